This is an optimization exercise on Yosys and OpenROAD, whose aim is small area, a short achievable clock period and few clock cycles per item, not a production implementation.
Where RTL was checked, it was by simulation tests only, not by an equivalence proof against the original.
The runs stand in the order in which they began. Some may have run side by side, so a run need not build on the results above it, and the first need not be the original design.
Some runs may be left out. An edit can pass the tests and still lose a function that they never use.
The RTL of runs 3, 4, 7, 10 to 16 and 18 was laid out without a check of its function.

==> design/flow/design.v <==
module isg_extract (
    input  wire        clk,
    input  wire        rst,         
    input  wire        cfg_we,
    input  wire [5:0]  cfg_addr,
    input  wire [5:0]  cfg_pos,
    input  wire [6:0]  npos,        
    input  wire [31:0] qstep,       
    input  wire        variant,     
    input  wire        in_valid,
    input  wire [7:0]  in_data,
    output wire        in_ready,
    output reg         done,
    output reg  [63:0] bits_out
);
    localparam [2:0] S_LOAD = 3'd0,
                     S_ROW  = 3'd1,
                     S_COL  = 3'd2,
                     S_DIV  = 3'd3,
                     S_BIT  = 3'd4,
                     S_DONE = 3'd5,
                     S_PREP = 3'd6;
    localparam integer NW = 34;
    reg [2:0]  state;
    reg [5:0]  pos_tab [0:63];
    reg [7:0]  smp     [0:63];
    reg signed [26:0] y_mem [0:63];
    reg [5:0]  ld_cnt;
    reg [8:0]  idx;           
    reg [2:0]  cidx;          
    reg [6:0]  p;             
    reg signed [47:0] acc;
    reg [63:0] bits;
    reg [5:0]     dcnt;
    reg           neg_r;
    reg [32:0]    d_r;
    reg [NW-1:0]  quo;
    reg [NW-1:0]  rem;
    reg signed [16:0] tq;
    reg [2:0] t_u, t_x;
    always @* begin
        case ({t_u, t_x})
            6'o00, 6'o01, 6'o02, 6'o03, 6'o04, 6'o05, 6'o06, 6'o07: tq = 17'sd23170;
            6'o10: tq =  17'sd32138; 6'o11: tq =  17'sd27246; 6'o12: tq =  17'sd18205; 6'o13: tq =  17'sd6393;
            6'o14: tq = -17'sd6393; 6'o15: tq = -17'sd18205; 6'o16: tq = -17'sd27246; 6'o17: tq = -17'sd32138;
            6'o20: tq =  17'sd30274; 6'o21: tq =  17'sd12540; 6'o22: tq = -17'sd12540; 6'o23: tq = -17'sd30274;
            6'o24: tq = -17'sd30274; 6'o25: tq = -17'sd12540; 6'o26: tq =  17'sd12540; 6'o27: tq =  17'sd30274;
            6'o30: tq =  17'sd27246; 6'o31: tq = -17'sd6393; 6'o32: tq = -17'sd32138; 6'o33: tq = -17'sd18205;
            6'o34: tq =  17'sd18205; 6'o35: tq =  17'sd32138; 6'o36: tq =  17'sd6393; 6'o37: tq = -17'sd27246;
            6'o40: tq =  17'sd23170; 6'o41: tq = -17'sd23170; 6'o42: tq = -17'sd23170; 6'o43: tq =  17'sd23170;
            6'o44: tq =  17'sd23170; 6'o45: tq = -17'sd23170; 6'o46: tq = -17'sd23170; 6'o47: tq =  17'sd23170;
            6'o50: tq =  17'sd18205; 6'o51: tq = -17'sd32138; 6'o52: tq =  17'sd6393; 6'o53: tq =  17'sd27246;
            6'o54: tq = -17'sd27246; 6'o55: tq = -17'sd6393; 6'o56: tq =  17'sd32138; 6'o57: tq = -17'sd18205;
            6'o60: tq =  17'sd12540; 6'o61: tq = -17'sd30274; 6'o62: tq =  17'sd30274; 6'o63: tq = -17'sd12540;
            6'o64: tq = -17'sd12540; 6'o65: tq =  17'sd30274; 6'o66: tq = -17'sd30274; 6'o67: tq =  17'sd12540;
            6'o70: tq =  17'sd6393; 6'o71: tq = -17'sd18205; 6'o72: tq =  17'sd27246; 6'o73: tq = -17'sd32138;
            6'o74: tq =  17'sd32138; 6'o75: tq = -17'sd27246; 6'o76: tq =  17'sd18205; 6'o77: tq = -17'sd6393;
            default: tq = 17'sd0;
        endcase
    end
    wire [5:0] cur_pos = pos_tab[p[5:0]];
    wire [2:0] pu = cur_pos[5:3];
    wire [2:0] pv = cur_pos[2:0];
    wire [2:0] r_u = idx[8:6];
    wire [2:0] r_y = idx[5:3];
    wire [2:0] r_x = idx[2:0];
    reg signed [26:0] mul_a;
    always @* begin
        if (state == S_ROW) begin
            t_u   = r_u;
            t_x   = r_x;
            mul_a = $signed({19'd0, smp[{r_x, r_y}]});
        end else begin
            t_u   = pv;
            t_x   = cidx;
            mul_a = y_mem[{pu, cidx}];
        end
    end
    wire signed [43:0] prod = mul_a * tq;
    wire signed [47:0] acc_next = acc + {{4{prod[43]}}, prod};
    wire signed [47:0] coef  = (acc + 48'sd32768) >>> 16;
    wire [31:0]        q_eff = variant ? 32'h0001_0000 : qstep;
    wire signed [35:0] num   = (coef[35:0] <<< 1) + $signed({4'd0, q_eff});
    wire [35:0]        num_mag = num[35] ? -num : num;
    wire [NW:0]  rem_sh = {rem, quo[NW-1]};
    wire [NW:0]  trial  = rem_sh - {2'b00, d_r};
    wire         fits   = ~trial[NW];
    wire k_lsb = quo[0] ^ (neg_r & (rem != {NW{1'b0}}));
    assign in_ready = (state == S_LOAD);
    always @(posedge clk) begin
        if (cfg_we)
            pos_tab[cfg_addr] <= cfg_pos;
    end
    always @(posedge clk) begin
        if (rst) begin
            state  <= S_LOAD;
            ld_cnt <= 6'd0;
            done   <= 1'b0;
        end else begin
            done <= 1'b0;
            case (state)
                S_LOAD: begin
                    if (in_valid) begin
                        smp[ld_cnt] <= in_data;
                        ld_cnt      <= ld_cnt + 6'd1;
                        if (ld_cnt == 6'd63) begin
                            idx   <= 9'd0;
                            acc   <= 48'sd0;
                            state <= S_ROW;
                        end
                    end
                end
                S_ROW: begin
                    if (r_x == 3'd7) begin
                        y_mem[{r_u, r_y}] <= acc_next[26:0];
                        acc <= 48'sd0;
                    end else begin
                        acc <= acc_next;
                    end
                    idx <= idx + 9'd1;
                    if (idx == 9'd511) begin
                        p     <= 7'd0;
                        cidx  <= 3'd0;
                        bits  <= 64'd0;
                        state <= S_COL;
                    end
                end
                S_COL: begin
                    cidx <= cidx + 3'd1;
                    acc  <= acc_next;
                    if (cidx == 3'd7)
                        state <= S_PREP;
                end
                S_PREP: begin
                    acc   <= 48'sd0;
                    neg_r <= num[35];
                    d_r   <= {q_eff, 1'b0};
                    quo   <= num_mag[NW-1:0];
                    rem   <= {NW{1'b0}};
                    dcnt  <= NW[5:0];
                    state <= S_DIV;
                end
                S_DIV: begin
                    if (fits)
                        rem <= trial[NW-1:0];
                    else
                        rem <= rem_sh[NW-1:0];
                    quo  <= {quo[NW-2:0], fits};
                    dcnt <= dcnt - 6'd1;
                    if (dcnt == 6'd1)
                        state <= S_BIT;
                end
                S_BIT: begin
                    bits[p[5:0]] <= k_lsb;
                    p <= p + 7'd1;
                    if (p + 7'd1 >= npos)
                        state <= S_DONE;
                    else
                        state <= S_COL;
                end
                S_DONE: begin
                    bits_out <= bits;
                    done     <= 1'b1;
                    state    <= S_LOAD;
                end
                default: state <= S_LOAD;
            endcase
        end
    end
endmodule
==> design/flow/run.sh <==
#!/bin/bash
# synth_recipe.tcl (not shown) runs the flow's synth.tcl, then flattens the netlist and writes it again
# the make line also repeats each setting of config.mk as NAME=value (left out here)
make -C /OpenROAD-flow-scripts/flow DESIGN_CONFIG=/design/flow/config.mk WORK_HOME=/design/flow/orfs CLKGATE_MAP_FILE= SYNTH_SCRIPT=/design/flow/synth_recipe.tcl finish
==> design/flow/config.mk <==
export PLATFORM = sky130hd
export DESIGN_NAME = isg_extract
export DESIGN_NICKNAME = isg_extract
export VERILOG_FILES = /design/flow/design.v
export SDC_FILE = /design/flow/constraint.sdc
export NUM_CORES = 4
export LEC_CHECK = 0
export CAP_MARGIN = 20
export CORE_MARGIN = 2
export CORE_UTILIZATION = 40
export PLACE_DENSITY = 0.6
export SLEW_MARGIN = 20
==> design/flow/constraint.sdc <==
create_clock -name core_clock -period 13.0 [get_ports {clk}]
set_input_delay 2.6000 -clock core_clock [delete_from_list [all_inputs] [get_ports {clk}]]
set_output_delay 2.6000 -clock core_clock [all_outputs]
set_load 0.01 [all_outputs]
==> results of run 1 <==
## registers in the layout, indices dropped and copies added, names as in the netlist, 34 cells and up, named ones only
| register | flops |
|---|---|
| y_mem | 1728 |
| smp | 512 |
| pos_tab | 384 |
| bits | 64 |
| bits_out | 64 |
| acc | 48 |
| quo | 34 |
| rem | 34 |
## area by class of cell
cell class / instances / area (um^2)
inverters: 573 / 2150
repair buffers: 438 / 4110
clock inverters: 189 / 1940
well taps: 4578 / 5730
clock buffers: 388 / 8360
flip-flops and latches: 2948 / 88300
multi-input cells: 4250 / 47700
fillers: 29306 / 188000
diodes: 4 / 10.0
## worst max-delay path, delay by kind of cell, from the launching register on
family                     cells  cell delay (ps)
DFF                            1              460
and+or+nand+nor                9             2130
AOI/OAI and AO/OA             14             3560
adders and majority gates      8             3170
buffers and inverters          7              870
xor gates and xnor gates       1              140
muxes                          3             1870
## cell families (layout without fill, tap and decap cells)
kind of cell               count (synthesis)  after routing  synth area share
muxes                                    891            892             0.140
and+or+nand+nor                         1642           1642            0.0569
other                                      0              4                 0
adders and majority gates                698            698            0.0872
buffers and inverters                    946           1588            0.0283
AOI/OAI and AO/OA                        789            790            0.0374
xor gates and xnor gates                 228            228            0.0145
DFF                                     2948           2948             0.636
## cell usage in the layout, fill, tap and decap left out, types with 15 or more instances in the layout
cell | Yosys | routed
a211oi_1 | 26 | 25
a21o_1 | 88 | 88
a21oi_1 | 213 | 207
a21oi_2 | 19 | 23
a22oi_1 | 26 | 25
a22oi_2 | 14 | 15
a31oi_1 | 30 | 29
and2_1 | 167 | 166
and3_1 | 36 | 36
buf_12 | 0 | 41
buf_4 | 28 | 272
bufinv_16 | 0 | 30
clkbuf_1 | 231 | 63
clkbuf_16 | 0 | 325
clkdlybuf4s50_1 | 0 | 115
clkinv_1 | 0 | 71
clkinv_2 | 0 | 50
dfxtp_1 | 22 | 16
edfxtp_1 | 2926 | 2926
fa_1 | 450 | 450
ha_1 | 248 | 246
inv_1 | 571 | 569
mux2i_1 | 44 | 42
mux4_2 | 834 | 833
nand2_1 | 443 | 442
nand2b_1 | 56 | 55
nand3_1 | 71 | 71
nand4_1 | 26 | 26
nor2_1 | 483 | 413
nor2_4 | 2 | 72
nor2b_1 | 166 | 163
nor3_1 | 86 | 82
o211ai_1 | 19 | 19
o21a_1 | 26 | 26
o21ai_0 | 171 | 170
o21bai_1 | 20 | 20
o31ai_1 | 18 | 18
xnor2_1 | 145 | 134
xor2_1 | 82 | 71
## metrics by stage
| stage | area (um^2) | setup TNS (ps) | utilization |
|---|---|---|---|
| 2_1_floorplan | 139000 | 0 | - |
| 3_3_place_gp | 147000 | 0 | 0.426 |
| 3_5_place_dp | 148000 | 0 | 0.427 |
| 4_1_cts | 158000 | 0 | 0.457 |
| 5_1_grt | 158000 | -76.7 | 0.458 |
| 6_report | 158000 | 0 | 0.458 |
## what timing repair did
item                                    4_1_cts  5_1_grt
endpoints found under the setup margin        0       11
hold endpoints to repair                      0        0
gates resized for setup                       0       24
hold buffers                                  0        0
setup buffers                                 0        6
## final timing paths
check                          from  slack [ps]  cells past startpoint                      to
max                       flip-flop         440                     42       acc[42]$_DFFE_PP_
min reg2reg  bits[26]$_SDFFCE_PP0P_         450                      0  bits_out[26]$_DFFE_PP_
max reg2reg               flip-flop         440                     42       acc[42]$_DFFE_PP_
min          bits[26]$_SDFFCE_PP0P_         450                      0  bits_out[26]$_DFFE_PP_
## metal layers
metal	share of wire	GRT usage	up-vias	wire length [um]
li1	-	-	31962	-
met1	0.43	0.282	39883	151000
met2	0.48	0.325	2668	170000
met3	0.064	0.0259	502	22600
met4	0.031	0.0597	0	10800
met5	0	0	-	0
==> qor.csv, run 1 <==
metric,value,unit
run status,no timing/DRC/antenna violations,
largest area contributor in the netlist,edfxtp_1,
"Arr. time, crit path",13180,ps
post-DP HPWL,227000,um
actual slew at the worst max-slew pin,1110,ps
layout cell share with drive strength beyond 1,0.208,
Clock transition at path regs,60,ps
final hold violations,0,
crit path max-delay cell type,mux4_2,
top cell type's share of synthesized area,0.633,
"Setup violations, final",0,
count of nets after finishing,9293,
Die Y,593,um
DP Cell Count,12775,
syn nets,8904,
# H-tree levels,5,
Layout Cells excl Fill,13368,
"Distinct cells, synth",98,
CTS tree,done,
Required @ worst endpoint,13630,ps
max_cap viols,0,
Critical Path End Type,flip-flop,
antenna violations before repair,10,
largest net degree at the start of global routing,112,
first-pass GRT wire length,521000,um
Slew HR,0.256,
DR iter-0 viols,8034,
Worst Path Max Fanout,24,
Initial Utilization,0.401,
Synth Register Bits,2948,
minimum clock period after layout,12560,ps
Clock Path Buffers,4,
global-route usage over all layers,0.200,
Post-synth EDFFs,2926,
remaining global-route overflow,0,
largest stage delay on the critical path,760,ps
IO Pins,130,
DRT Wirelength,355000,um
Setup WS pre-CTS,186,ps
wire per inst,26.6,um
port buffer count,129,
Final ANT Viol Nets,0,
asr flop ratio synth,0,
final worst slack,443,ps
TritonCTS buffer count,320,
Rows,216,
"Cell Area, Synth",0.139,mm^2
Root Driver,clkbuf_16,
Slew Limit Fails,0,
most frequent CP cell,fa_1,
Critical Path Source Type,flip-flop,
Most used DFF post-synth,edfxtp_1,
top post-synthesis cells by area,"edfxtp_1 63%, mux4_2 14%, fa_1 6.5%, ha_1 2.2%, inv_1 1.5%",
Final GP Congestion,0.881,
core area,0.346,mm^2
Worst-Skew Late Latency,940,ps
CP Class,flip-flop to flip-flop,
die footprint,0.352,mm^2
area delta synth->final,14.0,%
Post-synth top cells,"2,926 x edfxtp_1, 834 x mux4_2, 571 x inv_1",
DRT Pass-1 Iters,6,
Worst Hold Slack,452,ps
drt via density,5.61,
HP Class,flip-flop to flip-flop,
period utilisation layout,0.966,
post-synthesis cell count,8142,
most numerous cell in the Yosys netlist,edfxtp_1,
clk sinks,2948,
Die Wd,593,um
YS warnings,1,
number of global-route vias before repair,76849,
f_max,79.6,MHz
DRC viols,0,
post-synthesis sequential area ratio,0.636,
clk_skew,102,ps
Avg Inst Size Synth,17.1,um^2
routed vias,75015,
Testbench counts, summed over its fixed seeds: cycles 295,528, items 320.
Power of run 1 is left out: the tool's default activity adds up to more than one toggle a clock period on the data nets, which glitch-free logic cannot reach.
==> run 2: too many edits to list; what changed since run 1 <==
design/flow/design.v: 170 -> 1908 lines; modules unchanged: 0
  isg_extract: edited, 170 -> 694 lines, not shown
  csa_row: new, 758 lines, shown in part
  csa_mac: new, 456 lines, not shown
==> module csa_row as of run 2, first 12 of 758 lines <==
module csa_row (input wire [11:0] rb0_0_u, input wire [11:0] rb0_1_u, input wire [11:0] rb0_2_u, input wire [11:0] rb0_3_u, input wire [11:0] rb0_4_u, input wire [11:0] rb0_5_u, input wire [11:0] rb0_6_u, input wire [11:0] rb0_7_u, input wire [14:0] rb0_ng, input wire [10:0] rb1_0_u, input wire [10:0] rb1_1_u, input wire [10:0] rb1_2_u, input wire [10:0] rb1_3_u, input wire [10:0] rb1_4_u, input wire [10:0] rb1_5_u, input wire [10:0] rb1_6_u, input wire [10:0] rb1_7_u, input wire [14:0] rb1_ng, input wire [9:0] rb2_0_u, input wire [9:0] rb2_1_u, input wire [9:0] rb2_2_u, input wire [9:0] rb2_3_u, input wire [9:0] rb2_4_u, input wire [9:0] rb2_5_u, input wire [9:0] rb2_6_u, input wire [9:0] rb2_7_u, input wire [14:0] rb2_ng, input wire [9:0] rb3_0_u, input wire [9:0] rb3_1_u, input wire [9:0] rb3_2_u, input wire [9:0] rb3_3_u, input wire [9:0] rb3_4_u, input wire [9:0] rb3_5_u, input wire [9:0] rb3_6_u, input wire [9:0] rb3_7_u, input wire [14:0] rb3_ng, output wire [25:0] s, output wire [25:0] c);
  wire w1 = rb0_0_u[6] ^ rb0_1_u[4];
  wire w2 = rb0_0_u[6] & rb0_1_u[4];
  wire w3 = rb0_0_u[7] ^ rb0_1_u[5] ^ rb0_2_u[3];
  wire w4 = (rb0_0_u[7] & rb0_1_u[5]) | (rb0_0_u[7] & rb0_2_u[3]) | (rb0_1_u[5] & rb0_2_u[3]);
  wire w5 = rb0_0_u[8] ^ rb0_1_u[6] ^ rb0_2_u[4];
  wire w6 = (rb0_0_u[8] & rb0_1_u[6]) | (rb0_0_u[8] & rb0_2_u[4]) | (rb0_1_u[6] & rb0_2_u[4]);
  wire w7 = rb0_3_u[2] ^ rb0_4_u[0] ^ rb0_ng[8];
  wire w8 = (rb0_3_u[2] & rb0_4_u[0]) | (rb0_3_u[2] & rb0_ng[8]) | (rb0_4_u[0] & rb0_ng[8]);
  wire w9 = rb1_0_u[8] ^ rb1_1_u[6] ^ rb1_2_u[4];
  wire w10 = (rb1_0_u[8] & rb1_1_u[6]) | (rb1_0_u[8] & rb1_2_u[4]) | (rb1_1_u[6] & rb1_2_u[4]);
  wire w11 = rb0_0_u[9] ^ rb0_1_u[7] ^ rb0_2_u[5];
==> run 2 against run 1 <==
Compared with the run above: critical path depth is 19 lower; sequential share of layout area is 13 points lower; die area is 30% lower; still clean; highest routed layer is now met5.
==> qor.csv, run 2 <==
metric,value,unit,change
number of global-route vias before repair,63597,,-17%
minimum clock period after layout,7850,ps,-4700 ps
actual slew at the worst max-slew pin,1200,ps,+84.8 ps
asr flop ratio synth,0,,unchanged
Most used DFF post-synth,dfxtp_1,,
crit path max-delay cell type,ha_1,,
drt via density,5.24,,-6.6%
minimum setup slack among reg-to-reg paths,5150,ps,+4700 ps
Top Family by Delay on Critical Path,adder cells,,
CP Class,flip-flop to flip-flop,,
Hold Startpoint,resv[10]$_SDFF_PP0_,,
layout cell share with drive strength beyond 1,0.0787,,-0.130
die footprint,0.245,mm^2,-30%
Post-synth EDFFs,607,,-79%
Slew Limit Fails,0,,unchanged
Register-to-Register Path Depth,23,,-45%
remaining global-route overflow,0,,unchanged
area delta synth->final,12.1,%,
DRT Wirelength,248000,um,-30%
Root Driver,clkbuf_16,,
first-pass GRT wire length,382000,um,-27%
largest area contributor in the netlist,dfxtp_1,,
routed vias,62597,,-17%
post-synthesis cell count,8599,,+5.6%
Rows,180,,-17%
largest net degree at the start of global routing,110,,-1.8%
WP depth,23,,-45%
Clock transition at path regs,60,ps,about the same
Critical Path Source Type,flip-flop,,
syn nets,9601,,+7.8%
most frequent CP cell,fa_1,,
CTS tree,done,,
Synth Register Bits,2029,,-31%
Worst Path Max Fanout,42,,+75%
f_max,127,MHz,+60%
max reg flops,512,,-70%
R2R Path End,accv[37]$_DFF_P_,,
"commonest cells after routing, fill and taps aside","1,412 x dfxtp_1, 848 x inv_1, 607 x edfxtp_1",,
Final ANT Viol Nets,0,,unchanged
post-cts hold buffer count,0,,unchanged
Initial Utilization,0.401,,about the same
"most common cell after layout, fill and taps aside",dfxtp_1,,
wire per inst,20.8,um,-22%
clk_skew,84.5,ps,-17.1 ps
Die Wd,495,um,-17%
Final GP Congestion,0.936,,+6.2%
final hold violations,0,,unchanged
RSZ-0062 raised after global routing,no,,
Avg Inst Size Synth,11.2,um^2,-34%
most numerous cell in the Yosys netlist,dfxtp_1,,
"Setup violations, final",0,,unchanged
"Buf+Inv Stages, Crit Path",3,,-4
period utilisation layout,0.604,,-0.362
run status,no timing/DRC/antenna violations,,
Crit Reg-Reg Startpoint,mk[1]$_DFF_P_,,
post-route setup TNS,0,ps,unchanged
Post-synth top cells,"1,422 x dfxtp_1, 849 x inv_1, 607 x edfxtp_1",,
IO Pins,130,,unchanged
Die Y,495,um,-17%
Worst-Skew Late Latency,900,ps,-40 ps
Slew HR,0.191,,-0.0649
largest stage delay on the critical path,930,ps,+170 ps
TritonCTS buffer count,201,,-37%
port buffer count,129,,unchanged
"Cell Area, Synth",0.0963,mm^2,-31%
post-synthesis sequential area ratio,0.485,,-0.151
global-route usage over all layers,0.201,,+0.000876
clk sinks,2029,,-31%
DRC viols,0,,unchanged
Clock Path Buffers,3,,-1
top post-synthesis cells by area,"dfxtp_1 30%, edfxtp_1 19%, fa_1 10%, ha_1 5.6%, xnor2_1 4.0%",,
post-CTS setup buffer count,0,,unchanged
core area,0.240,mm^2,-31%
"Distinct cells, synth",98,,unchanged
post-layout instance area,0.108,mm^2,-32%
DP Area,0.101,mm^2,-32%
Critical Path End Type,flip-flop,,
DRT Pass-1 Iters,8,,+2
count of nets after finishing,9583,,+3.1%
DR iter-0 viols,5344,,-33%
max_cap viols,0,,unchanged
YS warnings,1,,unchanged
Required @ worst endpoint,13730,ps,+100 ps
most flop-heavy register,ringv,,
"Critical Path, Cell by Cell",buf_4 -> ha_1 -> a22oi_1 -> xor2_1 -> ha_1 -> fa_1 -> fa_1 -> fa_1 -> inv_1 -> fa_1 -> inv_1 -> ha_1 -> nand2_1 -> nor2_1 -> or4b_2 -> a32oi_1 -> a31oi_1 -> o31ai_1 -> a221o_1 -> a21oi_1 -> nor2_1 -> a31oi_1 -> xnor2_1,,
# H-tree levels,4,,-1
"Arr. time, crit path",8580,ps,-4600 ps
post-DP HPWL,181000,um,-21%
top cell type's share of synthesized area,0.295,,-0.337
post-CTS resize count,0,,unchanged
biggest regs,"ringv (512), pos_tab (384), accv (352)",,
Hold Crit Depth,0,,unchanged
HP Class,flip-flop to flip-flop,,
antenna violations before repair,8,,-2
hold endpoint,resv[46]$_DFF_P_,,
[run 2: worst max path at each step]
stage	start	to
after detailed placement	mk[1]$_DFF_P_	accv[37]$_DFF_P_
after global routing	mk[1]$_DFF_P_	accv[37]$_DFF_P_
final	mk[1]$_DFF_P_	accv[37]$_DFF_P_
after global placement	mk[1]$_DFF_P_	accv[37]$_DFF_P_
after CTS	mk[1]$_DFF_P_	accv[37]$_DFF_P_
after floorplan	posr[0]$_DFF_P_	sa_c[9]$_DFF_P_
[run 2: worst reg2reg max path: cells and delay by family, from the launching register on]
kind | cells | cell delay, ps
compound gates | 7 | 2010
xor+xnor | 2 | 330
fa+ha+maj | 7 | 3560
buf+inv | 3 | 360
flops | 1 | 300
simple gates | 4 | 1120
[run 2: metal layers]
layer	track usage	share of wire
met5	0	0.000052
met4	0.0759	0.039
met3	0.0269	0.051
met2	0.327	0.47
met1	0.272	0.44
[run 2: stage by stage]
step            util  instances  setup slack, ps  hold slack (ps)
4_1_cts        0.450      11944             5220              260
3_3_place_gp   0.420      11562             5350              310
3_5_place_dp   0.420      11563             5290              312
5_1_grt        0.450      11946             4810              258
2_1_floorplan      -       8599             5900              310
6_report       0.450      11946             5150              263
[run 2: logic make-up after synthesis]
logic type / share of synthesized area
AND/OR/NAND/NOR: 0.0763
XOR/XNOR: 0.0668
AO/OA/AOI/OAI: 0.118
flip-flops: 0.485
buffers and inverters: 0.0512
multiplexers: 0.0422
adder cells (fa/ha/maj): 0.161
other: 0.0000389
[run 2: area by class of cell]
class | instances | area [um^2]
Fill cell | 22228 | 132000
Sequential cell | 2029 | 46700
Multi-Input combinational cell | 5263 | 44900
Clock buffer | 278 | 5830
Tap cell | 3185 | 3990
Inverter | 854 | 3210
Timing Repair Buffer | 232 | 2070
Clock inverter | 103 | 1290
Antenna cell | 2 | 5.00
Testbench counts for the RTL of run 2, summed over its fixed seeds: cycles 26,050, items 320.
Power of run 2 is left out for the same reason.
==> run 3: changes to the inputs <==
--- a/design/flow/design.v
+++ b/design/flow/design.v
@@ -456,9 +456,4 @@
         b_u <= a2_u; b_v <= a2_v; b_x <= a2_x; b_j <= a2_j; b_k <= a2_k; b_tag <= a2_tag;
     end
-    reg  [351:0] accv;
-    wire [43:0]  acc_head = accv[351:308];
-    wire         c_first = (b_x == 3'd0);
-    wire [43:0]  c_accin = c_first ? ((b_u == 3'd0 && b_v == 3'd0) ? 44'd4397866188800 : 44'd0)
-                                   : acc_head;
     reg [15:0] mk;
   always @* begin
@@ -581,7 +576,19 @@
   wire [26:0] mb_7_u = {~mb_7_t[26], mb_7_t[25:0]};
   wire [14:0] mb_ng = {mb_7_neg, 1'b0, mb_6_neg, 1'b0, mb_5_neg, 1'b0, mb_4_neg, 1'b0, mb_3_neg, 1'b0, mb_2_neg, 1'b0, mb_1_neg, 1'b0, mb_0_neg};
-  wire [43:0] mc_s, mc_c;
-  csa_mac u_csa_mac (.mb_0_u(mb_0_u), .mb_1_u(mb_1_u), .mb_2_u(mb_2_u), .mb_3_u(mb_3_u), .mb_4_u(mb_4_u), .mb_5_u(mb_5_u), .mb_6_u(mb_6_u), .mb_7_u(mb_7_u), .mb_ng(mb_ng), .c_accin(c_accin), .s(mc_s), .c(mc_c));
-    wire [43:0] z_new = mc_s + mc_c;
+  wire [40:0] mc_s, mc_c;
+  csa_mac u_csa_mac (.mb_0_u(mb_0_u), .mb_1_u(mb_1_u), .mb_2_u(mb_2_u), .mb_3_u(mb_3_u), .mb_4_u(mb_4_u), .mb_5_u(mb_5_u), .mb_6_u(mb_6_u), .mb_7_u(mb_7_u), .mb_ng(mb_ng), .s(mc_s), .c(mc_c));
+    reg signed [40:0] p_prod;
+    reg [2:0]  p_x, p_j, p_k;
+    reg        p_tag, p_dc;
+    always @(posedge clk) begin
+        p_prod <= mc_s + mc_c;
+        p_x <= b_x; p_j <= b_j; p_k <= b_k; p_tag <= b_tag;
+        p_dc <= (b_u == 3'd0) && (b_v == 3'd0);
+    end
+    reg  [351:0] accv;
+    wire [43:0]  acc_head = accv[351:308];
+    wire         c_first = (p_x == 3'd0);
+    wire [43:0]  c_accin = c_first ? (p_dc ? 44'd4397866188800 : 44'd0) : acc_head;
+    wire [43:0]  z_new = c_accin + {{3{p_prod[40]}}, p_prod};
     always @(posedge clk)
         accv <= {accv[307:0], z_new};
@@ -590,10 +597,10 @@
     reg [5:0]  h_p;
     reg        h_tag;
-    wire [6:0] c_p = {1'b0, b_k, b_j};
+    wire [6:0] c_p = {1'b0, p_k, p_j};
     always @(posedge clk) begin
         h_z   <= z_new;
         h_p   <= c_p[5:0];
-        h_tag <= b_tag;
-        h_v   <= ~rst & rev_ok & (b_x == 3'd7) & (c_p < npos_r);
+        h_tag <= p_tag;
+        h_v   <= ~rst & rev_ok & (p_x == 3'd7) & (c_p < npos_r);
     end
     wire [27:0] h_c = h_z[43:16] + {27'd0, h_z[15]};
@@ -638,5 +645,6 @@
     reg [5:0]  dp;
     wire signed [33:0] n_val = {{5{head_c[27]}}, head_c, 1'b0} + {2'b00, qstep_r};
-    wire [33:0] n_abs = n_val[33] ? -n_val : n_val;
+    wire [33:0] n_neg = ~{{5{head_c[27]}}, head_c, 1'b0} + ~{2'b00, qstep_r} + 34'd2;
+    wire [33:0] n_abs = n_val[33] ? n_neg : n_val;
     wire [34:0] r1  = {drem, 1'b0};
     wire [34:0] t1  = r1 - {2'b00, dn};
@@ -650,4 +658,5 @@
     wire        res_bit = variant_r ? dpbit : (dq ^ (dneg & (drem != 34'd0)));
     reg [6:0] res_cnt;
+    reg       done_i;
     wire last_res = wr && ({res_cnt + 7'd1} == npos_r);
     always @(posedge clk) begin
@@ -675,7 +684,8 @@
     always @(posedge clk) begin
         if (rst) begin
-            done <= 1'b0; res_cnt <= 7'd0; out_tag <= 1'b0; blk_out <= 2'd0;
+            done <= 1'b0; done_i <= 1'b0; res_cnt <= 7'd0; out_tag <= 1'b0; blk_out <= 2'd0;
         end else begin
             done <= last_res;
+            done_i <= last_res;
             if (last_res) begin
                 res_cnt <= 7'd0; out_tag <= ~out_tag;
@@ -688,5 +698,5 @@
             if (wr && dp == bi[5:0])
                 bits_out[bi] <= res_bit;
-            else if (done)
+            else if (done_i)
                 bits_out[bi] <= 1'b0;
         end
@@ -1451,291 +1461,291 @@
   assign c = {w753, w751, w749, w747, w745, w743, w741, w739, w737, w735, w733, w731, w729, w727, w725, w723, w721, w719, w717, w715, w713, w711, w709, w707, w705, rb3_ng[0]};
 endmodule
-module csa_mac (input wire [26:0] mb_0_u, input wire [26:0] mb_1_u, input wire [26:0] mb_2_u, input wire [26:0] mb_3_u, input wire [26:0] mb_4_u, input wire [26:0] mb_5_u, input wire [26:0] mb_6_u, input wire [26:0] mb_7_u, input wire [14:0] mb_ng, input wire [43:0] c_accin, output wire [43:0] s, output wire [43:0] c);
-  wire w1 = mb_0_u[14] ^ mb_1_u[12];
-  wire w2 = mb_0_u[14] & mb_1_u[12];
-  wire w3 = mb_0_u[15] ^ mb_1_u[13];
-  wire w4 = mb_0_u[15] & mb_1_u[13];
-  wire w5 = mb_0_u[16] ^ mb_1_u[14];
-  wire w6 = mb_0_u[16] & mb_1_u[14];
-  wire w7 = mb_0_u[17] ^ mb_1_u[15];
-  wire w8 = mb_0_u[17] & mb_1_u[15];
-  wire w9 = mb_0_u[18] ^ mb_1_u[16];
-  wire w10 = mb_0_u[18] & mb_1_u[16];
-  wire w11 = mb_0_u[19] ^ mb_1_u[17];
-  wire w12 = mb_0_u[19] & mb_1_u[17];
-  wire w13 = mb_0_u[20] ^ mb_1_u[18];
-  wire w14 = mb_0_u[20] & mb_1_u[18];
-  wire w15 = mb_0_u[21] ^ mb_1_u[19];
-  wire w16 = mb_0_u[21] & mb_1_u[19];
-  wire w17 = mb_0_u[22] ^ mb_1_u[20];
-  wire w18 = mb_0_u[22] & mb_1_u[20];
-  wire w19 = mb_0_u[23] ^ mb_1_u[21];
-  wire w20 = mb_0_u[23] & mb_1_u[21];
-  wire w21 = mb_0_u[24] ^ mb_1_u[22];
-  wire w22 = mb_0_u[24] & mb_1_u[22];
-  wire w23 = mb_0_u[25] ^ mb_1_u[23];
-  wire w24 = mb_0_u[25] & mb_1_u[23];
-  wire w25 = mb_0_u[26] ^ mb_1_u[24] ^ mb_2_u[22];
-  wire w26 = (mb_0_u[26] & mb_1_u[24]) | (mb_0_u[26] & mb_2_u[22]) | (mb_1_u[24] & mb_2_u[22]);
-  wire w27 = mb_1_u[25] ^ mb_2_u[23];
-  wire w28 = mb_1_u[25] & mb_2_u[23];
-  wire w29 = mb_0_u[8] ^ mb_1_u[6];
-  wire w30 = mb_0_u[8] & mb_1_u[6];
-  wire w31 = mb_0_u[9] ^ mb_1_u[7] ^ mb_2_u[5];
-  wire w32 = (mb_0_u[9] & mb_1_u[7]) | (mb_0_u[9] & mb_2_u[5]) | (mb_1_u[7] & mb_2_u[5]);
-  wire w33 = mb_0_u[10] ^ mb_1_u[8] ^ mb_2_u[6];
-  wire w34 = (mb_0_u[10] & mb_1_u[8]) | (mb_0_u[10] & mb_2_u[6]) | (mb_1_u[8] & mb_2_u[6]);
-  wire w35 = mb_3_u[4] ^ mb_4_u[2];
-  wire w36 = mb_3_u[4] & mb_4_u[2];
-  wire w37 = mb_0_u[11] ^ mb_1_u[9] ^ mb_2_u[7];
-  wire w38 = (mb_0_u[11] & mb_1_u[9]) | (mb_0_u[11] & mb_2_u[7]) | (mb_1_u[9] & mb_2_u[7]);
-  wire w39 = mb_3_u[5] ^ mb_4_u[3] ^ mb_5_u[1];
-  wire w40 = (mb_3_u[5] & mb_4_u[3]) | (mb_3_u[5] & mb_5_u[1]) | (mb_4_u[3] & mb_5_u[1]);
-  wire w41 = mb_0_u[12] ^ mb_1_u[10] ^ mb_2_u[8];
-  wire w42 = (mb_0_u[12] & mb_1_u[10]) | (mb_0_u[12] & mb_2_u[8]) | (mb_1_u[10] & mb_2_u[8]);
-  wire w43 = mb_3_u[6] ^ mb_4_u[4] ^ mb_5_u[2];
-  wire w44 = (mb_3_u[6] & mb_4_u[4]) | (mb_3_u[6] & mb_5_u[2]) | (mb_4_u[4] & mb_5_u[2]);
-  wire w45 = mb_6_u[0] ^ mb_ng[12];
-  wire w46 = mb_6_u[0] & mb_ng[12];
-  wire w47 = mb_0_u[13] ^ mb_1_u[11] ^ mb_2_u[9];
-  wire w48 = (mb_0_u[13] & mb_1_u[11]) | (mb_0_u[13] & mb_2_u[9]) | (mb_1_u[11] & mb_2_u[9]);
-  wire w49 = mb_3_u[7] ^ mb_4_u[5] ^ mb_5_u[3];
-  wire w50 = (mb_3_u[7] & mb_4_u[5]) | (mb_3_u[7] & mb_5_u[3]) | (mb_4_u[5] & mb_5_u[3]);
-  wire w51 = mb_6_u[1] ^ mb_ng[13] ^ c_accin[13];
-  wire w52 = (mb_6_u[1] & mb_ng[13]) | (mb_6_u[1] & c_accin[13]) | (mb_ng[13] & c_accin[13]);
-  wire w53 = w1 ^ mb_2_u[10] ^ mb_3_u[8];
-  wire w54 = (w1 & mb_2_u[10]) | (w1 & mb_3_u[8]) | (mb_2_u[10] & mb_3_u[8]);
-  wire w55 = mb_4_u[6] ^ mb_5_u[4] ^ mb_6_u[2];
-  wire w56 = (mb_4_u[6] & mb_5_u[4]) | (mb_4_u[6] & mb_6_u[2]) | (mb_5_u[4] & mb_6_u[2]);
-  wire w57 = mb_7_u[0] ^ mb_ng[14] ^ c_accin[14];
-  wire w58 = (mb_7_u[0] & mb_ng[14]) | (mb_7_u[0] & c_accin[14]) | (mb_ng[14] & c_accin[14]);
-  wire w59 = w2 ^ w3 ^ mb_2_u[11];
-  wire w60 = (w2 & w3) | (w2 & mb_2_u[11]) | (w3 & mb_2_u[11]);
-  wire w61 = mb_3_u[9] ^ mb_4_u[7] ^ mb_5_u[5];
-  wire w62 = (mb_3_u[9] & mb_4_u[7]) | (mb_3_u[9] & mb_5_u[5]) | (mb_4_u[7] & mb_5_u[5]);
-  wire w63 = mb_6_u[3] ^ mb_7_u[1] ^ c_accin[15];
-  wire w64 = (mb_6_u[3] & mb_7_u[1]) | (mb_6_u[3] & c_accin[15]) | (mb_7_u[1] & c_accin[15]);
-  wire w65 = w4 ^ w5 ^ mb_2_u[12];
-  wire w66 = (w4 & w5) | (w4 & mb_2_u[12]) | (w5 & mb_2_u[12]);
-  wire w67 = mb_3_u[10] ^ mb_4_u[8] ^ mb_5_u[6];
-  wire w68 = (mb_3_u[10] & mb_4_u[8]) | (mb_3_u[10] & mb_5_u[6]) | (mb_4_u[8] & mb_5_u[6]);
-  wire w69 = mb_6_u[4] ^ mb_7_u[2] ^ c_accin[16];
-  wire w70 = (mb_6_u[4] & mb_7_u[2]) | (mb_6_u[4] & c_accin[16]) | (mb_7_u[2] & c_accin[16]);
-  wire w71 = w6 ^ w7 ^ mb_2_u[13];
-  wire w72 = (w6 & w7) | (w6 & mb_2_u[13]) | (w7 & mb_2_u[13]);
-  wire w73 = mb_3_u[11] ^ mb_4_u[9] ^ mb_5_u[7];
-  wire w74 = (mb_3_u[11] & mb_4_u[9]) | (mb_3_u[11] & mb_5_u[7]) | (mb_4_u[9] & mb_5_u[7]);
-  wire w75 = mb_6_u[5] ^ mb_7_u[3] ^ c_accin[17];
-  wire w76 = (mb_6_u[5] & mb_7_u[3]) | (mb_6_u[5] & c_accin[17]) | (mb_7_u[3] & c_accin[17]);
-  wire w77 = w8 ^ w9 ^ mb_2_u[14];
-  wire w78 = (w8 & w9) | (w8 & mb_2_u[14]) | (w9 & mb_2_u[14]);
-  wire w79 = mb_3_u[12] ^ mb_4_u[10] ^ mb_5_u[8];
-  wire w80 = (mb_3_u[12] & mb_4_u[10]) | (mb_3_u[12] & mb_5_u[8]) | (mb_4_u[10] & mb_5_u[8]);
-  wire w81 = mb_6_u[6] ^ mb_7_u[4] ^ c_accin[18];
-  wire w82 = (mb_6_u[6] & mb_7_u[4]) | (mb_6_u[6] & c_accin[18]) | (mb_7_u[4] & c_accin[18]);
-  wire w83 = w10 ^ w11 ^ mb_2_u[15];
-  wire w84 = (w10 & w11) | (w10 & mb_2_u[15]) | (w11 & mb_2_u[15]);
-  wire w85 = mb_3_u[13] ^ mb_4_u[11] ^ mb_5_u[9];
-  wire w86 = (mb_3_u[13] & mb_4_u[11]) | (mb_3_u[13] & mb_5_u[9]) | (mb_4_u[11] & mb_5_u[9]);
-  wire w87 = mb_6_u[7] ^ mb_7_u[5] ^ c_accin[19];
-  wire w88 = (mb_6_u[7] & mb_7_u[5]) | (mb_6_u[7] & c_accin[19]) | (mb_7_u[5] & c_accin[19]);
-  wire w89 = w12 ^ w13 ^ mb_2_u[16];
-  wire w90 = (w12 & w13) | (w12 & mb_2_u[16]) | (w13 & mb_2_u[16]);
-  wire w91 = mb_3_u[14] ^ mb_4_u[12] ^ mb_5_u[10];
-  wire w92 = (mb_3_u[14] & mb_4_u[12]) | (mb_3_u[14] & mb_5_u[10]) | (mb_4_u[12] & mb_5_u[10]);
-  wire w93 = mb_6_u[8] ^ mb_7_u[6] ^ c_accin[20];
-  wire w94 = (mb_6_u[8] & mb_7_u[6]) | (mb_6_u[8] & c_accin[20]) | (mb_7_u[6] & c_accin[20]);
-  wire w95 = w14 ^ w15 ^ mb_2_u[17];
-  wire w96 = (w14 & w15) | (w14 & mb_2_u[17]) | (w15 & mb_2_u[17]);
-  wire w97 = mb_3_u[15] ^ mb_4_u[13] ^ mb_5_u[11];
-  wire w98 = (mb_3_u[15] & mb_4_u[13]) | (mb_3_u[15] & mb_5_u[11]) | (mb_4_u[13] & mb_5_u[11]);
-  wire w99 = mb_6_u[9] ^ mb_7_u[7] ^ c_accin[21];
-  wire w100 = (mb_6_u[9] & mb_7_u[7]) | (mb_6_u[9] & c_accin[21]) | (mb_7_u[7] & c_accin[21]);
-  wire w101 = w16 ^ w17 ^ mb_2_u[18];
-  wire w102 = (w16 & w17) | (w16 & mb_2_u[18]) | (w17 & mb_2_u[18]);
-  wire w103 = mb_3_u[16] ^ mb_4_u[14] ^ mb_5_u[12];
-  wire w104 = (mb_3_u[16] & mb_4_u[14]) | (mb_3_u[16] & mb_5_u[12]) | (mb_4_u[14] & mb_5_u[12]);
-  wire w105 = mb_6_u[10] ^ mb_7_u[8] ^ c_accin[22];
-  wire w106 = (mb_6_u[10] & mb_7_u[8]) | (mb_6_u[10] & c_accin[22]) | (mb_7_u[8] & c_accin[22]);
-  wire w107 = w18 ^ w19 ^ mb_2_u[19];
-  wire w108 = (w18 & w19) | (w18 & mb_2_u[19]) | (w19 & mb_2_u[19]);
-  wire w109 = mb_3_u[17] ^ mb_4_u[15] ^ mb_5_u[13];
-  wire w110 = (mb_3_u[17] & mb_4_u[15]) | (mb_3_u[17] & mb_5_u[13]) | (mb_4_u[15] & mb_5_u[13]);
-  wire w111 = mb_6_u[11] ^ mb_7_u[9] ^ c_accin[23];
-  wire w112 = (mb_6_u[11] & mb_7_u[9]) | (mb_6_u[11] & c_accin[23]) | (mb_7_u[9] & c_accin[23]);
-  wire w113 = w20 ^ w21 ^ mb_2_u[20];
-  wire w114 = (w20 & w21) | (w20 & mb_2_u[20]) | (w21 & mb_2_u[20]);
-  wire w115 = mb_3_u[18] ^ mb_4_u[16] ^ mb_5_u[14];
-  wire w116 = (mb_3_u[18] & mb_4_u[16]) | (mb_3_u[18] & mb_5_u[14]) | (mb_4_u[16] & mb_5_u[14]);
-  wire w117 = mb_6_u[12] ^ mb_7_u[10] ^ c_accin[24];
-  wire w118 = (mb_6_u[12] & mb_7_u[10]) | (mb_6_u[12] & c_accin[24]) | (mb_7_u[10] & c_accin[24]);
-  wire w119 = w22 ^ w23 ^ mb_2_u[21];
-  wire w120 = (w22 & w23) | (w22 & mb_2_u[21]) | (w23 & mb_2_u[21]);
-  wire w121 = mb_3_u[19] ^ mb_4_u[17] ^ mb_5_u[15];
-  wire w122 = (mb_3_u[19] & mb_4_u[17]) | (mb_3_u[19] & mb_5_u[15]) | (mb_4_u[17] & mb_5_u[15]);
-  wire w123 = mb_6_u[13] ^ mb_7_u[11] ^ c_accin[25];
-  wire w124 = (mb_6_u[13] & mb_7_u[11]) | (mb_6_u[13] & c_accin[25]) | (mb_7_u[11] & c_accin[25]);
-  wire w125 = w24 ^ w25 ^ mb_3_u[20];
-  wire w126 = (w24 & w25) | (w24 & mb_3_u[20]) | (w25 & mb_3_u[20]);
-  wire w127 = mb_4_u[18] ^ mb_5_u[16] ^ mb_6_u[14];
-  wire w128 = (mb_4_u[18] & mb_5_u[16]) | (mb_4_u[18] & mb_6_u[14]) | (mb_5_u[16] & mb_6_u[14]);
-  wire w129 = mb_7_u[12] ^ c_accin[26] ^ 1'b1;
-  wire w130 = (mb_7_u[12] & c_accin[26]) | (mb_7_u[12] & 1'b1) | (c_accin[26] & 1'b1);
-  wire w131 = w26 ^ w27 ^ mb_3_u[21];
-  wire w132 = (w26 & w27) | (w26 & mb_3_u[21]) | (w27 & mb_3_u[21]);
-  wire w133 = mb_4_u[19] ^ mb_5_u[17] ^ mb_6_u[15];
-  wire w134 = (mb_4_u[19] & mb_5_u[17]) | (mb_4_u[19] & mb_6_u[15]) | (mb_5_u[17] & mb_6_u[15]);
-  wire w135 = mb_7_u[13] ^ c_accin[27] ^ 1'b1;
-  wire w136 = (mb_7_u[13] & c_accin[27]) | (mb_7_u[13] & 1'b1) | (c_accin[27] & 1'b1);
-  wire w137 = w28 ^ mb_1_u[26] ^ mb_2_u[24];
-  wire w138 = (w28 & mb_1_u[26]) | (w28 & mb_2_u[24]) | (mb_1_u[26] & mb_2_u[24]);
-  wire w139 = mb_3_u[22] ^ mb_4_u[20] ^ mb_5_u[18];
-  wire w140 = (mb_3_u[22] & mb_4_u[20]) | (mb_3_u[22] & mb_5_u[18]) | (mb_4_u[20] & mb_5_u[18]);
-  wire w141 = mb_6_u[16] ^ mb_7_u[14] ^ c_accin[28];
-  wire w142 = (mb_6_u[16] & mb_7_u[14]) | (mb_6_u[16] & c_accin[28]) | (mb_7_u[14] & c_accin[28]);
-  wire w143 = mb_2_u[25] ^ mb_3_u[23] ^ mb_4_u[21];
-  wire w144 = (mb_2_u[25] & mb_3_u[23]) | (mb_2_u[25] & mb_4_u[21]) | (mb_3_u[23] & mb_4_u[21]);
-  wire w145 = mb_5_u[19] ^ mb_6_u[17] ^ mb_7_u[15];
-  wire w146 = (mb_5_u[19] & mb_6_u[17]) | (mb_5_u[19] & mb_7_u[15]) | (mb_6_u[17] & mb_7_u[15]);
-  wire w147 = c_accin[29] ^ 1'b1;
-  wire w148 = c_accin[29] & 1'b1;
-  wire w149 = mb_2_u[26] ^ mb_3_u[24] ^ mb_4_u[22];
-  wire w150 = (mb_2_u[26] & mb_3_u[24]) | (mb_2_u[26] & mb_4_u[22]) | (mb_3_u[24] & mb_4_u[22]);
-  wire w151 = mb_5_u[20] ^ mb_6_u[18] ^ mb_7_u[16];
-  wire w152 = (mb_5_u[20] & mb_6_u[18]) | (mb_5_u[20] & mb_7_u[16]) | (mb_6_u[18] & mb_7_u[16]);
-  wire w153 = mb_3_u[25] ^ mb_4_u[23] ^ mb_5_u[21];
-  wire w154 = (mb_3_u[25] & mb_4_u[23]) | (mb_3_u[25] & mb_5_u[21]) | (mb_4_u[23] & mb_5_u[21]);
-  wire w155 = mb_6_u[19] ^ mb_7_u[17];
-  wire w156 = mb_6_u[19] & mb_7_u[17];
-  wire w157 = mb_3_u[26] ^ mb_4_u[24] ^ mb_5_u[22];
-  wire w158 = (mb_3_u[26] & mb_4_u[24]) | (mb_3_u[26] & mb_5_u[22]) | (mb_4_u[24] & mb_5_u[22]);
-  wire w159 = mb_4_u[25] ^ mb_5_u[23];
-  wire w160 = mb_4_u[25] & mb_5_u[23];
-  wire w161 = mb_0_u[4] ^ mb_1_u[2];
-  wire w162 = mb_0_u[4] & mb_1_u[2];
-  wire w163 = mb_0_u[5] ^ mb_1_u[3] ^ mb_2_u[1];
-  wire w164 = (mb_0_u[5] & mb_1_u[3]) | (mb_0_u[5] & mb_2_u[1]) | (mb_1_u[3] & mb_2_u[1]);
-  wire w165 = mb_0_u[6] ^ mb_1_u[4] ^ mb_2_u[2];
-  wire w166 = (mb_0_u[6] & mb_1_u[4]) | (mb_0_u[6] & mb_2_u[2]) | (mb_1_u[4] & mb_2_u[2]);
-  wire w167 = mb_3_u[0] ^ mb_ng[6];
-  wire w168 = mb_3_u[0] & mb_ng[6];
-  wire w169 = mb_0_u[7] ^ mb_1_u[5] ^ mb_2_u[3];
-  wire w170 = (mb_0_u[7] & mb_1_u[5]) | (mb_0_u[7] & mb_2_u[3]) | (mb_1_u[5] & mb_2_u[3]);
-  wire w171 = mb_3_u[1] ^ mb_ng[7] ^ c_accin[7];
-  wire w172 = (mb_3_u[1] & mb_ng[7]) | (mb_3_u[1] & c_accin[7]) | (mb_ng[7] & c_accin[7]);
-  wire w173 = w29 ^ mb_2_u[4] ^ mb_3_u[2];
-  wire w174 = (w29 & mb_2_u[4]) | (w29 & mb_3_u[2]) | (mb_2_u[4] & mb_3_u[2]);
-  wire w175 = mb_4_u[0] ^ mb_ng[8] ^ c_accin[8];
-  wire w176 = (mb_4_u[0] & mb_ng[8]) | (mb_4_u[0] & c_accin[8]) | (mb_ng[8] & c_accin[8]);
-  wire w177 = w30 ^ w31 ^ mb_3_u[3];
-  wire w178 = (w30 & w31) | (w30 & mb_3_u[3]) | (w31 & mb_3_u[3]);
-  wire w179 = mb_4_u[1] ^ mb_ng[9] ^ c_accin[9];
-  wire w180 = (mb_4_u[1] & mb_ng[9]) | (mb_4_u[1] & c_accin[9]) | (mb_ng[9] & c_accin[9]);
-  wire w181 = w32 ^ w33 ^ w35;
-  wire w182 = (w32 & w33) | (w32 & w35) | (w33 & w35);
-  wire w183 = mb_5_u[0] ^ mb_ng[10] ^ c_accin[10];
-  wire w184 = (mb_5_u[0] & mb_ng[10]) | (mb_5_u[0] & c_accin[10]) | (mb_ng[10] & c_accin[10]);
-  wire w185 = w34 ^ w36 ^ w37;
-  wire w186 = (w34 & w36) | (w34 & w37) | (w36 & w37);
-  wire w187 = w39 ^ mb_ng[11] ^ c_accin[11];
-  wire w188 = (w39 & mb_ng[11]) | (w39 & c_accin[11]) | (mb_ng[11] & c_accin[11]);
-  wire w189 = w38 ^ w40 ^ w41;
-  wire w190 = (w38 & w40) | (w38 & w41) | (w40 & w41);
-  wire w191 = w43 ^ w45 ^ c_accin[12];
-  wire w192 = (w43 & w45) | (w43 & c_accin[12]) | (w45 & c_accin[12]);
-  wire w193 = w42 ^ w44 ^ w46;
-  wire w194 = (w42 & w44) | (w42 & w46) | (w44 & w46);
-  wire w195 = w47 ^ w49 ^ w51;
-  wire w196 = (w47 & w49) | (w47 & w51) | (w49 & w51);
-  wire w197 = w48 ^ w50 ^ w52;
-  wire w198 = (w48 & w50) | (w48 & w52) | (w50 & w52);
-  wire w199 = w53 ^ w55 ^ w57;
-  wire w200 = (w53 & w55) | (w53 & w57) | (w55 & w57);
-  wire w201 = w54 ^ w56 ^ w58;
-  wire w202 = (w54 & w56) | (w54 & w58) | (w56 & w58);
-  wire w203 = w59 ^ w61 ^ w63;
-  wire w204 = (w59 & w61) | (w59 & w63) | (w61 & w63);
-  wire w205 = w60 ^ w62 ^ w64;
-  wire w206 = (w60 & w62) | (w60 & w64) | (w62 & w64);
-  wire w207 = w65 ^ w67 ^ w69;
-  wire w208 = (w65 & w67) | (w65 & w69) | (w67 & w69);
-  wire w209 = w66 ^ w68 ^ w70;
-  wire w210 = (w66 & w68) | (w66 & w70) | (w68 & w70);
-  wire w211 = w71 ^ w73 ^ w75;
-  wire w212 = (w71 & w73) | (w71 & w75) | (w73 & w75);
-  wire w213 = w72 ^ w74 ^ w76;
-  wire w214 = (w72 & w74) | (w72 & w76) | (w74 & w76);
-  wire w215 = w77 ^ w79 ^ w81;
-  wire w216 = (w77 & w79) | (w77 & w81) | (w79 & w81);
-  wire w217 = w78 ^ w80 ^ w82;
-  wire w218 = (w78 & w80) | (w78 & w82) | (w80 & w82);
-  wire w219 = w83 ^ w85 ^ w87;
-  wire w220 = (w83 & w85) | (w83 & w87) | (w85 & w87);
-  wire w221 = w84 ^ w86 ^ w88;
-  wire w222 = (w84 & w86) | (w84 & w88) | (w86 & w88);
-  wire w223 = w89 ^ w91 ^ w93;
-  wire w224 = (w89 & w91) | (w89 & w93) | (w91 & w93);
-  wire w225 = w90 ^ w92 ^ w94;
-  wire w226 = (w90 & w92) | (w90 & w94) | (w92 & w94);
-  wire w227 = w95 ^ w97 ^ w99;
-  wire w228 = (w95 & w97) | (w95 & w99) | (w97 & w99);
-  wire w229 = w96 ^ w98 ^ w100;
-  wire w230 = (w96 & w98) | (w96 & w100) | (w98 & w100);
-  wire w231 = w101 ^ w103 ^ w105;
-  wire w232 = (w101 & w103) | (w101 & w105) | (w103 & w105);
-  wire w233 = w102 ^ w104 ^ w106;
-  wire w234 = (w102 & w104) | (w102 & w106) | (w104 & w106);
-  wire w235 = w107 ^ w109 ^ w111;
-  wire w236 = (w107 & w109) | (w107 & w111) | (w109 & w111);
-  wire w237 = w108 ^ w110 ^ w112;
-  wire w238 = (w108 & w110) | (w108 & w112) | (w110 & w112);
-  wire w239 = w113 ^ w115 ^ w117;
-  wire w240 = (w113 & w115) | (w113 & w117) | (w115 & w117);
-  wire w241 = w114 ^ w116 ^ w118;
-  wire w242 = (w114 & w116) | (w114 & w118) | (w116 & w118);
-  wire w243 = w119 ^ w121 ^ w123;
-  wire w244 = (w119 & w121) | (w119 & w123) | (w121 & w123);
-  wire w245 = w120 ^ w122 ^ w124;
-  wire w246 = (w120 & w122) | (w120 & w124) | (w122 & w124);
-  wire w247 = w125 ^ w127 ^ w129;
-  wire w248 = (w125 & w127) | (w125 & w129) | (w127 & w129);
-  wire w249 = w126 ^ w128 ^ w130;
-  wire w250 = (w126 & w128) | (w126 & w130) | (w128 & w130);
-  wire w251 = w131 ^ w133 ^ w135;
-  wire w252 = (w131 & w133) | (w131 & w135) | (w133 & w135);
-  wire w253 = w132 ^ w134 ^ w136;
-  wire w254 = (w132 & w134) | (w132 & w136) | (w134 & w136);
-  wire w255 = w137 ^ w139 ^ w141;
-  wire w256 = (w137 & w139) | (w137 & w141) | (w139 & w141);
-  wire w257 = w138 ^ w140 ^ w142;
-  wire w258 = (w138 & w140) | (w138 & w142) | (w140 & w142);
-  wire w259 = w143 ^ w145 ^ w147;
-  wire w260 = (w143 & w145) | (w143 & w147) | (w145 & w147);
-  wire w261 = w144 ^ w146 ^ w148;
-  wire w262 = (w144 & w146) | (w144 & w148) | (w146 & w148);
-  wire w263 = w149 ^ w151 ^ c_accin[30];
-  wire w264 = (w149 & w151) | (w149 & c_accin[30]) | (w151 & c_accin[30]);
-  wire w265 = w150 ^ w152 ^ w153;
-  wire w266 = (w150 & w152) | (w150 & w153) | (w152 & w153);
-  wire w267 = w155 ^ c_accin[31] ^ 1'b1;
-  wire w268 = (w155 & c_accin[31]) | (w155 & 1'b1) | (c_accin[31] & 1'b1);
-  wire w269 = w154 ^ w156 ^ w157;
-  wire w270 = (w154 & w156) | (w154 & w157) | (w156 & w157);
-  wire w271 = mb_6_u[20] ^ mb_7_u[18] ^ c_accin[32];
-  wire w272 = (mb_6_u[20] & mb_7_u[18]) | (mb_6_u[20] & c_accin[32]) | (mb_7_u[18] & c_accin[32]);
-  wire w273 = w158 ^ w159 ^ mb_6_u[21];
-  wire w274 = (w158 & w159) | (w158 & mb_6_u[21]) | (w159 & mb_6_u[21]);
-  wire w275 = mb_7_u[19] ^ c_accin[33] ^ 1'b1;
-  wire w276 = (mb_7_u[19] & c_accin[33]) | (mb_7_u[19] & 1'b1) | (c_accin[33] & 1'b1);
-  wire w277 = w160 ^ mb_4_u[26] ^ mb_5_u[24];
-  wire w278 = (w160 & mb_4_u[26]) | (w160 & mb_5_u[24]) | (mb_4_u[26] & mb_5_u[24]);
-  wire w279 = mb_6_u[22] ^ mb_7_u[20] ^ c_accin[34];
-  wire w280 = (mb_6_u[22] & mb_7_u[20]) | (mb_6_u[22] & c_accin[34]) | (mb_7_u[20] & c_accin[34]);
-  wire w281 = mb_5_u[25] ^ mb_6_u[23] ^ mb_7_u[21];
-  wire w282 = (mb_5_u[25] & mb_6_u[23]) | (mb_5_u[25] & mb_7_u[21]) | (mb_6_u[23] & mb_7_u[21]);
-  wire w283 = c_accin[35] ^ 1'b1;
-  wire w284 = c_accin[35] & 1'b1;
-  wire w285 = mb_5_u[26] ^ mb_6_u[24] ^ mb_7_u[22];
-  wire w286 = (mb_5_u[26] & mb_6_u[24]) | (mb_5_u[26] & mb_7_u[22]) | (mb_6_u[24] & mb_7_u[22]);
+module csa_mac (input wire [26:0] mb_0_u, input wire [26:0] mb_1_u, input wire [26:0] mb_2_u, input wire [26:0] mb_3_u, input wire [26:0] mb_4_u, input wire [26:0] mb_5_u, input wire [26:0] mb_6_u, input wire [26:0] mb_7_u, input wire [14:0] mb_ng, output wire [40:0] s, output wire [40:0] c);
+  wire w1 = mb_0_u[10] ^ mb_1_u[8];
+  wire w2 = mb_0_u[10] & mb_1_u[8];
+  wire w3 = mb_0_u[11] ^ mb_1_u[9] ^ mb_2_u[7];
+  wire w4 = (mb_0_u[11] & mb_1_u[9]) | (mb_0_u[11] & mb_2_u[7]) | (mb_1_u[9] & mb_2_u[7]);
+  wire w5 = mb_0_u[12] ^ mb_1_u[10] ^ mb_2_u[8];
+  wire w6 = (mb_0_u[12] & mb_1_u[10]) | (mb_0_u[12] & mb_2_u[8]) | (mb_1_u[10] & mb_2_u[8]);
+  wire w7 = mb_3_u[6] ^ mb_4_u[4];
+  wire w8 = mb_3_u[6] & mb_4_u[4];
+  wire w9 = mb_0_u[13] ^ mb_1_u[11] ^ mb_2_u[9];
+  wire w10 = (mb_0_u[13] & mb_1_u[11]) | (mb_0_u[13] & mb_2_u[9]) | (mb_1_u[11] & mb_2_u[9]);
+  wire w11 = mb_3_u[7] ^ mb_4_u[5] ^ mb_5_u[3];
+  wire w12 = (mb_3_u[7] & mb_4_u[5]) | (mb_3_u[7] & mb_5_u[3]) | (mb_4_u[5] & mb_5_u[3]);
+  wire w13 = mb_0_u[14] ^ mb_1_u[12] ^ mb_2_u[10];
+  wire w14 = (mb_0_u[14] & mb_1_u[12]) | (mb_0_u[14] & mb_2_u[10]) | (mb_1_u[12] & mb_2_u[10]);
+  wire w15 = mb_3_u[8] ^ mb_4_u[6] ^ mb_5_u[4];
+  wire w16 = (mb_3_u[8] & mb_4_u[6]) | (mb_3_u[8] & mb_5_u[4]) | (mb_4_u[6] & mb_5_u[4]);
+  wire w17 = mb_6_u[2] ^ mb_7_u[0];
+  wire w18 = mb_6_u[2] & mb_7_u[0];
+  wire w19 = mb_0_u[15] ^ mb_1_u[13] ^ mb_2_u[11];
+  wire w20 = (mb_0_u[15] & mb_1_u[13]) | (mb_0_u[15] & mb_2_u[11]) | (mb_1_u[13] & mb_2_u[11]);
+  wire w21 = mb_3_u[9] ^ mb_4_u[7] ^ mb_5_u[5];
+  wire w22 = (mb_3_u[9] & mb_4_u[7]) | (mb_3_u[9] & mb_5_u[5]) | (mb_4_u[7] & mb_5_u[5]);
+  wire w23 = mb_6_u[3] ^ mb_7_u[1];
+  wire w24 = mb_6_u[3] & mb_7_u[1];
+  wire w25 = mb_0_u[16] ^ mb_1_u[14] ^ mb_2_u[12];
+  wire w26 = (mb_0_u[16] & mb_1_u[14]) | (mb_0_u[16] & mb_2_u[12]) | (mb_1_u[14] & mb_2_u[12]);
+  wire w27 = mb_3_u[10] ^ mb_4_u[8] ^ mb_5_u[6];
+  wire w28 = (mb_3_u[10] & mb_4_u[8]) | (mb_3_u[10] & mb_5_u[6]) | (mb_4_u[8] & mb_5_u[6]);
+  wire w29 = mb_6_u[4] ^ mb_7_u[2];
+  wire w30 = mb_6_u[4] & mb_7_u[2];
+  wire w31 = mb_0_u[17] ^ mb_1_u[15] ^ mb_2_u[13];
+  wire w32 = (mb_0_u[17] & mb_1_u[15]) | (mb_0_u[17] & mb_2_u[13]) | (mb_1_u[15] & mb_2_u[13]);
+  wire w33 = mb_3_u[11] ^ mb_4_u[9] ^ mb_5_u[7];
+  wire w34 = (mb_3_u[11] & mb_4_u[9]) | (mb_3_u[11] & mb_5_u[7]) | (mb_4_u[9] & mb_5_u[7]);
+  wire w35 = mb_6_u[5] ^ mb_7_u[3];
+  wire w36 = mb_6_u[5] & mb_7_u[3];
+  wire w37 = mb_0_u[18] ^ mb_1_u[16] ^ mb_2_u[14];
+  wire w38 = (mb_0_u[18] & mb_1_u[16]) | (mb_0_u[18] & mb_2_u[14]) | (mb_1_u[16] & mb_2_u[14]);
+  wire w39 = mb_3_u[12] ^ mb_4_u[10] ^ mb_5_u[8];
+  wire w40 = (mb_3_u[12] & mb_4_u[10]) | (mb_3_u[12] & mb_5_u[8]) | (mb_4_u[10] & mb_5_u[8]);
+  wire w41 = mb_6_u[6] ^ mb_7_u[4];
+  wire w42 = mb_6_u[6] & mb_7_u[4];
+  wire w43 = mb_0_u[19] ^ mb_1_u[17] ^ mb_2_u[15];
+  wire w44 = (mb_0_u[19] & mb_1_u[17]) | (mb_0_u[19] & mb_2_u[15]) | (mb_1_u[17] & mb_2_u[15]);
+  wire w45 = mb_3_u[13] ^ mb_4_u[11] ^ mb_5_u[9];
+  wire w46 = (mb_3_u[13] & mb_4_u[11]) | (mb_3_u[13] & mb_5_u[9]) | (mb_4_u[11] & mb_5_u[9]);
+  wire w47 = mb_6_u[7] ^ mb_7_u[5];
+  wire w48 = mb_6_u[7] & mb_7_u[5];
+  wire w49 = mb_0_u[20] ^ mb_1_u[18] ^ mb_2_u[16];
+  wire w50 = (mb_0_u[20] & mb_1_u[18]) | (mb_0_u[20] & mb_2_u[16]) | (mb_1_u[18] & mb_2_u[16]);
+  wire w51 = mb_3_u[14] ^ mb_4_u[12] ^ mb_5_u[10];
+  wire w52 = (mb_3_u[14] & mb_4_u[12]) | (mb_3_u[14] & mb_5_u[10]) | (mb_4_u[12] & mb_5_u[10]);
+  wire w53 = mb_6_u[8] ^ mb_7_u[6];
+  wire w54 = mb_6_u[8] & mb_7_u[6];
+  wire w55 = mb_0_u[21] ^ mb_1_u[19] ^ mb_2_u[17];
+  wire w56 = (mb_0_u[21] & mb_1_u[19]) | (mb_0_u[21] & mb_2_u[17]) | (mb_1_u[19] & mb_2_u[17]);
+  wire w57 = mb_3_u[15] ^ mb_4_u[13] ^ mb_5_u[11];
+  wire w58 = (mb_3_u[15] & mb_4_u[13]) | (mb_3_u[15] & mb_5_u[11]) | (mb_4_u[13] & mb_5_u[11]);
+  wire w59 = mb_6_u[9] ^ mb_7_u[7];
+  wire w60 = mb_6_u[9] & mb_7_u[7];
+  wire w61 = mb_0_u[22] ^ mb_1_u[20] ^ mb_2_u[18];
+  wire w62 = (mb_0_u[22] & mb_1_u[20]) | (mb_0_u[22] & mb_2_u[18]) | (mb_1_u[20] & mb_2_u[18]);
+  wire w63 = mb_3_u[16] ^ mb_4_u[14] ^ mb_5_u[12];
+  wire w64 = (mb_3_u[16] & mb_4_u[14]) | (mb_3_u[16] & mb_5_u[12]) | (mb_4_u[14] & mb_5_u[12]);
+  wire w65 = mb_6_u[10] ^ mb_7_u[8];
+  wire w66 = mb_6_u[10] & mb_7_u[8];
+  wire w67 = mb_0_u[23] ^ mb_1_u[21] ^ mb_2_u[19];
+  wire w68 = (mb_0_u[23] & mb_1_u[21]) | (mb_0_u[23] & mb_2_u[19]) | (mb_1_u[21] & mb_2_u[19]);
+  wire w69 = mb_3_u[17] ^ mb_4_u[15] ^ mb_5_u[13];
+  wire w70 = (mb_3_u[17] & mb_4_u[15]) | (mb_3_u[17] & mb_5_u[13]) | (mb_4_u[15] & mb_5_u[13]);
+  wire w71 = mb_6_u[11] ^ mb_7_u[9];
+  wire w72 = mb_6_u[11] & mb_7_u[9];
+  wire w73 = mb_0_u[24] ^ mb_1_u[22] ^ mb_2_u[20];
+  wire w74 = (mb_0_u[24] & mb_1_u[22]) | (mb_0_u[24] & mb_2_u[20]) | (mb_1_u[22] & mb_2_u[20]);
+  wire w75 = mb_3_u[18] ^ mb_4_u[16] ^ mb_5_u[14];
+  wire w76 = (mb_3_u[18] & mb_4_u[16]) | (mb_3_u[18] & mb_5_u[14]) | (mb_4_u[16] & mb_5_u[14]);
+  wire w77 = mb_6_u[12] ^ mb_7_u[10];
+  wire w78 = mb_6_u[12] & mb_7_u[10];
+  wire w79 = mb_0_u[25] ^ mb_1_u[23] ^ mb_2_u[21];
+  wire w80 = (mb_0_u[25] & mb_1_u[23]) | (mb_0_u[25] & mb_2_u[21]) | (mb_1_u[23] & mb_2_u[21]);
+  wire w81 = mb_3_u[19] ^ mb_4_u[17] ^ mb_5_u[15];
+  wire w82 = (mb_3_u[19] & mb_4_u[17]) | (mb_3_u[19] & mb_5_u[15]) | (mb_4_u[17] & mb_5_u[15]);
+  wire w83 = mb_6_u[13] ^ mb_7_u[11];
+  wire w84 = mb_6_u[13] & mb_7_u[11];
+  wire w85 = mb_0_u[26] ^ mb_1_u[24] ^ mb_2_u[22];
+  wire w86 = (mb_0_u[26] & mb_1_u[24]) | (mb_0_u[26] & mb_2_u[22]) | (mb_1_u[24] & mb_2_u[22]);
+  wire w87 = mb_3_u[20] ^ mb_4_u[18] ^ mb_5_u[16];
+  wire w88 = (mb_3_u[20] & mb_4_u[18]) | (mb_3_u[20] & mb_5_u[16]) | (mb_4_u[18] & mb_5_u[16]);
+  wire w89 = mb_6_u[14] ^ mb_7_u[12] ^ 1'b1;
+  wire w90 = (mb_6_u[14] & mb_7_u[12]) | (mb_6_u[14] & 1'b1) | (mb_7_u[12] & 1'b1);
+  wire w91 = mb_1_u[25] ^ mb_2_u[23] ^ mb_3_u[21];
+  wire w92 = (mb_1_u[25] & mb_2_u[23]) | (mb_1_u[25] & mb_3_u[21]) | (mb_2_u[23] & mb_3_u[21]);
+  wire w93 = mb_4_u[19] ^ mb_5_u[17] ^ mb_6_u[15];
+  wire w94 = (mb_4_u[19] & mb_5_u[17]) | (mb_4_u[19] & mb_6_u[15]) | (mb_5_u[17] & mb_6_u[15]);
+  wire w95 = mb_7_u[13] ^ 1'b1;
+  wire w96 = mb_7_u[13] & 1'b1;
+  wire w97 = mb_1_u[26] ^ mb_2_u[24] ^ mb_3_u[22];
+  wire w98 = (mb_1_u[26] & mb_2_u[24]) | (mb_1_u[26] & mb_3_u[22]) | (mb_2_u[24] & mb_3_u[22]);
+  wire w99 = mb_4_u[20] ^ mb_5_u[18] ^ mb_6_u[16];
+  wire w100 = (mb_4_u[20] & mb_5_u[18]) | (mb_4_u[20] & mb_6_u[16]) | (mb_5_u[18] & mb_6_u[16]);
+  wire w101 = mb_2_u[25] ^ mb_3_u[23] ^ mb_4_u[21];
+  wire w102 = (mb_2_u[25] & mb_3_u[23]) | (mb_2_u[25] & mb_4_u[21]) | (mb_3_u[23] & mb_4_u[21]);
+  wire w103 = mb_5_u[19] ^ mb_6_u[17];
+  wire w104 = mb_5_u[19] & mb_6_u[17];
+  wire w105 = mb_2_u[26] ^ mb_3_u[24] ^ mb_4_u[22];
+  wire w106 = (mb_2_u[26] & mb_3_u[24]) | (mb_2_u[26] & mb_4_u[22]) | (mb_3_u[24] & mb_4_u[22]);
+  wire w107 = mb_3_u[25] ^ mb_4_u[23];
+  wire w108 = mb_3_u[25] & mb_4_u[23];
+  wire w109 = mb_0_u[6] ^ mb_1_u[4];
+  wire w110 = mb_0_u[6] & mb_1_u[4];
+  wire w111 = mb_0_u[7] ^ mb_1_u[5] ^ mb_2_u[3];
+  wire w112 = (mb_0_u[7] & mb_1_u[5]) | (mb_0_u[7] & mb_2_u[3]) | (mb_1_u[5] & mb_2_u[3]);
+  wire w113 = mb_0_u[8] ^ mb_1_u[6] ^ mb_2_u[4];
+  wire w114 = (mb_0_u[8] & mb_1_u[6]) | (mb_0_u[8] & mb_2_u[4]) | (mb_1_u[6] & mb_2_u[4]);
+  wire w115 = mb_3_u[2] ^ mb_4_u[0];
+  wire w116 = mb_3_u[2] & mb_4_u[0];
+  wire w117 = mb_0_u[9] ^ mb_1_u[7] ^ mb_2_u[5];
+  wire w118 = (mb_0_u[9] & mb_1_u[7]) | (mb_0_u[9] & mb_2_u[5]) | (mb_1_u[7] & mb_2_u[5]);
+  wire w119 = mb_3_u[3] ^ mb_4_u[1] ^ mb_ng[9];
+  wire w120 = (mb_3_u[3] & mb_4_u[1]) | (mb_3_u[3] & mb_ng[9]) | (mb_4_u[1] & mb_ng[9]);
+  wire w121 = w1 ^ mb_2_u[6] ^ mb_3_u[4];
+  wire w122 = (w1 & mb_2_u[6]) | (w1 & mb_3_u[4]) | (mb_2_u[6] & mb_3_u[4]);
+  wire w123 = mb_4_u[2] ^ mb_5_u[0] ^ mb_ng[10];
+  wire w124 = (mb_4_u[2] & mb_5_u[0]) | (mb_4_u[2] & mb_ng[10]) | (mb_5_u[0] & mb_ng[10]);
+  wire w125 = w2 ^ w3 ^ mb_3_u[5];
+  wire w126 = (w2 & w3) | (w2 & mb_3_u[5]) | (w3 & mb_3_u[5]);
+  wire w127 = mb_4_u[3] ^ mb_5_u[1] ^ mb_ng[11];
+  wire w128 = (mb_4_u[3] & mb_5_u[1]) | (mb_4_u[3] & mb_ng[11]) | (mb_5_u[1] & mb_ng[11]);
+  wire w129 = w4 ^ w5 ^ w7;
+  wire w130 = (w4 & w5) | (w4 & w7) | (w5 & w7);
+  wire w131 = mb_5_u[2] ^ mb_6_u[0] ^ mb_ng[12];
+  wire w132 = (mb_5_u[2] & mb_6_u[0]) | (mb_5_u[2] & mb_ng[12]) | (mb_6_u[0] & mb_ng[12]);
+  wire w133 = w6 ^ w8 ^ w9;
+  wire w134 = (w6 & w8) | (w6 & w9) | (w8 & w9);
+  wire w135 = w11 ^ mb_6_u[1] ^ mb_ng[13];
+  wire w136 = (w11 & mb_6_u[1]) | (w11 & mb_ng[13]) | (mb_6_u[1] & mb_ng[13]);
+  wire w137 = w10 ^ w12 ^ w13;
+  wire w138 = (w10 & w12) | (w10 & w13) | (w12 & w13);
+  wire w139 = w15 ^ w17 ^ mb_ng[14];
+  wire w140 = (w15 & w17) | (w15 & mb_ng[14]) | (w17 & mb_ng[14]);
+  wire w141 = w14 ^ w16 ^ w18;
+  wire w142 = (w14 & w16) | (w14 & w18) | (w16 & w18);
+  wire w143 = w19 ^ w21 ^ w23;
+  wire w144 = (w19 & w21) | (w19 & w23) | (w21 & w23);
+  wire w145 = w20 ^ w22 ^ w24;
+  wire w146 = (w20 & w22) | (w20 & w24) | (w22 & w24);
+  wire w147 = w25 ^ w27 ^ w29;
+  wire w148 = (w25 & w27) | (w25 & w29) | (w27 & w29);
+  wire w149 = w26 ^ w28 ^ w30;
+  wire w150 = (w26 & w28) | (w26 & w30) | (w28 & w30);
+  wire w151 = w31 ^ w33 ^ w35;
+  wire w152 = (w31 & w33) | (w31 & w35) | (w33 & w35);
+  wire w153 = w32 ^ w34 ^ w36;
+  wire w154 = (w32 & w34) | (w32 & w36) | (w34 & w36);
+  wire w155 = w37 ^ w39 ^ w41;
+  wire w156 = (w37 & w39) | (w37 & w41) | (w39 & w41);
+  wire w157 = w38 ^ w40 ^ w42;
+  wire w158 = (w38 & w40) | (w38 & w42) | (w40 & w42);
+  wire w159 = w43 ^ w45 ^ w47;
+  wire w160 = (w43 & w45) | (w43 & w47) | (w45 & w47);
+  wire w161 = w44 ^ w46 ^ w48;
+  wire w162 = (w44 & w46) | (w44 & w48) | (w46 & w48);
+  wire w163 = w49 ^ w51 ^ w53;
+  wire w164 = (w49 & w51) | (w49 & w53) | (w51 & w53);
+  wire w165 = w50 ^ w52 ^ w54;
+  wire w166 = (w50 & w52) | (w50 & w54) | (w52 & w54);
+  wire w167 = w55 ^ w57 ^ w59;
+  wire w168 = (w55 & w57) | (w55 & w59) | (w57 & w59);
+  wire w169 = w56 ^ w58 ^ w60;
+  wire w170 = (w56 & w58) | (w56 & w60) | (w58 & w60);
+  wire w171 = w61 ^ w63 ^ w65;
+  wire w172 = (w61 & w63) | (w61 & w65) | (w63 & w65);
+  wire w173 = w62 ^ w64 ^ w66;
+  wire w174 = (w62 & w64) | (w62 & w66) | (w64 & w66);
+  wire w175 = w67 ^ w69 ^ w71;
+  wire w176 = (w67 & w69) | (w67 & w71) | (w69 & w71);
+  wire w177 = w68 ^ w70 ^ w72;
+  wire w178 = (w68 & w70) | (w68 & w72) | (w70 & w72);
+  wire w179 = w73 ^ w75 ^ w77;
+  wire w180 = (w73 & w75) | (w73 & w77) | (w75 & w77);
+  wire w181 = w74 ^ w76 ^ w78;
+  wire w182 = (w74 & w76) | (w74 & w78) | (w76 & w78);
+  wire w183 = w79 ^ w81 ^ w83;
+  wire w184 = (w79 & w81) | (w79 & w83) | (w81 & w83);
+  wire w185 = w80 ^ w82 ^ w84;
+  wire w186 = (w80 & w82) | (w80 & w84) | (w82 & w84);
+  wire w187 = w85 ^ w87 ^ w89;
+  wire w188 = (w85 & w87) | (w85 & w89) | (w87 & w89);
+  wire w189 = w86 ^ w88 ^ w90;
+  wire w190 = (w86 & w88) | (w86 & w90) | (w88 & w90);
+  wire w191 = w91 ^ w93 ^ w95;
+  wire w192 = (w91 & w93) | (w91 & w95) | (w93 & w95);
+  wire w193 = w92 ^ w94 ^ w96;
+  wire w194 = (w92 & w94) | (w92 & w96) | (w94 & w96);
+  wire w195 = w97 ^ w99 ^ mb_7_u[14];
+  wire w196 = (w97 & w99) | (w97 & mb_7_u[14]) | (w99 & mb_7_u[14]);
+  wire w197 = w98 ^ w100 ^ w101;
+  wire w198 = (w98 & w100) | (w98 & w101) | (w100 & w101);
+  wire w199 = w103 ^ mb_7_u[15] ^ 1'b1;
+  wire w200 = (w103 & mb_7_u[15]) | (w103 & 1'b1) | (mb_7_u[15] & 1'b1);
+  wire w201 = w102 ^ w104 ^ w105;
+  wire w202 = (w102 & w104) | (w102 & w105) | (w104 & w105);
+  wire w203 = mb_5_u[20] ^ mb_6_u[18] ^ mb_7_u[16];
+  wire w204 = (mb_5_u[20] & mb_6_u[18]) | (mb_5_u[20] & mb_7_u[16]) | (mb_6_u[18] & mb_7_u[16]);
+  wire w205 = w106 ^ w107 ^ mb_5_u[21];
+  wire w206 = (w106 & w107) | (w106 & mb_5_u[21]) | (w107 & mb_5_u[21]);
+  wire w207 = mb_6_u[19] ^ mb_7_u[17] ^ 1'b1;
+  wire w208 = (mb_6_u[19] & mb_7_u[17]) | (mb_6_u[19] & 1'b1) | (mb_7_u[17] & 1'b1);
+  wire w209 = w108 ^ mb_3_u[26] ^ mb_4_u[24];
+  wire w210 = (w108 & mb_3_u[26]) | (w108 & mb_4_u[24]) | (mb_3_u[26] & mb_4_u[24]);
+  wire w211 = mb_5_u[22] ^ mb_6_u[20] ^ mb_7_u[18];
+  wire w212 = (mb_5_u[22] & mb_6_u[20]) | (mb_5_u[22] & mb_7_u[18]) | (mb_6_u[20] & mb_7_u[18]);
+  wire w213 = mb_4_u[25] ^ mb_5_u[23] ^ mb_6_u[21];
+  wire w214 = (mb_4_u[25] & mb_5_u[23]) | (mb_4_u[25] & mb_6_u[21]) | (mb_5_u[23] & mb_6_u[21]);
+  wire w215 = mb_7_u[19] ^ 1'b1;
+  wire w216 = mb_7_u[19] & 1'b1;
+  wire w217 = mb_4_u[26] ^ mb_5_u[24] ^ mb_6_u[22];
+  wire w218 = (mb_4_u[26] & mb_5_u[24]) | (mb_4_u[26] & mb_6_u[22]) | (mb_5_u[24] & mb_6_u[22]);
+  wire w219 = mb_5_u[25] ^ mb_6_u[23];
+  wire w220 = mb_5_u[25] & mb_6_u[23];
+  wire w221 = mb_0_u[4] ^ mb_1_u[2];
+  wire w222 = mb_0_u[4] & mb_1_u[2];
+  wire w223 = mb_0_u[5] ^ mb_1_u[3] ^ mb_2_u[1];
+  wire w224 = (mb_0_u[5] & mb_1_u[3]) | (mb_0_u[5] & mb_2_u[1]) | (mb_1_u[3] & mb_2_u[1]);
+  wire w225 = w109 ^ mb_2_u[2] ^ mb_3_u[0];
+  wire w226 = (w109 & mb_2_u[2]) | (w109 & mb_3_u[0]) | (mb_2_u[2] & mb_3_u[0]);
+  wire w227 = w110 ^ w111 ^ mb_3_u[1];
+  wire w228 = (w110 & w111) | (w110 & mb_3_u[1]) | (w111 & mb_3_u[1]);
+  wire w229 = w112 ^ w113 ^ w115;
+  wire w230 = (w112 & w113) | (w112 & w115) | (w113 & w115);
+  wire w231 = w114 ^ w116 ^ w117;
+  wire w232 = (w114 & w116) | (w114 & w117) | (w116 & w117);
+  wire w233 = w118 ^ w120 ^ w121;
+  wire w234 = (w118 & w120) | (w118 & w121) | (w120 & w121);
+  wire w235 = w122 ^ w124 ^ w125;
+  wire w236 = (w122 & w124) | (w122 & w125) | (w124 & w125);
+  wire w237 = w126 ^ w128 ^ w129;
+  wire w238 = (w126 & w128) | (w126 & w129) | (w128 & w129);
+  wire w239 = w130 ^ w132 ^ w133;
+  wire w240 = (w130 & w132) | (w130 & w133) | (w132 & w133);
+  wire w241 = w134 ^ w136 ^ w137;
+  wire w242 = (w134 & w136) | (w134 & w137) | (w136 & w137);
+  wire w243 = w138 ^ w140 ^ w141;
+  wire w244 = (w138 & w140) | (w138 & w141) | (w140 & w141);
+  wire w245 = w142 ^ w144 ^ w145;
+  wire w246 = (w142 & w144) | (w142 & w145) | (w144 & w145);
+  wire w247 = w146 ^ w148 ^ w149;
+  wire w248 = (w146 & w148) | (w146 & w149) | (w148 & w149);
+  wire w249 = w150 ^ w152 ^ w153;
+  wire w250 = (w150 & w152) | (w150 & w153) | (w152 & w153);
+  wire w251 = w154 ^ w156 ^ w157;
+  wire w252 = (w154 & w156) | (w154 & w157) | (w156 & w157);
+  wire w253 = w158 ^ w160 ^ w161;
+  wire w254 = (w158 & w160) | (w158 & w161) | (w160 & w161);
+  wire w255 = w162 ^ w164 ^ w165;
+  wire w256 = (w162 & w164) | (w162 & w165) | (w164 & w165);
+  wire w257 = w166 ^ w168 ^ w169;
+  wire w258 = (w166 & w168) | (w166 & w169) | (w168 & w169);
+  wire w259 = w170 ^ w172 ^ w173;
+  wire w260 = (w170 & w172) | (w170 & w173) | (w172 & w173);
+  wire w261 = w174 ^ w176 ^ w177;
+  wire w262 = (w174 & w176) | (w174 & w177) | (w176 & w177);
+  wire w263 = w178 ^ w180 ^ w181;
+  wire w264 = (w178 & w180) | (w178 & w181) | (w180 & w181);
+  wire w265 = w182 ^ w184 ^ w185;
+  wire w266 = (w182 & w184) | (w182 & w185) | (w184 & w185);
+  wire w267 = w186 ^ w188 ^ w189;
+  wire w268 = (w186 & w188) | (w186 & w189) | (w188 & w189);
+  wire w269 = w190 ^ w192 ^ w193;
+  wire w270 = (w190 & w192) | (w190 & w193) | (w192 & w193);
+  wire w271 = w194 ^ w196 ^ w197;
+  wire w272 = (w194 & w196) | (w194 & w197) | (w196 & w197);
+  wire w273 = w198 ^ w200 ^ w201;
+  wire w274 = (w198 & w200) | (w198 & w201) | (w200 & w201);
+  wire w275 = w202 ^ w204 ^ w205;
+  wire w276 = (w202 & w204) | (w202 & w205) | (w204 & w205);
+  wire w277 = w206 ^ w208 ^ w209;
+  wire w278 = (w206 & w208) | (w206 & w209) | (w208 & w209);
+  wire w279 = w210 ^ w212 ^ w213;
+  wire w280 = (w210 & w212) | (w210 & w213) | (w212 & w213);
+  wire w281 = w214 ^ w216 ^ w217;
+  wire w282 = (w214 & w216) | (w214 & w217) | (w216 & w217);
+  wire w283 = w218 ^ w219 ^ mb_7_u[21];
+  wire w284 = (w218 & w219) | (w218 & mb_7_u[21]) | (w219 & mb_7_u[21]);
+  wire w285 = w220 ^ mb_5_u[26] ^ mb_6_u[24];
+  wire w286 = (w220 & mb_5_u[26]) | (w220 & mb_6_u[24]) | (mb_5_u[26] & mb_6_u[24]);
   wire w287 = mb_6_u[25] ^ mb_7_u[23];
   wire w288 = mb_6_u[25] & mb_7_u[23];
@@ -1744,165 +1754,77 @@
   wire w291 = mb_0_u[3] ^ mb_1_u[1] ^ mb_ng[3];
   wire w292 = (mb_0_u[3] & mb_1_u[1]) | (mb_0_u[3] & mb_ng[3]) | (mb_1_u[1] & mb_ng[3]);
-  wire w293 = w161 ^ mb_2_u[0] ^ mb_ng[4];
-  wire w294 = (w161 & mb_2_u[0]) | (w161 & mb_ng[4]) | (mb_2_u[0] & mb_ng[4]);
-  wire w295 = w162 ^ w163 ^ mb_ng[5];
-  wire w296 = (w162 & w163) | (w162 & mb_ng[5]) | (w163 & mb_ng[5]);
-  wire w297 = w164 ^ w165 ^ w167;
-  wire w298 = (w164 & w165) | (w164 & w167) | (w165 & w167);
-  wire w299 = w166 ^ w168 ^ w169;
-  wire w300 = (w166 & w168) | (w166 & w169) | (w168 & w169);
-  wire w301 = w170 ^ w172 ^ w173;
-  wire w302 = (w170 & w172) | (w170 & w173) | (w172 & w173);
-  wire w303 = w174 ^ w176 ^ w177;
-  wire w304 = (w174 & w176) | (w174 & w177) | (w176 & w177);
-  wire w305 = w178 ^ w180 ^ w181;
-  wire w306 = (w178 & w180) | (w178 & w181) | (w180 & w181);
-  wire w307 = w182 ^ w184 ^ w185;
-  wire w308 = (w182 & w184) | (w182 & w185) | (w184 & w185);
-  wire w309 = w186 ^ w188 ^ w189;
-  wire w310 = (w186 & w188) | (w186 & w189) | (w188 & w189);
-  wire w311 = w190 ^ w192 ^ w193;
-  wire w312 = (w190 & w192) | (w190 & w193) | (w192 & w193);
-  wire w313 = w194 ^ w196 ^ w197;
-  wire w314 = (w194 & w196) | (w194 & w197) | (w196 & w197);
-  wire w315 = w198 ^ w200 ^ w201;
-  wire w316 = (w198 & w200) | (w198 & w201) | (w200 & w201);
-  wire w317 = w202 ^ w204 ^ w205;
-  wire w318 = (w202 & w204) | (w202 & w205) | (w204 & w205);
-  wire w319 = w206 ^ w208 ^ w209;
-  wire w320 = (w206 & w208) | (w206 & w209) | (w208 & w209);
-  wire w321 = w210 ^ w212 ^ w213;
-  wire w322 = (w210 & w212) | (w210 & w213) | (w212 & w213);
-  wire w323 = w214 ^ w216 ^ w217;
-  wire w324 = (w214 & w216) | (w214 & w217) | (w216 & w217);
-  wire w325 = w218 ^ w220 ^ w221;
-  wire w326 = (w218 & w220) | (w218 & w221) | (w220 & w221);
-  wire w327 = w222 ^ w224 ^ w225;
-  wire w328 = (w222 & w224) | (w222 & w225) | (w224 & w225);
-  wire w329 = w226 ^ w228 ^ w229;
-  wire w330 = (w226 & w228) | (w226 & w229) | (w228 & w229);
-  wire w331 = w230 ^ w232 ^ w233;
-  wire w332 = (w230 & w232) | (w230 & w233) | (w232 & w233);
-  wire w333 = w234 ^ w236 ^ w237;
-  wire w334 = (w234 & w236) | (w234 & w237) | (w236 & w237);
-  wire w335 = w238 ^ w240 ^ w241;
-  wire w336 = (w238 & w240) | (w238 & w241) | (w240 & w241);
-  wire w337 = w242 ^ w244 ^ w245;
-  wire w338 = (w242 & w244) | (w242 & w245) | (w244 & w245);
-  wire w339 = w246 ^ w248 ^ w249;
-  wire w340 = (w246 & w248) | (w246 & w249) | (w248 & w249);
-  wire w341 = w250 ^ w252 ^ w253;
-  wire w342 = (w250 & w252) | (w250 & w253) | (w252 & w253);
-  wire w343 = w254 ^ w256 ^ w257;
-  wire w344 = (w254 & w256) | (w254 & w257) | (w256 & w257);
-  wire w345 = w258 ^ w260 ^ w261;
-  wire w346 = (w258 & w260) | (w258 & w261) | (w260 & w261);
-  wire w347 = w262 ^ w264 ^ w265;
-  wire w348 = (w262 & w264) | (w262 & w265) | (w264 & w265);
-  wire w349 = w266 ^ w268 ^ w269;
-  wire w350 = (w266 & w268) | (w266 & w269) | (w268 & w269);
-  wire w351 = w270 ^ w272 ^ w273;
-  wire w352 = (w270 & w272) | (w270 & w273) | (w272 & w273);
-  wire w353 = w274 ^ w276 ^ w277;
-  wire w354 = (w274 & w276) | (w274 & w277) | (w276 & w277);
-  wire w355 = w278 ^ w280 ^ w281;
-  wire w356 = (w278 & w280) | (w278 & w281) | (w280 & w281);
-  wire w357 = w282 ^ w284 ^ w285;
-  wire w358 = (w282 & w284) | (w282 & w285) | (w284 & w285);
-  wire w359 = w286 ^ w287 ^ c_accin[37];
-  wire w360 = (w286 & w287) | (w286 & c_accin[37]) | (w287 & c_accin[37]);
+  wire w293 = w221 ^ mb_2_u[0] ^ mb_ng[4];
+  wire w294 = (w221 & mb_2_u[0]) | (w221 & mb_ng[4]) | (mb_2_u[0] & mb_ng[4]);
+  wire w295 = w222 ^ w223 ^ mb_ng[5];
+  wire w296 = (w222 & w223) | (w222 & mb_ng[5]) | (w223 & mb_ng[5]);
+  wire w297 = w224 ^ w225 ^ mb_ng[6];
+  wire w298 = (w224 & w225) | (w224 & mb_ng[6]) | (w225 & mb_ng[6]);
+  wire w299 = w226 ^ w227 ^ mb_ng[7];
+  wire w300 = (w226 & w227) | (w226 & mb_ng[7]) | (w227 & mb_ng[7]);
+  wire w301 = w228 ^ w229 ^ mb_ng[8];
+  wire w302 = (w228 & w229) | (w228 & mb_ng[8]) | (w229 & mb_ng[8]);
+  wire w303 = w230 ^ w231 ^ w119;
+  wire w304 = (w230 & w231) | (w230 & w119) | (w231 & w119);
+  wire w305 = w232 ^ w233 ^ w123;
+  wire w306 = (w232 & w233) | (w232 & w123) | (w233 & w123);
+  wire w307 = w234 ^ w235 ^ w127;
+  wire w308 = (w234 & w235) | (w234 & w127) | (w235 & w127);
+  wire w309 = w236 ^ w237 ^ w131;
+  wire w310 = (w236 & w237) | (w236 & w131) | (w237 & w131);
+  wire w311 = w238 ^ w239 ^ w135;
+  wire w312 = (w238 & w239) | (w238 & w135) | (w239 & w135);
+  wire w313 = w240 ^ w241 ^ w139;
+  wire w314 = (w240 & w241) | (w240 & w139) | (w241 & w139);
+  wire w315 = w242 ^ w243 ^ w143;
+  wire w316 = (w242 & w243) | (w242 & w143) | (w243 & w143);
+  wire w317 = w244 ^ w245 ^ w147;
+  wire w318 = (w244 & w245) | (w244 & w147) | (w245 & w147);
+  wire w319 = w246 ^ w247 ^ w151;
+  wire w320 = (w246 & w247) | (w246 & w151) | (w247 & w151);
+  wire w321 = w248 ^ w249 ^ w155;
+  wire w322 = (w248 & w249) | (w248 & w155) | (w249 & w155);
+  wire w323 = w250 ^ w251 ^ w159;
+  wire w324 = (w250 & w251) | (w250 & w159) | (w251 & w159);
+  wire w325 = w252 ^ w253 ^ w163;
+  wire w326 = (w252 & w253) | (w252 & w163) | (w253 & w163);
+  wire w327 = w254 ^ w255 ^ w167;
+  wire w328 = (w254 & w255) | (w254 & w167) | (w255 & w167);
+  wire w329 = w256 ^ w257 ^ w171;
+  wire w330 = (w256 & w257) | (w256 & w171) | (w257 & w171);
+  wire w331 = w258 ^ w259 ^ w175;
+  wire w332 = (w258 & w259) | (w258 & w175) | (w259 & w175);
+  wire w333 = w260 ^ w261 ^ w179;
+  wire w334 = (w260 & w261) | (w260 & w179) | (w261 & w179);
+  wire w335 = w262 ^ w263 ^ w183;
+  wire w336 = (w262 & w263) | (w262 & w183) | (w263 & w183);
+  wire w337 = w264 ^ w265 ^ w187;
+  wire w338 = (w264 & w265) | (w264 & w187) | (w265 & w187);
+  wire w339 = w266 ^ w267 ^ w191;
+  wire w340 = (w266 & w267) | (w266 & w191) | (w267 & w191);
+  wire w341 = w268 ^ w269 ^ w195;
+  wire w342 = (w268 & w269) | (w268 & w195) | (w269 & w195);
+  wire w343 = w270 ^ w271 ^ w199;
+  wire w344 = (w270 & w271) | (w270 & w199) | (w271 & w199);
+  wire w345 = w272 ^ w273 ^ w203;
+  wire w346 = (w272 & w273) | (w272 & w203) | (w273 & w203);
+  wire w347 = w274 ^ w275 ^ w207;
+  wire w348 = (w274 & w275) | (w274 & w207) | (w275 & w207);
+  wire w349 = w276 ^ w277 ^ w211;
+  wire w350 = (w276 & w277) | (w276 & w211) | (w277 & w211);
+  wire w351 = w278 ^ w279 ^ w215;
+  wire w352 = (w278 & w279) | (w278 & w215) | (w279 & w215);
+  wire w353 = w280 ^ w281 ^ mb_7_u[20];
+  wire w354 = (w280 & w281) | (w280 & mb_7_u[20]) | (w281 & mb_7_u[20]);
+  wire w355 = w282 ^ w283 ^ 1'b1;
+  wire w356 = (w282 & w283) | (w282 & 1'b1) | (w283 & 1'b1);
+  wire w357 = w284 ^ w285 ^ mb_7_u[22];
+  wire w358 = (w284 & w285) | (w284 & mb_7_u[22]) | (w285 & mb_7_u[22]);
+  wire w359 = w286 ^ w287 ^ 1'b1;
+  wire w360 = (w286 & w287) | (w286 & 1'b1) | (w287 & 1'b1);
   wire w361 = w288 ^ mb_6_u[26] ^ mb_7_u[24];
   wire w362 = (w288 & mb_6_u[26]) | (w288 & mb_7_u[24]) | (mb_6_u[26] & mb_7_u[24]);
-  wire w363 = mb_7_u[25] ^ c_accin[39];
-  wire w364 = mb_7_u[25] & c_accin[39];
-  wire w365 = mb_0_u[0] ^ mb_ng[0];
-  wire w366 = mb_0_u[0] & mb_ng[0];
-  wire w367 = mb_0_u[1] ^ mb_ng[1] ^ c_accin[1];
-  wire w368 = (mb_0_u[1] & mb_ng[1]) | (mb_0_u[1] & c_accin[1]) | (mb_ng[1] & c_accin[1]);
-  wire w369 = w289 ^ mb_ng[2] ^ c_accin[2];
-  wire w370 = (w289 & mb_ng[2]) | (w289 & c_accin[2]) | (mb_ng[2] & c_accin[2]);
-  wire w371 = w290 ^ w291 ^ c_accin[3];
-  wire w372 = (w290 & w291) | (w290 & c_accin[3]) | (w291 & c_accin[3]);
-  wire w373 = w292 ^ w293 ^ c_accin[4];
-  wire w374 = (w292 & w293) | (w292 & c_accin[4]) | (w293 & c_accin[4]);
-  wire w375 = w294 ^ w295 ^ c_accin[5];
-  wire w376 = (w294 & w295) | (w294 & c_accin[5]) | (w295 & c_accin[5]);
-  wire w377 = w296 ^ w297 ^ c_accin[6];
-  wire w378 = (w296 & w297) | (w296 & c_accin[6]) | (w297 & c_accin[6]);
-  wire w379 = w298 ^ w299 ^ w171;
-  wire w380 = (w298 & w299) | (w298 & w171) | (w299 & w171);
-  wire w381 = w300 ^ w301 ^ w175;
-  wire w382 = (w300 & w301) | (w300 & w175) | (w301 & w175);
-  wire w383 = w302 ^ w303 ^ w179;
-  wire w384 = (w302 & w303) | (w302 & w179) | (w303 & w179);
-  wire w385 = w304 ^ w305 ^ w183;
-  wire w386 = (w304 & w305) | (w304 & w183) | (w305 & w183);
-  wire w387 = w306 ^ w307 ^ w187;
-  wire w388 = (w306 & w307) | (w306 & w187) | (w307 & w187);
-  wire w389 = w308 ^ w309 ^ w191;
-  wire w390 = (w308 & w309) | (w308 & w191) | (w309 & w191);
-  wire w391 = w310 ^ w311 ^ w195;
-  wire w392 = (w310 & w311) | (w310 & w195) | (w311 & w195);
-  wire w393 = w312 ^ w313 ^ w199;
-  wire w394 = (w312 & w313) | (w312 & w199) | (w313 & w199);
-  wire w395 = w314 ^ w315 ^ w203;
-  wire w396 = (w314 & w315) | (w314 & w203) | (w315 & w203);
-  wire w397 = w316 ^ w317 ^ w207;
-  wire w398 = (w316 & w317) | (w316 & w207) | (w317 & w207);
-  wire w399 = w318 ^ w319 ^ w211;
-  wire w400 = (w318 & w319) | (w318 & w211) | (w319 & w211);
-  wire w401 = w320 ^ w321 ^ w215;
-  wire w402 = (w320 & w321) | (w320 & w215) | (w321 & w215);
-  wire w403 = w322 ^ w323 ^ w219;
-  wire w404 = (w322 & w323) | (w322 & w219) | (w323 & w219);
-  wire w405 = w324 ^ w325 ^ w223;
-  wire w406 = (w324 & w325) | (w324 & w223) | (w325 & w223);
-  wire w407 = w326 ^ w327 ^ w227;
-  wire w408 = (w326 & w327) | (w326 & w227) | (w327 & w227);
-  wire w409 = w328 ^ w329 ^ w231;
-  wire w410 = (w328 & w329) | (w328 & w231) | (w329 & w231);
-  wire w411 = w330 ^ w331 ^ w235;
-  wire w412 = (w330 & w331) | (w330 & w235) | (w331 & w235);
-  wire w413 = w332 ^ w333 ^ w239;
-  wire w414 = (w332 & w333) | (w332 & w239) | (w333 & w239);
-  wire w415 = w334 ^ w335 ^ w243;
-  wire w416 = (w334 & w335) | (w334 & w243) | (w335 & w243);
-  wire w417 = w336 ^ w337 ^ w247;
-  wire w418 = (w336 & w337) | (w336 & w247) | (w337 & w247);
-  wire w419 = w338 ^ w339 ^ w251;
-  wire w420 = (w338 & w339) | (w338 & w251) | (w339 & w251);
-  wire w421 = w340 ^ w341 ^ w255;
-  wire w422 = (w340 & w341) | (w340 & w255) | (w341 & w255);
-  wire w423 = w342 ^ w343 ^ w259;
-  wire w424 = (w342 & w343) | (w342 & w259) | (w343 & w259);
-  wire w425 = w344 ^ w345 ^ w263;
-  wire w426 = (w344 & w345) | (w344 & w263) | (w345 & w263);
-  wire w427 = w346 ^ w347 ^ w267;
-  wire w428 = (w346 & w347) | (w346 & w267) | (w347 & w267);
-  wire w429 = w348 ^ w349 ^ w271;
-  wire w430 = (w348 & w349) | (w348 & w271) | (w349 & w271);
-  wire w431 = w350 ^ w351 ^ w275;
-  wire w432 = (w350 & w351) | (w350 & w275) | (w351 & w275);
-  wire w433 = w352 ^ w353 ^ w279;
-  wire w434 = (w352 & w353) | (w352 & w279) | (w353 & w279);
-  wire w435 = w354 ^ w355 ^ w283;
-  wire w436 = (w354 & w355) | (w354 & w283) | (w355 & w283);
-  wire w437 = w356 ^ w357 ^ c_accin[36];
-  wire w438 = (w356 & w357) | (w356 & c_accin[36]) | (w357 & c_accin[36]);
-  wire w439 = w358 ^ w359 ^ 1'b1;
-  wire w440 = (w358 & w359) | (w358 & 1'b1) | (w359 & 1'b1);
-  wire w441 = w360 ^ w361 ^ c_accin[38];
-  wire w442 = (w360 & w361) | (w360 & c_accin[38]) | (w361 & c_accin[38]);
-  wire w443 = w362 ^ w363 ^ 1'b1;
-  wire w444 = (w362 & w363) | (w362 & 1'b1) | (w363 & 1'b1);
-  wire w445 = w364 ^ mb_7_u[26] ^ c_accin[40];
-  wire w446 = (w364 & mb_7_u[26]) | (w364 & c_accin[40]) | (mb_7_u[26] & c_accin[40]);
-  wire w447 = c_accin[41] ^ 1'b1;
-  wire w448 = c_accin[41] & 1'b1;
-  wire w449 = c_accin[42] ^ 1'b1;
-  wire w450 = c_accin[42] & 1'b1;
-  wire w451 = c_accin[43] ^ 1'b1;
-  wire w452 = c_accin[43] & 1'b1;
-  assign s = {w450, w448, w446, w444, w442, w440, w438, w436, w434, w432, w430, w428, w426, w424, w422, w420, w418, w416, w414, w412, w410, w408, w406, w404, w402, w400, w398, w396, w394, w392, w390, w388, w386, w384, w382, w380, w378, w376, w374, w372, w370, w368, w366, w365};
-  assign c = {w451, w449, w447, w445, w443, w441, w439, w437, w435, w433, w431, w429, w427, w425, w423, w421, w419, w417, w415, w413, w411, w409, w407, w405, w403, w401, w399, w397, w395, w393, w391, w389, w387, w385, w383, w381, w379, w377, w375, w373, w371, w369, w367, c_accin[0]};
+  wire w363 = mb_7_u[25] ^ 1'b1;
+  wire w364 = mb_7_u[25] & 1'b1;
+  assign s = {w364, w362, w360, w358, w356, w354, w352, w350, w348, w346, w344, w342, w340, w338, w336, w334, w332, w330, w328, w326, w324, w322, w320, w318, w316, w314, w312, w310, w308, w306, w304, w302, w300, w298, w296, w294, w292, w290, w289, mb_0_u[1], mb_0_u[0]};
+  assign c = {mb_7_u[26], w363, w361, w359, w357, w355, w353, w351, w349, w347, w345, w343, w341, w339, w337, w335, w333, w331, w329, w327, w325, w323, w321, w319, w317, w315, w313, w311, w309, w307, w305, w303, w301, w299, w297, w295, w293, w291, mb_ng[2], mb_ng[1], mb_ng[0]};
 endmodule
--- a/design/flow/config.mk
+++ b/design/flow/config.mk
@@ -6,4 +6,5 @@
 export NUM_CORES = 4
 export LEC_CHECK = 0
+export ABC_CLOCK_PERIOD_IN_PS = 4500
 export CAP_MARGIN = 20
 export CORE_MARGIN = 2
==> run 3 against run 2 <==
Compared with the run above: still clean; via count up 3.4%; non-clock buffer count unchanged; final cell count up 4.1%; first-iteration DRC count down 5.9%; synthesized area up 3.0%; count of clock-buffer cells in the layout down 5; maximum frequency down 0.60%.
==> qor.csv, run 3 <==
metric,value,unit,change
clk sinks,2081,,+2.6%
routed vias,64709,,+3.4%
YS warnings,1,,unchanged
Final ANT Viol Nets,0,,unchanged
Clock transition at path regs,60,ps,about the same
first-pass GRT wire length,393000,um,+3.1%
clk_skew,68.9,ps,-15.6 ps
post-CTS setup buffer count,0,,unchanged
Post-synth top cells,"1,474 x dfxtp_1, 903 x inv_1, 607 x edfxtp_1",,
wire per inst,20.6,um,-0.83%
Clock Path Buffers,3,,unchanged
CP Class,flip-flop to flip-flop,,
port buffer count,129,,unchanged
"Distinct cells, synth",93,,-5.1%
CTS tree,done,,
drt via density,5.20,,-0.72%
Root Driver,clkbuf_16,,
crit path max-delay cell type,a21oi_1,,
most frequent CP cell,fa_1,,
minimum setup slack among reg-to-reg paths,5100,ps,-50 ps
count of nets after finishing,10007,,+4.4%
core area,0.246,mm^2,+2.5%
max reg flops,512,,unchanged
run status,no timing/DRC/antenna violations,,
Critical Path End Type,flip-flop,,
Hold Startpoint,ringv[143]$_DFF_P_,,
Worst Path Max Fanout,72,,+71%
Slew Limit Fails,0,,unchanged
DRT Pass-1 Iters,6,,-2
actual slew at the worst max-slew pin,1180,ps,-22.9 ps
Die Wd,502,um,+1.5%
# H-tree levels,4,,unchanged
"most common cell after layout, fill and taps aside",dfxtp_1,,
"Arr. time, crit path",8610,ps,+30 ps
Initial Utilization,0.403,,+0.00165
"Critical Path, Cell by Cell",buf_4 -> ha_2 -> buf_4 -> nor2b_1 -> a21oi_1 -> nor2_1 -> a21oi_1 -> o21ai_0 -> xor2_1 -> fa_1 -> fa_1 -> fa_1 -> inv_1 -> fa_1 -> inv_1 -> fa_1 -> fa_1 -> inv_1 -> fa_1,,
Die Y,502,um,+1.5%
remaining global-route overflow,0,,unchanged
DRT Wirelength,256000,um,+3.3%
origin of the worst setup path,posr[0]$_DFF_P_,,
post-DP HPWL,187000,um,+3.6%
period utilisation layout,0.608,,+0.00364
Slew HR,0.216,,+0.0254
DR iter-0 viols,5031,,-5.9%
Critical Path Source Type,flip-flop,,
antenna violations before repair,2,,-6
TritonCTS buffer count,207,,+3.0%
largest net degree at the start of global routing,78,,-29%
number of global-route vias before repair,65448,,+2.9%
largest stage delay on the critical path,790,ps,-140 ps
IO Pins,130,,unchanged
"Cell Area, Synth",0.0992,mm^2,+3.0%
global-route usage over all layers,0.202,,+0.000912
Reg area,0.0478,mm^2,+2.2%
Crit Reg-Reg Startpoint,posr[0]$_DFF_P_,,
post-synthesis sequential area ratio,0.481,,-0.00341
Final GP Congestion,0.983,,+5.0%
post-route setup TNS,0,ps,unchanged
Synth Register Bits,2081,,+2.6%
DRC viols,0,,unchanged
post-cts hold buffer count,0,,unchanged
Post-synth EDFFs,607,,unchanged
most flop-heavy register,ringv,,
minimum clock period after layout,7900,ps,+47.3 ps
largest area contributor in the netlist,dfxtp_1,,
Required @ worst endpoint,13710,ps,-20 ps
Worst-Skew Late Latency,880,ps,-20 ps
max_cap viols,0,,unchanged
post-CTS resize count,0,,unchanged
post-synthesis cell count,8929,,+3.8%
area delta synth->final,12.2,%,
layout cell share with drive strength beyond 1,0.0750,,-0.00369
multi-input combinational cell area,0.0465,mm^2,+3.6%
Fillers,22573,,+1.6%
die footprint,0.252,mm^2,+2.9%
biggest regs,"ringv (512), pos_tab (384), accv (352)",,
top cell type's share of synthesized area,0.297,,+0.00202
asr flop ratio synth,0,,unchanged
"commonest cells after routing, fill and taps aside","1,463 x dfxtp_1, 904 x inv_1, 607 x edfxtp_1",,
Avg Inst Size Synth,11.1,um^2,-0.85%
RSZ-0062 raised after global routing,no,,
f_max,127,MHz,-0.60%
most numerous cell in the Yosys netlist,dfxtp_1,,
syn nets,9992,,+4.1%
top post-synthesis cells by area,"dfxtp_1 30%, edfxtp_1 18%, fa_1 9.4%, ha_1 6.7%, xnor2_1 4.5%",,
Rows,182,,+1.1%
"Setup violations, final",0,,unchanged
Most used DFF post-synth,dfxtp_1,,
final hold violations,0,,unchanged
HP Class,flip-flop to flip-flop,,
## run 3: cell types whose count changed after synthesis, moves of 42 or more
cell / change
nand2_1: -68
o21ai_0: +62
xnor2_1: +78
a21o_1: +62
a21oi_1: +87
ha_1: +97
a22o_1: -42
dfxtp_1: +52
inv_1: +54
## run 3: cell type report
type / instances / area share
antenna: 2 / 0.0000450
tap: 3312 / 0.0372
clock buffer: 273 / 0.0538
timing repair buffer: 232 / 0.0186
clock inverter: 116 / 0.0130
sequential: 2081 / 0.429
inverter: 916 / 0.0309
multi-input combinational: 5506 / 0.417
## run 3: cells by family (layout without fill, tap and decap cells)
family | count (synthesis) | count (layout) | share of synthesized area
compound gates | 1888 | 1888 | 0.122
xor+xnor | 818 | 818 | 0.0724
fa+ha+maj | 999 | 999 | 0.161
buf+inv | 1342 | 1537 | 0.0511
flops | 2081 | 2081 | 0.481
mux | 218 | 218 | 0.0385
other cells | 1 | 3 | 0.0000378
simple gates | 1582 | 1582 | 0.0729
## run 3: path summary, 6_finish.rpt
| path | to | cells after the start |
|---|---|---|
| setup / recovery | sa_c[14]$_DFF_P_ | 19 |
| setup reg to reg | sa_c[14]$_DFF_P_ | 19 |
| hold reg to reg | ringv[151]$_DFF_P_ | 0 |
| hold / removal | ringv[151]$_DFF_P_ | 0 |
## run 3: per-stage QoR
stage / setup slack (ps) / hold WS [ps] / util / std cells / area (um^2)
detailed placement: 5290 / 312 / 0.422 / 12046 / 104000
finish: 5100 / 266 / 0.452 / 12438 / 111000
global placement: 5320 / 310 / 0.422 / 12044 / 104000
CTS: 5250 / 256 / 0.452 / 12435 / 111000
global route: 4860 / 265 / 0.452 / 12437 / 111000
floorplan: 5610 / 310 / - / 8929 / 99200
## run 3: critical path: cells and delay by family, from the launching register on
family | cells | cell delay (ps)
compound gates | 3 | 1250
buf+inv | 5 | 1390
xor+xnor | 1 | 220
simple gates | 2 | 260
flops | 1 | 700
fa+ha+maj | 8 | 3790
## run 3: metal layers
metal  vias up  track usage  routed length [um]
met4         2       0.0828               11000
met5         -            0                  18
met1     31801        0.267              111000
met3       477       0.0280               14100
li1      30426            -                   -
met2      2003        0.332              120000
Power of run 3 is left out for the same reason.
==> run 4: changes to the inputs <==
--- a/design/flow/config.mk
+++ b/design/flow/config.mk
@@ -6,8 +6,8 @@
 export NUM_CORES = 4
 export LEC_CHECK = 0
-export ABC_CLOCK_PERIOD_IN_PS = 4500
+export ABC_CLOCK_PERIOD_IN_PS = 3500
 export CAP_MARGIN = 20
 export CORE_MARGIN = 2
-export CORE_UTILIZATION = 40
-export PLACE_DENSITY = 0.6
+export CORE_UTILIZATION = 50
+export PLACE_DENSITY = 0.65
 export SLEW_MARGIN = 20
==> run 4 against run 3 <==
Compared with the run above: clock skew shrank 17 ps; critical path depth rose by 1; global-route usage grew 4.7 points; final cell count shrank 5.6%; sequential cell count is the same; worst hold slack gained 36 ps; design area fell by 1.1%; register-to-register slack worse by 60 ps; via count is 0.33% higher; largest cell class unchanged.
==> qor.csv, run 4 <==
metric,value,unit,change
"most common cell after layout, fill and taps aside",dfxtp_1,,
post-DP HPWL,185000,um,-1.4%
# H-tree levels,4,,unchanged
Fillers,16760,,-26%
wire per inst,21.6,um,+4.9%
TritonCTS buffer count,200,,-3.4%
post-CTS resize count,0,,unchanged
routed vias,64920,,+0.33%
"Arr. time, crit path",8700,ps,+90 ps
DRT Pass-1 Iters,16,,+10
"Cell Area, Synth",0.0992,mm^2,unchanged
Avg Inst Size Synth,11.1,um^2,unchanged
Slew Limit Fails,0,,unchanged
largest area contributor in the netlist,dfxtp_1,,
period utilisation layout,0.613,,+0.00500
clk sinks,2081,,unchanged
final hold violations,0,,unchanged
Most used DFF post-synth,dfxtp_1,,
first-pass GRT wire length,390000,um,-0.87%
DRC viols,0,,unchanged
"Distinct cells, synth",93,,unchanged
Required @ worst endpoint,13740,ps,+30 ps
DRT Wirelength,254000,um,-0.93%
Worst-Skew Late Latency,880,ps,about the same
Post-synth EDFFs,607,,unchanged
post-synthesis cell count,8929,,unchanged
post-cts hold buffer count,0,,unchanged
count of nets after finishing,9987,,-0.20%
Clock transition at path regs,60,ps,about the same
actual slew at the worst max-slew pin,1170,ps,-2.91 ps
layout cell share with drive strength beyond 1,0.0704,,-0.00461
Clock Path Buffers,3,,unchanged
Die Y,449,um,-10%
Final GP Congestion,0.997,,+1.4%
Final ANT Viol Nets,0,,unchanged
number of global-route vias before repair,65166,,-0.43%
RSZ-0062 raised after global routing,no,,
remaining global-route overflow,0,,unchanged
top post-synthesis cells by area,"dfxtp_1 30%, edfxtp_1 18%, fa_1 9.4%, ha_1 6.7%, xnor2_1 4.5%",,
Critical Path Source Type,flip-flop,,
Initial Utilization,0.503,,+0.100
f_max,126,MHz,-0.81%
top cell type's share of synthesized area,0.297,,unchanged
global-route usage over all layers,0.249,,+0.0470
Slew HR,0.218,,+0.00194
DR iter-0 viols,5351,,+6.4%
Rows,163,,-10%
max reg flops,512,,unchanged
YS warnings,1,,unchanged
Post-synth top cells,"1,474 x dfxtp_1, 903 x inv_1, 607 x edfxtp_1",,
area delta synth->final,11.1,%,
post-synthesis sequential area ratio,0.481,,unchanged
biggest regs,"ringv (512), pos_tab (384), accv (352)",,
post-route setup TNS,0,ps,unchanged
CTS tree,done,,
asr flop ratio synth,0,,unchanged
most numerous cell in the Yosys netlist,dfxtp_1,,
max_cap viols,0,,unchanged
Worst Path Max Fanout,31,,-57%
drt via density,5.53,,+6.3%
largest net degree at the start of global routing,78,,unchanged
syn nets,9992,,unchanged
Synth Register Bits,2081,,unchanged
Die Wd,449,um,-10%
HP Class,flip-flop to flip-flop,,
Root Driver,clkbuf_16,,
port buffer count,129,,unchanged
post-CTS setup buffer count,0,,unchanged
most flop-heavy register,ringv,,
"Setup violations, final",0,,unchanged
run status,no timing/DRC/antenna violations,,
Critical Path End Type,flip-flop,,
"commonest cells after routing, fill and taps aside","1,463 x dfxtp_1, 903 x inv_1, 607 x edfxtp_1",,
core area,0.197,mm^2,-20%
die footprint,0.202,mm^2,-20%
minimum clock period after layout,7970,ps,+64.9 ps
antenna violations before repair,9,,+7
CP Class,flip-flop to flip-flop,,
IO Pins,130,,unchanged
clk_skew,51.5,ps,-17.5 ps
==> run 4: cell counts after synthesis <==
Identical to the previous run, type by type.
==> run 4: stage by stage <==
stage	util	cell area, um^2	hold slack, ps	std cells	worst slack, ps
2_1_floorplan	-	99200	310	8929	5610
3_3_place_gp	0.522	103000	310	11361	5230
3_5_place_dp	0.522	103000	312	11362	5170
4_1_cts	0.558	110000	292	11737	5170
5_1_grt	0.559	110000	296	11742	4860
6_report	0.559	110000	301	11743	5030
==> run 4: worst max-delay path: stages (launching register included) <==
cell	delay (ps)
dfxtp_1	310
buf_4	350
clkinv_1	400
ha_2	490
nand2_1	650
inv_2	390
nor2_1	610
a32o_1	610
a22oi_1	200
xnor2_1	190
fa_1	530
inv_1	60
fa_1	450
fa_1	540
inv_1	50
fa_1	470
inv_1	50
fa_1	430
fa_1	520
inv_1	50
fa_1	430
==> run 4: worst paths after layout <==
kind              cells past startpoint                end         startpoint  slack (ps)
hold / removal                        0  resv[159]$_DFF_P_  resv[123]$_DFF_P_         300
setup / recovery                     20   sa_c[17]$_DFF_P_    posr[1]$_DFF_P_        5030
setup reg to reg                     20   sa_c[17]$_DFF_P_    posr[1]$_DFF_P_        5030
hold reg to reg                       0  resv[159]$_DFF_P_  resv[123]$_DFF_P_         300
==> run 4: layer usage <==
| layer | vias to the layer above | wire (um) | track usage |
|---|---|---|---|
| li1 | 30390 | - | - |
| met1 | 31770 | 111000 | 0.337 |
| met2 | 2238 | 116000 | 0.395 |
| met3 | 522 | 15700 | 0.0396 |
| met4 | 0 | 11800 | 0.111 |
| met5 | - | 0 | 0 |
==> run 4: kinds of logic after synthesis <==
logic type / synth area share
AND/OR/NAND/NOR: 0.0729
XOR/XNOR: 0.0724
flip-flops: 0.481
other: 0.0000378
multiplexers: 0.0385
AO/OA/AOI/OAI: 0.122
adder cells (fa/ha/maj): 0.161
buffers and inverters: 0.0511
==> run 4: cell type report <==
class                      instances  area [um^2]  share of cell area
sequential                      2081        47800               0.434
multi-input combinational       5506        46500               0.422
clock buffer                     286         5950              0.0540
inverter                         916         3440              0.0312
tap                             2640         3300              0.0300
timing repair buffer             219         1980              0.0179
clock inverter                    89         1230              0.0111
antenna                            6         15.0            0.000136
Power of run 4 is left out for the same reason.
==> run 5: changes to the inputs <==
--- a/design/flow/design.v
+++ b/design/flow/design.v
@@ -84,71 +84,31 @@
     reg [4:0]  dcnt;
     wire       any_pend;
+    wire       last_res;
     reg        fast;
     wire idle_all  = (ld_cnt == 6'd0) && (blk_out == 2'd0);
-    wire park      = (c == 6'd63) && idle_all;
-    wire [5:0] c_next = (park && !accept) ? c : c + 6'd1;
-    wire [5:0] ld_next = accept ? ld_cnt + 6'd1 : ld_cnt;
-    wire blk_now   = accept && (ld_cnt == 6'd63);
-    wire so_now    = stream_ok & smp_v & accept;
     wire [3:0] ptot = ({1'b0, npos_r} + 8'd7) >> 3;
-    wire [3:0] pl_n = blk_now ? ((rev_stream && so_now) ? ptot - 4'd1 : ptot) : pleft;
-    wire [2:0] k_n  = blk_now ? ((rev_stream && so_now) ? 3'd1 : 3'd0) : knext;
-    wire ldtag_n    = ld_tag ^ blk_now;
     wire quiet      = !rev_stream && !rev_recirc && !any_pend && !dbusy;
     wire thr        = fast || quiet || idle_all;
-    reg d_load, d_stream, d_recirc, d_tag;
-    reg [2:0] d_k;
-    always @* begin
-        d_load = 1'b0; d_stream = 1'b0; d_recirc = 1'b0; d_tag = ldtag_n; d_k = 3'd0;
-        if (pl_n != 4'd0) begin
-            if (thr) begin
-                d_recirc = 1'b1; d_k = k_n; d_tag = ~ldtag_n;
-            end
-        end else if (ld_next == 6'd0) begin
-            if (thr) begin
-                d_load = 1'b1; d_stream = 1'b1;
-            end
-        end else begin
-            d_load = 1'b1;
-        end
-    end
-    wire rev_start = (c == 6'd63) && (c_next == 6'd0);
-    wire rev_load_n = rev_start ? nrev_load : rev_load;
-    wire nload_n    = (c_next == 6'd63) ? d_load : nrev_load;
-    wire ir_next    = (c_next == 6'd63) ? (nload_n && ld_next == 6'd0)
-                                        : (rev_load_n && (c_next + 6'd1 == ld_next));
+    localparam integer SW = 39;
+    wire [SW-1:0] st_now = {c, ld_cnt, in_ready_r, ld_tag, pleft, knext,
+                            nrev_load, nrev_stream, nrev_recirc, nrev_tag, nrev_k,
+                            rev_load, rev_stream, rev_recirc, rev_tag, rev_k,
+                            stream_ok, rev_ok, blk_out};
+    wire [SW-1:0] st_a0, st_a1;
+    wire blk_a1;
+    isg_sched u_s0 (.acc(1'b0), .st(st_now), .smp_v(smp_v), .ptot(ptot), .thr(thr),
+                    .idle_all(idle_all), .last_res(last_res), .nx(st_a0), .blk_now());
+    isg_sched u_s1 (.acc(1'b1), .st(st_now), .smp_v(smp_v), .ptot(ptot), .thr(thr),
+                    .idle_all(idle_all), .last_res(last_res), .nx(st_a1), .blk_now(blk_a1));
+    wire blk_now = accept & blk_a1;
+    wire [SW-1:0] st_rst = {6'd63, 6'd0, 1'b1, 1'b0, 4'd0, 3'd0,
+                            1'b1, 1'b1, 1'b0, 1'b0, 3'd0,
+                            1'b0, 1'b0, 1'b0, 1'b0, 3'd0,
+                            1'b0, 1'b0, 2'd0};
     always @(posedge clk) begin
-        if (rst) begin
-            c <= 6'd63; ld_cnt <= 6'd0; in_ready_r <= 1'b1;
-            rev_load <= 1'b0; rev_stream <= 1'b0; rev_recirc <= 1'b0; rev_tag <= 1'b0; rev_k <= 3'd0;
-            nrev_load <= 1'b1; nrev_stream <= 1'b1; nrev_recirc <= 1'b0; nrev_tag <= 1'b0; nrev_k <= 3'd0;
-            stream_ok <= 1'b0; rev_ok <= 1'b0; pleft <= 4'd0; knext <= 3'd0; ld_tag <= 1'b0;
-        end else begin
-            c <= c_next;
-            ld_cnt <= ld_next;
-            in_ready_r <= ir_next;
-            ld_tag <= ldtag_n;
-            if (blk_now) begin
-                pleft <= pl_n; knext <= k_n;
-            end
-            if (c_next == 6'd63) begin
-                nrev_load <= d_load; nrev_stream <= d_stream; nrev_recirc <= d_recirc;
-                nrev_tag <= d_tag; nrev_k <= d_k;
-            end
-            if (rev_start) begin
-                rev_load <= nrev_load; rev_stream <= nrev_stream; rev_recirc <= nrev_recirc;
-                rev_tag <= nrev_tag; rev_k <= nrev_k;
-                stream_ok <= nrev_stream;
-                if (nrev_recirc) begin
-                    pleft <= pleft - 4'd1; knext <= knext + 3'd1;
-                end
-            end else begin
-                stream_ok <= stream_ok & smp_v;
-            end
-            if (c == 6'd63 && c_next == 6'd0)
-                rev_ok <= rev_recirc | (rev_stream & stream_ok & smp_v);
-            else if (c == 6'd63)
-                rev_ok <= 1'b0;
-        end
+        {c, ld_cnt, in_ready_r, ld_tag, pleft, knext,
+         nrev_load, nrev_stream, nrev_recirc, nrev_tag, nrev_k,
+         rev_load, rev_stream, rev_recirc, rev_tag, rev_k,
+         stream_ok, rev_ok, blk_out} <= rst ? st_rst : (accept ? st_a1 : st_a0);
     end
     always @(posedge clk) begin
@@ -167,15 +127,14 @@
         r_tag <= meta_tag;
     end
-    wire [2:0] a_v = posr[2:0];
-    wire [2:0] a_u = posr[5:3];
+    wire [2:0] q_v = posr[2:0];
     reg signed [10:0] rx0;
     reg signed [9:0]  rx1;
     reg signed [8:0]  rx2, rx3;
     always @* begin
-        if (a_v[0]) begin
+        if (q_v[0]) begin
             rx0 = f_o0; rx1 = f_o1; rx2 = f_o2; rx3 = f_o3;
         end else begin
             rx2 = 9'sd0; rx3 = 9'sd0;
-            case (a_v[2:1])
+            case (q_v[2:1])
                 2'd0: begin rx0 = f_dc; rx1 = 10'sd0; end
                 2'd2: begin rx0 = f_d4; rx1 = 10'sd0; end
@@ -184,7 +143,16 @@
         end
     end
+    reg signed [10:0] p_rx0;
+    reg signed [9:0]  p_rx1;
+    reg signed [8:0]  p_rx2, p_rx3;
+    reg [2:0]  a_u, a_v, a_x, a_j, a_k;
+    reg        a_tag;
+    always @(posedge clk) begin
+        p_rx0 <= rx0; p_rx1 <= rx1; p_rx2 <= rx2; p_rx3 <= rx3;
+        a_u <= posr[5:3]; a_v <= posr[2:0]; a_x <= f_x; a_j <= r_j; a_k <= r_k; a_tag <= r_tag;
+    end
     reg [15:0] rk0;
   always @* begin
-    case (a_v)
+    case (q_v)
       3'd0: rk0 = 16'h5a82;
       3'd1: rk0 = 16'h7d8a;
@@ -200,5 +168,5 @@
   reg [15:0] rk1;
   always @* begin
-    case (a_v)
+    case (q_v)
       3'd0: rk1 = 16'h0000;
       3'd1: rk1 = 16'h6a6e;
@@ -214,5 +182,5 @@
   reg [15:0] rk2;
   always @* begin
-    case (a_v)
+    case (q_v)
       3'd0: rk2 = 16'h0000;
       3'd1: rk2 = 16'h471d;
@@ -228,5 +196,5 @@
   reg [15:0] rk3;
   always @* begin
-    case (a_v)
+    case (q_v)
       3'd0: rk3 = 16'h0000;
       3'd1: rk3 = 16'h18f9;
@@ -240,200 +208,264 @@
     endcase
   end
-  wire signed [11:0] rb0_x = rx0;
-  wire rb0_0_one = rk0[0] ^ 1'b0;
-  wire rb0_0_two = (rk0[1] & ~rk0[0] & ~1'b0) | (~rk0[1] & rk0[0] & 1'b0);
-  wire rb0_0_neg = rk0[1] & ~(rk0[0] & 1'b0);
+  wire rb0_0_one_d = rk0[0] ^ 1'b0;
+  wire rb0_0_two_d = (rk0[1] & ~rk0[0] & ~1'b0) | (~rk0[1] & rk0[0] & 1'b0);
+  wire rb0_0_neg_d = rk0[1] & ~(rk0[0] & 1'b0);
+  reg rb0_0_one, rb0_0_two, rb0_0_neg;
+  always @(posedge clk) begin rb0_0_one <= rb0_0_one_d; rb0_0_two <= rb0_0_two_d; rb0_0_neg <= rb0_0_neg_d; end
+  wire rb0_1_one_d = rk0[2] ^ rk0[1];
+  wire rb0_1_two_d = (rk0[3] & ~rk0[2] & ~rk0[1]) | (~rk0[3] & rk0[2] & rk0[1]);
+  wire rb0_1_neg_d = rk0[3] & ~(rk0[2] & rk0[1]);
+  reg rb0_1_one, rb0_1_two, rb0_1_neg;
+  always @(posedge clk) begin rb0_1_one <= rb0_1_one_d; rb0_1_two <= rb0_1_two_d; rb0_1_neg <= rb0_1_neg_d; end
+  wire rb0_2_one_d = rk0[4] ^ rk0[3];
+  wire rb0_2_two_d = (rk0[5] & ~rk0[4] & ~rk0[3]) | (~rk0[5] & rk0[4] & rk0[3]);
+  wire rb0_2_neg_d = rk0[5] & ~(rk0[4] & rk0[3]);
+  reg rb0_2_one, rb0_2_two, rb0_2_neg;
+  always @(posedge clk) begin rb0_2_one <= rb0_2_one_d; rb0_2_two <= rb0_2_two_d; rb0_2_neg <= rb0_2_neg_d; end
+  wire rb0_3_one_d = rk0[6] ^ rk0[5];
+  wire rb0_3_two_d = (rk0[7] & ~rk0[6] & ~rk0[5]) | (~rk0[7] & rk0[6] & rk0[5]);
+  wire rb0_3_neg_d = rk0[7] & ~(rk0[6] & rk0[5]);
+  reg rb0_3_one, rb0_3_two, rb0_3_neg;
+  always @(posedge clk) begin rb0_3_one <= rb0_3_one_d; rb0_3_two <= rb0_3_two_d; rb0_3_neg <= rb0_3_neg_d; end
+  wire rb0_4_one_d = rk0[8] ^ rk0[7];
+  wire rb0_4_two_d = (rk0[9] & ~rk0[8] & ~rk0[7]) | (~rk0[9] & rk0[8] & rk0[7]);
+  wire rb0_4_neg_d = rk0[9] & ~(rk0[8] & rk0[7]);
+  reg rb0_4_one, rb0_4_two, rb0_4_neg;
+  always @(posedge clk) begin rb0_4_one <= rb0_4_one_d; rb0_4_two <= rb0_4_two_d; rb0_4_neg <= rb0_4_neg_d; end
+  wire rb0_5_one_d = rk0[10] ^ rk0[9];
+  wire rb0_5_two_d = (rk0[11] & ~rk0[10] & ~rk0[9]) | (~rk0[11] & rk0[10] & rk0[9]);
+  wire rb0_5_neg_d = rk0[11] & ~(rk0[10] & rk0[9]);
+  reg rb0_5_one, rb0_5_two, rb0_5_neg;
+  always @(posedge clk) begin rb0_5_one <= rb0_5_one_d; rb0_5_two <= rb0_5_two_d; rb0_5_neg <= rb0_5_neg_d; end
+  wire rb0_6_one_d = rk0[12] ^ rk0[11];
+  wire rb0_6_two_d = (rk0[13] & ~rk0[12] & ~rk0[11]) | (~rk0[13] & rk0[12] & rk0[11]);
+  wire rb0_6_neg_d = rk0[13] & ~(rk0[12] & rk0[11]);
+  reg rb0_6_one, rb0_6_two, rb0_6_neg;
+  always @(posedge clk) begin rb0_6_one <= rb0_6_one_d; rb0_6_two <= rb0_6_two_d; rb0_6_neg <= rb0_6_neg_d; end
+  wire rb0_7_one_d = rk0[14] ^ rk0[13];
+  wire rb0_7_two_d = (rk0[15] & ~rk0[14] & ~rk0[13]) | (~rk0[15] & rk0[14] & rk0[13]);
+  wire rb0_7_neg_d = rk0[15] & ~(rk0[14] & rk0[13]);
+  reg rb0_7_one, rb0_7_two, rb0_7_neg;
+  always @(posedge clk) begin rb0_7_one <= rb0_7_one_d; rb0_7_two <= rb0_7_two_d; rb0_7_neg <= rb0_7_neg_d; end
+  wire signed [11:0] rb0_x = p_rx0;
   wire [11:0] rb0_0_m = ({12{rb0_0_one}} & rb0_x) | ({12{rb0_0_two}} & {rb0_x[10:0], 1'b0});
   wire [11:0] rb0_0_t = rb0_0_m ^ {12{rb0_0_neg}};
   wire [11:0] rb0_0_u = {~rb0_0_t[11], rb0_0_t[10:0]};
-  wire rb0_1_one = rk0[2] ^ rk0[1];
-  wire rb0_1_two = (rk0[3] & ~rk0[2] & ~rk0[1]) | (~rk0[3] & rk0[2] & rk0[1]);
-  wire rb0_1_neg = rk0[3] & ~(rk0[2] & rk0[1]);
   wire [11:0] rb0_1_m = ({12{rb0_1_one}} & rb0_x) | ({12{rb0_1_two}} & {rb0_x[10:0], 1'b0});
   wire [11:0] rb0_1_t = rb0_1_m ^ {12{rb0_1_neg}};
   wire [11:0] rb0_1_u = {~rb0_1_t[11], rb0_1_t[10:0]};
-  wire rb0_2_one = rk0[4] ^ rk0[3];
-  wire rb0_2_two = (rk0[5] & ~rk0[4] & ~rk0[3]) | (~rk0[5] & rk0[4] & rk0[3]);
-  wire rb0_2_neg = rk0[5] & ~(rk0[4] & rk0[3]);
   wire [11:0] rb0_2_m = ({12{rb0_2_one}} & rb0_x) | ({12{rb0_2_two}} & {rb0_x[10:0], 1'b0});
   wire [11:0] rb0_2_t = rb0_2_m ^ {12{rb0_2_neg}};
   wire [11:0] rb0_2_u = {~rb0_2_t[11], rb0_2_t[10:0]};
-  wire rb0_3_one = rk0[6] ^ rk0[5];
-  wire rb0_3_two = (rk0[7] & ~rk0[6] & ~rk0[5]) | (~rk0[7] & rk0[6] & rk0[5]);
-  wire rb0_3_neg = rk0[7] & ~(rk0[6] & rk0[5]);
   wire [11:0] rb0_3_m = ({12{rb0_3_one}} & rb0_x) | ({12{rb0_3_two}} & {rb0_x[10:0], 1'b0});
   wire [11:0] rb0_3_t = rb0_3_m ^ {12{rb0_3_neg}};
   wire [11:0] rb0_3_u = {~rb0_3_t[11], rb0_3_t[10:0]};
-  wire rb0_4_one = rk0[8] ^ rk0[7];
-  wire rb0_4_two = (rk0[9] & ~rk0[8] & ~rk0[7]) | (~rk0[9] & rk0[8] & rk0[7]);
-  wire rb0_4_neg = rk0[9] & ~(rk0[8] & rk0[7]);
   wire [11:0] rb0_4_m = ({12{rb0_4_one}} & rb0_x) | ({12{rb0_4_two}} & {rb0_x[10:0], 1'b0});
   wire [11:0] rb0_4_t = rb0_4_m ^ {12{rb0_4_neg}};
   wire [11:0] rb0_4_u = {~rb0_4_t[11], rb0_4_t[10:0]};
-  wire rb0_5_one = rk0[10] ^ rk0[9];
-  wire rb0_5_two = (rk0[11] & ~rk0[10] & ~rk0[9]) | (~rk0[11] & rk0[10] & rk0[9]);
-  wire rb0_5_neg = rk0[11] & ~(rk0[10] & rk0[9]);
   wire [11:0] rb0_5_m = ({12{rb0_5_one}} & rb0_x) | ({12{rb0_5_two}} & {rb0_x[10:0], 1'b0});
   wire [11:0] rb0_5_t = rb0_5_m ^ {12{rb0_5_neg}};
   wire [11:0] rb0_5_u = {~rb0_5_t[11], rb0_5_t[10:0]};
-  wire rb0_6_one = rk0[12] ^ rk0[11];
-  wire rb0_6_two = (rk0[13] & ~rk0[12] & ~rk0[11]) | (~rk0[13] & rk0[12] & rk0[11]);
-  wire rb0_6_neg = rk0[13] & ~(rk0[12] & rk0[11]);
   wire [11:0] rb0_6_m = ({12{rb0_6_one}} & rb0_x) | ({12{rb0_6_two}} & {rb0_x[10:0], 1'b0});
   wire [11:0] rb0_6_t = rb0_6_m ^ {12{rb0_6_neg}};
   wire [11:0] rb0_6_u = {~rb0_6_t[11], rb0_6_t[10:0]};
-  wire rb0_7_one = rk0[14] ^ rk0[13];
-  wire rb0_7_two = (rk0[15] & ~rk0[14] & ~rk0[13]) | (~rk0[15] & rk0[14] & rk0[13]);
-  wire rb0_7_neg = rk0[15] & ~(rk0[14] & rk0[13]);
   wire [11:0] rb0_7_m = ({12{rb0_7_one}} & rb0_x) | ({12{rb0_7_two}} & {rb0_x[10:0], 1'b0});
   wire [11:0] rb0_7_t = rb0_7_m ^ {12{rb0_7_neg}};
   wire [11:0] rb0_7_u = {~rb0_7_t[11], rb0_7_t[10:0]};
   wire [14:0] rb0_ng = {rb0_7_neg, 1'b0, rb0_6_neg, 1'b0, rb0_5_neg, 1'b0, rb0_4_neg, 1'b0, rb0_3_neg, 1'b0, rb0_2_neg, 1'b0, rb0_1_neg, 1'b0, rb0_0_neg};
-  wire signed [10:0] rb1_x = rx1;
-  wire rb1_0_one = rk1[0] ^ 1'b0;
-  wire rb1_0_two = (rk1[1] & ~rk1[0] & ~1'b0) | (~rk1[1] & rk1[0] & 1'b0);
-  wire rb1_0_neg = rk1[1] & ~(rk1[0] & 1'b0);
+  wire rb1_0_one_d = rk1[0] ^ 1'b0;
+  wire rb1_0_two_d = (rk1[1] & ~rk1[0] & ~1'b0) | (~rk1[1] & rk1[0] & 1'b0);
+  wire rb1_0_neg_d = rk1[1] & ~(rk1[0] & 1'b0);
+  reg rb1_0_one, rb1_0_two, rb1_0_neg;
+  always @(posedge clk) begin rb1_0_one <= rb1_0_one_d; rb1_0_two <= rb1_0_two_d; rb1_0_neg <= rb1_0_neg_d; end
+  wire rb1_1_one_d = rk1[2] ^ rk1[1];
+  wire rb1_1_two_d = (rk1[3] & ~rk1[2] & ~rk1[1]) | (~rk1[3] & rk1[2] & rk1[1]);
+  wire rb1_1_neg_d = rk1[3] & ~(rk1[2] & rk1[1]);
+  reg rb1_1_one, rb1_1_two, rb1_1_neg;
+  always @(posedge clk) begin rb1_1_one <= rb1_1_one_d; rb1_1_two <= rb1_1_two_d; rb1_1_neg <= rb1_1_neg_d; end
+  wire rb1_2_one_d = rk1[4] ^ rk1[3];
+  wire rb1_2_two_d = (rk1[5] & ~rk1[4] & ~rk1[3]) | (~rk1[5] & rk1[4] & rk1[3]);
+  wire rb1_2_neg_d = rk1[5] & ~(rk1[4] & rk1[3]);
+  reg rb1_2_one, rb1_2_two, rb1_2_neg;
+  always @(posedge clk) begin rb1_2_one <= rb1_2_one_d; rb1_2_two <= rb1_2_two_d; rb1_2_neg <= rb1_2_neg_d; end
+  wire rb1_3_one_d = rk1[6] ^ rk1[5];
+  wire rb1_3_two_d = (rk1[7] & ~rk1[6] & ~rk1[5]) | (~rk1[7] & rk1[6] & rk1[5]);
+  wire rb1_3_neg_d = rk1[7] & ~(rk1[6] & rk1[5]);
+  reg rb1_3_one, rb1_3_two, rb1_3_neg;
+  always @(posedge clk) begin rb1_3_one <= rb1_3_one_d; rb1_3_two <= rb1_3_two_d; rb1_3_neg <= rb1_3_neg_d; end
+  wire rb1_4_one_d = rk1[8] ^ rk1[7];
+  wire rb1_4_two_d = (rk1[9] & ~rk1[8] & ~rk1[7]) | (~rk1[9] & rk1[8] & rk1[7]);
+  wire rb1_4_neg_d = rk1[9] & ~(rk1[8] & rk1[7]);
+  reg rb1_4_one, rb1_4_two, rb1_4_neg;
+  always @(posedge clk) begin rb1_4_one <= rb1_4_one_d; rb1_4_two <= rb1_4_two_d; rb1_4_neg <= rb1_4_neg_d; end
+  wire rb1_5_one_d = rk1[10] ^ rk1[9];
+  wire rb1_5_two_d = (rk1[11] & ~rk1[10] & ~rk1[9]) | (~rk1[11] & rk1[10] & rk1[9]);
+  wire rb1_5_neg_d = rk1[11] & ~(rk1[10] & rk1[9]);
+  reg rb1_5_one, rb1_5_two, rb1_5_neg;
+  always @(posedge clk) begin rb1_5_one <= rb1_5_one_d; rb1_5_two <= rb1_5_two_d; rb1_5_neg <= rb1_5_neg_d; end
+  wire rb1_6_one_d = rk1[12] ^ rk1[11];
+  wire rb1_6_two_d = (rk1[13] & ~rk1[12] & ~rk1[11]) | (~rk1[13] & rk1[12] & rk1[11]);
+  wire rb1_6_neg_d = rk1[13] & ~(rk1[12] & rk1[11]);
+  reg rb1_6_one, rb1_6_two, rb1_6_neg;
+  always @(posedge clk) begin rb1_6_one <= rb1_6_one_d; rb1_6_two <= rb1_6_two_d; rb1_6_neg <= rb1_6_neg_d; end
+  wire rb1_7_one_d = rk1[14] ^ rk1[13];
+  wire rb1_7_two_d = (rk1[15] & ~rk1[14] & ~rk1[13]) | (~rk1[15] & rk1[14] & rk1[13]);
+  wire rb1_7_neg_d = rk1[15] & ~(rk1[14] & rk1[13]);
+  reg rb1_7_one, rb1_7_two, rb1_7_neg;
+  always @(posedge clk) begin rb1_7_one <= rb1_7_one_d; rb1_7_two <= rb1_7_two_d; rb1_7_neg <= rb1_7_neg_d; end
+  wire signed [10:0] rb1_x = p_rx1;
   wire [10:0] rb1_0_m = ({11{rb1_0_one}} & rb1_x) | ({11{rb1_0_two}} & {rb1_x[9:0], 1'b0});
   wire [10:0] rb1_0_t = rb1_0_m ^ {11{rb1_0_neg}};
   wire [10:0] rb1_0_u = {~rb1_0_t[10], rb1_0_t[9:0]};
-  wire rb1_1_one = rk1[2] ^ rk1[1];
-  wire rb1_1_two = (rk1[3] & ~rk1[2] & ~rk1[1]) | (~rk1[3] & rk1[2] & rk1[1]);
-  wire rb1_1_neg = rk1[3] & ~(rk1[2] & rk1[1]);
   wire [10:0] rb1_1_m = ({11{rb1_1_one}} & rb1_x) | ({11{rb1_1_two}} & {rb1_x[9:0], 1'b0});
   wire [10:0] rb1_1_t = rb1_1_m ^ {11{rb1_1_neg}};
   wire [10:0] rb1_1_u = {~rb1_1_t[10], rb1_1_t[9:0]};
-  wire rb1_2_one = rk1[4] ^ rk1[3];
-  wire rb1_2_two = (rk1[5] & ~rk1[4] & ~rk1[3]) | (~rk1[5] & rk1[4] & rk1[3]);
-  wire rb1_2_neg = rk1[5] & ~(rk1[4] & rk1[3]);
   wire [10:0] rb1_2_m = ({11{rb1_2_one}} & rb1_x) | ({11{rb1_2_two}} & {rb1_x[9:0], 1'b0});
   wire [10:0] rb1_2_t = rb1_2_m ^ {11{rb1_2_neg}};
   wire [10:0] rb1_2_u = {~rb1_2_t[10], rb1_2_t[9:0]};
-  wire rb1_3_one = rk1[6] ^ rk1[5];
-  wire rb1_3_two = (rk1[7] & ~rk1[6] & ~rk1[5]) | (~rk1[7] & rk1[6] & rk1[5]);
-  wire rb1_3_neg = rk1[7] & ~(rk1[6] & rk1[5]);
   wire [10:0] rb1_3_m = ({11{rb1_3_one}} & rb1_x) | ({11{rb1_3_two}} & {rb1_x[9:0], 1'b0});
   wire [10:0] rb1_3_t = rb1_3_m ^ {11{rb1_3_neg}};
   wire [10:0] rb1_3_u = {~rb1_3_t[10], rb1_3_t[9:0]};
-  wire rb1_4_one = rk1[8] ^ rk1[7];
-  wire rb1_4_two = (rk1[9] & ~rk1[8] & ~rk1[7]) | (~rk1[9] & rk1[8] & rk1[7]);
-  wire rb1_4_neg = rk1[9] & ~(rk1[8] & rk1[7]);
   wire [10:0] rb1_4_m = ({11{rb1_4_one}} & rb1_x) | ({11{rb1_4_two}} & {rb1_x[9:0], 1'b0});
   wire [10:0] rb1_4_t = rb1_4_m ^ {11{rb1_4_neg}};
   wire [10:0] rb1_4_u = {~rb1_4_t[10], rb1_4_t[9:0]};
-  wire rb1_5_one = rk1[10] ^ rk1[9];
-  wire rb1_5_two = (rk1[11] & ~rk1[10] & ~rk1[9]) | (~rk1[11] & rk1[10] & rk1[9]);
-  wire rb1_5_neg = rk1[11] & ~(rk1[10] & rk1[9]);
   wire [10:0] rb1_5_m = ({11{rb1_5_one}} & rb1_x) | ({11{rb1_5_two}} & {rb1_x[9:0], 1'b0});
   wire [10:0] rb1_5_t = rb1_5_m ^ {11{rb1_5_neg}};
   wire [10:0] rb1_5_u = {~rb1_5_t[10], rb1_5_t[9:0]};
-  wire rb1_6_one = rk1[12] ^ rk1[11];
-  wire rb1_6_two = (rk1[13] & ~rk1[12] & ~rk1[11]) | (~rk1[13] & rk1[12] & rk1[11]);
-  wire rb1_6_neg = rk1[13] & ~(rk1[12] & rk1[11]);
   wire [10:0] rb1_6_m = ({11{rb1_6_one}} & rb1_x) | ({11{rb1_6_two}} & {rb1_x[9:0], 1'b0});
   wire [10:0] rb1_6_t = rb1_6_m ^ {11{rb1_6_neg}};
   wire [10:0] rb1_6_u = {~rb1_6_t[10], rb1_6_t[9:0]};
-  wire rb1_7_one = rk1[14] ^ rk1[13];
-  wire rb1_7_two = (rk1[15] & ~rk1[14] & ~rk1[13]) | (~rk1[15] & rk1[14] & rk1[13]);
-  wire rb1_7_neg = rk1[15] & ~(rk1[14] & rk1[13]);
   wire [10:0] rb1_7_m = ({11{rb1_7_one}} & rb1_x) | ({11{rb1_7_two}} & {rb1_x[9:0], 1'b0});
   wire [10:0] rb1_7_t = rb1_7_m ^ {11{rb1_7_neg}};
   wire [10:0] rb1_7_u = {~rb1_7_t[10], rb1_7_t[9:0]};
   wire [14:0] rb1_ng = {rb1_7_neg, 1'b0, rb1_6_neg, 1'b0, rb1_5_neg, 1'b0, rb1_4_neg, 1'b0, rb1_3_neg, 1'b0, rb1_2_neg, 1'b0, rb1_1_neg, 1'b0, rb1_0_neg};
-  wire signed [9:0] rb2_x = rx2;
-  wire rb2_0_one = rk2[0] ^ 1'b0;
-  wire rb2_0_two = (rk2[1] & ~rk2[0] & ~1'b0) | (~rk2[1] & rk2[0] & 1'b0);
-  wire rb2_0_neg = rk2[1] & ~(rk2[0] & 1'b0);
+  wire rb2_0_one_d = rk2[0] ^ 1'b0;
+  wire rb2_0_two_d = (rk2[1] & ~rk2[0] & ~1'b0) | (~rk2[1] & rk2[0] & 1'b0);
+  wire rb2_0_neg_d = rk2[1] & ~(rk2[0] & 1'b0);
+  reg rb2_0_one, rb2_0_two, rb2_0_neg;
+  always @(posedge clk) begin rb2_0_one <= rb2_0_one_d; rb2_0_two <= rb2_0_two_d; rb2_0_neg <= rb2_0_neg_d; end
+  wire rb2_1_one_d = rk2[2] ^ rk2[1];
+  wire rb2_1_two_d = (rk2[3] & ~rk2[2] & ~rk2[1]) | (~rk2[3] & rk2[2] & rk2[1]);
+  wire rb2_1_neg_d = rk2[3] & ~(rk2[2] & rk2[1]);
+  reg rb2_1_one, rb2_1_two, rb2_1_neg;
+  always @(posedge clk) begin rb2_1_one <= rb2_1_one_d; rb2_1_two <= rb2_1_two_d; rb2_1_neg <= rb2_1_neg_d; end
+  wire rb2_2_one_d = rk2[4] ^ rk2[3];
+  wire rb2_2_two_d = (rk2[5] & ~rk2[4] & ~rk2[3]) | (~rk2[5] & rk2[4] & rk2[3]);
+  wire rb2_2_neg_d = rk2[5] & ~(rk2[4] & rk2[3]);
+  reg rb2_2_one, rb2_2_two, rb2_2_neg;
+  always @(posedge clk) begin rb2_2_one <= rb2_2_one_d; rb2_2_two <= rb2_2_two_d; rb2_2_neg <= rb2_2_neg_d; end
+  wire rb2_3_one_d = rk2[6] ^ rk2[5];
+  wire rb2_3_two_d = (rk2[7] & ~rk2[6] & ~rk2[5]) | (~rk2[7] & rk2[6] & rk2[5]);
+  wire rb2_3_neg_d = rk2[7] & ~(rk2[6] & rk2[5]);
+  reg rb2_3_one, rb2_3_two, rb2_3_neg;
+  always @(posedge clk) begin rb2_3_one <= rb2_3_one_d; rb2_3_two <= rb2_3_two_d; rb2_3_neg <= rb2_3_neg_d; end
+  wire rb2_4_one_d = rk2[8] ^ rk2[7];
+  wire rb2_4_two_d = (rk2[9] & ~rk2[8] & ~rk2[7]) | (~rk2[9] & rk2[8] & rk2[7]);
+  wire rb2_4_neg_d = rk2[9] & ~(rk2[8] & rk2[7]);
+  reg rb2_4_one, rb2_4_two, rb2_4_neg;
+  always @(posedge clk) begin rb2_4_one <= rb2_4_one_d; rb2_4_two <= rb2_4_two_d; rb2_4_neg <= rb2_4_neg_d; end
+  wire rb2_5_one_d = rk2[10] ^ rk2[9];
+  wire rb2_5_two_d = (rk2[11] & ~rk2[10] & ~rk2[9]) | (~rk2[11] & rk2[10] & rk2[9]);
+  wire rb2_5_neg_d = rk2[11] & ~(rk2[10] & rk2[9]);
+  reg rb2_5_one, rb2_5_two, rb2_5_neg;
+  always @(posedge clk) begin rb2_5_one <= rb2_5_one_d; rb2_5_two <= rb2_5_two_d; rb2_5_neg <= rb2_5_neg_d; end
+  wire rb2_6_one_d = rk2[12] ^ rk2[11];
+  wire rb2_6_two_d = (rk2[13] & ~rk2[12] & ~rk2[11]) | (~rk2[13] & rk2[12] & rk2[11]);
+  wire rb2_6_neg_d = rk2[13] & ~(rk2[12] & rk2[11]);
+  reg rb2_6_one, rb2_6_two, rb2_6_neg;
+  always @(posedge clk) begin rb2_6_one <= rb2_6_one_d; rb2_6_two <= rb2_6_two_d; rb2_6_neg <= rb2_6_neg_d; end
+  wire rb2_7_one_d = rk2[14] ^ rk2[13];
+  wire rb2_7_two_d = (rk2[15] & ~rk2[14] & ~rk2[13]) | (~rk2[15] & rk2[14] & rk2[13]);
+  wire rb2_7_neg_d = rk2[15] & ~(rk2[14] & rk2[13]);
+  reg rb2_7_one, rb2_7_two, rb2_7_neg;
+  always @(posedge clk) begin rb2_7_one <= rb2_7_one_d; rb2_7_two <= rb2_7_two_d; rb2_7_neg <= rb2_7_neg_d; end
+  wire signed [9:0] rb2_x = p_rx2;
   wire [9:0] rb2_0_m = ({10{rb2_0_one}} & rb2_x) | ({10{rb2_0_two}} & {rb2_x[8:0], 1'b0});
   wire [9:0] rb2_0_t = rb2_0_m ^ {10{rb2_0_neg}};
   wire [9:0] rb2_0_u = {~rb2_0_t[9], rb2_0_t[8:0]};
-  wire rb2_1_one = rk2[2] ^ rk2[1];
-  wire rb2_1_two = (rk2[3] & ~rk2[2] & ~rk2[1]) | (~rk2[3] & rk2[2] & rk2[1]);
-  wire rb2_1_neg = rk2[3] & ~(rk2[2] & rk2[1]);
   wire [9:0] rb2_1_m = ({10{rb2_1_one}} & rb2_x) | ({10{rb2_1_two}} & {rb2_x[8:0], 1'b0});
   wire [9:0] rb2_1_t = rb2_1_m ^ {10{rb2_1_neg}};
   wire [9:0] rb2_1_u = {~rb2_1_t[9], rb2_1_t[8:0]};
-  wire rb2_2_one = rk2[4] ^ rk2[3];
-  wire rb2_2_two = (rk2[5] & ~rk2[4] & ~rk2[3]) | (~rk2[5] & rk2[4] & rk2[3]);
-  wire rb2_2_neg = rk2[5] & ~(rk2[4] & rk2[3]);
   wire [9:0] rb2_2_m = ({10{rb2_2_one}} & rb2_x) | ({10{rb2_2_two}} & {rb2_x[8:0], 1'b0});
   wire [9:0] rb2_2_t = rb2_2_m ^ {10{rb2_2_neg}};
   wire [9:0] rb2_2_u = {~rb2_2_t[9], rb2_2_t[8:0]};
-  wire rb2_3_one = rk2[6] ^ rk2[5];
-  wire rb2_3_two = (rk2[7] & ~rk2[6] & ~rk2[5]) | (~rk2[7] & rk2[6] & rk2[5]);
-  wire rb2_3_neg = rk2[7] & ~(rk2[6] & rk2[5]);
   wire [9:0] rb2_3_m = ({10{rb2_3_one}} & rb2_x) | ({10{rb2_3_two}} & {rb2_x[8:0], 1'b0});
   wire [9:0] rb2_3_t = rb2_3_m ^ {10{rb2_3_neg}};
   wire [9:0] rb2_3_u = {~rb2_3_t[9], rb2_3_t[8:0]};
-  wire rb2_4_one = rk2[8] ^ rk2[7];
-  wire rb2_4_two = (rk2[9] & ~rk2[8] & ~rk2[7]) | (~rk2[9] & rk2[8] & rk2[7]);
-  wire rb2_4_neg = rk2[9] & ~(rk2[8] & rk2[7]);
   wire [9:0] rb2_4_m = ({10{rb2_4_one}} & rb2_x) | ({10{rb2_4_two}} & {rb2_x[8:0], 1'b0});
   wire [9:0] rb2_4_t = rb2_4_m ^ {10{rb2_4_neg}};
   wire [9:0] rb2_4_u = {~rb2_4_t[9], rb2_4_t[8:0]};
-  wire rb2_5_one = rk2[10] ^ rk2[9];
-  wire rb2_5_two = (rk2[11] & ~rk2[10] & ~rk2[9]) | (~rk2[11] & rk2[10] & rk2[9]);
-  wire rb2_5_neg = rk2[11] & ~(rk2[10] & rk2[9]);
   wire [9:0] rb2_5_m = ({10{rb2_5_one}} & rb2_x) | ({10{rb2_5_two}} & {rb2_x[8:0], 1'b0});
   wire [9:0] rb2_5_t = rb2_5_m ^ {10{rb2_5_neg}};
   wire [9:0] rb2_5_u = {~rb2_5_t[9], rb2_5_t[8:0]};
-  wire rb2_6_one = rk2[12] ^ rk2[11];
-  wire rb2_6_two = (rk2[13] & ~rk2[12] & ~rk2[11]) | (~rk2[13] & rk2[12] & rk2[11]);
-  wire rb2_6_neg = rk2[13] & ~(rk2[12] & rk2[11]);
   wire [9:0] rb2_6_m = ({10{rb2_6_one}} & rb2_x) | ({10{rb2_6_two}} & {rb2_x[8:0], 1'b0});
   wire [9:0] rb2_6_t = rb2_6_m ^ {10{rb2_6_neg}};
   wire [9:0] rb2_6_u = {~rb2_6_t[9], rb2_6_t[8:0]};
-  wire rb2_7_one = rk2[14] ^ rk2[13];
-  wire rb2_7_two = (rk2[15] & ~rk2[14] & ~rk2[13]) | (~rk2[15] & rk2[14] & rk2[13]);
-  wire rb2_7_neg = rk2[15] & ~(rk2[14] & rk2[13]);
   wire [9:0] rb2_7_m = ({10{rb2_7_one}} & rb2_x) | ({10{rb2_7_two}} & {rb2_x[8:0], 1'b0});
   wire [9:0] rb2_7_t = rb2_7_m ^ {10{rb2_7_neg}};
   wire [9:0] rb2_7_u = {~rb2_7_t[9], rb2_7_t[8:0]};
   wire [14:0] rb2_ng = {rb2_7_neg, 1'b0, rb2_6_neg, 1'b0, rb2_5_neg, 1'b0, rb2_4_neg, 1'b0, rb2_3_neg, 1'b0, rb2_2_neg, 1'b0, rb2_1_neg, 1'b0, rb2_0_neg};
-  wire signed [9:0] rb3_x = rx3;
-  wire rb3_0_one = rk3[0] ^ 1'b0;
-  wire rb3_0_two = (rk3[1] & ~rk3[0] & ~1'b0) | (~rk3[1] & rk3[0] & 1'b0);
-  wire rb3_0_neg = rk3[1] & ~(rk3[0] & 1'b0);
+  wire rb3_0_one_d = rk3[0] ^ 1'b0;
+  wire rb3_0_two_d = (rk3[1] & ~rk3[0] & ~1'b0) | (~rk3[1] & rk3[0] & 1'b0);
+  wire rb3_0_neg_d = rk3[1] & ~(rk3[0] & 1'b0);
+  reg rb3_0_one, rb3_0_two, rb3_0_neg;
+  always @(posedge clk) begin rb3_0_one <= rb3_0_one_d; rb3_0_two <= rb3_0_two_d; rb3_0_neg <= rb3_0_neg_d; end
+  wire rb3_1_one_d = rk3[2] ^ rk3[1];
+  wire rb3_1_two_d = (rk3[3] & ~rk3[2] & ~rk3[1]) | (~rk3[3] & rk3[2] & rk3[1]);
+  wire rb3_1_neg_d = rk3[3] & ~(rk3[2] & rk3[1]);
+  reg rb3_1_one, rb3_1_two, rb3_1_neg;
+  always @(posedge clk) begin rb3_1_one <= rb3_1_one_d; rb3_1_two <= rb3_1_two_d; rb3_1_neg <= rb3_1_neg_d; end
+  wire rb3_2_one_d = rk3[4] ^ rk3[3];
+  wire rb3_2_two_d = (rk3[5] & ~rk3[4] & ~rk3[3]) | (~rk3[5] & rk3[4] & rk3[3]);
+  wire rb3_2_neg_d = rk3[5] & ~(rk3[4] & rk3[3]);
+  reg rb3_2_one, rb3_2_two, rb3_2_neg;
+  always @(posedge clk) begin rb3_2_one <= rb3_2_one_d; rb3_2_two <= rb3_2_two_d; rb3_2_neg <= rb3_2_neg_d; end
+  wire rb3_3_one_d = rk3[6] ^ rk3[5];
+  wire rb3_3_two_d = (rk3[7] & ~rk3[6] & ~rk3[5]) | (~rk3[7] & rk3[6] & rk3[5]);
+  wire rb3_3_neg_d = rk3[7] & ~(rk3[6] & rk3[5]);
+  reg rb3_3_one, rb3_3_two, rb3_3_neg;
+  always @(posedge clk) begin rb3_3_one <= rb3_3_one_d; rb3_3_two <= rb3_3_two_d; rb3_3_neg <= rb3_3_neg_d; end
+  wire rb3_4_one_d = rk3[8] ^ rk3[7];
+  wire rb3_4_two_d = (rk3[9] & ~rk3[8] & ~rk3[7]) | (~rk3[9] & rk3[8] & rk3[7]);
+  wire rb3_4_neg_d = rk3[9] & ~(rk3[8] & rk3[7]);
+  reg rb3_4_one, rb3_4_two, rb3_4_neg;
+  always @(posedge clk) begin rb3_4_one <= rb3_4_one_d; rb3_4_two <= rb3_4_two_d; rb3_4_neg <= rb3_4_neg_d; end
+  wire rb3_5_one_d = rk3[10] ^ rk3[9];
+  wire rb3_5_two_d = (rk3[11] & ~rk3[10] & ~rk3[9]) | (~rk3[11] & rk3[10] & rk3[9]);
+  wire rb3_5_neg_d = rk3[11] & ~(rk3[10] & rk3[9]);
+  reg rb3_5_one, rb3_5_two, rb3_5_neg;
+  always @(posedge clk) begin rb3_5_one <= rb3_5_one_d; rb3_5_two <= rb3_5_two_d; rb3_5_neg <= rb3_5_neg_d; end
+  wire rb3_6_one_d = rk3[12] ^ rk3[11];
+  wire rb3_6_two_d = (rk3[13] & ~rk3[12] & ~rk3[11]) | (~rk3[13] & rk3[12] & rk3[11]);
+  wire rb3_6_neg_d = rk3[13] & ~(rk3[12] & rk3[11]);
+  reg rb3_6_one, rb3_6_two, rb3_6_neg;
+  always @(posedge clk) begin rb3_6_one <= rb3_6_one_d; rb3_6_two <= rb3_6_two_d; rb3_6_neg <= rb3_6_neg_d; end
+  wire rb3_7_one_d = rk3[14] ^ rk3[13];
+  wire rb3_7_two_d = (rk3[15] & ~rk3[14] & ~rk3[13]) | (~rk3[15] & rk3[14] & rk3[13]);
+  wire rb3_7_neg_d = rk3[15] & ~(rk3[14] & rk3[13]);
+  reg rb3_7_one, rb3_7_two, rb3_7_neg;
+  always @(posedge clk) begin rb3_7_one <= rb3_7_one_d; rb3_7_two <= rb3_7_two_d; rb3_7_neg <= rb3_7_neg_d; end
+  wire signed [9:0] rb3_x = p_rx3;
   wire [9:0] rb3_0_m = ({10{rb3_0_one}} & rb3_x) | ({10{rb3_0_two}} & {rb3_x[8:0], 1'b0});
   wire [9:0] rb3_0_t = rb3_0_m ^ {10{rb3_0_neg}};
   wire [9:0] rb3_0_u = {~rb3_0_t[9], rb3_0_t[8:0]};
-  wire rb3_1_one = rk3[2] ^ rk3[1];
-  wire rb3_1_two = (rk3[3] & ~rk3[2] & ~rk3[1]) | (~rk3[3] & rk3[2] & rk3[1]);
-  wire rb3_1_neg = rk3[3] & ~(rk3[2] & rk3[1]);
   wire [9:0] rb3_1_m = ({10{rb3_1_one}} & rb3_x) | ({10{rb3_1_two}} & {rb3_x[8:0], 1'b0});
   wire [9:0] rb3_1_t = rb3_1_m ^ {10{rb3_1_neg}};
   wire [9:0] rb3_1_u = {~rb3_1_t[9], rb3_1_t[8:0]};
-  wire rb3_2_one = rk3[4] ^ rk3[3];
-  wire rb3_2_two = (rk3[5] & ~rk3[4] & ~rk3[3]) | (~rk3[5] & rk3[4] & rk3[3]);
-  wire rb3_2_neg = rk3[5] & ~(rk3[4] & rk3[3]);
   wire [9:0] rb3_2_m = ({10{rb3_2_one}} & rb3_x) | ({10{rb3_2_two}} & {rb3_x[8:0], 1'b0});
   wire [9:0] rb3_2_t = rb3_2_m ^ {10{rb3_2_neg}};
   wire [9:0] rb3_2_u = {~rb3_2_t[9], rb3_2_t[8:0]};
-  wire rb3_3_one = rk3[6] ^ rk3[5];
-  wire rb3_3_two = (rk3[7] & ~rk3[6] & ~rk3[5]) | (~rk3[7] & rk3[6] & rk3[5]);
-  wire rb3_3_neg = rk3[7] & ~(rk3[6] & rk3[5]);
   wire [9:0] rb3_3_m = ({10{rb3_3_one}} & rb3_x) | ({10{rb3_3_two}} & {rb3_x[8:0], 1'b0});
   wire [9:0] rb3_3_t = rb3_3_m ^ {10{rb3_3_neg}};
   wire [9:0] rb3_3_u = {~rb3_3_t[9], rb3_3_t[8:0]};
-  wire rb3_4_one = rk3[8] ^ rk3[7];
-  wire rb3_4_two = (rk3[9] & ~rk3[8] & ~rk3[7]) | (~rk3[9] & rk3[8] & rk3[7]);
-  wire rb3_4_neg = rk3[9] & ~(rk3[8] & rk3[7]);
   wire [9:0] rb3_4_m = ({10{rb3_4_one}} & rb3_x) | ({10{rb3_4_two}} & {rb3_x[8:0], 1'b0});
   wire [9:0] rb3_4_t = rb3_4_m ^ {10{rb3_4_neg}};
   wire [9:0] rb3_4_u = {~rb3_4_t[9], rb3_4_t[8:0]};
-  wire rb3_5_one = rk3[10] ^ rk3[9];
-  wire rb3_5_two = (rk3[11] & ~rk3[10] & ~rk3[9]) | (~rk3[11] & rk3[10] & rk3[9]);
-  wire rb3_5_neg = rk3[11] & ~(rk3[10] & rk3[9]);
   wire [9:0] rb3_5_m = ({10{rb3_5_one}} & rb3_x) | ({10{rb3_5_two}} & {rb3_x[8:0], 1'b0});
   wire [9:0] rb3_5_t = rb3_5_m ^ {10{rb3_5_neg}};
   wire [9:0] rb3_5_u = {~rb3_5_t[9], rb3_5_t[8:0]};
-  wire rb3_6_one = rk3[12] ^ rk3[11];
-  wire rb3_6_two = (rk3[13] & ~rk3[12] & ~rk3[11]) | (~rk3[13] & rk3[12] & rk3[11]);
-  wire rb3_6_neg = rk3[13] & ~(rk3[12] & rk3[11]);
   wire [9:0] rb3_6_m = ({10{rb3_6_one}} & rb3_x) | ({10{rb3_6_two}} & {rb3_x[8:0], 1'b0});
   wire [9:0] rb3_6_t = rb3_6_m ^ {10{rb3_6_neg}};
   wire [9:0] rb3_6_u = {~rb3_6_t[9], rb3_6_t[8:0]};
-  wire rb3_7_one = rk3[14] ^ rk3[13];
-  wire rb3_7_two = (rk3[15] & ~rk3[14] & ~rk3[13]) | (~rk3[15] & rk3[14] & rk3[13]);
-  wire rb3_7_neg = rk3[15] & ~(rk3[14] & rk3[13]);
   wire [9:0] rb3_7_m = ({10{rb3_7_one}} & rb3_x) | ({10{rb3_7_two}} & {rb3_x[8:0], 1'b0});
   wire [9:0] rb3_7_t = rb3_7_m ^ {10{rb3_7_neg}};
@@ -447,5 +479,5 @@
     always @(posedge clk) begin
         sa_s <= ra_s; sa_c <= ra_c;
-        a2_u <= a_u; a2_v <= a_v; a2_x <= f_x; a2_j <= r_j; a2_k <= r_k; a2_tag <= r_tag;
+        a2_u <= a_u; a2_v <= a_v; a2_x <= a_x; a2_j <= a_j; a2_k <= a_k; a2_tag <= a_tag;
     end
     reg signed [25:0] b_r;
@@ -576,19 +608,19 @@
   wire [26:0] mb_7_u = {~mb_7_t[26], mb_7_t[25:0]};
   wire [14:0] mb_ng = {mb_7_neg, 1'b0, mb_6_neg, 1'b0, mb_5_neg, 1'b0, mb_4_neg, 1'b0, mb_3_neg, 1'b0, mb_2_neg, 1'b0, mb_1_neg, 1'b0, mb_0_neg};
-  wire [40:0] mc_s, mc_c;
+  wire [43:0] mc_s, mc_c;
   csa_mac u_csa_mac (.mb_0_u(mb_0_u), .mb_1_u(mb_1_u), .mb_2_u(mb_2_u), .mb_3_u(mb_3_u), .mb_4_u(mb_4_u), .mb_5_u(mb_5_u), .mb_6_u(mb_6_u), .mb_7_u(mb_7_u), .mb_ng(mb_ng), .s(mc_s), .c(mc_c));
-    reg signed [40:0] p_prod;
-    reg [2:0]  p_x, p_j, p_k;
-    reg        p_tag, p_dc;
+    reg [43:0] m_s, m_c;
+    reg [2:0]  m_x, m_j, m_k;
+    reg        m_tag, m_dc;
     always @(posedge clk) begin
-        p_prod <= mc_s + mc_c;
-        p_x <= b_x; p_j <= b_j; p_k <= b_k; p_tag <= b_tag;
-        p_dc <= (b_u == 3'd0) && (b_v == 3'd0);
+        m_s <= mc_s; m_c <= mc_c;
+        m_x <= b_x; m_j <= b_j; m_k <= b_k; m_tag <= b_tag;
+        m_dc <= (b_u == 3'd0) && (b_v == 3'd0);
     end
     reg  [351:0] accv;
     wire [43:0]  acc_head = accv[351:308];
-    wire         c_first = (p_x == 3'd0);
-    wire [43:0]  c_accin = c_first ? (p_dc ? 44'd4397866188800 : 44'd0) : acc_head;
-    wire [43:0]  z_new = c_accin + {{3{p_prod[40]}}, p_prod};
+    wire         c_first = (m_x == 3'd0);
+    wire [43:0]  c_accin = c_first ? (m_dc ? 44'd4397866188800 : 44'd0) : acc_head;
+    wire [43:0]  z_new = c_accin + m_s + m_c;
     always @(posedge clk)
         accv <= {accv[307:0], z_new};
@@ -597,10 +629,10 @@
     reg [5:0]  h_p;
     reg        h_tag;
-    wire [6:0] c_p = {1'b0, p_k, p_j};
+    wire [6:0] c_p = {1'b0, m_k, m_j};
     always @(posedge clk) begin
         h_z   <= z_new;
         h_p   <= c_p[5:0];
-        h_tag <= p_tag;
-        h_v   <= ~rst & rev_ok & (p_x == 3'd7) & (c_p < npos_r);
+        h_tag <= m_tag;
+        h_v   <= ~rst & rev_ok & (m_x == 3'd7) & (c_p < npos_r);
     end
     wire [27:0] h_c = h_z[43:16] + {27'd0, h_z[15]};
@@ -640,24 +672,32 @@
         fast <= variant_r || ((qn[31] || qn == 32'd0) && s_norm <= 5'd12);
     end
-    wire [32:0] dn = {qn, 1'b0};
+    reg [35:0] dv1, dv2, dv3;
+    reg [4:0]  dsteps;
+    wire [35:0] dva = s_norm[0] ? {2'b00, qn, 2'b00} : {3'b000, qn, 1'b0};
+    always @(posedge clk) begin
+        dv1 <= dva;
+        dv2 <= {dva[34:0], 1'b0};
+        dv3 <= dva + {dva[34:0], 1'b0};
+        dsteps <= ({1'b0, s_norm} + 6'd1) >> 1;
+    end
     reg [33:0] drem;
     reg        dneg, dq, dpbit;
     reg [5:0]  dp;
-    wire signed [33:0] n_val = {{5{head_c[27]}}, head_c, 1'b0} + {2'b00, qstep_r};
-    wire [33:0] n_neg = ~{{5{head_c[27]}}, head_c, 1'b0} + ~{2'b00, qstep_r} + 34'd2;
+    wire [33:0] n_c2  = {{5{head_c[27]}}, head_c, 1'b0};
+    wire [33:0] n_val = n_c2 + {2'b00, qstep_r};
+    wire [33:0] n_neg = ~n_c2 + ~{2'b00, qstep_r} + 34'd2;
     wire [33:0] n_abs = n_val[33] ? n_neg : n_val;
-    wire [34:0] r1  = {drem, 1'b0};
-    wire [34:0] t1  = r1 - {2'b00, dn};
-    wire        q1  = ~t1[34];
-    wire [33:0] r1n = q1 ? t1[33:0] : r1[33:0];
-    wire [34:0] r2  = {r1n, 1'b0};
-    wire [34:0] t2  = r2 - {2'b00, dn};
-    wire        q2  = ~t2[34];
-    wire [33:0] r2n = q2 ? t2[33:0] : r2[33:0];
+    wire [36:0] r4  = {1'b0, drem, 2'b00};
+    wire [36:0] t1  = r4 - {1'b0, dv1};
+    wire [36:0] t2  = r4 - {1'b0, dv2};
+    wire [36:0] t3  = r4 - {1'b0, dv3};
+    wire ge1 = ~t1[36], ge2 = ~t2[36], ge3 = ~t3[36];
+    wire [33:0] rnext = ge3 ? t3[33:0] : ge2 ? t2[33:0] : ge1 ? t1[33:0] : r4[33:0];
+    wire        qodd  = ge3 | (ge1 & ~ge2);
     wire        wr  = dbusy && (dcnt == 5'd0);
     wire        res_bit = variant_r ? dpbit : (dq ^ (dneg & (drem != 34'd0)));
     reg [6:0] res_cnt;
     reg       done_i;
-    wire last_res = wr && ({res_cnt + 7'd1} == npos_r);
+    assign last_res = wr && ({res_cnt + 7'd1} == npos_r);
     always @(posedge clk) begin
         if (rst) begin
@@ -670,13 +710,9 @@
             dpbit <= head_c[16] ^ head_c[15];
             dp    <= head_p;
-            dcnt  <= variant_r ? 5'd0 : s_norm;
+            dcnt  <= variant_r ? 5'd0 : dsteps;
         end else if (wr) begin
             dbusy <= 1'b0;
         end else if (dbusy) begin
-            if (dcnt >= 5'd2) begin
-                drem <= r2n; dq <= q2; dcnt <= dcnt - 5'd2;
-            end else begin
-                drem <= r1n; dq <= q1; dcnt <= dcnt - 5'd1;
-            end
+            drem <= rnext; dq <= qodd; dcnt <= dcnt - 5'd1;
         end
     end
@@ -684,5 +720,5 @@
     always @(posedge clk) begin
         if (rst) begin
-            done <= 1'b0; done_i <= 1'b0; res_cnt <= 7'd0; out_tag <= 1'b0; blk_out <= 2'd0;
+            done <= 1'b0; done_i <= 1'b0; res_cnt <= 7'd0; out_tag <= 1'b0;
         end else begin
             done <= last_res;
@@ -693,5 +729,4 @@
                 res_cnt <= res_cnt + 7'd1;
             end
-            blk_out <= blk_out + {1'b0, blk_now} - {1'b0, last_res};
         end
         for (bi = 0; bi < 64; bi = bi + 1) begin
@@ -703,4 +738,72 @@
     end
 endmodule
+module isg_sched (
+    input  wire        acc,
+    input  wire [38:0] st,
+    input  wire        smp_v,
+    input  wire [3:0]  ptot,
+    input  wire        thr,
+    input  wire        idle_all,
+    input  wire        last_res,
+    output wire [38:0] nx,
+    output wire        blk_now
+);
+    wire [5:0] c, ld_cnt;
+    wire       in_ready_r, ld_tag;
+    wire [3:0] pleft;
+    wire [2:0] knext;
+    wire       nrev_load, nrev_stream, nrev_recirc, nrev_tag;
+    wire [2:0] nrev_k;
+    wire       rev_load, rev_stream, rev_recirc, rev_tag;
+    wire [2:0] rev_k;
+    wire       stream_ok, rev_ok;
+    wire [1:0] blk_out;
+    assign {c, ld_cnt, in_ready_r, ld_tag, pleft, knext,
+            nrev_load, nrev_stream, nrev_recirc, nrev_tag, nrev_k,
+            rev_load, rev_stream, rev_recirc, rev_tag, rev_k,
+            stream_ok, rev_ok, blk_out} = st;
+    wire park      = (c == 6'd63) && idle_all;
+    wire [5:0] c_next  = (park && !acc) ? c : c + 6'd1;
+    wire [5:0] ld_next = acc ? ld_cnt + 6'd1 : ld_cnt;
+    assign blk_now = acc && (ld_cnt == 6'd63);
+    wire so_now    = stream_ok & smp_v & acc;
+    wire [3:0] pl_n = blk_now ? ((rev_stream && so_now) ? ptot - 4'd1 : ptot) : pleft;
+    wire [2:0] k_n  = blk_now ? ((rev_stream && so_now) ? 3'd1 : 3'd0) : knext;
+    wire ldtag_n    = ld_tag ^ blk_now;
+    reg d_load, d_stream, d_recirc, d_tag;
+    reg [2:0] d_k;
+    always @* begin
+        d_load = 1'b0; d_stream = 1'b0; d_recirc = 1'b0; d_tag = ldtag_n; d_k = 3'd0;
+        if (pl_n != 4'd0) begin
+            if (thr) begin
+                d_recirc = 1'b1; d_k = k_n; d_tag = ~ldtag_n;
+            end
+        end else if (ld_next == 6'd0) begin
+            if (thr) begin
+                d_load = 1'b1; d_stream = 1'b1;
+            end
+        end else begin
+            d_load = 1'b1;
+        end
+    end
+    wire rev_start  = (c == 6'd63) && (c_next == 6'd0);
+    wire rev_load_n = rev_start ? nrev_load : rev_load;
+    wire nload_n    = (c_next == 6'd63) ? d_load : nrev_load;
+    wire ir_next    = (c_next == 6'd63) ? (nload_n && ld_next == 6'd0)
+                                        : (rev_load_n && (c_next + 6'd1 == ld_next));
+    wire upd_n = (c_next == 6'd63);
+    wire [3:0] pleft_n = rev_start && nrev_recirc ? pleft - 4'd1 : (blk_now ? pl_n : pleft);
+    wire [2:0] knext_n = rev_start && nrev_recirc ? knext + 3'd1 : (blk_now ? k_n : knext);
+    wire [1:0] blk_out_n = blk_out + {1'b0, blk_now} - {1'b0, last_res};
+    wire rev_ok_n = rev_start ? (rev_recirc | (rev_stream & stream_ok & smp_v))
+                              : ((c == 6'd63) ? 1'b0 : rev_ok);
+    assign nx = {c_next, ld_next, ir_next, ldtag_n, pleft_n, knext_n,
+                 upd_n ? d_load : nrev_load, upd_n ? d_stream : nrev_stream,
+                 upd_n ? d_recirc : nrev_recirc, upd_n ? d_tag : nrev_tag, upd_n ? d_k : nrev_k,
+                 rev_start ? nrev_load : rev_load, rev_start ? nrev_stream : rev_stream,
+                 rev_start ? nrev_recirc : rev_recirc, rev_start ? nrev_tag : rev_tag,
+                 rev_start ? nrev_k : rev_k,
+                 rev_start ? nrev_stream : (stream_ok & smp_v), rev_ok_n, blk_out_n};
+endmodule
 module csa_row (input wire [11:0] rb0_0_u, input wire [11:0] rb0_1_u, input wire [11:0] rb0_2_u, input wire [11:0] rb0_3_u, input wire [11:0] rb0_4_u, input wire [11:0] rb0_5_u, input wire [11:0] rb0_6_u, input wire [11:0] rb0_7_u, input wire [14:0] rb0_ng, input wire [10:0] rb1_0_u, input wire [10:0] rb1_1_u, input wire [10:0] rb1_2_u, input wire [10:0] rb1_3_u, input wire [10:0] rb1_4_u, input wire [10:0] rb1_5_u, input wire [10:0] rb1_6_u, input wire [10:0] rb1_7_u, input wire [14:0] rb1_ng, input wire [9:0] rb2_0_u, input wire [9:0] rb2_1_u, input wire [9:0] rb2_2_u, input wire [9:0] rb2_3_u, input wire [9:0] rb2_4_u, input wire [9:0] rb2_5_u, input wire [9:0] rb2_6_u, input wire [9:0] rb2_7_u, input wire [14:0] rb2_ng, input wire [9:0] rb3_0_u, input wire [9:0] rb3_1_u, input wire [9:0] rb3_2_u, input wire [9:0] rb3_3_u, input wire [9:0] rb3_4_u, input wire [9:0] rb3_5_u, input wire [9:0] rb3_6_u, input wire [9:0] rb3_7_u, input wire [14:0] rb3_ng, output wire [25:0] s, output wire [25:0] c);
   wire w1 = rb0_0_u[6] ^ rb0_1_u[4];
@@ -1461,5 +1564,5 @@
   assign c = {w753, w751, w749, w747, w745, w743, w741, w739, w737, w735, w733, w731, w729, w727, w725, w723, w721, w719, w717, w715, w713, w711, w709, w707, w705, rb3_ng[0]};
 endmodule
-module csa_mac (input wire [26:0] mb_0_u, input wire [26:0] mb_1_u, input wire [26:0] mb_2_u, input wire [26:0] mb_3_u, input wire [26:0] mb_4_u, input wire [26:0] mb_5_u, input wire [26:0] mb_6_u, input wire [26:0] mb_7_u, input wire [14:0] mb_ng, output wire [40:0] s, output wire [40:0] c);
+module csa_mac (input wire [26:0] mb_0_u, input wire [26:0] mb_1_u, input wire [26:0] mb_2_u, input wire [26:0] mb_3_u, input wire [26:0] mb_4_u, input wire [26:0] mb_5_u, input wire [26:0] mb_6_u, input wire [26:0] mb_7_u, input wire [14:0] mb_ng, output wire [43:0] s, output wire [43:0] c);
   wire w1 = mb_0_u[10] ^ mb_1_u[8];
   wire w2 = mb_0_u[10] & mb_1_u[8];
@@ -1826,5 +1929,5 @@
   wire w363 = mb_7_u[25] ^ 1'b1;
   wire w364 = mb_7_u[25] & 1'b1;
-  assign s = {w364, w362, w360, w358, w356, w354, w352, w350, w348, w346, w344, w342, w340, w338, w336, w334, w332, w330, w328, w326, w324, w322, w320, w318, w316, w314, w312, w310, w308, w306, w304, w302, w300, w298, w296, w294, w292, w290, w289, mb_0_u[1], mb_0_u[0]};
-  assign c = {mb_7_u[26], w363, w361, w359, w357, w355, w353, w351, w349, w347, w345, w343, w341, w339, w337, w335, w333, w331, w329, w327, w325, w323, w321, w319, w317, w315, w313, w311, w309, w307, w305, w303, w301, w299, w297, w295, w293, w291, mb_ng[2], mb_ng[1], mb_ng[0]};
+  assign s = {1'b1, 1'b1, 1'b1, w364, w362, w360, w358, w356, w354, w352, w350, w348, w346, w344, w342, w340, w338, w336, w334, w332, w330, w328, w326, w324, w322, w320, w318, w316, w314, w312, w310, w308, w306, w304, w302, w300, w298, w296, w294, w292, w290, w289, mb_0_u[1], mb_0_u[0]};
+  assign c = {1'b0, 1'b0, 1'b0, mb_7_u[26], w363, w361, w359, w357, w355, w353, w351, w349, w347, w345, w343, w341, w339, w337, w335, w333, w331, w329, w327, w325, w323, w321, w319, w317, w315, w313, w311, w309, w307, w305, w303, w301, w299, w297, w295, w293, w291, mb_ng[2], mb_ng[1], mb_ng[0]};
 endmodule
--- a/design/flow/config.mk
+++ b/design/flow/config.mk
@@ -6,8 +6,8 @@
 export NUM_CORES = 4
 export LEC_CHECK = 0
-export ABC_CLOCK_PERIOD_IN_PS = 3500
+export ABC_CLOCK_PERIOD_IN_PS = 4000
 export CAP_MARGIN = 20
 export CORE_MARGIN = 2
-export CORE_UTILIZATION = 50
-export PLACE_DENSITY = 0.65
+export CORE_UTILIZATION = 40
+export PLACE_DENSITY = 0.6
 export SLEW_MARGIN = 20
==> run 5 against run 4 <==
Compared with the run above: worst hold slack got worse by 35 ps; register-to-register slack improved by 2500 ps; critical endpoint is now accv[41]$_DFF_P_; count of clock-buffer cells in the layout rose by 28; worst setup slack improved by 2500 ps; die area rose by 33%; via count rose by 2.4%; synthesized cell count rose by 3.3%; final cell count rose by 10%; sequential share of layout area rose by 0.93 points.
==> qor.csv, run 5 <==
metric,value,unit,change
f_max,184,MHz,+46%
most numerous cell in the Yosys netlist,dfxtp_1,,
DR iter-0 viols,4647,,-13%
remaining global-route overflow,0,,unchanged
first-pass GRT wire length,395000,um,+1.4%
post-synthesis adder-cell area fraction,0.163,,+0.00162
Clock transition at path regs,60,ps,about the same
Final GP Congestion,0.904,,-9.3%
Fillers,23951,,+43%
Initial Utilization,0.402,,-0.101
"Arr. time, crit path",6250,ps,-2450 ps
post-cts hold buffer count,0,,unchanged
clk_skew,68.7,ps,+17.2 ps
max_cap viols,0,,unchanged
post-CTS setup buffer count,0,,unchanged
minimum clock period after layout,5440,ps,-2530 ps
final hold violations,0,,unchanged
run status,no timing/DRC/antenna violations,,
Worst-Skew Late Latency,920,ps,+40 ps
most flop-heavy register,ringv,,
# H-tree levels,4,,unchanged
largest area contributor in the netlist,dfxtp_1,,
Worst Hold Slack,267,ps,-34.8 ps
TritonCTS buffer count,235,,+18%
layout cell share with drive strength beyond 1,0.0732,,+0.00287
post-synthesis sequential area ratio,0.496,,+0.0151
core area,0.263,mm^2,+33%
Post-synth top cells,"1,711 x dfxtp_1, 860 x inv_1, 607 x edfxtp_1",,
Crit Reg-Reg Startpoint,m_x[2]$_DFF_P_,,
post-CTS resize count,0,,unchanged
simple-gate share of the synthesized area,0.0673,,-0.00559
DRT Wirelength,253000,um,-0.38%
minimum setup slack among reg-to-reg paths,7560,ps,+2530 ps
Hold Startpoint,ringv[176]$_DFF_P_,,
"most common cell after layout, fill and taps aside",dfxtp_1,,
compound-gate portion of the synthesized area,0.115,,-0.00791
max reg flops,512,,unchanged
top post-synthesis cells by area,"dfxtp_1 32%, edfxtp_1 17%, fa_1 9.7%, ha_1 6.7%, xnor2_1 4.4%",,
Worst Path Max Fanout,36,,+16%
mux cell area share after synthesis,0.0381,,-0.000370
largest family of logic cells by synthesized area,adder cells,,
post-DP HPWL,182000,um,-1.4%
count of nets after finishing,10353,,+3.7%
"Distinct cells, synth",95,,+2.2%
"commonest cells after routing, fill and taps aside","1,699 x dfxtp_1, 861 x inv_1, 607 x edfxtp_1",,
largest net degree at the start of global routing,78,,unchanged
global-route usage over all layers,0.185,,-0.0638
Most used DFF post-synth,dfxtp_1,,
"Setup violations, final",0,,unchanged
HP Class,flip-flop to flip-flop,,
Critical Path Source Type,flip-flop,,
RSZ-0062 raised after global routing,no,,
Critical Path End Type,flip-flop,,
Slew Limit Fails,0,,unchanged
drt via density,5.14,,-7.0%
top cell type's share of synthesized area,0.324,,+0.0264
asr flop ratio synth,0,,unchanged
Rows,188,,+15%
antenna violations before repair,11,,+2
clk sinks,2318,,+11%
wire per inst,19.6,um,-9.6%
Clock Path Buffers,4,,+1
DRT Pass-1 Iters,6,,-10
die footprint,0.268,mm^2,+33%
Die Wd,518,um,+15%
Avg Inst Size Synth,11.5,um^2,+3.2%
Post-synth EDFFs,607,,unchanged
Required @ worst endpoint,13810,ps,+70 ps
YS warnings,2,,+1
Synth Register Bits,2318,,+11%
routed vias,66469,,+2.4%
Die Y,518,um,+15%
Root Driver,clkbuf_16,,
number of global-route vias before repair,68276,,+4.8%
DP Cell Count,12495,,+10%
XOR/XNOR Fraction of Synth Area,0.0740,,+0.00167
Slew HR,0.236,,+0.0178
origin of the worst setup path,m_x[2]$_DFF_P_,,
port buffer count,129,,unchanged
"Cell Area, Synth",0.106,mm^2,+6.6%
IO Pins,130,,unchanged
DRC viols,0,,unchanged
post-route setup TNS,0,ps,unchanged
Final ANT Viol Nets,0,,unchanged
syn nets,10363,,+3.7%
area delta synth->final,12.1,%,
biggest regs,"ringv (512), pos_tab (384), accv (352)",,
period utilisation layout,0.418,,-0.194
actual slew at the worst max-slew pin,1140,ps,-34.4 ps
CTS tree,done,,
Layout Cells excl Fill,12934,,+10%
post-synthesis cell count,9227,,+3.3%
CP Class,flip-flop to flip-flop,,
run 5: cell type report:
class,count,area [um^2],area share
antenna,10,25.0,0.000211
clock buffer,314,6700,0.0565
clock inverter,115,1450,0.0122
inverter,870,3270,0.0276
multi-input combinational,5602,48400,0.408
sequential,2318,52500,0.443
tap,3515,4400,0.0371
timing repair buffer,190,1770,0.0149
run 5: cell families (layout without fill, tap and decap cells):
logic type,count (synthesis),count (layout)
muxes,239,239
AOI/OAI and AO/OA,1847,1847
and+or+nand+nor,1550,1550
xor gates and xnor gates,893,893
adders and majority gates,1072,1072
buffers and inverters,1307,1489
other,1,11
DFF,2318,2318
run 5: worst paths after layout:
check / end / depth (start not counted)
worst max register to register: accv[41]$_DFF_P_ / 18
worst max-delay path: accv[41]$_DFF_P_ / 18
worst min-delay path: ringv[184]$_DFF_P_ / 0
worst min register to register: ringv[184]$_DFF_P_ / 0
run 5: layer usage:
layer,routed length [um],vias up,track usage
li1,-,31380,-
met1,112000,32567,0.248
met2,117000,2024,0.301
met4,9180,0,0.0698
met3,14700,498,0.0282
met5,0,-,0
run 5: through the flow:
step	utilization	setup WS, ps	cell area (um^2)
floorplan	-	7640	106000
global placement	0.420	7290	110000
detailed placement	0.420	7290	110000
CTS	0.451	7460	118000
global route	0.451	7200	119000
finish	0.451	7560	119000
run 5: worst max-delay path, stage by stage (launching register included):
cell and delay [ps]:
dfxtp_1 310, or3_1 560, buf_4 330, and2_1 220, ha_1 270, ha_1 230
fa_1 480, a21o_1 180, a21oi_1 280, o21ai_1 150, a2111o_1 420, a41oi_2 290
o21ai_1 230, o21ai_1 360, o31ai_1 240, a31o_2 290, a21o_1 170, a21oi_1 160
xnor2_1 140
Testbench counts for the RTL of run 5, summed over its fixed seeds: cycles 26,066, items 320.
Power of run 5 is left out for the same reason.
==> run 6: changes to the inputs <==
--- a/design/flow/config.mk
+++ b/design/flow/config.mk
@@ -6,5 +6,4 @@
 export NUM_CORES = 4
 export LEC_CHECK = 0
-export ABC_CLOCK_PERIOD_IN_PS = 4000
 export CAP_MARGIN = 20
 export CORE_MARGIN = 2
==> run 6 against run 5 <==
Compared with the run above: wire length unchanged; global-route usage unchanged; worst setup slack unchanged; non-clock buffer count unchanged; worst hold slack unchanged; via count unchanged; critical path type unchanged; highest routed layer unchanged.
==> qor.csv, run 6 <==
metric,value,unit,change
core area,0.263,mm^2,unchanged
Required @ worst endpoint,13810,ps,about the same
Post-synth top cells,"1,711 x dfxtp_1, 860 x inv_1, 607 x edfxtp_1",,
global-route usage over all layers,0.185,,unchanged
DRT Pass-1 Iters,6,,unchanged
RSZ-0062 raised after global routing,no,,
period utilisation layout,0.418,,unchanged
"Arr. time, crit path",6250,ps,about the same
actual slew at the worst max-slew pin,1140,ps,unchanged
first-pass GRT wire length,395000,um,unchanged
post-synthesis sequential area ratio,0.496,,unchanged
max_cap viols,0,,unchanged
DRC viols,0,,unchanged
area delta synth->final,12.1,%,unchanged
final hold violations,0,,unchanged
wire per inst,19.6,um,unchanged
Setup WS pre-CTS,7290,ps,unchanged
remaining global-route overflow,0,,unchanged
syn nets,10363,,unchanged
"Cell Area, Synth",0.106,mm^2,unchanged
CTS tree,done,,
IO Pins,130,,unchanged
"Critical Path, Cell by Cell",or3_1 -> buf_4 -> and2_1 -> ha_1 -> ha_1 -> fa_1 -> a21o_1 -> a21oi_1 -> o21ai_1 -> a2111o_1 -> a41oi_2 -> o21ai_1 -> o21ai_1 -> o31ai_1 -> a31o_2 -> a21o_1 -> a21oi_1 -> xnor2_1,,
post-DP HPWL,182000,um,unchanged
largest stage delay on the critical path,560,ps,about the same
largest area contributor in the netlist,dfxtp_1,,
minimum clock period after layout,5440,ps,unchanged
Final GP Congestion,0.904,,unchanged
Root Driver,clkbuf_16,,
post-synthesis adder-cell area fraction,0.163,,unchanged
Critical Path End Type,flip-flop,,
Die Wd,518,um,unchanged
post-cts hold buffer count,0,,unchanged
biggest regs,"ringv (512), pos_tab (384), accv (352)",,
Avg Inst Size Synth,11.5,um^2,unchanged
Slew Limit Fails,0,,unchanged
number of global-route vias before repair,68276,,unchanged
XOR/XNOR Fraction of Synth Area,0.0740,,unchanged
HP Class,flip-flop to flip-flop,,
post-route setup TNS,0,ps,unchanged
largest family of logic cells by synthesized area,adder cells,,
Die Y,518,um,unchanged
"most common cell after layout, fill and taps aside",dfxtp_1,,
final worst slack,7560,ps,unchanged
post-synthesis cell count,9227,,unchanged
crit path max-delay cell type,or3_1,,
post-CTS resize count,0,,unchanged
asr flop ratio synth,0,,unchanged
drt via density,5.14,,unchanged
clk_skew,68.7,ps,unchanged
routed vias,66469,,unchanged
Final ANT Viol Nets,0,,unchanged
Critical Path Source Type,flip-flop,,
Slew HR,0.236,,unchanged
YS warnings,2,,unchanged
Post-synth EDFFs,607,,unchanged
# H-tree levels,4,,unchanged
most flop-heavy register,ringv,,
Most used DFF post-synth,dfxtp_1,,
layout cell share with drive strength beyond 1,0.0732,,unchanged
Top Family by Delay on Critical Path,compound AO/OA/AOI/OAI gates,,
Rows,188,,unchanged
"commonest cells after routing, fill and taps aside","1,699 x dfxtp_1, 861 x inv_1, 607 x edfxtp_1",,
CP Class,flip-flop to flip-flop,,
"Setup violations, final",0,,unchanged
Register-to-Register Path Depth,18,,unchanged
Worst Path Max Fanout,36,,unchanged
f_max,184,MHz,unchanged
Clock transition at path regs,60,ps,about the same
top cell type's share of synthesized area,0.324,,unchanged
simple-gate share of the synthesized area,0.0673,,unchanged
antenna violations before repair,11,,unchanged
compound-gate portion of the synthesized area,0.115,,unchanged
port buffer count,129,,unchanged
most frequent CP cell,o21ai_1,,
largest net degree at the start of global routing,78,,unchanged
die footprint,0.268,mm^2,unchanged
Synth Register Bits,2318,,unchanged
TritonCTS buffer count,235,,unchanged
Initial Utilization,0.402,,unchanged
Clock Path Buffers,4,,unchanged
max reg flops,512,,unchanged
DR iter-0 viols,4647,,unchanged
Hold Crit Depth,0,,unchanged
run status,no timing/DRC/antenna violations,,
mux cell area share after synthesis,0.0381,,unchanged
clk sinks,2318,,unchanged
"Buf+Inv Stages, Crit Path",1,,unchanged
most numerous cell in the Yosys netlist,dfxtp_1,,
"Distinct cells, synth",95,,unchanged
post-CTS setup buffer count,0,,unchanged
DRT Wirelength,253000,um,unchanged
WP depth,18,,unchanged
top post-synthesis cells by area,"dfxtp_1 32%, edfxtp_1 17%, fa_1 9.7%, ha_1 6.7%, xnor2_1 4.4%",,
count of nets after finishing,10353,,unchanged
Worst-Skew Late Latency,920,ps,about the same
[run 6: cell counts in the layout (fill, tap and decap cells not counted)]
No cell type changed its count.
[run 6: final timing paths]
| kind | start | slack [ps] | to |
|---|---|---|---|
| worst min-delay path | ringv[176]$_DFF_P_ | 270 | ringv[184]$_DFF_P_ |
| worst min register to register | ringv[176]$_DFF_P_ | 270 | ringv[184]$_DFF_P_ |
| worst max register to register | m_x[2]$_DFF_P_ | 7560 | accv[41]$_DFF_P_ |
| worst max-delay path | m_x[2]$_DFF_P_ | 7560 | accv[41]$_DFF_P_ |
[run 6: final cells by class]
cell class                      instances  area [um^2]
Antenna cell                           10         25.0
Multi-Input combinational cell       5602        48400
Timing Repair Buffer                  190         1770
Inverter                              870         3270
Clock inverter                        115         1450
Tap cell                             3515         4400
Clock buffer                          314         6700
Fill cell                           23951       144000
Sequential cell                      2318        52500
[run 6: metrics by stage]
| stage | utilization | std cells | hold WS, ps | cell area [um^2] |
|---|---|---|---|---|
| global route | 0.451 | 12931 | 271 | 119000 |
| global placement | 0.420 | 12494 | 310 | 110000 |
| CTS | 0.451 | 12924 | 266 | 118000 |
| detailed placement | 0.420 | 12495 | 312 | 110000 |
| finish | 0.451 | 12934 | 267 | 119000 |
| floorplan | - | 9227 | 310 | 106000 |
[run 6: routing by layer]
| layer | wire length (um) | track usage | part of all wire |
|---|---|---|---|
| met2 | 117000 | 0.301 | 0.46 |
| met1 | 112000 | 0.248 | 0.44 |
| met4 | 9180 | 0.0698 | 0.036 |
| met3 | 14700 | 0.0282 | 0.058 |
| met5 | 0 | 0 | 0 |
[run 6: cell families after synthesis]
family / count (synthesis)
flip-flops: 2318
AO/OA/AOI/OAI: 1847
AND/OR/NAND/NOR: 1550
buffers and inverters: 1307
adder cells (fa/ha/maj): 1072
XOR/XNOR: 893
multiplexers: 239
other: 1
[run 6: worst reg2reg max path: stages, from the launching register on]
cell and delay (ps):
dfxtp_1 310, or3_1 560, buf_4 330, and2_1 260, ha_1 270, ha_1 230
fa_1 480, a21o_1 180, a21oi_1 280, o21ai_1 150, a2111o_1 420, a41oi_2 290
o21ai_1 230, o21ai_1 360, o31ai_1 240, a31o_2 300, a21o_1 170, a21oi_1 160
xnor2_1 140
Power of run 6 is left out for the same reason.
==> run 7: too many edits to list; what changed since run 6 <==
design/flow/design.v: 1933 -> 1884 lines; modules unchanged: 2
  isg_extract: edited, 739 -> 706 lines, not shown
  csa_row: edited, 758 -> 742 lines, shown in part
==> module csa_row as of run 7, first 18 of 742 lines <==
module csa_row (input wire [16:0] rd0_0_u, input wire [16:0] rd0_1_u, input wire [16:0] rd0_2_u, input wire [16:0] rd0_3_u, input wire [16:0] rd0_4_u, input wire [16:0] rd0_5_u, input wire [10:0] rng0, input wire [16:0] rd1_0_u, input wire [16:0] rd1_1_u, input wire [16:0] rd1_2_u, input wire [16:0] rd1_3_u, input wire [16:0] rd1_4_u, input wire [8:0] rng1, input wire [16:0] rd2_0_u, input wire [16:0] rd2_1_u, input wire [16:0] rd2_2_u, input wire [16:0] rd2_3_u, input wire [16:0] rd2_4_u, input wire [8:0] rng2, input wire [16:0] rd3_0_u, input wire [16:0] rd3_1_u, input wire [16:0] rd3_2_u, input wire [16:0] rd3_3_u, input wire [16:0] rd3_4_u, input wire [8:0] rng3, output wire [25:0] s, output wire [25:0] c);
  wire w1 = rd0_0_u[6] ^ rd0_1_u[4];
  wire w2 = rd0_0_u[6] & rd0_1_u[4];
  wire w3 = rd0_0_u[7] ^ rd0_1_u[5] ^ rd0_2_u[3];
  wire w4 = (rd0_0_u[7] & rd0_1_u[5]) | (rd0_0_u[7] & rd0_2_u[3]) | (rd0_1_u[5] & rd0_2_u[3]);
  wire w5 = rd0_0_u[8] ^ rd0_1_u[6] ^ rd0_2_u[4];
  wire w6 = (rd0_0_u[8] & rd0_1_u[6]) | (rd0_0_u[8] & rd0_2_u[4]) | (rd0_1_u[6] & rd0_2_u[4]);
  wire w7 = rd0_3_u[2] ^ rd0_4_u[0] ^ rng0[8];
  wire w8 = (rd0_3_u[2] & rd0_4_u[0]) | (rd0_3_u[2] & rng0[8]) | (rd0_4_u[0] & rng0[8]);
  wire w9 = rd1_0_u[8] ^ rd1_1_u[6] ^ rd1_2_u[4];
  wire w10 = (rd1_0_u[8] & rd1_1_u[6]) | (rd1_0_u[8] & rd1_2_u[4]) | (rd1_1_u[6] & rd1_2_u[4]);
  wire w11 = rd0_0_u[9] ^ rd0_1_u[7] ^ rd0_2_u[5];
  wire w12 = (rd0_0_u[9] & rd0_1_u[7]) | (rd0_0_u[9] & rd0_2_u[5]) | (rd0_1_u[7] & rd0_2_u[5]);
  wire w13 = rd0_3_u[3] ^ rd0_4_u[1] ^ rng0[9];
  wire w14 = (rd0_3_u[3] & rd0_4_u[1]) | (rd0_3_u[3] & rng0[9]) | (rd0_4_u[1] & rng0[9]);
  wire w15 = rd1_0_u[9] ^ rd1_1_u[7];
  wire w16 = rd1_0_u[9] & rd1_1_u[7];
  wire w17 = rd0_0_u[10] ^ rd0_1_u[8] ^ rd0_2_u[6];
==> run 7 against run 6 <==
Compared with the run above: first-iteration DRC count increased by 7.7%; maximum frequency increased by 0.24%; final cell count is 2.9% higher; register-to-register slack barely moved; wire length grew 5.2%; die area is 0.77% higher; worst hold slack improved by 23 ps; sequential share of layout area down 0.32 points.
==> qor.csv, run 7 <==
metric,value,unit,change
CTS tree,done,,
DRT Pass-1 Iters,24,,+18
Final ANT Viol Nets,0,,unchanged
Slew Limit Fails,0,,unchanged
Final GP Congestion,0.928,,+2.7%
most flop-heavy register,ringv,,
drt via density,5.15,,+0.13%
Critical Path End Type,flip-flop,,
max_cap viols,0,,unchanged
clk sinks,2330,,+0.52%
core area,0.265,mm^2,+0.89%
Rows,189,,+0.53%
post-route setup TNS,0,ps,unchanged
YS warnings,2,,unchanged
largest area contributor in the netlist,dfxtp_1,,
largest family of logic cells by synthesized area,adder cells,,
Layout Cells excl Fill,13311,,+2.9%
"Critical Path, Cell by Cell",or3_2 -> buf_4 -> and2_1 -> ha_1 -> ha_1 -> fa_1 -> a21o_1 -> a21oi_1 -> o21bai_1 -> a21oi_1 -> o21ai_1 -> a31oi_1 -> a21oi_1 -> a2111oi_0 -> o21ai_0 -> a21oi_1 -> xnor2_1,,
simple-gate share of the synthesized area,0.0750,,+0.00769
asr flop ratio synth,0,,unchanged
Synth Register Bits,2330,,+0.52%
final worst slack,7570,ps,+12.8 ps
DRC viols,0,,unchanged
compound-gate portion of the synthesized area,0.112,,-0.00204
DP Cell Count,12839,,+2.8%
"Arr. time, crit path",6230,ps,-20 ps
count of nets after finishing,10677,,+3.1%
Worst Path Max Fanout,45,,+25%
run status,no timing/DRC/antenna violations,,
post-synthesis cell count,9533,,+3.3%
"commonest cells after routing, fill and taps aside","1,721 x dfxtp_1, 948 x inv_1, 598 x edfxtp_1",,
max reg flops,512,,unchanged
CP Class,flip-flop to flip-flop,,
Setup WS pre-CTS,7420,ps,+126 ps
top post-synthesis cells by area,"dfxtp_1 33%, edfxtp_1 17%, fa_1 9.8%, ha_1 6.4%, xnor2_1 4.2%",,
# H-tree levels,4,,unchanged
area delta synth->final,12.3,%,
post-cts hold buffer count,0,,unchanged
Post-synth EDFFs,598,,-1.5%
post-synthesis sequential area ratio,0.494,,-0.00241
routed vias,68495,,+3.0%
actual slew at the worst max-slew pin,1150,ps,+14.8 ps
period utilisation layout,0.417,,-0.000985
layout cell share with drive strength beyond 1,0.0674,,-0.00582
post-CTS setup buffer count,0,,unchanged
largest stage delay on the critical path,900,ps,+340 ps
Post-synth top cells,"1,732 x dfxtp_1, 948 x inv_1, 598 x edfxtp_1",,
Die Wd,520,um,+0.38%
Most used DFF post-synth,dfxtp_1,,
mux cell area share after synthesis,0.0328,,-0.00526
Worst-Skew Late Latency,910,ps,about the same
Critical Path Source Type,flip-flop,,
IO Pins,130,,unchanged
die footprint,0.271,mm^2,+0.77%
"most common cell after layout, fill and taps aside",dfxtp_1,,
clk_skew,57.0,ps,-11.7 ps
port buffer count,129,,unchanged
"Cell Area, Synth",0.107,mm^2,+0.78%
TritonCTS buffer count,237,,+0.85%
Avg Inst Size Synth,11.2,um^2,-2.5%
Clock Path Buffers,4,,unchanged
f_max,184,MHz,+0.24%
HP Class,flip-flop to flip-flop,,
number of global-route vias before repair,70199,,+2.8%
final hold violations,0,,unchanged
largest net degree at the start of global routing,119,,+53%
Root Driver,clkbuf_16,,
syn nets,10664,,+2.9%
Slew HR,0.231,,-0.00478
first-pass GRT wire length,411000,um,+4.0%
crit path max-delay cell type,a2111oi_0,,
Top Family by Delay on Critical Path,compound AO/OA/AOI/OAI gates,,
antenna violations before repair,13,,+2
minimum clock period after layout,5430,ps,-12.8 ps
most numerous cell in the Yosys netlist,dfxtp_1,,
RSZ-0062 raised after global routing,no,,
post-DP HPWL,191000,um,+5.2%
"Distinct cells, synth",101,,+6.3%
Initial Utilization,0.402,,-0.000466
"Buf+Inv Stages, Crit Path",1,,unchanged
remaining global-route overflow,0,,unchanged
top cell type's share of synthesized area,0.325,,+0.00145
XOR/XNOR Fraction of Synth Area,0.0742,,+0.000112
post-CTS resize count,0,,unchanged
most frequent CP cell,a21oi_1,,
DRT Wirelength,266000,um,+5.2%
Fillers,24304,,+1.5%
Clock transition at path regs,60,ps,about the same
post-synthesis adder-cell area fraction,0.162,,-0.00121
multi-input combinational cell area,0.0487,mm^2,+0.63%
Die Y,520,um,+0.38%
DR iter-0 viols,5003,,+7.7%
Reg area,0.0526,mm^2,+0.26%
"Setup violations, final",0,,unchanged
Required @ worst endpoint,13810,ps,about the same
global-route usage over all layers,0.193,,+0.00809
biggest regs,"ringv (512), pos_tab (384), accv (308)",,
wire per inst,20.0,um,+2.3%
-- run 7: cell types whose count changed after synthesis, sizes merged, moves of 26 or more --
cell    previous run  this run
mux2i             75       177
inv              864       952
o21bai           149        67
mux4             127        48
a22oi            373       431
a21oi            443       388
a21o             142        88
nor2             515       563
nand3            113       154
o21ai            370       410
nand2            466       504
nor3              63        99
o221ai             7        33
o22ai             10        36
-- run 7: logic make-up after synthesis --
group | Yosys count
compound gates | 1822
fa+ha+maj | 1067
xor+xnor | 900
simple gates | 1738
buf+inv | 1395
mux | 281
flops | 2330
-- run 7: area by class of cell --
class / count / share of cell area
inverters: 957 / 0.0300
clock inverters: 111 / 0.0114
flip-flops and latches: 2330 / 0.440
clock buffers: 328 / 0.0575
well taps: 3533 / 0.0369
repair buffers: 212 / 0.0166
diodes: 32 / 0.000669
multi-input cells: 5808 / 0.407
-- run 7: stage by stage --
stage | area, um^2 | util | hold slack (ps)
2_1_floorplan | 107000 | - | 310
3_3_place_gp | 111000 | 0.420 | 309
3_5_place_dp | 111000 | 0.420 | 312
4_1_cts | 120000 | 0.451 | 286
5_1_grt | 120000 | 0.452 | 293
6_report | 120000 | 0.452 | 290
-- run 7: final timing paths --
path,start,endpoint,slack (ps),depth (start not counted)
setup / recovery,m_x[2]$_DFF_P_,n_zl[21]$_DFF_P_,7570,17
hold / removal,ringv[166]$_DFF_P_,ringv[174]$_DFF_P_,290,0
setup reg to reg,m_x[2]$_DFF_P_,n_zl[21]$_DFF_P_,7570,17
hold reg to reg,ringv[166]$_DFF_P_,ringv[174]$_DFF_P_,290,0
-- run 7: per-layer routing --
metal,share of wire,up-vias,global-route usage
met5,0.000079,-,0
met4,0.044,4,0.0833
met3,0.054,511,0.0281
met2,0.47,2003,0.321
met1,0.43,33549,0.250
li1,-,32428,-
Power of run 7 is left out for the same reason.
==> run 8: changes to the inputs <==
--- a/design/flow/design.v
+++ b/design/flow/design.v
@@ -429,11 +429,11 @@
   wire [16:0] rd3_4_u = {~rd3_4_t[16], rd3_4_t[15:0]};
   wire [8:0] rng3 = {rd3_4_neg, 1'b0, rd3_3_neg, 1'b0, rd3_2_neg, 1'b0, rd3_1_neg, 1'b0, rd3_0_neg};
-  wire [25:0] ra_s, ra_c;
-  csa_row u_csa_row (.rd0_0_u(rd0_0_u), .rd0_1_u(rd0_1_u), .rd0_2_u(rd0_2_u), .rd0_3_u(rd0_3_u), .rd0_4_u(rd0_4_u), .rd0_5_u(rd0_5_u), .rng0(rng0), .rd1_0_u(rd1_0_u), .rd1_1_u(rd1_1_u), .rd1_2_u(rd1_2_u), .rd1_3_u(rd1_3_u), .rd1_4_u(rd1_4_u), .rng1(rng1), .rd2_0_u(rd2_0_u), .rd2_1_u(rd2_1_u), .rd2_2_u(rd2_2_u), .rd2_3_u(rd2_3_u), .rd2_4_u(rd2_4_u), .rng2(rng2), .rd3_0_u(rd3_0_u), .rd3_1_u(rd3_1_u), .rd3_2_u(rd3_2_u), .rd3_3_u(rd3_3_u), .rd3_4_u(rd3_4_u), .rng3(rng3), .s(ra_s), .c(ra_c));
-    reg [25:0] sa_s, sa_c;
+  wire [25:0] ra_0, ra_1, ra_2, ra_3;
+  csa_row u_csa_row (.rd0_0_u(rd0_0_u), .rd0_1_u(rd0_1_u), .rd0_2_u(rd0_2_u), .rd0_3_u(rd0_3_u), .rd0_4_u(rd0_4_u), .rd0_5_u(rd0_5_u), .rng0(rng0), .rd1_0_u(rd1_0_u), .rd1_1_u(rd1_1_u), .rd1_2_u(rd1_2_u), .rd1_3_u(rd1_3_u), .rd1_4_u(rd1_4_u), .rng1(rng1), .rd2_0_u(rd2_0_u), .rd2_1_u(rd2_1_u), .rd2_2_u(rd2_2_u), .rd2_3_u(rd2_3_u), .rd2_4_u(rd2_4_u), .rng2(rng2), .rd3_0_u(rd3_0_u), .rd3_1_u(rd3_1_u), .rd3_2_u(rd3_2_u), .rd3_3_u(rd3_3_u), .rd3_4_u(rd3_4_u), .rng3(rng3), .o0(ra_0), .o1(ra_1), .o2(ra_2), .o3(ra_3));
+    reg [25:0] sa_0, sa_1, sa_2, sa_3;
     reg [2:0]  a2_u, a2_v, a2_x, a2_j, a2_k;
     reg        a2_tag;
     always @(posedge clk) begin
-        sa_s <= ra_s; sa_c <= ra_c;
+        sa_0 <= ra_0; sa_1 <= ra_1; sa_2 <= ra_2; sa_3 <= ra_3;
         a2_u <= a_u; a2_v <= a_v; a2_x <= a_x; a2_j <= a_j; a2_k <= a_k; a2_tag <= a_tag;
     end
@@ -442,5 +442,5 @@
     reg        b_tag;
     always @(posedge clk) begin
-        b_r <= sa_s + sa_c;
+        b_r <= sa_0 + sa_1 + sa_2 + sa_3;
         b_u <= a2_u; b_v <= a2_v; b_x <= a2_x; b_j <= a2_j; b_k <= a2_k; b_tag <= a2_tag;
     end
@@ -773,5 +773,5 @@
                  rev_start ? nrev_stream : (stream_ok & smp_v), rev_ok_n, blk_out_n};
 endmodule
-module csa_row (input wire [16:0] rd0_0_u, input wire [16:0] rd0_1_u, input wire [16:0] rd0_2_u, input wire [16:0] rd0_3_u, input wire [16:0] rd0_4_u, input wire [16:0] rd0_5_u, input wire [10:0] rng0, input wire [16:0] rd1_0_u, input wire [16:0] rd1_1_u, input wire [16:0] rd1_2_u, input wire [16:0] rd1_3_u, input wire [16:0] rd1_4_u, input wire [8:0] rng1, input wire [16:0] rd2_0_u, input wire [16:0] rd2_1_u, input wire [16:0] rd2_2_u, input wire [16:0] rd2_3_u, input wire [16:0] rd2_4_u, input wire [8:0] rng2, input wire [16:0] rd3_0_u, input wire [16:0] rd3_1_u, input wire [16:0] rd3_2_u, input wire [16:0] rd3_3_u, input wire [16:0] rd3_4_u, input wire [8:0] rng3, output wire [25:0] s, output wire [25:0] c);
+module csa_row (input wire [16:0] rd0_0_u, input wire [16:0] rd0_1_u, input wire [16:0] rd0_2_u, input wire [16:0] rd0_3_u, input wire [16:0] rd0_4_u, input wire [16:0] rd0_5_u, input wire [10:0] rng0, input wire [16:0] rd1_0_u, input wire [16:0] rd1_1_u, input wire [16:0] rd1_2_u, input wire [16:0] rd1_3_u, input wire [16:0] rd1_4_u, input wire [8:0] rng1, input wire [16:0] rd2_0_u, input wire [16:0] rd2_1_u, input wire [16:0] rd2_2_u, input wire [16:0] rd2_3_u, input wire [16:0] rd2_4_u, input wire [8:0] rng2, input wire [16:0] rd3_0_u, input wire [16:0] rd3_1_u, input wire [16:0] rd3_2_u, input wire [16:0] rd3_3_u, input wire [16:0] rd3_4_u, input wire [8:0] rng3, output wire [25:0] o0, output wire [25:0] o1, output wire [25:0] o2, output wire [25:0] o3);
   wire w1 = rd0_0_u[6] ^ rd0_1_u[4];
   wire w2 = rd0_0_u[6] & rd0_1_u[4];
@@ -1408,110 +1408,8 @@
   wire w633 = w534 ^ rd0_5_u[15];
   wire w634 = w534 & rd0_5_u[15];
-  wire w635 = w535 ^ rng2[0];
-  wire w636 = w535 & rng2[0];
-  wire w637 = w536 ^ w537 ^ w539;
-  wire w638 = (w536 & w537) | (w536 & w539) | (w537 & w539);
-  wire w639 = w538 ^ w540 ^ w541;
-  wire w640 = (w538 & w540) | (w538 & w541) | (w540 & w541);
-  wire w641 = w542 ^ w544 ^ w545;
-  wire w642 = (w542 & w544) | (w542 & w545) | (w544 & w545);
-  wire w643 = w546 ^ w548 ^ w549;
-  wire w644 = (w546 & w548) | (w546 & w549) | (w548 & w549);
-  wire w645 = w550 ^ w552 ^ w553;
-  wire w646 = (w550 & w552) | (w550 & w553) | (w552 & w553);
-  wire w647 = w554 ^ w556 ^ w557;
-  wire w648 = (w554 & w556) | (w554 & w557) | (w556 & w557);
-  wire w649 = w558 ^ w560 ^ w561;
-  wire w650 = (w558 & w560) | (w558 & w561) | (w560 & w561);
-  wire w651 = w562 ^ w564 ^ w565;
-  wire w652 = (w562 & w564) | (w562 & w565) | (w564 & w565);
-  wire w653 = w566 ^ w568 ^ w569;
-  wire w654 = (w566 & w568) | (w566 & w569) | (w568 & w569);
-  wire w655 = w570 ^ w572 ^ w573;
-  wire w656 = (w570 & w572) | (w570 & w573) | (w572 & w573);
-  wire w657 = w574 ^ w576 ^ w577;
-  wire w658 = (w574 & w576) | (w574 & w577) | (w576 & w577);
-  wire w659 = w578 ^ w580 ^ w581;
-  wire w660 = (w578 & w580) | (w578 & w581) | (w580 & w581);
-  wire w661 = w582 ^ w584 ^ w585;
-  wire w662 = (w582 & w584) | (w582 & w585) | (w584 & w585);
-  wire w663 = w586 ^ w588 ^ w589;
-  wire w664 = (w586 & w588) | (w586 & w589) | (w588 & w589);
-  wire w665 = w590 ^ w592 ^ w593;
-  wire w666 = (w590 & w592) | (w590 & w593) | (w592 & w593);
-  wire w667 = w594 ^ w596 ^ w597;
-  wire w668 = (w594 & w596) | (w594 & w597) | (w596 & w597);
-  wire w669 = w598 ^ w600 ^ w601;
-  wire w670 = (w598 & w600) | (w598 & w601) | (w600 & w601);
-  wire w671 = w602 ^ w604 ^ w605;
-  wire w672 = (w602 & w604) | (w602 & w605) | (w604 & w605);
-  wire w673 = w606 ^ w608 ^ w609;
-  wire w674 = (w606 & w608) | (w606 & w609) | (w608 & w609);
-  wire w675 = w610 ^ w612 ^ w613;
-  wire w676 = (w610 & w612) | (w610 & w613) | (w612 & w613);
-  wire w677 = w614 ^ w616 ^ w617;
-  wire w678 = (w614 & w616) | (w614 & w617) | (w616 & w617);
-  wire w679 = w618 ^ w620 ^ w621;
-  wire w680 = (w618 & w620) | (w618 & w621) | (w620 & w621);
-  wire w681 = w622 ^ w624 ^ w625;
-  wire w682 = (w622 & w624) | (w622 & w625) | (w624 & w625);
-  wire w683 = w626 ^ w628 ^ w629;
-  wire w684 = (w626 & w628) | (w626 & w629) | (w628 & w629);
-  wire w685 = w630 ^ w632 ^ w633;
-  wire w686 = (w630 & w632) | (w630 & w633) | (w632 & w633);
-  wire w687 = w635 ^ rd3_0_u[0];
-  wire w688 = w635 & rd3_0_u[0];
-  wire w689 = w636 ^ w637 ^ rng3[1];
-  wire w690 = (w636 & w637) | (w636 & rng3[1]) | (w637 & rng3[1]);
-  wire w691 = w638 ^ w639 ^ w543;
-  wire w692 = (w638 & w639) | (w638 & w543) | (w639 & w543);
-  wire w693 = w640 ^ w641 ^ w547;
-  wire w694 = (w640 & w641) | (w640 & w547) | (w641 & w547);
-  wire w695 = w642 ^ w643 ^ w551;
-  wire w696 = (w642 & w643) | (w642 & w551) | (w643 & w551);
-  wire w697 = w644 ^ w645 ^ w555;
-  wire w698 = (w644 & w645) | (w644 & w555) | (w645 & w555);
-  wire w699 = w646 ^ w647 ^ w559;
-  wire w700 = (w646 & w647) | (w646 & w559) | (w647 & w559);
-  wire w701 = w648 ^ w649 ^ w563;
-  wire w702 = (w648 & w649) | (w648 & w563) | (w649 & w563);
-  wire w703 = w650 ^ w651 ^ w567;
-  wire w704 = (w650 & w651) | (w650 & w567) | (w651 & w567);
-  wire w705 = w652 ^ w653 ^ w571;
-  wire w706 = (w652 & w653) | (w652 & w571) | (w653 & w571);
-  wire w707 = w654 ^ w655 ^ w575;
-  wire w708 = (w654 & w655) | (w654 & w575) | (w655 & w575);
-  wire w709 = w656 ^ w657 ^ w579;
-  wire w710 = (w656 & w657) | (w656 & w579) | (w657 & w579);
-  wire w711 = w658 ^ w659 ^ w583;
-  wire w712 = (w658 & w659) | (w658 & w583) | (w659 & w583);
-  wire w713 = w660 ^ w661 ^ w587;
-  wire w714 = (w660 & w661) | (w660 & w587) | (w661 & w587);
-  wire w715 = w662 ^ w663 ^ w591;
-  wire w716 = (w662 & w663) | (w662 & w591) | (w663 & w591);
-  wire w717 = w664 ^ w665 ^ w595;
-  wire w718 = (w664 & w665) | (w664 & w595) | (w665 & w595);
-  wire w719 = w666 ^ w667 ^ w599;
-  wire w720 = (w666 & w667) | (w666 & w599) | (w667 & w599);
-  wire w721 = w668 ^ w669 ^ w603;
-  wire w722 = (w668 & w669) | (w668 & w603) | (w669 & w603);
-  wire w723 = w670 ^ w671 ^ w607;
-  wire w724 = (w670 & w671) | (w670 & w607) | (w671 & w607);
-  wire w725 = w672 ^ w673 ^ w611;
-  wire w726 = (w672 & w673) | (w672 & w611) | (w673 & w611);
-  wire w727 = w674 ^ w675 ^ w615;
-  wire w728 = (w674 & w675) | (w674 & w615) | (w675 & w615);
-  wire w729 = w676 ^ w677 ^ w619;
-  wire w730 = (w676 & w677) | (w676 & w619) | (w677 & w619);
-  wire w731 = w678 ^ w679 ^ w623;
-  wire w732 = (w678 & w679) | (w678 & w623) | (w679 & w623);
-  wire w733 = w680 ^ w681 ^ w627;
-  wire w734 = (w680 & w681) | (w680 & w627) | (w681 & w627);
-  wire w735 = w682 ^ w683 ^ w631;
-  wire w736 = (w682 & w683) | (w682 & w631) | (w683 & w631);
-  wire w737 = w684 ^ w685 ^ 1'b1;
-  wire w738 = (w684 & w685) | (w684 & 1'b1) | (w685 & 1'b1);
-  assign s = {w736, w734, w732, w730, w728, w726, w724, w722, w720, w718, w716, w714, w712, w710, w708, w706, w704, w702, w700, w698, w696, w694, w692, w690, w688, w687};
-  assign c = {w737, w735, w733, w731, w729, w727, w725, w723, w721, w719, w717, w715, w713, w711, w709, w707, w705, w703, w701, w699, w697, w695, w693, w691, w689, rng3[0]};
+  assign o0 = {w630, w626, w622, w618, w614, w610, w606, w602, w598, w594, w590, w586, w582, w578, w574, w570, w566, w562, w558, w554, w550, w546, w542, w538, w536, w535};
+  assign o1 = {w632, w628, w624, w620, w616, w612, w608, w604, w600, w596, w592, w588, w584, w580, w576, w572, w568, w564, w560, w556, w552, w548, w544, w540, w537, rng2[0]};
+  assign o2 = {w633, w629, w625, w621, w617, w613, w609, w605, w601, w597, w593, w589, w585, w581, w577, w573, w569, w565, w561, w557, w553, w549, w545, w541, w539, rd3_0_u[0]};
+  assign o3 = {1'b1, w631, w627, w623, w619, w615, w611, w607, w603, w599, w595, w591, w587, w583, w579, w575, w571, w567, w563, w559, w555, w551, w547, w543, rng3[1], rng3[0]};
 endmodule
 module csa_mac (input wire [26:0] mb_0_u, input wire [26:0] mb_1_u, input wire [26:0] mb_2_u, input wire [26:0] mb_3_u, input wire [26:0] mb_4_u, input wire [26:0] mb_5_u, input wire [26:0] mb_6_u, input wire [26:0] mb_7_u, input wire [14:0] mb_ng, output wire [43:0] s, output wire [43:0] c);
==> run 8 against run 7 <==
Compared with the run above: critical path depth down 2; sequential share of layout area up 0.77 points; highest routed layer is now met4; maximum frequency up 5.9%; global-route usage down 0.55 points; via count down 2.6%.
==> qor.csv, run 8 <==
metric,value,unit,change
"Distinct cells, synth",97,,-4.0%
remaining global-route overflow,0,,unchanged
layout cell share with drive strength beyond 1,0.0781,,+0.0107
Most used DFF post-synth,dfxtp_1,,
wire per inst,19.9,um,-0.42%
count of nets after finishing,10394,,-2.7%
syn nets,10372,,-2.7%
DP Cell Count,12551,,-2.2%
IO Pins,130,,unchanged
Die Wd,520,um,about the same
HP Class,flip-flop to flip-flop,,
YS warnings,2,,unchanged
area delta synth->final,12.4,%,about the same
Clock transition at path regs,60,ps,about the same
port buffer count,129,,unchanged
hold endpoint,accv[111]$_DFF_P_,,
DRT Pass-1 Iters,6,,-75%
clk sinks,2379,,+2.1%
largest net degree at the start of global routing,69,,-42%
Critical Path End Type,flip-flop,,
global-route usage over all layers,0.188,,-0.00546
post-DP HPWL,184000,um,-3.8%
Post-synth top cells,"1,781 x dfxtp_1, 852 x inv_1, 598 x edfxtp_1",,
run status,no timing/DRC/antenna violations,,
die footprint,0.271,mm^2,+0.10%
"Cell Area, Synth",0.107,mm^2,+0.11%
post-cts hold buffer count,0,,unchanged
post-synthesis sequential area ratio,0.503,,+0.00867
asr flop ratio synth,0,,unchanged
post-CTS resize count,0,,unchanged
minimum clock period after layout,5120,ps,-303 ps
biggest regs,"ringv (512), pos_tab (384), accv (308)",,
DRT Wirelength,259000,um,-2.7%
Slew Limit Fails,0,,unchanged
post-route setup TNS,0,ps,unchanged
top cell type's share of synthesized area,0.334,,+0.00885
number of global-route vias before repair,68035,,-3.1%
Hold Crit Depth,0,,unchanged
Crit Reg-Reg Startpoint,m_x[1]$_DFF_P_,,
max_cap viols,0,,unchanged
largest area contributor in the netlist,dfxtp_1,,
"most common cell after layout, fill and taps aside",dfxtp_1,,
most numerous cell in the Yosys netlist,dfxtp_1,,
antenna violations before repair,4,,-9
period utilisation layout,0.394,,-0.0233
DR iter-0 viols,5109,,+2.1%
R2R Path End,n_cy$_DFF_P_,,
# H-tree levels,4,,unchanged
final hold violations,0,,unchanged
Hold Startpoint,accv[67]$_DFF_P_,,
routed vias,66737,,-2.6%
core area,0.265,mm^2,unchanged
actual slew at the worst max-slew pin,1190,ps,+33.2 ps
Register-to-Register Path Depth,15,,-2
Fillers,23977,,-1.3%
first-pass GRT wire length,398000,um,-3.2%
CTS tree,done,,
Root Driver,clkbuf_16,,
Worst Path Max Fanout,45,,unchanged
Worst-Skew Late Latency,940,ps,+30 ps
Initial Utilization,0.402,,+0.000425
Die Y,520,um,about the same
clk_skew,116,ps,+59.2 ps
Synth Register Bits,2379,,+2.1%
TritonCTS buffer count,242,,+2.1%
"Arr. time, crit path",5840,ps,-390 ps
DRC viols,0,,unchanged
Layout Cells excl Fill,13006,,-2.3%
post-CTS setup buffer count,0,,unchanged
Required @ worst endpoint,13720,ps,-90 ps
post-synthesis cell count,9240,,-3.1%
Clock Path Buffers,4,,unchanged
Final GP Congestion,0.939,,+1.2%
f_max,195,MHz,+5.9%
RSZ-0062 raised after global routing,no,,
Avg Inst Size Synth,11.5,um^2,+3.3%
Final ANT Viol Nets,0,,unchanged
Rows,189,,unchanged
top post-synthesis cells by area,"dfxtp_1 33%, edfxtp_1 17%, fa_1 9.8%, ha_1 6.4%, xnor2_1 4.3%",,
CP Class,flip-flop to flip-flop,,
Slew HR,0.208,,-0.0232
"commonest cells after routing, fill and taps aside","1,767 x dfxtp_1, 852 x inv_1, 598 x edfxtp_1",,
minimum setup slack among reg-to-reg paths,7880,ps,+300 ps
Post-synth EDFFs,598,,unchanged
Critical Path Source Type,flip-flop,,
max reg flops,512,,unchanged
drt via density,5.13,,-0.28%
most flop-heavy register,ringv,,
"Setup violations, final",0,,unchanged
run 8: changes by cell type in the layout (fill, tap and decap cells not counted), moves of 32 or more:
| cell | before | now |
|---|---|---|
| o22ai_1 | 36 | 4 |
| a21oi_1 | 383 | 345 |
| mux4_2 | 48 | 126 |
| mux2i_1 | 177 | 79 |
| o21ai_0 | 384 | 348 |
| inv_1 | 948 | 852 |
| dfxtp_1 | 1721 | 1767 |
run 8: worst max-delay path, stage by stage, from the launching register on:
cell and delay [ps]:
dfxtp_1 310, or3_2 870, and2_1 350, fa_1 490, ha_1 320, a21o_1 160, a21oi_1 230, nor2b_1 70
o21ai_0 220, a21oi_1 230, a211oi_1 440, nor4_1 130, a211o_1 330, o211ai_1 280, o211ai_1 200, o31a_1 260
run 8: per-stage QoR:
stage / setup slack [ps] / cell area, um^2 / hold WS (ps) / util
global placement: 7010 / 111000 / 310 / 0.420
global route: 7490 / 120000 / 284 / 0.452
finish: 7880 / 120000 / 281 / 0.452
floorplan: 7830 / 107000 / 310 / -
detailed placement: 7060 / 111000 / 312 / 0.420
CTS: 7780 / 120000 / 278 / 0.452
run 8: layout make-up:
type	instances	area [um^2]	share of cell area
Sequential cell	2379	53600	0.448
Multi-Input combinational cell	5579	48300	0.403
Clock buffer	327	7090	0.0591
Tap cell	3533	4420	0.0369
Inverter	856	3210	0.0268
Timing Repair Buffer	204	1860	0.0155
Clock inverter	124	1340	0.0111
Antenna cell	4	10.0	0.0000835
run 8: worst max-delay path by stage:
stage / start / end / slack [ps]
floorplan: rst / dq$_SDFFCE_PP0P_ / 7830
global placement: in_valid / pleft[0]$_SDFFE_PP0P_ / 7010
detailed placement: in_valid / pleft[0]$_SDFFE_PP0P_ / 7060
CTS: m_x[1]$_DFF_P_ / n_cy$_DFF_P_ / 7780
global route: m_x[1]$_DFF_P_ / n_cy$_DFF_P_ / 7490
finish: m_x[1]$_DFF_P_ / n_cy$_DFF_P_ / 7880
run 8: cell families (layout without fill, tap and decap cells):
logic type / Yosys count / in the layout / synth area share
flip-flops: 2379 / 2379 / 0.503
adder cells (fa/ha/maj): 1068 / 1068 / 0.162
other: 0 / 4 / 0
buffers and inverters: 1282 / 1511 / 0.0455
AND/OR/NAND/NOR: 1675 / 1675 / 0.0732
XOR/XNOR: 893 / 893 / 0.0735
multiplexers: 249 / 249 / 0.0387
AO/OA/AOI/OAI: 1694 / 1694 / 0.105
run 8: layer usage:
layer	part of all wire	global-route usage	vias to the layer above	wire length, um
met4	0.038	0.0742	0	9880
met3	0.057	0.0271	511	14800
li1	-	-	31505	-
met1	0.43	0.243	32666	111000
met5	0	0	-	0
met2	0.48	0.316	2055	123000
Testbench counts for the RTL of run 8, summed over its fixed seeds: cycles 26,074, items 320.
Power of run 8 is left out for the same reason.
==> run 9: changes to the inputs <==
--- a/design/flow/config.mk
+++ b/design/flow/config.mk
@@ -6,4 +6,5 @@
 export NUM_CORES = 4
 export LEC_CHECK = 0
+export ABC_AREA = 1
 export CAP_MARGIN = 20
 export CORE_MARGIN = 2
==> run 9 against run 8 <==
Compared with the run above: maximum frequency up 3.8%; design area rose by 2.1%; still clean on timing, DRC and antenna; sequential cell count unchanged; register-to-register slack gained 190 ps.
==> qor.csv, run 9 <==
metric,value,unit,change
TritonCTS buffer count,243,,+0.41%
"commonest cells after routing, fill and taps aside","1,774 x dfxtp_1, 1,390 x inv_1, 1,194 x nand2_1",,
final hold violations,0,,unchanged
minimum setup slack among reg-to-reg paths,8060,ps,+190 ps
Most used DFF post-synth,dfxtp_1,,
post-synthesis cell count,10900,,+18%
"Buf+Inv Stages, Crit Path",3,,+3
syn nets,12032,,+16%
"Arr. time, crit path",5720,ps,-120 ps
area delta synth->final,12.4,%,about the same
post-CTS resize count,0,,unchanged
HP Class,flip-flop to flip-flop,,
clk_skew,69.3,ps,-46.9 ps
post-synthesis sequential area ratio,0.493,,-0.0100
final worst slack,8060,ps,+187 ps
post-DP HPWL,233000,um,+27%
layout cell share with drive strength beyond 1,0.0589,,-0.0193
Required @ worst endpoint,13780,ps,+60 ps
DRT Pass-1 Iters,6,,unchanged
max_cap viols,0,,unchanged
Fillers,25484,,+6.3%
Rows,191,,+1.1%
DRT Wirelength,310000,um,+20%
Final ANT Viol Nets,0,,unchanged
"Cell Area, Synth",0.109,mm^2,+2.0%
"Critical Path, Cell by Cell",clkinv_1 -> o22ai_1 -> xor2_1 -> fa_1 -> inv_1 -> fa_1 -> fa_1 -> inv_1 -> fa_1 -> fa_1,,
count of nets after finishing,12130,,+17%
core area,0.271,mm^2,+2.1%
top cell type's share of synthesized area,0.328,,-0.00666
number of global-route vias before repair,76753,,+13%
largest net degree at the start of global routing,97,,+41%
top post-synthesis cells by area,"dfxtp_1 33%, edfxtp_1 16%, fa_1 9.6%, ha_1 6.3%, xor2_1 6.2%",,
drt via density,5.19,,+1.1%
routed vias,76688,,+15%
Final GP Congestion,0.950,,+1.2%
largest area contributor in the netlist,dfxtp_1,,
most flop-heavy register,ringv,,
actual slew at the worst max-slew pin,1130,ps,-59.6 ps
die footprint,0.276,mm^2,+2.0%
run status,no timing/DRC/antenna violations,,
Clock transition at path regs,60,ps,about the same
"Setup violations, final",0,,unchanged
period utilisation layout,0.380,,-0.0144
Worst-Skew Late Latency,910,ps,-30 ps
Die Y,526,um,+1.0%
CTS tree,done,,
post-route setup TNS,0,ps,unchanged
most frequent CP cell,fa_1,,
Avg Inst Size Synth,9.99,um^2,-14%
global-route usage over all layers,0.219,,+0.0311
Die Wd,526,um,+1.0%
DRC viols,0,,unchanged
largest stage delay on the critical path,850,ps,-20 ps
DR iter-0 viols,6652,,+30%
port buffer count,129,,unchanged
Initial Utilization,0.402,,-0.000422
antenna violations before repair,11,,+7
RSZ-0062 raised after global routing,no,,
post-cts hold buffer count,0,,unchanged
IO Pins,130,,unchanged
multi-input combinational cell area,0.0483,mm^2,unchanged
most numerous cell in the Yosys netlist,dfxtp_1,,
f_max,203,MHz,+3.8%
minimum clock period after layout,4940,ps,-187 ps
YS warnings,2,,unchanged
biggest regs,"ringv (512), pos_tab (384), accv (308)",,
first-pass GRT wire length,468000,um,+18%
Critical Path End Type,flip-flop,,
Root Driver,clkbuf_16,,
Synth Register Bits,2379,,unchanged
Reg area,0.0536,mm^2,about the same
Critical Path Source Type,flip-flop,,
max reg flops,512,,unchanged
crit path max-delay cell type,clkinv_1,,
"Distinct cells, synth",79,,-19%
Worst Path Max Fanout,19,,-58%
clk sinks,2379,,unchanged
Top Family by Delay on Critical Path,adder cells,,
Slew Limit Fails,0,,unchanged
Clock Path Buffers,4,,unchanged
Post-synth EDFFs,598,,unchanged
Setup WS pre-CTS,7630,ps,+565 ps
Slew HR,0.248,,+0.0400
# H-tree levels,4,,unchanged
Post-synth top cells,"1,781 x dfxtp_1, 1,390 x inv_1, 1,194 x nand2_1",,
wire per inst,20.9,um,+5.2%
post-CTS setup buffer count,0,,unchanged
asr flop ratio synth,0,,unchanged
remaining global-route overflow,0,,unchanged
CP Class,flip-flop to flip-flop,,
"most common cell after layout, fill and taps aside",dfxtp_1,,
[run 9: cell types whose count changed after synthesis, moves of 83 or more]
cell	before	now
clkbuf_1	360	277
nand2_1	474	1194
xor2_1	368	771
a21oi_1	346	483
nor2_1	550	871
a22oi_1	437	4
mux4_2	126	0
o22ai_1	4	537
o21ai_0	349	693
inv_1	852	1390
nand2b_1	101	1
nand3_1	125	277
xnor2_1	524	113
[run 9: path summary, 6_finish.rpt]
path / start / to / cells past startpoint
setup / recovery: p_rk3[3]$_DFF_P_ / sa_3[8]$_DFF_P_ / 10
setup reg to reg: p_rk3[3]$_DFF_P_ / sa_3[8]$_DFF_P_ / 10
hold / removal: ringv[137]$_DFF_P_ / ringv[145]$_DFF_P_ / 0
hold reg to reg: ringv[137]$_DFF_P_ / ringv[145]$_DFF_P_ / 0
[run 9: area by class of cell]
cell class,instances,share of cell area
Antenna cell,4,0.0000818
Clock buffer,328,0.0588
Tap cell,3570,0.0365
Inverter,1470,0.0451
Clock inverter,125,0.0109
Multi-Input combinational cell,6695,0.395
Sequential cell,2379,0.438
Timing Repair Buffer,209,0.0155
[run 9: cell families (layout without fill, tap and decap cells)]
group / Yosys count / in the layout / synth area share
AOI/OAI and AO/OA: 2092 / 2092 / 0.110
DFF: 2379 / 2379 / 0.493
muxes: 6 / 6 / 0.000621
and+or+nand+nor: 2640 / 2640 / 0.102
adders and majority gates: 1069 / 1069 / 0.159
buffers and inverters: 1826 / 2132 / 0.0643
xor gates and xnor gates: 888 / 888 / 0.0718
other: 0 / 4 / 0
[run 9: metrics by stage]
step / hold slack [ps] / area, um^2 / instances / utilization
after CTS: 239 / 122000 / 14776 / 0.452
after global routing: 248 / 122000 / 14778 / 0.452
after global placement: 310 / 114000 / 14322 / 0.420
after floorplan: 310 / 109000 / 10900 / -
final: 271 / 122000 / 14780 / 0.452
after detailed placement: 312 / 114000 / 14323 / 0.420
[run 9: layer usage]
metal	vias to the layer above	routed length (um)	GRT usage
met2	2727	141000	0.352
li1	36137	-	-
met1	37220	137000	0.298
met4	2	13600	0.0903
met5	-	12	0
met3	602	18100	0.0265
Power of run 9 is left out for the same reason.
==> run 10: changes to the inputs <==
--- a/design/flow/design.v
+++ b/design/flow/design.v
@@ -429,11 +429,11 @@
   wire [16:0] rd3_4_u = {~rd3_4_t[16], rd3_4_t[15:0]};
   wire [8:0] rng3 = {rd3_4_neg, 1'b0, rd3_3_neg, 1'b0, rd3_2_neg, 1'b0, rd3_1_neg, 1'b0, rd3_0_neg};
-  wire [25:0] ra_0, ra_1, ra_2, ra_3;
-  csa_row u_csa_row (.rd0_0_u(rd0_0_u), .rd0_1_u(rd0_1_u), .rd0_2_u(rd0_2_u), .rd0_3_u(rd0_3_u), .rd0_4_u(rd0_4_u), .rd0_5_u(rd0_5_u), .rng0(rng0), .rd1_0_u(rd1_0_u), .rd1_1_u(rd1_1_u), .rd1_2_u(rd1_2_u), .rd1_3_u(rd1_3_u), .rd1_4_u(rd1_4_u), .rng1(rng1), .rd2_0_u(rd2_0_u), .rd2_1_u(rd2_1_u), .rd2_2_u(rd2_2_u), .rd2_3_u(rd2_3_u), .rd2_4_u(rd2_4_u), .rng2(rng2), .rd3_0_u(rd3_0_u), .rd3_1_u(rd3_1_u), .rd3_2_u(rd3_2_u), .rd3_3_u(rd3_3_u), .rd3_4_u(rd3_4_u), .rng3(rng3), .o0(ra_0), .o1(ra_1), .o2(ra_2), .o3(ra_3));
-    reg [25:0] sa_0, sa_1, sa_2, sa_3;
+  wire [25:0] ra_0, ra_1, ra_2, ra_3, ra_4, ra_5;
+  csa_row u_csa_row (.rd0_0_u(rd0_0_u), .rd0_1_u(rd0_1_u), .rd0_2_u(rd0_2_u), .rd0_3_u(rd0_3_u), .rd0_4_u(rd0_4_u), .rd0_5_u(rd0_5_u), .rng0(rng0), .rd1_0_u(rd1_0_u), .rd1_1_u(rd1_1_u), .rd1_2_u(rd1_2_u), .rd1_3_u(rd1_3_u), .rd1_4_u(rd1_4_u), .rng1(rng1), .rd2_0_u(rd2_0_u), .rd2_1_u(rd2_1_u), .rd2_2_u(rd2_2_u), .rd2_3_u(rd2_3_u), .rd2_4_u(rd2_4_u), .rng2(rng2), .rd3_0_u(rd3_0_u), .rd3_1_u(rd3_1_u), .rd3_2_u(rd3_2_u), .rd3_3_u(rd3_3_u), .rd3_4_u(rd3_4_u), .rng3(rng3), .o0(ra_0), .o1(ra_1), .o2(ra_2), .o3(ra_3), .o4(ra_4), .o5(ra_5));
+    reg [25:0] sa_0, sa_1, sa_2, sa_3, sa_4, sa_5;
     reg [2:0]  a2_u, a2_v, a2_x, a2_j, a2_k;
     reg        a2_tag;
     always @(posedge clk) begin
-        sa_0 <= ra_0; sa_1 <= ra_1; sa_2 <= ra_2; sa_3 <= ra_3;
+        sa_0 <= ra_0; sa_1 <= ra_1; sa_2 <= ra_2; sa_3 <= ra_3; sa_4 <= ra_4; sa_5 <= ra_5;
         a2_u <= a_u; a2_v <= a_v; a2_x <= a_x; a2_j <= a_j; a2_k <= a_k; a2_tag <= a_tag;
     end
@@ -442,5 +442,5 @@
     reg        b_tag;
     always @(posedge clk) begin
-        b_r <= sa_0 + sa_1 + sa_2 + sa_3;
+        b_r <= sa_0 + sa_1 + sa_2 + sa_3 + sa_4 + sa_5;
         b_u <= a2_u; b_v <= a2_v; b_x <= a2_x; b_j <= a2_j; b_k <= a2_k; b_tag <= a2_tag;
     end
@@ -569,14 +569,14 @@
     reg [43:0] m_s, m_c;
     reg [2:0]  m_x, m_j, m_k;
-    reg        m_tag, m_dc;
+    reg        m_tag, m_dc, m_first;
     always @(posedge clk) begin
         m_s <= mc_s; m_c <= mc_c;
         m_x <= b_x; m_j <= b_j; m_k <= b_k; m_tag <= b_tag;
-        m_dc <= (b_u == 3'd0) && (b_v == 3'd0);
+        m_dc <= (b_x == 3'd0) && (b_u == 3'd0) && (b_v == 3'd0);
+        m_first <= (b_x == 3'd0);
     end
     reg  [307:0] accv;
     wire [43:0]  acc_head = accv[307:264];
-    wire         c_first = (m_x == 3'd0);
-    wire [43:0]  c_accin = c_first ? (m_dc ? 44'd4397866188800 : 44'd0) : acc_head;
+    wire [43:0]  c_accin = (acc_head & {44{~m_first}}) | (44'd4397866188800 & {44{m_dc}});
     wire [43:0]  cs_x = c_accin ^ m_s ^ m_c;
     wire [43:0]  cs_y = {(c_accin[42:0] & m_s[42:0]) | (c_accin[42:0] & m_c[42:0]) | (m_s[42:0] & m_c[42:0]), 1'b0};
@@ -641,10 +641,8 @@
         fast <= variant_r || ((qn[31] || qn == 32'd0) && s_norm <= 5'd12);
     end
-    reg [35:0] dv1, dv2, dv3;
+    reg [35:0] dv3;
     reg [4:0]  dsteps;
     wire [35:0] dva = s_norm[0] ? {2'b00, qn, 2'b00} : {3'b000, qn, 1'b0};
     always @(posedge clk) begin
-        dv1 <= dva;
-        dv2 <= {dva[34:0], 1'b0};
         dv3 <= dva + {dva[34:0], 1'b0};
         dsteps <= ({1'b0, s_norm} + 6'd1) >> 1;
@@ -657,4 +655,6 @@
     wire [33:0] n_neg = ~n_c2 + ~{2'b00, qstep_r} + 34'd2;
     wire [33:0] n_abs = n_val[33] ? n_neg : n_val;
+    wire [35:0] dv1 = dva;
+    wire [35:0] dv2 = {dva[34:0], 1'b0};
     wire [36:0] r4  = {1'b0, drem, 2'b00};
     wire [36:0] t1  = r4 - {1'b0, dv1};
@@ -773,5 +773,5 @@
                  rev_start ? nrev_stream : (stream_ok & smp_v), rev_ok_n, blk_out_n};
 endmodule
-module csa_row (input wire [16:0] rd0_0_u, input wire [16:0] rd0_1_u, input wire [16:0] rd0_2_u, input wire [16:0] rd0_3_u, input wire [16:0] rd0_4_u, input wire [16:0] rd0_5_u, input wire [10:0] rng0, input wire [16:0] rd1_0_u, input wire [16:0] rd1_1_u, input wire [16:0] rd1_2_u, input wire [16:0] rd1_3_u, input wire [16:0] rd1_4_u, input wire [8:0] rng1, input wire [16:0] rd2_0_u, input wire [16:0] rd2_1_u, input wire [16:0] rd2_2_u, input wire [16:0] rd2_3_u, input wire [16:0] rd2_4_u, input wire [8:0] rng2, input wire [16:0] rd3_0_u, input wire [16:0] rd3_1_u, input wire [16:0] rd3_2_u, input wire [16:0] rd3_3_u, input wire [16:0] rd3_4_u, input wire [8:0] rng3, output wire [25:0] o0, output wire [25:0] o1, output wire [25:0] o2, output wire [25:0] o3);
+module csa_row (input wire [16:0] rd0_0_u, input wire [16:0] rd0_1_u, input wire [16:0] rd0_2_u, input wire [16:0] rd0_3_u, input wire [16:0] rd0_4_u, input wire [16:0] rd0_5_u, input wire [10:0] rng0, input wire [16:0] rd1_0_u, input wire [16:0] rd1_1_u, input wire [16:0] rd1_2_u, input wire [16:0] rd1_3_u, input wire [16:0] rd1_4_u, input wire [8:0] rng1, input wire [16:0] rd2_0_u, input wire [16:0] rd2_1_u, input wire [16:0] rd2_2_u, input wire [16:0] rd2_3_u, input wire [16:0] rd2_4_u, input wire [8:0] rng2, input wire [16:0] rd3_0_u, input wire [16:0] rd3_1_u, input wire [16:0] rd3_2_u, input wire [16:0] rd3_3_u, input wire [16:0] rd3_4_u, input wire [8:0] rng3, output wire [25:0] o0, output wire [25:0] o1, output wire [25:0] o2, output wire [25:0] o3, output wire [25:0] o4, output wire [25:0] o5);
   wire w1 = rd0_0_u[6] ^ rd0_1_u[4];
   wire w2 = rd0_0_u[6] & rd0_1_u[4];
@@ -1308,108 +1308,10 @@
   wire w533 = rd0_4_u[16] ^ rd0_5_u[14] ^ rd1_4_u[16];
   wire w534 = (rd0_4_u[16] & rd0_5_u[14]) | (rd0_4_u[16] & rd1_4_u[16]) | (rd0_5_u[14] & rd1_4_u[16]);
-  wire w535 = w395 ^ rng1[0] ^ rd2_0_u[0];
-  wire w536 = (w395 & rng1[0]) | (w395 & rd2_0_u[0]) | (rng1[0] & rd2_0_u[0]);
-  wire w537 = w396 ^ w397 ^ w399;
-  wire w538 = (w396 & w397) | (w396 & w399) | (w397 & w399);
-  wire w539 = rng2[1] ^ rd3_0_u[1];
-  wire w540 = rng2[1] & rd3_0_u[1];
-  wire w541 = w398 ^ w400 ^ w401;
-  wire w542 = (w398 & w400) | (w398 & w401) | (w400 & w401);
-  wire w543 = w403 ^ w405 ^ rng3[2];
-  wire w544 = (w403 & w405) | (w403 & rng3[2]) | (w405 & rng3[2]);
-  wire w545 = w402 ^ w404 ^ w406;
-  wire w546 = (w402 & w404) | (w402 & w406) | (w404 & w406);
-  wire w547 = w407 ^ w409 ^ w411;
-  wire w548 = (w407 & w409) | (w407 & w411) | (w409 & w411);
-  wire w549 = w408 ^ w410 ^ w412;
-  wire w550 = (w408 & w410) | (w408 & w412) | (w410 & w412);
-  wire w551 = w413 ^ w415 ^ w417;
-  wire w552 = (w413 & w415) | (w413 & w417) | (w415 & w417);
-  wire w553 = w414 ^ w416 ^ w418;
-  wire w554 = (w414 & w416) | (w414 & w418) | (w416 & w418);
-  wire w555 = w419 ^ w421 ^ w423;
-  wire w556 = (w419 & w421) | (w419 & w423) | (w421 & w423);
-  wire w557 = w420 ^ w422 ^ w424;
-  wire w558 = (w420 & w422) | (w420 & w424) | (w422 & w424);
-  wire w559 = w425 ^ w427 ^ w429;
-  wire w560 = (w425 & w427) | (w425 & w429) | (w427 & w429);
-  wire w561 = w426 ^ w428 ^ w430;
-  wire w562 = (w426 & w428) | (w426 & w430) | (w428 & w430);
-  wire w563 = w431 ^ w433 ^ w435;
-  wire w564 = (w431 & w433) | (w431 & w435) | (w433 & w435);
-  wire w565 = w432 ^ w434 ^ w436;
-  wire w566 = (w432 & w434) | (w432 & w436) | (w434 & w436);
-  wire w567 = w437 ^ w439 ^ w441;
-  wire w568 = (w437 & w439) | (w437 & w441) | (w439 & w441);
-  wire w569 = w438 ^ w440 ^ w442;
-  wire w570 = (w438 & w440) | (w438 & w442) | (w440 & w442);
-  wire w571 = w443 ^ w445 ^ w447;
-  wire w572 = (w443 & w445) | (w443 & w447) | (w445 & w447);
-  wire w573 = w444 ^ w446 ^ w448;
-  wire w574 = (w444 & w446) | (w444 & w448) | (w446 & w448);
-  wire w575 = w449 ^ w451 ^ w453;
-  wire w576 = (w449 & w451) | (w449 & w453) | (w451 & w453);
-  wire w577 = w450 ^ w452 ^ w454;
-  wire w578 = (w450 & w452) | (w450 & w454) | (w452 & w454);
-  wire w579 = w455 ^ w457 ^ w459;
-  wire w580 = (w455 & w457) | (w455 & w459) | (w457 & w459);
-  wire w581 = w456 ^ w458 ^ w460;
-  wire w582 = (w456 & w458) | (w456 & w460) | (w458 & w460);
-  wire w583 = w461 ^ w463 ^ w465;
-  wire w584 = (w461 & w463) | (w461 & w465) | (w463 & w465);
-  wire w585 = w462 ^ w464 ^ w466;
-  wire w586 = (w462 & w464) | (w462 & w466) | (w464 & w466);
-  wire w587 = w467 ^ w469 ^ w471;
-  wire w588 = (w467 & w469) | (w467 & w471) | (w469 & w471);
-  wire w589 = w468 ^ w470 ^ w472;
-  wire w590 = (w468 & w470) | (w468 & w472) | (w470 & w472);
-  wire w591 = w473 ^ w475 ^ w477;
-  wire w592 = (w473 & w475) | (w473 & w477) | (w475 & w477);
-  wire w593 = w474 ^ w476 ^ w478;
-  wire w594 = (w474 & w476) | (w474 & w478) | (w476 & w478);
-  wire w595 = w479 ^ w481 ^ w483;
-  wire w596 = (w479 & w481) | (w479 & w483) | (w481 & w483);
-  wire w597 = w480 ^ w482 ^ w484;
-  wire w598 = (w480 & w482) | (w480 & w484) | (w482 & w484);
-  wire w599 = w485 ^ w487 ^ w489;
-  wire w600 = (w485 & w487) | (w485 & w489) | (w487 & w489);
-  wire w601 = w486 ^ w488 ^ w490;
-  wire w602 = (w486 & w488) | (w486 & w490) | (w488 & w490);
-  wire w603 = w491 ^ w493 ^ w495;
-  wire w604 = (w491 & w493) | (w491 & w495) | (w493 & w495);
-  wire w605 = w492 ^ w494 ^ w496;
-  wire w606 = (w492 & w494) | (w492 & w496) | (w494 & w496);
-  wire w607 = w497 ^ w499 ^ w501;
-  wire w608 = (w497 & w499) | (w497 & w501) | (w499 & w501);
-  wire w609 = w498 ^ w500 ^ w502;
-  wire w610 = (w498 & w500) | (w498 & w502) | (w500 & w502);
-  wire w611 = w503 ^ w505 ^ w507;
-  wire w612 = (w503 & w505) | (w503 & w507) | (w505 & w507);
-  wire w613 = w504 ^ w506 ^ w508;
-  wire w614 = (w504 & w506) | (w504 & w508) | (w506 & w508);
-  wire w615 = w509 ^ w511 ^ w513;
-  wire w616 = (w509 & w511) | (w509 & w513) | (w511 & w513);
-  wire w617 = w510 ^ w512 ^ w514;
-  wire w618 = (w510 & w512) | (w510 & w514) | (w512 & w514);
-  wire w619 = w515 ^ w517 ^ w519;
-  wire w620 = (w515 & w517) | (w515 & w519) | (w517 & w519);
-  wire w621 = w516 ^ w518 ^ w520;
-  wire w622 = (w516 & w518) | (w516 & w520) | (w518 & w520);
-  wire w623 = w521 ^ w523 ^ w525;
-  wire w624 = (w521 & w523) | (w521 & w525) | (w523 & w525);
-  wire w625 = w522 ^ w524 ^ w526;
-  wire w626 = (w522 & w524) | (w522 & w526) | (w524 & w526);
-  wire w627 = w527 ^ w529 ^ w531;
-  wire w628 = (w527 & w529) | (w527 & w531) | (w529 & w531);
-  wire w629 = w528 ^ w530 ^ w532;
-  wire w630 = (w528 & w530) | (w528 & w532) | (w530 & w532);
-  wire w631 = w533 ^ rd2_4_u[16] ^ rd3_4_u[16];
-  wire w632 = (w533 & rd2_4_u[16]) | (w533 & rd3_4_u[16]) | (rd2_4_u[16] & rd3_4_u[16]);
-  wire w633 = w534 ^ rd0_5_u[15];
-  wire w634 = w534 & rd0_5_u[15];
-  assign o0 = {w630, w626, w622, w618, w614, w610, w606, w602, w598, w594, w590, w586, w582, w578, w574, w570, w566, w562, w558, w554, w550, w546, w542, w538, w536, w535};
-  assign o1 = {w632, w628, w624, w620, w616, w612, w608, w604, w600, w596, w592, w588, w584, w580, w576, w572, w568, w564, w560, w556, w552, w548, w544, w540, w537, rng2[0]};
-  assign o2 = {w633, w629, w625, w621, w617, w613, w609, w605, w601, w597, w593, w589, w585, w581, w577, w573, w569, w565, w561, w557, w553, w549, w545, w541, w539, rd3_0_u[0]};
-  assign o3 = {1'b1, w631, w627, w623, w619, w615, w611, w607, w603, w599, w595, w591, w587, w583, w579, w575, w571, w567, w563, w559, w555, w551, w547, w543, rng3[1], rng3[0]};
+  assign o0 = {w534, w528, w522, w516, w510, w504, w498, w492, w486, w480, w474, w468, w462, w456, w450, w444, w438, w432, w426, w420, w414, w408, w402, w398, w396, w395};
+  assign o1 = {rd0_5_u[15], w530, w524, w518, w512, w506, w500, w494, w488, w482, w476, w470, w464, w458, w452, w446, w440, w434, w428, w422, w416, w410, w404, w400, w397, rng1[0]};
+  assign o2 = {1'b1, w532, w526, w520, w514, w508, w502, w496, w490, w484, w478, w472, w466, w460, w454, w448, w442, w436, w430, w424, w418, w412, w406, w401, w399, rd2_0_u[0]};
+  assign o3 = {1'b0, w533, w527, w521, w515, w509, w503, w497, w491, w485, w479, w473, w467, w461, w455, w449, w443, w437, w431, w425, w419, w413, w407, w403, rng2[1], rng2[0]};
+  assign o4 = {1'b0, rd2_4_u[16], w529, w523, w517, w511, w505, w499, w493, w487, w481, w475, w469, w463, w457, w451, w445, w439, w433, w427, w421, w415, w409, w405, rd3_0_u[1], rd3_0_u[0]};
+  assign o5 = {1'b0, rd3_4_u[16], w531, w525, w519, w513, w507, w501, w495, w489, w483, w477, w471, w465, w459, w453, w447, w441, w435, w429, w423, w417, w411, rng3[2], rng3[1], rng3[0]};
 endmodule
 module csa_mac (input wire [26:0] mb_0_u, input wire [26:0] mb_1_u, input wire [26:0] mb_2_u, input wire [26:0] mb_3_u, input wire [26:0] mb_4_u, input wire [26:0] mb_5_u, input wire [26:0] mb_6_u, input wire [26:0] mb_7_u, input wire [14:0] mb_ng, output wire [43:0] s, output wire [43:0] c);
--- a/design/flow/config.mk
+++ b/design/flow/config.mk
@@ -9,5 +9,5 @@
 export CAP_MARGIN = 20
 export CORE_MARGIN = 2
-export CORE_UTILIZATION = 40
-export PLACE_DENSITY = 0.6
+export CORE_UTILIZATION = 55
+export PLACE_DENSITY = 0.7
 export SLEW_MARGIN = 20
==> run 10 against run 9 <==
Compared with the run above: via count grew 4.2%; maximum frequency shrank 0.58%; critical endpoint is now drem[15]$_DFFE_PP_; still clean on timing, DRC and antenna; utilization is 16 points higher; critical path depth down 1; synthesized cell count rose by 5.3%; wire length up 1.1%; sequential share of layout area grew 0.17 points; sequential cell count up 16.
==> qor.csv, run 10 <==
metric,value,unit,change
Die Y,453,um,-14%
Clock Path Buffers,3,,-1
DRT Wirelength,313000,um,+1.1%
XOR/XNOR Fraction of Synth Area,0.0678,,-0.00400
final hold violations,0,,unchanged
Avg Inst Size Synth,9.68,um^2,-3.1%
largest net degree at the start of global routing,102,,+5.2%
"commonest cells after routing, fill and taps aside","1,790 x dfxtp_1, 1,638 x inv_1, 1,493 x nand2_1",,
IO Pins,130,,unchanged
Required @ worst endpoint,13490,ps,-290 ps
YS warnings,2,,unchanged
max_cap viols,0,,unchanged
"Arr. time, crit path",5460,ps,-260 ps
count of nets after finishing,12671,,+4.5%
routed vias,79895,,+4.2%
post-synthesis adder-cell area fraction,0.155,,-0.00340
f_max,201,MHz,-0.58%
max reg flops,512,,unchanged
die footprint,0.206,mm^2,-26%
actual slew at the worst max-slew pin,1280,ps,+154 ps
RSZ-0062 raised after global routing,no,,
first-pass GRT wire length,472000,um,+0.76%
Rows,164,,-14%
biggest regs,"ringv (512), pos_tab (384), accv (308)",,
post-route setup TNS,0,ps,unchanged
Final GP Congestion,1.00,,+5.6%
# H-tree levels,4,,unchanged
DR iter-0 viols,7610,,+14%
"Distinct cells, synth",76,,-3.8%
simple-gate share of the synthesized area,0.116,,+0.0139
global-route usage over all layers,0.301,,+0.0819
Post-synth top cells,"1,797 x dfxtp_1, 1,637 x inv_1, 1,493 x nand2_1",,
largest family of logic cells by synthesized area,adder cells,,
area delta synth->final,10.3,%,
remaining global-route overflow,0,,unchanged
DRT Pass-1 Iters,8,,+2
most flop-heavy register,ringv,,
Post-synth EDFFs,598,,unchanged
Initial Utilization,0.555,,+0.153
asr flop ratio synth,0,,unchanged
core area,0.200,mm^2,-26%
post-synthesis cell count,11483,,+5.3%
CTS tree,done,,
minimum clock period after layout,4960,ps,+28.7 ps
Worst Path Max Fanout,57,,+38
Clock transition at path regs,60,ps,about the same
Critical Path End Type,flip-flop,,
port buffer count,129,,unchanged
Worst-Skew Late Latency,920,ps,about the same
Critical Path Source Type,primary input,,
compound-gate portion of the synthesized area,0.104,,-0.00630
post-CTS resize count,0,,unchanged
post-cts hold buffer count,0,,unchanged
most numerous cell in the Yosys netlist,dfxtp_1,,
antenna violations before repair,4,,-7
CP Class,primary input to flip-flop,,
layout cell share with drive strength beyond 1,0.0527,,-0.00623
"most common cell after layout, fill and taps aside",dfxtp_1,,
period utilisation layout,0.382,,+0.00221
"Cell Area, Synth",0.111,mm^2,+2.1%
drt via density,5.55,,+7.0%
run status,no timing/DRC/antenna violations,,
post-synthesis sequential area ratio,0.485,,-0.00717
post-DP HPWL,234000,um,+0.20%
TritonCTS buffer count,227,,-6.6%
DRC viols,0,,unchanged
Root Driver,clkbuf_16,,
syn nets,12613,,+4.8%
post-CTS setup buffer count,0,,unchanged
Die Wd,453,um,-14%
largest area contributor in the netlist,dfxtp_1,,
mux cell area share after synthesis,0.000507,,-0.000114
HP Class,flip-flop to flip-flop,,
wire per inst,21.7,um,+3.8%
clk_skew,92.0,ps,+22.7 ps
number of global-route vias before repair,79551,,+3.6%
Most used DFF post-synth,dfxtp_1,,
Slew Limit Fails,0,,unchanged
Synth Register Bits,2395,,+0.67%
"Setup violations, final",0,,unchanged
Slew HR,0.137,,-0.111
top cell type's share of synthesized area,0.324,,-0.00381
top post-synthesis cells by area,"dfxtp_1 32%, edfxtp_1 16%, fa_1 9.4%, ha_1 6.1%, xor2_1 6.0%",,
clk sinks,2395,,+0.67%
Final ANT Viol Nets,0,,unchanged
==> run 10: kinds of logic after synthesis <==
| group | Yosys count |
|---|---|
| AND/OR/NAND/NOR | 3076 |
| flip-flops | 2395 |
| buffers and inverters | 2073 |
| AO/OA/AOI/OAI | 2007 |
| adder cells (fa/ha/maj) | 1067 |
| XOR/XNOR | 860 |
| multiplexers | 5 |
==> run 10: worst paths after layout <==
path / depth (start not counted) / slack (ps) / end / startpoint
setup / recovery: 9 / 8040 / drem[15]$_DFFE_PP_ / rst
hold / removal: 0 / 250 / resv[194]$_DFF_P_ / resv[158]$_DFF_P_
setup reg to reg: 20 / 8220 / drem[33]$_DFFE_PP_ / s_norm[0]$_SDFFE_PP0P_
hold reg to reg: 0 / 250 / resv[194]$_DFF_P_ / resv[158]$_DFF_P_
==> run 10: layout make-up <==
cell class / instances / area (um^2)
multi-input cells: 7015 / 49300
flip-flops and latches: 2395 / 53900
repair buffers: 192 / 1770
well taps: 2656 / 3320
diodes: 3 / 7.51
clock buffers: 305 / 6450
clock inverters: 118 / 1360
fillers: 16770 / 77700
inverters: 1710 / 6430
==> run 10: worst max-delay path: stages <==
cell     delay (ps)
buf_2           150
buf_4           260
nor2_4          150
buf_4           670
inv_2           520
nand2_1         260
inv_1           140
nor2_4           90
buf_4           480
==> run 10: layer usage <==
metal | up-vias | track usage | part of all wire
met3 | 779 | 0.0430 | 0.069
met2 | 3248 | 0.489 | 0.46
li1 | 37456 | - | -
met5 | - | 0 | 0
met4 | 0 | 0.158 | 0.060
met1 | 38412 | 0.391 | 0.41
==> run 10: stage by stage <==
stage          area (um^2)  cells   util  hold slack (ps)  worst slack (ps)
4_1_cts             123000  14389  0.612              248              8140
6_report            123000  14394  0.612              252              8040
3_5_place_dp        115000  13966  0.573              312              7240
2_1_floorplan       111000  11483      -              310              7810
5_1_grt             123000  14393  0.612              242              7830
3_3_place_gp        115000  13966  0.573              310              7260
Power of run 10 is left out for the same reason.
==> run 11: changes to the inputs <==
--- a/design/flow/design.v
+++ b/design/flow/design.v
@@ -636,15 +636,14 @@
         if (idle_all || idle_d) begin
             qn <= qstep_r; s_norm <= 5'd0;
-        end else if (!qn[31] && qn != 32'd0) begin
-            qn <= {qn[30:0], 1'b0}; s_norm <= s_norm + 5'd1;
+        end else if (qn[31:30] == 2'b00 && qn != 32'd0) begin
+            qn <= {qn[29:0], 2'b00}; s_norm <= s_norm + 5'd2;
         end
-        fast <= variant_r || ((qn[31] || qn == 32'd0) && s_norm <= 5'd12);
+        fast <= variant_r || ((qn[31:30] != 2'b00 || qn == 32'd0) && s_norm <= 5'd12);
     end
-    reg [35:0] dv3;
-    reg [4:0]  dsteps;
-    wire [35:0] dva = s_norm[0] ? {2'b00, qn, 2'b00} : {3'b000, qn, 1'b0};
+    reg [34:0] dv3;
+    reg [3:0]  dsteps;
     always @(posedge clk) begin
-        dv3 <= dva + {dva[34:0], 1'b0};
-        dsteps <= ({1'b0, s_norm} + 6'd1) >> 1;
+        dv3 <= {qn, 1'b0} + {qn, 2'b00};
+        dsteps <= s_norm[4:1];
     end
     reg [33:0] drem;
@@ -655,10 +654,8 @@
     wire [33:0] n_neg = ~n_c2 + ~{2'b00, qstep_r} + 34'd2;
     wire [33:0] n_abs = n_val[33] ? n_neg : n_val;
-    wire [35:0] dv1 = dva;
-    wire [35:0] dv2 = {dva[34:0], 1'b0};
     wire [36:0] r4  = {1'b0, drem, 2'b00};
-    wire [36:0] t1  = r4 - {1'b0, dv1};
-    wire [36:0] t2  = r4 - {1'b0, dv2};
-    wire [36:0] t3  = r4 - {1'b0, dv3};
+    wire [36:0] t1  = r4 - {4'b0000, qn, 1'b0};
+    wire [36:0] t2  = r4 - {3'b000, qn, 2'b00};
+    wire [36:0] t3  = r4 - {2'b00, dv3};
     wire ge1 = ~t1[36], ge2 = ~t2[36], ge3 = ~t3[36];
     wire [33:0] rnext = ge3 ? t3[33:0] : ge2 ? t2[33:0] : ge1 ? t1[33:0] : r4[33:0];
@@ -678,5 +675,5 @@
             dpbit <= head_c[16] ^ head_c[15];
             dp    <= head_p;
-            dcnt  <= variant_r ? 5'd0 : dsteps;
+            dcnt  <= variant_r ? 5'd0 : {1'b0, dsteps};
         end else if (wr) begin
             dbusy <= 1'b0;
==> run 11 against run 10 <==
Compared with the run above: non-clock buffer count shrank 2; critical endpoint is now knext[2]$_SDFFE_PP0P_; highest routed layer unchanged; die area decreased by 1.7%; still clean; worst hold slack better by 15 ps; utilization increased by 0.20 points; count of clock-buffer cells in the layout shrank 8; first-iteration DRC count down 11%.
==> qor.csv, run 11 <==
metric,value,unit,change
number of global-route vias before repair,76790,,-3.5%
most flop-heavy register,ringv,,
post-DP HPWL,216000,um,-7.7%
top post-synthesis cells by area,"dfxtp_1 33%, edfxtp_1 16%, fa_1 9.6%, ha_1 6.4%, xor2_1 6.1%",,
"Distinct cells, synth",70,,-7.9%
Rows,163,,-0.61%
RSZ-0062 raised after global routing,no,,
Most used DFF post-synth,dfxtp_1,,
"commonest cells after routing, fill and taps aside","1,787 x dfxtp_1, 1,511 x inv_1, 1,216 x nand2_1",,
Required @ worst endpoint,13840,ps,+350 ps
max_cap viols,0,,unchanged
syn nets,12169,,-3.5%
largest area contributor in the netlist,dfxtp_1,,
Slew HR,0.204,,+0.0673
Worst-Skew Late Latency,910,ps,about the same
YS warnings,2,,unchanged
clk sinks,2392,,-0.13%
Initial Utilization,0.554,,-0.00118
post-CTS setup buffer count,0,,unchanged
most frequent CP cell,a21oi_1,,
biggest regs,"ringv (512), pos_tab (384), accv (308)",,
Avg Inst Size Synth,9.90,um^2,+2.3%
Fillers,16323,,-2.7%
post-route setup TNS,0,ps,unchanged
Post-synth EDFFs,598,,unchanged
first-pass GRT wire length,448000,um,-5.1%
DRC viols,0,,unchanged
global-route usage over all layers,0.285,,-0.0158
DR iter-0 viols,6771,,-11%
post-synthesis cell count,11027,,-4.0%
Synth Register Bits,2392,,-0.13%
Slew Limit Fails,0,,unchanged
Final GP Congestion,1.00,,about the same
"Critical Path, Cell by Cell",buf_2 -> buf_4 -> nor2_1 -> buf_4 -> inv_1 -> a21oi_1 -> a21oi_2 -> inv_2 -> a21oi_1 -> o21ai_1 -> a21oi_1,,
clk_skew,89.9,ps,-2.06 ps
TritonCTS buffer count,227,,unchanged
Worst Path Max Fanout,29,,-49%
Critical Path Source Type,primary input,,
count of nets after finishing,12234,,-3.4%
largest net degree at the start of global routing,112,,+9.8%
# H-tree levels,4,,unchanged
"most common cell after layout, fill and taps aside",dfxtp_1,,
Clock transition at path regs,70,ps,about the same
most numerous cell in the Yosys netlist,dfxtp_1,,
"Cell Area, Synth",0.109,mm^2,-1.7%
routed vias,76719,,-4.0%
Top Family by Delay on Critical Path,buffers and inverters,,
wire per inst,20.9,um,-4.0%
IO Pins,130,,unchanged
"Setup violations, final",0,,unchanged
period utilisation layout,0.382,,+0.000529
CP Class,primary input to flip-flop,,
layout cell share with drive strength beyond 1,0.0494,,-0.00327
crit path max-delay cell type,buf_2,,
Die Y,450,um,-0.86%
DRT Pass-1 Iters,8,,unchanged
Final ANT Viol Nets,0,,unchanged
top cell type's share of synthesized area,0.329,,+0.00517
largest stage delay on the critical path,590,ps,-80 ps
"Buf+Inv Stages, Crit Path",5,,-1
Reg area,0.0539,mm^2,-0.11%
DRT Wirelength,291000,um,-7.0%
area delta synth->final,10.9,%,
final hold violations,0,,unchanged
post-synthesis sequential area ratio,0.493,,+0.00803
antenna violations before repair,6,,+2
multi-input combinational cell area,0.0481,mm^2,-2.5%
Clock Path Buffers,3,,unchanged
remaining global-route overflow,0,,unchanged
minimum clock period after layout,4970,ps,+6.88 ps
HP Class,flip-flop to flip-flop,,
post-CTS resize count,0,,unchanged
port buffer count,129,,unchanged
"Arr. time, crit path",5810,ps,+350 ps
core area,0.197,mm^2,-1.5%
run status,no timing/DRC/antenna violations,,
Critical Path End Type,flip-flop,,
asr flop ratio synth,0,,unchanged
Root Driver,clkbuf_16,,
Die Wd,450,um,-0.86%
die footprint,0.202,mm^2,-1.7%
f_max,201,MHz,-0.14%
actual slew at the worst max-slew pin,1190,ps,-88.7 ps
Post-synth top cells,"1,794 x dfxtp_1, 1,513 x inv_1, 1,216 x nand2_1",,
max reg flops,512,,unchanged
drt via density,5.50,,-0.84%
CTS tree,done,,
post-cts hold buffer count,0,,unchanged
[run 11: changes by cell type after synthesis, sizes merged, moves of 23 or more]
cell / previous run / this run
inv: 1666 / 1531
nand2: 1512 / 1224
nand4: 88 / 63
nor2: 966 / 918
nor3: 65 / 102
or2: 54 / 31
[run 11: final timing paths]
check	from	endpoint	slack (ps)	cells after the start
hold / removal	resv[151]$_DFF_P_	resv[187]$_DFF_P_	270	0
setup / recovery	rst	knext[2]$_SDFFE_PP0P_	8030	11
hold reg to reg	resv[151]$_DFF_P_	resv[187]$_DFF_P_	270	0
setup reg to reg	mk[9]$_DFF_P_	m_c[17]$_DFF_P_	8370	9
[run 11: final cells by class]
type | instances | area share
multi-input combinational | 6708 | 0.397
clock inverter | 138 | 0.0142
inverter | 1573 | 0.0488
tap | 2640 | 0.0273
timing repair buffer | 190 | 0.0145
sequential | 2392 | 0.445
clock buffer | 297 | 0.0533
antenna | 1 | 0.0000207
[run 11: worst register-to-register path, stage by stage (launching register included)]
cell and delay, ps:
dfxtp_1 340, ha_1 200, nor2_1 730, clkinv_2 810, xor2_1 380, fa_1 520, fa_1 440, fa_1 520
inv_1 60, fa_1 450
[run 11: per-stage QoR]
stage                util  std cells  setup slack [ps]  hold WS [ps]  cell area, um^2
floorplan               -      11027              8080           310           109000
global placement    0.572      13501              7170           310           113000
detailed placement  0.573      13502              7180           312           113000
CTS                 0.614      13937              7980           256           121000
global route        0.614      13939              7840           270           121000
finish              0.614      13939              8030           268           121000
[run 11: routing by layer]
metal	wire length, um	vias to the layer above	global-route usage	share of wire
li1	-	36290	-	-
met1	123000	36885	0.375	0.42
met2	135000	2877	0.462	0.46
met3	18300	667	0.0423	0.063
met4	15300	0	0.138	0.053
met5	0	-	0	0
[run 11: kinds of logic after synthesis]
logic type | Yosys count | synth area share
buffers and inverters | 1927 | 0.0668
AO/OA/AOI/OAI | 2041 | 0.107
flip-flops | 2392 | 0.493
multiplexers | 6 | 0.000619
XOR/XNOR | 868 | 0.0696
AND/OR/NAND/NOR | 2714 | 0.103
adder cells (fa/ha/maj) | 1079 | 0.159
Power of run 11 is left out for the same reason.
--- run 12: outline of the changes from run 11 ---
design/flow/design.v: 1681 -> 1792 lines; modules unchanged: 1
  isg_extract: edited, 703 -> 719 lines, not shown
  isg_div: new, 51 lines
  csa_row: edited, 542 -> 572 lines, shown in part
  csa_mac: edited, 368 -> 382 lines, not shown
==> module isg_div as of run 12 <==
module isg_div (
    input  wire        clk,
    input  wire        rst,
    input  wire        take,
    input  wire [32:0] x,
    input  wire        neg,
    input  wire        pbit,
    input  wire [5:0]  p,
    input  wire        variant,
    input  wire [3:0]  steps,
    input  wire [31:0] qn,
    input  wire [34:0] dv3,
    output reg         busy,
    output wire        free,
    output wire        wr,
    output wire        wbit,
    output reg  [5:0]  wp
);
    reg [33:0] rem;
    reg [3:0]  cnt;
    reg        dneg, dq, dpb, dvar;
    wire       first = take;
    wire [33:0] rsrc = first ? {1'b0, x} : rem;
    wire [36:0] r4  = {1'b0, rsrc, 2'b00};
    wire [36:0] t1  = r4 - {4'b0000, qn, 1'b0};
    wire [36:0] t2  = r4 - {3'b000, qn, 2'b00};
    wire [36:0] t3  = r4 - {2'b00, dv3};
    wire ge1 = ~t1[36], ge2 = ~t2[36], ge3 = ~t3[36];
    wire [33:0] rnext = ge3 ? t3[33:0] : ge2 ? t2[33:0] : ge1 ? t1[33:0] : r4[33:0];
    wire        qodd  = ge3 | (ge1 & ~ge2);
    assign wr   = busy && (cnt == 4'd0);
    assign free = !busy || wr;
    assign wbit = dvar ? dpb : (dq ^ (dneg & (rem != 34'd0)));
    always @(posedge clk) begin
        if (rst) begin
            busy <= 1'b0; cnt <= 4'd0;
        end else if (take) begin
            busy <= 1'b1;
            dneg <= neg; dpb <= pbit; dvar <= variant; wp <= p;
            if (variant || steps == 4'd0) begin
                rem <= {1'b0, x}; dq <= 1'b0; cnt <= 4'd0;
            end else begin
                rem <= rnext; dq <= qodd; cnt <= steps - 4'd1;
            end
        end else if (wr) begin
            busy <= 1'b0;
        end else if (busy) begin
            rem <= rnext; dq <= qodd; cnt <= cnt - 4'd1;
        end
    end
endmodule
==> module csa_row as of run 12, first 15 of 572 lines <==
module csa_row (input wire [16:0] rd0_0_u, input wire [16:0] rd0_1_u, input wire [16:0] rd0_2_u, input wire [16:0] rd0_3_u, input wire [16:0] rd0_4_u, input wire [16:0] rd0_5_u, input wire [10:0] rng0, input wire [16:0] rd1_0_u, input wire [16:0] rd1_1_u, input wire [16:0] rd1_2_u, input wire [16:0] rd1_3_u, input wire [16:0] rd1_4_u, input wire [16:0] rd1_5_u, input wire [10:0] rng1, input wire [16:0] rd2_0_u, input wire [16:0] rd2_1_u, input wire [16:0] rd2_2_u, input wire [16:0] rd2_3_u, input wire [16:0] rd2_4_u, input wire [8:0] rng2, input wire [16:0] rd3_0_u, input wire [16:0] rd3_1_u, input wire [16:0] rd3_2_u, input wire [16:0] rd3_3_u, input wire [16:0] rd3_4_u, input wire [8:0] rng3, output wire [26:0] o0, output wire [26:0] o1, output wire [26:0] o2, output wire [26:0] o3, output wire [26:0] o4, output wire [26:0] o5);
  wire w1 = rd0_0_u[6] ^ rd0_1_u[4];
  wire w2 = rd0_0_u[6] & rd0_1_u[4];
  wire w3 = rd0_0_u[7] ^ rd0_1_u[5] ^ rd0_2_u[3];
  wire w4 = (rd0_0_u[7] & rd0_1_u[5]) | (rd0_0_u[7] & rd0_2_u[3]) | (rd0_1_u[5] & rd0_2_u[3]);
  wire w5 = rd0_0_u[8] ^ rd0_1_u[6] ^ rd0_2_u[4];
  wire w6 = (rd0_0_u[8] & rd0_1_u[6]) | (rd0_0_u[8] & rd0_2_u[4]) | (rd0_1_u[6] & rd0_2_u[4]);
  wire w7 = rd0_3_u[2] ^ rd0_4_u[0] ^ rng0[8];
  wire w8 = (rd0_3_u[2] & rd0_4_u[0]) | (rd0_3_u[2] & rng0[8]) | (rd0_4_u[0] & rng0[8]);
  wire w9 = rd1_0_u[8] ^ rd1_1_u[6] ^ rd1_2_u[4];
  wire w10 = (rd1_0_u[8] & rd1_1_u[6]) | (rd1_0_u[8] & rd1_2_u[4]) | (rd1_1_u[6] & rd1_2_u[4]);
  wire w11 = rd0_0_u[9] ^ rd0_1_u[7] ^ rd0_2_u[5];
  wire w12 = (rd0_0_u[9] & rd0_1_u[7]) | (rd0_0_u[9] & rd0_2_u[5]) | (rd0_1_u[7] & rd0_2_u[5]);
  wire w13 = rd0_3_u[3] ^ rd0_4_u[1] ^ rng0[9];
  wire w14 = (rd0_3_u[3] & rd0_4_u[1]) | (rd0_3_u[3] & rng0[9]) | (rd0_4_u[1] & rng0[9]);
==> run 12 against run 11 <==
Compared with the run above: design area grew 27%; sequential share of layout area shrank 4.7 points; worst hold slack lost 8.7 ps; utilization shrank 0.70 points; largest cell class is now multi-input combinational cells.
==> qor.csv, run 12 <==
metric,value,unit,change
run status,no timing/DRC/antenna violations,,
Root Driver,clkbuf_16,,
largest area contributor in the netlist,dfxtp_1,,
largest net degree at the start of global routing,103,,-8.0%
most numerous cell in the Yosys netlist,nand2_1,,
YS warnings,11,,+9
CTS tree,done,,
mux cell area share after synthesis,0.00156,,+0.000946
Fillers,21724,,+33%
Avg Inst Size Synth,9.17,um^2,-7.4%
Post-synth EDFFs,728,,+22%
most flop-heavy register,ringv,,
global-route usage over all layers,0.308,,+0.0227
Final ANT Viol Nets,0,,unchanged
"Distinct cells, synth",63,,-10%
Worst Path Max Fanout,56,,+93%
multi-input combinational cell area,0.0689,mm^2,+43%
Clock transition at path regs,70,ps,about the same
routed vias,105840,,+38%
critical path endpoint,u_d0.rem[21]$_DFFE_PP_,,
largest family of logic cells by synthesized area,adder cells,,
"Cell Area, Synth",0.140,mm^2,+28%
Die Wd,508,um,+13%
DRC viols,0,,unchanged
top cell type's share of synthesized area,0.281,,-0.0483
top post-synthesis cells by area,"dfxtp_1 28%, edfxtp_1 16%, ha_1 8.5%, fa_1 8.3%, xor2_1 6.3%",,
asr flop ratio synth,0,,unchanged
max_cap viols,0,,unchanged
syn nets,16851,,+38%
number of global-route vias before repair,102513,,+33%
f_max,112,MHz,-44%
Worst Hold Slack,259,ps,-8.74 ps
remaining global-route overflow,0,,unchanged
"Setup violations, final",0,,unchanged
Critical Path End Type,flip-flop,,
post-layout util,0.607,,-0.00702
Die Y,508,um,+13%
post-CTS resize count,0,,unchanged
minimum clock period after layout,8930,ps,+3960 ps
Reg area,0.0612,mm^2,+14%
Initial Utilization,0.552,,-0.00139
biggest regs,"ringv (568), pos_tab (384), resv (344)",,
Critical Path Source Type,primary input,,
origin of the worst setup path,rst,,
die footprint,0.259,mm^2,+28%
Post-synth top cells,"2,215 x nand2_1, 2,070 x inv_1, 1,962 x dfxtp_1",,
global routing usage on met3,0.0574,,+0.0151
DRT Pass-1 Iters,7,,-1
final hold violations,0,,unchanged
Most used DFF post-synth,dfxtp_1,,
Slew HR,0.203,,-0.00117
crit path max-delay cell type,inv_1,,
period utilisation layout,0.687,,+0.304
TritonCTS buffer count,291,,+28%
largest stage delay on the critical path,530,ps,-60 ps
HP Class,flip-flop to flip-flop,,
DRT Wirelength,403000,um,+39%
CP Class,primary input to flip-flop,,
post-synthesis adder-cell area fraction,0.167,,+0.00785
Final GP Congestion,1.04,,+3.6%
post-synthesis cell count,15263,,+38%
minimum setup slack among reg-to-reg paths,6420,ps,-1950 ps
count of nets after finishing,16869,,+38%
port buffer count,129,,unchanged
clk_skew,117,ps,+26.6 ps
IO Pins,130,,unchanged
compound-gate portion of the synthesized area,0.128,,+0.0212
post-cts hold buffer count,0,,unchanged
actual slew at the worst max-slew pin,1190,ps,+1.76 ps
Clock Path Buffers,4,,+1
Synth Register Bits,2690,,+12%
Register-to-Register Path Depth,27,,+18
grt met1 use,0.406,,+0.0317
simple-gate share of the synthesized area,0.121,,+0.0181
Required @ worst endpoint,13710,ps,-130 ps
DR iter-0 viols,10524,,+55%
clk sinks,2690,,+12%
Layout Cells excl Fill,18864,,+35%
post-synthesis sequential area ratio,0.437,,-0.0566
most frequent CP cell,nand2_1,,
GRT busiest layer,met2,,
post-CTS setup buffer count,0,,unchanged
RSZ-0062 raised after global routing,no,,
met2 usage in global routing,0.487,,+0.0246
# H-tree levels,5,,+1
R2R Path End,u_d0.rem[21]$_DFFE_PP_,,
Crit Reg-Reg Startpoint,u_d0.cnt[0]$_SDFFE_PP0P_,,
max reg flops,568,,+11%
antenna violations before repair,13,,+7
first-pass GRT wire length,612000,um,+37%
"Arr. time, crit path",9640,ps,+3830 ps
post-DP HPWL,304000,um,+41%
wire per inst,21.4,um,+2.4%
drt via density,5.61,,+1.9%
"commonest cells after routing, fill and taps aside","2,215 x nand2_1, 2,068 x inv_1, 1,952 x dfxtp_1",,
layout cell share with drive strength beyond 1,0.0461,,-0.00330
post-route setup TNS,0,ps,unchanged
"most common cell after layout, fill and taps aside",nand2_1,,
area delta synth->final,9.94,%,
Worst-Skew Late Latency,1000,ps,+90 ps
DP Cell Count,18354,,+36%
Slew Limit Fails,0,,unchanged
core area,0.253,mm^2,+29%
Rows,185,,+13%
XOR/XNOR Fraction of Synth Area,0.0733,,+0.00365
[run 12: cell types whose count changed after synthesis, moves of 68 or more]
cell      delta
dfxtp_1    +168
nand3_1    +128
inv_1      +557
nand2_1    +999
edfxtp_1   +130
ha_1       +389
o22ai_1    +118
o21bai_1    +68
a21oi_1    +305
nor2_1     +168
clkbuf_1   +148
xor2_1     +242
o21ai_0    +249
o211ai_1    +93
[run 12: critical path, delay by kind of cell]
family          cells  cell delay [ps]
fa+ha+maj           2              790
compound gates      4             1410
buf+inv             7             3060
simple gates       13             1680
[run 12: cells by family (layout without fill, tap and decap cells)]
| kind of cell | Yosys count | after routing |
|---|---|---|
| simple gates | 4122 | 4122 |
| xor+xnor | 1171 | 1171 |
| compound gates | 3074 | 3074 |
| buf+inv | 2660 | 2887 |
| flops | 2690 | 2690 |
| mux | 21 | 21 |
| other cells | 0 | 8 |
| fa+ha+maj | 1525 | 1525 |
[run 12: how the worst min path moves through the flow]
stage	slack, ps	endpoint	from	depth (start not counted)
after floorplan	310	a2_first$_DFF_P_	a_first$_DFF_P_	0
after global placement	310	resv[301]$_DFF_P_	resv[258]$_DFF_P_	0
after global routing	260	resv[254]$_DFF_P_	resv[211]$_DFF_P_	0
final	260	resv[254]$_DFF_P_	resv[211]$_DFF_P_	0
after detailed placement	310	ringv[156]$_DFF_P_	ringv[148]$_DFF_P_	0
after CTS	250	resv[254]$_DFF_P_	resv[211]$_DFF_P_	0
[run 12: per-stage QoR]
step                instance area (um^2)  setup WS (ps)
floorplan                         140000           5770
global placement                  144000           3250
detailed placement                144000           3250
CTS                               154000           4270
global route                      154000           3830
finish                            154000           4070
[run 12: final cells by class]
cell class / instances / share of cell area
Sequential cell: 2690 / 0.397
Multi-Input combinational cell: 9913 / 0.448
Timing Repair Buffer: 244 / 0.0140
Tap cell: 3366 / 0.0274
Clock inverter: 115 / 0.00711
Clock buffer: 387 / 0.0538
Inverter: 2141 / 0.0523
Antenna cell: 8 / 0.000130
[run 12: layer usage]
metal  vias up  wire [um]
li1      50377          -
met1     50168     168000
met2      4331     182000
met3       954      31100
met4        10      22000
met5         -        111
Power of run 12 is left out for the same reason.
==> run 13: changes to the inputs <==
--- a/design/flow/design.v
+++ b/design/flow/design.v
@@ -30,14 +30,14 @@
             pos_tab[cfg_addr_r] <= cfg_pos_r;
     end
-    reg  [5:0] c;             
-    reg  [5:0] ld_cnt;        
+    wire [5:0] c;             
+    wire [5:0] ld_cnt;        
     reg        in_ready_r;
     reg        smp_v;
     reg  [7:0] smp_r;         
     assign in_ready = in_ready_r;
-    wire accept = in_valid & in_ready_r & ~rst;
+    wire accept = in_valid & in_ready_r;
     always @(posedge clk) begin
         smp_r <= {~in_data[7], in_data[6:0]};
-        smp_v <= accept;
+        smp_v <= accept & ~rst;
     end
     reg  [567:0] ringv;
@@ -95,13 +95,14 @@
         end
     end
-    reg        rev_load, rev_stream, rev_recirc, rev_tag;
-    reg [2:0]  rev_k;
-    reg        nrev_load, nrev_stream, nrev_recirc, nrev_tag;
-    reg [2:0]  nrev_k;
-    reg        stream_ok, rev_ok;
-    reg [3:0]  pleft;
-    reg [2:0]  knext;
-    reg        ld_tag;
-    reg [1:0]  blk_out;       
+    wire       rev_load, rev_stream, rev_recirc, rev_tag;
+    wire [2:0] rev_k;
+    wire       nrev_load, nrev_stream, nrev_recirc, nrev_tag;
+    wire [2:0] nrev_k;
+    wire       stream_ok, rev_ok;
+    wire [3:0] pleft;
+    wire [2:0] knext;
+    wire       ld_tag;
+    wire [1:0] blk_out;       
+    wire       ir_cur;
     reg        idle_d;
     reg [2:0]  prev_k;        
@@ -116,8 +117,11 @@
     wire thr        = fast || quiet || idle_all;
     localparam integer SW = 39;
-    wire [SW-1:0] st_now = {c, ld_cnt, in_ready_r, ld_tag, pleft, knext,
-                            nrev_load, nrev_stream, nrev_recirc, nrev_tag, nrev_k,
-                            rev_load, rev_stream, rev_recirc, rev_tag, rev_k,
-                            stream_ok, rev_ok, blk_out};
+    reg  [SW-1:0] st_r0, st_r1;
+    reg           sel_r;
+    wire [SW-1:0] st_now = sel_r ? st_r1 : st_r0;
+    assign {c, ld_cnt, ir_cur, ld_tag, pleft, knext,
+            nrev_load, nrev_stream, nrev_recirc, nrev_tag, nrev_k,
+            rev_load, rev_stream, rev_recirc, rev_tag, rev_k,
+            stream_ok, rev_ok, blk_out} = st_now;
     wire [SW-1:0] st_a0, st_a1;
     wire blk_a1;
@@ -131,8 +135,10 @@
                             1'b0, 1'b0, 2'd0};
     always @(posedge clk) begin
-        {c, ld_cnt, in_ready_r, ld_tag, pleft, knext,
-         nrev_load, nrev_stream, nrev_recirc, nrev_tag, nrev_k,
-         rev_load, rev_stream, rev_recirc, rev_tag, rev_k,
-         stream_ok, rev_ok, blk_out} <= rst ? st_rst : (accept ? st_a1 : st_a0);
+        if (rst) begin
+            st_r0 <= st_rst; st_r1 <= st_rst; sel_r <= 1'b0; in_ready_r <= 1'b1;
+        end else begin
+            st_r0 <= st_a0; st_r1 <= st_a1; sel_r <= accept;
+            in_ready_r <= accept ? st_a1[SW-13] : st_a0[SW-13];
+        end
         if (c == 6'd63) begin
             prev_k <= rev_k; prev_tag <= rev_tag;
==> run 13 against run 12 <==
Compared with the run above: die area up 1.1%; non-clock buffer count up 19; critical endpoint is now u_d0.rem[13]$_DFFE_PP_; register-to-register slack worse by 260 ps; via count up 0.94%; wire length up 0.18%.
==> qor.csv, run 13 <==
metric,value,unit,change
"Arr. time, crit path",8400,ps,-1240 ps
most frequent CP cell,nand2_1,,
# H-tree levels,5,,unchanged
HP Class,flip-flop to flip-flop,,
hold endpoint,resv[226]$_DFF_P_,,
DRC viols,0,,unchanged
Crit Reg-Reg Startpoint,sel_r$_SDFF_PP0_,,
TritonCTS buffer count,288,,-1.0%
run status,no timing/DRC/antenna violations,,
Hold Startpoint,resv[183]$_DFF_P_,,
DRT Wirelength,404000,um,+0.18%
Worst-Skew Late Latency,880,ps,-120 ps
clk sinks,2729,,+1.4%
first-pass GRT wire length,614000,um,+0.38%
top post-synthesis cells by area,"dfxtp_1 28%, edfxtp_1 15%, ha_1 8.3%, fa_1 8.2%, xor2_1 6.2%",,
core area,0.256,mm^2,+1.1%
post-DP HPWL,306000,um,+0.80%
Clock Path Buffers,4,,unchanged
final hold violations,0,,unchanged
"commonest cells after routing, fill and taps aside","2,168 x nand2_1, 2,067 x inv_1, 1,992 x dfxtp_1",,
wire per inst,21.2,um,-1.0%
"Setup violations, final",0,,unchanged
remaining global-route overflow,0,,unchanged
Most used DFF post-synth,dfxtp_1,,
Initial Utilization,0.552,,about the same
Post-synth top cells,"2,170 x nand2_1, 2,070 x inv_1, 2,001 x dfxtp_1",,
most flop-heavy register,ringv,,
largest net degree at the start of global routing,135,,+31%
Root Driver,clkbuf_16,,
post-CTS resize count,0,,unchanged
area delta synth->final,9.95,%,about the same
top cell type's share of synthesized area,0.283,,+0.00248
"most common cell after layout, fill and taps aside",nand2_1,,
Rows,186,,+0.54%
"Distinct cells, synth",81,,+29%
RSZ-0062 raised after global routing,no,,
CP Class,primary input to flip-flop,,
minimum clock period after layout,7860,ps,-1070 ps
period utilisation layout,0.605,,-0.0822
f_max,127,MHz,+14%
largest stage delay on the critical path,470,ps,-60 ps
Hold Crit Depth,0,,unchanged
max reg flops,568,,unchanged
Worst Path Max Fanout,55,,-1.8%
max_cap viols,0,,unchanged
post-route setup TNS,0,ps,unchanged
Required @ worst endpoint,13540,ps,-170 ps
antenna violations before repair,15,,+2
minimum setup slack among reg-to-reg paths,6160,ps,-260 ps
CTS tree,done,,
layout cell share with drive strength beyond 1,0.0504,,+0.00430
Critical Path Source Type,primary input,,
asr flop ratio synth,0,,unchanged
Slew Limit Fails,0,,unchanged
global-route usage over all layers,0.302,,-0.00550
post-synthesis sequential area ratio,0.438,,+0.000790
post-synthesis cell count,15450,,+1.2%
Final ANT Viol Nets,0,,unchanged
die footprint,0.261,mm^2,+1.1%
Post-synth EDFFs,728,,unchanged
port buffer count,129,,unchanged
Critical Path End Type,flip-flop,,
Die Y,511,um,+0.54%
Die Wd,511,um,+0.54%
crit path max-delay cell type,nand2_1,,
most numerous cell in the Yosys netlist,nand2_1,,
"Cell Area, Synth",0.141,mm^2,+1.1%
post-CTS setup buffer count,0,,unchanged
syn nets,17032,,+1.1%
Clock transition at path regs,60,ps,about the same
IO Pins,130,,unchanged
post-cts hold buffer count,0,,unchanged
Register-to-Register Path Depth,21,,-22%
count of nets after finishing,17046,,+1.0%
drt via density,5.60,,-0.27%
actual slew at the worst max-slew pin,1230,ps,+31.6 ps
Avg Inst Size Synth,9.16,um^2,-0.13%
biggest regs,"ringv (568), pos_tab (384), resv (344)",,
routed vias,106838,,+0.94%
largest area contributor in the netlist,dfxtp_1,,
Synth Register Bits,2729,,+1.4%
number of global-route vias before repair,103183,,+0.65%
YS warnings,11,,unchanged
DR iter-0 viols,10576,,+0.49%
clk_skew,88.0,ps,-28.5 ps
DRT Pass-1 Iters,8,,+1
R2R Path End,posr[2]$_DFF_P_,,
Final GP Congestion,1.03,,-1.4%
Slew HR,0.182,,-0.0213
## run 13: critical path: cells and delay by family
family,cells,cell delay [ps]
AND/OR/NAND/NOR,14,2610
buffers and inverters,7,2010
AO/OA/AOI/OAI,5,760
adder cells (fa/ha/maj),1,340
## run 13: per-stage QoR
step | area [um^2] | setup WS (ps) | hold WS, ps | cells | util
finish | 156000 | 5140 | 298 | 19094 | 0.607
global route | 156000 | 4750 | 307 | 19090 | 0.607
CTS | 155000 | 5320 | 295 | 19078 | 0.607
detailed placement | 146000 | 4450 | 312 | 18557 | 0.570
global placement | 146000 | 4430 | 310 | 18555 | 0.570
floorplan | 141000 | 4900 | 310 | 15450 | -
## run 13: worst max path at each step
stage | from | to
finish | rst | u_d0.rem[13]$_DFFE_PP_
global route | rst | u_d0.rem[13]$_DFFE_PP_
CTS | rst | u_d0.rem[13]$_DFFE_PP_
detailed placement | rst | u_d0.rem[13]$_DFFE_PP_
global placement | rst | u_d0.rem[12]$_DFFE_PP_
floorplan | sel_r$_SDFF_PP0_ | posr[5]$_DFF_P_
## run 13: area by class of cell
cell class	count	area, um^2
diodes	15	37.5
inverters	2137	8030
clock inverters	133	1410
fillers	21871	101000
repair buffers	263	2340
flip-flops and latches	2729	61900
clock buffers	388	8080
well taps	3384	4230
multi-input cells	10045	69500
## run 13: cells by family (layout without fill, tap and decap cells)
group           after synthesis  after routing  share of synthesized area
compound gates             3066           3066                      0.125
other cells                   0             15                          0
flops                      2729           2729                      0.438
fa+ha+maj                  1519           1519                      0.165
buf+inv                    2676           2921                     0.0720
xor+xnor                   1162           1162                     0.0720
simple gates               4281           4281                      0.127
mux                          17             17                    0.00125
## run 13: per-layer routing
metal,part of all wire,vias up,global-route usage
met5,0.000064,-,0
met4,0.039,4,0.109
met3,0.076,740,0.0443
met2,0.44,4267,0.469
met1,0.44,50808,0.430
li1,-,51019,-
Power of run 13 is left out for the same reason.
--- run 14: outline of the changes from run 13 ---
design/flow/design.v: 1798 -> 1784 lines; modules unchanged: 1
  isg_extract: edited, 725 -> 708 lines, not shown
  csa_row: edited, 572 -> 640 lines, shown in part
  csa_mac: edited, 382 -> 368 lines, not shown
  removed: isg_div
==> module csa_row as of run 14, first 17 of 640 lines <==
module csa_row (input wire [16:0] rd0_0_u, input wire [16:0] rd0_1_u, input wire [16:0] rd0_2_u, input wire [16:0] rd0_3_u, input wire [16:0] rd0_4_u, input wire [16:0] rd0_5_u, input wire [10:0] rng0, input wire [16:0] rd1_0_u, input wire [16:0] rd1_1_u, input wire [16:0] rd1_2_u, input wire [16:0] rd1_3_u, input wire [16:0] rd1_4_u, input wire [8:0] rng1, input wire [16:0] rd2_0_u, input wire [16:0] rd2_1_u, input wire [16:0] rd2_2_u, input wire [16:0] rd2_3_u, input wire [16:0] rd2_4_u, input wire [8:0] rng2, input wire [16:0] rd3_0_u, input wire [16:0] rd3_1_u, input wire [16:0] rd3_2_u, input wire [16:0] rd3_3_u, input wire [16:0] rd3_4_u, input wire [8:0] rng3, output wire [25:0] o0, output wire [25:0] o1, output wire [25:0] o2, output wire [25:0] o3);
  wire w1 = rd0_0_u[6] ^ rd0_1_u[4];
  wire w2 = rd0_0_u[6] & rd0_1_u[4];
  wire w3 = rd0_0_u[7] ^ rd0_1_u[5] ^ rd0_2_u[3];
  wire w4 = (rd0_0_u[7] & rd0_1_u[5]) | (rd0_0_u[7] & rd0_2_u[3]) | (rd0_1_u[5] & rd0_2_u[3]);
  wire w5 = rd0_0_u[8] ^ rd0_1_u[6] ^ rd0_2_u[4];
  wire w6 = (rd0_0_u[8] & rd0_1_u[6]) | (rd0_0_u[8] & rd0_2_u[4]) | (rd0_1_u[6] & rd0_2_u[4]);
  wire w7 = rd0_3_u[2] ^ rd0_4_u[0] ^ rng0[8];
  wire w8 = (rd0_3_u[2] & rd0_4_u[0]) | (rd0_3_u[2] & rng0[8]) | (rd0_4_u[0] & rng0[8]);
  wire w9 = rd1_0_u[8] ^ rd1_1_u[6] ^ rd1_2_u[4];
  wire w10 = (rd1_0_u[8] & rd1_1_u[6]) | (rd1_0_u[8] & rd1_2_u[4]) | (rd1_1_u[6] & rd1_2_u[4]);
  wire w11 = rd0_0_u[9] ^ rd0_1_u[7] ^ rd0_2_u[5];
  wire w12 = (rd0_0_u[9] & rd0_1_u[7]) | (rd0_0_u[9] & rd0_2_u[5]) | (rd0_1_u[7] & rd0_2_u[5]);
  wire w13 = rd0_3_u[3] ^ rd0_4_u[1] ^ rng0[9];
  wire w14 = (rd0_3_u[3] & rd0_4_u[1]) | (rd0_3_u[3] & rng0[9]) | (rd0_4_u[1] & rng0[9]);
  wire w15 = rd1_0_u[9] ^ rd1_1_u[7];
  wire w16 = rd1_0_u[9] & rd1_1_u[7];
==> run 14 against run 13 <==
Compared with the run above: global-route usage increased by 0.96 points; non-clock buffer count decreased by 56; register-to-register slack improved by 2100 ps; die area decreased by 22%; critical path type is now flip-flop to output port; highest routed layer unchanged.
==> qor.csv, run 14 <==
metric,value,unit,change
GRT busiest layer,met2,,
post-DP HPWL,237000,um,-23%
Critical Path End Type,output port,,
"Critical Path, Cell by Cell",clkdlybuf4s50_1,,
largest area contributor in the netlist,dfxtp_1,,
syn nets,12354,,-27%
clk sinks,2384,,-13%
routed vias,78790,,-26%
port buffer count,129,,unchanged
Post-synth EDFFs,598,,-18%
TritonCTS buffer count,228,,-21%
f_max,210,MHz,+65%
post-route setup TNS,0,ps,unchanged
Root Driver,clkbuf_16,,
"most common cell after layout, fill and taps aside",dfxtp_1,,
DRT Pass-1 Iters,6,,-2
YS warnings,2,,-9
DRC viols,0,,unchanged
"Setup violations, final",0,,unchanged
RSZ-0062 raised after global routing,no,,
crit path max-delay cell type,clkdlybuf4s50_1,,
clk_skew,101,ps,+13.4 ps
first-pass GRT wire length,483000,um,-21%
max_cap viols,0,,unchanged
most flop-heavy register,ringv,,
Required @ worst endpoint,10400,ps,-3140 ps
simple-gate share of the synthesized area,0.113,,-0.0138
mux cell area share after synthesis,0.00114,,-0.000110
biggest regs,"ringv (512), pos_tab (384), accv (308)",,
DR iter-0 viols,7702,,-27%
Critical Path Source Type,flip-flop,,
most numerous cell in the Yosys netlist,dfxtp_1,,
Die Wd,451,um,-12%
post-synthesis sequential area ratio,0.488,,+0.0503
# H-tree levels,4,,-1
Avg Inst Size Synth,9.82,um^2,+7.2%
wire per inst,22.7,um,+7.2%
post-synthesis adder-cell area fraction,0.158,,-0.00667
grt met1 use,0.414,,-0.0156
"Buf+Inv Stages, Crit Path",1,,-6
IO Pins,130,,unchanged
DRT Wirelength,321000,um,-21%
"Arr. time, crit path",2150,ps,-6250 ps
minimum clock period after layout,4750,ps,-3110 ps
top post-synthesis cells by area,"dfxtp_1 32%, edfxtp_1 16%, fa_1 9.5%, ha_1 6.4%, xor2_1 6.1%",,
antenna violations before repair,4,,-11
Slew HR,0.204,,+0.0220
Rows,164,,-12%
Worst Path Max Fanout,1,,-98%
CTS tree,done,,
CP Class,flip-flop to output port,,
Clock transition at path regs,70,ps,about the same
post-cts hold buffer count,0,,unchanged
Fillers,16419,,-25%
Final GP Congestion,0.978,,-4.6%
global-route usage over all layers,0.312,,+0.00961
Final ANT Viol Nets,0,,unchanged
"Cell Area, Synth",0.110,mm^2,-22%
Clock Path Buffers,3,,-1
Die Y,451,um,-12%
Synth Register Bits,2384,,-13%
Worst-Skew Late Latency,900,ps,+20 ps
layout cell share with drive strength beyond 1,0.0544,,+0.00404
largest net degree at the start of global routing,111,,-18%
die footprint,0.204,mm^2,-22%
Hold Startpoint,resv[98]$_DFF_P_,,
max reg flops,512,,-9.9%
remaining global-route overflow,0,,unchanged
Most used DFF post-synth,dfxtp_1,,
drt via density,5.57,,-0.41%
area delta synth->final,11.1,%,
post-synthesis cell count,11210,,-27%
"commonest cells after routing, fill and taps aside","1,779 x dfxtp_1, 1,458 x nand2_1, 1,457 x inv_1",,
global routing usage on met3,0.0502,,+0.00589
Slew Limit Fails,0,,unchanged
top cell type's share of synthesized area,0.325,,+0.0417
Top Family by Delay on Critical Path,buffers and inverters,,
"Distinct cells, synth",72,,-11%
origin of the worst setup path,done$_SDFF_PP0_,,
Setup WS pre-CTS,8170,ps,+3720 ps
count of nets after finishing,12421,,-27%
number of global-route vias before repair,78701,,-24%
met2 usage in global routing,0.499,,+0.0300
DP Cell Count,13701,,-26%
largest stage delay on the critical path,660,ps,+190 ps
actual slew at the worst max-slew pin,1190,ps,-38.7 ps
Initial Utilization,0.553,,about the same
post-CTS resize count,0,,unchanged
run status,no timing/DRC/antenna violations,,
largest family of logic cells by synthesized area,adder cells,,
HP Class,flip-flop to flip-flop,,
final hold violations,0,,unchanged
asr flop ratio synth,0,,unchanged
XOR/XNOR Fraction of Synth Area,0.0686,,-0.00345
final worst slack,8250,ps,+3110 ps
period utilisation layout,0.365,,-0.239
core area,0.199,mm^2,-22%
post-CTS setup buffer count,0,,unchanged
compound-gate portion of the synthesized area,0.105,,-0.0200
Post-synth top cells,"1,786 x dfxtp_1, 1,459 x nand2_1, 1,457 x inv_1",,
Layout Cells excl Fill,14139,,-26%
Crit Reg-Reg Startpoint,sel_r$_SDFF_PP0_,,
run 14: cell families (layout without fill, tap and decap cells):
family / Yosys count / in the layout
and+or+nand+nor: 2972 / 2972
DFF: 2384 / 2384
AOI/OAI and AO/OA: 2002 / 2002
buffers and inverters: 1897 / 2168
adders and majority gates: 1081 / 1081
xor gates and xnor gates: 862 / 862
muxes: 12 / 12
other: 0 / 2
run 14: final timing paths:
| kind | slack (ps) | cells past startpoint | endpoint |
|---|---|---|---|
| worst min-delay path | 270 | 0 | resv[134]$_DFF_P_ |
| worst max register to register | 8270 | 15 | st_r0[24]$_SDFF_PP0_ |
| worst min register to register | 270 | 0 | resv[134]$_DFF_P_ |
| worst max-delay path | 8250 | 1 | done |
run 14: routing by layer:
metal | vias up | share of wire
met3 | 738 | 0.073
met1 | 37850 | 0.42
met2 | 3293 | 0.46
met5 | - | 0.000041
li1 | 36907 | -
met4 | 2 | 0.052
run 14: cell type report:
class | count | area (um^2) | area share
Sequential cell | 2384 | 53700 | 0.439
Multi-Input combinational cell | 6929 | 49200 | 0.402
Clock buffer | 326 | 6870 | 0.0561
Inverter | 1527 | 5730 | 0.0469
Tap cell | 2656 | 3320 | 0.0272
Timing Repair Buffer | 207 | 1930 | 0.0158
Clock inverter | 108 | 1520 | 0.0124
Antenna cell | 2 | 5.00 | 0.0000409
run 14: through the flow:
stage / hold slack (ps) / instance area (um^2) / util
floorplan: 310 / 110000 / -
global placement: 310 / 114000 / 0.571
detailed placement: 312 / 114000 / 0.572
CTS: 270 / 122000 / 0.614
global route: 274 / 122000 / 0.614
finish: 266 / 122000 / 0.614
Power of run 14 is left out for the same reason.
==> run 15: changes to the inputs <==
--- a/design/flow/config.mk
+++ b/design/flow/config.mk
@@ -9,5 +9,5 @@
 export CAP_MARGIN = 20
 export CORE_MARGIN = 2
-export CORE_UTILIZATION = 55
-export PLACE_DENSITY = 0.7
+export CORE_UTILIZATION = 65
+export PLACE_DENSITY = 0.75
 export SLEW_MARGIN = 20
==> run 15 against run 14 <==
Compared with the run above: non-clock buffer count is 8 lower; sequential share of layout area rose by 0.44 points; worst hold slack gained 25 ps; still clean on timing, DRC and antenna; global-route usage up 6.2 points; maximum frequency down 12%; critical path type is now flip-flop to flip-flop; critical path depth grew 18; worst setup slack lost 650 ps; register-to-register slack got worse by 670 ps; critical endpoint is now st_r0[24]$_SDFF_PP0_; sequential cell count did not move; design area is 0.99% lower; via count is 4.2% higher; synthesized cell count unchanged.
==> qor.csv, run 15 <==
metric,value,unit,change
Worst Path Max Fanout,117,,+116
f_max,185,MHz,-12%
period utilisation layout,0.416,,+0.0501
Post-synth EDFFs,598,,unchanged
"Cell Area, Synth",0.110,mm^2,unchanged
Setup WS pre-CTS,7420,ps,-745 ps
post-DP HPWL,230000,um,-2.6%
most flop-heavy register,ringv,,
port buffer count,129,,unchanged
clk_skew,54.4,ps,-47.0 ps
routed vias,82137,,+4.2%
Post-synth top cells,"1,786 x dfxtp_1, 1,459 x nand2_1, 1,457 x inv_1",,
Crit Reg-Reg Startpoint,sel_r$_SDFF_PP0_,,
TritonCTS buffer count,218,,-4.4%
RSZ-0062 raised after global routing,no,,
post-route setup TNS,0,ps,unchanged
max reg flops,512,,unchanged
Clock transition at path regs,70,ps,about the same
"Distinct cells, synth",72,,unchanged
post-CTS setup buffer count,0,,unchanged
remaining global-route overflow,0,,unchanged
Hold Startpoint,ringv[201]$_DFF_P_,,
hold endpoint,ringv[209]$_DFF_P_,,
DRC viols,0,,unchanged
Die Wd,416,um,-7.9%
"Setup violations, final",0,,unchanged
minimum clock period after layout,5400,ps,+652 ps
run status,no timing/DRC/antenna violations,,
Avg Inst Size Synth,9.82,um^2,unchanged
max_cap viols,0,,unchanged
top cell type's share of synthesized area,0.325,,unchanged
"most common cell after layout, fill and taps aside",dfxtp_1,,
minimum setup slack among reg-to-reg paths,7600,ps,-670 ps
Fillers,11675,,-29%
syn nets,12354,,unchanged
DRT Wirelength,328000,um,+2.3%
number of global-route vias before repair,82023,,+4.2%
Worst-Skew Late Latency,890,ps,about the same
DR iter-0 viols,9810,,+27%
Required @ worst endpoint,13810,ps,+3410 ps
post-synthesis cell count,11210,,unchanged
"commonest cells after routing, fill and taps aside","1,778 x dfxtp_1, 1,458 x nand2_1, 1,456 x inv_1",,
most numerous cell in the Yosys netlist,dfxtp_1,,
top post-synthesis cells by area,"dfxtp_1 32%, edfxtp_1 16%, fa_1 9.5%, ha_1 6.4%, xor2_1 6.1%",,
wire per inst,24.0,um,+5.8%
Rows,151,,-7.9%
Layout Cells excl Fill,13673,,-3.3%
biggest regs,"ringv (512), pos_tab (384), accv (308)",,
Register-to-Register Path Depth,19,,+4
# H-tree levels,4,,unchanged
IO Pins,130,,unchanged
largest area contributor in the netlist,dfxtp_1,,
HP Class,flip-flop to flip-flop,,
Most used DFF post-synth,dfxtp_1,,
core area,0.169,mm^2,-15%
antenna violations before repair,3,,-1
DP Area,0.113,mm^2,-0.54%
"Arr. time, crit path",6210,ps,+4060 ps
Clock Path Buffers,3,,unchanged
Final GP Congestion,1.02,,+4.3%
first-pass GRT wire length,493000,um,+2.2%
Initial Utilization,0.652,,+0.0993
Die Y,416,um,-7.9%
final worst slack,7600,ps,-652 ps
post-synthesis sequential area ratio,0.488,,unchanged
actual slew at the worst max-slew pin,1150,ps,-33.5 ps
Slew HR,0.221,,+0.0175
CP Class,flip-flop to flip-flop,,
die footprint,0.173,mm^2,-15%
Final ANT Viol Nets,0,,unchanged
Root Driver,clkbuf_16,,
Synth Register Bits,2384,,unchanged
DRT Pass-1 Iters,9,,+3
post-cts hold buffer count,0,,unchanged
asr flop ratio synth,0,,unchanged
post-CTS resize count,0,,unchanged
Slew Limit Fails,0,,unchanged
DP Cell Count,13256,,-3.2%
R2R Path End,st_r0[24]$_SDFF_PP0_,,
area delta synth->final,10.0,%,
count of nets after finishing,12403,,-0.14%
final hold violations,0,,unchanged
largest net degree at the start of global routing,118,,+6.3%
Critical Path End Type,flip-flop,,
post-layout instance area,0.121,mm^2,-0.99%
drt via density,6.01,,+7.8%
global-route usage over all layers,0.373,,+0.0617
Hold Crit Depth,0,,unchanged
CTS tree,done,,
YS warnings,2,,unchanged
Critical Path Source Type,flip-flop,,
clk sinks,2384,,unchanged
layout cell share with drive strength beyond 1,0.0540,,-0.000483
[run 15: cell type report]
type                       instances  area (um^2)  area share
antenna                            1         2.50   0.0000207
clock buffer                     288         6380      0.0526
clock inverter                   127         1430      0.0118
inverter                        1527         5740      0.0474
multi-input combinational       6929        49200       0.406
sequential                      2384        53700       0.444
tap                             2218         2780      0.0229
timing repair buffer             199         1850      0.0152
[run 15: worst max-delay path by stage]
stage | from | end | slack, ps
6_report | sel_r$_SDFF_PP0_ | st_r0[24]$_SDFF_PP0_ | 7600
5_1_grt | sel_r$_SDFF_PP0_ | in_ready_r$_SDFF_PP1_ | 7150
4_1_cts | sel_r$_SDFF_PP0_ | in_ready_r$_SDFF_PP1_ | 7400
3_5_place_dp | sel_r$_SDFF_PP0_ | in_ready_r$_SDFF_PP1_ | 7420
3_3_place_gp | sel_r$_SDFF_PP0_ | in_ready_r$_SDFF_PP1_ | 7460
2_1_floorplan | rst | dq$_SDFFCE_PP0P_ | 7730
[run 15: worst max-delay path: stages, from the launching register on]
cell and delay (ps):
dfxtp_2 310, buf_4 450, inv_2 400, nand2_1 210, nand2_4 310, inv_6 650
ha_2 460, inv_2 50, buf_4 770, nand2_1 130, nand2_1 170, inv_1 80
ha_1 200, nand2_1 60, nor2_1 90, nand3_2 280, nor2_4 100, inv_2 150
o21ai_0 110, a21oi_1 190
[run 15: through the flow]
step | util | hold slack, ps
floorplan | - | 310
global placement | 0.670 | 309
detailed placement | 0.671 | 312
CTS | 0.717 | 289
global route | 0.717 | 299
finish | 0.717 | 292
[run 15: layer usage]
| layer | up-vias | GRT usage | wire (um) |
|---|---|---|---|
| li1 | 36890 | - | - |
| met1 | 39421 | 0.483 | 128000 |
| met2 | 4780 | 0.607 | 153000 |
| met3 | 1046 | 0.0609 | 27600 |
| met4 | 0 | 0.196 | 20200 |
| met5 | - | 0 | 0 |
[run 15: kinds of logic (layout without fill, tap and decap cells)]
| group | Yosys count | after routing | synth area share |
|---|---|---|---|
| buffers and inverters | 1897 | 2141 | 0.0658 |
| AO/OA/AOI/OAI | 2002 | 2002 | 0.105 |
| adder cells (fa/ha/maj) | 1081 | 1081 | 0.158 |
| AND/OR/NAND/NOR | 2972 | 2972 | 0.113 |
| flip-flops | 2384 | 2384 | 0.488 |
| other | 0 | 1 | 0 |
| multiplexers | 12 | 12 | 0.00114 |
| XOR/XNOR | 862 | 862 | 0.0686 |
Power of run 15 is left out for the same reason.
==> run 16: changes to the inputs <==
--- a/design/flow/design.v
+++ b/design/flow/design.v
@@ -30,11 +30,12 @@
             pos_tab[cfg_addr_r] <= cfg_pos_r;
     end
-    wire [5:0] c;             
-    wire [5:0] ld_cnt;        
+    reg  [5:0] c;             
+    reg  [5:0] ld_cnt;        
     reg        in_ready_r;
     reg        smp_v;
     reg  [7:0] smp_r;         
     assign in_ready = in_ready_r;
-    wire accept = in_valid & in_ready_r;
+    wire ir_cur;               
+    wire accept = in_valid & ir_cur;
     always @(posedge clk) begin
         smp_r <= {~in_data[7], in_data[6:0]};
@@ -75,5 +76,4 @@
     wire       ld_tag;
     wire [1:0] blk_out;       
-    wire       ir_cur;
     reg        idle_d;
     reg [2:0]  meta_k;
@@ -89,11 +89,12 @@
     wire thr        = fast || quiet || idle_all;
     localparam integer SW = 39;
-    reg  [SW-1:0] st_r0, st_r1;
-    reg           sel_r;
-    wire [SW-1:0] st_now = sel_r ? st_r1 : st_r0;
-    assign {c, ld_cnt, ir_cur, ld_tag, pleft, knext,
+    reg  [SW-13:0] st_r0, st_r1;
+    reg            sel_r;
+    wire [SW-13:0] st_rest = sel_r ? st_r1 : st_r0;
+    assign {ir_cur, ld_tag, pleft, knext,
             nrev_load, nrev_stream, nrev_recirc, nrev_tag, nrev_k,
             rev_load, rev_stream, rev_recirc, rev_tag, rev_k,
-            stream_ok, rev_ok, blk_out} = st_now;
+            stream_ok, rev_ok, blk_out} = st_rest;
+    wire [SW-1:0] st_now = {c, ld_cnt, st_rest};
     wire [SW-1:0] st_a0, st_a1;
     wire blk_a1;
@@ -108,8 +109,9 @@
     always @(posedge clk) begin
         if (rst) begin
-            st_r0 <= st_rst; st_r1 <= st_rst; sel_r <= 1'b0; in_ready_r <= 1'b1;
+            st_r0 <= st_rst[SW-13:0]; st_r1 <= st_rst[SW-13:0]; sel_r <= 1'b0;
+            in_ready_r <= 1'b1; c <= 6'd63; ld_cnt <= 6'd0;
         end else begin
-            st_r0 <= st_a0; st_r1 <= st_a1; sel_r <= accept;
-            in_ready_r <= accept ? st_a1[SW-13] : st_a0[SW-13];
+            st_r0 <= st_a0[SW-13:0]; st_r1 <= st_a1[SW-13:0]; sel_r <= accept;
+            {c, ld_cnt, in_ready_r} <= accept ? st_a1[SW-1:SW-13] : st_a0[SW-1:SW-13];
         end
     end
@@ -669,4 +671,5 @@
     wire        res_bit = variant_r ? dpbit : (dq ^ (dneg & (drem != 34'd0)));
     reg [6:0] res_cnt;
+    reg       done_pre;
     assign last_res = wr && ({res_cnt + 7'd1} == npos_r);
     always @(posedge clk) begin
@@ -690,7 +693,8 @@
     always @(posedge clk) begin
         if (rst) begin
-            done <= 1'b0; res_cnt <= 7'd0; out_tag <= 1'b0;
+            done <= 1'b0; done_pre <= 1'b0; res_cnt <= 7'd0; out_tag <= 1'b0;
         end else begin
-            done <= last_res;
+            done_pre <= last_res;
+            done <= done_pre;
             if (last_res) begin
                 res_cnt <= 7'd0; out_tag <= ~out_tag;
@@ -702,5 +706,5 @@
             if (wr && dp == bi[5:0])
                 bits_out[bi] <= res_bit;
-            else if (idle_all)
+            else if (idle_all && !done_pre)
                 bits_out[bi] <= 1'b0;
         end
--- a/design/flow/config.mk
+++ b/design/flow/config.mk
@@ -9,5 +9,5 @@
 export CAP_MARGIN = 20
 export CORE_MARGIN = 2
-export CORE_UTILIZATION = 65
-export PLACE_DENSITY = 0.75
+export CORE_UTILIZATION = 55
+export PLACE_DENSITY = 0.7
 export SLEW_MARGIN = 20
==> run 16 against run 15 <==
Compared with the run above: worst hold slack got worse by 77 ps; critical path depth decreased by 10; worst setup slack improved by 150 ps; still clean; highest routed layer is now met5.
==> qor.csv, run 16 <==
metric,value,unit,change
run status,no timing/DRC/antenna violations,,
DRT Pass-1 Iters,6,,-3
Avg Inst Size Synth,9.96,um^2,+1.4%
global-route usage over all layers,0.295,,-0.0788
"Buf+Inv Stages, Crit Path",2,,-5
post-DP HPWL,223000,um,-3.4%
most flop-heavy register,ringv,,
Root Driver,clkbuf_16,,
R2R Path End,m_c[17]$_DFF_P_,,
Final GP Congestion,1.02,,-0.21%
Rows,163,,+7.9%
antenna violations before repair,7,,+4
number of global-route vias before repair,75928,,-7.4%
drt via density,5.58,,-7.0%
Clock Path Buffers,3,,unchanged
CTS tree,done,,
YS warnings,2,,unchanged
IO Pins,130,,unchanged
"commonest cells after routing, fill and taps aside","1,770 x dfxtp_1, 1,379 x inv_1, 1,233 x nand2_1",,
largest net degree at the start of global routing,110,,-6.8%
clk_skew,122,ps,+67.1 ps
Worst Path Max Fanout,21,,-82%
syn nets,12041,,-2.5%
minimum clock period after layout,5250,ps,-152 ps
crit path max-delay cell type,clkinv_1,,
area delta synth->final,10.9,%,
most numerous cell in the Yosys netlist,dfxtp_1,,
DP Cell Count,13372,,+0.88%
Die Wd,448,um,+7.8%
f_max,190,MHz,+2.9%
asr flop ratio synth,0,,unchanged
clk sinks,2375,,-0.38%
port buffer count,129,,unchanged
actual slew at the worst max-slew pin,1150,ps,-4.44 ps
Most used DFF post-synth,dfxtp_1,,
top cell type's share of synthesized area,0.328,,+0.00310
post-route setup TNS,0,ps,unchanged
final hold violations,0,,unchanged
# H-tree levels,4,,unchanged
Worst-Skew Late Latency,920,ps,+30 ps
count of nets after finishing,12107,,-2.4%
largest area contributor in the netlist,dfxtp_1,,
post-CTS setup buffer count,0,,unchanged
wire per inst,21.6,um,-9.8%
"Setup violations, final",0,,unchanged
max_cap viols,0,,unchanged
Slew HR,0.234,,+0.0127
post-CTS resize count,0,,unchanged
Clock transition at path regs,60,ps,about the same
Setup WS pre-CTS,8100,ps,+682 ps
Required @ worst endpoint,13730,ps,-80 ps
Crit Reg-Reg Startpoint,mk[9]$_DFF_P_,,
most frequent CP cell,fa_1,,
Slew Limit Fails,0,,unchanged
Hold Crit Depth,0,,unchanged
top post-synthesis cells by area,"dfxtp_1 33%, edfxtp_1 17%, fa_1 9.6%, ha_1 6.5%, xor2_1 6.2%",,
remaining global-route overflow,0,,unchanged
routed vias,77073,,-6.2%
HP Class,flip-flop to flip-flop,,
post-synthesis sequential area ratio,0.493,,+0.00550
Final ANT Viol Nets,0,,unchanged
TritonCTS buffer count,227,,+4.1%
first-pass GRT wire length,452000,um,-8.4%
Initial Utilization,0.552,,-0.0999
biggest regs,"ringv (512), pos_tab (384), accv (308)",,
"Cell Area, Synth",0.108,mm^2,-1.4%
"most common cell after layout, fill and taps aside",dfxtp_1,,
DRT Wirelength,299000,um,-8.9%
die footprint,0.201,mm^2,+16%
Layout Cells excl Fill,13803,,+0.95%
Post-synth EDFFs,598,,unchanged
post-cts hold buffer count,0,,unchanged
"Critical Path, Cell by Cell",ha_1 -> nor2_1 -> clkinv_1 -> xor2_1 -> fa_1 -> fa_1 -> fa_1 -> inv_1 -> fa_1,,
Synth Register Bits,2375,,-0.38%
minimum setup slack among reg-to-reg paths,7750,ps,+150 ps
WP depth,9,,-10
layout cell share with drive strength beyond 1,0.0506,,-0.00334
Hold Startpoint,ringv[168]$_DFF_P_,,
RSZ-0062 raised after global routing,no,,
Critical Path End Type,flip-flop,,
Die Y,448,um,+7.8%
period utilisation layout,0.404,,-0.0117
Top Family by Delay on Critical Path,adder cells,,
Post-synth top cells,"1,777 x dfxtp_1, 1,381 x inv_1, 1,234 x nand2_1",,
hold endpoint,ringv[176]$_DFF_P_,,
max reg flops,512,,unchanged
final worst slack,7750,ps,+152 ps
"Arr. time, crit path",5980,ps,-230 ps
Critical Path Source Type,flip-flop,,
largest stage delay on the critical path,1220,ps,+450 ps
DRC viols,0,,unchanged
"Distinct cells, synth",69,,-4.2%
post-synthesis cell count,10897,,-2.8%
Register-to-Register Path Depth,9,,-10
CP Class,flip-flop to flip-flop,,
DR iter-0 viols,6922,,-29%
core area,0.197,mm^2,+16%
-- run 16: cell count changes in the layout (fill, tap and decap cells not counted), sizes merged, moves of 39 or more --
| cell | previous run | this run |
|---|---|---|
| nor2 | 867 | 939 |
| o22ai | 478 | 535 |
| o211ai | 82 | 43 |
| inv | 1513 | 1415 |
| nand3 | 350 | 271 |
| nand2 | 1477 | 1241 |
| o221ai | 54 | 5 |
-- run 16: through the flow --
step | instance area [um^2] | hold WS [ps] | util
3_5_place_dp | 112000 | 312 | 0.571
5_1_grt | 120000 | 208 | 0.612
6_report | 120000 | 214 | 0.612
3_3_place_gp | 112000 | 310 | 0.571
2_1_floorplan | 108000 | 310 | -
4_1_cts | 120000 | 208 | 0.612
-- run 16: logic make-up (layout without fill, tap and decap cells) --
logic type | count (synthesis) | count (layout) | synth area share
compound gates | 2053 | 2053 | 0.108
xor+xnor | 886 | 886 | 0.0717
fa+ha+maj | 1081 | 1081 | 0.161
buf+inv | 1802 | 2067 | 0.0630
flops | 2375 | 2375 | 0.493
mux | 8 | 8 | 0.000784
other cells | 0 | 1 | 0
simple gates | 2692 | 2692 | 0.102
-- run 16: worst max path at each step --
stage / start / to / slack [ps]
after floorplan: rst / dq$_SDFFCE_PP0P_ / 8070
after CTS: p_rk3[3]$_DFF_P_ / sa_3[8]$_DFF_P_ / 8190
after detailed placement: rst / out_tag$_SDFFE_PP0P_ / 8100
after global placement: rst / out_tag$_SDFFE_PP0P_ / 8130
final: mk[9]$_DFF_P_ / m_c[17]$_DFF_P_ / 7750
after global routing: mk[9]$_DFF_P_ / m_c[17]$_DFF_P_ / 7590
-- run 16: cell type report --
cell class	instances	area (um^2)
Multi-Input combinational cell	6720	48200
Antenna cell	1	2.50
Clock buffer	309	6530
Timing Repair Buffer	202	1880
Tap cell	2640	3300
Sequential cell	2375	53500
Clock inverter	119	1460
Fill cell	16294	76300
Inverter	1437	5400
-- run 16: metal layers --
metal | up-vias | global-route usage | routed length (um)
met5 | - | 0 | 46
met4 | 8 | 0.130 | 14200
met3 | 614 | 0.0470 | 21400
met2 | 3084 | 0.472 | 137000
met1 | 37414 | 0.395 | 126000
li1 | 35953 | - | -
-- run 16: worst register-to-register path: stages (launching register included) --
cell and delay [ps]:
dfxtp_1 340, ha_1 210, nor2_1 840, clkinv_1 1220, xor2_1 610, fa_1 490, fa_1 430, fa_1 510
inv_1 50, fa_1 440
Power of run 16 is left out for the same reason.
==> run 17: changes to the inputs <==
--- a/design/flow/design.v
+++ b/design/flow/design.v
@@ -36,9 +36,8 @@
     reg  [7:0] smp_r;         
     assign in_ready = in_ready_r;
-    wire ir_cur;               
-    wire accept = in_valid & ir_cur;
+    wire accept = in_valid & in_ready_r & ~rst;
     always @(posedge clk) begin
         smp_r <= {~in_data[7], in_data[6:0]};
-        smp_v <= accept & ~rst;
+        smp_v <= accept;
     end
     reg  [511:0] ringv;
@@ -67,13 +66,13 @@
         end
     end
-    wire       rev_load, rev_stream, rev_recirc, rev_tag;
-    wire [2:0] rev_k;
-    wire       nrev_load, nrev_stream, nrev_recirc, nrev_tag;
-    wire [2:0] nrev_k;
-    wire       stream_ok, rev_ok;
-    wire [3:0] pleft;
-    wire [2:0] knext;
-    wire       ld_tag;
-    wire [1:0] blk_out;       
+    reg        rev_load, rev_stream, rev_recirc, rev_tag;
+    reg [2:0]  rev_k;
+    reg        nrev_load, nrev_stream, nrev_recirc, nrev_tag;
+    reg [2:0]  nrev_k;
+    reg        stream_ok, rev_ok;
+    reg [3:0]  pleft;
+    reg [2:0]  knext;
+    reg        ld_tag;
+    reg [1:0]  blk_out;       
     reg        idle_d;
     reg [2:0]  meta_k;
@@ -89,12 +88,8 @@
     wire thr        = fast || quiet || idle_all;
     localparam integer SW = 39;
-    reg  [SW-13:0] st_r0, st_r1;
-    reg            sel_r;
-    wire [SW-13:0] st_rest = sel_r ? st_r1 : st_r0;
-    assign {ir_cur, ld_tag, pleft, knext,
-            nrev_load, nrev_stream, nrev_recirc, nrev_tag, nrev_k,
-            rev_load, rev_stream, rev_recirc, rev_tag, rev_k,
-            stream_ok, rev_ok, blk_out} = st_rest;
-    wire [SW-1:0] st_now = {c, ld_cnt, st_rest};
+    wire [SW-1:0] st_now = {c, ld_cnt, in_ready_r, ld_tag, pleft, knext,
+                            nrev_load, nrev_stream, nrev_recirc, nrev_tag, nrev_k,
+                            rev_load, rev_stream, rev_recirc, rev_tag, rev_k,
+                            stream_ok, rev_ok, blk_out};
     wire [SW-1:0] st_a0, st_a1;
     wire blk_a1;
@@ -103,4 +98,5 @@
     isg_sched u_s1 (.acc(1'b1), .st(st_now), .smp_v(smp_v), .ptot(ptot), .thr(thr),
                     .idle_all(idle_all), .last_res(last_res), .nx(st_a1), .blk_now(blk_a1));
+    wire blk_now = accept & blk_a1;
     wire [SW-1:0] st_rst = {6'd63, 6'd0, 1'b1, 1'b0, 4'd0, 3'd0,
                             1'b1, 1'b1, 1'b0, 1'b0, 3'd0,
@@ -108,11 +104,8 @@
                             1'b0, 1'b0, 2'd0};
     always @(posedge clk) begin
-        if (rst) begin
-            st_r0 <= st_rst[SW-13:0]; st_r1 <= st_rst[SW-13:0]; sel_r <= 1'b0;
-            in_ready_r <= 1'b1; c <= 6'd63; ld_cnt <= 6'd0;
-        end else begin
-            st_r0 <= st_a0[SW-13:0]; st_r1 <= st_a1[SW-13:0]; sel_r <= accept;
-            {c, ld_cnt, in_ready_r} <= accept ? st_a1[SW-1:SW-13] : st_a0[SW-1:SW-13];
-        end
+        {c, ld_cnt, in_ready_r, ld_tag, pleft, knext,
+         nrev_load, nrev_stream, nrev_recirc, nrev_tag, nrev_k,
+         rev_load, rev_stream, rev_recirc, rev_tag, rev_k,
+         stream_ok, rev_ok, blk_out} <= rst ? st_rst : (accept ? st_a1 : st_a0);
     end
     always @(posedge clk) begin
@@ -643,14 +636,17 @@
         if (idle_all || idle_d) begin
             qn <= qstep_r; s_norm <= 5'd0;
-        end else if (qn[31:30] == 2'b00 && qn != 32'd0) begin
-            qn <= {qn[29:0], 2'b00}; s_norm <= s_norm + 5'd2;
+        end else if (!qn[31] && qn != 32'd0) begin
+            qn <= {qn[30:0], 1'b0}; s_norm <= s_norm + 5'd1;
         end
-        fast <= variant_r || ((qn[31:30] != 2'b00 || qn == 32'd0) && s_norm <= 5'd12);
+        fast <= variant_r || ((qn[31] || qn == 32'd0) && s_norm <= 5'd12);
     end
-    reg [34:0] dv3;
-    reg [3:0]  dsteps;
-    always @(posedge clk) begin
-        dv3 <= {qn, 1'b0} + {qn, 2'b00};
-        dsteps <= s_norm[4:1];
+    reg [35:0] dv1, dv2, dv3;
+    reg [4:0]  dsteps;
+    wire [35:0] dva = s_norm[0] ? {2'b00, qn, 2'b00} : {3'b000, qn, 1'b0};
+    always @(posedge clk) begin
+        dv1 <= dva;
+        dv2 <= {dva[34:0], 1'b0};
+        dv3 <= dva + {dva[34:0], 1'b0};
+        dsteps <= ({1'b0, s_norm} + 6'd1) >> 1;
     end
     reg [33:0] drem;
@@ -662,7 +658,7 @@
     wire [33:0] n_abs = n_val[33] ? n_neg : n_val;
     wire [36:0] r4  = {1'b0, drem, 2'b00};
-    wire [36:0] t1  = r4 - {4'b0000, qn, 1'b0};
-    wire [36:0] t2  = r4 - {3'b000, qn, 2'b00};
-    wire [36:0] t3  = r4 - {2'b00, dv3};
+    wire [36:0] t1  = r4 - {1'b0, dv1};
+    wire [36:0] t2  = r4 - {1'b0, dv2};
+    wire [36:0] t3  = r4 - {1'b0, dv3};
     wire ge1 = ~t1[36], ge2 = ~t2[36], ge3 = ~t3[36];
     wire [33:0] rnext = ge3 ? t3[33:0] : ge2 ? t2[33:0] : ge1 ? t1[33:0] : r4[33:0];
@@ -671,5 +667,4 @@
     wire        res_bit = variant_r ? dpbit : (dq ^ (dneg & (drem != 34'd0)));
     reg [6:0] res_cnt;
-    reg       done_pre;
     assign last_res = wr && ({res_cnt + 7'd1} == npos_r);
     always @(posedge clk) begin
@@ -683,5 +678,5 @@
             dpbit <= head_c[16] ^ head_c[15];
             dp    <= head_p;
-            dcnt  <= variant_r ? 5'd0 : {1'b0, dsteps};
+            dcnt  <= variant_r ? 5'd0 : dsteps;
         end else if (wr) begin
             dbusy <= 1'b0;
@@ -693,8 +688,7 @@
     always @(posedge clk) begin
         if (rst) begin
-            done <= 1'b0; done_pre <= 1'b0; res_cnt <= 7'd0; out_tag <= 1'b0;
+            done <= 1'b0; res_cnt <= 7'd0; out_tag <= 1'b0;
         end else begin
-            done_pre <= last_res;
-            done <= done_pre;
+            done <= last_res;
             if (last_res) begin
                 res_cnt <= 7'd0; out_tag <= ~out_tag;
@@ -706,5 +700,5 @@
             if (wr && dp == bi[5:0])
                 bits_out[bi] <= res_bit;
-            else if (idle_all && !done_pre)
+            else if (idle_all)
                 bits_out[bi] <= 1'b0;
         end
==> run 17 against run 16 <==
Compared with the run above: worst setup slack better by 570 ps; design area up 0.23%; via count about the same; synthesized cell count up 0.30%; synthesized area up 0.23%; wire length down 2.6%; critical path type unchanged; largest cell class unchanged.
==> qor.csv, run 17 <==
metric,value,unit,change
Slew HR,0.282,,+0.0480
TritonCTS buffer count,225,,-0.88%
Register-to-Register Path Depth,16,,+7
Layout Cells excl Fill,13835,,+0.23%
Final ANT Viol Nets,0,,unchanged
routed vias,77068,,-0.0065%
final hold violations,0,,unchanged
antenna violations before repair,5,,-2
global-route usage over all layers,0.284,,-0.0103
remaining global-route overflow,0,,unchanged
DR iter-0 viols,7465,,+7.8%
Hold Startpoint,resv[245]$_DFF_P_,,
minimum setup slack among reg-to-reg paths,8320,ps,+570 ps
DRC viols,0,,unchanged
WP depth,16,,+7
critical path endpoint,dv3[25]$_DFF_P_,,
DRT Wirelength,291000,um,-2.6%
CP Class,flip-flop to flip-flop,,
Die Wd,449,um,+0.11%
HP Class,flip-flop to flip-flop,,
top post-synthesis cells by area,"dfxtp_1 33%, edfxtp_1 17%, fa_1 9.6%, ha_1 6.3%, xor2_1 6.2%",,
top cell type's share of synthesized area,0.328,,about the same
Final GP Congestion,1.00,,-1.7%
Most used DFF post-synth,dfxtp_1,,
post-synthesis sequential area ratio,0.493,,about the same
minimum clock period after layout,4680,ps,-569 ps
clk sinks,2380,,+0.21%
actual slew at the worst max-slew pin,1070,ps,-83.2 ps
largest stage delay on the critical path,700,ps,-520 ps
Synth Register Bits,2380,,+0.21%
Slew Limit Fails,0,,unchanged
clk_skew,68.2,ps,-53.4 ps
YS warnings,2,,unchanged
first-pass GRT wire length,446000,um,-1.2%
"Distinct cells, synth",73,,+5.8%
crit path max-delay cell type,a21boi_0,,
post-route setup TNS,0,ps,unchanged
core area,0.197,mm^2,+0.10%
DRT Pass-1 Iters,6,,unchanged
asr flop ratio synth,0,,unchanged
most frequent CP cell,o21ai_1,,
CTS tree,done,,
"Critical Path, Cell by Cell",buf_4 -> clkinv_1 -> buf_4 -> or2_2 -> o21ai_0 -> inv_1 -> ha_1 -> a21oi_1 -> nand2_1 -> a21oi_1 -> o21ai_1 -> a21boi_0 -> o21ai_1 -> a21boi_0 -> o21ai_1 -> xor2_1,,
Crit Reg-Reg Startpoint,s_norm[0]$_SDFFE_PP0P_,,
Post-synth EDFFs,598,,unchanged
layout cell share with drive strength beyond 1,0.0516,,+0.000946
count of nets after finishing,12121,,+0.12%
wire per inst,21.0,um,-2.9%
origin of the worst setup path,s_norm[0]$_SDFFE_PP0P_,,
max reg flops,512,,unchanged
Critical Path End Type,flip-flop,,
Required @ worst endpoint,13740,ps,about the same
Root Driver,clkbuf_16,,
most numerous cell in the Yosys netlist,dfxtp_1,,
post-synthesis cell count,10930,,+0.30%
DP Cell Count,13402,,+0.22%
RSZ-0062 raised after global routing,no,,
largest net degree at the start of global routing,97,,-12%
most flop-heavy register,ringv,,
"Buf+Inv Stages, Crit Path",4,,+2
Worst Path Max Fanout,43,,+100%
IO Pins,130,,unchanged
post-CTS resize count,0,,unchanged
Post-synth top cells,"1,782 x dfxtp_1, 1,420 x inv_1, 1,198 x nand2_1",,
# H-tree levels,4,,unchanged
largest area contributor in the netlist,dfxtp_1,,
R2R Path End,dv3[25]$_DFF_P_,,
syn nets,12060,,+0.16%
area delta synth->final,10.9,%,about the same
Clock transition at path regs,60,ps,about the same
die footprint,0.201,mm^2,+0.23%
"Arr. time, crit path",5420,ps,-560 ps
Worst-Skew Late Latency,890,ps,-30 ps
f_max,214,MHz,+12%
Clock Path Buffers,3,,unchanged
Initial Utilization,0.553,,+0.000687
Top Family by Delay on Critical Path,compound AO/OA/AOI/OAI gates,,
"Cell Area, Synth",0.109,mm^2,+0.23%
Critical Path Source Type,flip-flop,,
Avg Inst Size Synth,9.95,um^2,about the same
"Setup violations, final",0,,unchanged
number of global-route vias before repair,76493,,+0.74%
post-cts hold buffer count,0,,unchanged
port buffer count,129,,unchanged
max_cap viols,0,,unchanged
"commonest cells after routing, fill and taps aside","1,774 x dfxtp_1, 1,419 x inv_1, 1,198 x nand2_1",,
Die Y,449,um,+0.11%
post-CTS setup buffer count,0,,unchanged
"most common cell after layout, fill and taps aside",dfxtp_1,,
drt via density,5.57,,-0.24%
run status,no timing/DRC/antenna violations,,
biggest regs,"ringv (512), pos_tab (384), accv (308)",,
period utilisation layout,0.360,,-0.0438
Rows,163,,unchanged
post-DP HPWL,215000,um,-3.3%
## run 17: changes by cell type in the layout (fill, tap and decap cells not counted), sizes merged, moves of 18 or more
cell,previous run,this run
nor3,68,95
nand2,1241,1207
o221ai,5,25
o21ai,697,729
nand3,271,294
nor2,939,900
inv,1415,1458
a21oi,507,489
o32ai,25,4
## run 17: area by class of cell
type                            instances  area (um^2)
Clock inverter                        121         1580
Inverter                             1493         5610
Multi-Input combinational cell       6701        48200
Antenna cell                            5         12.5
Sequential cell                      2380        53600
Fill cell                           16224        76200
Clock buffer                          305         6470
Timing Repair Buffer                  190         1780
Tap cell                             2640         3300
## run 17: per-stage QoR
step | util | setup slack, ps | hold slack [ps] | instance area [um^2]
6_report | 0.613 | 8320 | 296 | 121000
4_1_cts | 0.613 | 8180 | 296 | 121000
5_1_grt | 0.613 | 8000 | 298 | 121000
3_5_place_dp | 0.572 | 7420 | 312 | 112000
3_3_place_gp | 0.571 | 7510 | 309 | 112000
2_1_floorplan | - | 8040 | 310 | 109000
## run 17: layer usage
metal	share of wire	global-route usage	vias to the layer above
met5	0.000045	0	-
met4	0.050	0.129	2
met3	0.082	0.0519	696
met2	0.45	0.450	3321
met1	0.41	0.381	36937
li1	-	-	36112
## run 17: worst reg2reg max path: cells and delay by family, from the launching register on
kind / cells / cell delay [ps]
compound gates: 8 / 2400
buf+inv: 4 / 880
simple gates: 2 / 410
fa+ha+maj: 1 / 380
flops: 1 / 310
xor+xnor: 1 / 150
## run 17: worst min-delay path by stage
stage,to,slack [ps],cells past startpoint
6_report,resv[281]$_DFF_P_,300,0
5_1_grt,ringv[153]$_DFF_P_,300,0
4_1_cts,resv[281]$_DFF_P_,300,0
3_5_place_dp,ringv[114]$_DFF_P_,310,0
3_3_place_gp,ringv[358]$_DFF_P_,310,0
2_1_floorplan,a2_j[0]$_DFF_P_,310,0
## run 17: kinds of logic after synthesis
logic type               Yosys count  share of synthesized area
AND/OR/NAND/NOR                 2657                      0.101
flip-flops                      2380                      0.493
AO/OA/AOI/OAI                   2081                      0.110
buffers and inverters           1849                     0.0643
adder cells (fa/ha/maj)         1067                      0.159
XOR/XNOR                         889                     0.0719
multiplexers                       7                   0.000725
Testbench counts for the RTL of run 17, summed over its fixed seeds: cycles 26,074, items 320.
Power of run 17 is left out for the same reason.
==> run 18: changes to the inputs <==
--- a/design/flow/design.v
+++ b/design/flow/design.v
@@ -36,8 +36,9 @@
     reg  [7:0] smp_r;         
     assign in_ready = in_ready_r;
-    wire accept = in_valid & in_ready_r & ~rst;
+    wire ir_cur;               
+    wire accept = in_valid & ir_cur;
     always @(posedge clk) begin
         smp_r <= {~in_data[7], in_data[6:0]};
-        smp_v <= accept;
+        smp_v <= accept & ~rst;
     end
     reg  [511:0] ringv;
@@ -60,5 +61,5 @@
     reg [2:0]         f_x;
     always @(posedge clk) begin
-        if (c[2:0] == 3'd7) begin
+        if (fen) begin
             f_e0 <= e0; f_e1 <= e1; f_e2 <= e2; f_e3 <= e3;
             f_o0 <= o0; f_o1 <= o1; f_o2 <= o2; f_o3 <= o3;
@@ -66,13 +67,13 @@
         end
     end
-    reg        rev_load, rev_stream, rev_recirc, rev_tag;
-    reg [2:0]  rev_k;
-    reg        nrev_load, nrev_stream, nrev_recirc, nrev_tag;
-    reg [2:0]  nrev_k;
-    reg        stream_ok, rev_ok;
-    reg [3:0]  pleft;
-    reg [2:0]  knext;
-    reg        ld_tag;
-    reg [1:0]  blk_out;       
+    wire       rev_load, rev_stream, rev_recirc, rev_tag;
+    wire [2:0] rev_k;
+    wire       nrev_load, nrev_stream, nrev_recirc, nrev_tag;
+    wire [2:0] nrev_k;
+    wire       stream_ok, rev_ok;
+    wire [3:0] pleft;
+    wire [2:0] knext;
+    wire       ld_tag;
+    wire [1:0] blk_out;       
     reg        idle_d;
     reg [2:0]  meta_k;
@@ -88,8 +89,12 @@
     wire thr        = fast || quiet || idle_all;
     localparam integer SW = 39;
-    wire [SW-1:0] st_now = {c, ld_cnt, in_ready_r, ld_tag, pleft, knext,
-                            nrev_load, nrev_stream, nrev_recirc, nrev_tag, nrev_k,
-                            rev_load, rev_stream, rev_recirc, rev_tag, rev_k,
-                            stream_ok, rev_ok, blk_out};
+    reg  [SW-13:0] st_r0, st_r1;
+    reg            sel_r;
+    wire [SW-13:0] st_rest = sel_r ? st_r1 : st_r0;
+    assign {ir_cur, ld_tag, pleft, knext,
+            nrev_load, nrev_stream, nrev_recirc, nrev_tag, nrev_k,
+            rev_load, rev_stream, rev_recirc, rev_tag, rev_k,
+            stream_ok, rev_ok, blk_out} = st_rest;
+    wire [SW-1:0] st_now = {c, ld_cnt, st_rest};
     wire [SW-1:0] st_a0, st_a1;
     wire blk_a1;
@@ -98,21 +103,31 @@
     isg_sched u_s1 (.acc(1'b1), .st(st_now), .smp_v(smp_v), .ptot(ptot), .thr(thr),
                     .idle_all(idle_all), .last_res(last_res), .nx(st_a1), .blk_now(blk_a1));
-    wire blk_now = accept & blk_a1;
     wire [SW-1:0] st_rst = {6'd63, 6'd0, 1'b1, 1'b0, 4'd0, 3'd0,
                             1'b1, 1'b1, 1'b0, 1'b0, 3'd0,
                             1'b0, 1'b0, 1'b0, 1'b0, 3'd0,
                             1'b0, 1'b0, 2'd0};
+    wire [5:0] c_nx = rst ? 6'd63 : (accept ? st_a1[SW-1:SW-6] : st_a0[SW-1:SW-6]);
+    reg        fen, men;
+    reg  [2:0] jr;
+    always @(posedge clk) begin
+        fen <= (c_nx[2:0] == 3'd7);
+        men <= (c_nx[2:0] == 3'd6);
+        jr  <= c_nx[2:0] + 3'd1;
+    end
     always @(posedge clk) begin
-        {c, ld_cnt, in_ready_r, ld_tag, pleft, knext,
-         nrev_load, nrev_stream, nrev_recirc, nrev_tag, nrev_k,
-         rev_load, rev_stream, rev_recirc, rev_tag, rev_k,
-         stream_ok, rev_ok, blk_out} <= rst ? st_rst : (accept ? st_a1 : st_a0);
+        if (rst) begin
+            st_r0 <= st_rst[SW-13:0]; st_r1 <= st_rst[SW-13:0]; sel_r <= 1'b0;
+            in_ready_r <= 1'b1; c <= 6'd63; ld_cnt <= 6'd0;
+        end else begin
+            st_r0 <= st_a0[SW-13:0]; st_r1 <= st_a1[SW-13:0]; sel_r <= accept;
+            {c, ld_cnt, in_ready_r} <= accept ? st_a1[SW-1:SW-13] : st_a0[SW-1:SW-13];
+        end
     end
     always @(posedge clk) begin
-        if (c[2:0] == 3'd6) begin
+        if (men) begin
             meta_k <= rev_k; meta_tag <= rev_tag;
         end
     end
-    wire [2:0] rd_j = c[2:0] + 3'd1;
+    wire [2:0] rd_j = jr;
     reg  [5:0] posr;
     reg  [2:0] r_j, r_k;
@@ -636,17 +651,14 @@
         if (idle_all || idle_d) begin
             qn <= qstep_r; s_norm <= 5'd0;
-        end else if (!qn[31] && qn != 32'd0) begin
-            qn <= {qn[30:0], 1'b0}; s_norm <= s_norm + 5'd1;
+        end else if (qn[31:30] == 2'b00 && qn != 32'd0) begin
+            qn <= {qn[29:0], 2'b00}; s_norm <= s_norm + 5'd2;
         end
-        fast <= variant_r || ((qn[31] || qn == 32'd0) && s_norm <= 5'd12);
+        fast <= variant_r || ((qn[31:30] != 2'b00 || qn == 32'd0) && s_norm <= 5'd12);
     end
-    reg [35:0] dv1, dv2, dv3;
-    reg [4:0]  dsteps;
-    wire [35:0] dva = s_norm[0] ? {2'b00, qn, 2'b00} : {3'b000, qn, 1'b0};
-    always @(posedge clk) begin
-        dv1 <= dva;
-        dv2 <= {dva[34:0], 1'b0};
-        dv3 <= dva + {dva[34:0], 1'b0};
-        dsteps <= ({1'b0, s_norm} + 6'd1) >> 1;
+    reg [34:0] dv3;
+    reg [3:0]  dsteps;
+    always @(posedge clk) begin
+        dv3 <= {qn, 1'b0} + {qn, 2'b00};
+        dsteps <= s_norm[4:1];
     end
     reg [33:0] drem;
@@ -658,7 +670,7 @@
     wire [33:0] n_abs = n_val[33] ? n_neg : n_val;
     wire [36:0] r4  = {1'b0, drem, 2'b00};
-    wire [36:0] t1  = r4 - {1'b0, dv1};
-    wire [36:0] t2  = r4 - {1'b0, dv2};
-    wire [36:0] t3  = r4 - {1'b0, dv3};
+    wire [36:0] t1  = r4 - {4'b0000, qn, 1'b0};
+    wire [36:0] t2  = r4 - {3'b000, qn, 2'b00};
+    wire [36:0] t3  = r4 - {2'b00, dv3};
     wire ge1 = ~t1[36], ge2 = ~t2[36], ge3 = ~t3[36];
     wire [33:0] rnext = ge3 ? t3[33:0] : ge2 ? t2[33:0] : ge1 ? t1[33:0] : r4[33:0];
@@ -667,4 +679,5 @@
     wire        res_bit = variant_r ? dpbit : (dq ^ (dneg & (drem != 34'd0)));
     reg [6:0] res_cnt;
+    reg       done_pre;
     assign last_res = wr && ({res_cnt + 7'd1} == npos_r);
     always @(posedge clk) begin
@@ -678,5 +691,5 @@
             dpbit <= head_c[16] ^ head_c[15];
             dp    <= head_p;
-            dcnt  <= variant_r ? 5'd0 : dsteps;
+            dcnt  <= variant_r ? 5'd0 : {1'b0, dsteps};
         end else if (wr) begin
             dbusy <= 1'b0;
@@ -688,7 +701,8 @@
     always @(posedge clk) begin
         if (rst) begin
-            done <= 1'b0; res_cnt <= 7'd0; out_tag <= 1'b0;
+            done <= 1'b0; done_pre <= 1'b0; res_cnt <= 7'd0; out_tag <= 1'b0;
         end else begin
-            done <= last_res;
+            done_pre <= last_res;
+            done <= done_pre;
             if (last_res) begin
                 res_cnt <= 7'd0; out_tag <= ~out_tag;
@@ -700,5 +714,5 @@
             if (wr && dp == bi[5:0])
                 bits_out[bi] <= res_bit;
-            else if (idle_all)
+            else if (idle_all && !done_pre)
                 bits_out[bi] <= 1'b0;
         end
==> run 18 against run 17 <==
Compared with the run above: wire length is 0.49% lower; utilization is 0.14 points higher; first-iteration DRC count is 1.8% higher; sequential share of layout area is 0.19 points lower; sequential cell count stayed put; critical path depth is 5 lower; synthesized cell count is 0.81% higher; global-route usage is 0.30 points lower; highest routed layer unchanged.
==> qor.csv, run 18 <==
metric,value,unit,change
clk sinks,2380,,unchanged
largest net degree at the start of global routing,193,,+99%
routed vias,77648,,+0.75%
Crit Reg-Reg Startpoint,p_rk3[3]$_DFF_P_,,
Hold Startpoint,accv[198]$_DFF_P_,,
drt via density,5.57,,about the same
DRT Pass-1 Iters,9,,+3
core area,0.197,mm^2,+0.21%
post-synthesis cell count,11018,,+0.81%
post-route setup TNS,0,ps,unchanged
max_cap viols,0,,unchanged
final hold violations,0,,unchanged
die footprint,0.202,mm^2,+0.33%
Post-synth top cells,"1,782 x dfxtp_1, 1,449 x inv_1, 1,313 x nand2_1",,
CTS tree,done,,
post-CTS resize count,0,,unchanged
Slew HR,0.252,,-0.0300
top cell type's share of synthesized area,0.327,,-0.00108
Root Driver,clkbuf_16,,
Worst Path Max Fanout,19,,-56%
"Cell Area, Synth",0.109,mm^2,+0.33%
largest area contributor in the netlist,dfxtp_1,,
Avg Inst Size Synth,9.90,um^2,-0.47%
origin of the worst setup path,p_rk3[3]$_DFF_P_,,
Post-synth EDFFs,598,,unchanged
period utilisation layout,0.373,,+0.0125
# H-tree levels,4,,unchanged
"Distinct cells, synth",76,,+4.1%
Die Y,449,um,+0.16%
Slew Limit Fails,0,,unchanged
Final ANT Viol Nets,0,,unchanged
Reg area,0.0536,mm^2,unchanged
DRC viols,0,,unchanged
multi-input combinational cell area,0.0485,mm^2,+0.54%
post-DP HPWL,211000,um,-2.0%
Required @ worst endpoint,13740,ps,about the same
post-synthesis sequential area ratio,0.492,,-0.00162
Most used DFF post-synth,dfxtp_1,,
top post-synthesis cells by area,"dfxtp_1 33%, edfxtp_1 16%, fa_1 9.5%, ha_1 6.4%, xor2_1 6.1%",,
"Arr. time, crit path",5580,ps,+160 ps
DR iter-0 viols,7602,,+1.8%
syn nets,12163,,+0.85%
Final GP Congestion,0.994,,-0.61%
count of nets after finishing,12234,,+0.93%
most numerous cell in the Yosys netlist,dfxtp_1,,
biggest regs,"ringv (512), pos_tab (384), accv (308)",,
TritonCTS buffer count,227,,+0.89%
most flop-heavy register,ringv,,
remaining global-route overflow,0,,unchanged
"Setup violations, final",0,,unchanged
wire per inst,20.8,um,-1.2%
run status,no timing/DRC/antenna violations,,
first-pass GRT wire length,445000,um,-0.33%
number of global-route vias before repair,76411,,-0.11%
post-CTS setup buffer count,0,,unchanged
Fillers,16240,,+0.099%
f_max,206,MHz,-3.4%
HP Class,flip-flop to flip-flop,,
global-route usage over all layers,0.281,,-0.00301
"commonest cells after routing, fill and taps aside","1,772 x dfxtp_1, 1,447 x inv_1, 1,312 x nand2_1",,
"most common cell after layout, fill and taps aside",dfxtp_1,,
area delta synth->final,11.0,%,
actual slew at the worst max-slew pin,1110,ps,+44.6 ps
asr flop ratio synth,0,,unchanged
antenna violations before repair,4,,-1
Clock transition at path regs,70,ps,about the same
IO Pins,130,,unchanged
Rows,163,,unchanged
minimum clock period after layout,4840,ps,+162 ps
Die Wd,449,um,+0.16%
Critical Path Source Type,flip-flop,,
Clock Path Buffers,3,,unchanged
Setup WS pre-CTS,7670,ps,+242 ps
DRT Wirelength,289000,um,-0.49%
Initial Utilization,0.553,,+0.000678
CP Class,flip-flop to flip-flop,,
Synth Register Bits,2380,,unchanged
port buffer count,129,,unchanged
Worst-Skew Late Latency,910,ps,+20 ps
final worst slack,8160,ps,-162 ps
post-cts hold buffer count,0,,unchanged
layout cell share with drive strength beyond 1,0.0558,,+0.00424
Critical Path End Type,flip-flop,,
YS warnings,2,,unchanged
clk_skew,83.2,ps,+15.1 ps
max reg flops,512,,unchanged
RSZ-0062 raised after global routing,no,,
## run 18: cell count changes after synthesis, sizes merged, moves of 6 or more
cell and change:
xnor2 -14, o21ai -36, clkinv -6, o221ai -6, nand3 +17, ha +15
inv +21, xor2 -9, or2 +24, nor2 -12, a31oi -15, nand2 +121
nor3 -26, o211ai -11
## run 18: cell families (layout without fill, tap and decap cells)
| family | after synthesis | in the layout | synth area share |
|---|---|---|---|
| other | 0 | 3 | 0 |
| AOI/OAI and AO/OA | 2025 | 2025 | 0.107 |
| and+or+nand+nor | 2790 | 2790 | 0.107 |
| muxes | 10 | 10 | 0.000986 |
| DFF | 2380 | 2380 | 0.492 |
| buffers and inverters | 1866 | 2138 | 0.0649 |
| adders and majority gates | 1082 | 1082 | 0.160 |
| xor gates and xnor gates | 865 | 865 | 0.0696 |
## run 18: critical path: stages (launching register included)
cell and delay (ps):
dfxtp_1 310, buf_4 250, clkinv_1 690, o22ai_1 460, xor2_1 140, fa_1 690, inv_1 90, fa_1 510
fa_1 570, inv_1 60, fa_1 520, fa_1 420
## run 18: worst paths after layout
check	cells past startpoint	endpoint	slack, ps
worst max-delay path	11	sa_3[8]$_DFF_P_	8160
worst min-delay path	0	accv[242]$_DFF_P_	250
worst max register to register	11	sa_3[8]$_DFF_P_	8160
worst min register to register	0	accv[242]$_DFF_P_	250
## run 18: final cells by class
cell class / count / share of cell area
Tap cell: 2640 / 0.0273
Timing Repair Buffer: 200 / 0.0153
Clock inverter: 129 / 0.0132
Inverter: 1508 / 0.0468
Multi-Input combinational cell: 6772 / 0.400
Antenna cell: 3 / 0.0000620
Sequential cell: 2380 / 0.443
Clock buffer: 301 / 0.0544
## run 18: per-layer routing
layer	up-vias	part of all wire	wire, um	track usage
met5	-	0.000041	12	0
met4	2	0.044	12600	0.115
met3	620	0.072	20800	0.0411
met2	3188	0.46	132000	0.446
met1	37556	0.43	124000	0.388
li1	36282	-	-	-
## run 18: stage by stage
step / utilization / cells / hold slack, ps / cell area, um^2
CTS: 0.614 / 13928 / 250 / 121000
detailed placement: 0.572 / 13498 / 312 / 113000
global placement: 0.572 / 13498 / 310 / 113000
global route: 0.614 / 13932 / 264 / 121000
floorplan: - / 11018 / 310 / 109000
finish: 0.614 / 13933 / 248 / 121000
Power of run 18 is left out for the same reason.
==> run 19: changes to the inputs <==
--- a/design/flow/design.v
+++ b/design/flow/design.v
@@ -462,5 +462,5 @@
     reg [15:0] mk;
   always @* begin
-    case ({b_u, b_x})
+    case ({a2_u, a2_x})
       6'o00: mk = 16'h5a82;
       6'o01: mk = 16'h5a82;
@@ -530,50 +530,66 @@
     endcase
   end
+  wire mb_0_one_d = mk[0] ^ 1'b0;
+  wire mb_0_two_d = (mk[1] & ~mk[0] & ~1'b0) | (~mk[1] & mk[0] & 1'b0);
+  wire mb_0_neg_d = mk[1] & ~(mk[0] & 1'b0);
+  reg mb_0_one, mb_0_two, mb_0_neg;
+  always @(posedge clk) begin mb_0_one <= mb_0_one_d; mb_0_two <= mb_0_two_d; mb_0_neg <= mb_0_neg_d; end
+  wire mb_1_one_d = mk[2] ^ mk[1];
+  wire mb_1_two_d = (mk[3] & ~mk[2] & ~mk[1]) | (~mk[3] & mk[2] & mk[1]);
+  wire mb_1_neg_d = mk[3] & ~(mk[2] & mk[1]);
+  reg mb_1_one, mb_1_two, mb_1_neg;
+  always @(posedge clk) begin mb_1_one <= mb_1_one_d; mb_1_two <= mb_1_two_d; mb_1_neg <= mb_1_neg_d; end
+  wire mb_2_one_d = mk[4] ^ mk[3];
+  wire mb_2_two_d = (mk[5] & ~mk[4] & ~mk[3]) | (~mk[5] & mk[4] & mk[3]);
+  wire mb_2_neg_d = mk[5] & ~(mk[4] & mk[3]);
+  reg mb_2_one, mb_2_two, mb_2_neg;
+  always @(posedge clk) begin mb_2_one <= mb_2_one_d; mb_2_two <= mb_2_two_d; mb_2_neg <= mb_2_neg_d; end
+  wire mb_3_one_d = mk[6] ^ mk[5];
+  wire mb_3_two_d = (mk[7] & ~mk[6] & ~mk[5]) | (~mk[7] & mk[6] & mk[5]);
+  wire mb_3_neg_d = mk[7] & ~(mk[6] & mk[5]);
+  reg mb_3_one, mb_3_two, mb_3_neg;
+  always @(posedge clk) begin mb_3_one <= mb_3_one_d; mb_3_two <= mb_3_two_d; mb_3_neg <= mb_3_neg_d; end
+  wire mb_4_one_d = mk[8] ^ mk[7];
+  wire mb_4_two_d = (mk[9] & ~mk[8] & ~mk[7]) | (~mk[9] & mk[8] & mk[7]);
+  wire mb_4_neg_d = mk[9] & ~(mk[8] & mk[7]);
+  reg mb_4_one, mb_4_two, mb_4_neg;
+  always @(posedge clk) begin mb_4_one <= mb_4_one_d; mb_4_two <= mb_4_two_d; mb_4_neg <= mb_4_neg_d; end
+  wire mb_5_one_d = mk[10] ^ mk[9];
+  wire mb_5_two_d = (mk[11] & ~mk[10] & ~mk[9]) | (~mk[11] & mk[10] & mk[9]);
+  wire mb_5_neg_d = mk[11] & ~(mk[10] & mk[9]);
+  reg mb_5_one, mb_5_two, mb_5_neg;
+  always @(posedge clk) begin mb_5_one <= mb_5_one_d; mb_5_two <= mb_5_two_d; mb_5_neg <= mb_5_neg_d; end
+  wire mb_6_one_d = mk[12] ^ mk[11];
+  wire mb_6_two_d = (mk[13] & ~mk[12] & ~mk[11]) | (~mk[13] & mk[12] & mk[11]);
+  wire mb_6_neg_d = mk[13] & ~(mk[12] & mk[11]);
+  reg mb_6_one, mb_6_two, mb_6_neg;
+  always @(posedge clk) begin mb_6_one <= mb_6_one_d; mb_6_two <= mb_6_two_d; mb_6_neg <= mb_6_neg_d; end
+  wire mb_7_one_d = mk[14] ^ mk[13];
+  wire mb_7_two_d = (mk[15] & ~mk[14] & ~mk[13]) | (~mk[15] & mk[14] & mk[13]);
+  wire mb_7_neg_d = mk[15] & ~(mk[14] & mk[13]);
+  reg mb_7_one, mb_7_two, mb_7_neg;
+  always @(posedge clk) begin mb_7_one <= mb_7_one_d; mb_7_two <= mb_7_two_d; mb_7_neg <= mb_7_neg_d; end
   wire signed [26:0] mb_x = b_r;
-  wire mb_0_one = mk[0] ^ 1'b0;
-  wire mb_0_two = (mk[1] & ~mk[0] & ~1'b0) | (~mk[1] & mk[0] & 1'b0);
-  wire mb_0_neg = mk[1] & ~(mk[0] & 1'b0);
   wire [26:0] mb_0_m = ({27{mb_0_one}} & mb_x) | ({27{mb_0_two}} & {mb_x[25:0], 1'b0});
   wire [26:0] mb_0_t = mb_0_m ^ {27{mb_0_neg}};
   wire [26:0] mb_0_u = {~mb_0_t[26], mb_0_t[25:0]};
-  wire mb_1_one = mk[2] ^ mk[1];
-  wire mb_1_two = (mk[3] & ~mk[2] & ~mk[1]) | (~mk[3] & mk[2] & mk[1]);
-  wire mb_1_neg = mk[3] & ~(mk[2] & mk[1]);
   wire [26:0] mb_1_m = ({27{mb_1_one}} & mb_x) | ({27{mb_1_two}} & {mb_x[25:0], 1'b0});
   wire [26:0] mb_1_t = mb_1_m ^ {27{mb_1_neg}};
   wire [26:0] mb_1_u = {~mb_1_t[26], mb_1_t[25:0]};
-  wire mb_2_one = mk[4] ^ mk[3];
-  wire mb_2_two = (mk[5] & ~mk[4] & ~mk[3]) | (~mk[5] & mk[4] & mk[3]);
-  wire mb_2_neg = mk[5] & ~(mk[4] & mk[3]);
   wire [26:0] mb_2_m = ({27{mb_2_one}} & mb_x) | ({27{mb_2_two}} & {mb_x[25:0], 1'b0});
   wire [26:0] mb_2_t = mb_2_m ^ {27{mb_2_neg}};
   wire [26:0] mb_2_u = {~mb_2_t[26], mb_2_t[25:0]};
-  wire mb_3_one = mk[6] ^ mk[5];
-  wire mb_3_two = (mk[7] & ~mk[6] & ~mk[5]) | (~mk[7] & mk[6] & mk[5]);
-  wire mb_3_neg = mk[7] & ~(mk[6] & mk[5]);
   wire [26:0] mb_3_m = ({27{mb_3_one}} & mb_x) | ({27{mb_3_two}} & {mb_x[25:0], 1'b0});
   wire [26:0] mb_3_t = mb_3_m ^ {27{mb_3_neg}};
   wire [26:0] mb_3_u = {~mb_3_t[26], mb_3_t[25:0]};
-  wire mb_4_one = mk[8] ^ mk[7];
-  wire mb_4_two = (mk[9] & ~mk[8] & ~mk[7]) | (~mk[9] & mk[8] & mk[7]);
-  wire mb_4_neg = mk[9] & ~(mk[8] & mk[7]);
   wire [26:0] mb_4_m = ({27{mb_4_one}} & mb_x) | ({27{mb_4_two}} & {mb_x[25:0], 1'b0});
   wire [26:0] mb_4_t = mb_4_m ^ {27{mb_4_neg}};
   wire [26:0] mb_4_u = {~mb_4_t[26], mb_4_t[25:0]};
-  wire mb_5_one = mk[10] ^ mk[9];
-  wire mb_5_two = (mk[11] & ~mk[10] & ~mk[9]) | (~mk[11] & mk[10] & mk[9]);
-  wire mb_5_neg = mk[11] & ~(mk[10] & mk[9]);
   wire [26:0] mb_5_m = ({27{mb_5_one}} & mb_x) | ({27{mb_5_two}} & {mb_x[25:0], 1'b0});
   wire [26:0] mb_5_t = mb_5_m ^ {27{mb_5_neg}};
   wire [26:0] mb_5_u = {~mb_5_t[26], mb_5_t[25:0]};
-  wire mb_6_one = mk[12] ^ mk[11];
-  wire mb_6_two = (mk[13] & ~mk[12] & ~mk[11]) | (~mk[13] & mk[12] & mk[11]);
-  wire mb_6_neg = mk[13] & ~(mk[12] & mk[11]);
   wire [26:0] mb_6_m = ({27{mb_6_one}} & mb_x) | ({27{mb_6_two}} & {mb_x[25:0], 1'b0});
   wire [26:0] mb_6_t = mb_6_m ^ {27{mb_6_neg}};
   wire [26:0] mb_6_u = {~mb_6_t[26], mb_6_t[25:0]};
-  wire mb_7_one = mk[14] ^ mk[13];
-  wire mb_7_two = (mk[15] & ~mk[14] & ~mk[13]) | (~mk[15] & mk[14] & mk[13]);
-  wire mb_7_neg = mk[15] & ~(mk[14] & mk[13]);
   wire [26:0] mb_7_m = ({27{mb_7_one}} & mb_x) | ({27{mb_7_two}} & {mb_x[25:0], 1'b0});
   wire [26:0] mb_7_t = mb_7_m ^ {27{mb_7_neg}};
==> run 19 against run 18 <==
Compared with the run above: synthesized cell count up 2.6%; worst setup slack gained 220 ps; non-clock buffer count fell by 11; worst hold slack improved by 34 ps; register-to-register slack better by 220 ps; first-iteration DRC count increased by 1.6%; sequential cell count rose by 24; largest cell class unchanged.
==> qor.csv, run 19 <==
metric,value,unit,change
Synth Register Bits,2404,,+1.0%
actual slew at the worst max-slew pin,1110,ps,-0.0905 ps
Required @ worst endpoint,13730,ps,about the same
Most used DFF post-synth,dfxtp_1,,
period utilisation layout,0.355,,-0.0172
asr flop ratio synth,0,,unchanged
most numerous cell in the Yosys netlist,dfxtp_1,,
run status,no timing/DRC/antenna violations,,
post-synthesis cell count,11303,,+2.6%
Die Y,453,um,+0.74%
minimum clock period after layout,4620,ps,-223 ps
Fillers,16601,,+2.2%
post-CTS setup buffer count,0,,unchanged
syn nets,12448,,+2.3%
f_max,216,MHz,+4.8%
port buffer count,129,,unchanged
post-layout util,0.613,,-0.00116
post-synthesis sequential area ratio,0.489,,-0.00295
R2R Path End,n_zl[19]$_DFF_P_,,
antenna violations before repair,9,,+5
routed vias,79113,,+1.9%
clk sinks,2404,,+1.0%
"commonest cells after routing, fill and taps aside","1,796 x dfxtp_1, 1,485 x inv_1, 1,437 x nand2_1",,
RSZ-0062 raised after global routing,no,,
multi-input combinational cell area,0.0493,mm^2,+1.7%
Die Wd,453,um,+0.74%
Worst Path Max Fanout,23,,+4
wire per inst,22.6,um,+9.0%
TritonCTS buffer count,226,,-0.44%
Final GP Congestion,1.01,,+1.1%
Critical Path Source Type,flip-flop,,
minimum setup slack among reg-to-reg paths,8380,ps,+220 ps
most flop-heavy register,ringv,,
post-route setup TNS,0,ps,unchanged
top cell type's share of synthesized area,0.326,,-0.000508
grt met1 use,0.429,,+0.0414
Post-synth EDFFs,598,,unchanged
Slew HR,0.257,,+0.00515
post-CTS resize count,0,,unchanged
# H-tree levels,4,,unchanged
post-cts hold buffer count,0,,unchanged
number of global-route vias before repair,78729,,+3.0%
hold endpoint,resv[193]$_DFF_P_,,
met2 usage in global routing,0.497,,+0.0507
Crit Reg-Reg Startpoint,m_first$_DFF_P_,,
YS warnings,2,,unchanged
CTS tree,done,,
Root Driver,clkbuf_16,,
DRC viols,0,,unchanged
DRT Wirelength,322000,um,+11%
Post-synth top cells,"1,806 x dfxtp_1, 1,484 x inv_1, 1,438 x nand2_1",,
drt via density,5.56,,-0.16%
global-route usage over all layers,0.311,,+0.0293
final hold violations,0,,unchanged
DRT Pass-1 Iters,6,,-3
count of nets after finishing,12497,,+2.1%
global routing usage on met3,0.0467,,+0.00558
Clock Path Buffers,3,,unchanged
final worst slack,8380,ps,+223 ps
Hold Startpoint,resv[157]$_DFF_P_,,
max reg flops,512,,unchanged
Rows,164,,+0.61%
"most common cell after layout, fill and taps aside",dfxtp_1,,
Avg Inst Size Synth,9.80,um^2,-1.1%
GRT busiest layer,met2,,
Register-to-Register Path Depth,15,,+4
top post-synthesis cells by area,"dfxtp_1 33%, edfxtp_1 16%, fa_1 9.4%, ha_1 6.3%, xor2_1 6.1%",,
Reg area,0.0541,mm^2,+0.90%
Final ANT Viol Nets,0,,unchanged
Worst-Skew Late Latency,880,ps,-30 ps
IO Pins,130,,unchanged
remaining global-route overflow,0,,unchanged
area delta synth->final,10.7,%,
"Distinct cells, synth",78,,+2.6%
CP Class,flip-flop to flip-flop,,
core area,0.200,mm^2,+1.3%
"Setup violations, final",0,,unchanged
"Cell Area, Synth",0.111,mm^2,+1.5%
Setup WS pre-CTS,8060,ps,+391 ps
DR iter-0 viols,7720,,+1.6%
"Arr. time, crit path",5350,ps,-230 ps
Initial Utilization,0.554,,+0.000889
Slew Limit Fails,0,,unchanged
Critical Path End Type,flip-flop,,
die footprint,0.205,mm^2,+1.5%
first-pass GRT wire length,482000,um,+8.5%
HP Class,flip-flop to flip-flop,,
largest net degree at the start of global routing,192,,-0.52%
Hold Crit Depth,0,,unchanged
max_cap viols,0,,unchanged
origin of the worst setup path,m_first$_DFF_P_,,
layout cell share with drive strength beyond 1,0.0555,,-0.000313
biggest regs,"ringv (512), pos_tab (384), accv (308)",,
clk_skew,62.1,ps,-21.2 ps
Clock transition at path regs,70,ps,about the same
post-DP HPWL,244000,um,+15%
largest area contributor in the netlist,dfxtp_1,,
run 19: logic make-up after synthesis:
logic type | Yosys count | share of synthesized area
muxes | 12 | 0.00114
xor gates and xnor gates | 869 | 0.0689
DFF | 2404 | 0.489
AOI/OAI and AO/OA | 2030 | 0.105
buffers and inverters | 1938 | 0.0670
and+or+nand+nor | 2968 | 0.112
adders and majority gates | 1082 | 0.157
run 19: worst max-delay path, cell delays in order, from the launching register on:
cell      delay [ps]
dfxtp_1          970
inv_1            730
nand2_1          260
fa_1             210
inv_1            100
ha_1             240
fa_1             470
nand3_1          100
nand2_1          130
a21oi_1          220
o21ai_0          200
a21oi_1          370
o21bai_1         170
nand3_1          100
nand2_1           60
xor2_1           140
run 19: worst max path at each step:
stage	end	slack, ps	cells after the start
after floorplan	dq$_SDFFCE_PP0P_	8150	3
after global placement	out_tag$_SDFFE_PP0P_	8110	7
after detailed placement	out_tag$_SDFFE_PP0P_	8060	7
after CTS	n_zl[19]$_DFF_P_	8460	15
after global routing	n_zl[19]$_DFF_P_	8050	15
final	n_zl[19]$_DFF_P_	8380	15
run 19: routing by layer:
metal	up-vias	wire (um)
li1	37028	-
met1	38366	139000
met2	3130	147000
met3	585	22600
met4	4	12700
met5	-	27
run 19: area by class of cell:
class | count | share of cell area
Sequential cell | 2404 | 0.442
Multi-Input combinational cell | 6961 | 0.402
Clock buffer | 291 | 0.0517
Inverter | 1570 | 0.0482
Tap cell | 2656 | 0.0271
Timing Repair Buffer | 189 | 0.0148
Clock inverter | 137 | 0.0140
Antenna cell | 11 | 0.000225
run 19: through the flow:
stage / std cells / cell area [um^2] / hold slack [ps]
floorplan: 11303 / 111000 / 310
global placement: 13774 / 114000 / 309
detailed placement: 13780 / 114000 / 312
CTS: 14208 / 123000 / 283
global route: 14216 / 123000 / 278
finish: 14219 / 123000 / 282
Testbench counts for the RTL of run 19, summed over its fixed seeds: cycles 26,064, items 320.
Power of run 19 is left out for the same reason.
==> run 20: changes to the inputs <==
--- a/design/flow/design.v
+++ b/design/flow/design.v
@@ -36,6 +36,5 @@
     reg  [7:0] smp_r;         
     assign in_ready = in_ready_r;
-    wire ir_cur;               
-    wire accept = in_valid & ir_cur;
+    wire accept = in_valid & in_ready_r;
     always @(posedge clk) begin
         smp_r <= {~in_data[7], in_data[6:0]};
@@ -61,5 +60,5 @@
     reg [2:0]         f_x;
     always @(posedge clk) begin
-        if (fen) begin
+        if (c[2:0] == 3'd7) begin
             f_e0 <= e0; f_e1 <= e1; f_e2 <= e2; f_e3 <= e3;
             f_o0 <= o0; f_o1 <= o1; f_o2 <= o2; f_o3 <= o3;
@@ -76,4 +75,5 @@
     wire       ld_tag;
     wire [1:0] blk_out;       
+    wire       ir_cur;
     reg        idle_d;
     reg [2:0]  meta_k;
@@ -89,12 +89,13 @@
     wire thr        = fast || quiet || idle_all;
     localparam integer SW = 39;
-    reg  [SW-13:0] st_r0, st_r1;
+    reg  [SW-14:0] st_r0, st_r1;
     reg            sel_r;
-    wire [SW-13:0] st_rest = sel_r ? st_r1 : st_r0;
-    assign {ir_cur, ld_tag, pleft, knext,
+    wire [SW-14:0] st_rest = sel_r ? st_r1 : st_r0;
+    assign {ld_tag, pleft, knext,
             nrev_load, nrev_stream, nrev_recirc, nrev_tag, nrev_k,
             rev_load, rev_stream, rev_recirc, rev_tag, rev_k,
             stream_ok, rev_ok, blk_out} = st_rest;
-    wire [SW-1:0] st_now = {c, ld_cnt, st_rest};
+    assign ir_cur = in_ready_r;
+    wire [SW-1:0] st_now = {c, ld_cnt, in_ready_r, st_rest};
     wire [SW-1:0] st_a0, st_a1;
     wire blk_a1;
@@ -107,27 +108,19 @@
                             1'b0, 1'b0, 1'b0, 1'b0, 3'd0,
                             1'b0, 1'b0, 2'd0};
-    wire [5:0] c_nx = rst ? 6'd63 : (accept ? st_a1[SW-1:SW-6] : st_a0[SW-1:SW-6]);
-    reg        fen, men;
-    reg  [2:0] jr;
-    always @(posedge clk) begin
-        fen <= (c_nx[2:0] == 3'd7);
-        men <= (c_nx[2:0] == 3'd6);
-        jr  <= c_nx[2:0] + 3'd1;
-    end
     always @(posedge clk) begin
         if (rst) begin
-            st_r0 <= st_rst[SW-13:0]; st_r1 <= st_rst[SW-13:0]; sel_r <= 1'b0;
+            st_r0 <= st_rst[SW-14:0]; st_r1 <= st_rst[SW-14:0]; sel_r <= 1'b0;
             in_ready_r <= 1'b1; c <= 6'd63; ld_cnt <= 6'd0;
         end else begin
-            st_r0 <= st_a0[SW-13:0]; st_r1 <= st_a1[SW-13:0]; sel_r <= accept;
+            st_r0 <= st_a0[SW-14:0]; st_r1 <= st_a1[SW-14:0]; sel_r <= accept;
             {c, ld_cnt, in_ready_r} <= accept ? st_a1[SW-1:SW-13] : st_a0[SW-1:SW-13];
         end
     end
     always @(posedge clk) begin
-        if (men) begin
+        if (c[2:0] == 3'd6) begin
             meta_k <= rev_k; meta_tag <= rev_tag;
         end
     end
-    wire [2:0] rd_j = jr;
+    wire [2:0] rd_j = c[2:0] + 3'd1;
     reg  [5:0] posr;
     reg  [2:0] r_j, r_k;
@@ -462,5 +455,5 @@
     reg [15:0] mk;
   always @* begin
-    case ({a2_u, a2_x})
+    case ({b_u, b_x})
       6'o00: mk = 16'h5a82;
       6'o01: mk = 16'h5a82;
@@ -530,66 +523,50 @@
     endcase
   end
-  wire mb_0_one_d = mk[0] ^ 1'b0;
-  wire mb_0_two_d = (mk[1] & ~mk[0] & ~1'b0) | (~mk[1] & mk[0] & 1'b0);
-  wire mb_0_neg_d = mk[1] & ~(mk[0] & 1'b0);
-  reg mb_0_one, mb_0_two, mb_0_neg;
-  always @(posedge clk) begin mb_0_one <= mb_0_one_d; mb_0_two <= mb_0_two_d; mb_0_neg <= mb_0_neg_d; end
-  wire mb_1_one_d = mk[2] ^ mk[1];
-  wire mb_1_two_d = (mk[3] & ~mk[2] & ~mk[1]) | (~mk[3] & mk[2] & mk[1]);
-  wire mb_1_neg_d = mk[3] & ~(mk[2] & mk[1]);
-  reg mb_1_one, mb_1_two, mb_1_neg;
-  always @(posedge clk) begin mb_1_one <= mb_1_one_d; mb_1_two <= mb_1_two_d; mb_1_neg <= mb_1_neg_d; end
-  wire mb_2_one_d = mk[4] ^ mk[3];
-  wire mb_2_two_d = (mk[5] & ~mk[4] & ~mk[3]) | (~mk[5] & mk[4] & mk[3]);
-  wire mb_2_neg_d = mk[5] & ~(mk[4] & mk[3]);
-  reg mb_2_one, mb_2_two, mb_2_neg;
-  always @(posedge clk) begin mb_2_one <= mb_2_one_d; mb_2_two <= mb_2_two_d; mb_2_neg <= mb_2_neg_d; end
-  wire mb_3_one_d = mk[6] ^ mk[5];
-  wire mb_3_two_d = (mk[7] & ~mk[6] & ~mk[5]) | (~mk[7] & mk[6] & mk[5]);
-  wire mb_3_neg_d = mk[7] & ~(mk[6] & mk[5]);
-  reg mb_3_one, mb_3_two, mb_3_neg;
-  always @(posedge clk) begin mb_3_one <= mb_3_one_d; mb_3_two <= mb_3_two_d; mb_3_neg <= mb_3_neg_d; end
-  wire mb_4_one_d = mk[8] ^ mk[7];
-  wire mb_4_two_d = (mk[9] & ~mk[8] & ~mk[7]) | (~mk[9] & mk[8] & mk[7]);
-  wire mb_4_neg_d = mk[9] & ~(mk[8] & mk[7]);
-  reg mb_4_one, mb_4_two, mb_4_neg;
-  always @(posedge clk) begin mb_4_one <= mb_4_one_d; mb_4_two <= mb_4_two_d; mb_4_neg <= mb_4_neg_d; end
-  wire mb_5_one_d = mk[10] ^ mk[9];
-  wire mb_5_two_d = (mk[11] & ~mk[10] & ~mk[9]) | (~mk[11] & mk[10] & mk[9]);
-  wire mb_5_neg_d = mk[11] & ~(mk[10] & mk[9]);
-  reg mb_5_one, mb_5_two, mb_5_neg;
-  always @(posedge clk) begin mb_5_one <= mb_5_one_d; mb_5_two <= mb_5_two_d; mb_5_neg <= mb_5_neg_d; end
-  wire mb_6_one_d = mk[12] ^ mk[11];
-  wire mb_6_two_d = (mk[13] & ~mk[12] & ~mk[11]) | (~mk[13] & mk[12] & mk[11]);
-  wire mb_6_neg_d = mk[13] & ~(mk[12] & mk[11]);
-  reg mb_6_one, mb_6_two, mb_6_neg;
-  always @(posedge clk) begin mb_6_one <= mb_6_one_d; mb_6_two <= mb_6_two_d; mb_6_neg <= mb_6_neg_d; end
-  wire mb_7_one_d = mk[14] ^ mk[13];
-  wire mb_7_two_d = (mk[15] & ~mk[14] & ~mk[13]) | (~mk[15] & mk[14] & mk[13]);
-  wire mb_7_neg_d = mk[15] & ~(mk[14] & mk[13]);
-  reg mb_7_one, mb_7_two, mb_7_neg;
-  always @(posedge clk) begin mb_7_one <= mb_7_one_d; mb_7_two <= mb_7_two_d; mb_7_neg <= mb_7_neg_d; end
   wire signed [26:0] mb_x = b_r;
+  wire mb_0_one = mk[0] ^ 1'b0;
+  wire mb_0_two = (mk[1] & ~mk[0] & ~1'b0) | (~mk[1] & mk[0] & 1'b0);
+  wire mb_0_neg = mk[1] & ~(mk[0] & 1'b0);
   wire [26:0] mb_0_m = ({27{mb_0_one}} & mb_x) | ({27{mb_0_two}} & {mb_x[25:0], 1'b0});
   wire [26:0] mb_0_t = mb_0_m ^ {27{mb_0_neg}};
   wire [26:0] mb_0_u = {~mb_0_t[26], mb_0_t[25:0]};
+  wire mb_1_one = mk[2] ^ mk[1];
+  wire mb_1_two = (mk[3] & ~mk[2] & ~mk[1]) | (~mk[3] & mk[2] & mk[1]);
+  wire mb_1_neg = mk[3] & ~(mk[2] & mk[1]);
   wire [26:0] mb_1_m = ({27{mb_1_one}} & mb_x) | ({27{mb_1_two}} & {mb_x[25:0], 1'b0});
   wire [26:0] mb_1_t = mb_1_m ^ {27{mb_1_neg}};
   wire [26:0] mb_1_u = {~mb_1_t[26], mb_1_t[25:0]};
+  wire mb_2_one = mk[4] ^ mk[3];
+  wire mb_2_two = (mk[5] & ~mk[4] & ~mk[3]) | (~mk[5] & mk[4] & mk[3]);
+  wire mb_2_neg = mk[5] & ~(mk[4] & mk[3]);
   wire [26:0] mb_2_m = ({27{mb_2_one}} & mb_x) | ({27{mb_2_two}} & {mb_x[25:0], 1'b0});
   wire [26:0] mb_2_t = mb_2_m ^ {27{mb_2_neg}};
   wire [26:0] mb_2_u = {~mb_2_t[26], mb_2_t[25:0]};
+  wire mb_3_one = mk[6] ^ mk[5];
+  wire mb_3_two = (mk[7] & ~mk[6] & ~mk[5]) | (~mk[7] & mk[6] & mk[5]);
+  wire mb_3_neg = mk[7] & ~(mk[6] & mk[5]);
   wire [26:0] mb_3_m = ({27{mb_3_one}} & mb_x) | ({27{mb_3_two}} & {mb_x[25:0], 1'b0});
   wire [26:0] mb_3_t = mb_3_m ^ {27{mb_3_neg}};
   wire [26:0] mb_3_u = {~mb_3_t[26], mb_3_t[25:0]};
+  wire mb_4_one = mk[8] ^ mk[7];
+  wire mb_4_two = (mk[9] & ~mk[8] & ~mk[7]) | (~mk[9] & mk[8] & mk[7]);
+  wire mb_4_neg = mk[9] & ~(mk[8] & mk[7]);
   wire [26:0] mb_4_m = ({27{mb_4_one}} & mb_x) | ({27{mb_4_two}} & {mb_x[25:0], 1'b0});
   wire [26:0] mb_4_t = mb_4_m ^ {27{mb_4_neg}};
   wire [26:0] mb_4_u = {~mb_4_t[26], mb_4_t[25:0]};
+  wire mb_5_one = mk[10] ^ mk[9];
+  wire mb_5_two = (mk[11] & ~mk[10] & ~mk[9]) | (~mk[11] & mk[10] & mk[9]);
+  wire mb_5_neg = mk[11] & ~(mk[10] & mk[9]);
   wire [26:0] mb_5_m = ({27{mb_5_one}} & mb_x) | ({27{mb_5_two}} & {mb_x[25:0], 1'b0});
   wire [26:0] mb_5_t = mb_5_m ^ {27{mb_5_neg}};
   wire [26:0] mb_5_u = {~mb_5_t[26], mb_5_t[25:0]};
+  wire mb_6_one = mk[12] ^ mk[11];
+  wire mb_6_two = (mk[13] & ~mk[12] & ~mk[11]) | (~mk[13] & mk[12] & mk[11]);
+  wire mb_6_neg = mk[13] & ~(mk[12] & mk[11]);
   wire [26:0] mb_6_m = ({27{mb_6_one}} & mb_x) | ({27{mb_6_two}} & {mb_x[25:0], 1'b0});
   wire [26:0] mb_6_t = mb_6_m ^ {27{mb_6_neg}};
   wire [26:0] mb_6_u = {~mb_6_t[26], mb_6_t[25:0]};
+  wire mb_7_one = mk[14] ^ mk[13];
+  wire mb_7_two = (mk[15] & ~mk[14] & ~mk[13]) | (~mk[15] & mk[14] & mk[13]);
+  wire mb_7_neg = mk[15] & ~(mk[14] & mk[13]);
   wire [26:0] mb_7_m = ({27{mb_7_one}} & mb_x) | ({27{mb_7_two}} & {mb_x[25:0], 1'b0});
   wire [26:0] mb_7_t = mb_7_m ^ {27{mb_7_neg}};
==> run 20 against run 19 <==
Compared with the run above: clock skew up 32 ps; worst setup slack got worse by 11 ps; synthesized cell count shrank 3.1%; worst hold slack lost 31 ps; design area decreased by 1.8%; first-iteration DRC count fell by 13%; final cell count shrank 2.5%; critical path type unchanged; maximum frequency fell by 0.24%; non-clock buffer count increased by 5; sequential cell count is 31 lower; highest routed layer unchanged; critical path depth is 1 lower.
==> qor.csv, run 20 <==
metric,value,unit,change
largest stage delay on the critical path,840,ps,-130 ps
number of global-route vias before repair,76496,,-2.8%
DP Cell Count,13422,,-2.6%
Most used DFF post-synth,dfxtp_1,,
Rows,163,,-0.61%
DR iter-0 viols,6727,,-13%
XOR/XNOR Fraction of Synth Area,0.0703,,+0.00139
"Setup violations, final",0,,unchanged
origin of the worst setup path,c[0]$_SDFF_PP1_,,
global routing usage on met3,0.0515,,+0.00477
port buffer count,129,,unchanged
post-cts hold buffer count,0,,unchanged
Layout Cells excl Fill,13857,,-2.5%
"most common cell after layout, fill and taps aside",dfxtp_1,,
first-pass GRT wire length,468000,um,-3.0%
Fillers,16301,,-1.8%
remaining global-route overflow,0,,unchanged
"Arr. time, crit path",5400,ps,+50 ps
most numerous cell in the Yosys netlist,dfxtp_1,,
DRC viols,0,,unchanged
post-route setup TNS,0,ps,unchanged
Required @ worst endpoint,13760,ps,+30 ps
Final ANT Viol Nets,0,,unchanged
Clock transition at path regs,60,ps,about the same
run status,no timing/DRC/antenna violations,,
top cell type's share of synthesized area,0.327,,+0.000770
Initial Utilization,0.552,,-0.00236
mux cell area share after synthesis,0.00107,,-0.0000695
DRT Wirelength,311000,um,-3.4%
Root Driver,clkbuf_16,,
die footprint,0.201,mm^2,-1.9%
RSZ-0062 raised after global routing,no,,
clk sinks,2373,,-1.3%
Synth Register Bits,2373,,-1.3%
syn nets,12094,,-2.8%
actual slew at the worst max-slew pin,1190,ps,+82.5 ps
Clock Path Buffers,3,,unchanged
met2 usage in global routing,0.501,,+0.00390
minimum setup slack among reg-to-reg paths,8370,ps,about the same
wire per inst,22.4,um,-0.87%
largest net degree at the start of global routing,97,,-49%
post-synthesis cell count,10950,,-3.1%
area delta synth->final,10.8,%,
period utilisation layout,0.356,,+0.000866
grt met1 use,0.411,,-0.0179
Hold Crit Depth,0,,unchanged
routed vias,76994,,-2.7%
CP Class,flip-flop to flip-flop,,
"Cell Area, Synth",0.109,mm^2,-1.9%
post-DP HPWL,233000,um,-4.5%
hold endpoint,resv[257]$_DFF_P_,,
"Critical Path, Cell by Cell",inv_4 -> ha_2 -> inv_2 -> nand2_1 -> nand2_1 -> inv_1 -> ha_1 -> inv_1 -> nor2_1 -> nand4_1 -> nor2_1 -> inv_1 -> o21ai_0 -> a21oi_1,,
R2R Path End,st_r0[23]$_SDFF_PP0_,,
most flop-heavy register,ringv,,
Worst Hold Slack,252,ps,-30.7 ps
"Distinct cells, synth",72,,-7.7%
Worst Path Max Fanout,44,,+91%
compound-gate portion of the synthesized area,0.108,,+0.00323
minimum clock period after layout,4630,ps,+11.3 ps
largest area contributor in the netlist,dfxtp_1,,
multi-input combinational cell area,0.0483,mm^2,-2.0%
crit path max-delay cell type,ha_2,,
Die Wd,448,um,-0.97%
"commonest cells after routing, fill and taps aside","1,768 x dfxtp_1, 1,408 x inv_1, 1,252 x nand2_1",,
Slew HR,0.204,,-0.0531
GRT busiest layer,met2,,
Critical Path Source Type,flip-flop,,
core area,0.197,mm^2,-1.5%
clk_skew,93.8,ps,+31.7 ps
count of nets after finishing,12151,,-2.8%
antenna violations before repair,10,,+1
most frequent CP cell,inv_1,,
asr flop ratio synth,0,,unchanged
Crit Reg-Reg Startpoint,c[0]$_SDFF_PP1_,,
Avg Inst Size Synth,9.92,um^2,+1.2%
post-CTS setup buffer count,0,,unchanged
max_cap viols,0,,unchanged
# H-tree levels,4,,unchanged
Slew Limit Fails,0,,unchanged
Critical Path End Type,flip-flop,,
max reg flops,512,,unchanged
post-CTS resize count,0,,unchanged
global-route usage over all layers,0.308,,-0.00266
Hold Startpoint,resv[221]$_DFF_P_,,
Register-to-Register Path Depth,14,,-1
largest family of logic cells by synthesized area,adder cells,,
drt via density,5.56,,-0.14%
Worst-Skew Late Latency,900,ps,+20 ps
Die Y,448,um,-0.97%
simple-gate share of the synthesized area,0.104,,-0.00819
post-synthesis adder-cell area fraction,0.160,,+0.00301
post-synthesis sequential area ratio,0.493,,+0.00399
Top Family by Delay on Critical Path,simple AND/OR/NAND/NOR gates,,
Post-synth EDFFs,598,,unchanged
biggest regs,"ringv (512), pos_tab (384), accv (308)",,
CTS tree,done,,
final hold violations,0,,unchanged
YS warnings,2,,unchanged
IO Pins,130,,unchanged
top post-synthesis cells by area,"dfxtp_1 33%, edfxtp_1 17%, fa_1 9.6%, ha_1 6.5%, xor2_1 6.2%",,
f_max,216,MHz,-0.24%
HP Class,flip-flop to flip-flop,,
TritonCTS buffer count,223,,-1.3%
Reg area,0.0535,mm^2,-1.2%
"Buf+Inv Stages, Crit Path",5,,+3
layout cell share with drive strength beyond 1,0.0505,,-0.00498
Post-synth top cells,"1,775 x dfxtp_1, 1,409 x inv_1, 1,253 x nand2_1",,
DRT Pass-1 Iters,6,,unchanged
Final GP Congestion,1.01,,+0.50%
[run 20: cell count changes after synthesis, moves of 32 or more]
cell,previous run,this run
inv_1,1484,1409
inv_2,47,15
nand2_1,1438,1253
nor2_1,878,944
clkbuf_1,271,311
nand3_1,340,290
[run 20: logic make-up after synthesis]
| family | after synthesis |
|---|---|
| and+or+nand+nor | 2742 |
| muxes | 11 |
| AOI/OAI and AO/OA | 2041 |
| adders and majority gates | 1081 |
| xor gates and xnor gates | 871 |
| buffers and inverters | 1831 |
| DFF | 2373 |
[run 20: per-stage QoR]
stage                     worst slack [ps]   util  area (um^2)
after floorplan                       7830      -       109000
after global placement                7890  0.571       112000
after detailed placement              7850  0.571       112000
after CTS                             8420  0.611       120000
after global routing                  8030  0.611       120000
final                                 8370  0.611       120000
[run 20: layout make-up]
| type | count | share of cell area |
|---|---|---|
| Antenna cell | 12 | 0.000250 |
| Clock buffer | 312 | 0.0538 |
| Clock inverter | 111 | 0.0116 |
| Inverter | 1469 | 0.0459 |
| Multi-Input combinational cell | 6746 | 0.401 |
| Sequential cell | 2373 | 0.445 |
| Tap cell | 2640 | 0.0275 |
| Timing Repair Buffer | 194 | 0.0147 |
[run 20: how the worst max path moves through the flow]
stage	slack, ps	end	cells past startpoint
floorplan	7830	dq$_SDFFCE_PP0P_	6
CTS	8420	in_ready	1
global placement	7890	drem[29]$_DFFE_PP_	9
finish	8370	st_r0[23]$_SDFF_PP0_	14
global route	8030	st_r0[23]$_SDFF_PP0_	14
detailed placement	7850	drem[31]$_DFFE_PP_	9
[run 20: worst register-to-register path: cells and delay by family, from the launching register on]
family | cells | cell delay (ps)
flip-flops | 1 | 630
buffers and inverters | 5 | 920
AO/OA/AOI/OAI | 2 | 270
adder cells (fa/ha/maj) | 2 | 980
AND/OR/NAND/NOR | 5 | 1720
[run 20: metal layers]
metal | part of all wire | vias up
met3 | 0.070 | 561
met5 | 0.000029 | -
li1 | - | 36126
met1 | 0.42 | 37352
met2 | 0.46 | 2953
met4 | 0.042 | 2
Testbench counts for the RTL of run 20, summed over its fixed seeds: cycles 26,064, items 320.
Power of run 20 is left out for the same reason.
==> run 21: changes to the inputs <==
--- a/design/flow/design.v
+++ b/design/flow/design.v
@@ -26,5 +26,5 @@
         qstep_r    <= qstep;
         variant_r  <= variant;
-        npos_r     <= npos;
+        npos_r     <= npos | {6'd0, (npos == 7'd0)};    
         if (cfg_we_r)
             pos_tab[cfg_addr_r] <= cfg_pos_r;
==> run 21 against run 20 <==
Compared with the run above: clock skew decreased by 1.3 ps; sequential share of layout area about the same; wire length decreased by 6.8%; critical path depth decreased by 6; sequential cell count unchanged; worst hold slack improved by 6.2 ps; synthesized area decreased by 0.13%; first-iteration DRC count increased by 4.6%; via count decreased by 0.33%; maximum frequency decreased by 12%; critical path type is now primary input to flip-flop.
==> qor.csv, run 21 <==
metric,value,unit,change
run status,no timing/DRC/antenna violations,,
DRT Pass-1 Iters,6,,unchanged
die footprint,0.201,mm^2,-0.13%
max reg flops,512,,unchanged
"Setup violations, final",0,,unchanged
"Distinct cells, synth",70,,-2.8%
port buffer count,129,,unchanged
clk_skew,92.4,ps,-1.33 ps
post-route setup TNS,0,ps,unchanged
routed vias,76739,,-0.33%
"Buf+Inv Stages, Crit Path",5,,unchanged
Post-synth top cells,"1,775 x dfxtp_1, 1,396 x inv_1, 1,243 x nand2_1",,
"Critical Path, Cell by Cell",buf_2 -> buf_4 -> inv_1 -> nand2_1 -> clkinv_1 -> buf_4 -> nor2_1 -> nor2_4,,
post-CTS resize count,0,,unchanged
Layout Cells excl Fill,13756,,-0.73%
Initial Utilization,0.555,,+0.00326
largest area contributor in the netlist,dfxtp_1,,
DP Cell Count,13321,,-0.75%
HP Class,flip-flop to flip-flop,,
hold endpoint,ringv[398]$_DFF_P_,,
CP Class,primary input to flip-flop,,
Synth Register Bits,2373,,unchanged
Required @ worst endpoint,13460,ps,-300 ps
post-cts hold buffer count,0,,unchanged
area delta synth->final,10.9,%,about the same
final hold violations,0,,unchanged
most numerous cell in the Yosys netlist,dfxtp_1,,
Fillers,16194,,-0.66%
max_cap viols,0,,unchanged
Reg area,0.0535,mm^2,about the same
Most used DFF post-synth,dfxtp_1,,
crit path max-delay cell type,nor2_4,,
"most common cell after layout, fill and taps aside",dfxtp_1,,
TritonCTS buffer count,225,,+0.90%
most flop-heavy register,ringv,,
Slew HR,0.220,,+0.0165
Avg Inst Size Synth,9.98,um^2,+0.68%
post-CTS setup buffer count,0,,unchanged
top post-synthesis cells by area,"dfxtp_1 33%, edfxtp_1 17%, fa_1 9.6%, ha_1 6.5%, xor2_1 6.2%",,
simple-gate share of the synthesized area,0.104,,-0.000177
Die Y,448,um,about the same
DR iter-0 viols,7038,,+4.6%
post-synthesis adder-cell area fraction,0.161,,+0.000207
wire per inst,21.1,um,-6.1%
remaining global-route overflow,0,,unchanged
asr flop ratio synth,0,,unchanged
Top Family by Delay on Critical Path,simple AND/OR/NAND/NOR gates,,
Worst-Skew Late Latency,920,ps,+20 ps
YS warnings,2,,unchanged
Crit Reg-Reg Startpoint,p_rk3[3]$_DFF_P_,,
f_max,191,MHz,-12%
"commonest cells after routing, fill and taps aside","1,767 x dfxtp_1, 1,393 x inv_1, 1,242 x nand2_1",,
multi-input combinational cell area,0.0482,mm^2,-0.24%
mux cell area share after synthesis,0.000992,,-0.0000794
syn nets,12006,,-0.73%
RSZ-0062 raised after global routing,no,,
"Arr. time, crit path",5700,ps,+300 ps
largest family of logic cells by synthesized area,adder cells,,
post-DP HPWL,215000,um,-7.6%
antenna violations before repair,9,,-1
Hold Startpoint,ringv[390]$_DFF_P_,,
actual slew at the worst max-slew pin,1170,ps,-25.0 ps
largest net degree at the start of global routing,114,,+18%
DRC viols,0,,unchanged
post-synthesis sequential area ratio,0.493,,+0.000637
Final ANT Viol Nets,0,,unchanged
DRT Wirelength,290000,um,-6.8%
Worst Hold Slack,258,ps,+6.17 ps
period utilisation layout,0.403,,+0.0464
minimum clock period after layout,5240,ps,+603 ps
Final GP Congestion,1.01,,about the same
Rows,162,,-0.61%
Critical Path End Type,flip-flop,,
Hold Crit Depth,0,,unchanged
Clock Path Buffers,3,,unchanged
layout cell share with drive strength beyond 1,0.0534,,+0.00287
compound-gate portion of the synthesized area,0.106,,-0.00143
DP Area,0.112,mm^2,-0.14%
minimum setup slack among reg-to-reg paths,8290,ps,-80 ps
Post-synth EDFFs,598,,unchanged
Clock transition at path regs,60,ps,about the same
R2R Path End,sa_3[11]$_DFF_P_,,
IO Pins,130,,unchanged
first-pass GRT wire length,443000,um,-5.4%
post-synthesis cell count,10862,,-0.80%
XOR/XNOR Fraction of Synth Area,0.0713,,+0.00105
count of nets after finishing,12069,,-0.67%
Root Driver,clkbuf_16,,
Worst Path Max Fanout,70,,+59%
post-layout instance area,0.120,mm^2,about the same
Critical Path Source Type,primary input,,
biggest regs,"ringv (512), pos_tab (384), accv (308)",,
Die Wd,448,um,about the same
most frequent CP cell,buf_4,,
Slew Limit Fails,0,,unchanged
core area,0.195,mm^2,-0.72%
largest stage delay on the critical path,840,ps,about the same
number of global-route vias before repair,75083,,-1.8%
"Cell Area, Synth",0.108,mm^2,-0.13%
top cell type's share of synthesized area,0.328,,+0.000423
# H-tree levels,4,,unchanged
clk sinks,2373,,unchanged
drt via density,5.58,,+0.40%
Register-to-Register Path Depth,11,,-3
CTS tree,done,,
global-route usage over all layers,0.287,,-0.0209
[run 21: kinds of logic (layout without fill, tap and decap cells)]
logic type | after synthesis | count (layout)
compound gates | 1984 | 1984
fa+ha+maj | 1081 | 1081
other cells | 0 | 4
buf+inv | 1821 | 2087
simple gates | 2711 | 2711
mux | 10 | 10
xor+xnor | 882 | 882
flops | 2373 | 2373
[run 21: stage by stage]
step / util / worst slack (ps)
floorplan: - / 7900
global placement: 0.574 / 6950
detailed placement: 0.574 / 6930
CTS: 0.615 / 7850
global route: 0.615 / 7520
finish: 0.615 / 7760
[run 21: area by class of cell]
cell class / count / area share
Clock inverter: 109 / 0.0103
Multi-Input combinational cell: 6668 / 0.401
Antenna cell: 4 / 0.0000833
Inverter: 1457 / 0.0455
Tap cell: 2624 / 0.0273
Clock buffer: 321 / 0.0558
Timing Repair Buffer: 200 / 0.0153
Sequential cell: 2373 / 0.445
[run 21: worst max path at each step]
stage	endpoint	startpoint	depth (start not counted)
floorplan	dq$_SDFFCE_PP0P_	rst	6
global placement	drem[2]$_DFFE_PP_	rst	8
detailed placement	drem[3]$_DFFE_PP_	rst	8
CTS	drem[0]$_SDFFCE_PN0P_	rst	8
global route	drem[11]$_DFFE_PP_	rst	8
finish	drem[0]$_SDFFCE_PN0P_	rst	8
[run 21: routing by layer]
| layer | GRT usage | share of wire | up-vias |
|---|---|---|---|
| li1 | - | - | 35868 |
| met1 | 0.389 | 0.42 | 36896 |
| met2 | 0.457 | 0.46 | 3307 |
| met3 | 0.0501 | 0.079 | 664 |
| met4 | 0.117 | 0.045 | 4 |
| met5 | 0 | 0.000090 | - |
Testbench counts for the RTL of run 21, summed over its fixed seeds: cycles 26,064, items 320.
Power of run 21 is left out for the same reason.
==> run 22: changes to the inputs <==
--- a/design/flow/design.v
+++ b/design/flow/design.v
@@ -622,7 +622,7 @@
     reg          out_tag;
     wire         d_free = !dbusy || (dcnt == 5'd0);
-    wire         take = d_free && head_pend && (head_tag == out_tag) && !rst;
+    wire         take = d_free && head_pend && (head_tag == out_tag);
     wire [35:0]  res_in = h_v ? {1'b1, h_tag, h_p, h_c}
-                              : {head_pend & ~take & ~rst, res_head[34:0]};
+                              : {head_pend & ~take, res_head[34:0]};
     integer ri;
     reg [7:0] pend_bits;
==> run 22 against run 21 <==
Compared with the run above: synthesized cell count rose by 1.4%; register-to-register slack got worse by 130 ps; utilization fell by 0.11 points; critical endpoint is now sa_3[8]$_DFF_P_; first-iteration DRC count rose by 8.4%; count of clock-buffer cells in the layout fell by 8; die area rose by 0.57%; wire length rose by 7.1%.
==> qor.csv, run 22 <==
metric,value,unit,change
Final GP Congestion,0.996,,-1.5%
largest area contributor in the netlist,dfxtp_1,,
minimum clock period after layout,4840,ps,-396 ps
post-route setup TNS,0,ps,unchanged
DP Area,0.113,mm^2,+0.58%
TritonCTS buffer count,232,,+3.1%
Worst-Skew Late Latency,870,ps,-50 ps
"Setup violations, final",0,,unchanged
biggest regs,"ringv (512), pos_tab (384), accv (308)",,
final worst slack,8160,ps,+396 ps
count of nets after finishing,12230,,+1.3%
post-CTS resize count,0,,unchanged
remaining global-route overflow,0,,unchanged
RSZ-0062 raised after global routing,no,,
largest stage delay on the critical path,810,ps,-30 ps
asr flop ratio synth,0,,unchanged
"Arr. time, crit path",5570,ps,-130 ps
Setup WS pre-CTS,8240,ps,+1310 ps
most frequent CP cell,fa_1,,
Worst Hold Slack,288,ps,+30.2 ps
port buffer count,129,,unchanged
Slew HR,0.259,,+0.0382
Post-synth top cells,"1,775 x dfxtp_1, 1,412 x inv_1, 1,306 x nand2_1",,
Root Driver,clkbuf_16,,
CP Class,flip-flop to flip-flop,,
drt via density,5.60,,+0.44%
core area,0.197,mm^2,+0.93%
syn nets,12157,,+1.3%
Synth Register Bits,2373,,unchanged
Die Wd,449,um,+0.28%
Required @ worst endpoint,13730,ps,+270 ps
clk_skew,70.7,ps,-21.7 ps
Die Y,449,um,+0.28%
Worst Path Max Fanout,19,,-73%
post-layout instance area,0.121,mm^2,+0.74%
largest net degree at the start of global routing,105,,-7.9%
CTS tree,done,,
DRC viols,0,,unchanged
"Cell Area, Synth",0.109,mm^2,+0.57%
Fillers,16240,,+0.28%
post-synthesis cell count,11013,,+1.4%
post-CTS setup buffer count,0,,unchanged
# H-tree levels,4,,unchanged
actual slew at the worst max-slew pin,1110,ps,-62.6 ps
YS warnings,2,,unchanged
DRT Pass-1 Iters,8,,+2
die footprint,0.202,mm^2,+0.57%
period utilisation layout,0.372,,-0.0305
clk sinks,2373,,unchanged
Avg Inst Size Synth,9.90,um^2,-0.80%
"most common cell after layout, fill and taps aside",dfxtp_1,,
Clock Path Buffers,3,,unchanged
Critical Path Source Type,flip-flop,,
Initial Utilization,0.553,,-0.00196
layout cell share with drive strength beyond 1,0.0563,,+0.00294
crit path max-delay cell type,clkinv_1,,
DR iter-0 viols,7630,,+8.4%
IO Pins,130,,unchanged
post-cts hold buffer count,0,,unchanged
first-pass GRT wire length,471000,um,+6.2%
antenna violations before repair,12,,+3
"commonest cells after routing, fill and taps aside","1,768 x dfxtp_1, 1,409 x inv_1, 1,305 x nand2_1",,
max reg flops,512,,unchanged
f_max,207,MHz,+8.2%
Clock transition at path regs,70,ps,about the same
Most used DFF post-synth,dfxtp_1,,
most numerous cell in the Yosys netlist,dfxtp_1,,
Final ANT Viol Nets,0,,unchanged
number of global-route vias before repair,78743,,+4.9%
wire per inst,22.3,um,+5.7%
"Critical Path, Cell by Cell",clkinv_1 -> o22ai_1 -> xor2_1 -> fa_1 -> inv_1 -> fa_1 -> fa_1 -> inv_1 -> fa_1 -> fa_1,,
run status,no timing/DRC/antenna violations,,
max_cap viols,0,,unchanged
final hold violations,0,,unchanged
post-synthesis sequential area ratio,0.490,,-0.00282
area delta synth->final,11.1,%,
top post-synthesis cells by area,"dfxtp_1 33%, edfxtp_1 16%, fa_1 9.5%, ha_1 6.4%, xor2_1 6.1%",,
Post-synth EDFFs,598,,unchanged
HP Class,flip-flop to flip-flop,,
top cell type's share of synthesized area,0.326,,-0.00187
routed vias,78091,,+1.8%
most flop-heavy register,ringv,,
Critical Path End Type,flip-flop,,
Slew Limit Fails,0,,unchanged
post-DP HPWL,232000,um,+7.8%
DRT Wirelength,310000,um,+7.1%
global-route usage over all layers,0.303,,+0.0160
"Distinct cells, synth",77,,+10%
Rows,163,,+0.62%
## run 22: cell types whose count changed in the layout (fill, tap and decap cells not counted), moves of 10 or more
cell	change
o22ai_1	+100
nand3_1	-20
o21ai_0	-16
nand3b_1	+13
xor2_1	-11
nor2_1	+55
o221ai_1	-92
inv_1	+16
clkbuf_16	+10
a21oi_1	-11
clkbuf_8	-16
o32ai_1	+25
nand2_1	+63
a21o_1	+15
## run 22: per-stage QoR
stage / utilization / instances
floorplan: - / 11013
global placement: 0.572 / 13488
detailed placement: 0.572 / 13491
CTS: 0.614 / 13932
global route: 0.614 / 13934
finish: 0.614 / 13937
## run 22: kinds of logic (layout without fill, tap and decap cells)
kind of cell	Yosys count	in the layout	share of synthesized area
flops	2373	2373	0.490
mux	12	12	0.00117
xor+xnor	862	862	0.0692
other cells	0	4	0
compound gates	1996	1996	0.106
buf+inv	1840	2120	0.0643
simple gates	2849	2849	0.109
fa+ha+maj	1081	1081	0.160
## run 22: cell type report
class,instances,area (um^2),share of cell area
clock buffers,313,6740,0.0556
clock inverters,128,1470,0.0121
well taps,2640,3300,0.0273
repair buffers,206,1940,0.0160
diodes,4,10.0,0.0000826
inverters,1473,5540,0.0457
multi-input cells,6800,48600,0.401
flip-flops and latches,2373,53500,0.442
## run 22: per-layer routing
layer  GRT usage  share of wire
met5           0       0.000097
met3      0.0513          0.073
met4       0.118          0.042
met2       0.486           0.46
met1       0.411           0.43
## run 22: final timing paths
| path | cells after the start | slack (ps) | startpoint | to |
|---|---|---|---|---|
| max | 10 | 8160 | p_rk3[3]$_DFF_P_ | sa_3[8]$_DFF_P_ |
| min | 0 | 290 | resv[78]$_DFF_P_ | resv[114]$_DFF_P_ |
| max reg2reg | 10 | 8160 | p_rk3[3]$_DFF_P_ | sa_3[8]$_DFF_P_ |
| min reg2reg | 0 | 290 | resv[78]$_DFF_P_ | resv[114]$_DFF_P_ |
## run 22: worst max-delay path, delay by kind of cell, from the launching register on
kind	cells	cell delay, ps
buffers and inverters	3	920
DFF	1	580
AOI/OAI and AO/OA	1	490
adders and majority gates	5	2590
xor gates and xnor gates	1	150
Testbench counts for the RTL of run 22, summed over its fixed seeds: cycles 26,064, items 320.
Power of run 22 is left out for the same reason.
==> run 23: changes to the inputs <==
--- a/design/flow/design.v
+++ b/design/flow/design.v
@@ -36,5 +36,6 @@
     reg  [7:0] smp_r;         
     assign in_ready = in_ready_r;
-    wire accept = in_valid & in_ready_r;
+    wire ir_cur;               
+    wire accept = in_valid & ir_cur;
     always @(posedge clk) begin
         smp_r <= {~in_data[7], in_data[6:0]};
@@ -60,5 +61,5 @@
     reg [2:0]         f_x;
     always @(posedge clk) begin
-        if (c[2:0] == 3'd7) begin
+        if (fen) begin
             f_e0 <= e0; f_e1 <= e1; f_e2 <= e2; f_e3 <= e3;
             f_o0 <= o0; f_o1 <= o1; f_o2 <= o2; f_o3 <= o3;
@@ -75,5 +76,4 @@
     wire       ld_tag;
     wire [1:0] blk_out;       
-    wire       ir_cur;
     reg        idle_d;
     reg [2:0]  meta_k;
@@ -89,13 +89,12 @@
     wire thr        = fast || quiet || idle_all;
     localparam integer SW = 39;
-    reg  [SW-14:0] st_r0, st_r1;
+    reg  [SW-13:0] st_r0, st_r1;
     reg            sel_r;
-    wire [SW-14:0] st_rest = sel_r ? st_r1 : st_r0;
-    assign {ld_tag, pleft, knext,
+    wire [SW-13:0] st_rest = sel_r ? st_r1 : st_r0;
+    assign {ir_cur, ld_tag, pleft, knext,
             nrev_load, nrev_stream, nrev_recirc, nrev_tag, nrev_k,
             rev_load, rev_stream, rev_recirc, rev_tag, rev_k,
             stream_ok, rev_ok, blk_out} = st_rest;
-    assign ir_cur = in_ready_r;
-    wire [SW-1:0] st_now = {c, ld_cnt, in_ready_r, st_rest};
+    wire [SW-1:0] st_now = {c, ld_cnt, st_rest};
     wire [SW-1:0] st_a0, st_a1;
     wire blk_a1;
@@ -108,19 +107,27 @@
                             1'b0, 1'b0, 1'b0, 1'b0, 3'd0,
                             1'b0, 1'b0, 2'd0};
+    wire [5:0] c_nx = rst ? 6'd63 : (accept ? st_a1[SW-1:SW-6] : st_a0[SW-1:SW-6]);
+    reg        fen, men;
+    reg  [2:0] jr;
+    always @(posedge clk) begin
+        fen <= (c_nx[2:0] == 3'd7);
+        men <= (c_nx[2:0] == 3'd6);
+        jr  <= c_nx[2:0] + 3'd1;
+    end
     always @(posedge clk) begin
         if (rst) begin
-            st_r0 <= st_rst[SW-14:0]; st_r1 <= st_rst[SW-14:0]; sel_r <= 1'b0;
+            st_r0 <= st_rst[SW-13:0]; st_r1 <= st_rst[SW-13:0]; sel_r <= 1'b0;
             in_ready_r <= 1'b1; c <= 6'd63; ld_cnt <= 6'd0;
         end else begin
-            st_r0 <= st_a0[SW-14:0]; st_r1 <= st_a1[SW-14:0]; sel_r <= accept;
+            st_r0 <= st_a0[SW-13:0]; st_r1 <= st_a1[SW-13:0]; sel_r <= accept;
             {c, ld_cnt, in_ready_r} <= accept ? st_a1[SW-1:SW-13] : st_a0[SW-1:SW-13];
         end
     end
     always @(posedge clk) begin
-        if (c[2:0] == 3'd6) begin
+        if (men) begin
             meta_k <= rev_k; meta_tag <= rev_tag;
         end
     end
-    wire [2:0] rd_j = c[2:0] + 3'd1;
+    wire [2:0] rd_j = jr;
     reg  [5:0] posr;
     reg  [2:0] r_j, r_k;
@@ -455,5 +462,5 @@
     reg [15:0] mk;
   always @* begin
-    case ({b_u, b_x})
+    case ({a2_u, a2_x})
       6'o00: mk = 16'h5a82;
       6'o01: mk = 16'h5a82;
@@ -523,50 +530,66 @@
     endcase
   end
+  wire mb_0_one_d = mk[0] ^ 1'b0;
+  wire mb_0_two_d = (mk[1] & ~mk[0] & ~1'b0) | (~mk[1] & mk[0] & 1'b0);
+  wire mb_0_neg_d = mk[1] & ~(mk[0] & 1'b0);
+  reg mb_0_one, mb_0_two, mb_0_neg;
+  always @(posedge clk) begin mb_0_one <= mb_0_one_d; mb_0_two <= mb_0_two_d; mb_0_neg <= mb_0_neg_d; end
+  wire mb_1_one_d = mk[2] ^ mk[1];
+  wire mb_1_two_d = (mk[3] & ~mk[2] & ~mk[1]) | (~mk[3] & mk[2] & mk[1]);
+  wire mb_1_neg_d = mk[3] & ~(mk[2] & mk[1]);
+  reg mb_1_one, mb_1_two, mb_1_neg;
+  always @(posedge clk) begin mb_1_one <= mb_1_one_d; mb_1_two <= mb_1_two_d; mb_1_neg <= mb_1_neg_d; end
+  wire mb_2_one_d = mk[4] ^ mk[3];
+  wire mb_2_two_d = (mk[5] & ~mk[4] & ~mk[3]) | (~mk[5] & mk[4] & mk[3]);
+  wire mb_2_neg_d = mk[5] & ~(mk[4] & mk[3]);
+  reg mb_2_one, mb_2_two, mb_2_neg;
+  always @(posedge clk) begin mb_2_one <= mb_2_one_d; mb_2_two <= mb_2_two_d; mb_2_neg <= mb_2_neg_d; end
+  wire mb_3_one_d = mk[6] ^ mk[5];
+  wire mb_3_two_d = (mk[7] & ~mk[6] & ~mk[5]) | (~mk[7] & mk[6] & mk[5]);
+  wire mb_3_neg_d = mk[7] & ~(mk[6] & mk[5]);
+  reg mb_3_one, mb_3_two, mb_3_neg;
+  always @(posedge clk) begin mb_3_one <= mb_3_one_d; mb_3_two <= mb_3_two_d; mb_3_neg <= mb_3_neg_d; end
+  wire mb_4_one_d = mk[8] ^ mk[7];
+  wire mb_4_two_d = (mk[9] & ~mk[8] & ~mk[7]) | (~mk[9] & mk[8] & mk[7]);
+  wire mb_4_neg_d = mk[9] & ~(mk[8] & mk[7]);
+  reg mb_4_one, mb_4_two, mb_4_neg;
+  always @(posedge clk) begin mb_4_one <= mb_4_one_d; mb_4_two <= mb_4_two_d; mb_4_neg <= mb_4_neg_d; end
+  wire mb_5_one_d = mk[10] ^ mk[9];
+  wire mb_5_two_d = (mk[11] & ~mk[10] & ~mk[9]) | (~mk[11] & mk[10] & mk[9]);
+  wire mb_5_neg_d = mk[11] & ~(mk[10] & mk[9]);
+  reg mb_5_one, mb_5_two, mb_5_neg;
+  always @(posedge clk) begin mb_5_one <= mb_5_one_d; mb_5_two <= mb_5_two_d; mb_5_neg <= mb_5_neg_d; end
+  wire mb_6_one_d = mk[12] ^ mk[11];
+  wire mb_6_two_d = (mk[13] & ~mk[12] & ~mk[11]) | (~mk[13] & mk[12] & mk[11]);
+  wire mb_6_neg_d = mk[13] & ~(mk[12] & mk[11]);
+  reg mb_6_one, mb_6_two, mb_6_neg;
+  always @(posedge clk) begin mb_6_one <= mb_6_one_d; mb_6_two <= mb_6_two_d; mb_6_neg <= mb_6_neg_d; end
+  wire mb_7_one_d = mk[14] ^ mk[13];
+  wire mb_7_two_d = (mk[15] & ~mk[14] & ~mk[13]) | (~mk[15] & mk[14] & mk[13]);
+  wire mb_7_neg_d = mk[15] & ~(mk[14] & mk[13]);
+  reg mb_7_one, mb_7_two, mb_7_neg;
+  always @(posedge clk) begin mb_7_one <= mb_7_one_d; mb_7_two <= mb_7_two_d; mb_7_neg <= mb_7_neg_d; end
   wire signed [26:0] mb_x = b_r;
-  wire mb_0_one = mk[0] ^ 1'b0;
-  wire mb_0_two = (mk[1] & ~mk[0] & ~1'b0) | (~mk[1] & mk[0] & 1'b0);
-  wire mb_0_neg = mk[1] & ~(mk[0] & 1'b0);
   wire [26:0] mb_0_m = ({27{mb_0_one}} & mb_x) | ({27{mb_0_two}} & {mb_x[25:0], 1'b0});
   wire [26:0] mb_0_t = mb_0_m ^ {27{mb_0_neg}};
   wire [26:0] mb_0_u = {~mb_0_t[26], mb_0_t[25:0]};
-  wire mb_1_one = mk[2] ^ mk[1];
-  wire mb_1_two = (mk[3] & ~mk[2] & ~mk[1]) | (~mk[3] & mk[2] & mk[1]);
-  wire mb_1_neg = mk[3] & ~(mk[2] & mk[1]);
   wire [26:0] mb_1_m = ({27{mb_1_one}} & mb_x) | ({27{mb_1_two}} & {mb_x[25:0], 1'b0});
   wire [26:0] mb_1_t = mb_1_m ^ {27{mb_1_neg}};
   wire [26:0] mb_1_u = {~mb_1_t[26], mb_1_t[25:0]};
-  wire mb_2_one = mk[4] ^ mk[3];
-  wire mb_2_two = (mk[5] & ~mk[4] & ~mk[3]) | (~mk[5] & mk[4] & mk[3]);
-  wire mb_2_neg = mk[5] & ~(mk[4] & mk[3]);
   wire [26:0] mb_2_m = ({27{mb_2_one}} & mb_x) | ({27{mb_2_two}} & {mb_x[25:0], 1'b0});
   wire [26:0] mb_2_t = mb_2_m ^ {27{mb_2_neg}};
   wire [26:0] mb_2_u = {~mb_2_t[26], mb_2_t[25:0]};
-  wire mb_3_one = mk[6] ^ mk[5];
-  wire mb_3_two = (mk[7] & ~mk[6] & ~mk[5]) | (~mk[7] & mk[6] & mk[5]);
-  wire mb_3_neg = mk[7] & ~(mk[6] & mk[5]);
   wire [26:0] mb_3_m = ({27{mb_3_one}} & mb_x) | ({27{mb_3_two}} & {mb_x[25:0], 1'b0});
   wire [26:0] mb_3_t = mb_3_m ^ {27{mb_3_neg}};
   wire [26:0] mb_3_u = {~mb_3_t[26], mb_3_t[25:0]};
-  wire mb_4_one = mk[8] ^ mk[7];
-  wire mb_4_two = (mk[9] & ~mk[8] & ~mk[7]) | (~mk[9] & mk[8] & mk[7]);
-  wire mb_4_neg = mk[9] & ~(mk[8] & mk[7]);
   wire [26:0] mb_4_m = ({27{mb_4_one}} & mb_x) | ({27{mb_4_two}} & {mb_x[25:0], 1'b0});
   wire [26:0] mb_4_t = mb_4_m ^ {27{mb_4_neg}};
   wire [26:0] mb_4_u = {~mb_4_t[26], mb_4_t[25:0]};
-  wire mb_5_one = mk[10] ^ mk[9];
-  wire mb_5_two = (mk[11] & ~mk[10] & ~mk[9]) | (~mk[11] & mk[10] & mk[9]);
-  wire mb_5_neg = mk[11] & ~(mk[10] & mk[9]);
   wire [26:0] mb_5_m = ({27{mb_5_one}} & mb_x) | ({27{mb_5_two}} & {mb_x[25:0], 1'b0});
   wire [26:0] mb_5_t = mb_5_m ^ {27{mb_5_neg}};
   wire [26:0] mb_5_u = {~mb_5_t[26], mb_5_t[25:0]};
-  wire mb_6_one = mk[12] ^ mk[11];
-  wire mb_6_two = (mk[13] & ~mk[12] & ~mk[11]) | (~mk[13] & mk[12] & mk[11]);
-  wire mb_6_neg = mk[13] & ~(mk[12] & mk[11]);
   wire [26:0] mb_6_m = ({27{mb_6_one}} & mb_x) | ({27{mb_6_two}} & {mb_x[25:0], 1'b0});
   wire [26:0] mb_6_t = mb_6_m ^ {27{mb_6_neg}};
   wire [26:0] mb_6_u = {~mb_6_t[26], mb_6_t[25:0]};
-  wire mb_7_one = mk[14] ^ mk[13];
-  wire mb_7_two = (mk[15] & ~mk[14] & ~mk[13]) | (~mk[15] & mk[14] & mk[13]);
-  wire mb_7_neg = mk[15] & ~(mk[14] & mk[13]);
   wire [26:0] mb_7_m = ({27{mb_7_one}} & mb_x) | ({27{mb_7_two}} & {mb_x[25:0], 1'b0});
   wire [26:0] mb_7_t = mb_7_m ^ {27{mb_7_neg}};
==> run 23 against run 22 <==
Compared with the run above: still clean; synthesized cell count increased by 2.7%; critical path depth fell by 9; sequential cell count is 31 higher; sequential share of layout area hardly changed; design area grew 1.2%; die area grew 1.3%; wire length up 1.7%; non-clock buffer count down 22; maximum frequency up 2.6%; register-to-register slack better by 200 ps; highest routed layer unchanged.
==> qor.csv, run 23 <==
metric,value,unit,change
Post-synth top cells,"1,806 x dfxtp_1, 1,488 x inv_1, 1,454 x nand2_1",,
DRT Wirelength,316000,um,+1.7%
largest area contributor in the netlist,dfxtp_1,,
Critical Path Source Type,flip-flop,,
remaining global-route overflow,0,,unchanged
Register-to-Register Path Depth,10,,unchanged
# H-tree levels,4,,unchanged
DR iter-0 viols,7493,,-1.8%
biggest regs,"ringv (512), pos_tab (384), accv (308)",,
syn nets,12455,,+2.5%
post-synthesis cell count,11310,,+2.7%
most numerous cell in the Yosys netlist,dfxtp_1,,
Worst Path Max Fanout,1,,-18
Critical Path End Type,output port,,
actual slew at the worst max-slew pin,1190,ps,+83.4 ps
CP Class,flip-flop to output port,,
Synth Register Bits,2404,,+1.3%
Rows,164,,+0.61%
largest stage delay on the critical path,620,ps,-190 ps
top cell type's share of synthesized area,0.327,,+0.00130
f_max,212,MHz,+2.6%
Most used DFF post-synth,dfxtp_1,,
post-CTS setup buffer count,0,,unchanged
YS warnings,2,,unchanged
global-route usage over all layers,0.305,,+0.00255
wire per inst,22.2,um,-0.32%
count of nets after finishing,12507,,+2.3%
antenna violations before repair,6,,-6
number of global-route vias before repair,78524,,-0.28%
CTS tree,done,,
"Cell Area, Synth",0.111,mm^2,+1.3%
Slew HR,0.207,,-0.0519
Root Driver,clkbuf_16,,
post-DP HPWL,234000,um,+0.94%
"Critical Path, Cell by Cell",clkdlybuf4s50_1,,
Die Wd,452,um,+0.66%
area delta synth->final,10.9,%,
"commonest cells after routing, fill and taps aside","1,796 x dfxtp_1, 1,486 x inv_1, 1,453 x nand2_1",,
origin of the worst setup path,bits_out[26]$_SDFFCE_PN0P_,,
die footprint,0.205,mm^2,+1.3%
"Distinct cells, synth",68,,-12%
Die Y,452,um,+0.66%
hold endpoint,accv[281]$_DFF_P_,,
routed vias,78944,,+1.1%
Top Family by Delay on Critical Path,buffers and inverters,,
"Arr. time, crit path",2120,ps,-3450 ps
minimum clock period after layout,4720,ps,-121 ps
IO Pins,130,,unchanged
run status,no timing/DRC/antenna violations,,
TritonCTS buffer count,228,,-1.7%
Final ANT Viol Nets,0,,unchanged
post-route setup TNS,0,ps,unchanged
port buffer count,129,,unchanged
Final GP Congestion,1.07,,+7.0%
DRC viols,0,,unchanged
final hold violations,0,,unchanged
post-cts hold buffer count,0,,unchanged
Post-synth EDFFs,598,,unchanged
Initial Utilization,0.554,,+0.000577
Slew Limit Fails,0,,unchanged
crit path max-delay cell type,clkdlybuf4s50_1,,
Clock Path Buffers,3,,unchanged
post-CTS resize count,0,,unchanged
clk sinks,2404,,+1.3%
period utilisation layout,0.363,,-0.00930
RSZ-0062 raised after global routing,no,,
Clock transition at path regs,60,ps,about the same
"most common cell after layout, fill and taps aside",dfxtp_1,,
clk_skew,106,ps,+34.9 ps
minimum setup slack among reg-to-reg paths,8360,ps,+200 ps
R2R Path End,sa_3[8]$_DFF_P_,,
max_cap viols,0,,unchanged
Crit Reg-Reg Startpoint,p_rk3[3]$_DFF_P_,,
Hold Crit Depth,0,,unchanged
DRT Pass-1 Iters,9,,+1
Required @ worst endpoint,10400,ps,-3330 ps
post-synthesis sequential area ratio,0.490,,-0.000886
core area,0.200,mm^2,+1.2%
layout cell share with drive strength beyond 1,0.0530,,-0.00330
"Buf+Inv Stages, Crit Path",1,,-2
top post-synthesis cells by area,"dfxtp_1 33%, edfxtp_1 16%, fa_1 9.4%, ha_1 6.4%, xor2_1 6.0%",,
Worst-Skew Late Latency,910,ps,+40 ps
largest net degree at the start of global routing,144,,+37%
drt via density,5.55,,-0.93%
max reg flops,512,,unchanged
first-pass GRT wire length,476000,um,+1.1%
most flop-heavy register,ringv,,
"Setup violations, final",0,,unchanged
asr flop ratio synth,0,,unchanged
Hold Startpoint,accv[237]$_DFF_P_,,
Avg Inst Size Synth,9.77,um^2,-1.3%
HP Class,flip-flop to flip-flop,,
-- run 23: worst max path at each step --
| stage | endpoint | slack (ps) | cells past startpoint |
|---|---|---|---|
| after floorplan | dq$_SDFFCE_PP0P_ | 8230 | 2 |
| after global placement | jr[2]$_DFF_P_ | 7660 | 10 |
| after detailed placement | jr[2]$_DFF_P_ | 7720 | 10 |
| after CTS | bits_out[26] | 8220 | 1 |
| after global routing | bits_out[28] | 8190 | 1 |
| final | bits_out[26] | 8280 | 1 |
-- run 23: layout make-up --
cell class              count  area, um^2
fillers                 16452       77100
flip-flops and latches   2404       54100
multi-input cells        6978       49100
clock buffers             334        6980
inverters                1566        5880
well taps                2656        3320
repair buffers            184        1720
clock inverters            96        1340
diodes                      4        10.0
-- run 23: through the flow --
| step | hold WS (ps) | utilization | std cells | instance area (um^2) | setup slack [ps] |
|---|---|---|---|---|---|
| finish | 282 | 0.614 | 14222 | 123000 | 8280 |
| global route | 286 | 0.614 | 14220 | 123000 | 8190 |
| floorplan | 310 | - | 11310 | 111000 | 8230 |
| global placement | 310 | 0.572 | 13787 | 114000 | 7660 |
| detailed placement | 312 | 0.572 | 13787 | 114000 | 7720 |
| CTS | 281 | 0.614 | 14217 | 123000 | 8220 |
-- run 23: layer usage --
layer  routed length [um]  vias up  track usage
met3                23400      688       0.0531
li1                     -    37090            -
met1               134000    37874        0.413
met4                16300        2        0.140
met2               142000     3290        0.481
met5                   14        -            0
-- run 23: kinds of logic (layout without fill, tap and decap cells) --
| family | after synthesis | after routing | share of synthesized area |
|---|---|---|---|
| AOI/OAI and AO/OA | 2012 | 2012 | 0.104 |
| xor gates and xnor gates | 861 | 861 | 0.0683 |
| adders and majority gates | 1082 | 1082 | 0.158 |
| buffers and inverters | 1928 | 2180 | 0.0664 |
| DFF | 2404 | 2404 | 0.490 |
| muxes | 9 | 9 | 0.000872 |
| other | 0 | 4 | 0 |
| and+or+nand+nor | 3014 | 3014 | 0.113 |
Testbench counts for the RTL of run 23, summed over its fixed seeds: cycles 26,064, items 320.
Power of run 23 is left out for the same reason.

## what the ideal ports hide
Ports are ideal in the flow. The routed layouts listed here were re-timed in OpenROAD.
Step 1 sets driving cells, clkbuf_16 on the clock port and buf_2 on the other inputs (assumed; they add their load-dependent delay and slew).
Step 2 moves the port delays by t, midway between the first and last clock arrival at a register: inputs arrive t later, outputs are due t later. That takes back most of the time a late clock gives input paths.
Slacks: ideal ports / drivers / drivers and shift; pairs: ideal ports / drivers.
run | t, ns | slack for setup (ns) | cell pins on the clock port's net
run 1 | 0.983 | 0.443 / 0.443 / 0.443 | 1
run 2 | 0.936 | 5.146 / 5.146 / 5.146 | 1
run 3 | 0.934 | 5.098 / 5.098 / 5.098 | 1
run 4 | 0.938 | 5.034 / 5.034 / 5.034 | 1
run 5 | 0.965 | 7.561 / 7.561 / 7.251 | 1
run 6 | 0.965 | 7.561 / 7.561 / 7.251 | 1
run 7 | 0.968 | 7.574 / 7.574 / 7.359 | 1
run 8 | 0.972 | 7.877 / 7.877 / 7.005 | 1
run 9 | 0.990 | 8.064 / 8.064 / 7.511 | 1
run 10 | 0.966 | 8.036 / 8.101 / 7.135 | 1
run 11 | 0.951 | 8.029 / 8.032 / 7.139 | 1
run 12 | 1.034 | 4.073 / 4.149 / 3.115 | 1
run 13 | 0.938 | 5.141 / 5.213 / 4.275 | 1
run 14 | 0.948 | 8.249 / 8.154 / 7.918 | 1
run 15 | 0.956 | 7.597 / 7.597 / 7.597 | 1
run 16 | 0.944 | 7.749 / 7.749 / 7.749 | 1
run 17 | 0.949 | 8.319 / 8.319 / 7.783 | 1
run 18 | 0.952 | 8.156 / 8.156 / 7.604 | 1
run 19 | 0.948 | 8.379 / 8.379 / 8.042 | 1
run 20 | 0.949 | 8.368 / 8.368 / 7.743 | 1
run 21 | 0.946 | 7.765 / 7.832 / 6.885 | 1
run 22 | 0.932 | 8.161 / 8.161 / 8.161 | 1
run 23 | 0.950 | 8.282 / 8.190 / 7.719 | 1
After both steps every run listed still meets setup and hold. For run 12, which loses most, drivers alone change the setup slack by +0.076 ns; drivers and shift together by -0.958 ns.
